What follows belongs to an exercise in optimizing a design on an open flow for small area, a short achievable clock period and few clock cycles per item; a production flow would make more cautious choices.
Where RTL was checked, it was by simulation tests only, not by an equivalence proof against the original.
Runs are listed by start time; runs that overlapped did not see each other's results, and the first one shown may already differ from the original design.
Not every run is shown, and edits may drop behaviour that the tests do not exercise.
No functional check of the RTL was part of run 3.

==> design.v <==
module yuv2rgba_chan (
    input  wire               clk,
    input  wire               load,      
    input  wire               step,      
    input  wire signed [47:0] n,         
    input  wire signed [47:0] d,         
    output wire [7:0]         value      
);
    reg        sat_lo;                   
    reg        sat_hi;                   
    reg [55:0] rem;                      
    reg [55:0] dsh;                      
    reg [7:0]  q;
    wire [55:0] n_u  = {{8{n[47]}}, n};
    wire [55:0] p255 = (n_u << 8) - n_u;              
    wire [55:0] diff = rem - dsh;
    wire        ge   = (rem >= dsh);
    always @(posedge clk) begin
        if (load) begin
            sat_lo <= (n <= 48'sd0);
            sat_hi <= (n >= d);
            rem    <= p255;
            dsh    <= {8'd0, d} << 7;
            q      <= 8'd0;
        end else if (step) begin
            if (ge)
                rem <= diff;
            q   <= {q[6:0], ge};
            dsh <= dsh >> 1;
        end
    end
    assign value = sat_lo ? 8'd0 : (sat_hi ? 8'd255 : q);
endmodule
module yuv2rgba (
    input  wire        clk,
    input  wire        rst,
    input  wire        in_valid,
    output wire        in_ready,
    input  wire [31:0] in_y,
    input  wire [31:0] in_u,
    input  wire [31:0] in_v,
    input  wire [4:0]  in_depth_m1,
    output wire        out_valid,
    input  wire        out_ready,
    output wire [31:0] out_rgba
);
    localparam [1:0] S_IDLE = 2'd0,
                     S_CALC = 2'd1,
                     S_DIV  = 2'd2,
                     S_OUT  = 2'd3;
    reg [1:0]  state;
    reg [2:0]  cnt;
    reg [31:0] y_r, u_r, v_r;
    reg [4:0]  dm1_r;
    reg [7:0]  alpha;
    wire [5:0]  depth = {1'b0, dm1_r} + 6'd1;
    wire [32:0] m     = (33'd1 << depth) - 33'd1;
    wire signed [47:0] ms = $signed({15'd0, m});
    wire signed [47:0] ys = $signed({16'd0, y_r});
    wire signed [47:0] us = $signed({16'd0, u_r});
    wire signed [47:0] vs = $signed({16'd0, v_r});
    wire signed [47:0] uc = 48'sd2 * us - ms;
    wire signed [47:0] vc = 48'sd2 * vs - ms;
    wire signed [47:0] nr = 48'sd2000 * ys + 48'sd1402 * vc;
    wire signed [47:0] ng = 48'sd2000 * ys - 48'sd344 * uc - 48'sd714 * vc;
    wire signed [47:0] nb = 48'sd2000 * ys + 48'sd1772 * uc;
    wire signed [47:0] dd = 48'sd2000 * ms;
    wire load = (state == S_CALC);
    wire step = (state == S_DIV);
    wire [7:0] r8, g8, b8;
    yuv2rgba_chan u_r_chan (.clk(clk), .load(load), .step(step), .n(nr), .d(dd), .value(r8));
    yuv2rgba_chan u_g_chan (.clk(clk), .load(load), .step(step), .n(ng), .d(dd), .value(g8));
    yuv2rgba_chan u_b_chan (.clk(clk), .load(load), .step(step), .n(nb), .d(dd), .value(b8));
    always @(posedge clk) begin
        if (rst) begin
            state <= S_IDLE;
            cnt   <= 3'd0;
        end else begin
            case (state)
                S_IDLE: if (in_valid) state <= S_CALC;
                S_CALC: begin
                    state <= S_DIV;
                    cnt   <= 3'd7;
                end
                S_DIV: begin
                    if (cnt == 3'd0)
                        state <= S_OUT;
                    cnt <= cnt - 3'd1;
                end
                S_OUT: if (out_ready) state <= S_IDLE;
            endcase
        end
    end
    always @(posedge clk) begin
        if (state == S_IDLE && in_valid) begin
            y_r   <= in_y;
            u_r   <= in_u;
            v_r   <= in_v;
            dm1_r <= in_depth_m1;
        end
        if (state == S_CALC)
            alpha <= (m > 33'd255) ? 8'd255 : m[7:0];
    end
    assign in_ready  = (state == S_IDLE);
    assign out_valid = (state == S_OUT);
    assign out_rgba  = {alpha, b8, g8, r8};
endmodule
==> run.sh <==
#!/bin/bash
# synth_recipe.tcl (not shown) runs the flow's synth.tcl, then flattens the netlist and writes it again
# the make line also repeats each setting of config.mk as NAME=value (left out here)
make -C /OpenROAD-flow-scripts/flow DESIGN_CONFIG=/design/flow/config.mk WORK_HOME=/design/flow/orfs CLKGATE_MAP_FILE= SYNTH_SCRIPT=/design/flow/synth_recipe.tcl finish
==> config.mk <==
export PLATFORM = sky130hd
export DESIGN_NAME = yuv2rgba
export DESIGN_NICKNAME = yuv2rgba
export VERILOG_FILES = /design/flow/design.v
export SDC_FILE = /design/flow/constraint.sdc
export NUM_CORES = 4
export LEC_CHECK = 0
export CAP_MARGIN = 20
export CORE_MARGIN = 2
export CORE_UTILIZATION = 40
export PLACE_DENSITY = 0.6
export SLEW_MARGIN = 20
==> constraint.sdc <==
create_clock -name core_clock -period 16.0 [get_ports {clk}]
set_input_delay 3.2000 -clock core_clock [delete_from_list [all_inputs] [get_ports {clk}]]
set_output_delay 3.2000 -clock core_clock [all_outputs]
set_load 0.01 [all_outputs]
==> results of run 1 <==
## layout make-up
type / count / area [um2] / share of cell area (%)
antenna: 4 / 10.0 / 0.0114
clock buffer: 55 / 1290 / 1.47
clock inverter: 38 / 367 / 0.419
inverter: 1631 / 6140 / 7.01
multi-input combinational: 7217 / 63500 / 72.5
sequential: 363 / 10500 / 12.0
tap: 2656 / 3320 / 3.79
timing repair buffer: 280 / 2460 / 2.81
## logic make-up (layout without fill, tap and decap cells)
group | Yosys count | after routing
adder cells (fa/ha/maj) | 2009 | 2009
flip-flops | 363 | 363
multiplexers | 64 | 64
XOR/XNOR | 662 | 662
other | 2 | 32
AO/OA/AOI/OAI | 2455 | 2455
AND/OR/NAND/NOR | 1999 | 1999
buffers and inverters | 1798 | 2004
## metal layers
layer  global-route usage, %  vias to the layer above
met1                    36.7                    33600
met4                    12.2                        8
li1                        -                    32600
met5                       0                        -
met3                    3.59                      461
met2                    44.7                     2285
## final timing paths
check	start	slack [ps]	end
max	dm1_r[0]$_DFFE_PP_	620	u_g_chan.rem[51]$_DFFE_PP_
max reg2reg	dm1_r[0]$_DFFE_PP_	620	u_g_chan.rem[51]$_DFFE_PP_
min reg2reg	cnt[1]$_SDFFE_PP0P_	490	cnt[1]$_SDFFE_PP0P_
min	cnt[1]$_SDFFE_PP0P_	490	cnt[1]$_SDFFE_PP0P_
## placed cells by master, fill, tap and decap left out, types with 94 or more instances in the layout
cell type and n:
inv_1 1624, ha_1 1235, fa_1 754, a21oi_1 713
nor2_1 544, nand2_1 499, a21o_1 473, o21ai_0 458
xnor2_1 415, edfxtp_1 323, xor2_1 222, nand3_1 160
buf_4 141, clkdlybuf4s50_1 138, nor3_1 130, nand2b_1 118
o21a_1 101, o21bai_1 97, and3_1 95, nor2b_1 94
## worst max-delay path: cells and delay by family, from the launching register on
| kind | cells | cell delay, ps |
|---|---|---|
| compound gates | 16 | 4870 |
| xor+xnor | 3 | 970 |
| fa+ha+maj | 11 | 4310 |
| buf+inv | 8 | 880 |
| flops | 1 | 370 |
| mux | 1 | 390 |
| simple gates | 17 | 3320 |
## registers in the layout, summed over array words and instances (netlist names)
register and flops:
y_r 32, u_r_chan.rem 56, u_r_chan.q 8, u_r_chan.sat_lo 1, dm1_r 5, u_g_chan.sat_hi 1, u_b_chan.dsh 40, u_b_chan.sat_lo 1
u_b_chan.sat_hi 1, u_g_chan.q 8, u_r_chan.sat_hi 1, state 2, alpha 8, u_b_chan.q 8, cnt 3, u_g_chan.rem 56
u_g_chan.dsh 11, u_r 32, u_b_chan.rem 56, u_g_chan.sat_lo 1, v_r 32
## through the flow
| step | utilization, % | worst slack (ps) | setup TNS (ps) | hold WS [ps] |
|---|---|---|---|---|
| 2_1_floorplan | - | 1510 | 0 | 452 |
| 3_3_place_gp | 42.9 | -221 | -402 | 463 |
| 3_5_place_dp | 42.9 | -268 | -490 | 477 |
| 4_1_cts | 43.7 | 142 | 0 | 488 |
| 5_1_grt | 43.8 | -63.7 | -288 | 516 |
| 6_report | 43.8 | 619 | 0 | 487 |
## timing repair
item,4_1_cts,5_1_grt
pin swaps,0,1
endpoints found under the setup margin,3,26
resized for setup,2,28
endpoints found under the hold margin,0,0
==> results.cfg, run 1 <==
[floorplan]
start_util_pct = 40.2
die_h_um = 452
core_mm2 = 0.200
rows = 164
ios = 139
die_w_um = 452
dieArea_mm2 = 0.205

[layout]
num-fill-cells = 19900
drive_above_1_share_pct = 3.96
final_area_mm2 = 0.0876
num-nets-final = 11600
syn2layout_area_growth_pct = 8.89
layout.cells.non_filler = 12200

[logic_synthesis]
synth_comb_area_leader = adder cells
synth-edff-count = 323
ys.flop_type = edfxtp_1
async_flop_share_pct = 0
netlist_top_cells_area = ha_1 (19%), fa_1 (19%), edfxtp_1 (12%), inv_1 (7.6%), xnor2_1 (4.7%)
synthMostInstantiatedCell = inv_1
synth_warnings = 2
synth-seq-cells = 363
ys_seq_area_share_pct = 13.1
synth_cell_types = 120
yosys.area_share.xor_xnor_pct = 7.29
syn_inst = 9352
syn_area_per_cell_um2 = 8.60
synthTopCellsByCount = inv_1 (1626), ha_1 (1240), fa_1 (754), a21oi_1 (714), nor2_1 (545)
synth_top_area_cell = ha_1
synth_top_area_share_pct = 19.3
synth_area_mm2 = 0.0804
yosys.area_share.simple_pct = 12.1
yosys.area_share.adder_pct = 38.3
synth-compound-area-share_pct = 19.9
synth_mux_area_share_pct = 0.804

[drt]
vias = 69000
routed_wl_mm = 286
top_layer = met5
drc = 0
wl_met2_mm = 128
dr.pass1.iters = 6
wire_per_inst_um = 23.4
drtIter0Drc = 5850
viasPerCell = 5.63
met1Wirelength_mm = 124
dr_wl_met3_mm = 18.5
ant_nets = 0

[critical_path]
slowest_stage = xor2_1
path_max_fanout = 21
crit_type = register to register
crit_top_cell = ha_1
max_stage_delay_ps = 620
required_ps = 16470
crit_arrival_ps = 15850
start_kind = register
cp-end-kind = register
r2r_cells = 56

[sta]
clock.fmax_ghz = 0.0650
final.period_utilization_pct = 96.1
fin_crit_ps = 15380
hold_violations = 0
finalSetupViolations = 0
relSlewSlack_pct = 5.17
drv_slew = 0
worst_pin_slew_ps = 1390
fin_skew_ps = 66.7

[placement]
placement.io_buffers = 138
dp_hpwl_mm = 247
place_congestion = 1.03
placed_cell_area_mm2 = 0.0858
place_inst = 12100

[global_route]
antenna_found_initial = 10
grt-ovfl-total = 0
grt_pass1_wl_mm = 428
grt_pass1_vias = 69200
grtUsageTotal_pct = 27.6
grt_max_degree = 202

[clocking]
cts_sinks = 363
cts_made_buffers = 51
clk_pin_slew_ps = 60
cts_max_level = 2
clockRootBuffer = clkbuf_16
cts.path.max_buffers = 3
worstSkewPairLatency_ps = 720
cts_tree = built
cts_setup_buffers = 0
cts_hold_buf = 0

[flow_run]
cap_violations = 0

[min_path]
min_path_cells = 2
hold_class = register to register

[status]
status = timing/DRC/antenna clean
Testbench counts, summed over its fixed seeds: cycles 88,000, pixels 8,000.
Power of run 1 is left out: the tool's default activity adds up to more than one toggle a clock period on the data nets, which glitch-free logic cannot reach.
==> inputs of run 2 (changes only) <==
==> design.v (replaced) <==
module yuv2rgba_acc (
    input  wire               clk,
    input  wire               first,     
    input  wire signed [21:0] s,         
    output reg  signed [53:0] x          
);
    wire signed [29:0] p    = (s <<< 8) - s;                
    wire signed [53:0] base = first ? 54'sd0 : (x <<< 8);
    always @(posedge clk)
        x <= base + p;
endmodule
module yuv2rgba_div (
    input  wire               clk,
    input  wire               load,      
    input  wire               step,      
    input  wire signed [53:0] x,         
    input  wire [42:0]        d,         
    output wire [7:0]         value
);
    reg        sat_lo;                   
    reg        sat_hi;                   
    reg [42:0] rem;                      
    reg [7:0]  xq;                       
    wire [45:0] hi   = x[53:8];
    wire        neg  = x[53];
    wire        big  = (hi >= {3'd0, d});
    wire [42:0] r0   = load ? hi[42:0] : rem;
    wire [7:0]  b0   = load ? x[7:0]   : xq;
    wire [43:0] t1   = {r0, b0[7]};
    wire [44:0] d1   = {1'b0, t1} - {2'b0, d};
    wire        g1   = ~d1[44];
    wire [42:0] r1   = g1 ? d1[42:0] : t1[42:0];
    wire [43:0] t2   = {r1, b0[6]};
    wire [44:0] d2   = {1'b0, t2} - {2'b0, d};
    wire        g2   = ~d2[44];
    wire [42:0] r2   = g2 ? d2[42:0] : t2[42:0];
    always @(posedge clk) begin
        rem <= r2;
        if (load) begin
            sat_lo <= neg;
            sat_hi <= ~neg & big;
        end
        if (load | step)
            xq <= {b0[5:0], g1, g2};
    end
    assign value = sat_lo ? 8'd0 : (sat_hi ? 8'd255 : xq);
endmodule
module yuv2rgba (
    input  wire        clk,
    input  wire        rst,
    input  wire        in_valid,
    output wire        in_ready,
    input  wire [31:0] in_y,
    input  wire [31:0] in_u,
    input  wire [31:0] in_v,
    input  wire [4:0]  in_depth_m1,
    output wire        out_valid,
    input  wire        out_ready,
    output wire [31:0] out_rgba
);
    reg [1:0] ph;           
    reg       st;           
    reg [1:0] cnt;          
    reg       acc_v;        
    reg       bact;         
    reg       bdone;        
    reg       ov;           
    reg [4:0] dm_a, dm_b;
    reg [2:0] a_b, out_a;   
    reg [23:0] out_bgr;
    wire accept  = in_valid & in_ready & ~rst;
    wire deliver = ov & out_ready & ~rst;
    wire load    = (ph == 2'd1) & acc_v;
    wire move    = bdone & ~ov;
    assign in_ready = (ph == 2'd3) & st & ~cnt[1];
    wire [1:0] bi = ~ph;    
    reg  [7:0] yb, ub, vb, mb;
    integer j;
    always @(posedge clk) begin
        yb <= in_y[bi*8 +: 8];
        ub <= in_u[bi*8 +: 8];
        vb <= in_v[bi*8 +: 8];
        for (j = 0; j < 8; j = j + 1)
            mb[j] <= ({bi, 3'd0} | j[2:0]) <= in_depth_m1;
    end
    wire signed [21:0] ys = $signed({14'd0, yb});
    wire signed [21:0] us = $signed({14'd0, ub});
    wire signed [21:0] vs = $signed({14'd0, vb});
    wire signed [21:0] msv = $signed({14'd0, mb});
    wire signed [21:0] y2k = 22'sd2000 * ys;
    wire signed [21:0] sr = y2k + 22'sd2804 * vs - 22'sd1402 * msv;
    wire signed [21:0] sg = y2k - 22'sd688 * us - 22'sd1428 * vs + 22'sd1058 * msv;
    wire signed [21:0] sb = y2k + 22'sd3544 * us - 22'sd1772 * msv;
    wire first = (ph == 2'd1);
    wire signed [53:0] xr, xg, xb;
    yuv2rgba_acc u_acc_r (.clk(clk), .first(first), .s(sr), .x(xr));
    yuv2rgba_acc u_acc_g (.clk(clk), .first(first), .s(sg), .x(xg));
    yuv2rgba_acc u_acc_b (.clk(clk), .first(first), .s(sb), .x(xb));
    wire [5:0]  d_b = {1'b0, dm_b} + 6'd1;
    wire [42:0] dd  = (43'd2000 << d_b) - 43'd2000;
    wire [7:0] r8, g8, b8;
    yuv2rgba_div u_div_r (.clk(clk), .load(load), .step(bact), .x(xr), .d(dd), .value(r8));
    yuv2rgba_div u_div_g (.clk(clk), .load(load), .step(bact), .x(xg), .d(dd), .value(g8));
    yuv2rgba_div u_div_b (.clk(clk), .load(load), .step(bact), .x(xb), .d(dd), .value(b8));
    always @(posedge clk) begin
        if (rst) begin
            ph    <= 2'd0;
            st    <= 1'b0;
            cnt   <= 2'd0;
            acc_v <= 1'b0;
            bact  <= 1'b0;
            bdone <= 1'b0;
            ov    <= 1'b0;
        end else begin
            ph <= ph + 2'd1;
            if (ph == 2'd0)
                st <= in_valid;
            cnt <= cnt + {1'b0, accept} - {1'b0, deliver};
            if (accept)
                acc_v <= 1'b1;
            else if (ph == 2'd1)
                acc_v <= 1'b0;
            if (load)
                bact <= 1'b1;
            else if (ph == 2'd0)
                bact <= 1'b0;
            if (bact & (ph == 2'd0))
                bdone <= 1'b1;
            else if (move)
                bdone <= 1'b0;
            if (move)
                ov <= 1'b1;
            else if (deliver)
                ov <= 1'b0;
        end
    end
    always @(posedge clk) begin
        if (accept)
            dm_a <= in_depth_m1;
        if (acc_v & (ph == 2'd0))        
            dm_b <= dm_a;
        if (load)
            a_b <= (dm_a[4:3] != 2'd0) ? 3'd7 : dm_a[2:0];
        if (move) begin
            out_bgr <= {b8, g8, r8};
            out_a   <= a_b;
        end
    end
    wire [7:0] alpha;
    genvar k;
    generate
        for (k = 0; k < 8; k = k + 1) begin : g_alpha
            assign alpha[k] = (out_a >= k);
        end
    endgenerate
    assign out_valid = ov;
    assign out_rgba  = {alpha, out_bgr};
endmodule
==> run 2 against run 1 <==
Worst setup slack gained 2600 ps. Design area shrank 35%. Critical endpoint is now u_div_b.rem[42]$_DFF_P_. Largest cell class unchanged. Final cell count shrank 36%. Sequential cell count increased by 33. Still clean on timing, DRC and antenna. Sequential share of layout area rose by 3.1 points. Global-route usage decreased by 5.6 points. Core utilization grew 0.81 points. Critical path depth shrank 16. Synthesized cell count decreased by 35%. Register-to-register slack better by 2600 ps. First-iteration DRC count decreased by 53%.
==> results.cfg, run 2 <==
[status]
status = timing/DRC/antenna clean

[sta]
final.period_utilization_pct = 80.2
worst_pin_slew_ps = 1110
fin_skew_ps = 39.0
fin_crit_ps = 12820
fin_hold_ws_ps = 424
relSlewSlack_pct = 26.0
clock.fmax_ghz = 0.0780
fin_tns_setup_ps = 0
setup_ws_ps = 3180
hold_violations = 0
drv_slew = 0
finalSetupViolations = 0
rsz0062_at_grt = false

[critical_path]
crit_type = register to register
path_max_fanout = 58
cp-end-kind = register
crit_arrival_ps = 13380
start_kind = register
required_ps = 16550
r2r_cells = 40
r2r_slack_ps = 3180
rr_endpoint = u_div_b.rem[42]$_DFF_P_
rr_startpoint = dm_b[0]$_DFFE_PP_
max_stage_delay_ps = 680
slowest_stage = edfxtp_1

[layout]
syn2layout_area_growth_pct = 10.4
num-nets-final = 7379
reg.largest.list = u_acc_b.x (52), u_acc_g.x (52), u_acc_r.x (52)
n_antenna_cell = 0
drive_above_1_share_pct = 7.35
layout_commonest_cell = ha_1
register_area_mm2 = 0.00863
multi_input_comb_area_mm2 = 0.0406
num-fill-cells = 12600
final_cell_mix = ha_1 (905), inv_1 (543), a21oi_1 (466), nor2_1 (442), nand2_1 (350)

[drt]
drtIter0Drc = 2740
viasPerCell = 5.49
ant_nets = 0
routed_wl_mm = 147
dr.pass1.iters = 5
vias = 43300
drc = 0
wire_per_inst_um = 18.6

[min_path]
min_path_cells = 0
hold_start = a_b[2]$_SDFFCE_PP1P_
hold_class = register to register
hold_path_end = out_a[2]$_DFFE_PP_

[clocking]
clockRootBuffer = clkbuf_16
cts_hold_buf = 0
cts_max_level = 2
clk_pin_slew_ps = 60
cts_sinks = 396
cts_setup_buffers = 0
cts.path.max_buffers = 3
cts_made_buffers = 51
worstSkewPairLatency_ps = 670
cts_tree = built
cts_resized = 0

[global_route]
grt_pass1_wl_mm = 233
grtUsageTotal_pct = 22.0
grt-ovfl-total = 0
grt_pass1_vias = 42700
grt_max_degree = 59
antenna_found_initial = 1

[flow_run]
cap_violations = 0

[logic_synthesis]
ys.flop_type = dfxtp_1
async_flop_share_pct = 0
syn_area_per_cell_um2 = 8.55
ys_seq_area_share_pct = 16.7
syn_inst = 6045
synth_warnings = 3
synthMostInstantiatedCell = ha_1
synth-seq-cells = 396
synth_top_area_cell = ha_1
synthTopCellsByCount = ha_1 (906), inv_1 (543), a21oi_1 (466), nor2_1 (443), nand2_1 (351)
synth_top_area_share_pct = 21.9
synth_area_mm2 = 0.0517
synth-edff-count = 70
netlist_top_cells_area = ha_1 (22%), dfxtp_1 (13%), fa_1 (7.4%), xnor2_1 (5.7%), mux2_2 (4.5%)
synth_cell_types = 107

[floorplan]
die_h_um = 363
die_w_um = 363
rows = 131
core_mm2 = 0.128
ios = 139
start_util_pct = 40.4
dieArea_mm2 = 0.132

[placement]
place_congestion = 0.917
post-place-ws_ps = 3280
dp_hpwl_mm = 120
placement.io_buffers = 137
==> run 2: cell count changes after synthesis, moves of 102 or more <==
cell,delta
inv_1,-1083
fa_1,-564
ha_1,-334
dfxtp_1,+286
edfxtp_1,-253
a21oi_1,-248
a21o_1,-225
mux2_2,+203
o21ai_0,-181
nand2_1,-148
nor2b_1,+128
nor2_1,-102
==> run 2: cell families after synthesis <==
logic type / share of synthesized area (%)
muxes: 5.85
AOI/OAI and AO/OA: 19.5
adders and majority gates: 29.3
DFF: 16.7
xor gates and xnor gates: 8.97
buffers and inverters: 4.93
other: 0.00725
and+or+nand+nor: 14.7
==> run 2: cell type report <==
class / instances / share of cell area [%]
clock inverter: 33 / 0.781
timing repair buffer: 200 / 3.23
tap: 1662 / 3.64
sequential: 396 / 15.1
clock buffer: 63 / 2.44
multi-input combinational: 4982 / 71.2
inverter: 547 / 3.60
==> run 2: how the worst max path moves through the flow <==
stage	end	cells past startpoint	start	slack [ps]
floorplan	u_acc_g.x[51]$_DFF_P_	48	yb[0]$_DFF_P_	3790
global placement	u_acc_g.x[51]$_DFF_P_	45	yb[1]$_DFF_P_	3410
detailed placement	u_acc_g.x[51]$_DFF_P_	46	yb[1]$_DFF_P_	3280
CTS	u_acc_g.x[51]$_DFF_P_	46	yb[1]$_DFF_P_	3260
global route	u_div_b.rem[39]$_DFF_P_	39	dm_b[0]$_DFFE_PP_	2250
finish	u_div_b.rem[42]$_DFF_P_	40	dm_b[0]$_DFFE_PP_	3180
==> run 2: metal layers <==
| layer | track usage [%] | up-vias | share of wire (%) |
|---|---|---|---|
| li1 | - | 21900 | - |
| met3 | 2.09 | 200 | 4.2 |
| met2 | 37.7 | 939 | 47 |
| met1 | 29.4 | 20300 | 46 |
| met4 | 6.03 | 0 | 2.8 |
| met5 | 0 | - | 0 |
==> run 2: through the flow <==
stage                     utilization, %  cells  cell area [um2]
after floorplan                        -   6045            51700
after global placement              43.2   7787            55200
after detailed placement            43.2   7787            55200
after CTS                           44.6   7883            57100
after global routing                44.6   7883            57100
final                               44.6   7883            57100
==> run 2: critical path: cells and delay by family (launching register included) <==
kind,cells,cell delay [ps]
DFF,1,680
muxes,1,320
AOI/OAI and AO/OA,16,4560
and+or+nand+nor,13,3830
xor gates and xnor gates,1,530
buffers and inverters,5,1470
adders and majority gates,4,1270
Testbench counts for the RTL of run 2, summed over its fixed seeds: cycles 32,061, pixels 8,000.
Power of run 2 is left out for the same reason.
==> inputs of run 3 (changes only) <==
==> design.v (replaced) <==
module yuv2rgba_acc_r (
    input  wire        clk,
    input  wire        first,
    input  wire [7:0]  y,
    input  wire [9:0]  uc,      
    input  wire [9:0]  vc,      
    output reg  [53:0] x
);
    wire [45:0] a = first ? 46'd0 : x[45:0];
    wire w1, w2, w3, w4, w5, w6, w7, w8, w9, w10, w11, w12, w13, w14, w15, w16, w17, w18, w19, w20, w21, w22, w23, w24, w25, w26, w27, w28, w29, w30, w31, w32, w33, w34, w35, w36, w37, w38, w39, w40, w41, w42, w43, w44, w45, w46, w47, w48, w49, w50, w51, w52, w53, w54, w55, w56, w57, w58, w59, w60, w61, w62, w63, w64, w65, w66, w67, w68, w69, w70, w71, w72, w73, w74, w75, w76, w77, w78, w79, w80, w81, w82, w83, w84, w85, w86, w87, w88, w89, w90, w91, w92, w93, w94, w95, w96, w97, w98, w99, w100, w101, w102, w103, w104, w105, w106, w107, w108, w109, w110, w111, w112, w113, w114, w115, w116, w117, w118, w119, w120, w121, w122, w123, w124, w125, w126, w127, w128, w129, w130, w131, w132, w133, w134, w135, w136, w137, w138, w139, w140, w141, w142, w143, w144, w145, w146, w147, w148, w149, w150, w151, w152, w153, w154, w155, w156, w157, w158, w159, w160, w161, w162, w163, w164, w165, w166, w167, w168, w169, w170, w171, w172, w173, w174, w175, w176, w177, w178, w179, w180, w181, w182, w183, w184, w185, w186, w187, w188, w189, w190, w191, w192, w193, w194, w195, w196, w197, w198, w199, w200, w201, w202, w203, w204, w205, w206, w207, w208, w209, w210, w211, w212, w213, w214, w215, w216, w217, w218, w219, w220, w221, w222, w223, w224, w225, w226, w227, w228, w229, w230, w231, w232, w233, w234, w235, w236, w237, w238, w239, w240, w241, w242, w243, w244, w245, w246, w247, w248, w249, w250, w251, w252, w253, w254, w255, w256, w257, w258, w259, w260, w261, w262, w263, w264, w265, w266, w267, w268, w269, w270, w271, w272, w273, w274, w275, w276;
    assign w1 = ~y[5] ^ y[3];
    assign w2 = ~y[5] & y[3];
    assign w3 = ~y[6] ^ y[4] ^ ~vc[9];
    assign w4 = (~y[6] & y[4]) | (~vc[9] & (~y[6] ^ y[4]));
    assign w5 = vc[7] ^ vc[3];
    assign w6 = vc[7] & vc[3];
    assign w7 = ~y[7] ^ y[5] ^ y[0];
    assign w8 = (~y[7] & y[5]) | (y[0] & (~y[7] ^ y[5]));
    assign w9 = vc[8] ^ vc[4];
    assign w10 = vc[8] & vc[4];
    assign w11 = y[6] ^ y[1] ^ vc[9];
    assign w12 = (y[6] & y[1]) | (vc[9] & (y[6] ^ y[1]));
    assign w13 = vc[5] ^ vc[2];
    assign w14 = vc[5] & vc[2];
    assign w15 = y[7] ^ y[2] ^ vc[6];
    assign w16 = (y[7] & y[2]) | (vc[6] & (y[7] ^ y[2]));
    assign w17 = vc[3] ^ ~vc[1];
    assign w18 = vc[3] & ~vc[1];
    assign w19 = y[3] ^ ~y[0] ^ vc[7];
    assign w20 = (y[3] & ~y[0]) | (vc[7] & (y[3] ^ ~y[0]));
    assign w21 = y[4] ^ ~y[1] ^ vc[8];
    assign w22 = (y[4] & ~y[1]) | (vc[8] & (y[4] ^ ~y[1]));
    assign w23 = vc[5] ^ ~vc[3];
    assign w24 = vc[5] & ~vc[3];
    assign w25 = y[5] ^ ~y[2] ^ vc[9];
    assign w26 = (y[5] & ~y[2]) | (vc[9] & (y[5] ^ ~y[2]));
    assign w27 = vc[6] ^ ~vc[4] ^ ~vc[1];
    assign w28 = (vc[6] & ~vc[4]) | (~vc[1] & (vc[6] ^ ~vc[4]));
    assign w29 = y[6] ^ ~y[3] ^ vc[7];
    assign w30 = (y[6] & ~y[3]) | (vc[7] & (y[6] ^ ~y[3]));
    assign w31 = ~vc[5] ^ ~vc[2] ^ ~vc[0];
    assign w32 = (~vc[5] & ~vc[2]) | (~vc[0] & (~vc[5] ^ ~vc[2]));
    assign w33 = y[7] ^ ~y[4] ^ vc[8];
    assign w34 = (y[7] & ~y[4]) | (vc[8] & (y[7] ^ ~y[4]));
    assign w35 = ~vc[6] ^ ~vc[3];
    assign w36 = ~vc[6] & ~vc[3];
    assign w37 = ~y[5] ^ y[0] ^ vc[9];
    assign w38 = (~y[5] & y[0]) | (vc[9] & (~y[5] ^ y[0]));
    assign w39 = ~vc[7] ^ ~vc[4] ^ ~vc[2];
    assign w40 = (~vc[7] & ~vc[4]) | (~vc[2] & (~vc[7] ^ ~vc[4]));
    assign w41 = ~y[6] ^ y[1] ^ ~vc[8];
    assign w42 = (~y[6] & y[1]) | (~vc[8] & (~y[6] ^ y[1]));
    assign w43 = ~vc[5] ^ ~vc[3] ^ vc[1];
    assign w44 = (~vc[5] & ~vc[3]) | (vc[1] & (~vc[5] ^ ~vc[3]));
    assign w45 = ~y[7] ^ y[2] ^ ~vc[9];
    assign w46 = (~y[7] & y[2]) | (~vc[9] & (~y[7] ^ y[2]));
    assign w47 = ~vc[6] ^ ~vc[4];
    assign w48 = ~vc[6] & ~vc[4];
    assign w49 = y[3] ^ ~vc[7];
    assign w50 = y[3] & ~vc[7];
    assign w51 = ~y[3] ^ y[1] ^ ~vc[6];
    assign w52 = (~y[3] & y[1]) | (~vc[6] & (~y[3] ^ y[1]));
    assign w53 = ~y[4] ^ y[2] ^ ~vc[7];
    assign w54 = (~y[4] & y[2]) | (~vc[7] & (~y[4] ^ y[2]));
    assign w55 = vc[5] ^ vc[1];
    assign w56 = vc[5] & vc[1];
    assign w57 = ~vc[8] ^ vc[6] ^ vc[2];
    assign w58 = (~vc[8] & vc[6]) | (vc[2] & (~vc[8] ^ vc[6]));
    assign w59 = a[1] ^ 1'b1 ^ w1;
    assign w60 = (a[1] & 1'b1) | (w1 & (a[1] ^ 1'b1));
    assign w61 = vc[0] ^ a[2] ^ 1'b1;
    assign w62 = (vc[0] & a[2]) | (1'b1 & (vc[0] ^ a[2]));
    assign w63 = w2 ^ w3 ^ w5;
    assign w64 = (w2 & w3) | (w5 & (w2 ^ w3));
    assign w65 = vc[1] ^ a[3] ^ w4;
    assign w66 = (vc[1] & a[3]) | (w4 & (vc[1] ^ a[3]));
    assign w67 = w6 ^ w7 ^ w9;
    assign w68 = (w6 & w7) | (w9 & (w6 ^ w7));
    assign w69 = ~vc[0] ^ a[4] ^ w8;
    assign w70 = (~vc[0] & a[4]) | (w8 & (~vc[0] ^ a[4]));
    assign w71 = w10 ^ w11 ^ w13;
    assign w72 = (w10 & w11) | (w13 & (w10 ^ w11));
    assign w73 = a[5] ^ 1'b1 ^ w12;
    assign w74 = (a[5] & 1'b1) | (w12 & (a[5] ^ 1'b1));
    assign w75 = w14 ^ w15 ^ w17;
    assign w76 = (w14 & w15) | (w17 & (w14 ^ w15));
    assign w77 = vc[4] ^ ~vc[2] ^ a[6];
    assign w78 = (vc[4] & ~vc[2]) | (a[6] & (vc[4] ^ ~vc[2]));
    assign w79 = w16 ^ w18 ^ w19;
    assign w80 = (w16 & w18) | (w19 & (w16 ^ w18));
    assign w81 = ~vc[0] ^ a[7] ^ 1'b1;
    assign w82 = (~vc[0] & a[7]) | (1'b1 & (~vc[0] ^ a[7]));
    assign w83 = w20 ^ w21 ^ w23;
    assign w84 = (w20 & w21) | (w23 & (w20 ^ w21));
    assign w85 = a[8] ^ 1'b1 ^ w22;
    assign w86 = (a[8] & 1'b1) | (w22 & (a[8] ^ 1'b1));
    assign w87 = w24 ^ w25 ^ w27;
    assign w88 = (w24 & w25) | (w27 & (w24 ^ w25));
    assign w89 = a[9] ^ 1'b1 ^ w26;
    assign w90 = (a[9] & 1'b1) | (w26 & (a[9] ^ 1'b1));
    assign w91 = w28 ^ w29 ^ w31;
    assign w92 = (w28 & w29) | (w31 & (w28 ^ w29));
    assign w93 = ~vc[1] ^ a[10] ^ w30;
    assign w94 = (~vc[1] & a[10]) | (w30 & (~vc[1] ^ a[10]));
    assign w95 = w32 ^ w33 ^ w35;
    assign w96 = (w32 & w33) | (w35 & (w32 ^ w33));
    assign w97 = vc[0] ^ a[11] ^ w34;
    assign w98 = (vc[0] & a[11]) | (w34 & (vc[0] ^ a[11]));
    assign w99 = w36 ^ w37 ^ w39;
    assign w100 = (w36 & w37) | (w39 & (w36 ^ w37));
    assign w101 = a[12] ^ 1'b1 ^ w38;
    assign w102 = (a[12] & 1'b1) | (w38 & (a[12] ^ 1'b1));
    assign w103 = w40 ^ w41 ^ w43;
    assign w104 = (w40 & w41) | (w43 & (w40 ^ w41));
    assign w105 = vc[2] ^ a[13] ^ w42;
    assign w106 = (vc[2] & a[13]) | (w42 & (vc[2] ^ a[13]));
    assign w107 = w44 ^ w45 ^ w47;
    assign w108 = (w44 & w45) | (w47 & (w44 ^ w45));
    assign w109 = ~vc[5] ^ vc[3] ^ a[14];
    assign w110 = (~vc[5] & vc[3]) | (a[14] & (~vc[5] ^ vc[3]));
    assign w111 = w46 ^ w48 ^ w49;
    assign w112 = (w46 & w48) | (w49 & (w46 ^ w48));
    assign w113 = y[4] ^ ~vc[8] ^ ~vc[6];
    assign w114 = (y[4] & ~vc[8]) | (~vc[6] & (y[4] ^ ~vc[8]));
    assign w115 = vc[4] ^ a[15] ^ w50;
    assign w116 = (vc[4] & a[15]) | (w50 & (vc[4] ^ a[15]));
    assign w117 = y[5] ^ ~vc[9] ^ ~vc[7];
    assign w118 = (y[5] & ~vc[9]) | (~vc[7] & (y[5] ^ ~vc[9]));
    assign w119 = vc[5] ^ a[16];
    assign w120 = vc[5] & a[16];
    assign w121 = y[6] ^ ~vc[8] ^ vc[6];
    assign w122 = (y[6] & ~vc[8]) | (vc[6] & (y[6] ^ ~vc[8]));
    assign w123 = y[7] ^ ~vc[9];
    assign w124 = y[7] & ~vc[9];
    assign w125 = ~y[0] ^ ~vc[3];
    assign w126 = ~y[0] & ~vc[3];
    assign w127 = ~y[1] ^ ~vc[4];
    assign w128 = ~y[1] & ~vc[4];
    assign w129 = ~y[2] ^ y[0] ^ ~vc[5];
    assign w130 = (~y[2] & y[0]) | (~vc[5] & (~y[2] ^ y[0]));
    assign w131 = vc[4] ^ vc[0] ^ 1'b1;
    assign w132 = (vc[4] & vc[0]) | (1'b1 & (vc[4] ^ vc[0]));
    assign w133 = a[0] ^ w52 ^ w53;
    assign w134 = (a[0] & w52) | (w53 & (a[0] ^ w52));
    assign w135 = w54 ^ w56 ^ w57;
    assign w136 = (w54 & w56) | (w57 & (w54 ^ w56));
    assign w137 = w58 ^ w60 ^ w61;
    assign w138 = (w58 & w60) | (w61 & (w58 ^ w60));
    assign w139 = w62 ^ w64 ^ w65;
    assign w140 = (w62 & w64) | (w65 & (w62 ^ w64));
    assign w141 = w66 ^ w68 ^ w69;
    assign w142 = (w66 & w68) | (w69 & (w66 ^ w68));
    assign w143 = w70 ^ w72 ^ w73;
    assign w144 = (w70 & w72) | (w73 & (w70 ^ w72));
    assign w145 = w74 ^ w76 ^ w77;
    assign w146 = (w74 & w76) | (w77 & (w74 ^ w76));
    assign w147 = w78 ^ w80 ^ w81;
    assign w148 = (w78 & w80) | (w81 & (w78 ^ w80));
    assign w149 = w82 ^ w84 ^ w85;
    assign w150 = (w82 & w84) | (w85 & (w82 ^ w84));
    assign w151 = w86 ^ w88 ^ w89;
    assign w152 = (w86 & w88) | (w89 & (w86 ^ w88));
    assign w153 = w90 ^ w92 ^ w93;
    assign w154 = (w90 & w92) | (w93 & (w90 ^ w92));
    assign w155 = w94 ^ w96 ^ w97;
    assign w156 = (w94 & w96) | (w97 & (w94 ^ w96));
    assign w157 = w98 ^ w100 ^ w101;
    assign w158 = (w98 & w100) | (w101 & (w98 ^ w100));
    assign w159 = w102 ^ w104 ^ w105;
    assign w160 = (w102 & w104) | (w105 & (w102 ^ w104));
    assign w161 = w106 ^ w108 ^ w109;
    assign w162 = (w106 & w108) | (w109 & (w106 ^ w108));
    assign w163 = w110 ^ w112 ^ w113;
    assign w164 = (w110 & w112) | (w113 & (w110 ^ w112));
    assign w165 = w114 ^ w116 ^ w117;
    assign w166 = (w114 & w116) | (w117 & (w114 ^ w116));
    assign w167 = a[17] ^ w118 ^ w120;
    assign w168 = (a[17] & w118) | (w120 & (a[17] ^ w118));
    assign w169 = vc[7] ^ a[18] ^ w122;
    assign w170 = (vc[7] & a[18]) | (w122 & (vc[7] ^ a[18]));
    assign w171 = vc[8] ^ a[19];
    assign w172 = vc[8] & a[19];
    assign w173 = vc[9] ^ a[20];
    assign w174 = vc[9] & a[20];
    assign w175 = ~vc[2] ^ vc[0];
    assign w176 = ~vc[2] & vc[0];
    assign w177 = vc[1] ^ 1'b1 ^ w125;
    assign w178 = (vc[1] & 1'b1) | (w125 & (vc[1] ^ 1'b1));
    assign w179 = vc[2] ^ w126 ^ w127;
    assign w180 = (vc[2] & w126) | (w127 & (vc[2] ^ w126));
    assign w181 = vc[3] ^ w128 ^ w129;
    assign w182 = (vc[3] & w128) | (w129 & (vc[3] ^ w128));
    assign w183 = w51 ^ w130 ^ w131;
    assign w184 = (w51 & w130) | (w131 & (w51 ^ w130));
    assign w185 = w55 ^ w132 ^ w133;
    assign w186 = (w55 & w132) | (w133 & (w55 ^ w132));
    assign w187 = w59 ^ w134 ^ w135;
    assign w188 = (w59 & w134) | (w135 & (w59 ^ w134));
    assign w189 = w63 ^ w136 ^ w137;
    assign w190 = (w63 & w136) | (w137 & (w63 ^ w136));
    assign w191 = w67 ^ w138 ^ w139;
    assign w192 = (w67 & w138) | (w139 & (w67 ^ w138));
    assign w193 = w71 ^ w140 ^ w141;
    assign w194 = (w71 & w140) | (w141 & (w71 ^ w140));
    assign w195 = w75 ^ w142 ^ w143;
    assign w196 = (w75 & w142) | (w143 & (w75 ^ w142));
    assign w197 = w79 ^ w144 ^ w145;
    assign w198 = (w79 & w144) | (w145 & (w79 ^ w144));
    assign w199 = w83 ^ w146 ^ w147;
    assign w200 = (w83 & w146) | (w147 & (w83 ^ w146));
    assign w201 = w87 ^ w148 ^ w149;
    assign w202 = (w87 & w148) | (w149 & (w87 ^ w148));
    assign w203 = w91 ^ w150 ^ w151;
    assign w204 = (w91 & w150) | (w151 & (w91 ^ w150));
    assign w205 = w95 ^ w152 ^ w153;
    assign w206 = (w95 & w152) | (w153 & (w95 ^ w152));
    assign w207 = w99 ^ w154 ^ w155;
    assign w208 = (w99 & w154) | (w155 & (w99 ^ w154));
    assign w209 = w103 ^ w156 ^ w157;
    assign w210 = (w103 & w156) | (w157 & (w103 ^ w156));
    assign w211 = w107 ^ w158 ^ w159;
    assign w212 = (w107 & w158) | (w159 & (w107 ^ w158));
    assign w213 = w111 ^ w160 ^ w161;
    assign w214 = (w111 & w160) | (w161 & (w111 ^ w160));
    assign w215 = w115 ^ w162 ^ w163;
    assign w216 = (w115 & w162) | (w163 & (w115 ^ w162));
    assign w217 = w119 ^ w164 ^ w165;
    assign w218 = (w119 & w164) | (w165 & (w119 ^ w164));
    assign w219 = w121 ^ w166 ^ w167;
    assign w220 = (w121 & w166) | (w167 & (w121 ^ w166));
    assign w221 = w123 ^ w168 ^ w169;
    assign w222 = (w123 & w168) | (w169 & (w123 ^ w168));
    assign w223 = w124 ^ w170 ^ w171;
    assign w224 = (w124 & w170) | (w171 & (w124 ^ w170));
    assign w225 = 1'b1 ^ w172 ^ w173;
    assign w226 = (1'b1 & w172) | (w173 & (1'b1 ^ w172));
    assign w227 = a[21] ^ 1'b1 ^ w174;
    assign w228 = (a[21] & 1'b1) | (w174 & (a[21] ^ 1'b1));
    assign w229 = a[22] ^ 1'b1;
    assign w230 = a[22] & 1'b1;
    assign w231 = a[23] ^ 1'b1;
    assign w232 = a[23] & 1'b1;
    assign w233 = a[24] ^ 1'b1;
    assign w234 = a[24] & 1'b1;
    assign w235 = a[25] ^ 1'b1;
    assign w236 = a[25] & 1'b1;
    assign w237 = a[26] ^ 1'b1;
    assign w238 = a[26] & 1'b1;
    assign w239 = a[27] ^ 1'b1;
    assign w240 = a[27] & 1'b1;
    assign w241 = a[28] ^ 1'b1;
    assign w242 = a[28] & 1'b1;
    assign w243 = a[29] ^ 1'b1;
    assign w244 = a[29] & 1'b1;
    assign w245 = a[30] ^ 1'b1;
    assign w246 = a[30] & 1'b1;
    assign w247 = a[31] ^ 1'b1;
    assign w248 = a[31] & 1'b1;
    assign w249 = a[32] ^ 1'b1;
    assign w250 = a[32] & 1'b1;
    assign w251 = a[33] ^ 1'b1;
    assign w252 = a[33] & 1'b1;
    assign w253 = a[34] ^ 1'b1;
    assign w254 = a[34] & 1'b1;
    assign w255 = a[35] ^ 1'b1;
    assign w256 = a[35] & 1'b1;
    assign w257 = a[36] ^ 1'b1;
    assign w258 = a[36] & 1'b1;
    assign w259 = a[37] ^ 1'b1;
    assign w260 = a[37] & 1'b1;
    assign w261 = a[38] ^ 1'b1;
    assign w262 = a[38] & 1'b1;
    assign w263 = a[39] ^ 1'b1;
    assign w264 = a[39] & 1'b1;
    assign w265 = a[40] ^ 1'b1;
    assign w266 = a[40] & 1'b1;
    assign w267 = a[41] ^ 1'b1;
    assign w268 = a[41] & 1'b1;
    assign w269 = a[42] ^ 1'b1;
    assign w270 = a[42] & 1'b1;
    assign w271 = a[43] ^ 1'b1;
    assign w272 = a[43] & 1'b1;
    assign w273 = a[44] ^ 1'b1;
    assign w274 = a[44] & 1'b1;
    assign w275 = a[45] ^ 1'b1;
    assign w276 = a[45] & 1'b1;
    wire [53:0] sa = {w274, w272, w270, w268, w266, w264, w262, w260, w258, w256, w254, w252, w250, w248, w246, w244, w242, w240, w238, w236, w234, w232, w230, w228, w226, w224, w222, w220, w218, w216, w214, w212, w210, w208, w206, w204, w202, w200, w198, w196, w194, w192, w190, w188, w186, w184, w182, w180, w178, w176, 1'b1, ~vc[1], ~vc[0], 1'b0};
    wire [53:0] sb = {w275, w273, w271, w269, w267, w265, w263, w261, w259, w257, w255, w253, w251, w249, w247, w245, w243, w241, w239, w237, w235, w233, w231, w229, w227, w225, w223, w221, w219, w217, w215, w213, w211, w209, w207, w205, w203, w201, w199, w197, w195, w193, w191, w189, w187, w185, w183, w181, w179, w177, w175, 1'b0, 1'b0, 1'b0};
    always @(posedge clk)
        x <= sa + sb;
endmodule
module yuv2rgba_acc_g (
    input  wire        clk,
    input  wire        first,
    input  wire [7:0]  y,
    input  wire [9:0]  uc,      
    input  wire [9:0]  vc,      
    output reg  [53:0] x
);
    wire [45:0] a = first ? 46'd0 : x[45:0];
    wire w1, w2, w3, w4, w5, w6, w7, w8, w9, w10, w11, w12, w13, w14, w15, w16, w17, w18, w19, w20, w21, w22, w23, w24, w25, w26, w27, w28, w29, w30, w31, w32, w33, w34, w35, w36, w37, w38, w39, w40, w41, w42, w43, w44, w45, w46, w47, w48, w49, w50, w51, w52, w53, w54, w55, w56, w57, w58, w59, w60, w61, w62, w63, w64, w65, w66, w67, w68, w69, w70, w71, w72, w73, w74, w75, w76, w77, w78, w79, w80, w81, w82, w83, w84, w85, w86, w87, w88, w89, w90, w91, w92, w93, w94, w95, w96, w97, w98, w99, w100, w101, w102, w103, w104, w105, w106, w107, w108, w109, w110, w111, w112, w113, w114, w115, w116, w117, w118, w119, w120, w121, w122, w123, w124, w125, w126, w127, w128, w129, w130, w131, w132, w133, w134, w135, w136, w137, w138, w139, w140, w141, w142, w143, w144, w145, w146, w147, w148, w149, w150, w151, w152, w153, w154, w155, w156, w157, w158, w159, w160, w161, w162, w163, w164, w165, w166, w167, w168, w169, w170, w171, w172, w173, w174, w175, w176, w177, w178, w179, w180, w181, w182, w183, w184, w185, w186, w187, w188, w189, w190, w191, w192, w193, w194, w195, w196, w197, w198, w199, w200, w201, w202, w203, w204, w205, w206, w207, w208, w209, w210, w211, w212, w213, w214, w215, w216, w217, w218, w219, w220, w221, w222, w223, w224, w225, w226, w227, w228, w229, w230, w231, w232, w233, w234, w235, w236, w237, w238, w239, w240, w241, w242, w243, w244, w245, w246, w247, w248, w249, w250, w251, w252, w253, w254, w255, w256, w257, w258, w259, w260, w261, w262, w263, w264, w265, w266, w267, w268, w269, w270, w271, w272, w273, w274, w275, w276, w277, w278, w279, w280, w281, w282, w283, w284, w285, w286, w287, w288, w289, w290, w291, w292, w293, w294, w295, w296, w297, w298, w299, w300, w301, w302, w303, w304, w305, w306, w307, w308, w309, w310, w311, w312, w313, w314, w315, w316, w317, w318, w319, w320, w321, w322, w323, w324, w325, w326, w327, w328, w329, w330, w331, w332, w333, w334, w335, w336, w337, w338, w339, w340, w341, w342, w343, w344, w345, w346, w347, w348, w349, w350, w351, w352, w353, w354, w355, w356, w357, w358, w359, w360, w361, w362, w363, w364, w365, w366, w367, w368, w369, w370, w371, w372, w373, w374, w375, w376, w377, w378, w379, w380, w381, w382, w383, w384, w385, w386, w387, w388, w389, w390, w391, w392, w393, w394, w395, w396, w397, w398, w399, w400, w401, w402, w403, w404, w405, w406, w407, w408, w409, w410, w411, w412, w413, w414, w415, w416, w417, w418, w419, w420, w421, w422, w423, w424, w425, w426, w427, w428, w429, w430, w431, w432, w433, w434, w435, w436, w437, w438, w439, w440, w441, w442, w443, w444, w445, w446, w447, w448, w449, w450;
    assign w1 = ~y[7] ^ y[5];
    assign w2 = ~y[7] & y[5];
    assign w3 = y[6] ^ y[1];
    assign w4 = y[6] & y[1];
    assign w5 = ~y[4] ^ y[2] ^ ~uc[5];
    assign w6 = (~y[4] & y[2]) | (~uc[5] & (~y[4] ^ y[2]));
    assign w7 = ~y[5] ^ y[3] ^ ~uc[6];
    assign w8 = (~y[5] & y[3]) | (~uc[6] & (~y[5] ^ y[3]));
    assign w9 = ~uc[4] ^ ~uc[2];
    assign w10 = ~uc[4] & ~uc[2];
    assign w11 = ~y[6] ^ y[4] ^ ~uc[7];
    assign w12 = (~y[6] & y[4]) | (~uc[7] & (~y[6] ^ y[4]));
    assign w13 = ~uc[5] ^ ~uc[3] ^ uc[1];
    assign w14 = (~uc[5] & ~uc[3]) | (uc[1] & (~uc[5] ^ ~uc[3]));
    assign w15 = y[0] ^ ~uc[8] ^ ~uc[6];
    assign w16 = (y[0] & ~uc[8]) | (~uc[6] & (y[0] ^ ~uc[8]));
    assign w17 = ~uc[4] ^ uc[2] ^ uc[0];
    assign w18 = (~uc[4] & uc[2]) | (uc[0] & (~uc[4] ^ uc[2]));
    assign w19 = vc[8] ^ ~vc[5] ^ vc[3];
    assign w20 = (vc[8] & ~vc[5]) | (vc[3] & (vc[8] ^ ~vc[5]));
    assign w21 = ~uc[9] ^ ~uc[7] ^ ~uc[5];
    assign w22 = (~uc[9] & ~uc[7]) | (~uc[5] & (~uc[9] ^ ~uc[7]));
    assign w23 = uc[3] ^ uc[1] ^ vc[9];
    assign w24 = (uc[3] & uc[1]) | (vc[9] & (uc[3] ^ uc[1]));
    assign w25 = ~vc[6] ^ vc[4] ^ ~vc[1];
    assign w26 = (~vc[6] & vc[4]) | (~vc[1] & (~vc[6] ^ vc[4]));
    assign w27 = a[4] ^ 1'b1;
    assign w28 = a[4] & 1'b1;
    assign w29 = y[7] ^ y[2] ^ ~uc[8];
    assign w30 = (y[7] & y[2]) | (~uc[8] & (y[7] ^ y[2]));
    assign w31 = ~uc[6] ^ uc[4] ^ uc[2];
    assign w32 = (~uc[6] & uc[4]) | (uc[2] & (~uc[6] ^ uc[4]));
    assign w33 = uc[0] ^ ~vc[7] ^ vc[5];
    assign w34 = (uc[0] & ~vc[7]) | (vc[5] & (uc[0] ^ ~vc[7]));
    assign w35 = ~vc[2] ^ a[5];
    assign w36 = ~vc[2] & a[5];
    assign w37 = y[3] ^ ~y[0] ^ ~uc[9];
    assign w38 = (y[3] & ~y[0]) | (~uc[9] & (y[3] ^ ~y[0]));
    assign w39 = ~uc[7] ^ uc[5] ^ uc[3];
    assign w40 = (~uc[7] & uc[5]) | (uc[3] & (~uc[7] ^ uc[5]));
    assign w41 = uc[1] ^ ~vc[8] ^ vc[6];
    assign w42 = (uc[1] & ~vc[8]) | (vc[6] & (uc[1] ^ ~vc[8]));
    assign w43 = ~vc[3] ^ vc[0] ^ a[6];
    assign w44 = (~vc[3] & vc[0]) | (a[6] & (~vc[3] ^ vc[0]));
    assign w45 = y[4] ^ ~y[1] ^ ~uc[8];
    assign w46 = (y[4] & ~y[1]) | (~uc[8] & (y[4] ^ ~y[1]));
    assign w47 = uc[6] ^ uc[4] ^ uc[2];
    assign w48 = (uc[6] & uc[4]) | (uc[2] & (uc[6] ^ uc[4]));
    assign w49 = uc[0] ^ ~vc[9] ^ vc[7];
    assign w50 = (uc[0] & ~vc[9]) | (vc[7] & (uc[0] ^ ~vc[9]));
    assign w51 = ~vc[4] ^ vc[1];
    assign w52 = ~vc[4] & vc[1];
    assign w53 = y[5] ^ ~y[2] ^ ~uc[9];
    assign w54 = (y[5] & ~y[2]) | (~uc[9] & (y[5] ^ ~y[2]));
    assign w55 = uc[7] ^ uc[5] ^ uc[3];
    assign w56 = (uc[7] & uc[5]) | (uc[3] & (uc[7] ^ uc[5]));
    assign w57 = uc[1] ^ vc[8] ^ ~vc[5];
    assign w58 = (uc[1] & vc[8]) | (~vc[5] & (uc[1] ^ vc[8]));
    assign w59 = vc[2] ^ vc[0];
    assign w60 = vc[2] & vc[0];
    assign w61 = y[6] ^ ~y[3] ^ uc[8];
    assign w62 = (y[6] & ~y[3]) | (uc[8] & (y[6] ^ ~y[3]));
    assign w63 = uc[6] ^ uc[4] ^ uc[2];
    assign w64 = (uc[6] & uc[4]) | (uc[2] & (uc[6] ^ uc[4]));
    assign w65 = ~uc[0] ^ vc[9] ^ ~vc[6];
    assign w66 = (~uc[0] & vc[9]) | (~vc[6] & (~uc[0] ^ vc[9]));
    assign w67 = vc[3] ^ vc[1];
    assign w68 = vc[3] & vc[1];
    assign w69 = y[7] ^ ~y[4] ^ uc[9];
    assign w70 = (y[7] & ~y[4]) | (uc[9] & (y[7] ^ ~y[4]));
    assign w71 = uc[7] ^ uc[5] ^ uc[3];
    assign w72 = (uc[7] & uc[5]) | (uc[3] & (uc[7] ^ uc[5]));
    assign w73 = ~uc[1] ^ ~vc[7] ^ vc[4];
    assign w74 = (~uc[1] & ~vc[7]) | (vc[4] & (~uc[1] ^ ~vc[7]));
    assign w75 = vc[2] ^ ~vc[0] ^ a[10];
    assign w76 = (vc[2] & ~vc[0]) | (a[10] & (vc[2] ^ ~vc[0]));
    assign w77 = ~y[5] ^ y[0] ^ uc[8];
    assign w78 = (~y[5] & y[0]) | (uc[8] & (~y[5] ^ y[0]));
    assign w79 = uc[6] ^ uc[4] ^ ~uc[2];
    assign w80 = (uc[6] & uc[4]) | (~uc[2] & (uc[6] ^ uc[4]));
    assign w81 = ~vc[8] ^ vc[5] ^ vc[3];
    assign w82 = (~vc[8] & vc[5]) | (vc[3] & (~vc[8] ^ vc[5]));
    assign w83 = ~vc[1] ^ a[11];
    assign w84 = ~vc[1] & a[11];
    assign w85 = ~y[6] ^ y[1] ^ uc[9];
    assign w86 = (~y[6] & y[1]) | (uc[9] & (~y[6] ^ y[1]));
    assign w87 = uc[7] ^ uc[5] ^ ~uc[3];
    assign w88 = (uc[7] & uc[5]) | (~uc[3] & (uc[7] ^ uc[5]));
    assign w89 = ~vc[9] ^ vc[6] ^ vc[4];
    assign w90 = (~vc[9] & vc[6]) | (vc[4] & (~vc[9] ^ vc[6]));
    assign w91 = ~vc[2] ^ a[12];
    assign w92 = ~vc[2] & a[12];
    assign w93 = ~y[7] ^ y[2] ^ uc[8];
    assign w94 = (~y[7] & y[2]) | (uc[8] & (~y[7] ^ y[2]));
    assign w95 = uc[6] ^ ~uc[4] ^ vc[7];
    assign w96 = (uc[6] & ~uc[4]) | (vc[7] & (uc[6] ^ ~uc[4]));
    assign w97 = vc[5] ^ ~vc[3];
    assign w98 = vc[5] & ~vc[3];
    assign w99 = y[3] ^ uc[9] ^ uc[7];
    assign w100 = (y[3] & uc[9]) | (uc[7] & (y[3] ^ uc[9]));
    assign w101 = ~y[2] ^ y[0];
    assign w102 = ~y[2] & y[0];
    assign w103 = ~y[3] ^ y[1] ^ ~uc[4];
    assign w104 = (~y[3] & y[1]) | (~uc[4] & (~y[3] ^ y[1]));
    assign w105 = ~uc[2] ^ ~uc[0];
    assign w106 = ~uc[2] & ~uc[0];
    assign w107 = ~uc[3] ^ ~uc[1] ^ vc[7];
    assign w108 = (~uc[3] & ~uc[1]) | (vc[7] & (~uc[3] ^ ~uc[1]));
    assign w109 = vc[5] ^ ~vc[2] ^ vc[0];
    assign w110 = (vc[5] & ~vc[2]) | (vc[0] & (vc[5] ^ ~vc[2]));
    assign w111 = a[0] ^ 1'b1;
    assign w112 = a[0] & 1'b1;
    assign w113 = uc[0] ^ vc[8] ^ vc[6];
    assign w114 = (uc[0] & vc[8]) | (vc[6] & (uc[0] ^ vc[8]));
    assign w115 = ~vc[3] ^ vc[1] ^ a[1];
    assign w116 = (~vc[3] & vc[1]) | (a[1] & (~vc[3] ^ vc[1]));
    assign w117 = w6 ^ w7 ^ w9;
    assign w118 = (w6 & w7) | (w9 & (w6 ^ w7));
    assign w119 = vc[9] ^ vc[7] ^ ~vc[4];
    assign w120 = (vc[9] & vc[7]) | (~vc[4] & (vc[9] ^ vc[7]));
    assign w121 = vc[2] ^ a[2] ^ w8;
    assign w122 = (vc[2] & a[2]) | (w8 & (vc[2] ^ a[2]));
    assign w123 = w10 ^ w11 ^ w13;
    assign w124 = (w10 & w11) | (w13 & (w10 ^ w11));
    assign w125 = ~vc[0] ^ a[3] ^ 1'b1;
    assign w126 = (~vc[0] & a[3]) | (1'b1 & (~vc[0] ^ a[3]));
    assign w127 = w1 ^ w12 ^ w14;
    assign w128 = (w1 & w12) | (w14 & (w1 ^ w12));
    assign w129 = w15 ^ w17 ^ w19;
    assign w130 = (w15 & w17) | (w19 & (w15 ^ w17));
    assign w131 = w2 ^ w3 ^ w16;
    assign w132 = (w2 & w3) | (w16 & (w2 ^ w3));
    assign w133 = w18 ^ w20 ^ w21;
    assign w134 = (w18 & w20) | (w21 & (w18 ^ w20));
    assign w135 = w23 ^ w25 ^ w27;
    assign w136 = (w23 & w25) | (w27 & (w23 ^ w25));
    assign w137 = w4 ^ w22 ^ w24;
    assign w138 = (w4 & w22) | (w24 & (w4 ^ w22));
    assign w139 = w26 ^ w28 ^ w29;
    assign w140 = (w26 & w28) | (w29 & (w26 ^ w28));
    assign w141 = w31 ^ w33 ^ w35;
    assign w142 = (w31 & w33) | (w35 & (w31 ^ w33));
    assign w143 = 1'b1 ^ w30 ^ w32;
    assign w144 = (1'b1 & w30) | (w32 & (1'b1 ^ w30));
    assign w145 = w34 ^ w36 ^ w37;
    assign w146 = (w34 & w36) | (w37 & (w34 ^ w36));
    assign w147 = w39 ^ w41 ^ w43;
    assign w148 = (w39 & w41) | (w43 & (w39 ^ w41));
    assign w149 = a[7] ^ w38 ^ w40;
    assign w150 = (a[7] & w38) | (w40 & (a[7] ^ w38));
    assign w151 = w42 ^ w44 ^ w45;
    assign w152 = (w42 & w44) | (w45 & (w42 ^ w44));
    assign w153 = w47 ^ w49 ^ w51;
    assign w154 = (w47 & w49) | (w51 & (w47 ^ w49));
    assign w155 = a[8] ^ w46 ^ w48;
    assign w156 = (a[8] & w46) | (w48 & (a[8] ^ w46));
    assign w157 = w50 ^ w52 ^ w53;
    assign w158 = (w50 & w52) | (w53 & (w50 ^ w52));
    assign w159 = w55 ^ w57 ^ w59;
    assign w160 = (w55 & w57) | (w59 & (w55 ^ w57));
    assign w161 = a[9] ^ w54 ^ w56;
    assign w162 = (a[9] & w54) | (w56 & (a[9] ^ w54));
    assign w163 = w58 ^ w60 ^ w61;
    assign w164 = (w58 & w60) | (w61 & (w58 ^ w60));
    assign w165 = w63 ^ w65 ^ w67;
    assign w166 = (w63 & w65) | (w67 & (w63 ^ w65));
    assign w167 = 1'b1 ^ w62 ^ w64;
    assign w168 = (1'b1 & w62) | (w64 & (1'b1 ^ w62));
    assign w169 = w66 ^ w68 ^ w69;
    assign w170 = (w66 & w68) | (w69 & (w66 ^ w68));
    assign w171 = w71 ^ w73 ^ w75;
    assign w172 = (w71 & w73) | (w75 & (w71 ^ w73));
    assign w173 = 1'b1 ^ w70 ^ w72;
    assign w174 = (1'b1 & w70) | (w72 & (1'b1 ^ w70));
    assign w175 = w74 ^ w76 ^ w77;
    assign w176 = (w74 & w76) | (w77 & (w74 ^ w76));
    assign w177 = w79 ^ w81 ^ w83;
    assign w178 = (w79 & w81) | (w83 & (w79 ^ w81));
    assign w179 = 1'b1 ^ w78 ^ w80;
    assign w180 = (1'b1 & w78) | (w80 & (1'b1 ^ w78));
    assign w181 = w82 ^ w84 ^ w85;
    assign w182 = (w82 & w84) | (w85 & (w82 ^ w84));
    assign w183 = w87 ^ w89 ^ w91;
    assign w184 = (w87 & w89) | (w91 & (w87 ^ w89));
    assign w185 = a[13] ^ 1'b1 ^ w86;
    assign w186 = (a[13] & 1'b1) | (w86 & (a[13] ^ 1'b1));
    assign w187 = w88 ^ w90 ^ w92;
    assign w188 = (w88 & w90) | (w92 & (w88 ^ w90));
    assign w189 = w93 ^ w95 ^ w97;
    assign w190 = (w93 & w95) | (w97 & (w93 ^ w95));
    assign w191 = ~uc[5] ^ vc[8] ^ vc[6];
    assign w192 = (~uc[5] & vc[8]) | (vc[6] & (~uc[5] ^ vc[8]));
    assign w193 = ~vc[4] ^ a[14] ^ w94;
    assign w194 = (~vc[4] & a[14]) | (w94 & (~vc[4] ^ a[14]));
    assign w195 = w96 ^ w98 ^ w99;
    assign w196 = (w96 & w98) | (w99 & (w96 ^ w98));
    assign w197 = y[4] ^ uc[8] ^ ~uc[6];
    assign w198 = (y[4] & uc[8]) | (~uc[6] & (y[4] ^ uc[8]));
    assign w199 = vc[9] ^ vc[7] ^ ~vc[5];
    assign w200 = (vc[9] & vc[7]) | (~vc[5] & (vc[9] ^ vc[7]));
    assign w201 = a[15] ^ 1'b1 ^ w100;
    assign w202 = (a[15] & 1'b1) | (w100 & (a[15] ^ 1'b1));
    assign w203 = y[5] ^ uc[9] ^ ~uc[7];
    assign w204 = (y[5] & uc[9]) | (~uc[7] & (y[5] ^ uc[9]));
    assign w205 = vc[8] ^ ~vc[6] ^ a[16];
    assign w206 = (vc[8] & ~vc[6]) | (a[16] & (vc[8] ^ ~vc[6]));
    assign w207 = y[6] ^ ~uc[8] ^ vc[9];
    assign w208 = (y[6] & ~uc[8]) | (vc[9] & (y[6] ^ ~uc[8]));
    assign w209 = ~y[0] ^ ~uc[1];
    assign w210 = ~y[0] & ~uc[1];
    assign w211 = ~y[1] ^ ~uc[2] ^ ~uc[0];
    assign w212 = (~y[1] & ~uc[2]) | (~uc[0] & (~y[1] ^ ~uc[2]));
    assign w213 = ~uc[3] ^ ~uc[1] ^ vc[5];
    assign w214 = (~uc[3] & ~uc[1]) | (vc[5] & (~uc[3] ^ ~uc[1]));
    assign w215 = vc[3] ^ ~vc[0];
    assign w216 = vc[3] & ~vc[0];
    assign w217 = vc[6] ^ vc[4] ^ ~vc[1];
    assign w218 = (vc[6] & vc[4]) | (~vc[1] & (vc[6] ^ vc[4]));
    assign w219 = w102 ^ w103 ^ w105;
    assign w220 = (w102 & w103) | (w105 & (w102 ^ w103));
    assign w221 = w5 ^ w104 ^ w106;
    assign w222 = (w5 & w104) | (w106 & (w5 ^ w104));
    assign w223 = w107 ^ w109 ^ w111;
    assign w224 = (w107 & w109) | (w111 & (w107 ^ w109));
    assign w225 = w108 ^ w110 ^ w112;
    assign w226 = (w108 & w110) | (w112 & (w108 ^ w110));
    assign w227 = w113 ^ w115 ^ w117;
    assign w228 = (w113 & w115) | (w117 & (w113 ^ w115));
    assign w229 = w114 ^ w116 ^ w118;
    assign w230 = (w114 & w116) | (w118 & (w114 ^ w116));
    assign w231 = w119 ^ w121 ^ w123;
    assign w232 = (w119 & w121) | (w123 & (w119 ^ w121));
    assign w233 = w120 ^ w122 ^ w124;
    assign w234 = (w120 & w122) | (w124 & (w120 ^ w122));
    assign w235 = w125 ^ w127 ^ w129;
    assign w236 = (w125 & w127) | (w129 & (w125 ^ w127));
    assign w237 = w126 ^ w128 ^ w130;
    assign w238 = (w126 & w128) | (w130 & (w126 ^ w128));
    assign w239 = w131 ^ w133 ^ w135;
    assign w240 = (w131 & w133) | (w135 & (w131 ^ w133));
    assign w241 = w132 ^ w134 ^ w136;
    assign w242 = (w132 & w134) | (w136 & (w132 ^ w134));
    assign w243 = w137 ^ w139 ^ w141;
    assign w244 = (w137 & w139) | (w141 & (w137 ^ w139));
    assign w245 = w138 ^ w140 ^ w142;
    assign w246 = (w138 & w140) | (w142 & (w138 ^ w140));
    assign w247 = w143 ^ w145 ^ w147;
    assign w248 = (w143 & w145) | (w147 & (w143 ^ w145));
    assign w249 = w144 ^ w146 ^ w148;
    assign w250 = (w144 & w146) | (w148 & (w144 ^ w146));
    assign w251 = w149 ^ w151 ^ w153;
    assign w252 = (w149 & w151) | (w153 & (w149 ^ w151));
    assign w253 = w150 ^ w152 ^ w154;
    assign w254 = (w150 & w152) | (w154 & (w150 ^ w152));
    assign w255 = w155 ^ w157 ^ w159;
    assign w256 = (w155 & w157) | (w159 & (w155 ^ w157));
    assign w257 = w156 ^ w158 ^ w160;
    assign w258 = (w156 & w158) | (w160 & (w156 ^ w158));
    assign w259 = w161 ^ w163 ^ w165;
    assign w260 = (w161 & w163) | (w165 & (w161 ^ w163));
    assign w261 = w162 ^ w164 ^ w166;
    assign w262 = (w162 & w164) | (w166 & (w162 ^ w164));
    assign w263 = w167 ^ w169 ^ w171;
    assign w264 = (w167 & w169) | (w171 & (w167 ^ w169));
    assign w265 = w168 ^ w170 ^ w172;
    assign w266 = (w168 & w170) | (w172 & (w168 ^ w170));
    assign w267 = w173 ^ w175 ^ w177;
    assign w268 = (w173 & w175) | (w177 & (w173 ^ w175));
    assign w269 = w174 ^ w176 ^ w178;
    assign w270 = (w174 & w176) | (w178 & (w174 ^ w176));
    assign w271 = w179 ^ w181 ^ w183;
    assign w272 = (w179 & w181) | (w183 & (w179 ^ w181));
    assign w273 = w180 ^ w182 ^ w184;
    assign w274 = (w180 & w182) | (w184 & (w180 ^ w182));
    assign w275 = w185 ^ w187 ^ w189;
    assign w276 = (w185 & w187) | (w189 & (w185 ^ w187));
    assign w277 = w186 ^ w188 ^ w190;
    assign w278 = (w186 & w188) | (w190 & (w186 ^ w188));
    assign w279 = w191 ^ w193 ^ w195;
    assign w280 = (w191 & w193) | (w195 & (w191 ^ w193));
    assign w281 = w192 ^ w194 ^ w196;
    assign w282 = (w192 & w194) | (w196 & (w192 ^ w194));
    assign w283 = w197 ^ w199 ^ w201;
    assign w284 = (w197 & w199) | (w201 & (w197 ^ w199));
    assign w285 = 1'b1 ^ w198 ^ w200;
    assign w286 = (1'b1 & w198) | (w200 & (1'b1 ^ w198));
    assign w287 = w202 ^ w203 ^ w205;
    assign w288 = (w202 & w203) | (w205 & (w202 ^ w203));
    assign w289 = ~vc[7] ^ a[17] ^ 1'b1;
    assign w290 = (~vc[7] & a[17]) | (1'b1 & (~vc[7] ^ a[17]));
    assign w291 = w204 ^ w206 ^ w207;
    assign w292 = (w204 & w206) | (w207 & (w204 ^ w206));
    assign w293 = y[7] ^ ~uc[9] ^ ~vc[8];
    assign w294 = (y[7] & ~uc[9]) | (~vc[8] & (y[7] ^ ~uc[9]));
    assign w295 = a[18] ^ w208;
    assign w296 = a[18] & w208;
    assign w297 = ~vc[9] ^ a[19];
    assign w298 = ~vc[9] & a[19];
    assign w299 = ~uc[0] ^ vc[2];
    assign w300 = ~uc[0] & vc[2];
    assign w301 = vc[3] ^ vc[1] ^ 1'b1;
    assign w302 = (vc[3] & vc[1]) | (1'b1 & (vc[3] ^ vc[1]));
    assign w303 = vc[4] ^ vc[2] ^ w210;
    assign w304 = (vc[4] & vc[2]) | (w210 & (vc[4] ^ vc[2]));
    assign w305 = w101 ^ w212 ^ w213;
    assign w306 = (w101 & w212) | (w213 & (w101 ^ w212));
    assign w307 = w214 ^ w216 ^ w217;
    assign w308 = (w214 & w216) | (w217 & (w214 ^ w216));
    assign w309 = w218 ^ w220 ^ w221;
    assign w310 = (w218 & w220) | (w221 & (w218 ^ w220));
    assign w311 = w222 ^ w224 ^ w225;
    assign w312 = (w222 & w224) | (w225 & (w222 ^ w224));
    assign w313 = w226 ^ w228 ^ w229;
    assign w314 = (w226 & w228) | (w229 & (w226 ^ w228));
    assign w315 = w230 ^ w232 ^ w233;
    assign w316 = (w230 & w232) | (w233 & (w230 ^ w232));
    assign w317 = w234 ^ w236 ^ w237;
    assign w318 = (w234 & w236) | (w237 & (w234 ^ w236));
    assign w319 = w238 ^ w240 ^ w241;
    assign w320 = (w238 & w240) | (w241 & (w238 ^ w240));
    assign w321 = w242 ^ w244 ^ w245;
    assign w322 = (w242 & w244) | (w245 & (w242 ^ w244));
    assign w323 = w246 ^ w248 ^ w249;
    assign w324 = (w246 & w248) | (w249 & (w246 ^ w248));
    assign w325 = w250 ^ w252 ^ w253;
    assign w326 = (w250 & w252) | (w253 & (w250 ^ w252));
    assign w327 = w254 ^ w256 ^ w257;
    assign w328 = (w254 & w256) | (w257 & (w254 ^ w256));
    assign w329 = w258 ^ w260 ^ w261;
    assign w330 = (w258 & w260) | (w261 & (w258 ^ w260));
    assign w331 = w262 ^ w264 ^ w265;
    assign w332 = (w262 & w264) | (w265 & (w262 ^ w264));
    assign w333 = w266 ^ w268 ^ w269;
    assign w334 = (w266 & w268) | (w269 & (w266 ^ w268));
    assign w335 = w270 ^ w272 ^ w273;
    assign w336 = (w270 & w272) | (w273 & (w270 ^ w272));
    assign w337 = w274 ^ w276 ^ w277;
    assign w338 = (w274 & w276) | (w277 & (w274 ^ w276));
    assign w339 = w278 ^ w280 ^ w281;
    assign w340 = (w278 & w280) | (w281 & (w278 ^ w280));
    assign w341 = w282 ^ w284 ^ w285;
    assign w342 = (w282 & w284) | (w285 & (w282 ^ w284));
    assign w343 = w286 ^ w288 ^ w289;
    assign w344 = (w286 & w288) | (w289 & (w286 ^ w288));
    assign w345 = w290 ^ w292 ^ w293;
    assign w346 = (w290 & w292) | (w293 & (w290 ^ w292));
    assign w347 = 1'b1 ^ w294 ^ w296;
    assign w348 = (1'b1 & w294) | (w296 & (1'b1 ^ w294));
    assign w349 = vc[0] ^ 1'b1;
    assign w350 = vc[0] & 1'b1;
    assign w351 = w209 ^ w300 ^ w301;
    assign w352 = (w209 & w300) | (w301 & (w209 ^ w300));
    assign w353 = w211 ^ w302 ^ w303;
    assign w354 = (w211 & w302) | (w303 & (w211 ^ w302));
    assign w355 = w215 ^ w304 ^ w305;
    assign w356 = (w215 & w304) | (w305 & (w215 ^ w304));
    assign w357 = w219 ^ w306 ^ w307;
    assign w358 = (w219 & w306) | (w307 & (w219 ^ w306));
    assign w359 = w223 ^ w308 ^ w309;
    assign w360 = (w223 & w308) | (w309 & (w223 ^ w308));
    assign w361 = w227 ^ w310 ^ w311;
    assign w362 = (w227 & w310) | (w311 & (w227 ^ w310));
    assign w363 = w231 ^ w312 ^ w313;
    assign w364 = (w231 & w312) | (w313 & (w231 ^ w312));
    assign w365 = w235 ^ w314 ^ w315;
    assign w366 = (w235 & w314) | (w315 & (w235 ^ w314));
    assign w367 = w239 ^ w316 ^ w317;
    assign w368 = (w239 & w316) | (w317 & (w239 ^ w316));
    assign w369 = w243 ^ w318 ^ w319;
    assign w370 = (w243 & w318) | (w319 & (w243 ^ w318));
    assign w371 = w247 ^ w320 ^ w321;
    assign w372 = (w247 & w320) | (w321 & (w247 ^ w320));
    assign w373 = w251 ^ w322 ^ w323;
    assign w374 = (w251 & w322) | (w323 & (w251 ^ w322));
    assign w375 = w255 ^ w324 ^ w325;
    assign w376 = (w255 & w324) | (w325 & (w255 ^ w324));
    assign w377 = w259 ^ w326 ^ w327;
    assign w378 = (w259 & w326) | (w327 & (w259 ^ w326));
    assign w379 = w263 ^ w328 ^ w329;
    assign w380 = (w263 & w328) | (w329 & (w263 ^ w328));
    assign w381 = w267 ^ w330 ^ w331;
    assign w382 = (w267 & w330) | (w331 & (w267 ^ w330));
    assign w383 = w271 ^ w332 ^ w333;
    assign w384 = (w271 & w332) | (w333 & (w271 ^ w332));
    assign w385 = w275 ^ w334 ^ w335;
    assign w386 = (w275 & w334) | (w335 & (w275 ^ w334));
    assign w387 = w279 ^ w336 ^ w337;
    assign w388 = (w279 & w336) | (w337 & (w279 ^ w336));
    assign w389 = w283 ^ w338 ^ w339;
    assign w390 = (w283 & w338) | (w339 & (w283 ^ w338));
    assign w391 = w287 ^ w340 ^ w341;
    assign w392 = (w287 & w340) | (w341 & (w287 ^ w340));
    assign w393 = w291 ^ w342 ^ w343;
    assign w394 = (w291 & w342) | (w343 & (w291 ^ w342));
    assign w395 = w295 ^ w344 ^ w345;
    assign w396 = (w295 & w344) | (w345 & (w295 ^ w344));
    assign w397 = w297 ^ w346 ^ w347;
    assign w398 = (w297 & w346) | (w347 & (w297 ^ w346));
    assign w399 = a[20] ^ w298 ^ w348;
    assign w400 = (a[20] & w298) | (w348 & (a[20] ^ w298));
    assign w401 = a[21] ^ 1'b1;
    assign w402 = a[21] & 1'b1;
    assign w403 = a[22] ^ 1'b1;
    assign w404 = a[22] & 1'b1;
    assign w405 = a[23] ^ 1'b1;
    assign w406 = a[23] & 1'b1;
    assign w407 = a[24] ^ 1'b1;
    assign w408 = a[24] & 1'b1;
    assign w409 = a[25] ^ 1'b1;
    assign w410 = a[25] & 1'b1;
    assign w411 = a[26] ^ 1'b1;
    assign w412 = a[26] & 1'b1;
    assign w413 = a[27] ^ 1'b1;
    assign w414 = a[27] & 1'b1;
    assign w415 = a[28] ^ 1'b1;
    assign w416 = a[28] & 1'b1;
    assign w417 = a[29] ^ 1'b1;
    assign w418 = a[29] & 1'b1;
    assign w419 = a[30] ^ 1'b1;
    assign w420 = a[30] & 1'b1;
    assign w421 = a[31] ^ 1'b1;
    assign w422 = a[31] & 1'b1;
    assign w423 = a[32] ^ 1'b1;
    assign w424 = a[32] & 1'b1;
    assign w425 = a[33] ^ 1'b1;
    assign w426 = a[33] & 1'b1;
    assign w427 = a[34] ^ 1'b1;
    assign w428 = a[34] & 1'b1;
    assign w429 = a[35] ^ 1'b1;
    assign w430 = a[35] & 1'b1;
    assign w431 = a[36] ^ 1'b1;
    assign w432 = a[36] & 1'b1;
    assign w433 = a[37] ^ 1'b1;
    assign w434 = a[37] & 1'b1;
    assign w435 = a[38] ^ 1'b1;
    assign w436 = a[38] & 1'b1;
    assign w437 = a[39] ^ 1'b1;
    assign w438 = a[39] & 1'b1;
    assign w439 = a[40] ^ 1'b1;
    assign w440 = a[40] & 1'b1;
    assign w441 = a[41] ^ 1'b1;
    assign w442 = a[41] & 1'b1;
    assign w443 = a[42] ^ 1'b1;
    assign w444 = a[42] & 1'b1;
    assign w445 = a[43] ^ 1'b1;
    assign w446 = a[43] & 1'b1;
    assign w447 = a[44] ^ 1'b1;
    assign w448 = a[44] & 1'b1;
    assign w449 = a[45] ^ 1'b1;
    assign w450 = a[45] & 1'b1;
    wire [53:0] sa = {w448, w446, w444, w442, w440, w438, w436, w434, w432, w430, w428, w426, w424, w422, w420, w418, w416, w414, w412, w410, w408, w406, w404, w402, w400, w398, w396, w394, w392, w390, w388, w386, w384, w382, w380, w378, w376, w374, w372, w370, w368, w366, w364, w362, w360, w358, w356, w354, w352, w350, w299, vc[1], vc[0], 1'b0};
    wire [53:0] sb = {w449, w447, w445, w443, w441, w439, w437, w435, w433, w431, w429, w427, w425, w423, w421, w419, w417, w415, w413, w411, w409, w407, w405, w403, w401, w399, w397, w395, w393, w391, w389, w387, w385, w383, w381, w379, w377, w375, w373, w371, w369, w367, w365, w363, w361, w359, w357, w355, w353, w351, w349, 1'b0, 1'b1, 1'b0};
    always @(posedge clk)
        x <= sa + sb;
endmodule
module yuv2rgba_acc_b (
    input  wire        clk,
    input  wire        first,
    input  wire [7:0]  y,
    input  wire [9:0]  uc,      
    input  wire [9:0]  vc,      
    output reg  [53:0] x
);
    wire [45:0] a = first ? 46'd0 : x[45:0];
    wire w1, w2, w3, w4, w5, w6, w7, w8, w9, w10, w11, w12, w13, w14, w15, w16, w17, w18, w19, w20, w21, w22, w23, w24, w25, w26, w27, w28, w29, w30, w31, w32, w33, w34, w35, w36, w37, w38, w39, w40, w41, w42, w43, w44, w45, w46, w47, w48, w49, w50, w51, w52, w53, w54, w55, w56, w57, w58, w59, w60, w61, w62, w63, w64, w65, w66, w67, w68, w69, w70, w71, w72, w73, w74, w75, w76, w77, w78, w79, w80, w81, w82, w83, w84, w85, w86, w87, w88, w89, w90, w91, w92, w93, w94, w95, w96, w97, w98, w99, w100, w101, w102, w103, w104, w105, w106, w107, w108, w109, w110, w111, w112, w113, w114, w115, w116, w117, w118, w119, w120, w121, w122, w123, w124, w125, w126, w127, w128, w129, w130, w131, w132, w133, w134, w135, w136, w137, w138, w139, w140, w141, w142, w143, w144, w145, w146, w147, w148, w149, w150, w151, w152, w153, w154, w155, w156, w157, w158, w159, w160, w161, w162, w163, w164, w165, w166, w167, w168, w169, w170, w171, w172, w173, w174, w175, w176, w177, w178, w179, w180, w181, w182, w183, w184, w185, w186, w187, w188, w189, w190, w191, w192, w193, w194, w195, w196, w197, w198, w199, w200, w201, w202, w203, w204, w205, w206, w207, w208, w209, w210, w211, w212, w213, w214, w215, w216, w217, w218, w219, w220, w221, w222, w223, w224, w225, w226, w227, w228, w229, w230, w231, w232, w233, w234, w235, w236, w237, w238, w239, w240, w241, w242, w243, w244, w245, w246, w247, w248, w249, w250, w251, w252, w253, w254;
    assign w1 = ~y[4] ^ y[2];
    assign w2 = ~y[4] & y[2];
    assign w3 = ~y[5] ^ y[3];
    assign w4 = ~y[5] & y[3];
    assign w5 = ~y[6] ^ y[4] ^ uc[8];
    assign w6 = (~y[6] & y[4]) | (uc[8] & (~y[6] ^ y[4]));
    assign w7 = ~y[7] ^ y[5] ^ y[0];
    assign w8 = (~y[7] & y[5]) | (y[0] & (~y[7] ^ y[5]));
    assign w9 = uc[9] ^ uc[7];
    assign w10 = uc[9] & uc[7];
    assign w11 = y[6] ^ y[1] ^ uc[8];
    assign w12 = (y[6] & y[1]) | (uc[8] & (y[6] ^ y[1]));
    assign w13 = y[7] ^ y[2] ^ uc[9];
    assign w14 = (y[7] & y[2]) | (uc[9] & (y[7] ^ y[2]));
    assign w15 = uc[5] ^ uc[3];
    assign w16 = uc[5] & uc[3];
    assign w17 = y[3] ^ ~y[0] ^ uc[6];
    assign w18 = (y[3] & ~y[0]) | (uc[6] & (y[3] ^ ~y[0]));
    assign w19 = y[4] ^ ~y[1];
    assign w20 = y[4] & ~y[1];
    assign w21 = y[5] ^ ~y[2] ^ uc[8];
    assign w22 = (y[5] & ~y[2]) | (uc[8] & (y[5] ^ ~y[2]));
    assign w23 = uc[6] ^ ~uc[3];
    assign w24 = uc[6] & ~uc[3];
    assign w25 = y[6] ^ ~y[3] ^ uc[9];
    assign w26 = (y[6] & ~y[3]) | (uc[9] & (y[6] ^ ~y[3]));
    assign w27 = uc[7] ^ ~uc[4] ^ ~uc[1];
    assign w28 = (uc[7] & ~uc[4]) | (~uc[1] & (uc[7] ^ ~uc[4]));
    assign w29 = y[7] ^ ~y[4] ^ uc[8];
    assign w30 = (y[7] & ~y[4]) | (uc[8] & (y[7] ^ ~y[4]));
    assign w31 = ~y[5] ^ y[0] ^ uc[9];
    assign w32 = (~y[5] & y[0]) | (uc[9] & (~y[5] ^ y[0]));
    assign w33 = ~y[6] ^ y[1];
    assign w34 = ~y[6] & y[1];
    assign w35 = ~y[7] ^ y[2] ^ ~uc[8];
    assign w36 = (~y[7] & y[2]) | (~uc[8] & (~y[7] ^ y[2]));
    assign w37 = y[3] ^ ~uc[9];
    assign w38 = y[3] & ~uc[9];
    assign w39 = uc[6] ^ uc[4] ^ uc[0];
    assign w40 = (uc[6] & uc[4]) | (uc[0] & (uc[6] ^ uc[4]));
    assign w41 = uc[7] ^ uc[5] ^ uc[1];
    assign w42 = (uc[7] & uc[5]) | (uc[1] & (uc[7] ^ uc[5]));
    assign w43 = a[1] ^ w2;
    assign w44 = a[1] & w2;
    assign w45 = uc[6] ^ uc[2] ^ uc[0];
    assign w46 = (uc[6] & uc[2]) | (uc[0] & (uc[6] ^ uc[2]));
    assign w47 = a[2] ^ w4 ^ w5;
    assign w48 = (a[2] & w4) | (w5 & (a[2] ^ w4));
    assign w49 = uc[3] ^ uc[1] ^ a[3];
    assign w50 = (uc[3] & uc[1]) | (a[3] & (uc[3] ^ uc[1]));
    assign w51 = w6 ^ w7 ^ w9;
    assign w52 = (w6 & w7) | (w9 & (w6 ^ w7));
    assign w53 = uc[4] ^ uc[2] ^ a[4];
    assign w54 = (uc[4] & uc[2]) | (a[4] & (uc[4] ^ uc[2]));
    assign w55 = w8 ^ w10 ^ w11;
    assign w56 = (w8 & w10) | (w11 & (w8 ^ w10));
    assign w57 = ~uc[0] ^ a[5] ^ 1'b1;
    assign w58 = (~uc[0] & a[5]) | (1'b1 & (~uc[0] ^ a[5]));
    assign w59 = w12 ^ w13 ^ w15;
    assign w60 = (w12 & w13) | (w15 & (w12 ^ w13));
    assign w61 = uc[4] ^ ~uc[1] ^ a[6];
    assign w62 = (uc[4] & ~uc[1]) | (a[6] & (uc[4] ^ ~uc[1]));
    assign w63 = w14 ^ w16 ^ w17;
    assign w64 = (w14 & w16) | (w17 & (w14 ^ w16));
    assign w65 = uc[7] ^ uc[5] ^ ~uc[2];
    assign w66 = (uc[7] & uc[5]) | (~uc[2] & (uc[7] ^ uc[5]));
    assign w67 = a[7] ^ w18 ^ w19;
    assign w68 = (a[7] & w18) | (w19 & (a[7] ^ w18));
    assign w69 = ~uc[0] ^ a[8] ^ 1'b1;
    assign w70 = (~uc[0] & a[8]) | (1'b1 & (~uc[0] ^ a[8]));
    assign w71 = w20 ^ w21 ^ w23;
    assign w72 = (w20 & w21) | (w23 & (w20 ^ w21));
    assign w73 = a[9] ^ 1'b1 ^ w22;
    assign w74 = (a[9] & 1'b1) | (w22 & (a[9] ^ 1'b1));
    assign w75 = w24 ^ w25 ^ w27;
    assign w76 = (w24 & w25) | (w27 & (w24 ^ w25));
    assign w77 = ~uc[5] ^ ~uc[2] ^ a[10];
    assign w78 = (~uc[5] & ~uc[2]) | (a[10] & (~uc[5] ^ ~uc[2]));
    assign w79 = w26 ^ w28 ^ w29;
    assign w80 = (w26 & w28) | (w29 & (w26 ^ w28));
    assign w81 = ~uc[6] ^ ~uc[3] ^ uc[0];
    assign w82 = (~uc[6] & ~uc[3]) | (uc[0] & (~uc[6] ^ ~uc[3]));
    assign w83 = a[11] ^ w30 ^ w31;
    assign w84 = (a[11] & w30) | (w31 & (a[11] ^ w30));
    assign w85 = ~uc[7] ^ ~uc[4] ^ uc[1];
    assign w86 = (~uc[7] & ~uc[4]) | (uc[1] & (~uc[7] ^ ~uc[4]));
    assign w87 = a[12] ^ w32 ^ w33;
    assign w88 = (a[12] & w32) | (w33 & (a[12] ^ w32));
    assign w89 = ~uc[5] ^ uc[2] ^ a[13];
    assign w90 = (~uc[5] & uc[2]) | (a[13] & (~uc[5] ^ uc[2]));
    assign w91 = 1'b1 ^ w34 ^ w35;
    assign w92 = (1'b1 & w34) | (w35 & (1'b1 ^ w34));
    assign w93 = ~uc[6] ^ uc[3] ^ a[14];
    assign w94 = (~uc[6] & uc[3]) | (a[14] & (~uc[6] ^ uc[3]));
    assign w95 = 1'b1 ^ w36 ^ w37;
    assign w96 = (1'b1 & w36) | (w37 & (1'b1 ^ w36));
    assign w97 = y[4] ^ ~uc[7] ^ uc[4];
    assign w98 = (y[4] & ~uc[7]) | (uc[4] & (y[4] ^ ~uc[7]));
    assign w99 = a[15] ^ w38;
    assign w100 = a[15] & w38;
    assign w101 = y[5] ^ ~uc[8] ^ uc[5];
    assign w102 = (y[5] & ~uc[8]) | (uc[5] & (y[5] ^ ~uc[8]));
    assign w103 = y[6] ^ ~uc[9];
    assign w104 = y[6] & ~uc[9];
    assign w105 = y[7] ^ uc[7];
    assign w106 = y[7] & uc[7];
    assign w107 = ~y[1] ^ uc[3];
    assign w108 = ~y[1] & uc[3];
    assign w109 = ~y[2] ^ y[0] ^ uc[4];
    assign w110 = (~y[2] & y[0]) | (uc[4] & (~y[2] ^ y[0]));
    assign w111 = ~y[3] ^ y[1] ^ uc[5];
    assign w112 = (~y[3] & y[1]) | (uc[5] & (~y[3] ^ y[1]));
    assign w113 = a[0] ^ 1'b1 ^ w1;
    assign w114 = (a[0] & 1'b1) | (w1 & (a[0] ^ 1'b1));
    assign w115 = w3 ^ w40 ^ w41;
    assign w116 = (w3 & w40) | (w41 & (w3 ^ w40));
    assign w117 = w42 ^ w44 ^ w45;
    assign w118 = (w42 & w44) | (w45 & (w42 ^ w44));
    assign w119 = w46 ^ w48 ^ w49;
    assign w120 = (w46 & w48) | (w49 & (w46 ^ w48));
    assign w121 = w50 ^ w52 ^ w53;
    assign w122 = (w50 & w52) | (w53 & (w50 ^ w52));
    assign w123 = w54 ^ w56 ^ w57;
    assign w124 = (w54 & w56) | (w57 & (w54 ^ w56));
    assign w125 = w58 ^ w60 ^ w61;
    assign w126 = (w58 & w60) | (w61 & (w58 ^ w60));
    assign w127 = w62 ^ w64 ^ w65;
    assign w128 = (w62 & w64) | (w65 & (w62 ^ w64));
    assign w129 = w66 ^ w68 ^ w69;
    assign w130 = (w66 & w68) | (w69 & (w66 ^ w68));
    assign w131 = w70 ^ w72 ^ w73;
    assign w132 = (w70 & w72) | (w73 & (w70 ^ w72));
    assign w133 = w74 ^ w76 ^ w77;
    assign w134 = (w74 & w76) | (w77 & (w74 ^ w76));
    assign w135 = w78 ^ w80 ^ w81;
    assign w136 = (w78 & w80) | (w81 & (w78 ^ w80));
    assign w137 = w82 ^ w84 ^ w85;
    assign w138 = (w82 & w84) | (w85 & (w82 ^ w84));
    assign w139 = w86 ^ w88 ^ w89;
    assign w140 = (w86 & w88) | (w89 & (w86 ^ w88));
    assign w141 = w90 ^ w92 ^ w93;
    assign w142 = (w90 & w92) | (w93 & (w90 ^ w92));
    assign w143 = w94 ^ w96 ^ w97;
    assign w144 = (w94 & w96) | (w97 & (w94 ^ w96));
    assign w145 = a[16] ^ w98 ^ w100;
    assign w146 = (a[16] & w98) | (w100 & (a[16] ^ w98));
    assign w147 = uc[6] ^ a[17] ^ w102;
    assign w148 = (uc[6] & a[17]) | (w102 & (uc[6] ^ a[17]));
    assign w149 = a[18] ^ 1'b1 ^ w104;
    assign w150 = (a[18] & 1'b1) | (w104 & (a[18] ^ 1'b1));
    assign w151 = uc[8] ^ a[19];
    assign w152 = uc[8] & a[19];
    assign w153 = uc[9] ^ a[20];
    assign w154 = uc[9] & a[20];
    assign w155 = ~y[0] ^ uc[2];
    assign w156 = ~y[0] & uc[2];
    assign w157 = uc[1] ^ 1'b1 ^ w107;
    assign w158 = (uc[1] & 1'b1) | (w107 & (uc[1] ^ 1'b1));
    assign w159 = uc[2] ^ w108 ^ w109;
    assign w160 = (uc[2] & w108) | (w109 & (uc[2] ^ w108));
    assign w161 = uc[3] ^ w110 ^ w111;
    assign w162 = (uc[3] & w110) | (w111 & (uc[3] ^ w110));
    assign w163 = w39 ^ w112 ^ w113;
    assign w164 = (w39 & w112) | (w113 & (w39 ^ w112));
    assign w165 = w43 ^ w114 ^ w115;
    assign w166 = (w43 & w114) | (w115 & (w43 ^ w114));
    assign w167 = w47 ^ w116 ^ w117;
    assign w168 = (w47 & w116) | (w117 & (w47 ^ w116));
    assign w169 = w51 ^ w118 ^ w119;
    assign w170 = (w51 & w118) | (w119 & (w51 ^ w118));
    assign w171 = w55 ^ w120 ^ w121;
    assign w172 = (w55 & w120) | (w121 & (w55 ^ w120));
    assign w173 = w59 ^ w122 ^ w123;
    assign w174 = (w59 & w122) | (w123 & (w59 ^ w122));
    assign w175 = w63 ^ w124 ^ w125;
    assign w176 = (w63 & w124) | (w125 & (w63 ^ w124));
    assign w177 = w67 ^ w126 ^ w127;
    assign w178 = (w67 & w126) | (w127 & (w67 ^ w126));
    assign w179 = w71 ^ w128 ^ w129;
    assign w180 = (w71 & w128) | (w129 & (w71 ^ w128));
    assign w181 = w75 ^ w130 ^ w131;
    assign w182 = (w75 & w130) | (w131 & (w75 ^ w130));
    assign w183 = w79 ^ w132 ^ w133;
    assign w184 = (w79 & w132) | (w133 & (w79 ^ w132));
    assign w185 = w83 ^ w134 ^ w135;
    assign w186 = (w83 & w134) | (w135 & (w83 ^ w134));
    assign w187 = w87 ^ w136 ^ w137;
    assign w188 = (w87 & w136) | (w137 & (w87 ^ w136));
    assign w189 = w91 ^ w138 ^ w139;
    assign w190 = (w91 & w138) | (w139 & (w91 ^ w138));
    assign w191 = w95 ^ w140 ^ w141;
    assign w192 = (w95 & w140) | (w141 & (w95 ^ w140));
    assign w193 = w99 ^ w142 ^ w143;
    assign w194 = (w99 & w142) | (w143 & (w99 ^ w142));
    assign w195 = w101 ^ w144 ^ w145;
    assign w196 = (w101 & w144) | (w145 & (w101 ^ w144));
    assign w197 = w103 ^ w146 ^ w147;
    assign w198 = (w103 & w146) | (w147 & (w103 ^ w146));
    assign w199 = w105 ^ w148 ^ w149;
    assign w200 = (w105 & w148) | (w149 & (w105 ^ w148));
    assign w201 = w106 ^ w150 ^ w151;
    assign w202 = (w106 & w150) | (w151 & (w106 ^ w150));
    assign w203 = 1'b1 ^ w152 ^ w153;
    assign w204 = (1'b1 & w152) | (w153 & (1'b1 ^ w152));
    assign w205 = a[21] ^ 1'b1 ^ w154;
    assign w206 = (a[21] & 1'b1) | (w154 & (a[21] ^ 1'b1));
    assign w207 = a[22] ^ 1'b1;
    assign w208 = a[22] & 1'b1;
    assign w209 = a[23] ^ 1'b1;
    assign w210 = a[23] & 1'b1;
    assign w211 = a[24] ^ 1'b1;
    assign w212 = a[24] & 1'b1;
    assign w213 = a[25] ^ 1'b1;
    assign w214 = a[25] & 1'b1;
    assign w215 = a[26] ^ 1'b1;
    assign w216 = a[26] & 1'b1;
    assign w217 = a[27] ^ 1'b1;
    assign w218 = a[27] & 1'b1;
    assign w219 = a[28] ^ 1'b1;
    assign w220 = a[28] & 1'b1;
    assign w221 = a[29] ^ 1'b1;
    assign w222 = a[29] & 1'b1;
    assign w223 = a[30] ^ 1'b1;
    assign w224 = a[30] & 1'b1;
    assign w225 = a[31] ^ 1'b1;
    assign w226 = a[31] & 1'b1;
    assign w227 = a[32] ^ 1'b1;
    assign w228 = a[32] & 1'b1;
    assign w229 = a[33] ^ 1'b1;
    assign w230 = a[33] & 1'b1;
    assign w231 = a[34] ^ 1'b1;
    assign w232 = a[34] & 1'b1;
    assign w233 = a[35] ^ 1'b1;
    assign w234 = a[35] & 1'b1;
    assign w235 = a[36] ^ 1'b1;
    assign w236 = a[36] & 1'b1;
    assign w237 = a[37] ^ 1'b1;
    assign w238 = a[37] & 1'b1;
    assign w239 = a[38] ^ 1'b1;
    assign w240 = a[38] & 1'b1;
    assign w241 = a[39] ^ 1'b1;
    assign w242 = a[39] & 1'b1;
    assign w243 = a[40] ^ 1'b1;
    assign w244 = a[40] & 1'b1;
    assign w245 = a[41] ^ 1'b1;
    assign w246 = a[41] & 1'b1;
    assign w247 = a[42] ^ 1'b1;
    assign w248 = a[42] & 1'b1;
    assign w249 = a[43] ^ 1'b1;
    assign w250 = a[43] & 1'b1;
    assign w251 = a[44] ^ 1'b1;
    assign w252 = a[44] & 1'b1;
    assign w253 = a[45] ^ 1'b1;
    assign w254 = a[45] & 1'b1;
    wire [53:0] sa = {w252, w250, w248, w246, w244, w242, w240, w238, w236, w234, w232, w230, w228, w226, w224, w222, w220, w218, w216, w214, w212, w210, w208, w206, w204, w202, w200, w198, w196, w194, w192, w190, w188, w186, w184, w182, w180, w178, w176, w174, w172, w170, w168, w166, w164, w162, w160, w158, w156, uc[0], uc[1], uc[0], 1'b0, 1'b0};
    wire [53:0] sb = {w253, w251, w249, w247, w245, w243, w241, w239, w237, w235, w233, w231, w229, w227, w225, w223, w221, w219, w217, w215, w213, w211, w209, w207, w205, w203, w201, w199, w197, w195, w193, w191, w189, w187, w185, w183, w181, w179, w177, w175, w173, w171, w169, w167, w165, w163, w161, w159, w157, w155, 1'b0, 1'b1, 1'b0, 1'b0};
    always @(posedge clk)
        x <= sa + sb;
endmodule
module yuv2rgba_div (
    input  wire        clk,
    input  wire        load,      
    input  wire        step,      
    input  wire [53:0] x,         
    input  wire [38:0] dq,        
    output wire [7:0]  value
);
    reg        sat_lo;            
    reg        sat_hi;            
    reg [38:0] rem;               
    reg [7:0]  xq;                
    wire [41:0] hi  = x[53:12];
    wire        neg = x[53];
    wire        big = (hi[41:39] != 3'd0) | (hi[38:0] >= dq);
    wire [38:0] r0  = load ? hi[38:0] : rem;
    wire [7:0]  b0  = load ? x[11:4]  : xq;
    wire [39:0] t1  = {r0, b0[7]};
    wire [40:0] d1  = {1'b0, t1} - {2'b0, dq};
    wire        g1  = ~d1[40];
    wire [38:0] r1  = g1 ? d1[38:0] : t1[38:0];
    wire [39:0] t2  = {r1, b0[6]};
    wire [40:0] d2  = {1'b0, t2} - {2'b0, dq};
    wire        g2  = ~d2[40];
    wire [38:0] r2  = g2 ? d2[38:0] : t2[38:0];
    always @(posedge clk) begin
        rem <= r2;
        if (load) begin
            sat_lo <= neg;
            sat_hi <= ~neg & big;
        end
        if (load | step)
            xq <= {b0[5:0], g1, g2};
    end
    assign value = sat_lo ? 8'd0 : (sat_hi ? 8'd255 : xq);
endmodule
module yuv2rgba_dtab (
    input  wire [4:0]  dm,
    output reg  [38:0] dq
);
    always @(*) begin
        case (dm)
            5'd0: dq = 39'd125;
            5'd1: dq = 39'd375;
            5'd2: dq = 39'd875;
            5'd3: dq = 39'd1875;
            5'd4: dq = 39'd3875;
            5'd5: dq = 39'd7875;
            5'd6: dq = 39'd15875;
            5'd7: dq = 39'd31875;
            5'd8: dq = 39'd63875;
            5'd9: dq = 39'd127875;
            5'd10: dq = 39'd255875;
            5'd11: dq = 39'd511875;
            5'd12: dq = 39'd1023875;
            5'd13: dq = 39'd2047875;
            5'd14: dq = 39'd4095875;
            5'd15: dq = 39'd8191875;
            5'd16: dq = 39'd16383875;
            5'd17: dq = 39'd32767875;
            5'd18: dq = 39'd65535875;
            5'd19: dq = 39'd131071875;
            5'd20: dq = 39'd262143875;
            5'd21: dq = 39'd524287875;
            5'd22: dq = 39'd1048575875;
            5'd23: dq = 39'd2097151875;
            5'd24: dq = 39'd4194303875;
            5'd25: dq = 39'd8388607875;
            5'd26: dq = 39'd16777215875;
            5'd27: dq = 39'd33554431875;
            5'd28: dq = 39'd67108863875;
            5'd29: dq = 39'd134217727875;
            5'd30: dq = 39'd268435455875;
            5'd31: dq = 39'd536870911875;
            default: dq = 39'd0;
        endcase
    end
endmodule
module yuv2rgba (
    input  wire        clk,
    input  wire        rst,
    input  wire        in_valid,
    output wire        in_ready,
    input  wire [31:0] in_y,
    input  wire [31:0] in_u,
    input  wire [31:0] in_v,
    input  wire [4:0]  in_depth_m1,
    output wire        out_valid,
    input  wire        out_ready,
    output wire [31:0] out_rgba
);
    reg [1:0] ph;           
    reg       st;           
    reg [1:0] cnt;          
    reg       acc_v;        
    reg       bact;         
    reg       bdone;        
    reg       ov;           
    reg [4:0] dm_a;
    reg [2:0] a_b, out_a;   
    reg [23:0] out_bgr;
    wire accept  = in_valid & in_ready & ~rst;
    wire deliver = ov & out_ready & ~rst;
    wire load    = (ph == 2'd1) & acc_v;
    wire move    = bdone & ~ov;
    assign in_ready = (ph == 2'd3) & st & ~cnt[1];
    wire [1:0] bi = ~ph;    
    wire [7:0] in_yb = in_y[bi*8 +: 8];
    wire [7:0] in_ub = in_u[bi*8 +: 8];
    wire [7:0] in_vb = in_v[bi*8 +: 8];
    reg  [7:0] in_mn;       
    integer j;
    always @(*)
        for (j = 0; j < 8; j = j + 1)
            in_mn[j] = ({bi, 3'd0} | j[2:0]) > in_depth_m1;
    reg [7:0] yb;
    reg [9:0] ucb, vcb;     
    always @(posedge clk) begin
        yb  <= in_yb;
        ucb <= {1'b0, in_ub, 1'b0} + {2'b0, in_mn};
        vcb <= {1'b0, in_vb, 1'b0} + {2'b0, in_mn};
    end
    wire first = (ph == 2'd1);
    wire [53:0] xr, xg, xb;
    yuv2rgba_acc_r u_acc_r (.clk(clk), .first(first), .y(yb), .uc(ucb), .vc(vcb), .x(xr));
    yuv2rgba_acc_g u_acc_g (.clk(clk), .first(first), .y(yb), .uc(ucb), .vc(vcb), .x(xg));
    yuv2rgba_acc_b u_acc_b (.clk(clk), .first(first), .y(yb), .uc(ucb), .vc(vcb), .x(xb));
    wire [38:0] dq_a;
    reg  [38:0] dq;         
    yuv2rgba_dtab u_dtab (.dm(dm_a), .dq(dq_a));
    wire [7:0] r8, g8, b8;
    yuv2rgba_div u_div_r (.clk(clk), .load(load), .step(bact), .x(xr), .dq(dq), .value(r8));
    yuv2rgba_div u_div_g (.clk(clk), .load(load), .step(bact), .x(xg), .dq(dq), .value(g8));
    yuv2rgba_div u_div_b (.clk(clk), .load(load), .step(bact), .x(xb), .dq(dq), .value(b8));
    always @(posedge clk) begin
        if (rst) begin
            ph    <= 2'd0;
            st    <= 1'b0;
            cnt   <= 2'd0;
            acc_v <= 1'b0;
            bact  <= 1'b0;
            bdone <= 1'b0;
            ov    <= 1'b0;
        end else begin
            ph <= ph + 2'd1;
            if (ph == 2'd0)
                st <= in_valid;
            cnt <= cnt + {1'b0, accept} - {1'b0, deliver};
            if (accept)
                acc_v <= 1'b1;
            else if (ph == 2'd1)
                acc_v <= 1'b0;
            if (load)
                bact <= 1'b1;
            else if (ph == 2'd0)
                bact <= 1'b0;
            if (bact & (ph == 2'd0))
                bdone <= 1'b1;
            else if (move)
                bdone <= 1'b0;
            if (move)
                ov <= 1'b1;
            else if (deliver)
                ov <= 1'b0;
        end
    end
    always @(posedge clk) begin
        if (accept)
            dm_a <= in_depth_m1;
        if (acc_v & (ph == 2'd0))        
            dq <= dq_a;
        if (load)
            a_b <= (dm_a[4:3] != 2'd0) ? 3'd7 : dm_a[2:0];
        if (move) begin
            out_bgr <= {b8, g8, r8};
            out_a   <= a_b;
        end
    end
    wire [7:0] alpha;
    genvar k;
    generate
        for (k = 0; k < 8; k = k + 1) begin : g_alpha
            assign alpha[k] = (out_a >= k);
        end
    endgenerate
    assign out_valid = ov;
    assign out_rgba  = {alpha, out_bgr};
endmodule
==> run 3 against run 2 <==
First-iteration DRC count shrank 3.9%. Hold slack gained 15 ps. Fmax grew 16%. Synthesized area shrank 7.1%. Die area shrank 7.0%. Core utilization is essentially flat. Sequential cell count grew 16. Global-route usage grew 1.0 points. Worst setup slack gained 1800 ps. Non-clock buffer count grew 12. Count of clock-buffer cells in the layout grew 9. Clock skew grew 5.4 ps. Largest cell class unchanged. Highest routed layer unchanged.
==> results.cfg, run 3 <==
[floorplan]
core_mm2 = 0.119
die_h_um = 351
ios = 139
dieArea_mm2 = 0.123
start_util_pct = 40.2
die_w_um = 351
rows = 127

[critical_path]
crit_type = register to register
r2r_slack_ps = 4970
path_max_fanout = 58
required_ps = 16530
rr_startpoint = ph[0]$_SDFF_PP0_
cp-end-kind = register
start_kind = register
r2r_cells = 28
crit_arrival_ps = 11560
rr_endpoint = u_div_b.rem[30]$_DFF_P_
slowest_stage = dfxtp_2
max_stage_delay_ps = 930

[layout]
final_area_mm2 = 0.0533
reg.largest.list = u_acc_b.x (52), u_acc_g.x (52), u_acc_r.x (52)
drive_above_1_share_pct = 9.51
syn2layout_area_growth_pct = 11.0
final_cell_mix = inv_1 (621), ha_1 (609), a21oi_1 (431), fa_1 (333), dfxtp_1 (308)
num-nets-final = 6482
layout_commonest_cell = inv_1

[placement]
placement.io_buffers = 137
place_congestion = 0.916
dp_hpwl_mm = 114
post-place-ws_ps = 5140
placed_cell_area_mm2 = 0.0515

[sta]
setup_ws_ps = 4970
worst_pin_slew_ps = 1010
drv_slew = 0
fin_skew_ps = 44.5
clock.fmax_ghz = 0.0907
hold_violations = 0
relSlewSlack_pct = 32.7
rsz0062_at_grt = false
fin_hold_ws_ps = 439
final.period_utilization_pct = 68.9
fin_tns_setup_ps = 0
finalSetupViolations = 0
fin_crit_ps = 11030

[min_path]
hold_path_end = out_a[1]$_DFFE_PP_
min_path_cells = 0
hold_start = a_b[1]$_SDFFCE_PP1P_
hold_class = register to register

[flow_run]
cap_violations = 0

[logic_synthesis]
synth_top_area_share_pct = 15.9
synth-edff-count = 103
synth-seq-cells = 412
synthMostInstantiatedCell = inv_1
synth_cell_types = 90
ys_seq_area_share_pct = 19.3
syn_area_per_cell_um2 = 9.06
syn_inst = 5300
netlist_top_cells_area = ha_1 (16%), fa_1 (14%), dfxtp_1 (13%), edfxtp_1 (6.4%), mux2_2 (6.3%)
synth_area_mm2 = 0.0480
ys.flop_type = dfxtp_1
synthTopCellsByCount = inv_1 (622), ha_1 (610), a21oi_1 (432), fa_1 (333), dfxtp_1 (309)
async_flop_share_pct = 0
synth_top_area_cell = ha_1
synth_warnings = 6

[clocking]
clockRootBuffer = clkbuf_16
cts_max_level = 2
clk_pin_slew_ps = 60
cts_hold_buf = 0
cts_tree = built
cts.path.max_buffers = 3
worstSkewPairLatency_ps = 680
cts_setup_buffers = 0
cts_made_buffers = 52
cts_resized = 0
cts_sinks = 412

[drt]
routed_wl_mm = 142
dr.pass1.iters = 5
viasPerCell = 5.50
vias = 39000
wire_per_inst_um = 20.0
drtIter0Drc = 2632
drc = 0
ant_nets = 0

[global_route]
grt_max_degree = 59
grt_pass1_vias = 39000
grtUsageTotal_pct = 23.0
antenna_found_initial = 1
grt_pass1_wl_mm = 222
grt-ovfl-total = 0

[status]
status = timing/DRC/antenna clean
## run 3: changes by cell type after synthesis, sizes merged, moves of 67 or more
cell / before / now
ha: 906 / 610
nor2: 444 / 278
nor2b: 223 / 69
fa: 190 / 333
xnor2: 338 / 224
nand2: 351 / 246
nand2b: 75 / 168
inv: 547 / 624
mux2: 208 / 278
o21a: 124 / 57
## run 3: worst max path at each step
| stage | from | to | slack, ps | depth (start not counted) |
|---|---|---|---|---|
| 2_1_floorplan | ph[1]$_SDFF_PP0_ | u_div_b.rem[10]$_DFF_P_ | 7780 | 37 |
| 3_3_place_gp | ph[0]$_SDFF_PP0_ | u_div_b.rem[32]$_DFF_P_ | 5380 | 28 |
| 3_5_place_dp | ph[0]$_SDFF_PP0_ | u_div_b.rem[30]$_DFF_P_ | 5140 | 28 |
| 4_1_cts | ph[0]$_SDFF_PP0_ | u_div_b.rem[15]$_DFF_P_ | 5100 | 28 |
| 5_1_grt | ph[0]$_SDFF_PP0_ | u_div_b.rem[16]$_DFF_P_ | 4150 | 28 |
| 6_report | ph[0]$_SDFF_PP0_ | u_div_b.rem[30]$_DFF_P_ | 4970 | 28 |
## run 3: through the flow
stage / cells / utilization, %
6_report: 7091 / 44.6
5_1_grt: 7090 / 44.6
4_1_cts: 7089 / 44.6
3_5_place_dp: 6991 / 43.1
3_3_place_gp: 6991 / 43.1
2_1_floorplan: 5300 / -
## run 3: routing by layer
metal | wire length, um | vias up | track usage, %
met1 | 61900 | 18800 | 30.0
met5 | 0 | - | 0
met4 | 4920 | 0 | 7.48
met2 | 68000 | 1024 | 39.6
met3 | 6760 | 247 | 2.60
li1 | - | 18900 | -
## run 3: final cells by class
class,count,area (um2)
Fill cell,11800,66200
Timing Repair Buffer,212,1950
Clock buffer,72,1540
Antenna cell,1,2.50
Sequential cell,412,9280
Clock inverter,26,245
Tap cell,1612,2020
Multi-Input combinational cell,4132,35900
Inverter,624,2340
## run 3: logic make-up (layout without fill, tap and decap cells)
| family | after synthesis | after routing | synth area share, % |
|---|---|---|---|
| AO/OA/AOI/OAI | 1367 | 1367 | 18.2 |
| AND/OR/NAND/NOR | 1138 | 1138 | 11.9 |
| adder cells (fa/ha/maj) | 943 | 943 | 29.8 |
| buffers and inverters | 756 | 934 | 6.02 |
| flip-flops | 412 | 412 | 19.3 |
| XOR/XNOR | 361 | 361 | 6.58 |
| multiplexers | 322 | 322 | 8.12 |
| other | 1 | 2 | 0.00781 |
## run 3: critical path, delay by kind of cell, from the launching register on
| family | cells | cell delay (ps) |
|---|---|---|
| simple gates | 7 | 2220 |
| flops | 1 | 930 |
| compound gates | 12 | 3150 |
| mux | 3 | 1240 |
| buf+inv | 3 | 1760 |
| fa+ha+maj | 3 | 1360 |
Power of run 3 is left out for the same reason.
--- run 4: outline of the changes from run 3 ---
design.v: 1213 -> 1350 lines; modules unchanged: 0
  yuv2rgba_rows_r: new, 175 lines, not shown
  yuv2rgba_acc_r: edited, 291 -> 156 lines
  yuv2rgba_rows_g: new, 345 lines, shown in part
  yuv2rgba_acc_g: edited, 465 -> 156 lines
  yuv2rgba_rows_b: new, 159 lines, not shown
  yuv2rgba_acc_b: edited, 269 -> 154 lines
  yuv2rgba_div: edited, 36 -> 40 lines
  yuv2rgba_dtab: edited, 42 -> 43 lines
  yuv2rgba: edited, 110 -> 122 lines
==> module yuv2rgba_acc_r as of run 4 <==
module yuv2rgba_acc_r (
    input  wire        clk,
    input  wire        first,
    input  wire [28:0] pa,
    input  wire [28:0] pb,
    output reg  [53:0] x
);
    wire [45:0] a = first ? 46'd0 : x[45:0];
    wire w1, w2, w3, w4, w5, w6, w7, w8, w9, w10, w11, w12, w13, w14, w15, w16, w17, w18, w19, w20, w21, w22, w23, w24, w25, w26, w27, w28, w29, w30, w31, w32, w33, w34, w35, w36, w37, w38, w39, w40, w41, w42, w43, w44, w45, w46, w47, w48, w49, w50, w51, w52, w53, w54, w55, w56, w57, w58, w59, w60, w61, w62, w63, w64, w65, w66, w67, w68, w69, w70, w71, w72, w73, w74, w75, w76, w77, w78, w79, w80, w81, w82, w83, w84, w85, w86, w87, w88, w89, w90, w91, w92, w93, w94, w95, w96, w97, w98, w99, w100, w101, w102, w103, w104, w105, w106, w107, w108, w109, w110, w111, w112, w113, w114, w115, w116, w117, w118, w119, w120, w121, w122, w123, w124, w125, w126, w127, w128, w129, w130, w131, w132, w133, w134, w135, w136, w137, w138, w139, w140, w141, w142;
    assign w1 = pa[9] ^ pb[9];
    assign w2 = pa[9] & pb[9];
    assign w3 = pa[10] ^ pb[10] ^ a[2];
    assign w4 = (pa[10] & pb[10]) | (a[2] & (pa[10] ^ pb[10]));
    assign w5 = pa[11] ^ pb[11];
    assign w6 = pa[11] & pb[11];
    assign w7 = pa[12] ^ pb[12];
    assign w8 = pa[12] & pb[12];
    assign w9 = pa[13] ^ pb[13] ^ a[5];
    assign w10 = (pa[13] & pb[13]) | (a[5] & (pa[13] ^ pb[13]));
    assign w11 = pa[14] ^ pb[14];
    assign w12 = pa[14] & pb[14];
    assign w13 = pa[15] ^ pb[15] ^ a[7];
    assign w14 = (pa[15] & pb[15]) | (a[7] & (pa[15] ^ pb[15]));
    assign w15 = pa[16] ^ pb[16] ^ a[8];
    assign w16 = (pa[16] & pb[16]) | (a[8] & (pa[16] ^ pb[16]));
    assign w17 = pa[17] ^ pb[17] ^ a[9];
    assign w18 = (pa[17] & pb[17]) | (a[9] & (pa[17] ^ pb[17]));
    assign w19 = pa[18] ^ pb[18];
    assign w20 = pa[18] & pb[18];
    assign w21 = pa[19] ^ pb[19];
    assign w22 = pa[19] & pb[19];
    assign w23 = pa[20] ^ pb[20] ^ a[12];
    assign w24 = (pa[20] & pb[20]) | (a[12] & (pa[20] ^ pb[20]));
    assign w25 = pa[21] ^ pb[21];
    assign w26 = pa[21] & pb[21];
    assign w27 = pa[22] ^ pb[22];
    assign w28 = pa[22] & pb[22];
    assign w29 = pa[23] ^ pb[23];
    assign w30 = pa[23] & pb[23];
    assign w31 = pa[24] ^ pb[24];
    assign w32 = pa[24] & pb[24];
    assign w33 = pa[25] ^ pb[25];
    assign w34 = pa[25] & pb[25];
    assign w35 = pa[26] ^ pb[26];
    assign w36 = pa[26] & pb[26];
    assign w37 = pa[27] ^ pb[27];
    assign w38 = pa[27] & pb[27];
    assign w39 = pa[28] ^ pb[28] ^ a[20];
    assign w40 = (pa[28] & pb[28]) | (a[20] & (pa[28] ^ pb[28]));
    assign w41 = pa[3] ^ pb[3];
    assign w42 = pa[3] & pb[3];
    assign w43 = pa[4] ^ pb[4] ^ 1'b1;
    assign w44 = (pa[4] & pb[4]) | (1'b1 & (pa[4] ^ pb[4]));
    assign w45 = pa[5] ^ pb[5];
    assign w46 = pa[5] & pb[5];
    assign w47 = pa[6] ^ pb[6];
    assign w48 = pa[6] & pb[6];
    assign w49 = pa[7] ^ pb[7] ^ 1'b1;
    assign w50 = (pa[7] & pb[7]) | (1'b1 & (pa[7] ^ pb[7]));
    assign w51 = pa[8] ^ pb[8] ^ a[0];
    assign w52 = (pa[8] & pb[8]) | (a[0] & (pa[8] ^ pb[8]));
    assign w53 = a[1] ^ 1'b1 ^ w1;
    assign w54 = (a[1] & 1'b1) | (w1 & (a[1] ^ 1'b1));
    assign w55 = 1'b1 ^ w2 ^ w3;
    assign w56 = (1'b1 & w2) | (w3 & (1'b1 ^ w2));
    assign w57 = a[3] ^ w4 ^ w5;
    assign w58 = (a[3] & w4) | (w5 & (a[3] ^ w4));
    assign w59 = a[4] ^ w6 ^ w7;
    assign w60 = (a[4] & w6) | (w7 & (a[4] ^ w6));
    assign w61 = 1'b1 ^ w8 ^ w9;
    assign w62 = (1'b1 & w8) | (w9 & (1'b1 ^ w8));
    assign w63 = a[6] ^ w10 ^ w11;
    assign w64 = (a[6] & w10) | (w11 & (a[6] ^ w10));
    assign w65 = 1'b1 ^ w12 ^ w13;
    assign w66 = (1'b1 & w12) | (w13 & (1'b1 ^ w12));
    assign w67 = 1'b1 ^ w14 ^ w15;
    assign w68 = (1'b1 & w14) | (w15 & (1'b1 ^ w14));
    assign w69 = 1'b1 ^ w16 ^ w17;
    assign w70 = (1'b1 & w16) | (w17 & (1'b1 ^ w16));
    assign w71 = a[10] ^ w18 ^ w19;
    assign w72 = (a[10] & w18) | (w19 & (a[10] ^ w18));
    assign w73 = a[11] ^ w20 ^ w21;
    assign w74 = (a[11] & w20) | (w21 & (a[11] ^ w20));
    assign w75 = 1'b1 ^ w22 ^ w23;
    assign w76 = (1'b1 & w22) | (w23 & (1'b1 ^ w22));
    assign w77 = a[13] ^ w24 ^ w25;
    assign w78 = (a[13] & w24) | (w25 & (a[13] ^ w24));
    assign w79 = a[14] ^ w26 ^ w27;
    assign w80 = (a[14] & w26) | (w27 & (a[14] ^ w26));
    assign w81 = a[15] ^ w28 ^ w29;
    assign w82 = (a[15] & w28) | (w29 & (a[15] ^ w28));
    assign w83 = a[16] ^ w30 ^ w31;
    assign w84 = (a[16] & w30) | (w31 & (a[16] ^ w30));
    assign w85 = a[17] ^ w32 ^ w33;
    assign w86 = (a[17] & w32) | (w33 & (a[17] ^ w32));
    assign w87 = a[18] ^ w34 ^ w35;
    assign w88 = (a[18] & w34) | (w35 & (a[18] ^ w34));
    assign w89 = a[19] ^ w36 ^ w37;
    assign w90 = (a[19] & w36) | (w37 & (a[19] ^ w36));
    assign w91 = 1'b1 ^ w38 ^ w39;
    assign w92 = (1'b1 & w38) | (w39 & (1'b1 ^ w38));
    assign w93 = a[21] ^ 1'b1 ^ w40;
    assign w94 = (a[21] & 1'b1) | (w40 & (a[21] ^ 1'b1));
    assign w95 = a[22] ^ 1'b1;
    assign w96 = a[22] & 1'b1;
    assign w97 = a[23] ^ 1'b1;
    assign w98 = a[23] & 1'b1;
    assign w99 = a[24] ^ 1'b1;
    assign w100 = a[24] & 1'b1;
    assign w101 = a[25] ^ 1'b1;
    assign w102 = a[25] & 1'b1;
    assign w103 = a[26] ^ 1'b1;
    assign w104 = a[26] & 1'b1;
    assign w105 = a[27] ^ 1'b1;
    assign w106 = a[27] & 1'b1;
    assign w107 = a[28] ^ 1'b1;
    assign w108 = a[28] & 1'b1;
    assign w109 = a[29] ^ 1'b1;
    assign w110 = a[29] & 1'b1;
    assign w111 = a[30] ^ 1'b1;
    assign w112 = a[30] & 1'b1;
    assign w113 = a[31] ^ 1'b1;
    assign w114 = a[31] & 1'b1;
    assign w115 = a[32] ^ 1'b1;
    assign w116 = a[32] & 1'b1;
    assign w117 = a[33] ^ 1'b1;
    assign w118 = a[33] & 1'b1;
    assign w119 = a[34] ^ 1'b1;
    assign w120 = a[34] & 1'b1;
    assign w121 = a[35] ^ 1'b1;
    assign w122 = a[35] & 1'b1;
    assign w123 = a[36] ^ 1'b1;
    assign w124 = a[36] & 1'b1;
    assign w125 = a[37] ^ 1'b1;
    assign w126 = a[37] & 1'b1;
    assign w127 = a[38] ^ 1'b1;
    assign w128 = a[38] & 1'b1;
    assign w129 = a[39] ^ 1'b1;
    assign w130 = a[39] & 1'b1;
    assign w131 = a[40] ^ 1'b1;
    assign w132 = a[40] & 1'b1;
    assign w133 = a[41] ^ 1'b1;
    assign w134 = a[41] & 1'b1;
    assign w135 = a[42] ^ 1'b1;
    assign w136 = a[42] & 1'b1;
    assign w137 = a[43] ^ 1'b1;
    assign w138 = a[43] & 1'b1;
    assign w139 = a[44] ^ 1'b1;
    assign w140 = a[44] & 1'b1;
    assign w141 = a[45] ^ 1'b1;
    assign w142 = a[45] & 1'b1;
    wire [53:0] sa = {w140, w138, w136, w134, w132, w130, w128, w126, w124, w122, w120, w118, w116, w114, w112, w110, w108, w106, w104, w102, w100, w98, w96, w94, w92, w90, w88, w86, w84, w82, w80, w78, w76, w74, w72, w70, w68, w66, w64, w62, w60, w58, w56, w54, w52, w50, w48, w46, w44, w42, 1'b1, pa[2], pa[1], pa[0]};
    wire [53:0] sb = {w141, w139, w137, w135, w133, w131, w129, w127, w125, w123, w121, w119, w117, w115, w113, w111, w109, w107, w105, w103, w101, w99, w97, w95, w93, w91, w89, w87, w85, w83, w81, w79, w77, w75, w73, w71, w69, w67, w65, w63, w61, w59, w57, w55, w53, w51, w49, w47, w45, w43, w41, 1'b0, 1'b0, 1'b0};
    always @(posedge clk)
        x <= sa + sb;
endmodule
==> module yuv2rgba_rows_g as of run 4, first 11 of 345 lines <==
module yuv2rgba_rows_g (
    input  wire        clk,
    input  wire [7:0]  y,
    input  wire [7:0]  u,
    input  wire [7:0]  v,
    input  wire [7:0]  mn,      
    output reg  [28:0] pa,
    output reg  [27:0] pb
);
    wire [9:0] uc = {1'b0, u, 1'b0} + {2'b0, mn};    
    wire [9:0] vc = {1'b0, v, 1'b0} + {2'b0, mn};    
==> module yuv2rgba_acc_g as of run 4 <==
module yuv2rgba_acc_g (
    input  wire        clk,
    input  wire        first,
    input  wire [28:0] pa,
    input  wire [27:0] pb,
    output reg  [53:0] x
);
    wire [45:0] a = first ? 46'd0 : x[45:0];
    wire w1, w2, w3, w4, w5, w6, w7, w8, w9, w10, w11, w12, w13, w14, w15, w16, w17, w18, w19, w20, w21, w22, w23, w24, w25, w26, w27, w28, w29, w30, w31, w32, w33, w34, w35, w36, w37, w38, w39, w40, w41, w42, w43, w44, w45, w46, w47, w48, w49, w50, w51, w52, w53, w54, w55, w56, w57, w58, w59, w60, w61, w62, w63, w64, w65, w66, w67, w68, w69, w70, w71, w72, w73, w74, w75, w76, w77, w78, w79, w80, w81, w82, w83, w84, w85, w86, w87, w88, w89, w90, w91, w92, w93, w94, w95, w96, w97, w98, w99, w100, w101, w102, w103, w104, w105, w106, w107, w108, w109, w110, w111, w112, w113, w114, w115, w116, w117, w118, w119, w120, w121, w122, w123, w124, w125, w126, w127, w128, w129, w130, w131, w132, w133, w134, w135, w136, w137, w138, w139, w140, w141, w142;
    assign w1 = pa[8] ^ pb[8];
    assign w2 = pa[8] & pb[8];
    assign w3 = pa[9] ^ pb[9];
    assign w4 = pa[9] & pb[9];
    assign w5 = pa[10] ^ pb[10];
    assign w6 = pa[10] & pb[10];
    assign w7 = pa[11] ^ pb[11] ^ a[3];
    assign w8 = (pa[11] & pb[11]) | (a[3] & (pa[11] ^ pb[11]));
    assign w9 = pa[12] ^ pb[12] ^ a[4];
    assign w10 = (pa[12] & pb[12]) | (a[4] & (pa[12] ^ pb[12]));
    assign w11 = pa[13] ^ pb[13];
    assign w12 = pa[13] & pb[13];
    assign w13 = pa[14] ^ pb[14] ^ a[6];
    assign w14 = (pa[14] & pb[14]) | (a[6] & (pa[14] ^ pb[14]));
    assign w15 = pa[15] ^ pb[15];
    assign w16 = pa[15] & pb[15];
    assign w17 = pa[16] ^ pb[16];
    assign w18 = pa[16] & pb[16];
    assign w19 = pa[17] ^ pb[17];
    assign w20 = pa[17] & pb[17];
    assign w21 = pa[18] ^ pb[18] ^ a[10];
    assign w22 = (pa[18] & pb[18]) | (a[10] & (pa[18] ^ pb[18]));
    assign w23 = pa[19] ^ pb[19] ^ a[11];
    assign w24 = (pa[19] & pb[19]) | (a[11] & (pa[19] ^ pb[19]));
    assign w25 = pa[20] ^ pb[20] ^ a[12];
    assign w26 = (pa[20] & pb[20]) | (a[12] & (pa[20] ^ pb[20]));
    assign w27 = pa[21] ^ pb[21] ^ a[13];
    assign w28 = (pa[21] & pb[21]) | (a[13] & (pa[21] ^ pb[21]));
    assign w29 = pa[22] ^ pb[22];
    assign w30 = pa[22] & pb[22];
    assign w31 = pa[23] ^ pb[23] ^ a[15];
    assign w32 = (pa[23] & pb[23]) | (a[15] & (pa[23] ^ pb[23]));
    assign w33 = pa[24] ^ pb[24] ^ a[16];
    assign w34 = (pa[24] & pb[24]) | (a[16] & (pa[24] ^ pb[24]));
    assign w35 = pa[25] ^ pb[25] ^ a[17];
    assign w36 = (pa[25] & pb[25]) | (a[17] & (pa[25] ^ pb[25]));
    assign w37 = pa[26] ^ pb[26];
    assign w38 = pa[26] & pb[26];
    assign w39 = pa[27] ^ pb[27] ^ a[19];
    assign w40 = (pa[27] & pb[27]) | (a[19] & (pa[27] ^ pb[27]));
    assign w41 = pa[3] ^ pb[3];
    assign w42 = pa[3] & pb[3];
    assign w43 = pa[4] ^ pb[4] ^ 1'b1;
    assign w44 = (pa[4] & pb[4]) | (1'b1 & (pa[4] ^ pb[4]));
    assign w45 = pa[5] ^ pb[5];
    assign w46 = pa[5] & pb[5];
    assign w47 = pa[6] ^ pb[6];
    assign w48 = pa[6] & pb[6];
    assign w49 = pa[7] ^ pb[7];
    assign w50 = pa[7] & pb[7];
    assign w51 = a[0] ^ 1'b1 ^ w1;
    assign w52 = (a[0] & 1'b1) | (w1 & (a[0] ^ 1'b1));
    assign w53 = a[1] ^ w2 ^ w3;
    assign w54 = (a[1] & w2) | (w3 & (a[1] ^ w2));
    assign w55 = a[2] ^ w4 ^ w5;
    assign w56 = (a[2] & w4) | (w5 & (a[2] ^ w4));
    assign w57 = 1'b1 ^ w6 ^ w7;
    assign w58 = (1'b1 & w6) | (w7 & (1'b1 ^ w6));
    assign w59 = 1'b1 ^ w8 ^ w9;
    assign w60 = (1'b1 & w8) | (w9 & (1'b1 ^ w8));
    assign w61 = a[5] ^ w10 ^ w11;
    assign w62 = (a[5] & w10) | (w11 & (a[5] ^ w10));
    assign w63 = 1'b1 ^ w12 ^ w13;
    assign w64 = (1'b1 & w12) | (w13 & (1'b1 ^ w12));
    assign w65 = a[7] ^ w14 ^ w15;
    assign w66 = (a[7] & w14) | (w15 & (a[7] ^ w14));
    assign w67 = a[8] ^ w16 ^ w17;
    assign w68 = (a[8] & w16) | (w17 & (a[8] ^ w16));
    assign w69 = a[9] ^ w18 ^ w19;
    assign w70 = (a[9] & w18) | (w19 & (a[9] ^ w18));
    assign w71 = 1'b1 ^ w20 ^ w21;
    assign w72 = (1'b1 & w20) | (w21 & (1'b1 ^ w20));
    assign w73 = 1'b1 ^ w22 ^ w23;
    assign w74 = (1'b1 & w22) | (w23 & (1'b1 ^ w22));
    assign w75 = 1'b1 ^ w24 ^ w25;
    assign w76 = (1'b1 & w24) | (w25 & (1'b1 ^ w24));
    assign w77 = 1'b1 ^ w26 ^ w27;
    assign w78 = (1'b1 & w26) | (w27 & (1'b1 ^ w26));
    assign w79 = a[14] ^ w28 ^ w29;
    assign w80 = (a[14] & w28) | (w29 & (a[14] ^ w28));
    assign w81 = 1'b1 ^ w30 ^ w31;
    assign w82 = (1'b1 & w30) | (w31 & (1'b1 ^ w30));
    assign w83 = 1'b1 ^ w32 ^ w33;
    assign w84 = (1'b1 & w32) | (w33 & (1'b1 ^ w32));
    assign w85 = 1'b1 ^ w34 ^ w35;
    assign w86 = (1'b1 & w34) | (w35 & (1'b1 ^ w34));
    assign w87 = a[18] ^ w36 ^ w37;
    assign w88 = (a[18] & w36) | (w37 & (a[18] ^ w36));
    assign w89 = 1'b1 ^ w38 ^ w39;
    assign w90 = (1'b1 & w38) | (w39 & (1'b1 ^ w38));
    assign w91 = pa[28] ^ a[20] ^ w40;
    assign w92 = (pa[28] & a[20]) | (w40 & (pa[28] ^ a[20]));
    assign w93 = a[21] ^ 1'b1;
    assign w94 = a[21] & 1'b1;
    assign w95 = a[22] ^ 1'b1;
    assign w96 = a[22] & 1'b1;
    assign w97 = a[23] ^ 1'b1;
    assign w98 = a[23] & 1'b1;
    assign w99 = a[24] ^ 1'b1;
    assign w100 = a[24] & 1'b1;
    assign w101 = a[25] ^ 1'b1;
    assign w102 = a[25] & 1'b1;
    assign w103 = a[26] ^ 1'b1;
    assign w104 = a[26] & 1'b1;
    assign w105 = a[27] ^ 1'b1;
    assign w106 = a[27] & 1'b1;
    assign w107 = a[28] ^ 1'b1;
    assign w108 = a[28] & 1'b1;
    assign w109 = a[29] ^ 1'b1;
    assign w110 = a[29] & 1'b1;
    assign w111 = a[30] ^ 1'b1;
    assign w112 = a[30] & 1'b1;
    assign w113 = a[31] ^ 1'b1;
    assign w114 = a[31] & 1'b1;
    assign w115 = a[32] ^ 1'b1;
    assign w116 = a[32] & 1'b1;
    assign w117 = a[33] ^ 1'b1;
    assign w118 = a[33] & 1'b1;
    assign w119 = a[34] ^ 1'b1;
    assign w120 = a[34] & 1'b1;
    assign w121 = a[35] ^ 1'b1;
    assign w122 = a[35] & 1'b1;
    assign w123 = a[36] ^ 1'b1;
    assign w124 = a[36] & 1'b1;
    assign w125 = a[37] ^ 1'b1;
    assign w126 = a[37] & 1'b1;
    assign w127 = a[38] ^ 1'b1;
    assign w128 = a[38] & 1'b1;
    assign w129 = a[39] ^ 1'b1;
    assign w130 = a[39] & 1'b1;
    assign w131 = a[40] ^ 1'b1;
    assign w132 = a[40] & 1'b1;
    assign w133 = a[41] ^ 1'b1;
    assign w134 = a[41] & 1'b1;
    assign w135 = a[42] ^ 1'b1;
    assign w136 = a[42] & 1'b1;
    assign w137 = a[43] ^ 1'b1;
    assign w138 = a[43] & 1'b1;
    assign w139 = a[44] ^ 1'b1;
    assign w140 = a[44] & 1'b1;
    assign w141 = a[45] ^ 1'b1;
    assign w142 = a[45] & 1'b1;
    wire [53:0] sa = {w140, w138, w136, w134, w132, w130, w128, w126, w124, w122, w120, w118, w116, w114, w112, w110, w108, w106, w104, w102, w100, w98, w96, w94, w92, w90, w88, w86, w84, w82, w80, w78, w76, w74, w72, w70, w68, w66, w64, w62, w60, w58, w56, w54, w52, w50, w48, w46, w44, w42, 1'b1, pa[2], pa[1], pa[0]};
    wire [53:0] sb = {w141, w139, w137, w135, w133, w131, w129, w127, w125, w123, w121, w119, w117, w115, w113, w111, w109, w107, w105, w103, w101, w99, w97, w95, w93, w91, w89, w87, w85, w83, w81, w79, w77, w75, w73, w71, w69, w67, w65, w63, w61, w59, w57, w55, w53, w51, w49, w47, w45, w43, w41, 1'b0, 1'b1, 1'b0};
    always @(posedge clk)
        x <= sa + sb;
endmodule
==> module yuv2rgba_acc_b as of run 4 <==
module yuv2rgba_acc_b (
    input  wire        clk,
    input  wire        first,
    input  wire [28:0] pa,
    input  wire [27:0] pb,
    output reg  [53:0] x
);
    wire [45:0] a = first ? 46'd0 : x[45:0];
    wire w1, w2, w3, w4, w5, w6, w7, w8, w9, w10, w11, w12, w13, w14, w15, w16, w17, w18, w19, w20, w21, w22, w23, w24, w25, w26, w27, w28, w29, w30, w31, w32, w33, w34, w35, w36, w37, w38, w39, w40, w41, w42, w43, w44, w45, w46, w47, w48, w49, w50, w51, w52, w53, w54, w55, w56, w57, w58, w59, w60, w61, w62, w63, w64, w65, w66, w67, w68, w69, w70, w71, w72, w73, w74, w75, w76, w77, w78, w79, w80, w81, w82, w83, w84, w85, w86, w87, w88, w89, w90, w91, w92, w93, w94, w95, w96, w97, w98, w99, w100, w101, w102, w103, w104, w105, w106, w107, w108, w109, w110, w111, w112, w113, w114, w115, w116, w117, w118, w119, w120, w121, w122, w123, w124, w125, w126, w127, w128, w129, w130, w131, w132, w133, w134, w135, w136, w137, w138, w139, w140;
    assign w1 = pa[8] ^ pb[8];
    assign w2 = pa[8] & pb[8];
    assign w3 = pa[9] ^ pb[9];
    assign w4 = pa[9] & pb[9];
    assign w5 = pa[10] ^ pb[10];
    assign w6 = pa[10] & pb[10];
    assign w7 = pa[11] ^ pb[11];
    assign w8 = pa[11] & pb[11];
    assign w9 = pa[12] ^ pb[12];
    assign w10 = pa[12] & pb[12];
    assign w11 = pa[13] ^ pb[13] ^ a[5];
    assign w12 = (pa[13] & pb[13]) | (a[5] & (pa[13] ^ pb[13]));
    assign w13 = pa[14] ^ pb[14];
    assign w14 = pa[14] & pb[14];
    assign w15 = pa[15] ^ pb[15];
    assign w16 = pa[15] & pb[15];
    assign w17 = pa[16] ^ pb[16] ^ a[8];
    assign w18 = (pa[16] & pb[16]) | (a[8] & (pa[16] ^ pb[16]));
    assign w19 = pa[17] ^ pb[17] ^ a[9];
    assign w20 = (pa[17] & pb[17]) | (a[9] & (pa[17] ^ pb[17]));
    assign w21 = pa[18] ^ pb[18];
    assign w22 = pa[18] & pb[18];
    assign w23 = pa[19] ^ pb[19];
    assign w24 = pa[19] & pb[19];
    assign w25 = pa[20] ^ pb[20];
    assign w26 = pa[20] & pb[20];
    assign w27 = pa[21] ^ pb[21] ^ a[13];
    assign w28 = (pa[21] & pb[21]) | (a[13] & (pa[21] ^ pb[21]));
    assign w29 = pa[22] ^ pb[22] ^ a[14];
    assign w30 = (pa[22] & pb[22]) | (a[14] & (pa[22] ^ pb[22]));
    assign w31 = pa[23] ^ pb[23];
    assign w32 = pa[23] & pb[23];
    assign w33 = pa[24] ^ pb[24];
    assign w34 = pa[24] & pb[24];
    assign w35 = pa[25] ^ pb[25];
    assign w36 = pa[25] & pb[25];
    assign w37 = pa[26] ^ pb[26] ^ a[18];
    assign w38 = (pa[26] & pb[26]) | (a[18] & (pa[26] ^ pb[26]));
    assign w39 = pa[27] ^ pb[27];
    assign w40 = pa[27] & pb[27];
    assign w41 = pa[28] ^ a[20];
    assign w42 = pa[28] & a[20];
    assign w43 = pa[5] ^ pb[5];
    assign w44 = pa[5] & pb[5];
    assign w45 = pa[6] ^ pb[6];
    assign w46 = pa[6] & pb[6];
    assign w47 = pa[7] ^ pb[7];
    assign w48 = pa[7] & pb[7];
    assign w49 = a[0] ^ 1'b1 ^ w1;
    assign w50 = (a[0] & 1'b1) | (w1 & (a[0] ^ 1'b1));
    assign w51 = a[1] ^ w2 ^ w3;
    assign w52 = (a[1] & w2) | (w3 & (a[1] ^ w2));
    assign w53 = a[2] ^ w4 ^ w5;
    assign w54 = (a[2] & w4) | (w5 & (a[2] ^ w4));
    assign w55 = a[3] ^ w6 ^ w7;
    assign w56 = (a[3] & w6) | (w7 & (a[3] ^ w6));
    assign w57 = a[4] ^ w8 ^ w9;
    assign w58 = (a[4] & w8) | (w9 & (a[4] ^ w8));
    assign w59 = 1'b1 ^ w10 ^ w11;
    assign w60 = (1'b1 & w10) | (w11 & (1'b1 ^ w10));
    assign w61 = a[6] ^ w12 ^ w13;
    assign w62 = (a[6] & w12) | (w13 & (a[6] ^ w12));
    assign w63 = a[7] ^ w14 ^ w15;
    assign w64 = (a[7] & w14) | (w15 & (a[7] ^ w14));
    assign w65 = 1'b1 ^ w16 ^ w17;
    assign w66 = (1'b1 & w16) | (w17 & (1'b1 ^ w16));
    assign w67 = 1'b1 ^ w18 ^ w19;
    assign w68 = (1'b1 & w18) | (w19 & (1'b1 ^ w18));
    assign w69 = a[10] ^ w20 ^ w21;
    assign w70 = (a[10] & w20) | (w21 & (a[10] ^ w20));
    assign w71 = a[11] ^ w22 ^ w23;
    assign w72 = (a[11] & w22) | (w23 & (a[11] ^ w22));
    assign w73 = a[12] ^ w24 ^ w25;
    assign w74 = (a[12] & w24) | (w25 & (a[12] ^ w24));
    assign w75 = 1'b1 ^ w26 ^ w27;
    assign w76 = (1'b1 & w26) | (w27 & (1'b1 ^ w26));
    assign w77 = 1'b1 ^ w28 ^ w29;
    assign w78 = (1'b1 & w28) | (w29 & (1'b1 ^ w28));
    assign w79 = a[15] ^ w30 ^ w31;
    assign w80 = (a[15] & w30) | (w31 & (a[15] ^ w30));
    assign w81 = a[16] ^ w32 ^ w33;
    assign w82 = (a[16] & w32) | (w33 & (a[16] ^ w32));
    assign w83 = a[17] ^ w34 ^ w35;
    assign w84 = (a[17] & w34) | (w35 & (a[17] ^ w34));
    assign w85 = 1'b1 ^ w36 ^ w37;
    assign w86 = (1'b1 & w36) | (w37 & (1'b1 ^ w36));
    assign w87 = a[19] ^ w38 ^ w39;
    assign w88 = (a[19] & w38) | (w39 & (a[19] ^ w38));
    assign w89 = 1'b1 ^ w40 ^ w41;
    assign w90 = (1'b1 & w40) | (w41 & (1'b1 ^ w40));
    assign w91 = a[21] ^ 1'b1 ^ w42;
    assign w92 = (a[21] & 1'b1) | (w42 & (a[21] ^ 1'b1));
    assign w93 = a[22] ^ 1'b1;
    assign w94 = a[22] & 1'b1;
    assign w95 = a[23] ^ 1'b1;
    assign w96 = a[23] & 1'b1;
    assign w97 = a[24] ^ 1'b1;
    assign w98 = a[24] & 1'b1;
    assign w99 = a[25] ^ 1'b1;
    assign w100 = a[25] & 1'b1;
    assign w101 = a[26] ^ 1'b1;
    assign w102 = a[26] & 1'b1;
    assign w103 = a[27] ^ 1'b1;
    assign w104 = a[27] & 1'b1;
    assign w105 = a[28] ^ 1'b1;
    assign w106 = a[28] & 1'b1;
    assign w107 = a[29] ^ 1'b1;
    assign w108 = a[29] & 1'b1;
    assign w109 = a[30] ^ 1'b1;
    assign w110 = a[30] & 1'b1;
    assign w111 = a[31] ^ 1'b1;
    assign w112 = a[31] & 1'b1;
    assign w113 = a[32] ^ 1'b1;
    assign w114 = a[32] & 1'b1;
    assign w115 = a[33] ^ 1'b1;
    assign w116 = a[33] & 1'b1;
    assign w117 = a[34] ^ 1'b1;
    assign w118 = a[34] & 1'b1;
    assign w119 = a[35] ^ 1'b1;
    assign w120 = a[35] & 1'b1;
    assign w121 = a[36] ^ 1'b1;
    assign w122 = a[36] & 1'b1;
    assign w123 = a[37] ^ 1'b1;
    assign w124 = a[37] & 1'b1;
    assign w125 = a[38] ^ 1'b1;
    assign w126 = a[38] & 1'b1;
    assign w127 = a[39] ^ 1'b1;
    assign w128 = a[39] & 1'b1;
    assign w129 = a[40] ^ 1'b1;
    assign w130 = a[40] & 1'b1;
    assign w131 = a[41] ^ 1'b1;
    assign w132 = a[41] & 1'b1;
    assign w133 = a[42] ^ 1'b1;
    assign w134 = a[42] & 1'b1;
    assign w135 = a[43] ^ 1'b1;
    assign w136 = a[43] & 1'b1;
    assign w137 = a[44] ^ 1'b1;
    assign w138 = a[44] & 1'b1;
    assign w139 = a[45] ^ 1'b1;
    assign w140 = a[45] & 1'b1;
    wire [53:0] sa = {w138, w136, w134, w132, w130, w128, w126, w124, w122, w120, w118, w116, w114, w112, w110, w108, w106, w104, w102, w100, w98, w96, w94, w92, w90, w88, w86, w84, w82, w80, w78, w76, w74, w72, w70, w68, w66, w64, w62, w60, w58, w56, w54, w52, w50, w48, w46, w44, 1'b1, pa[4], pa[3], pa[2], pa[1], pa[0]};
    wire [53:0] sb = {w139, w137, w135, w133, w131, w129, w127, w125, w123, w121, w119, w117, w115, w113, w111, w109, w107, w105, w103, w101, w99, w97, w95, w93, w91, w89, w87, w85, w83, w81, w79, w77, w75, w73, w71, w69, w67, w65, w63, w61, w59, w57, w55, w53, w51, w49, w47, w45, w43, pb[4], 1'b0, 1'b1, 1'b0, 1'b0};
    always @(posedge clk)
        x <= sa + sb;
endmodule
==> module yuv2rgba_div as of run 4 <==
module yuv2rgba_div (
    input  wire        clk,
    input  wire        load,      
    input  wire        step,      
    input  wire [53:0] x,         
    input  wire [38:0] dq,        
    input  wire [40:0] dq3,       
    output wire [7:0]  value,     
    output wire [7:0]  value_nx   
);
    reg        sat_lo;            
    reg        sat_hi;            
    reg [38:0] rem;               
    reg [7:0]  xq;                
    wire [41:0] hi  = x[53:12];
    wire        neg = x[53];
    wire        big = (hi[41:39] != 3'd0) | (hi[38:0] >= dq);
    wire [38:0] r0  = load ? hi[38:0] : rem;
    wire [7:0]  b0  = load ? x[11:4]  : xq;
    wire [40:0] t   = {r0, b0[7:6]};
    wire [41:0] e1  = {1'b0, t} - {3'b0, dq};
    wire [41:0] e2  = {1'b0, t} - {2'b0, dq, 1'b0};
    wire [41:0] e3  = {1'b0, t} - {1'b0, dq3};
    wire        g1  = ~e1[41];
    wire        g2  = ~e2[41];
    wire        g3  = ~e3[41];
    wire [38:0] rn  = g3 ? e3[38:0] : (g2 ? e2[38:0] : (g1 ? e1[38:0] : t[38:0]));
    always @(posedge clk) begin
        rem <= rn;
        if (load) begin
            sat_lo <= neg;
            sat_hi <= ~neg & big;
        end
        if (load | step)
            xq <= xq_nx;
    end
    wire [7:0] xq_nx = {b0[5:0], g2, g3 | (g1 & ~g2)};
    assign value    = sat_lo ? 8'd0 : (sat_hi ? 8'd255 : xq);
    assign value_nx = sat_lo ? 8'd0 : (sat_hi ? 8'd255 : xq_nx);
endmodule
==> module yuv2rgba_dtab as of run 4 <==
module yuv2rgba_dtab (
    input  wire [4:0]  dm,
    output reg  [38:0] dq,
    output reg  [40:0] dq3
);
    always @(*) begin
        case (dm)
            5'd0: begin dq = 39'd125; dq3 = 41'd375; end
            5'd1: begin dq = 39'd375; dq3 = 41'd1125; end
            5'd2: begin dq = 39'd875; dq3 = 41'd2625; end
            5'd3: begin dq = 39'd1875; dq3 = 41'd5625; end
            5'd4: begin dq = 39'd3875; dq3 = 41'd11625; end
            5'd5: begin dq = 39'd7875; dq3 = 41'd23625; end
            5'd6: begin dq = 39'd15875; dq3 = 41'd47625; end
            5'd7: begin dq = 39'd31875; dq3 = 41'd95625; end
            5'd8: begin dq = 39'd63875; dq3 = 41'd191625; end
            5'd9: begin dq = 39'd127875; dq3 = 41'd383625; end
            5'd10: begin dq = 39'd255875; dq3 = 41'd767625; end
            5'd11: begin dq = 39'd511875; dq3 = 41'd1535625; end
            5'd12: begin dq = 39'd1023875; dq3 = 41'd3071625; end
            5'd13: begin dq = 39'd2047875; dq3 = 41'd6143625; end
            5'd14: begin dq = 39'd4095875; dq3 = 41'd12287625; end
            5'd15: begin dq = 39'd8191875; dq3 = 41'd24575625; end
            5'd16: begin dq = 39'd16383875; dq3 = 41'd49151625; end
            5'd17: begin dq = 39'd32767875; dq3 = 41'd98303625; end
            5'd18: begin dq = 39'd65535875; dq3 = 41'd196607625; end
            5'd19: begin dq = 39'd131071875; dq3 = 41'd393215625; end
            5'd20: begin dq = 39'd262143875; dq3 = 41'd786431625; end
            5'd21: begin dq = 39'd524287875; dq3 = 41'd1572863625; end
            5'd22: begin dq = 39'd1048575875; dq3 = 41'd3145727625; end
            5'd23: begin dq = 39'd2097151875; dq3 = 41'd6291455625; end
            5'd24: begin dq = 39'd4194303875; dq3 = 41'd12582911625; end
            5'd25: begin dq = 39'd8388607875; dq3 = 41'd25165823625; end
            5'd26: begin dq = 39'd16777215875; dq3 = 41'd50331647625; end
            5'd27: begin dq = 39'd33554431875; dq3 = 41'd100663295625; end
            5'd28: begin dq = 39'd67108863875; dq3 = 41'd201326591625; end
            5'd29: begin dq = 39'd134217727875; dq3 = 41'd402653183625; end
            5'd30: begin dq = 39'd268435455875; dq3 = 41'd805306367625; end
            5'd31: begin dq = 39'd536870911875; dq3 = 41'd1610612735625; end
            default: begin dq = 39'd0; dq3 = 41'd0; end
        endcase
    end
endmodule
==> module yuv2rgba as of run 4 <==
module yuv2rgba (
    input  wire        clk,
    input  wire        rst,
    input  wire        in_valid,
    output wire        in_ready,
    input  wire [31:0] in_y,
    input  wire [31:0] in_u,
    input  wire [31:0] in_v,
    input  wire [4:0]  in_depth_m1,
    output wire        out_valid,
    input  wire        out_ready,
    output wire [31:0] out_rgba
);
    reg [1:0] ph;           
    reg       st;           
    reg [1:0] cnt;          
    reg       acc_v;        
    reg       bact;         
    reg       bdone;        
    reg       ov;           
    reg [4:0] dm_a;
    reg [2:0] a_b, out_a;   
    reg [23:0] out_bgr;
    wire accept  = in_valid & in_ready & ~rst;
    wire deliver = ov & out_ready & ~rst;
    reg  first;             
    reg  load;              
    reg  last;              
    wire put_nx  = last & ~ov;      
    wire put_old = bdone & ~ov;     
    assign in_ready = (ph == 2'd3) & st & ~cnt[1];
    wire [1:0] bi = ~ph;    
    reg  [7:0] yb, ub, vb, mnb;
    integer j;
    always @(posedge clk) begin
        yb <= in_y[bi*8 +: 8];
        ub <= in_u[bi*8 +: 8];
        vb <= in_v[bi*8 +: 8];
        for (j = 0; j < 8; j = j + 1)
            mnb[j] <= ({bi, 3'd0} | j[2:0]) > in_depth_m1;    
    end
    wire [28:0] par, pag, pab;
    wire [28:0] pbr;
    wire [27:0] pbg, pbb;
    yuv2rgba_rows_r u_rows_r (.clk(clk), .y(yb), .u(ub), .v(vb), .mn(mnb), .pa(par), .pb(pbr));
    yuv2rgba_rows_g u_rows_g (.clk(clk), .y(yb), .u(ub), .v(vb), .mn(mnb), .pa(pag), .pb(pbg));
    yuv2rgba_rows_b u_rows_b (.clk(clk), .y(yb), .u(ub), .v(vb), .mn(mnb), .pa(pab), .pb(pbb));
    wire [53:0] xr, xg, xb;
    yuv2rgba_acc_r u_acc_r (.clk(clk), .first(first), .pa(par), .pb(pbr), .x(xr));
    yuv2rgba_acc_g u_acc_g (.clk(clk), .first(first), .pa(pag), .pb(pbg), .x(xg));
    yuv2rgba_acc_b u_acc_b (.clk(clk), .first(first), .pa(pab), .pb(pbb), .x(xb));
    wire [38:0] dq_a;
    wire [40:0] dq3_a;
    reg  [38:0] dq;         
    reg  [40:0] dq3;        
    yuv2rgba_dtab u_dtab (.dm(dm_a), .dq(dq_a), .dq3(dq3_a));
    wire [7:0] r8, g8, b8, r8n, g8n, b8n;
    yuv2rgba_div u_div_r (.clk(clk), .load(load), .step(bact), .x(xr), .dq(dq), .dq3(dq3), .value(r8), .value_nx(r8n));
    yuv2rgba_div u_div_g (.clk(clk), .load(load), .step(bact), .x(xg), .dq(dq), .dq3(dq3), .value(g8), .value_nx(g8n));
    yuv2rgba_div u_div_b (.clk(clk), .load(load), .step(bact), .x(xb), .dq(dq), .dq3(dq3), .value(b8), .value_nx(b8n));
    always @(posedge clk) begin
        if (rst) begin
            ph    <= 2'd0;
            first <= 1'b0;
            load  <= 1'b0;
            last  <= 1'b0;
            st    <= 1'b0;
            cnt   <= 2'd0;
            acc_v <= 1'b0;
            bact  <= 1'b0;
            bdone <= 1'b0;
            ov    <= 1'b0;
        end else begin
            ph    <= ph + 2'd1;
            first <= (ph == 2'd1);
            load  <= (ph == 2'd1) & acc_v;
            last  <= (ph == 2'd0) & bact;
            if (ph == 2'd0)
                st <= in_valid;
            cnt <= cnt + {1'b0, accept} - {1'b0, deliver};
            if (accept)
                acc_v <= 1'b1;
            else if (load)
                acc_v <= 1'b0;
            if (load)
                bact <= 1'b1;
            else if (last)
                bact <= 1'b0;
            if (last & ov)
                bdone <= 1'b1;
            else if (put_old)
                bdone <= 1'b0;
            if (put_nx | put_old)
                ov <= 1'b1;
            else if (deliver)
                ov <= 1'b0;
        end
    end
    always @(posedge clk) begin
        if (accept)
            dm_a <= in_depth_m1;
        if (acc_v & (ph == 2'd1)) begin    
            dq  <= dq_a;
            dq3 <= dq3_a;
        end
        if (load)
            a_b <= (dm_a[4:3] != 2'd0) ? 3'd7 : dm_a[2:0];
        if (put_nx | put_old) begin
            out_bgr <= put_nx ? {b8n, g8n, r8n} : {b8, g8, r8};
            out_a   <= a_b;
        end
    end
    wire [7:0] alpha;
    genvar k;
    generate
        for (k = 0; k < 8; k = k + 1) begin : g_alpha
            assign alpha[k] = (out_a >= k);
        end
    endgenerate
    assign out_valid = ov;
    assign out_rgba  = {alpha, out_bgr};
endmodule
==> run 4 against run 3 <==
Still clean. Design area grew 27%. Via count up 32%. Synthesized area is 28% higher. Register-to-register slack better by 4500 ps. First-iteration DRC count is 49% higher. Critical endpoint is now u_div_r.rem[20]$_DFF_P_.
==> results.cfg, run 4 <==
[global_route]
grt_pass1_wl_mm = 291
grt-ovfl-total = 0
grtUsageTotal_pct = 23.6
grt_max_degree = 89
antenna_found_initial = 3
grt_pass1_vias = 50200

[sta]
relSlewSlack_pct = 24.3
fin_skew_ps = 30.2
fin_crit_ps = 6520
fin_tns_setup_ps = 0
finalSetupViolations = 0
drv_slew = 0
clock.fmax_ghz = 0.153
rsz0062_at_grt = false
hold_violations = 0
final.period_utilization_pct = 40.8
worst_pin_slew_ps = 1130

[layout]
final_util_pct = 44.4
drive_above_1_share_pct = 6.23
num-nets-final = 8285
multi_input_comb_area_mm2 = 0.0439
layout_commonest_cell = inv_1
syn2layout_area_growth_pct = 10.0
final_cell_mix = inv_1 (816), ha_1 (772), a21oi_1 (601), dfxtp_1 (468), nand2_1 (432)
register_area_mm2 = 0.0137
reg.largest.list = u_acc_r.x (53), u_acc_b.x (52), u_acc_g.x (52)
n_antenna_cell = 0
top_register = u_acc_r.x
num-fill-cells = 15000
largest_reg_flops = 53

[floorplan]
core_mm2 = 0.152
die_w_um = 396
ios = 139
dieArea_mm2 = 0.157
die_h_um = 396
start_util_pct = 40.4
rows = 143

[clocking]
cts_resized = 0
cts_setup_buffers = 0
cts_hold_buf = 0
cts_made_buffers = 78
worstSkewPairLatency_ps = 690
cts_sinks = 612
cts_max_level = 3
cts_tree = built
cts.path.max_buffers = 3
clk_pin_slew_ps = 60
clockRootBuffer = clkbuf_16

[logic_synthesis]
synthTopCellsByCount = inv_1 (816), ha_1 (772), a21oi_1 (601), dfxtp_1 (471), nand2_1 (432)
netlist_top_cells_area = ha_1 (16%), dfxtp_1 (15%), fa_1 (11%), edfxtp_1 (6.9%), inv_1 (5.0%)
syn_area_per_cell_um2 = 8.74
ys_seq_area_share_pct = 22.2
synth_warnings = 9
synthMostInstantiatedCell = inv_1
synth-edff-count = 141
synth_area_mm2 = 0.0615
synth_top_area_share_pct = 15.7
ys.flop_type = dfxtp_1
synth-seq-cells = 612
syn_inst = 7037
synth_cell_types = 108
synth_top_area_cell = ha_1
async_flop_share_pct = 0

[placement]
place_congestion = 0.931
dp_hpwl_mm = 153
placement.io_buffers = 137

[drt]
vias = 51300
ant_nets = 0
drtIter0Drc = 3932
dr.pass1.iters = 6
routed_wl_mm = 190
wire_per_inst_um = 20.7
viasPerCell = 5.59
drc = 0

[critical_path]
crit_type = register to register
path_max_fanout = 58
cp-end-kind = register
start_kind = register
required_ps = 16530
crit_arrival_ps = 7050

[status]
status = timing/DRC/antenna clean

[flow_run]
cap_violations = 0

[min_path]
hold_class = register to register
## run 4: final timing paths
| kind | slack (ps) | startpoint | depth (start not counted) | to |
|---|---|---|---|---|
| worst max-delay path | 9480 | load$_SDFF_PP0_ | 17 | u_div_r.rem[20]$_DFF_P_ |
| worst min-delay path | 330 | u_rows_r.pa[1]$_DFF_P_ | 0 | u_acc_r.x[1]$_DFF_P_ |
| worst max register to register | 9480 | load$_SDFF_PP0_ | 17 | u_div_r.rem[20]$_DFF_P_ |
| worst min register to register | 330 | u_rows_r.pa[1]$_DFF_P_ | 0 | u_acc_r.x[1]$_DFF_P_ |
## run 4: worst max-delay path: stages (launching register included)
cell and delay (ps):
dfxtp_4 510, buf_4 650, buf_4 720, mux2i_1 400
inv_1 240, fa_1 490, a211oi_1 320, o211ai_1 200
a221o_1 400, a41o_1 340, a21oi_2 280, o21ai_2 170
a31oi_4 170, buf_4 500, inv_2 370, a211o_1 320
o211ai_1 90, o31ai_1 90
## run 4: cell type report
| class | instances | area share (%) |
|---|---|---|
| clock buffer | 102 | 3.26 |
| clock inverter | 41 | 0.654 |
| inverter | 819 | 4.54 |
| multi-input combinational | 5372 | 64.9 |
| sequential | 612 | 20.2 |
| tap | 2030 | 3.75 |
| timing repair buffer | 200 | 2.75 |
## run 4: cell families (layout without fill, tap and decap cells)
family	count (synthesis)	after routing	synth area share, %
AO/OA/AOI/OAI	2014	2014	21.3
AND/OR/NAND/NOR	1576	1576	12.7
adder cells (fa/ha/maj)	1097	1097	26.3
buffers and inverters	1053	1162	6.60
flip-flops	612	612	22.2
XOR/XNOR	468	468	6.66
multiplexers	216	216	4.33
other	1	1	0.00609
## run 4: routing by layer
metal	part of all wire, %	GRT usage, %	wire length [um]
met1	43	30.6	82400
met3	5.1	2.41	9710
met5	0	0	0
met4	3.7	8.70	7040
met2	48	40.5	90500
## run 4: stage by stage
stage	instances	setup slack, ps	cell area, um2	hold WS [ps]
floorplan	7037	10810	61500	310
global placement	9032	9600	65000	311
detailed placement	9032	9560	65000	316
CTS	9175	9540	67700	329
global route	9176	9030	67700	344
finish	9176	9480	67700	327
Testbench counts for the RTL of run 4, summed over its fixed seeds: cycles 32,061, pixels 8,000.
Power of run 4 is left out for the same reason.
==> inputs of run 5 (changes only) <==
--- a/design.v
+++ b/design.v
@@ -335,498 +335,504 @@
     input  wire [7:0]  u,
     input  wire [7:0]  v,
     input  wire [7:0]  mn,      
-    output reg  [28:0] pa,
+    output reg  [27:0] pa,
     output reg  [27:0] pb
 );
     wire [9:0] uc = {1'b0, u, 1'b0} + {2'b0, mn};    
     wire [9:0] vc = {1'b0, v, 1'b0} + {2'b0, mn};    
-    wire w1, w2, w3, w4, w5, w6, w7, w8, w9, w10, w11, w12, w13, w14, w15, w16, w17, w18, w19, w20, w21, w22, w23, w24, w25, w26, w27, w28, w29, w30, w31, w32, w33, w34, w35, w36, w37, w38, w39, w40, w41, w42, w43, w44, w45, w46, w47, w48, w49, w50, w51, w52, w53, w54, w55, w56, w57, w58, w59, w60, w61, w62, w63, w64, w65, w66, w67, w68, w69, w70, w71, w72, w73, w74, w75, w76, w77, w78, w79, w80, w81, w82, w83, w84, w85, w86, w87, w88, w89, w90, w91, w92, w93, w94, w95, w96, w97, w98, w99, w100, w101, w102, w103, w104, w105, w106, w107, w108, w109, w110, w111, w112, w113, w114, w115, w116, w117, w118, w119, w120, w121, w122, w123, w124, w125, w126, w127, w128, w129, w130, w131, w132, w133, w134, w135, w136, w137, w138, w139, w140, w141, w142, w143, w144, w145, w146, w147, w148, w149, w150, w151, w152, w153, w154, w155, w156, w157, w158, w159, w160, w161, w162, w163, w164, w165, w166, w167, w168, w169, w170, w171, w172, w173, w174, w175, w176, w177, w178, w179, w180, w181, w182, w183, w184, w185, w186, w187, w188, w189, w190, w191, w192, w193, w194, w195, w196, w197, w198, w199, w200, w201, w202, w203, w204, w205, w206, w207, w208, w209, w210, w211, w212, w213, w214, w215, w216, w217, w218, w219, w220, w221, w222, w223, w224, w225, w226, w227, w228, w229, w230, w231, w232, w233, w234, w235, w236, w237, w238, w239, w240, w241, w242, w243, w244, w245, w246, w247, w248, w249, w250, w251, w252, w253, w254, w255, w256, w257, w258, w259, w260, w261, w262, w263, w264, w265, w266, w267, w268, w269, w270, w271, w272, w273, w274, w275, w276, w277, w278, w279, w280, w281, w282, w283, w284, w285, w286, w287, w288, w289, w290, w291, w292, w293, w294, w295, w296, w297, w298, w299, w300, w301, w302, w303, w304, w305, w306, w307, w308, w309, w310, w311, w312, w313, w314, w315, w316, w317, w318, w319, w320, w321, w322, w323, w324, w325, w326, w327, w328;
-    assign w1 = ~y[5] ^ y[3];
-    assign w2 = ~y[5] & y[3];
-    assign w3 = ~y[6] ^ y[4] ^ ~uc[7];
-    assign w4 = (~y[6] & y[4]) | (~uc[7] & (~y[6] ^ y[4]));
-    assign w5 = ~y[7] ^ y[5] ^ y[0];
-    assign w6 = (~y[7] & y[5]) | (y[0] & (~y[7] ^ y[5]));
-    assign w7 = ~uc[8] ^ ~uc[6] ^ ~uc[4];
-    assign w8 = (~uc[8] & ~uc[6]) | (~uc[4] & (~uc[8] ^ ~uc[6]));
-    assign w9 = y[6] ^ y[1] ^ ~uc[9];
-    assign w10 = (y[6] & y[1]) | (~uc[9] & (y[6] ^ y[1]));
-    assign w11 = ~uc[7] ^ ~uc[5] ^ uc[3];
-    assign w12 = (~uc[7] & ~uc[5]) | (uc[3] & (~uc[7] ^ ~uc[5]));
-    assign w13 = y[7] ^ y[2] ^ ~uc[8];
-    assign w14 = (y[7] & y[2]) | (~uc[8] & (y[7] ^ y[2]));
-    assign w15 = ~uc[6] ^ uc[4];
-    assign w16 = ~uc[6] & uc[4];
-    assign w17 = y[3] ^ ~y[0] ^ ~uc[9];
-    assign w18 = (y[3] & ~y[0]) | (~uc[9] & (y[3] ^ ~y[0]));
-    assign w19 = ~uc[7] ^ uc[5] ^ uc[3];
-    assign w20 = (~uc[7] & uc[5]) | (uc[3] & (~uc[7] ^ uc[5]));
-    assign w21 = y[4] ^ ~y[1] ^ ~uc[8];
-    assign w22 = (y[4] & ~y[1]) | (~uc[8] & (y[4] ^ ~y[1]));
-    assign w23 = uc[6] ^ uc[4] ^ uc[2];
-    assign w24 = (uc[6] & uc[4]) | (uc[2] & (uc[6] ^ uc[4]));
-    assign w25 = y[5] ^ ~y[2] ^ ~uc[9];
-    assign w26 = (y[5] & ~y[2]) | (~uc[9] & (y[5] ^ ~y[2]));
-    assign w27 = uc[7] ^ uc[5] ^ uc[3];
-    assign w28 = (uc[7] & uc[5]) | (uc[3] & (uc[7] ^ uc[5]));
-    assign w29 = y[6] ^ ~y[3] ^ uc[8];
-    assign w30 = (y[6] & ~y[3]) | (uc[8] & (y[6] ^ ~y[3]));
-    assign w31 = uc[6] ^ uc[4] ^ uc[2];
-    assign w32 = (uc[6] & uc[4]) | (uc[2] & (uc[6] ^ uc[4]));
-    assign w33 = y[7] ^ ~y[4] ^ uc[9];
-    assign w34 = (y[7] & ~y[4]) | (uc[9] & (y[7] ^ ~y[4]));
-    assign w35 = uc[7] ^ uc[5] ^ uc[3];
-    assign w36 = (uc[7] & uc[5]) | (uc[3] & (uc[7] ^ uc[5]));
-    assign w37 = ~y[5] ^ y[0] ^ uc[8];
-    assign w38 = (~y[5] & y[0]) | (uc[8] & (~y[5] ^ y[0]));
-    assign w39 = uc[6] ^ uc[4];
-    assign w40 = uc[6] & uc[4];
-    assign w41 = ~y[6] ^ y[1] ^ uc[9];
-    assign w42 = (~y[6] & y[1]) | (uc[9] & (~y[6] ^ y[1]));
-    assign w43 = uc[7] ^ uc[5];
-    assign w44 = uc[7] & uc[5];
-    assign w45 = ~y[7] ^ y[2];
-    assign w46 = ~y[7] & y[2];
-    assign w47 = ~y[2] ^ y[0];
-    assign w48 = ~y[2] & y[0];
-    assign w49 = ~y[3] ^ y[1] ^ ~uc[4];
-    assign w50 = (~y[3] & y[1]) | (~uc[4] & (~y[3] ^ y[1]));
-    assign w51 = ~uc[2] ^ ~uc[0];
-    assign w52 = ~uc[2] & ~uc[0];
-    assign w53 = ~y[4] ^ y[2] ^ ~uc[5];
-    assign w54 = (~y[4] & y[2]) | (~uc[5] & (~y[4] ^ y[2]));
-    assign w55 = ~uc[3] ^ ~uc[1] ^ vc[7];
-    assign w56 = (~uc[3] & ~uc[1]) | (vc[7] & (~uc[3] ^ ~uc[1]));
-    assign w57 = vc[5] ^ ~vc[2];
-    assign w58 = vc[5] & ~vc[2];
-    assign w59 = ~uc[6] ^ ~uc[4] ^ ~uc[2];
-    assign w60 = (~uc[6] & ~uc[4]) | (~uc[2] & (~uc[6] ^ ~uc[4]));
-    assign w61 = uc[0] ^ vc[8] ^ vc[6];
-    assign w62 = (uc[0] & vc[8]) | (vc[6] & (uc[0] ^ vc[8]));
-    assign w63 = ~vc[3] ^ vc[1] ^ w1;
-    assign w64 = (~vc[3] & vc[1]) | (w1 & (~vc[3] ^ vc[1]));
-    assign w65 = ~uc[5] ^ ~uc[3] ^ uc[1];
-    assign w66 = (~uc[5] & ~uc[3]) | (uc[1] & (~uc[5] ^ ~uc[3]));
-    assign w67 = vc[9] ^ vc[7] ^ ~vc[4];
-    assign w68 = (vc[9] & vc[7]) | (~vc[4] & (vc[9] ^ vc[7]));
-    assign w69 = vc[2] ^ w2 ^ w3;
-    assign w70 = (vc[2] & w2) | (w3 & (vc[2] ^ w2));
-    assign w71 = uc[2] ^ uc[0] ^ vc[8];
-    assign w72 = (uc[2] & uc[0]) | (vc[8] & (uc[2] ^ uc[0]));
-    assign w73 = ~vc[5] ^ vc[3] ^ ~vc[0];
-    assign w74 = (~vc[5] & vc[3]) | (~vc[0] & (~vc[5] ^ vc[3]));
-    assign w75 = w4 ^ w5 ^ w7;
-    assign w76 = (w4 & w5) | (w7 & (w4 ^ w5));
-    assign w77 = uc[1] ^ vc[9] ^ ~vc[6];
-    assign w78 = (uc[1] & vc[9]) | (~vc[6] & (uc[1] ^ vc[9]));
-    assign w79 = vc[4] ^ ~vc[1] ^ w6;
-    assign w80 = (vc[4] & ~vc[1]) | (w6 & (vc[4] ^ ~vc[1]));
-    assign w81 = w8 ^ w9 ^ w11;
-    assign w82 = (w8 & w9) | (w11 & (w8 ^ w9));
-    assign w83 = uc[2] ^ uc[0] ^ ~vc[7];
-    assign w84 = (uc[2] & uc[0]) | (~vc[7] & (uc[2] ^ uc[0]));
-    assign w85 = vc[5] ^ ~vc[2] ^ w10;
-    assign w86 = (vc[5] & ~vc[2]) | (w10 & (vc[5] ^ ~vc[2]));
-    assign w87 = w12 ^ w13 ^ w15;
-    assign w88 = (w12 & w13) | (w15 & (w12 ^ w13));
-    assign w89 = uc[1] ^ ~vc[8] ^ vc[6];
-    assign w90 = (uc[1] & ~vc[8]) | (vc[6] & (uc[1] ^ ~vc[8]));
-    assign w91 = ~vc[3] ^ vc[0] ^ w14;
-    assign w92 = (~vc[3] & vc[0]) | (w14 & (~vc[3] ^ vc[0]));
-    assign w93 = w16 ^ w17 ^ w19;
-    assign w94 = (w16 & w17) | (w19 & (w16 ^ w17));
-    assign w95 = uc[0] ^ ~vc[9] ^ vc[7];
-    assign w96 = (uc[0] & ~vc[9]) | (vc[7] & (uc[0] ^ ~vc[9]));
-    assign w97 = ~vc[4] ^ vc[1] ^ w18;
-    assign w98 = (~vc[4] & vc[1]) | (w18 & (~vc[4] ^ vc[1]));
-    assign w99 = w20 ^ w21 ^ w23;
-    assign w100 = (w20 & w21) | (w23 & (w20 ^ w21));
-    assign w101 = uc[1] ^ vc[8] ^ ~vc[5];
-    assign w102 = (uc[1] & vc[8]) | (~vc[5] & (uc[1] ^ vc[8]));
-    assign w103 = vc[2] ^ vc[0] ^ w22;
-    assign w104 = (vc[2] & vc[0]) | (w22 & (vc[2] ^ vc[0]));
-    assign w105 = w24 ^ w25 ^ w27;
-    assign w106 = (w24 & w25) | (w27 & (w24 ^ w25));
-    assign w107 = ~uc[0] ^ vc[9] ^ ~vc[6];
-    assign w108 = (~uc[0] & vc[9]) | (~vc[6] & (~uc[0] ^ vc[9]));
-    assign w109 = vc[3] ^ vc[1] ^ w26;
-    assign w110 = (vc[3] & vc[1]) | (w26 & (vc[3] ^ vc[1]));
-    assign w111 = w28 ^ w29 ^ w31;
-    assign w112 = (w28 & w29) | (w31 & (w28 ^ w29));
-    assign w113 = ~uc[1] ^ ~vc[7] ^ vc[4];
-    assign w114 = (~uc[1] & ~vc[7]) | (vc[4] & (~uc[1] ^ ~vc[7]));
-    assign w115 = vc[2] ^ ~vc[0] ^ w30;
-    assign w116 = (vc[2] & ~vc[0]) | (w30 & (vc[2] ^ ~vc[0]));
-    assign w117 = w32 ^ w33 ^ w35;
-    assign w118 = (w32 & w33) | (w35 & (w32 ^ w33));
-    assign w119 = ~uc[2] ^ ~vc[8] ^ vc[5];
-    assign w120 = (~uc[2] & ~vc[8]) | (vc[5] & (~uc[2] ^ ~vc[8]));
-    assign w121 = vc[3] ^ ~vc[1] ^ w34;
-    assign w122 = (vc[3] & ~vc[1]) | (w34 & (vc[3] ^ ~vc[1]));
-    assign w123 = w36 ^ w37 ^ w39;
-    assign w124 = (w36 & w37) | (w39 & (w36 ^ w37));
-    assign w125 = ~uc[3] ^ ~vc[9] ^ vc[6];
-    assign w126 = (~uc[3] & ~vc[9]) | (vc[6] & (~uc[3] ^ ~vc[9]));
-    assign w127 = vc[4] ^ ~vc[2] ^ w38;
-    assign w128 = (vc[4] & ~vc[2]) | (w38 & (vc[4] ^ ~vc[2]));
-    assign w129 = w40 ^ w41 ^ w43;
-    assign w130 = (w40 & w41) | (w43 & (w40 ^ w41));
-    assign w131 = uc[8] ^ uc[6] ^ ~uc[4];
-    assign w132 = (uc[8] & uc[6]) | (~uc[4] & (uc[8] ^ uc[6]));
-    assign w133 = vc[7] ^ vc[5] ^ ~vc[3];
-    assign w134 = (vc[7] & vc[5]) | (~vc[3] & (vc[7] ^ vc[5]));
-    assign w135 = w42 ^ w44 ^ w45;
-    assign w136 = (w42 & w44) | (w45 & (w42 ^ w44));
-    assign w137 = y[3] ^ uc[9] ^ uc[7];
-    assign w138 = (y[3] & uc[9]) | (uc[7] & (y[3] ^ uc[9]));
-    assign w139 = ~uc[5] ^ vc[8] ^ vc[6];
-    assign w140 = (~uc[5] & vc[8]) | (vc[6] & (~uc[5] ^ vc[8]));
-    assign w141 = ~vc[4] ^ w46;
-    assign w142 = ~vc[4] & w46;
-    assign w143 = y[4] ^ uc[8] ^ ~uc[6];
-    assign w144 = (y[4] & uc[8]) | (~uc[6] & (y[4] ^ uc[8]));
-    assign w145 = vc[9] ^ vc[7];
-    assign w146 = vc[9] & vc[7];
-    assign w147 = y[5] ^ uc[9];
-    assign w148 = y[5] & uc[9];
-    assign w149 = ~y[1] ^ ~uc[2];
-    assign w150 = ~y[1] & ~uc[2];
-    assign w151 = ~uc[3] ^ ~uc[1] ^ vc[5];
-    assign w152 = (~uc[3] & ~uc[1]) | (vc[5] & (~uc[3] ^ ~uc[1]));
-    assign w153 = vc[3] ^ ~vc[0];
-    assign w154 = vc[3] & ~vc[0];
-    assign w155 = vc[6] ^ vc[4] ^ ~vc[1];
-    assign w156 = (vc[6] & vc[4]) | (~vc[1] & (vc[6] ^ vc[4]));
-    assign w157 = w48 ^ w49 ^ w51;
-    assign w158 = (w48 & w49) | (w51 & (w48 ^ w49));
-    assign w159 = vc[0] ^ w50 ^ w52;
-    assign w160 = (vc[0] & w50) | (w52 & (vc[0] ^ w50));
-    assign w161 = w53 ^ w55 ^ w57;
-    assign w162 = (w53 & w55) | (w57 & (w53 ^ w55));
-    assign w163 = w54 ^ w56 ^ w58;
-    assign w164 = (w54 & w56) | (w58 & (w54 ^ w56));
-    assign w165 = w59 ^ w61 ^ w63;
-    assign w166 = (w59 & w61) | (w63 & (w59 ^ w61));
-    assign w167 = w60 ^ w62 ^ w64;
-    assign w168 = (w60 & w62) | (w64 & (w60 ^ w62));
-    assign w169 = w65 ^ w67 ^ w69;
-    assign w170 = (w65 & w67) | (w69 & (w65 ^ w67));
-    assign w171 = w66 ^ w68 ^ w70;
-    assign w172 = (w66 & w68) | (w70 & (w66 ^ w68));
-    assign w173 = w71 ^ w73 ^ w75;
-    assign w174 = (w71 & w73) | (w75 & (w71 ^ w73));
-    assign w175 = w72 ^ w74 ^ w76;
-    assign w176 = (w72 & w74) | (w76 & (w72 ^ w74));
-    assign w177 = w77 ^ w79 ^ w81;
-    assign w178 = (w77 & w79) | (w81 & (w77 ^ w79));
-    assign w179 = w78 ^ w80 ^ w82;
-    assign w180 = (w78 & w80) | (w82 & (w78 ^ w80));
-    assign w181 = w83 ^ w85 ^ w87;
-    assign w182 = (w83 & w85) | (w87 & (w83 ^ w85));
-    assign w183 = w84 ^ w86 ^ w88;
-    assign w184 = (w84 & w86) | (w88 & (w84 ^ w86));
-    assign w185 = w89 ^ w91 ^ w93;
-    assign w186 = (w89 & w91) | (w93 & (w89 ^ w91));
-    assign w187 = w90 ^ w92 ^ w94;
-    assign w188 = (w90 & w92) | (w94 & (w90 ^ w92));
-    assign w189 = w95 ^ w97 ^ w99;
-    assign w190 = (w95 & w97) | (w99 & (w95 ^ w97));
-    assign w191 = w96 ^ w98 ^ w100;
-    assign w192 = (w96 & w98) | (w100 & (w96 ^ w98));
-    assign w193 = w101 ^ w103 ^ w105;
-    assign w194 = (w101 & w103) | (w105 & (w101 ^ w103));
-    assign w195 = w102 ^ w104 ^ w106;
-    assign w196 = (w102 & w104) | (w106 & (w102 ^ w104));
-    assign w197 = w107 ^ w109 ^ w111;
-    assign w198 = (w107 & w109) | (w111 & (w107 ^ w109));
-    assign w199 = w108 ^ w110 ^ w112;
-    assign w200 = (w108 & w110) | (w112 & (w108 ^ w110));
-    assign w201 = w113 ^ w115 ^ w117;
-    assign w202 = (w113 & w115) | (w117 & (w113 ^ w115));
-    assign w203 = w114 ^ w116 ^ w118;
-    assign w204 = (w114 & w116) | (w118 & (w114 ^ w116));
-    assign w205 = w119 ^ w121 ^ w123;
-    assign w206 = (w119 & w121) | (w123 & (w119 ^ w121));
-    assign w207 = w120 ^ w122 ^ w124;
-    assign w208 = (w120 & w122) | (w124 & (w120 ^ w122));
-    assign w209 = w125 ^ w127 ^ w129;
-    assign w210 = (w125 & w127) | (w129 & (w125 ^ w127));
-    assign w211 = w126 ^ w128 ^ w130;
-    assign w212 = (w126 & w128) | (w130 & (w126 ^ w128));
-    assign w213 = w131 ^ w133 ^ w135;
-    assign w214 = (w131 & w133) | (w135 & (w131 ^ w133));
-    assign w215 = w132 ^ w134 ^ w136;
-    assign w216 = (w132 & w134) | (w136 & (w132 ^ w134));
-    assign w217 = w137 ^ w139 ^ w141;
-    assign w218 = (w137 & w139) | (w141 & (w137 ^ w139));
-    assign w219 = ~vc[5] ^ w138 ^ w140;
-    assign w220 = (~vc[5] & w138) | (w140 & (~vc[5] ^ w138));
-    assign w221 = w142 ^ w143 ^ w145;
-    assign w222 = (w142 & w143) | (w145 & (w142 ^ w143));
-    assign w223 = ~uc[7] ^ vc[8] ^ ~vc[6];
-    assign w224 = (~uc[7] & vc[8]) | (~vc[6] & (~uc[7] ^ vc[8]));
-    assign w225 = w144 ^ w146 ^ w147;
-    assign w226 = (w144 & w146) | (w147 & (w144 ^ w146));
-    assign w227 = y[6] ^ ~uc[8] ^ vc[9];
-    assign w228 = (y[6] & ~uc[8]) | (vc[9] & (y[6] ^ ~uc[8]));
-    assign w229 = ~vc[7] ^ w148;
-    assign w230 = ~vc[7] & w148;
-    assign w231 = y[7] ^ ~uc[9];
-    assign w232 = y[7] & ~uc[9];
-    assign w233 = ~y[0] ^ ~uc[1];
-    assign w234 = ~y[0] & ~uc[1];
-    assign w235 = ~uc[0] ^ vc[4] ^ vc[2];
-    assign w236 = (~uc[0] & vc[4]) | (vc[2] & (~uc[0] ^ vc[4]));
-    assign w237 = w47 ^ w150 ^ w151;
-    assign w238 = (w47 & w150) | (w151 & (w47 ^ w150));
-    assign w239 = w152 ^ w154 ^ w155;
-    assign w240 = (w152 & w154) | (w155 & (w152 ^ w154));
-    assign w241 = w156 ^ w158 ^ w159;
-    assign w242 = (w156 & w158) | (w159 & (w156 ^ w158));
-    assign w243 = w160 ^ w162 ^ w163;
-    assign w244 = (w160 & w162) | (w163 & (w160 ^ w162));
-    assign w245 = w164 ^ w166 ^ w167;
-    assign w246 = (w164 & w166) | (w167 & (w164 ^ w166));
-    assign w247 = w168 ^ w170 ^ w171;
-    assign w248 = (w168 & w170) | (w171 & (w168 ^ w170));
-    assign w249 = w172 ^ w174 ^ w175;
-    assign w250 = (w172 & w174) | (w175 & (w172 ^ w174));
-    assign w251 = w176 ^ w178 ^ w179;
-    assign w252 = (w176 & w178) | (w179 & (w176 ^ w178));
-    assign w253 = w180 ^ w182 ^ w183;
-    assign w254 = (w180 & w182) | (w183 & (w180 ^ w182));
-    assign w255 = w184 ^ w186 ^ w187;
-    assign w256 = (w184 & w186) | (w187 & (w184 ^ w186));
-    assign w257 = w188 ^ w190 ^ w191;
-    assign w258 = (w188 & w190) | (w191 & (w188 ^ w190));
-    assign w259 = w192 ^ w194 ^ w195;
-    assign w260 = (w192 & w194) | (w195 & (w192 ^ w194));
-    assign w261 = w196 ^ w198 ^ w199;
-    assign w262 = (w196 & w198) | (w199 & (w196 ^ w198));
-    assign w263 = w200 ^ w202 ^ w203;
-    assign w264 = (w200 & w202) | (w203 & (w200 ^ w202));
-    assign w265 = w204 ^ w206 ^ w207;
-    assign w266 = (w204 & w206) | (w207 & (w204 ^ w206));
-    assign w267 = w208 ^ w210 ^ w211;
-    assign w268 = (w208 & w210) | (w211 & (w208 ^ w210));
-    assign w269 = w212 ^ w214 ^ w215;
-    assign w270 = (w212 & w214) | (w215 & (w212 ^ w214));
-    assign w271 = w216 ^ w218 ^ w219;
-    assign w272 = (w216 & w218) | (w219 & (w216 ^ w218));
-    assign w273 = w220 ^ w222 ^ w223;
-    assign w274 = (w220 & w222) | (w223 & (w220 ^ w222));
-    assign w275 = w224 ^ w226 ^ w227;
-    assign w276 = (w224 & w226) | (w227 & (w224 ^ w226));
-    assign w277 = ~vc[8] ^ w228 ^ w230;
-    assign w278 = (~vc[8] & w228) | (w230 & (~vc[8] ^ w228));
-    assign w279 = ~uc[0] ^ vc[2];
-    assign w280 = ~uc[0] & vc[2];
-    assign w281 = vc[3] ^ vc[1] ^ w233;
-    assign w282 = (vc[3] & vc[1]) | (w233 & (vc[3] ^ vc[1]));
-    assign w283 = w149 ^ w234 ^ w235;
-    assign w284 = (w149 & w234) | (w235 & (w149 ^ w234));
-    assign w285 = w153 ^ w236 ^ w237;
-    assign w286 = (w153 & w236) | (w237 & (w153 ^ w236));
-    assign w287 = w157 ^ w238 ^ w239;
-    assign w288 = (w157 & w238) | (w239 & (w157 ^ w238));
-    assign w289 = w161 ^ w240 ^ w241;
-    assign w290 = (w161 & w240) | (w241 & (w161 ^ w240));
-    assign w291 = w165 ^ w242 ^ w243;
-    assign w292 = (w165 & w242) | (w243 & (w165 ^ w242));
-    assign w293 = w169 ^ w244 ^ w245;
-    assign w294 = (w169 & w244) | (w245 & (w169 ^ w244));
-    assign w295 = w173 ^ w246 ^ w247;
-    assign w296 = (w173 & w246) | (w247 & (w173 ^ w246));
-    assign w297 = w177 ^ w248 ^ w249;
-    assign w298 = (w177 & w248) | (w249 & (w177 ^ w248));
-    assign w299 = w181 ^ w250 ^ w251;
-    assign w300 = (w181 & w250) | (w251 & (w181 ^ w250));
-    assign w301 = w185 ^ w252 ^ w253;
-    assign w302 = (w185 & w252) | (w253 & (w185 ^ w252));
-    assign w303 = w189 ^ w254 ^ w255;
-    assign w304 = (w189 & w254) | (w255 & (w189 ^ w254));
-    assign w305 = w193 ^ w256 ^ w257;
-    assign w306 = (w193 & w256) | (w257 & (w193 ^ w256));
-    assign w307 = w197 ^ w258 ^ w259;
-    assign w308 = (w197 & w258) | (w259 & (w197 ^ w258));
-    assign w309 = w201 ^ w260 ^ w261;
-    assign w310 = (w201 & w260) | (w261 & (w201 ^ w260));
-    assign w311 = w205 ^ w262 ^ w263;
-    assign w312 = (w205 & w262) | (w263 & (w205 ^ w262));
-    assign w313 = w209 ^ w264 ^ w265;
-    assign w314 = (w209 & w264) | (w265 & (w209 ^ w264));
-    assign w315 = w213 ^ w266 ^ w267;
-    assign w316 = (w213 & w266) | (w267 & (w213 ^ w266));
-    assign w317 = w217 ^ w268 ^ w269;
-    assign w318 = (w217 & w268) | (w269 & (w217 ^ w268));
-    assign w319 = w221 ^ w270 ^ w271;
-    assign w320 = (w221 & w270) | (w271 & (w221 ^ w270));
-    assign w321 = w225 ^ w272 ^ w273;
-    assign w322 = (w225 & w272) | (w273 & (w225 ^ w272));
-    assign w323 = w229 ^ w274 ^ w275;
-    assign w324 = (w229 & w274) | (w275 & (w229 ^ w274));
-    assign w325 = w231 ^ w276 ^ w277;
-    assign w326 = (w231 & w276) | (w277 & (w231 ^ w276));
-    assign w327 = ~vc[9] ^ w232 ^ w278;
-    assign w328 = (~vc[9] & w232) | (w278 & (~vc[9] ^ w232));
+    wire w1, w2, w3, w4, w5, w6, w7, w8, w9, w10, w11, w12, w13, w14, w15, w16, w17, w18, w19, w20, w21, w22, w23, w24, w25, w26, w27, w28, w29, w30, w31, w32, w33, w34, w35, w36, w37, w38, w39, w40, w41, w42, w43, w44, w45, w46, w47, w48, w49, w50, w51, w52, w53, w54, w55, w56, w57, w58, w59, w60, w61, w62, w63, w64, w65, w66, w67, w68, w69, w70, w71, w72, w73, w74, w75, w76, w77, w78, w79, w80, w81, w82, w83, w84, w85, w86, w87, w88, w89, w90, w91, w92, w93, w94, w95, w96, w97, w98, w99, w100, w101, w102, w103, w104, w105, w106, w107, w108, w109, w110, w111, w112, w113, w114, w115, w116, w117, w118, w119, w120, w121, w122, w123, w124, w125, w126, w127, w128, w129, w130, w131, w132, w133, w134, w135, w136, w137, w138, w139, w140, w141, w142, w143, w144, w145, w146, w147, w148, w149, w150, w151, w152, w153, w154, w155, w156, w157, w158, w159, w160, w161, w162, w163, w164, w165, w166, w167, w168, w169, w170, w171, w172, w173, w174, w175, w176, w177, w178, w179, w180, w181, w182, w183, w184, w185, w186, w187, w188, w189, w190, w191, w192, w193, w194, w195, w196, w197, w198, w199, w200, w201, w202, w203, w204, w205, w206, w207, w208, w209, w210, w211, w212, w213, w214, w215, w216, w217, w218, w219, w220, w221, w222, w223, w224, w225, w226, w227, w228, w229, w230, w231, w232, w233, w234, w235, w236, w237, w238, w239, w240, w241, w242, w243, w244, w245, w246, w247, w248, w249, w250, w251, w252, w253, w254, w255, w256, w257, w258, w259, w260, w261, w262, w263, w264, w265, w266, w267, w268, w269, w270, w271, w272, w273, w274, w275, w276, w277, w278, w279, w280, w281, w282, w283, w284, w285, w286, w287, w288, w289, w290, w291, w292, w293, w294, w295, w296, w297, w298, w299, w300, w301, w302, w303, w304, w305, w306, w307, w308, w309, w310, w311, w312, w313, w314, w315, w316, w317, w318, w319, w320, w321, w322, w323, w324, w325, w326, w327, w328, w329, w330, w331, w332, w333, w334, w335, w336, w337, w338, w339, w340, w341, w342, w343, w344, w345, w346;
+    assign w1 = ~y[4] ^ y[2];
+    assign w2 = ~y[4] & y[2];
+    assign w3 = ~y[5] ^ y[3] ^ ~u[5];
+    assign w4 = (~y[5] & y[3]) | (~u[5] & (~y[5] ^ y[3]));
+    assign w5 = ~u[3] ^ ~u[1];
+    assign w6 = ~u[3] & ~u[1];
+    assign w7 = ~y[6] ^ y[4] ^ ~u[6];
+    assign w8 = (~y[6] & y[4]) | (~u[6] & (~y[6] ^ y[4]));
+    assign w9 = ~u[4] ^ ~u[2] ^ u[0];
+    assign w10 = (~u[4] & ~u[2]) | (u[0] & (~u[4] ^ ~u[2]));
+    assign w11 = ~y[7] ^ y[5] ^ y[0];
+    assign w12 = (~y[7] & y[5]) | (y[0] & (~y[7] ^ y[5]));
+    assign w13 = ~u[7] ^ ~u[5] ^ ~u[3];
+    assign w14 = (~u[7] & ~u[5]) | (~u[3] & (~u[7] ^ ~u[5]));
+    assign w15 = u[1] ^ v[7];
+    assign w16 = u[1] & v[7];
+    assign w17 = y[6] ^ y[1] ^ ~u[6];
+    assign w18 = (y[6] & y[1]) | (~u[6] & (y[6] ^ y[1]));
+    assign w19 = ~u[4] ^ u[2] ^ u[0];
+    assign w20 = (~u[4] & u[2]) | (u[0] & (~u[4] ^ u[2]));
+    assign w21 = ~v[5] ^ v[3];
+    assign w22 = ~v[5] & v[3];
+    assign w23 = y[7] ^ y[2] ^ ~u[7];
+    assign w24 = (y[7] & y[2]) | (~u[7] & (y[7] ^ y[2]));
+    assign w25 = ~u[5] ^ u[3] ^ u[1];
+    assign w26 = (~u[5] & u[3]) | (u[1] & (~u[5] ^ u[3]));
+    assign w27 = ~v[6] ^ v[4];
+    assign w28 = ~v[6] & v[4];
+    assign w29 = y[3] ^ ~y[0] ^ ~u[6];
+    assign w30 = (y[3] & ~y[0]) | (~u[6] & (y[3] ^ ~y[0]));
+    assign w31 = u[4] ^ u[2] ^ u[0];
+    assign w32 = (u[4] & u[2]) | (u[0] & (u[4] ^ u[2]));
+    assign w33 = ~v[7] ^ v[5];
+    assign w34 = ~v[7] & v[5];
+    assign w35 = y[4] ^ ~y[1] ^ ~u[7];
+    assign w36 = (y[4] & ~y[1]) | (~u[7] & (y[4] ^ ~y[1]));
+    assign w37 = u[5] ^ u[3] ^ u[1];
+    assign w38 = (u[5] & u[3]) | (u[1] & (u[5] ^ u[3]));
+    assign w39 = v[6] ^ ~v[3];
+    assign w40 = v[6] & ~v[3];
+    assign w41 = y[5] ^ ~y[2] ^ u[6];
+    assign w42 = (y[5] & ~y[2]) | (u[6] & (y[5] ^ ~y[2]));
+    assign w43 = u[4] ^ u[2] ^ u[0];
+    assign w44 = (u[4] & u[2]) | (u[0] & (u[4] ^ u[2]));
+    assign w45 = v[7] ^ ~v[4];
+    assign w46 = v[7] & ~v[4];
+    assign w47 = y[6] ^ ~y[3] ^ u[7];
+    assign w48 = (y[6] & ~y[3]) | (u[7] & (y[6] ^ ~y[3]));
+    assign w49 = u[5] ^ u[3] ^ u[1];
+    assign w50 = (u[5] & u[3]) | (u[1] & (u[5] ^ u[3]));
+    assign w51 = y[7] ^ ~y[4] ^ u[6];
+    assign w52 = (y[7] & ~y[4]) | (u[6] & (y[7] ^ ~y[4]));
+    assign w53 = u[4] ^ u[2] ^ ~u[0];
+    assign w54 = (u[4] & u[2]) | (~u[0] & (u[4] ^ u[2]));
+    assign w55 = ~y[5] ^ y[0] ^ u[7];
+    assign w56 = (~y[5] & y[0]) | (u[7] & (~y[5] ^ y[0]));
+    assign w57 = u[5] ^ u[3] ^ ~u[1];
+    assign w58 = (u[5] & u[3]) | (~u[1] & (u[5] ^ u[3]));
+    assign w59 = ~v[7] ^ v[4];
+    assign w60 = ~v[7] & v[4];
+    assign w61 = ~y[6] ^ y[1] ^ u[6];
+    assign w62 = (~y[6] & y[1]) | (u[6] & (~y[6] ^ y[1]));
+    assign w63 = u[4] ^ ~u[2] ^ v[5];
+    assign w64 = (u[4] & ~u[2]) | (v[5] & (u[4] ^ ~u[2]));
+    assign w65 = ~y[7] ^ y[2] ^ u[7];
+    assign w66 = (~y[7] & y[2]) | (u[7] & (~y[7] ^ y[2]));
+    assign w67 = ~y[2] ^ y[0] ^ ~u[2];
+    assign w68 = (~y[2] & y[0]) | (~u[2] & (~y[2] ^ y[0]));
+    assign w69 = ~y[3] ^ y[1] ^ ~u[3];
+    assign w70 = (~y[3] & y[1]) | (~u[3] & (~y[3] ^ y[1]));
+    assign w71 = ~u[1] ^ v[5] ^ v[3];
+    assign w72 = (~u[1] & v[5]) | (v[3] & (~u[1] ^ v[5]));
+    assign w73 = ~u[4] ^ ~u[2] ^ ~u[0];
+    assign w74 = (~u[4] & ~u[2]) | (~u[0] & (~u[4] ^ ~u[2]));
+    assign w75 = v[6] ^ v[4] ^ ~v[1];
+    assign w76 = (v[6] & v[4]) | (~v[1] & (v[6] ^ v[4]));
+    assign w77 = mn[7] ^ mn[3];
+    assign w78 = mn[7] & mn[3];
+    assign w79 = v[7] ^ v[5] ^ ~v[2];
+    assign w80 = (v[7] & v[5]) | (~v[2] & (v[7] ^ v[5]));
+    assign w81 = v[0] ^ mn[4] ^ mn[0];
+    assign w82 = (v[0] & mn[4]) | (mn[0] & (v[0] ^ mn[4]));
+    assign w83 = w2 ^ w3 ^ w5;
+    assign w84 = (w2 & w3) | (w5 & (w2 ^ w3));
+    assign w85 = v[6] ^ ~v[3] ^ v[1];
+    assign w86 = (v[6] & ~v[3]) | (v[1] & (v[6] ^ ~v[3]));
+    assign w87 = mn[5] ^ mn[1] ^ w4;
+    assign w88 = (mn[5] & mn[1]) | (w4 & (mn[5] ^ mn[1]));
+    assign w89 = w6 ^ w7 ^ w9;
+    assign w90 = (w6 & w7) | (w9 & (w6 ^ w7));
+    assign w91 = ~v[4] ^ v[2] ^ mn[6];
+    assign w92 = (~v[4] & v[2]) | (mn[6] & (~v[4] ^ v[2]));
+    assign w93 = mn[2] ^ w8 ^ w10;
+    assign w94 = (mn[2] & w8) | (w10 & (mn[2] ^ w8));
+    assign w95 = w11 ^ w13 ^ w15;
+    assign w96 = (w11 & w13) | (w15 & (w11 ^ w13));
+    assign w97 = ~v[0] ^ mn[7] ^ mn[3];
+    assign w98 = (~v[0] & mn[7]) | (mn[3] & (~v[0] ^ mn[7]));
+    assign w99 = w12 ^ w14 ^ w16;
+    assign w100 = (w12 & w14) | (w16 & (w12 ^ w14));
+    assign w101 = w17 ^ w19 ^ w21;
+    assign w102 = (w17 & w19) | (w21 & (w17 ^ w19));
+    assign w103 = ~v[1] ^ mn[4] ^ ~mn[0];
+    assign w104 = (~v[1] & mn[4]) | (~mn[0] & (~v[1] ^ mn[4]));
+    assign w105 = w18 ^ w20 ^ w22;
+    assign w106 = (w18 & w20) | (w22 & (w18 ^ w20));
+    assign w107 = w23 ^ w25 ^ w27;
+    assign w108 = (w23 & w25) | (w27 & (w23 ^ w25));
+    assign w109 = ~v[2] ^ mn[5] ^ ~mn[1];
+    assign w110 = (~v[2] & mn[5]) | (~mn[1] & (~v[2] ^ mn[5]));
+    assign w111 = w24 ^ w26 ^ w28;
+    assign w112 = (w24 & w26) | (w28 & (w24 ^ w26));
+    assign w113 = w29 ^ w31 ^ w33;
+    assign w114 = (w29 & w31) | (w33 & (w29 ^ w31));
+    assign w115 = v[0] ^ mn[6] ^ ~mn[2];
+    assign w116 = (v[0] & mn[6]) | (~mn[2] & (v[0] ^ mn[6]));
+    assign w117 = w30 ^ w32 ^ w34;
+    assign w118 = (w30 & w32) | (w34 & (w30 ^ w32));
+    assign w119 = w35 ^ w37 ^ w39;
+    assign w120 = (w35 & w37) | (w39 & (w35 ^ w37));
+    assign w121 = v[1] ^ mn[7] ^ ~mn[3];
+    assign w122 = (v[1] & mn[7]) | (~mn[3] & (v[1] ^ mn[7]));
+    assign w123 = w36 ^ w38 ^ w40;
+    assign w124 = (w36 & w38) | (w40 & (w36 ^ w38));
+    assign w125 = w41 ^ w43 ^ w45;
+    assign w126 = (w41 & w43) | (w45 & (w41 ^ w43));
+    assign w127 = ~v[5] ^ v[2] ^ v[0];
+    assign w128 = (~v[5] & v[2]) | (v[0] & (~v[5] ^ v[2]));
+    assign w129 = ~mn[4] ^ w42 ^ w44;
+    assign w130 = (~mn[4] & w42) | (w44 & (~mn[4] ^ w42));
+    assign w131 = w46 ^ w47 ^ w49;
+    assign w132 = (w46 & w47) | (w49 & (w46 ^ w47));
+    assign w133 = ~v[6] ^ v[3] ^ v[1];
+    assign w134 = (~v[6] & v[3]) | (v[1] & (~v[6] ^ v[3]));
+    assign w135 = ~mn[5] ^ ~mn[0] ^ w48;
+    assign w136 = (~mn[5] & ~mn[0]) | (w48 & (~mn[5] ^ ~mn[0]));
+    assign w137 = w50 ^ w51 ^ w53;
+    assign w138 = (w50 & w51) | (w53 & (w50 ^ w51));
+    assign w139 = v[2] ^ ~v[0] ^ ~mn[6];
+    assign w140 = (v[2] & ~v[0]) | (~mn[6] & (v[2] ^ ~v[0]));
+    assign w141 = ~mn[1] ^ w52 ^ w54;
+    assign w142 = (~mn[1] & w52) | (w54 & (~mn[1] ^ w52));
+    assign w143 = w55 ^ w57 ^ w59;
+    assign w144 = (w55 & w57) | (w59 & (w55 ^ w57));
+    assign w145 = v[3] ^ ~v[1] ^ ~mn[7];
+    assign w146 = (v[3] & ~v[1]) | (~mn[7] & (v[3] ^ ~v[1]));
+    assign w147 = ~mn[2] ^ w56 ^ w58;
+    assign w148 = (~mn[2] & w56) | (w58 & (~mn[2] ^ w56));
+    assign w149 = w60 ^ w61 ^ w63;
+    assign w150 = (w60 & w61) | (w63 & (w60 ^ w61));
+    assign w151 = u[5] ^ ~u[3] ^ v[6];
+    assign w152 = (u[5] & ~u[3]) | (v[6] & (u[5] ^ ~u[3]));
+    assign w153 = v[4] ^ ~v[2] ^ ~mn[3];
+    assign w154 = (v[4] & ~v[2]) | (~mn[3] & (v[4] ^ ~v[2]));
+    assign w155 = w62 ^ w64 ^ w65;
+    assign w156 = (w62 & w64) | (w65 & (w62 ^ w64));
+    assign w157 = y[3] ^ u[6] ^ ~u[4];
+    assign w158 = (y[3] & u[6]) | (~u[4] & (y[3] ^ u[6]));
+    assign w159 = v[7] ^ v[5] ^ ~v[3];
+    assign w160 = (v[7] & v[5]) | (~v[3] & (v[7] ^ v[5]));
+    assign w161 = ~mn[4] ^ w66;
+    assign w162 = ~mn[4] & w66;
+    assign w163 = y[4] ^ u[7] ^ ~u[5];
+    assign w164 = (y[4] & u[7]) | (~u[5] & (y[4] ^ u[7]));
+    assign w165 = v[6] ^ ~v[4];
+    assign w166 = v[6] & ~v[4];
+    assign w167 = y[5] ^ ~u[6];
+    assign w168 = y[5] & ~u[6];
+    assign w169 = ~y[0] ^ ~u[0];
+    assign w170 = ~y[0] & ~u[0];
+    assign w171 = ~y[1] ^ ~u[1] ^ v[3];
+    assign w172 = (~y[1] & ~u[1]) | (v[3] & (~y[1] ^ ~u[1]));
+    assign w173 = v[1] ^ mn[4];
+    assign w174 = v[1] & mn[4];
+    assign w175 = ~u[0] ^ v[4] ^ v[2];
+    assign w176 = (~u[0] & v[4]) | (v[2] & (~u[0] ^ v[4]));
+    assign w177 = mn[5] ^ mn[1] ^ w67;
+    assign w178 = (mn[5] & mn[1]) | (w67 & (mn[5] ^ mn[1]));
+    assign w179 = ~v[0] ^ mn[6] ^ mn[2];
+    assign w180 = (~v[0] & mn[6]) | (mn[2] & (~v[0] ^ mn[6]));
+    assign w181 = w68 ^ w69 ^ w71;
+    assign w182 = (w68 & w69) | (w71 & (w68 ^ w69));
+    assign w183 = w1 ^ w70 ^ w72;
+    assign w184 = (w1 & w70) | (w72 & (w1 ^ w70));
+    assign w185 = w73 ^ w75 ^ w77;
+    assign w186 = (w73 & w75) | (w77 & (w73 ^ w75));
+    assign w187 = w74 ^ w76 ^ w78;
+    assign w188 = (w74 & w76) | (w78 & (w74 ^ w76));
+    assign w189 = w79 ^ w81 ^ w83;
+    assign w190 = (w79 & w81) | (w83 & (w79 ^ w81));
+    assign w191 = w80 ^ w82 ^ w84;
+    assign w192 = (w80 & w82) | (w84 & (w80 ^ w82));
+    assign w193 = w85 ^ w87 ^ w89;
+    assign w194 = (w85 & w87) | (w89 & (w85 ^ w87));
+    assign w195 = w86 ^ w88 ^ w90;
+    assign w196 = (w86 & w88) | (w90 & (w86 ^ w88));
+    assign w197 = w91 ^ w93 ^ w95;
+    assign w198 = (w91 & w93) | (w95 & (w91 ^ w93));
+    assign w199 = w92 ^ w94 ^ w96;
+    assign w200 = (w92 & w94) | (w96 & (w92 ^ w94));
+    assign w201 = w97 ^ w99 ^ w101;
+    assign w202 = (w97 & w99) | (w101 & (w97 ^ w99));
+    assign w203 = w98 ^ w100 ^ w102;
+    assign w204 = (w98 & w100) | (w102 & (w98 ^ w100));
+    assign w205 = w103 ^ w105 ^ w107;
+    assign w206 = (w103 & w105) | (w107 & (w103 ^ w105));
+    assign w207 = w104 ^ w106 ^ w108;
+    assign w208 = (w104 & w106) | (w108 & (w104 ^ w106));
+    assign w209 = w109 ^ w111 ^ w113;
+    assign w210 = (w109 & w111) | (w113 & (w109 ^ w111));
+    assign w211 = w110 ^ w112 ^ w114;
+    assign w212 = (w110 & w112) | (w114 & (w110 ^ w112));
+    assign w213 = w115 ^ w117 ^ w119;
+    assign w214 = (w115 & w117) | (w119 & (w115 ^ w117));
+    assign w215 = w116 ^ w118 ^ w120;
+    assign w216 = (w116 & w118) | (w120 & (w116 ^ w118));
+    assign w217 = w121 ^ w123 ^ w125;
+    assign w218 = (w121 & w123) | (w125 & (w121 ^ w123));
+    assign w219 = w122 ^ w124 ^ w126;
+    assign w220 = (w122 & w124) | (w126 & (w122 ^ w124));
+    assign w221 = w127 ^ w129 ^ w131;
+    assign w222 = (w127 & w129) | (w131 & (w127 ^ w129));
+    assign w223 = w128 ^ w130 ^ w132;
+    assign w224 = (w128 & w130) | (w132 & (w128 ^ w130));
+    assign w225 = w133 ^ w135 ^ w137;
+    assign w226 = (w133 & w135) | (w137 & (w133 ^ w135));
+    assign w227 = w134 ^ w136 ^ w138;
+    assign w228 = (w134 & w136) | (w138 & (w134 ^ w136));
+    assign w229 = w139 ^ w141 ^ w143;
+    assign w230 = (w139 & w141) | (w143 & (w139 ^ w141));
+    assign w231 = w140 ^ w142 ^ w144;
+    assign w232 = (w140 & w142) | (w144 & (w140 ^ w142));
+    assign w233 = w145 ^ w147 ^ w149;
+    assign w234 = (w145 & w147) | (w149 & (w145 ^ w147));
+    assign w235 = w146 ^ w148 ^ w150;
+    assign w236 = (w146 & w148) | (w150 & (w146 ^ w148));
+    assign w237 = w151 ^ w153 ^ w155;
+    assign w238 = (w151 & w153) | (w155 & (w151 ^ w153));
+    assign w239 = w152 ^ w154 ^ w156;
+    assign w240 = (w152 & w154) | (w156 & (w152 ^ w154));
+    assign w241 = w157 ^ w159 ^ w161;
+    assign w242 = (w157 & w159) | (w161 & (w157 ^ w159));
+    assign w243 = ~mn[5] ^ w158 ^ w160;
+    assign w244 = (~mn[5] & w158) | (w160 & (~mn[5] ^ w158));
+    assign w245 = w162 ^ w163 ^ w165;
+    assign w246 = (w162 & w163) | (w165 & (w162 ^ w163));
+    assign w247 = v[7] ^ ~v[5] ^ ~mn[6];
+    assign w248 = (v[7] & ~v[5]) | (~mn[6] & (v[7] ^ ~v[5]));
+    assign w249 = w164 ^ w166 ^ w167;
+    assign w250 = (w164 & w166) | (w167 & (w164 ^ w166));
+    assign w251 = y[6] ^ ~u[7] ^ ~v[6];
+    assign w252 = (y[6] & ~u[7]) | (~v[6] & (y[6] ^ ~u[7]));
+    assign w253 = ~mn[7] ^ w168;
+    assign w254 = ~mn[7] & w168;
+    assign w255 = v[2] ^ v[0];
+    assign w256 = v[2] & v[0];
+    assign w257 = mn[0] ^ w170 ^ w171;
+    assign w258 = (mn[0] & w170) | (w171 & (mn[0] ^ w170));
+    assign w259 = w172 ^ w174 ^ w175;
+    assign w260 = (w172 & w174) | (w175 & (w172 ^ w174));
+    assign w261 = w176 ^ w178 ^ w179;
+    assign w262 = (w176 & w178) | (w179 & (w176 ^ w178));
+    assign w263 = w180 ^ w182 ^ w183;
+    assign w264 = (w180 & w182) | (w183 & (w180 ^ w182));
+    assign w265 = w184 ^ w186 ^ w187;
+    assign w266 = (w184 & w186) | (w187 & (w184 ^ w186));
+    assign w267 = w188 ^ w190 ^ w191;
+    assign w268 = (w188 & w190) | (w191 & (w188 ^ w190));
+    assign w269 = w192 ^ w194 ^ w195;
+    assign w270 = (w192 & w194) | (w195 & (w192 ^ w194));
+    assign w271 = w196 ^ w198 ^ w199;
+    assign w272 = (w196 & w198) | (w199 & (w196 ^ w198));
+    assign w273 = w200 ^ w202 ^ w203;
+    assign w274 = (w200 & w202) | (w203 & (w200 ^ w202));
+    assign w275 = w204 ^ w206 ^ w207;
+    assign w276 = (w204 & w206) | (w207 & (w204 ^ w206));
+    assign w277 = w208 ^ w210 ^ w211;
+    assign w278 = (w208 & w210) | (w211 & (w208 ^ w210));
+    assign w279 = w212 ^ w214 ^ w215;
+    assign w280 = (w212 & w214) | (w215 & (w212 ^ w214));
+    assign w281 = w216 ^ w218 ^ w219;
+    assign w282 = (w216 & w218) | (w219 & (w216 ^ w218));
+    assign w283 = w220 ^ w222 ^ w223;
+    assign w284 = (w220 & w222) | (w223 & (w220 ^ w222));
+    assign w285 = w224 ^ w226 ^ w227;
+    assign w286 = (w224 & w226) | (w227 & (w224 ^ w226));
+    assign w287 = w228 ^ w230 ^ w231;
+    assign w288 = (w228 & w230) | (w231 & (w228 ^ w230));
+    assign w289 = w232 ^ w234 ^ w235;
+    assign w290 = (w232 & w234) | (w235 & (w232 ^ w234));
+    assign w291 = w236 ^ w238 ^ w239;
+    assign w292 = (w236 & w238) | (w239 & (w236 ^ w238));
+    assign w293 = w240 ^ w242 ^ w243;
+    assign w294 = (w240 & w242) | (w243 & (w240 ^ w242));
+    assign w295 = w244 ^ w246 ^ w247;
+    assign w296 = (w244 & w246) | (w247 & (w244 ^ w246));
+    assign w297 = w248 ^ w250 ^ w251;
+    assign w298 = (w248 & w250) | (w251 & (w248 ^ w250));
+    assign w299 = y[7] ^ ~v[7] ^ w252;
+    assign w300 = (y[7] & ~v[7]) | (w252 & (y[7] ^ ~v[7]));
+    assign w301 = mn[3] ^ w169;
+    assign w302 = mn[3] & w169;
+    assign w303 = w173 ^ w256 ^ w257;
+    assign w304 = (w173 & w256) | (w257 & (w173 ^ w256));
+    assign w305 = w177 ^ w258 ^ w259;
+    assign w306 = (w177 & w258) | (w259 & (w177 ^ w258));
+    assign w307 = w181 ^ w260 ^ w261;
+    assign w308 = (w181 & w260) | (w261 & (w181 ^ w260));
+    assign w309 = w185 ^ w262 ^ w263;
+    assign w310 = (w185 & w262) | (w263 & (w185 ^ w262));
+    assign w311 = w189 ^ w264 ^ w265;
+    assign w312 = (w189 & w264) | (w265 & (w189 ^ w264));
+    assign w313 = w193 ^ w266 ^ w267;
+    assign w314 = (w193 & w266) | (w267 & (w193 ^ w266));
+    assign w315 = w197 ^ w268 ^ w269;
+    assign w316 = (w197 & w268) | (w269 & (w197 ^ w268));
+    assign w317 = w201 ^ w270 ^ w271;
+    assign w318 = (w201 & w270) | (w271 & (w201 ^ w270));
+    assign w319 = w205 ^ w272 ^ w273;
+    assign w320 = (w205 & w272) | (w273 & (w205 ^ w272));
+    assign w321 = w209 ^ w274 ^ w275;
+    assign w322 = (w209 & w274) | (w275 & (w209 ^ w274));
+    assign w323 = w213 ^ w276 ^ w277;
+    assign w324 = (w213 & w276) | (w277 & (w213 ^ w276));
+    assign w325 = w217 ^ w278 ^ w279;
+    assign w326 = (w217 & w278) | (w279 & (w217 ^ w278));
+    assign w327 = w221 ^ w280 ^ w281;
+    assign w328 = (w221 & w280) | (w281 & (w221 ^ w280));
+    assign w329 = w225 ^ w282 ^ w283;
+    assign w330 = (w225 & w282) | (w283 & (w225 ^ w282));
+    assign w331 = w229 ^ w284 ^ w285;
+    assign w332 = (w229 & w284) | (w285 & (w229 ^ w284));
+    assign w333 = w233 ^ w286 ^ w287;
+    assign w334 = (w233 & w286) | (w287 & (w233 ^ w286));
+    assign w335 = w237 ^ w288 ^ w289;
+    assign w336 = (w237 & w288) | (w289 & (w237 ^ w288));
+    assign w337 = w241 ^ w290 ^ w291;
+    assign w338 = (w241 & w290) | (w291 & (w241 ^ w290));
+    assign w339 = w245 ^ w292 ^ w293;
+    assign w340 = (w245 & w292) | (w293 & (w245 ^ w292));
+    assign w341 = w249 ^ w294 ^ w295;
+    assign w342 = (w249 & w294) | (w295 & (w249 ^ w294));
+    assign w343 = w253 ^ w296 ^ w297;
+    assign w344 = (w253 & w296) | (w297 & (w253 ^ w296));
+    assign w345 = w254 ^ w298 ^ w299;
+    assign w346 = (w254 & w298) | (w299 & (w254 ^ w298));
     always @(posedge clk) begin
-        pa <= {w328, w326, w324, w322, w320, w318, w316, w314, w312, w310, w308, w306, w304, w302, w300, w298, w296, w294, w292, w290, w288, w286, w284, w282, w280, vc[0], vc[1], vc[0], 1'b0};
-        pb <= {w327, w325, w323, w321, w319, w317, w315, w313, w311, w309, w307, w305, w303, w301, w299, w297, w295, w293, w291, w289, w287, w285, w283, w281, w279, 1'b0, 1'b0, 1'b0};
+        pa <= {w300, w344, w342, w340, w338, w336, w334, w332, w330, w328, w326, w324, w322, w320, w318, w316, w314, w312, w310, w308, w306, w304, w302, w255, v[1], v[0], mn[0], 1'b0};
+        pb <= {w346, w345, w343, w341, w339, w337, w335, w333, w331, w329, w327, w325, w323, w321, w319, w317, w315, w313, w311, w309, w307, w305, w303, w301, mn[2], mn[1], 1'b0, 1'b0};
     end
 endmodule
 module yuv2rgba_acc_g (
     input  wire        clk,
     input  wire        first,
-    input  wire [28:0] pa,
+    input  wire [27:0] pa,
     input  wire [27:0] pb,
     output reg  [53:0] x
 );
     wire [45:0] a = first ? 46'd0 : x[45:0];
-    wire w1, w2, w3, w4, w5, w6, w7, w8, w9, w10, w11, w12, w13, w14, w15, w16, w17, w18, w19, w20, w21, w22, w23, w24, w25, w26, w27, w28, w29, w30, w31, w32, w33, w34, w35, w36, w37, w38, w39, w40, w41, w42, w43, w44, w45, w46, w47, w48, w49, w50, w51, w52, w53, w54, w55, w56, w57, w58, w59, w60, w61, w62, w63, w64, w65, w66, w67, w68, w69, w70, w71, w72, w73, w74, w75, w76, w77, w78, w79, w80, w81, w82, w83, w84, w85, w86, w87, w88, w89, w90, w91, w92, w93, w94, w95, w96, w97, w98, w99, w100, w101, w102, w103, w104, w105, w106, w107, w108, w109, w110, w111, w112, w113, w114, w115, w116, w117, w118, w119, w120, w121, w122, w123, w124, w125, w126, w127, w128, w129, w130, w131, w132, w133, w134, w135, w136, w137, w138, w139, w140, w141, w142;
-    assign w1 = pa[8] ^ pb[8];
-    assign w2 = pa[8] & pb[8];
-    assign w3 = pa[9] ^ pb[9];
-    assign w4 = pa[9] & pb[9];
-    assign w5 = pa[10] ^ pb[10];
-    assign w6 = pa[10] & pb[10];
-    assign w7 = pa[11] ^ pb[11] ^ a[3];
-    assign w8 = (pa[11] & pb[11]) | (a[3] & (pa[11] ^ pb[11]));
-    assign w9 = pa[12] ^ pb[12] ^ a[4];
-    assign w10 = (pa[12] & pb[12]) | (a[4] & (pa[12] ^ pb[12]));
-    assign w11 = pa[13] ^ pb[13];
-    assign w12 = pa[13] & pb[13];
-    assign w13 = pa[14] ^ pb[14] ^ a[6];
-    assign w14 = (pa[14] & pb[14]) | (a[6] & (pa[14] ^ pb[14]));
-    assign w15 = pa[15] ^ pb[15];
-    assign w16 = pa[15] & pb[15];
-    assign w17 = pa[16] ^ pb[16];
-    assign w18 = pa[16] & pb[16];
-    assign w19 = pa[17] ^ pb[17];
-    assign w20 = pa[17] & pb[17];
-    assign w21 = pa[18] ^ pb[18] ^ a[10];
-    assign w22 = (pa[18] & pb[18]) | (a[10] & (pa[18] ^ pb[18]));
-    assign w23 = pa[19] ^ pb[19] ^ a[11];
-    assign w24 = (pa[19] & pb[19]) | (a[11] & (pa[19] ^ pb[19]));
-    assign w25 = pa[20] ^ pb[20] ^ a[12];
-    assign w26 = (pa[20] & pb[20]) | (a[12] & (pa[20] ^ pb[20]));
-    assign w27 = pa[21] ^ pb[21] ^ a[13];
-    assign w28 = (pa[21] & pb[21]) | (a[13] & (pa[21] ^ pb[21]));
-    assign w29 = pa[22] ^ pb[22];
-    assign w30 = pa[22] & pb[22];
-    assign w31 = pa[23] ^ pb[23] ^ a[15];
-    assign w32 = (pa[23] & pb[23]) | (a[15] & (pa[23] ^ pb[23]));
-    assign w33 = pa[24] ^ pb[24] ^ a[16];
-    assign w34 = (pa[24] & pb[24]) | (a[16] & (pa[24] ^ pb[24]));
-    assign w35 = pa[25] ^ pb[25] ^ a[17];
-    assign w36 = (pa[25] & pb[25]) | (a[17] & (pa[25] ^ pb[25]));
-    assign w37 = pa[26] ^ pb[26];
-    assign w38 = pa[26] & pb[26];
-    assign w39 = pa[27] ^ pb[27] ^ a[19];
-    assign w40 = (pa[27] & pb[27]) | (a[19] & (pa[27] ^ pb[27]));
-    assign w41 = pa[3] ^ pb[3];
-    assign w42 = pa[3] & pb[3];
-    assign w43 = pa[4] ^ pb[4] ^ 1'b1;
-    assign w44 = (pa[4] & pb[4]) | (1'b1 & (pa[4] ^ pb[4]));
-    assign w45 = pa[5] ^ pb[5];
-    assign w46 = pa[5] & pb[5];
-    assign w47 = pa[6] ^ pb[6];
-    assign w48 = pa[6] & pb[6];
-    assign w49 = pa[7] ^ pb[7];
-    assign w50 = pa[7] & pb[7];
-    assign w51 = a[0] ^ 1'b1 ^ w1;
-    assign w52 = (a[0] & 1'b1) | (w1 & (a[0] ^ 1'b1));
-    assign w53 = a[1] ^ w2 ^ w3;
-    assign w54 = (a[1] & w2) | (w3 & (a[1] ^ w2));
-    assign w55 = a[2] ^ w4 ^ w5;
-    assign w56 = (a[2] & w4) | (w5 & (a[2] ^ w4));
-    assign w57 = 1'b1 ^ w6 ^ w7;
-    assign w58 = (1'b1 & w6) | (w7 & (1'b1 ^ w6));
-    assign w59 = 1'b1 ^ w8 ^ w9;
-    assign w60 = (1'b1 & w8) | (w9 & (1'b1 ^ w8));
-    assign w61 = a[5] ^ w10 ^ w11;
-    assign w62 = (a[5] & w10) | (w11 & (a[5] ^ w10));
-    assign w63 = 1'b1 ^ w12 ^ w13;
-    assign w64 = (1'b1 & w12) | (w13 & (1'b1 ^ w12));
-    assign w65 = a[7] ^ w14 ^ w15;
-    assign w66 = (a[7] & w14) | (w15 & (a[7] ^ w14));
-    assign w67 = a[8] ^ w16 ^ w17;
-    assign w68 = (a[8] & w16) | (w17 & (a[8] ^ w16));
-    assign w69 = a[9] ^ w18 ^ w19;
-    assign w70 = (a[9] & w18) | (w19 & (a[9] ^ w18));
-    assign w71 = 1'b1 ^ w20 ^ w21;
-    assign w72 = (1'b1 & w20) | (w21 & (1'b1 ^ w20));
-    assign w73 = 1'b1 ^ w22 ^ w23;
-    assign w74 = (1'b1 & w22) | (w23 & (1'b1 ^ w22));
-    assign w75 = 1'b1 ^ w24 ^ w25;
-    assign w76 = (1'b1 & w24) | (w25 & (1'b1 ^ w24));
-    assign w77 = 1'b1 ^ w26 ^ w27;
-    assign w78 = (1'b1 & w26) | (w27 & (1'b1 ^ w26));
-    assign w79 = a[14] ^ w28 ^ w29;
-    assign w80 = (a[14] & w28) | (w29 & (a[14] ^ w28));
-    assign w81 = 1'b1 ^ w30 ^ w31;
-    assign w82 = (1'b1 & w30) | (w31 & (1'b1 ^ w30));
-    assign w83 = 1'b1 ^ w32 ^ w33;
-    assign w84 = (1'b1 & w32) | (w33 & (1'b1 ^ w32));
-    assign w85 = 1'b1 ^ w34 ^ w35;
-    assign w86 = (1'b1 & w34) | (w35 & (1'b1 ^ w34));
-    assign w87 = a[18] ^ w36 ^ w37;
-    assign w88 = (a[18] & w36) | (w37 & (a[18] ^ w36));
-    assign w89 = 1'b1 ^ w38 ^ w39;
-    assign w90 = (1'b1 & w38) | (w39 & (1'b1 ^ w38));
-    assign w91 = pa[28] ^ a[20] ^ w40;
-    assign w92 = (pa[28] & a[20]) | (w40 & (pa[28] ^ a[20]));
-    assign w93 = a[21] ^ 1'b1;
-    assign w94 = a[21] & 1'b1;
-    assign w95 = a[22] ^ 1'b1;
-    assign w96 = a[22] & 1'b1;
-    assign w97 = a[23] ^ 1'b1;
-    assign w98 = a[23] & 1'b1;
-    assign w99 = a[24] ^ 1'b1;
-    assign w100 = a[24] & 1'b1;
-    assign w101 = a[25] ^ 1'b1;
-    assign w102 = a[25] & 1'b1;
-    assign w103 = a[26] ^ 1'b1;
-    assign w104 = a[26] & 1'b1;
-    assign w105 = a[27] ^ 1'b1;
-    assign w106 = a[27] & 1'b1;
-    assign w107 = a[28] ^ 1'b1;
-    assign w108 = a[28] & 1'b1;
-    assign w109 = a[29] ^ 1'b1;
-    assign w110 = a[29] & 1'b1;
-    assign w111 = a[30] ^ 1'b1;
-    assign w112 = a[30] & 1'b1;
-    assign w113 = a[31] ^ 1'b1;
-    assign w114 = a[31] & 1'b1;
-    assign w115 = a[32] ^ 1'b1;
-    assign w116 = a[32] & 1'b1;
-    assign w117 = a[33] ^ 1'b1;
-    assign w118 = a[33] & 1'b1;
-    assign w119 = a[34] ^ 1'b1;
-    assign w120 = a[34] & 1'b1;
-    assign w121 = a[35] ^ 1'b1;
-    assign w122 = a[35] & 1'b1;
-    assign w123 = a[36] ^ 1'b1;
-    assign w124 = a[36] & 1'b1;
-    assign w125 = a[37] ^ 1'b1;
-    assign w126 = a[37] & 1'b1;
-    assign w127 = a[38] ^ 1'b1;
-    assign w128 = a[38] & 1'b1;
-    assign w129 = a[39] ^ 1'b1;
-    assign w130 = a[39] & 1'b1;
-    assign w131 = a[40] ^ 1'b1;
-    assign w132 = a[40] & 1'b1;
-    assign w133 = a[41] ^ 1'b1;
-    assign w134 = a[41] & 1'b1;
-    assign w135 = a[42] ^ 1'b1;
-    assign w136 = a[42] & 1'b1;
-    assign w137 = a[43] ^ 1'b1;
-    assign w138 = a[43] & 1'b1;
-    assign w139 = a[44] ^ 1'b1;
-    assign w140 = a[44] & 1'b1;
-    assign w141 = a[45] ^ 1'b1;
-    assign w142 = a[45] & 1'b1;
-    wire [53:0] sa = {w140, w138, w136, w134, w132, w130, w128, w126, w124, w122, w120, w118, w116, w114, w112, w110, w108, w106, w104, w102, w100, w98, w96, w94, w92, w90, w88, w86, w84, w82, w80, w78, w76, w74, w72, w70, w68, w66, w64, w62, w60, w58, w56, w54, w52, w50, w48, w46, w44, w42, 1'b1, pa[2], pa[1], pa[0]};
-    wire [53:0] sb = {w141, w139, w137, w135, w133, w131, w129, w127, w125, w123, w121, w119, w117, w115, w113, w111, w109, w107, w105, w103, w101, w99, w97, w95, w93, w91, w89, w87, w85, w83, w81, w79, w77, w75, w73, w71, w69, w67, w65, w63, w61, w59, w57, w55, w53, w51, w49, w47, w45, w43, w41, 1'b0, 1'b1, 1'b0};
+    wire w1, w2, w3, w4, w5, w6, w7, w8, w9, w10, w11, w12, w13, w14, w15, w16, w17, w18, w19, w20, w21, w22, w23, w24, w25, w26, w27, w28, w29, w30, w31, w32, w33, w34, w35, w36, w37, w38, w39, w40, w41, w42, w43, w44, w45, w46, w47, w48, w49, w50, w51, w52, w53, w54, w55, w56, w57, w58, w59, w60, w61, w62, w63, w64, w65, w66, w67, w68, w69, w70, w71, w72, w73, w74, w75, w76, w77, w78, w79, w80, w81, w82, w83, w84, w85, w86, w87, w88, w89, w90, w91, w92, w93, w94, w95, w96, w97, w98, w99, w100, w101, w102, w103, w104, w105, w106, w107, w108, w109, w110, w111, w112, w113, w114, w115, w116, w117, w118, w119, w120, w121, w122, w123, w124, w125, w126, w127, w128, w129, w130;
+    assign w1 = pa[9] ^ pb[9];
+    assign w2 = pa[9] & pb[9];
+    assign w3 = pa[10] ^ pb[10];
+    assign w4 = pa[10] & pb[10];
+    assign w5 = pa[11] ^ pb[11];
+    assign w6 = pa[11] & pb[11];
+    assign w7 = pa[12] ^ pb[12] ^ a[4];
+    assign w8 = (pa[12] & pb[12]) | (a[4] & (pa[12] ^ pb[12]));
+    assign w9 = pa[13] ^ pb[13];
+    assign w10 = pa[13] & pb[13];
+    assign w11 = pa[14] ^ pb[14] ^ a[6];
+    assign w12 = (pa[14] & pb[14]) | (a[6] & (pa[14] ^ pb[14]));
+    assign w13 = pa[15] ^ pb[15];
+    assign w14 = pa[15] & pb[15];
+    assign w15 = pa[16] ^ pb[16];
+    assign w16 = pa[16] & pb[16];
+    assign w17 = pa[17] ^ pb[17];
+    assign w18 = pa[17] & pb[17];
+    assign w19 = pa[18] ^ pb[18];
+    assign w20 = pa[18] & pb[18];
+    assign w21 = pa[19] ^ pb[19] ^ a[11];
+    assign w22 = (pa[19] & pb[19]) | (a[11] & (pa[19] ^ pb[19]));
+    assign w23 = pa[20] ^ pb[20] ^ a[12];
+    assign w24 = (pa[20] & pb[20]) | (a[12] & (pa[20] ^ pb[20]));
+    assign w25 = pa[21] ^ pb[21] ^ a[13];
+    assign w26 = (pa[21] & pb[21]) | (a[13] & (pa[21] ^ pb[21]));
+    assign w27 = pa[22] ^ pb[22];
+    assign w28 = pa[22] & pb[22];
+    assign w29 = pa[23] ^ pb[23] ^ a[15];
+    assign w30 = (pa[23] & pb[23]) | (a[15] & (pa[23] ^ pb[23]));
+    assign w31 = pa[24] ^ pb[24] ^ a[16];
+    assign w32 = (pa[24] & pb[24]) | (a[16] & (pa[24] ^ pb[24]));
+    assign w33 = pa[25] ^ pb[25] ^ a[17];
+    assign w34 = (pa[25] & pb[25]) | (a[17] & (pa[25] ^ pb[25]));
+    assign w35 = pa[26] ^ pb[26];
+    assign w36 = pa[26] & pb[26];
+    assign w37 = pa[27] ^ pb[27];
+    assign w38 = pa[27] & pb[27];
+    assign w39 = pa[8] ^ pb[8];
+    assign w40 = pa[8] & pb[8];
+    assign w41 = a[1] ^ 1'b1 ^ w1;
+    assign w42 = (a[1] & 1'b1) | (w1 & (a[1] ^ 1'b1));
+    assign w43 = a[2] ^ w2 ^ w3;
+    assign w44 = (a[2] & w2) | (w3 & (a[2] ^ w2));
+    assign w45 = a[3] ^ w4 ^ w5;
+    assign w46 = (a[3] & w4) | (w5 & (a[3] ^ w4));
+    assign w47 = 1'b1 ^ w6 ^ w7;
+    assign w48 = (1'b1 & w6) | (w7 & (1'b1 ^ w6));
+    assign w49 = a[5] ^ w8 ^ w9;
+    assign w50 = (a[5] & w8) | (w9 & (a[5] ^ w8));
+    assign w51 = 1'b1 ^ w10 ^ w11;
+    assign w52 = (1'b1 & w10) | (w11 & (1'b1 ^ w10));
+    assign w53 = a[7] ^ w12 ^ w13;
+    assign w54 = (a[7] & w12) | (w13 & (a[7] ^ w12));
+    assign w55 = a[8] ^ w14 ^ w15;
+    assign w56 = (a[8] & w14) | (w15 & (a[8] ^ w14));
+    assign w57 = a[9] ^ w16 ^ w17;
+    assign w58 = (a[9] & w16) | (w17 & (a[9] ^ w16));
+    assign w59 = a[10] ^ w18 ^ w19;
+    assign w60 = (a[10] & w18) | (w19 & (a[10] ^ w18));
+    assign w61 = 1'b1 ^ w20 ^ w21;
+    assign w62 = (1'b1 & w20) | (w21 & (1'b1 ^ w20));
+    assign w63 = 1'b1 ^ w22 ^ w23;
+    assign w64 = (1'b1 & w22) | (w23 & (1'b1 ^ w22));
+    assign w65 = 1'b1 ^ w24 ^ w25;
+    assign w66 = (1'b1 & w24) | (w25 & (1'b1 ^ w24));
+    assign w67 = a[14] ^ w26 ^ w27;
+    assign w68 = (a[14] & w26) | (w27 & (a[14] ^ w26));
+    assign w69 = 1'b1 ^ w28 ^ w29;
+    assign w70 = (1'b1 & w28) | (w29 & (1'b1 ^ w28));
+    assign w71 = 1'b1 ^ w30 ^ w31;
+    assign w72 = (1'b1 & w30) | (w31 & (1'b1 ^ w30));
+    assign w73 = 1'b1 ^ w32 ^ w33;
+    assign w74 = (1'b1 & w32) | (w33 & (1'b1 ^ w32));
+    assign w75 = a[18] ^ w34 ^ w35;
+    assign w76 = (a[18] & w34) | (w35 & (a[18] ^ w34));
+    assign w77 = a[19] ^ w36 ^ w37;
+    assign w78 = (a[19] & w36) | (w37 & (a[19] ^ w36));
+    assign w79 = a[20] ^ 1'b1 ^ w38;
+    assign w80 = (a[20] & 1'b1) | (w38 & (a[20] ^ 1'b1));
+    assign w81 = a[21] ^ 1'b1;
+    assign w82 = a[21] & 1'b1;
+    assign w83 = a[22] ^ 1'b1;
+    assign w84 = a[22] & 1'b1;
+    assign w85 = a[23] ^ 1'b1;
+    assign w86 = a[23] & 1'b1;
+    assign w87 = a[24] ^ 1'b1;
+    assign w88 = a[24] & 1'b1;
+    assign w89 = a[25] ^ 1'b1;
+    assign w90 = a[25] & 1'b1;
+    assign w91 = a[26] ^ 1'b1;
+    assign w92 = a[26] & 1'b1;
+    assign w93 = a[27] ^ 1'b1;
+    assign w94 = a[27] & 1'b1;
+    assign w95 = a[28] ^ 1'b1;
+    assign w96 = a[28] & 1'b1;
+    assign w97 = a[29] ^ 1'b1;
+    assign w98 = a[29] & 1'b1;
+    assign w99 = a[30] ^ 1'b1;
+    assign w100 = a[30] & 1'b1;
+    assign w101 = a[31] ^ 1'b1;
+    assign w102 = a[31] & 1'b1;
+    assign w103 = a[32] ^ 1'b1;
+    assign w104 = a[32] & 1'b1;
+    assign w105 = a[33] ^ 1'b1;
+    assign w106 = a[33] & 1'b1;
+    assign w107 = a[34] ^ 1'b1;
+    assign w108 = a[34] & 1'b1;
+    assign w109 = a[35] ^ 1'b1;
+    assign w110 = a[35] & 1'b1;
+    assign w111 = a[36] ^ 1'b1;
+    assign w112 = a[36] & 1'b1;
+    assign w113 = a[37] ^ 1'b1;
+    assign w114 = a[37] & 1'b1;
+    assign w115 = a[38] ^ 1'b1;
+    assign w116 = a[38] & 1'b1;
+    assign w117 = a[39] ^ 1'b1;
+    assign w118 = a[39] & 1'b1;
+    assign w119 = a[40] ^ 1'b1;
+    assign w120 = a[40] & 1'b1;
+    assign w121 = a[41] ^ 1'b1;
+    assign w122 = a[41] & 1'b1;
+    assign w123 = a[42] ^ 1'b1;
+    assign w124 = a[42] & 1'b1;
+    assign w125 = a[43] ^ 1'b1;
+    assign w126 = a[43] & 1'b1;
+    assign w127 = a[44] ^ 1'b1;
+    assign w128 = a[44] & 1'b1;
+    assign w129 = a[45] ^ 1'b1;
+    assign w130 = a[45] & 1'b1;
+    wire [53:0] sa = {w128, w126, w124, w122, w120, w118, w116, w114, w112, w110, w108, w106, w104, w102, w100, w98, w96, w94, w92, w90, w88, w86, w84, w82, w80, w78, w76, w74, w72, w70, w68, w66, w64, w62, w60, w58, w56, w54, w52, w50, w48, w46, w44, w42, w40, a[0], pa[7], pa[6], pa[5], pa[4], pa[3], pa[2], pa[1], pa[0]};
+    wire [53:0] sb = {w129, w127, w125, w123, w121, w119, w117, w115, w113, w111, w109, w107, w105, w103, w101, w99, w97, w95, w93, w91, w89, w87, w85, w83, w81, w79, w77, w75, w73, w71, w69, w67, w65, w63, w61, w59, w57, w55, w53, w51, w49, w47, w45, w43, w41, w39, pb[7], pb[6], pb[5], pb[4], pb[3], pb[2], 1'b1, 1'b0};
     always @(posedge clk)
         x <= sa + sb;
 endmodule
@@ -1267,7 +1273,8 @@
         for (j = 0; j < 8; j = j + 1)
             mnb[j] <= ({bi, 3'd0} | j[2:0]) > in_depth_m1;    
     end
-    wire [28:0] par, pag, pab;
+    wire [28:0] par, pab;
+    wire [27:0] pag;
     wire [28:0] pbr;
     wire [27:0] pbg, pbb;
     yuv2rgba_rows_r u_rows_r (.clk(clk), .y(yb), .u(ub), .v(vb), .mn(mnb), .pa(par), .pb(pbr));
==> run 5 against run 4 <==
Critical path depth down 3. Sequential cell count up 2. Worst setup slack better by 360 ps.
==> results.cfg, run 5 <==
[floorplan]
dieArea_mm2 = 0.156
die_w_um = 395
rows = 143
core_mm2 = 0.152
die_h_um = 395
ios = 139
start_util_pct = 40.2

[layout]
top_register = u_acc_r.x
drive_above_1_share_pct = 6.15
final_cell_mix = inv_1 (858), ha_1 (758), a21oi_1 (593), dfxtp_1 (470), nand2_1 (450)
reg.largest.list = u_acc_r.x (53), u_acc_b.x (52), u_acc_g.x (52)
num-nets-final = 8237
layout_commonest_cell = inv_1
syn2layout_area_growth_pct = 10.4
largest_reg_flops = 53

[global_route]
grtUsageTotal_pct = 23.1
grt_max_degree = 83
grt-ovfl-total = 0
grt_pass1_vias = 49400
antenna_found_initial = 3
grt_pass1_wl_mm = 284

[critical_path]
cp-end-kind = register
path_max_fanout = 54
required_ps = 16410
crit_top_cell = o21ai_0
crit_arrival_ps = 6580
crit_type = register to register
cp_cell_sequence = buf_4 > mux2_2 > ha_1 > a21oi_1 > o21ai_0 > a311oi_1 > o2bb2ai_1 > o21ai_0 > nand3_1 > a21oi_4 > buf_4 > o21ai_0 > mux2i_1 > a21oi_1
start_kind = register
slowest_stage = dfxtp_4
max_stage_delay_ps = 820
r2r_cells = 14
r2r_slack_ps = 9840

[drt]
drtIter0Drc = 3842
drc = 0
wire_per_inst_um = 20.1
routed_wl_mm = 184
viasPerCell = 5.52
vias = 50400
dr.pass1.iters = 6
ant_nets = 0

[clocking]
clockRootBuffer = clkbuf_16
cts_hold_buf = 0
cts_made_buffers = 80
cts.path.max_buffers = 3
cts_tree = built
worstSkewPairLatency_ps = 700
cts_max_level = 3
cts_setup_buffers = 0
clk_pin_slew_ps = 60
cts_sinks = 614
cts_resized = 0

[logic_synthesis]
synthMostInstantiatedCell = inv_1
async_flop_share_pct = 0
synth_top_area_cell = ha_1
syn_inst = 6979
ys_seq_area_share_pct = 22.4
synth_top_area_share_pct = 15.5
ys.flop_type = dfxtp_1
synthTopCellsByCount = inv_1 (858), ha_1 (758), a21oi_1 (595), dfxtp_1 (473), nand2_1 (450)
synth-seq-cells = 614
synth_warnings = 9
netlist_top_cells_area = ha_1 (16%), dfxtp_1 (15%), fa_1 (11%), edfxtp_1 (6.9%), inv_1 (5.3%)
synth_area_mm2 = 0.0611
synth_cell_types = 100
synth-edff-count = 141
syn_area_per_cell_um2 = 8.76

[sta]
relSlewSlack_pct = 26.6
final.period_utilization_pct = 38.5
finalSetupViolations = 0
fin_crit_ps = 6160
rsz0062_at_grt = false
fin_tns_setup_ps = 0
drv_slew = 0
hold_violations = 0
clock.fmax_ghz = 0.162
worst_pin_slew_ps = 1100
fin_skew_ps = 56.2
setup_ws_ps = 9840

[placement]
post-place-ws_ps = 9950
placement.io_buffers = 137
place_congestion = 0.943
dp_hpwl_mm = 149

[status]
status = timing/DRC/antenna clean

[flow_run]
cap_violations = 0

[min_path]
min_path_cells = 0
hold_class = register to register
run 5: changes by cell type after synthesis, sizes merged, moves of 13 or more:
cell	delta
fa	+20
nand2	+18
o21ai	+14
inv	+41
o211ai	-25
nor3	-13
xor2	-21
nor2	-29
buf	-32
nand4	-14
ha	-14
a21o	-43
run 5: worst paths after layout:
path / start / end
setup / recovery: load$_SDFF_PP0_ / out_bgr[8]$_DFFE_PP_
hold / removal: u_rows_r.pa[2]$_DFF_P_ / u_acc_r.x[2]$_DFF_P_
setup reg to reg: load$_SDFF_PP0_ / out_bgr[8]$_DFFE_PP_
hold reg to reg: u_rows_r.pa[2]$_DFF_P_ / u_acc_r.x[2]$_DFF_P_
run 5: layout make-up:
cell class / count / area, um2
Clock inverter: 35 / 474
Multi-Input combinational cell: 5293 / 43400
Antenna cell: 1 / 2.50
Inverter: 861 / 3230
Fill cell: 14800 / 84500
Tap cell: 2030 / 2540
Timing Repair Buffer: 179 / 1690
Sequential cell: 614 / 13700
Clock buffer: 113 / 2400
run 5: per-stage QoR:
stage / cells / hold WS (ps) / utilization (%) / area [um2]
after floorplan: 6979 / 310 / - / 61100
after detailed placement: 8976 / 324 / 42.5 / 64500
final: 9126 / 335 / 44.4 / 67500
after global routing: 9125 / 340 / 44.4 / 67400
after global placement: 8976 / 312 / 42.5 / 64500
after CTS: 9124 / 339 / 44.4 / 67400
run 5: critical path, delay by kind of cell (launching register included):
family,cells,cell delay (ps)
adder cells (fa/ha/maj),1,360
multiplexers,2,700
buffers and inverters,2,1180
flip-flops,1,820
AO/OA/AOI/OAI,8,2260
AND/OR/NAND/NOR,1,410
run 5: kinds of logic (layout without fill, tap and decap cells):
| kind of cell | count (synthesis) | after routing | synth area share, % |
|---|---|---|---|
| AO/OA/AOI/OAI | 1958 | 1958 | 20.3 |
| buffers and inverters | 1072 | 1188 | 6.70 |
| flip-flops | 614 | 614 | 22.4 |
| other | 1 | 2 | 0.00614 |
| AND/OR/NAND/NOR | 1534 | 1534 | 12.4 |
| XOR/XNOR | 459 | 459 | 6.58 |
| multiplexers | 238 | 238 | 4.75 |
| adder cells (fa/ha/maj) | 1103 | 1103 | 26.8 |
run 5: per-layer routing:
metal / GRT usage (%) / wire length (um)
met1: 31.1 / 83400
met4: 9.80 / 8250
met5: 0 / 0
met3: 2.57 / 9090
met2: 37.5 / 83100
Testbench counts for the RTL of run 5, summed over its fixed seeds: cycles 32,061, pixels 8,000.
Power of run 5 is left out for the same reason.
==> inputs of run 6 (changes only) <==
--- a/config.mk
+++ b/config.mk
@@ -7,6 +7,6 @@
 export LEC_CHECK = 0
 export CAP_MARGIN = 20
 export CORE_MARGIN = 2
-export CORE_UTILIZATION = 40
-export PLACE_DENSITY = 0.6
+export CORE_UTILIZATION = 65
+export PLACE_DENSITY = 0.75
 export SLEW_MARGIN = 20
==> run 6 against run 5 <==
Register-to-register slack gained 140 ps. Clock skew fell by 21 ps. Worst setup slack better by 140 ps.
==> results.cfg, run 6 <==
[logic_synthesis]
synth_top_area_share_pct = 15.5
synth_area_mm2 = 0.0611
synth_top_area_cell = ha_1
synthTopCellsByCount = inv_1 (858), ha_1 (758), a21oi_1 (595), dfxtp_1 (473), nand2_1 (450)
async_flop_share_pct = 0
ys.flop_type = dfxtp_1
synth_warnings = 9
syn_inst = 6979
synth-seq-cells = 614
netlist_top_cells_area = ha_1 (16%), dfxtp_1 (15%), fa_1 (11%), edfxtp_1 (6.9%), inv_1 (5.3%)
ys_seq_area_share_pct = 22.4
synth-edff-count = 141
syn_area_per_cell_um2 = 8.76
synthMostInstantiatedCell = inv_1
synth_cell_types = 100

[clocking]
clk_pin_slew_ps = 60
cts_tree = built
cts_max_level = 3
cts_resized = 0
worstSkewPairLatency_ps = 660
cts_setup_buffers = 0
clockRootBuffer = clkbuf_16
cts_sinks = 614
cts.path.max_buffers = 3
cts_made_buffers = 74
cts_hold_buf = 0

[global_route]
grt_pass1_vias = 50300
gr-usage-met1_pct = 46.5
grt_pass1_wl_mm = 276
grtUsageTotal_pct = 36.0
antenna_found_initial = 0
busiest_layer = met2
use_met2_pct = 58.4
grt_max_degree = 91
grt_use_met3_pct = 5.13
grt-ovfl-total = 0

[drt]
vias = 51500
drtIter0Drc = 4256
viasPerCell = 6.17
wire_per_inst_um = 21.2
drc = 0
ant_nets = 0
dr.pass1.iters = 6
routed_wl_mm = 177

[layout]
final_cell_mix = inv_1 (858), ha_1 (758), a21oi_1 (593), dfxtp_1 (470), nand2_1 (450)
drive_above_1_share_pct = 5.89
top_register = u_acc_r.x
multi_input_comb_area_mm2 = 0.0434
largest_reg_flops = 53
num-nets-final = 8231
register_area_mm2 = 0.0137
num-fill-cells = 7450
n_antenna_cell = 0
layout_commonest_cell = inv_1
syn2layout_area_growth_pct = 8.31
reg.largest.list = u_acc_r.x (53), u_acc_b.x (52), u_acc_g.x (52)

[critical_path]
path_delay_family = compound AO/OA/AOI/OAI gates
max_stage_delay_ps = 740
critPathBufInv = 2
slowest_stage = buf_4
cp-end-kind = register
cp_cell_sequence = buf_4 > nand2b_1 > fa_1 > ha_1 > inv_1 > ha_1 > nand2_1 > o21bai_1 > a21o_1 > a31oi_1 > o21ai_0 > a21oi_1 > o21ai_0 > a21o_1 > a21oi_1 > or4b_2 > nand4b_1
required_ps = 16570
crit_type = register to register
start_kind = register
crit_arrival_ps = 6590
path_max_fanout = 90

[floorplan]
rows = 112
ios = 139
die_h_um = 311
start_util_pct = 65.6
dieArea_mm2 = 0.0965
core_mm2 = 0.0932
die_w_um = 311

[sta]
fin_skew_ps = 35.2
fin_crit_ps = 6020
drv_slew = 0
worst_pin_slew_ps = 1140
rsz0062_at_grt = false
relSlewSlack_pct = 23.9
final.period_utilization_pct = 37.7
hold_violations = 0
finalSetupViolations = 0
clock.fmax_ghz = 0.166
fin_tns_setup_ps = 0

[min_path]
hold_class = register to register

[status]
status = timing/DRC/antenna clean

[flow_run]
cap_violations = 0

[placement]
dp_hpwl_mm = 141
place_congestion = 0.982
placement.io_buffers = 137
## run 6: cell counts after synthesis
No cell type changed its count.
## run 6: kinds of logic after synthesis
family                   Yosys count  share of synthesized area, %
XOR/XNOR                         459                          6.58
adder cells (fa/ha/maj)         1103                          26.8
multiplexers                     238                          4.75
other                              1                       0.00614
flip-flops                       614                          22.4
AO/OA/AOI/OAI                   1958                          20.3
AND/OR/NAND/NOR                 1534                          12.4
buffers and inverters           1072                          6.70
## run 6: area by class of cell
type | count | share of cell area (%)
flip-flops and latches | 614 | 20.7
clock inverters | 39 | 0.826
inverters | 861 | 4.88
repair buffers | 179 | 2.55
clock buffers | 97 | 3.13
multi-input cells | 5293 | 65.5
well taps | 1254 | 2.37
## run 6: path summary, 6_finish.rpt
| kind | cells past startpoint | start | slack [ps] | end |
|---|---|---|---|---|
| setup / recovery | 17 | first$_SDFF_PP0_ | 9980 | u_acc_r.x[49]$_DFF_P_ |
| hold / removal | 0 | u_rows_r.pa[1]$_DFF_P_ | 330 | u_acc_r.x[1]$_DFF_P_ |
| hold reg to reg | 0 | u_rows_r.pa[1]$_DFF_P_ | 330 | u_acc_r.x[1]$_DFF_P_ |
| setup reg to reg | 17 | first$_SDFF_PP0_ | 9980 | u_acc_r.x[49]$_DFF_P_ |
## run 6: routing by layer
| layer | wire length [um] | part of all wire [%] |
|---|---|---|
| met2 | 80300 | 45 |
| met4 | 10500 | 5.9 |
| met1 | 73700 | 42 |
| met3 | 12200 | 6.9 |
| met5 | 0 | 0 |
## run 6: stage by stage
stage / setup slack (ps) / std cells / util [%] / cell area [um2] / hold WS, ps
detailed placement: 10100 / 8201 / 68.2 / 63600 / 316
CTS: 10070 / 8337 / 71.0 / 66200 / 330
floorplan: 11140 / 6979 / - / 61100 / 310
global route: 9610 / 8337 / 71.0 / 66200 / 332
finish: 9980 / 8337 / 71.0 / 66200 / 333
global placement: 10260 / 8201 / 68.2 / 63600 / 310
Power of run 6 is left out for the same reason.
==> inputs of run 7 (changes only) <==
--- a/design.v
+++ b/design.v
@@ -175,12 +175,13 @@
 endmodule
 module yuv2rgba_acc_r (
     input  wire        clk,
-    input  wire        first,
+    input  wire        clr,
     input  wire [28:0] pa,
     input  wire [28:0] pb,
-    output reg  [53:0] x
+    output wire [53:0] xn
 );
-    wire [45:0] a = first ? 46'd0 : x[45:0];
+    reg  [53:0] x;
+    wire [45:0] a = x[45:0];
     wire w1, w2, w3, w4, w5, w6, w7, w8, w9, w10, w11, w12, w13, w14, w15, w16, w17, w18, w19, w20, w21, w22, w23, w24, w25, w26, w27, w28, w29, w30, w31, w32, w33, w34, w35, w36, w37, w38, w39, w40, w41, w42, w43, w44, w45, w46, w47, w48, w49, w50, w51, w52, w53, w54, w55, w56, w57, w58, w59, w60, w61, w62, w63, w64, w65, w66, w67, w68, w69, w70, w71, w72, w73, w74, w75, w76, w77, w78, w79, w80, w81, w82, w83, w84, w85, w86, w87, w88, w89, w90, w91, w92, w93, w94, w95, w96, w97, w98, w99, w100, w101, w102, w103, w104, w105, w106, w107, w108, w109, w110, w111, w112, w113, w114, w115, w116, w117, w118, w119, w120, w121, w122, w123, w124, w125, w126, w127, w128, w129, w130, w131, w132, w133, w134, w135, w136, w137, w138, w139, w140, w141, w142;
     assign w1 = pa[9] ^ pb[9];
     assign w2 = pa[9] & pb[9];
@@ -326,8 +327,9 @@
     assign w142 = a[45] & 1'b1;
     wire [53:0] sa = {w140, w138, w136, w134, w132, w130, w128, w126, w124, w122, w120, w118, w116, w114, w112, w110, w108, w106, w104, w102, w100, w98, w96, w94, w92, w90, w88, w86, w84, w82, w80, w78, w76, w74, w72, w70, w68, w66, w64, w62, w60, w58, w56, w54, w52, w50, w48, w46, w44, w42, 1'b1, pa[2], pa[1], pa[0]};
     wire [53:0] sb = {w141, w139, w137, w135, w133, w131, w129, w127, w125, w123, w121, w119, w117, w115, w113, w111, w109, w107, w105, w103, w101, w99, w97, w95, w93, w91, w89, w87, w85, w83, w81, w79, w77, w75, w73, w71, w69, w67, w65, w63, w61, w59, w57, w55, w53, w51, w49, w47, w45, w43, w41, 1'b0, 1'b0, 1'b0};
+    assign xn = sa + sb;
     always @(posedge clk)
-        x <= sa + sb;
+        x <= clr ? 54'd0 : xn;
 endmodule
 module yuv2rgba_rows_g (
     input  wire        clk,
@@ -694,12 +696,13 @@
 endmodule
 module yuv2rgba_acc_g (
     input  wire        clk,
-    input  wire        first,
+    input  wire        clr,
     input  wire [27:0] pa,
     input  wire [27:0] pb,
-    output reg  [53:0] x
+    output wire [53:0] xn
 );
-    wire [45:0] a = first ? 46'd0 : x[45:0];
+    reg  [53:0] x;
+    wire [45:0] a = x[45:0];
     wire w1, w2, w3, w4, w5, w6, w7, w8, w9, w10, w11, w12, w13, w14, w15, w16, w17, w18, w19, w20, w21, w22, w23, w24, w25, w26, w27, w28, w29, w30, w31, w32, w33, w34, w35, w36, w37, w38, w39, w40, w41, w42, w43, w44, w45, w46, w47, w48, w49, w50, w51, w52, w53, w54, w55, w56, w57, w58, w59, w60, w61, w62, w63, w64, w65, w66, w67, w68, w69, w70, w71, w72, w73, w74, w75, w76, w77, w78, w79, w80, w81, w82, w83, w84, w85, w86, w87, w88, w89, w90, w91, w92, w93, w94, w95, w96, w97, w98, w99, w100, w101, w102, w103, w104, w105, w106, w107, w108, w109, w110, w111, w112, w113, w114, w115, w116, w117, w118, w119, w120, w121, w122, w123, w124, w125, w126, w127, w128, w129, w130;
     assign w1 = pa[9] ^ pb[9];
     assign w2 = pa[9] & pb[9];
@@ -833,8 +836,9 @@
     assign w130 = a[45] & 1'b1;
     wire [53:0] sa = {w128, w126, w124, w122, w120, w118, w116, w114, w112, w110, w108, w106, w104, w102, w100, w98, w96, w94, w92, w90, w88, w86, w84, w82, w80, w78, w76, w74, w72, w70, w68, w66, w64, w62, w60, w58, w56, w54, w52, w50, w48, w46, w44, w42, w40, a[0], pa[7], pa[6], pa[5], pa[4], pa[3], pa[2], pa[1], pa[0]};
     wire [53:0] sb = {w129, w127, w125, w123, w121, w119, w117, w115, w113, w111, w109, w107, w105, w103, w101, w99, w97, w95, w93, w91, w89, w87, w85, w83, w81, w79, w77, w75, w73, w71, w69, w67, w65, w63, w61, w59, w57, w55, w53, w51, w49, w47, w45, w43, w41, w39, pb[7], pb[6], pb[5], pb[4], pb[3], pb[2], 1'b1, 1'b0};
+    assign xn = sa + sb;
     always @(posedge clk)
-        x <= sa + sb;
+        x <= clr ? 54'd0 : xn;
 endmodule
 module yuv2rgba_rows_b (
     input  wire        clk,
@@ -997,12 +1001,13 @@
 endmodule
 module yuv2rgba_acc_b (
     input  wire        clk,
-    input  wire        first,
+    input  wire        clr,
     input  wire [28:0] pa,
     input  wire [27:0] pb,
-    output reg  [53:0] x
+    output wire [53:0] xn
 );
-    wire [45:0] a = first ? 46'd0 : x[45:0];
+    reg  [53:0] x;
+    wire [45:0] a = x[45:0];
     wire w1, w2, w3, w4, w5, w6, w7, w8, w9, w10, w11, w12, w13, w14, w15, w16, w17, w18, w19, w20, w21, w22, w23, w24, w25, w26, w27, w28, w29, w30, w31, w32, w33, w34, w35, w36, w37, w38, w39, w40, w41, w42, w43, w44, w45, w46, w47, w48, w49, w50, w51, w52, w53, w54, w55, w56, w57, w58, w59, w60, w61, w62, w63, w64, w65, w66, w67, w68, w69, w70, w71, w72, w73, w74, w75, w76, w77, w78, w79, w80, w81, w82, w83, w84, w85, w86, w87, w88, w89, w90, w91, w92, w93, w94, w95, w96, w97, w98, w99, w100, w101, w102, w103, w104, w105, w106, w107, w108, w109, w110, w111, w112, w113, w114, w115, w116, w117, w118, w119, w120, w121, w122, w123, w124, w125, w126, w127, w128, w129, w130, w131, w132, w133, w134, w135, w136, w137, w138, w139, w140;
     assign w1 = pa[8] ^ pb[8];
     assign w2 = pa[8] & pb[8];
@@ -1146,29 +1151,28 @@
     assign w140 = a[45] & 1'b1;
     wire [53:0] sa = {w138, w136, w134, w132, w130, w128, w126, w124, w122, w120, w118, w116, w114, w112, w110, w108, w106, w104, w102, w100, w98, w96, w94, w92, w90, w88, w86, w84, w82, w80, w78, w76, w74, w72, w70, w68, w66, w64, w62, w60, w58, w56, w54, w52, w50, w48, w46, w44, 1'b1, pa[4], pa[3], pa[2], pa[1], pa[0]};
     wire [53:0] sb = {w139, w137, w135, w133, w131, w129, w127, w125, w123, w121, w119, w117, w115, w113, w111, w109, w107, w105, w103, w101, w99, w97, w95, w93, w91, w89, w87, w85, w83, w81, w79, w77, w75, w73, w71, w69, w67, w65, w63, w61, w59, w57, w55, w53, w51, w49, w47, w45, w43, pb[4], 1'b0, 1'b1, 1'b0, 1'b0};
+    assign xn = sa + sb;
     always @(posedge clk)
-        x <= sa + sb;
+        x <= clr ? 54'd0 : xn;
 endmodule
 module yuv2rgba_div (
     input  wire        clk,
-    input  wire        load,      
+    input  wire        ldr,       
+    input  wire        ld,        
+    input  wire        fs,        
     input  wire        step,      
-    input  wire [53:0] x,         
+    input  wire [53:0] xn,        
     input  wire [38:0] dq,        
     input  wire [40:0] dq3,       
     output wire [7:0]  value,     
     output wire [7:0]  value_nx   
 );
-    reg        sat_lo;            
+    reg        neg;               
+    reg        hb;                
     reg        sat_hi;            
     reg [38:0] rem;               
     reg [7:0]  xq;                
-    wire [41:0] hi  = x[53:12];
-    wire        neg = x[53];
-    wire        big = (hi[41:39] != 3'd0) | (hi[38:0] >= dq);
-    wire [38:0] r0  = load ? hi[38:0] : rem;
-    wire [7:0]  b0  = load ? x[11:4]  : xq;
-    wire [40:0] t   = {r0, b0[7:6]};
+    wire [40:0] t   = {rem, xq[7:6]};
     wire [41:0] e1  = {1'b0, t} - {3'b0, dq};
     wire [41:0] e2  = {1'b0, t} - {2'b0, dq, 1'b0};
     wire [41:0] e3  = {1'b0, t} - {1'b0, dq3};
@@ -1176,18 +1180,22 @@
     wire        g2  = ~e2[41];
     wire        g3  = ~e3[41];
     wire [38:0] rn  = g3 ? e3[38:0] : (g2 ? e2[38:0] : (g1 ? e1[38:0] : t[38:0]));
+    wire [7:0] xq_nx = {xq[5:0], g2, g3 | (g1 & ~g2)};
     always @(posedge clk) begin
-        rem <= rn;
-        if (load) begin
-            sat_lo <= neg;
-            sat_hi <= ~neg & big;
+        rem <= ldr ? xn[50:12] : rn;
+        if (ld) begin
+            neg <= xn[53];
+            hb  <= xn[53:51] != 3'd0;
         end
-        if (load | step)
+        if (fs)
+            sat_hi <= ~neg & (hb | (rem >= dq));
+        if (ld)
+            xq <= xn[11:4];
+        else if (step)
             xq <= xq_nx;
     end
-    wire [7:0] xq_nx = {b0[5:0], g2, g3 | (g1 & ~g2)};
-    assign value    = sat_lo ? 8'd0 : (sat_hi ? 8'd255 : xq);
-    assign value_nx = sat_lo ? 8'd0 : (sat_hi ? 8'd255 : xq_nx);
+    assign value    = neg ? 8'd0 : (sat_hi ? 8'd255 : xq);
+    assign value_nx = neg ? 8'd0 : (sat_hi ? 8'd255 : xq_nx);
 endmodule
 module yuv2rgba_dtab (
     input  wire [4:0]  dm,
@@ -1249,7 +1257,11 @@
     reg       st;           
     reg [1:0] cnt;          
     reg       acc_v;        
+    reg       clr;          
+    reg       ld;           
+    reg       fs;           
     reg       bact;         
+    reg       last;         
     reg       bdone;        
     reg       ov;           
     reg [4:0] dm_a;
@@ -1257,9 +1269,6 @@
     reg [23:0] out_bgr;
     wire accept  = in_valid & in_ready & ~rst;
     wire deliver = ov & out_ready & ~rst;
-    reg  first;             
-    reg  load;              
-    reg  last;              
     wire put_nx  = last & ~ov;      
     wire put_old = bdone & ~ov;     
     assign in_ready = (ph == 2'd3) & st & ~cnt[1];
@@ -1281,23 +1290,24 @@
     yuv2rgba_rows_g u_rows_g (.clk(clk), .y(yb), .u(ub), .v(vb), .mn(mnb), .pa(pag), .pb(pbg));
     yuv2rgba_rows_b u_rows_b (.clk(clk), .y(yb), .u(ub), .v(vb), .mn(mnb), .pa(pab), .pb(pbb));
     wire [53:0] xr, xg, xb;
-    yuv2rgba_acc_r u_acc_r (.clk(clk), .first(first), .pa(par), .pb(pbr), .x(xr));
-    yuv2rgba_acc_g u_acc_g (.clk(clk), .first(first), .pa(pag), .pb(pbg), .x(xg));
-    yuv2rgba_acc_b u_acc_b (.clk(clk), .first(first), .pa(pab), .pb(pbb), .x(xb));
+    yuv2rgba_acc_r u_acc_r (.clk(clk), .clr(clr), .pa(par), .pb(pbr), .xn(xr));
+    yuv2rgba_acc_g u_acc_g (.clk(clk), .clr(clr), .pa(pag), .pb(pbg), .xn(xg));
+    yuv2rgba_acc_b u_acc_b (.clk(clk), .clr(clr), .pa(pab), .pb(pbb), .xn(xb));
     wire [38:0] dq_a;
     wire [40:0] dq3_a;
     reg  [38:0] dq;         
     reg  [40:0] dq3;        
     yuv2rgba_dtab u_dtab (.dm(dm_a), .dq(dq_a), .dq3(dq3_a));
     wire [7:0] r8, g8, b8, r8n, g8n, b8n;
-    yuv2rgba_div u_div_r (.clk(clk), .load(load), .step(bact), .x(xr), .dq(dq), .dq3(dq3), .value(r8), .value_nx(r8n));
-    yuv2rgba_div u_div_g (.clk(clk), .load(load), .step(bact), .x(xg), .dq(dq), .dq3(dq3), .value(g8), .value_nx(g8n));
-    yuv2rgba_div u_div_b (.clk(clk), .load(load), .step(bact), .x(xb), .dq(dq), .dq3(dq3), .value(b8), .value_nx(b8n));
+    yuv2rgba_div u_div_r (.clk(clk), .ldr(clr), .ld(ld), .fs(fs), .step(bact), .xn(xr), .dq(dq), .dq3(dq3), .value(r8), .value_nx(r8n));
+    yuv2rgba_div u_div_g (.clk(clk), .ldr(clr), .ld(ld), .fs(fs), .step(bact), .xn(xg), .dq(dq), .dq3(dq3), .value(g8), .value_nx(g8n));
+    yuv2rgba_div u_div_b (.clk(clk), .ldr(clr), .ld(ld), .fs(fs), .step(bact), .xn(xb), .dq(dq), .dq3(dq3), .value(b8), .value_nx(b8n));
     always @(posedge clk) begin
         if (rst) begin
             ph    <= 2'd0;
-            first <= 1'b0;
-            load  <= 1'b0;
+            clr   <= 1'b0;
+            ld    <= 1'b0;
+            fs    <= 1'b0;
             last  <= 1'b0;
             st    <= 1'b0;
             cnt   <= 2'd0;
@@ -1307,17 +1317,18 @@
             ov    <= 1'b0;
         end else begin
             ph    <= ph + 2'd1;
-            first <= (ph == 2'd1);
-            load  <= (ph == 2'd1) & acc_v;
+            clr   <= (ph == 2'd0);
+            ld    <= (ph == 2'd0) & acc_v;
+            fs    <= ld;
             last  <= (ph == 2'd0) & bact;
             if (ph == 2'd0)
                 st <= in_valid;
             cnt <= cnt + {1'b0, accept} - {1'b0, deliver};
             if (accept)
                 acc_v <= 1'b1;
-            else if (load)
+            else if (ld)
                 acc_v <= 1'b0;
-            if (load)
+            if (ld)
                 bact <= 1'b1;
             else if (last)
                 bact <= 1'b0;
@@ -1338,7 +1349,7 @@
             dq  <= dq_a;
             dq3 <= dq3_a;
         end
-        if (load)
+        if (ld)
             a_b <= (dm_a[4:3] != 2'd0) ? 3'd7 : dm_a[2:0];
         if (put_nx | put_old) begin
             out_bgr <= put_nx ? {b8n, g8n, r8n} : {b8, g8, r8};
--- a/config.mk
+++ b/config.mk
@@ -7,6 +7,6 @@
 export LEC_CHECK = 0
 export CAP_MARGIN = 20
 export CORE_MARGIN = 2
-export CORE_UTILIZATION = 65
-export PLACE_DENSITY = 0.75
+export CORE_UTILIZATION = 40
+export PLACE_DENSITY = 0.6
 export SLEW_MARGIN = 20
==> run 7 against run 6 <==
Final cell count rose by 10%. Synthesized cell count increased by 1.5%. Register-to-register slack better by 1100 ps. Die area is 61% higher. Sequential share of layout area is 0.79 points lower.
==> results.cfg, run 7 <==
[sta]
fin_crit_ps = 5920
finalSetupViolations = 0
worst_pin_slew_ps = 1110
rsz0062_at_grt = false
drv_slew = 0
fin_hold_ws_ps = 417
final.period_utilization_pct = 37.0
fin_tns_setup_ps = 0
hold_violations = 0
fin_skew_ps = 47.7
clock.fmax_ghz = 0.169
relSlewSlack_pct = 25.9

[layout]
reg.largest.list = u_acc_g.x (45), u_acc_r.x (45), u_acc_b.x (43)
final_area_mm2 = 0.0669
syn2layout_area_growth_pct = 9.77
final_cell_mix = inv_1 (809), ha_1 (755), a21oi_1 (683), nand2_1 (503), dfxtp_1 (447)
drive_above_1_share_pct = 4.64
layout_commonest_cell = inv_1
final_util_pct = 44.1
num-fill-cells = 15100
num-nets-final = 8317

[logic_synthesis]
synthMostInstantiatedCell = inv_1
synth-seq-cells = 594
ys.flop_type = dfxtp_1
async_flop_share_pct = 0
synth_area_mm2 = 0.0610
syn_area_per_cell_um2 = 8.61
synthTopCellsByCount = inv_1 (810), ha_1 (755), a21oi_1 (683), nand2_1 (503), dfxtp_1 (450)
syn_inst = 7084
synth_warnings = 9
netlist_top_cells_area = ha_1 (15%), dfxtp_1 (15%), fa_1 (11%), edfxtp_1 (7.1%), a21oi_1 (5.6%)
ys_seq_area_share_pct = 21.9
synth-edff-count = 144
synth_top_area_share_pct = 15.5
synth_cell_types = 125
synth_top_area_cell = ha_1

[min_path]
hold_start = a_b[0]$_SDFFCE_PP1P_
hold_path_end = out_a[0]$_DFFE_PP_
min_path_cells = 0
hold_class = register to register

[clocking]
cts.path.max_buffers = 3
worstSkewPairLatency_ps = 730
cts_max_level = 3
clk_pin_slew_ps = 60
cts_tree = built
cts_setup_buffers = 0
clockRootBuffer = clkbuf_16
cts_resized = 0
cts_hold_buf = 0
cts_sinks = 594
cts_made_buffers = 75

[global_route]
grt_pass1_wl_mm = 296
grt-ovfl-total = 0
antenna_found_initial = 1
grt_max_degree = 108
grtUsageTotal_pct = 24.2
grt_pass1_vias = 50300

[floorplan]
rows = 143
die_w_um = 394
start_util_pct = 40.2
ios = 139
core_mm2 = 0.152
die_h_um = 394
dieArea_mm2 = 0.156

[critical_path]
crit_arrival_ps = 2720
path_max_fanout = 29
required_ps = 12800
rr_startpoint = mnb[1]$_DFF_P_
crit_type = register to output port
cp-end-kind = output port
rr_endpoint = u_rows_b.pb[13]$_DFF_P_
start_kind = register
r2r_cells = 15
r2r_slack_ps = 11120

[placement]
place_congestion = 0.952
dp_hpwl_mm = 157
placed_cell_area_mm2 = 0.0643
placement.io_buffers = 137

[drt]
ant_nets = 0
viasPerCell = 5.65
vias = 52000
wire_per_inst_um = 21.0
dr.pass1.iters = 8
drc = 0
drtIter0Drc = 4642
routed_wl_mm = 193

[status]
status = timing/DRC/antenna clean

[flow_run]
cap_violations = 0
==> run 7: changes by cell type in the layout (fill, tap and decap cells not counted), sizes merged, moves of 13 or more <==
cell	before	now
nor2	325	431
dfxtp	473	450
nand2b	210	60
a2bb2oi	2	15
and2	42	86
nand3	99	114
inv	869	813
a21o	298	271
nor3	68	100
a21oi	597	686
nand2	450	504
mux2	162	25
a211oi	86	125
a22oi	6	21
==> run 7: per-layer routing <==
| layer | GRT usage, % | vias up | share of wire [%] |
|---|---|---|---|
| met2 | 38.4 | 1846 | 44 |
| met5 | 0 | - | 0.0067 |
| met1 | 33.1 | 24600 | 45 |
| li1 | - | 25200 | - |
| met3 | 3.58 | 403 | 6.3 |
| met4 | 9.67 | 2 | 4.4 |
==> run 7: worst max-delay path: stages, from the launching register on <==
cell and delay (ps):
dfxtp_2 930, ha_1 340, nand2_1 70, nor2_1 120, clkdlybuf4s50_1 550
==> run 7: cell type report <==
type                       instances  area, um2  share of cell area, %
antenna                            1       2.50                0.00374
inverter                         810       3040                   4.54
clock inverter                    38        549                  0.820
timing repair buffer             188       1770                   2.64
clock buffer                     101       2120                   3.17
tap                             2030       2540                   3.79
sequential                       594      13300                   19.9
multi-input combinational       5443      43600                   65.1
==> run 7: per-stage QoR <==
stage               cells  setup WS (ps)
global placement     9065          10730
CTS                  9204           9960
detailed placement   9065          10740
floorplan            7084          11700
finish               9205          10080
global route         9204           9890
==> run 7: kinds of logic after synthesis <==
| logic type | after synthesis | share of synthesized area (%) |
|---|---|---|
| simple gates | 1639 | 12.8 |
| compound gates | 2143 | 22.9 |
| xor+xnor | 457 | 6.56 |
| other cells | 1 | 0.00615 |
| fa+ha+maj | 1100 | 26.8 |
| buf+inv | 1047 | 6.79 |
| mux | 103 | 2.23 |
| flops | 594 | 21.9 |
==> run 7: how the worst max path moves through the flow <==
stage,from,to,slack (ps),depth (start not counted)
after global placement,ph[0]$_SDFF_PP0_,in_ready,10730,4
after global routing,ph[0]$_SDFF_PP0_,in_ready,9890,4
after CTS,ph[0]$_SDFF_PP0_,in_ready,9960,4
after detailed placement,ph[0]$_SDFF_PP0_,in_ready,10740,4
final,ph[0]$_SDFF_PP0_,in_ready,10080,4
after floorplan,in_depth_m1[4],mnb[5]$_DFF_P_,11700,6
Testbench counts for the RTL of run 7, summed over its fixed seeds: cycles 32,061, pixels 8,000.
Power of run 7 is left out for the same reason.
==> inputs of run 8 (changes only) <==
==> flow/run.sh (new file) <==
#!/bin/bash
# The standard layout, with timing repair aiming for 11 ns of setup slack
# at the design's clock period (the constraints are unchanged).
set -euo pipefail
export SETUP_SLACK_MARGIN=11
bash standard.sh > standard_make.log 2>&1
==> standard.sh (new file) <==
#!/bin/bash
# synth_recipe.tcl (not shown) runs the flow's synth.tcl, then flattens the netlist and writes it again
# the make line also repeats each setting of config.mk as NAME=value (left out here)
make -C /OpenROAD-flow-scripts/flow DESIGN_CONFIG=/design/flow/config.mk WORK_HOME=/design/flow/orfs CLKGATE_MAP_FILE= SYNTH_SCRIPT=/design/flow/synth_recipe.tcl "${@:-finish}"
removed: run.sh
==> run 8 against run 7 <==
Still clean on timing, DRC and antenna. Worst setup slack better by 970 ps. Fmax is 20% higher. Non-clock buffer count up 4. Sequential share of layout area about the same. Hold slack gained 0.52 ps. Count of clock-buffer cells in the layout is the same. Die area did not move.
==> results.cfg, run 8 <==
[clocking]
clk_pin_slew_ps = 60
cts_tree = built
clockRootBuffer = clkbuf_16
cts_sinks = 594
cts_made_buffers = 75
worstSkewPairLatency_ps = 730
cts_max_level = 3
cts.path.max_buffers = 3

[logic_synthesis]
ys.flop_type = dfxtp_1
synthTopCellsByCount = inv_1 (810), ha_1 (755), a21oi_1 (683), nand2_1 (503), dfxtp_1 (450)
synth_top_area_share_pct = 15.5
synthMostInstantiatedCell = inv_1
netlist_top_cells_area = ha_1 (15%), dfxtp_1 (15%), fa_1 (11%), edfxtp_1 (7.1%), a21oi_1 (5.6%)
async_flop_share_pct = 0
synth_top_area_cell = ha_1
synth_cell_types = 125
syn_inst = 7084
synth-seq-cells = 594
synth_warnings = 9
ys_seq_area_share_pct = 21.9
synth-edff-count = 144
syn_area_per_cell_um2 = 8.61
synth_area_mm2 = 0.0610

[critical_path]
rr_endpoint = u_div_b.hb$_DFFE_PP_
critical_path.startpoint = out_a[2]$_DFFE_PP_
cp-end-kind = output port
required_ps = 12800
r2r_cells = 16
crit_arrival_ps = 1750
r2r_slack_ps = 11240
crit_type = register to output port
path_max_fanout = 4
endpoint = out_rgba[28]
start_kind = register
rr_startpoint = u_rows_b.pa[13]$_DFF_P_

[sta]
rsz0062_at_grt = true
relSlewSlack_pct = 27.5
fin_tns_setup_ps = 0
setup_ws_ps = 11050
clock.fmax_ghz = 0.202
finalSetupViolations = 0
fin_skew_ps = 50.4
drv_slew = 0
hold_violations = 0
worst_pin_slew_ps = 1090
final.period_utilization_pct = 30.9
fin_hold_ws_ps = 418
fin_crit_ps = 4950

[placement]
dp_hpwl_mm = 157
place_congestion = 0.952
placement.io_buffers = 137
post-place-ws_ps = 10740

[layout]
layout_commonest_cell = inv_1
reg.largest.list = u_acc_g.x (45), u_acc_r.x (45), u_acc_b.x (43)
final_cell_mix = inv_1 (809), ha_1 (754), a21oi_1 (683), nand2_1 (503), dfxtp_1 (446)
num-fill-cells = 15100
n_antenna_cell = 0
syn2layout_area_growth_pct = 9.83
num-nets-final = 8321
final_util_pct = 44.1
drive_above_1_share_pct = 4.75

[floorplan]
die_h_um = 394
ios = 139
die_w_um = 394
core_mm2 = 0.152
dieArea_mm2 = 0.156
start_util_pct = 40.2
rows = 143

[global_route]
use_met2_pct = 38.4
grt-ovfl-total = 0
gr-usage-met1_pct = 33.1
grt_use_met3_pct = 3.61
grt_max_degree = 108
busiest_layer = met2
grtUsageTotal_pct = 24.3
grt_pass1_wl_mm = 296
grt_pass1_vias = 50400
antenna_found_initial = 2

[drt]
viasPerCell = 5.65
ant_nets = 0
drc = 0
dr.pass1.iters = 7
vias = 52100
routed_wl_mm = 194
drtIter0Drc = 4760
wire_per_inst_um = 21.0

[min_path]
min_path_cells = 0
hold_class = register to register

[status]
status = timing/DRC/antenna clean

[flow_run]
cap_violations = 0
-- run 8: cell counts after synthesis --
Identical to the previous run, type by type.
-- run 8: cell families after synthesis --
group	share of synthesized area, %
mux	2.23
fa+ha+maj	26.8
buf+inv	6.79
other cells	0.00615
xor+xnor	6.56
flops	21.9
compound gates	22.9
simple gates	12.8
-- run 8: final cells by class --
cell class | instances | area, um2 | area share [%]
flip-flops and latches | 594 | 13300 | 19.9
well taps | 2030 | 2540 | 3.79
repair buffers | 192 | 1800 | 2.68
clock inverters | 38 | 549 | 0.820
multi-input cells | 5443 | 43600 | 65.1
clock buffers | 101 | 2120 | 3.17
inverters | 810 | 3040 | 4.54
-- run 8: how the worst min path moves through the flow --
stage | start | end | slack [ps]
2_1_floorplan | a_b[0]$_SDFFCE_PP1P_ | out_a[0]$_DFFE_PP_ | 400
3_3_place_gp | a_b[0]$_SDFFCE_PP1P_ | out_a[0]$_DFFE_PP_ | 410
3_5_place_dp | a_b[0]$_SDFFCE_PP1P_ | out_a[0]$_DFFE_PP_ | 400
4_1_cts | a_b[0]$_SDFFCE_PP1P_ | out_a[0]$_DFFE_PP_ | 420
5_1_grt | a_b[0]$_SDFFCE_PP1P_ | out_a[0]$_DFFE_PP_ | 420
6_report | a_b[0]$_SDFFCE_PP1P_ | out_a[0]$_DFFE_PP_ | 420
-- run 8: timing repair --
item | in CTS | in global routing
hold buffers | 0 | 0
setup buffers | 4 | 0
setup endpoints to repair | 14 | 6
resized for setup | 18 | 6
pin swaps | 0 | 1
endpoints found under the hold margin | 0 | 0
-- run 8: per-stage QoR --
step                instances  cell area (um2)
finish                   9208            67000
global route             9208            67000
CTS                      9208            67000
detailed placement       9065            64300
global placement         9065            64300
floorplan                7084            61000
-- run 8: per-layer routing --
| layer | up-vias | routed length [um] |
|---|---|---|
| met4 | 2 | 8530 |
| met5 | - | 13 |
| met2 | 1871 | 85400 |
| met3 | 408 | 12000 |
| li1 | 25200 | - |
| met1 | 24600 | 87700 |
-- run 8: worst max-delay path: stages (launching register included) --
cell             delay (ps)
edfxtp_1                400
buf_4                   160
clkdlybuf4s50_1         470
Power of run 8 is left out for the same reason.
==> run 9: too many edits to list; what changed since run 8 <==
design.v: 1368 -> 1498 lines; modules unchanged: 1
  yuv2rgba_rows_r: edited, 175 -> 220 lines, not shown
  yuv2rgba_acc_r: edited, 158 -> 148 lines
  yuv2rgba_rows_g: edited, 363 -> 370 lines, shown in part
  yuv2rgba_acc_g: edited, 146 -> 146 lines
  yuv2rgba_rows_b: edited, 159 -> 204 lines, not shown
  yuv2rgba_acc_b: edited, 156 -> 156 lines, not shown
  yuv2rgba_dtab: edited, 43 -> 86 lines
  yuv2rgba: edited, 126 -> 126 lines
==> module yuv2rgba_acc_r as of run 9 <==
module yuv2rgba_acc_r (
    input  wire        clk,
    input  wire        clr,
    input  wire [28:0] pa,
    input  wire [27:0] pb,
    output wire [53:0] xn
);
    reg  [53:0] x;
    wire [45:0] a = x[45:0];
    wire w1, w2, w3, w4, w5, w6, w7, w8, w9, w10, w11, w12, w13, w14, w15, w16, w17, w18, w19, w20, w21, w22, w23, w24, w25, w26, w27, w28, w29, w30, w31, w32, w33, w34, w35, w36, w37, w38, w39, w40, w41, w42, w43, w44, w45, w46, w47, w48, w49, w50, w51, w52, w53, w54, w55, w56, w57, w58, w59, w60, w61, w62, w63, w64, w65, w66, w67, w68, w69, w70, w71, w72, w73, w74, w75, w76, w77, w78, w79, w80, w81, w82, w83, w84, w85, w86, w87, w88, w89, w90, w91, w92, w93, w94, w95, w96, w97, w98, w99, w100, w101, w102, w103, w104, w105, w106, w107, w108, w109, w110, w111, w112, w113, w114, w115, w116, w117, w118, w119, w120, w121, w122, w123, w124, w125, w126, w127, w128, w129, w130, w131, w132;
    assign w1 = pa[14] ^ pb[14];
    assign w2 = pa[14] & pb[14];
    assign w3 = pa[15] ^ pb[15] ^ a[7];
    assign w4 = (pa[15] & pb[15]) | (a[7] & (pa[15] ^ pb[15]));
    assign w5 = pa[16] ^ pb[16];
    assign w6 = pa[16] & pb[16];
    assign w7 = pa[17] ^ pb[17] ^ a[9];
    assign w8 = (pa[17] & pb[17]) | (a[9] & (pa[17] ^ pb[17]));
    assign w9 = pa[18] ^ pb[18];
    assign w10 = pa[18] & pb[18];
    assign w11 = pa[19] ^ pb[19] ^ a[11];
    assign w12 = (pa[19] & pb[19]) | (a[11] & (pa[19] ^ pb[19]));
    assign w13 = pa[20] ^ pb[20];
    assign w14 = pa[20] & pb[20];
    assign w15 = pa[21] ^ pb[21] ^ a[13];
    assign w16 = (pa[21] & pb[21]) | (a[13] & (pa[21] ^ pb[21]));
    assign w17 = pa[22] ^ pb[22];
    assign w18 = pa[22] & pb[22];
    assign w19 = pa[23] ^ pb[23] ^ a[15];
    assign w20 = (pa[23] & pb[23]) | (a[15] & (pa[23] ^ pb[23]));
    assign w21 = pa[24] ^ pb[24];
    assign w22 = pa[24] & pb[24];
    assign w23 = pa[25] ^ pb[25] ^ a[17];
    assign w24 = (pa[25] & pb[25]) | (a[17] & (pa[25] ^ pb[25]));
    assign w25 = pa[26] ^ pb[26];
    assign w26 = pa[26] & pb[26];
    assign w27 = pa[27] ^ pb[27];
    assign w28 = pa[27] & pb[27];
    assign w29 = pa[28] ^ a[20];
    assign w30 = pa[28] & a[20];
    assign w31 = pa[3] ^ pb[3];
    assign w32 = pa[3] & pb[3];
    assign w33 = pa[4] ^ pb[4] ^ 1'b1;
    assign w34 = (pa[4] & pb[4]) | (1'b1 & (pa[4] ^ pb[4]));
    assign w35 = pa[5] ^ pb[5];
    assign w36 = pa[5] & pb[5];
    assign w37 = pa[6] ^ pb[6];
    assign w38 = pa[6] & pb[6];
    assign w39 = pa[7] ^ pb[7] ^ 1'b1;
    assign w40 = (pa[7] & pb[7]) | (1'b1 & (pa[7] ^ pb[7]));
    assign w41 = pa[8] ^ pb[8] ^ a[0];
    assign w42 = (pa[8] & pb[8]) | (a[0] & (pa[8] ^ pb[8]));
    assign w43 = pa[9] ^ pb[9] ^ a[1];
    assign w44 = (pa[9] & pb[9]) | (a[1] & (pa[9] ^ pb[9]));
    assign w45 = pa[10] ^ pb[10] ^ a[2];
    assign w46 = (pa[10] & pb[10]) | (a[2] & (pa[10] ^ pb[10]));
    assign w47 = pa[11] ^ pb[11] ^ a[3];
    assign w48 = (pa[11] & pb[11]) | (a[3] & (pa[11] ^ pb[11]));
    assign w49 = pa[12] ^ pb[12] ^ a[4];
    assign w50 = (pa[12] & pb[12]) | (a[4] & (pa[12] ^ pb[12]));
    assign w51 = pa[13] ^ pb[13] ^ a[5];
    assign w52 = (pa[13] & pb[13]) | (a[5] & (pa[13] ^ pb[13]));
    assign w53 = a[6] ^ 1'b1 ^ w1;
    assign w54 = (a[6] & 1'b1) | (w1 & (a[6] ^ 1'b1));
    assign w55 = 1'b1 ^ w2 ^ w3;
    assign w56 = (1'b1 & w2) | (w3 & (1'b1 ^ w2));
    assign w57 = a[8] ^ w4 ^ w5;
    assign w58 = (a[8] & w4) | (w5 & (a[8] ^ w4));
    assign w59 = 1'b1 ^ w6 ^ w7;
    assign w60 = (1'b1 & w6) | (w7 & (1'b1 ^ w6));
    assign w61 = a[10] ^ w8 ^ w9;
    assign w62 = (a[10] & w8) | (w9 & (a[10] ^ w8));
    assign w63 = 1'b1 ^ w10 ^ w11;
    assign w64 = (1'b1 & w10) | (w11 & (1'b1 ^ w10));
    assign w65 = a[12] ^ w12 ^ w13;
    assign w66 = (a[12] & w12) | (w13 & (a[12] ^ w12));
    assign w67 = 1'b1 ^ w14 ^ w15;
    assign w68 = (1'b1 & w14) | (w15 & (1'b1 ^ w14));
    assign w69 = a[14] ^ w16 ^ w17;
    assign w70 = (a[14] & w16) | (w17 & (a[14] ^ w16));
    assign w71 = 1'b1 ^ w18 ^ w19;
    assign w72 = (1'b1 & w18) | (w19 & (1'b1 ^ w18));
    assign w73 = a[16] ^ w20 ^ w21;
    assign w74 = (a[16] & w20) | (w21 & (a[16] ^ w20));
    assign w75 = 1'b1 ^ w22 ^ w23;
    assign w76 = (1'b1 & w22) | (w23 & (1'b1 ^ w22));
    assign w77 = a[18] ^ w24 ^ w25;
    assign w78 = (a[18] & w24) | (w25 & (a[18] ^ w24));
    assign w79 = a[19] ^ w26 ^ w27;
    assign w80 = (a[19] & w26) | (w27 & (a[19] ^ w26));
    assign w81 = 1'b1 ^ w28 ^ w29;
    assign w82 = (1'b1 & w28) | (w29 & (1'b1 ^ w28));
    assign w83 = a[21] ^ 1'b1 ^ w30;
    assign w84 = (a[21] & 1'b1) | (w30 & (a[21] ^ 1'b1));
    assign w85 = a[22] ^ 1'b1;
    assign w86 = a[22] & 1'b1;
    assign w87 = a[23] ^ 1'b1;
    assign w88 = a[23] & 1'b1;
    assign w89 = a[24] ^ 1'b1;
    assign w90 = a[24] & 1'b1;
    assign w91 = a[25] ^ 1'b1;
    assign w92 = a[25] & 1'b1;
    assign w93 = a[26] ^ 1'b1;
    assign w94 = a[26] & 1'b1;
    assign w95 = a[27] ^ 1'b1;
    assign w96 = a[27] & 1'b1;
    assign w97 = a[28] ^ 1'b1;
    assign w98 = a[28] & 1'b1;
    assign w99 = a[29] ^ 1'b1;
    assign w100 = a[29] & 1'b1;
    assign w101 = a[30] ^ 1'b1;
    assign w102 = a[30] & 1'b1;
    assign w103 = a[31] ^ 1'b1;
    assign w104 = a[31] & 1'b1;
    assign w105 = a[32] ^ 1'b1;
    assign w106 = a[32] & 1'b1;
    assign w107 = a[33] ^ 1'b1;
    assign w108 = a[33] & 1'b1;
    assign w109 = a[34] ^ 1'b1;
    assign w110 = a[34] & 1'b1;
    assign w111 = a[35] ^ 1'b1;
    assign w112 = a[35] & 1'b1;
    assign w113 = a[36] ^ 1'b1;
    assign w114 = a[36] & 1'b1;
    assign w115 = a[37] ^ 1'b1;
    assign w116 = a[37] & 1'b1;
    assign w117 = a[38] ^ 1'b1;
    assign w118 = a[38] & 1'b1;
    assign w119 = a[39] ^ 1'b1;
    assign w120 = a[39] & 1'b1;
    assign w121 = a[40] ^ 1'b1;
    assign w122 = a[40] & 1'b1;
    assign w123 = a[41] ^ 1'b1;
    assign w124 = a[41] & 1'b1;
    assign w125 = a[42] ^ 1'b1;
    assign w126 = a[42] & 1'b1;
    assign w127 = a[43] ^ 1'b1;
    assign w128 = a[43] & 1'b1;
    assign w129 = a[44] ^ 1'b1;
    assign w130 = a[44] & 1'b1;
    assign w131 = a[45] ^ 1'b1;
    assign w132 = a[45] & 1'b1;
    wire [53:0] sa = {w130, w128, w126, w124, w122, w120, w118, w116, w114, w112, w110, w108, w106, w104, w102, w100, w98, w96, w94, w92, w90, w88, w86, w84, w82, w80, w78, w76, w74, w72, w70, w68, w66, w64, w62, w60, w58, w56, w54, w52, w50, w48, w46, w44, w42, w40, w38, w36, w34, w32, 1'b1, pa[2], pa[1], pa[0]};
    wire [53:0] sb = {w131, w129, w127, w125, w123, w121, w119, w117, w115, w113, w111, w109, w107, w105, w103, w101, w99, w97, w95, w93, w91, w89, w87, w85, w83, w81, w79, w77, w75, w73, w71, w69, w67, w65, w63, w61, w59, w57, w55, w53, w51, w49, w47, w45, w43, w41, w39, w37, w35, w33, w31, pb[2], 1'b1, 1'b1};
    assign xn = sa + sb;
    always @(posedge clk)
        x <= clr ? 54'd0 : xn;
endmodule
==> module yuv2rgba_rows_g, changes in run 9, first 18 of 727 lines <==
@@ -1,363 +1,370 @@
 module yuv2rgba_rows_g (
     input  wire        clk,
-    input  wire [7:0]  y,
-    input  wire [7:0]  u,
-    input  wire [7:0]  v,
-    input  wire [7:0]  mn,      
-    output reg  [27:0] pa,
+    input  wire [7:0] y,
+    input  wire [7:0] u,
+    input  wire [7:0] v,
+    input  wire [1:0]  bi,      
+    input  wire [4:0]  dm,      
+    output reg  [28:0] pa,
     output reg  [27:0] pb
 );
-    wire [9:0] uc = {1'b0, u, 1'b0} + {2'b0, mn};    
-    wire [9:0] vc = {1'b0, v, 1'b0} + {2'b0, mn};    
==> module yuv2rgba_acc_g as of run 9 <==
module yuv2rgba_acc_g (
    input  wire        clk,
    input  wire        clr,
    input  wire [28:0] pa,
    input  wire [27:0] pb,
    output wire [53:0] xn
);
    reg  [53:0] x;
    wire [45:0] a = x[45:0];
    wire w1, w2, w3, w4, w5, w6, w7, w8, w9, w10, w11, w12, w13, w14, w15, w16, w17, w18, w19, w20, w21, w22, w23, w24, w25, w26, w27, w28, w29, w30, w31, w32, w33, w34, w35, w36, w37, w38, w39, w40, w41, w42, w43, w44, w45, w46, w47, w48, w49, w50, w51, w52, w53, w54, w55, w56, w57, w58, w59, w60, w61, w62, w63, w64, w65, w66, w67, w68, w69, w70, w71, w72, w73, w74, w75, w76, w77, w78, w79, w80, w81, w82, w83, w84, w85, w86, w87, w88, w89, w90, w91, w92, w93, w94, w95, w96, w97, w98, w99, w100, w101, w102, w103, w104, w105, w106, w107, w108, w109, w110, w111, w112, w113, w114, w115, w116, w117, w118, w119, w120, w121, w122, w123, w124, w125, w126, w127, w128, w129, w130;
    assign w1 = pa[10] ^ pb[10];
    assign w2 = pa[10] & pb[10];
    assign w3 = pa[11] ^ pb[11];
    assign w4 = pa[11] & pb[11];
    assign w5 = pa[12] ^ pb[12] ^ a[4];
    assign w6 = (pa[12] & pb[12]) | (a[4] & (pa[12] ^ pb[12]));
    assign w7 = pa[13] ^ pb[13];
    assign w8 = pa[13] & pb[13];
    assign w9 = pa[14] ^ pb[14] ^ a[6];
    assign w10 = (pa[14] & pb[14]) | (a[6] & (pa[14] ^ pb[14]));
    assign w11 = pa[15] ^ pb[15];
    assign w12 = pa[15] & pb[15];
    assign w13 = pa[16] ^ pb[16];
    assign w14 = pa[16] & pb[16];
    assign w15 = pa[17] ^ pb[17] ^ a[9];
    assign w16 = (pa[17] & pb[17]) | (a[9] & (pa[17] ^ pb[17]));
    assign w17 = pa[18] ^ pb[18] ^ a[10];
    assign w18 = (pa[18] & pb[18]) | (a[10] & (pa[18] ^ pb[18]));
    assign w19 = pa[19] ^ pb[19];
    assign w20 = pa[19] & pb[19];
    assign w21 = pa[20] ^ pb[20] ^ a[12];
    assign w22 = (pa[20] & pb[20]) | (a[12] & (pa[20] ^ pb[20]));
    assign w23 = pa[21] ^ pb[21] ^ a[13];
    assign w24 = (pa[21] & pb[21]) | (a[13] & (pa[21] ^ pb[21]));
    assign w25 = pa[22] ^ pb[22];
    assign w26 = pa[22] & pb[22];
    assign w27 = pa[23] ^ pb[23] ^ a[15];
    assign w28 = (pa[23] & pb[23]) | (a[15] & (pa[23] ^ pb[23]));
    assign w29 = pa[24] ^ pb[24] ^ a[16];
    assign w30 = (pa[24] & pb[24]) | (a[16] & (pa[24] ^ pb[24]));
    assign w31 = pa[25] ^ pb[25] ^ a[17];
    assign w32 = (pa[25] & pb[25]) | (a[17] & (pa[25] ^ pb[25]));
    assign w33 = pa[26] ^ pb[26];
    assign w34 = pa[26] & pb[26];
    assign w35 = pa[27] ^ pb[27];
    assign w36 = pa[27] & pb[27];
    assign w37 = pa[28] ^ a[20];
    assign w38 = pa[28] & a[20];
    assign w39 = pa[8] ^ pb[8];
    assign w40 = pa[8] & pb[8];
    assign w41 = pa[9] ^ pb[9] ^ a[1];
    assign w42 = (pa[9] & pb[9]) | (a[1] & (pa[9] ^ pb[9]));
    assign w43 = a[2] ^ 1'b1 ^ w1;
    assign w44 = (a[2] & 1'b1) | (w1 & (a[2] ^ 1'b1));
    assign w45 = a[3] ^ w2 ^ w3;
    assign w46 = (a[3] & w2) | (w3 & (a[3] ^ w2));
    assign w47 = 1'b1 ^ w4 ^ w5;
    assign w48 = (1'b1 & w4) | (w5 & (1'b1 ^ w4));
    assign w49 = a[5] ^ w6 ^ w7;
    assign w50 = (a[5] & w6) | (w7 & (a[5] ^ w6));
    assign w51 = 1'b1 ^ w8 ^ w9;
    assign w52 = (1'b1 & w8) | (w9 & (1'b1 ^ w8));
    assign w53 = a[7] ^ w10 ^ w11;
    assign w54 = (a[7] & w10) | (w11 & (a[7] ^ w10));
    assign w55 = a[8] ^ w12 ^ w13;
    assign w56 = (a[8] & w12) | (w13 & (a[8] ^ w12));
    assign w57 = 1'b1 ^ w14 ^ w15;
    assign w58 = (1'b1 & w14) | (w15 & (1'b1 ^ w14));
    assign w59 = 1'b1 ^ w16 ^ w17;
    assign w60 = (1'b1 & w16) | (w17 & (1'b1 ^ w16));
    assign w61 = a[11] ^ w18 ^ w19;
    assign w62 = (a[11] & w18) | (w19 & (a[11] ^ w18));
    assign w63 = 1'b1 ^ w20 ^ w21;
    assign w64 = (1'b1 & w20) | (w21 & (1'b1 ^ w20));
    assign w65 = 1'b1 ^ w22 ^ w23;
    assign w66 = (1'b1 & w22) | (w23 & (1'b1 ^ w22));
    assign w67 = a[14] ^ w24 ^ w25;
    assign w68 = (a[14] & w24) | (w25 & (a[14] ^ w24));
    assign w69 = 1'b1 ^ w26 ^ w27;
    assign w70 = (1'b1 & w26) | (w27 & (1'b1 ^ w26));
    assign w71 = 1'b1 ^ w28 ^ w29;
    assign w72 = (1'b1 & w28) | (w29 & (1'b1 ^ w28));
    assign w73 = 1'b1 ^ w30 ^ w31;
    assign w74 = (1'b1 & w30) | (w31 & (1'b1 ^ w30));
    assign w75 = a[18] ^ w32 ^ w33;
    assign w76 = (a[18] & w32) | (w33 & (a[18] ^ w32));
    assign w77 = a[19] ^ w34 ^ w35;
    assign w78 = (a[19] & w34) | (w35 & (a[19] ^ w34));
    assign w79 = 1'b1 ^ w36 ^ w37;
    assign w80 = (1'b1 & w36) | (w37 & (1'b1 ^ w36));
    assign w81 = a[21] ^ 1'b1 ^ w38;
    assign w82 = (a[21] & 1'b1) | (w38 & (a[21] ^ 1'b1));
    assign w83 = a[22] ^ 1'b1;
    assign w84 = a[22] & 1'b1;
    assign w85 = a[23] ^ 1'b1;
    assign w86 = a[23] & 1'b1;
    assign w87 = a[24] ^ 1'b1;
    assign w88 = a[24] & 1'b1;
    assign w89 = a[25] ^ 1'b1;
    assign w90 = a[25] & 1'b1;
    assign w91 = a[26] ^ 1'b1;
    assign w92 = a[26] & 1'b1;
    assign w93 = a[27] ^ 1'b1;
    assign w94 = a[27] & 1'b1;
    assign w95 = a[28] ^ 1'b1;
    assign w96 = a[28] & 1'b1;
    assign w97 = a[29] ^ 1'b1;
    assign w98 = a[29] & 1'b1;
    assign w99 = a[30] ^ 1'b1;
    assign w100 = a[30] & 1'b1;
    assign w101 = a[31] ^ 1'b1;
    assign w102 = a[31] & 1'b1;
    assign w103 = a[32] ^ 1'b1;
    assign w104 = a[32] & 1'b1;
    assign w105 = a[33] ^ 1'b1;
    assign w106 = a[33] & 1'b1;
    assign w107 = a[34] ^ 1'b1;
    assign w108 = a[34] & 1'b1;
    assign w109 = a[35] ^ 1'b1;
    assign w110 = a[35] & 1'b1;
    assign w111 = a[36] ^ 1'b1;
    assign w112 = a[36] & 1'b1;
    assign w113 = a[37] ^ 1'b1;
    assign w114 = a[37] & 1'b1;
    assign w115 = a[38] ^ 1'b1;
    assign w116 = a[38] & 1'b1;
    assign w117 = a[39] ^ 1'b1;
    assign w118 = a[39] & 1'b1;
    assign w119 = a[40] ^ 1'b1;
    assign w120 = a[40] & 1'b1;
    assign w121 = a[41] ^ 1'b1;
    assign w122 = a[41] & 1'b1;
    assign w123 = a[42] ^ 1'b1;
    assign w124 = a[42] & 1'b1;
    assign w125 = a[43] ^ 1'b1;
    assign w126 = a[43] & 1'b1;
    assign w127 = a[44] ^ 1'b1;
    assign w128 = a[44] & 1'b1;
    assign w129 = a[45] ^ 1'b1;
    assign w130 = a[45] & 1'b1;
    wire [53:0] sa = {w128, w126, w124, w122, w120, w118, w116, w114, w112, w110, w108, w106, w104, w102, w100, w98, w96, w94, w92, w90, w88, w86, w84, w82, w80, w78, w76, w74, w72, w70, w68, w66, w64, w62, w60, w58, w56, w54, w52, w50, w48, w46, w44, w42, w40, a[0], pa[7], pa[6], pa[5], pa[4], pa[3], pa[2], pa[1], pa[0]};
    wire [53:0] sb = {w129, w127, w125, w123, w121, w119, w117, w115, w113, w111, w109, w107, w105, w103, w101, w99, w97, w95, w93, w91, w89, w87, w85, w83, w81, w79, w77, w75, w73, w71, w69, w67, w65, w63, w61, w59, w57, w55, w53, w51, w49, w47, w45, w43, w41, w39, pb[7], pb[6], pb[5], pb[4], pb[3], pb[2], 1'b1, 1'b0};
    assign xn = sa + sb;
    always @(posedge clk)
        x <= clr ? 54'd0 : xn;
endmodule
==> module yuv2rgba_dtab as of run 9 <==
module yuv2rgba_dtab (
    input  wire [4:0]  dm,
    output wire [38:0] dq,
    output wire [40:0] dq3
);
    assign dq[0] = 1'b1;
    assign dq[1] = (dm >= 5'd1);
    assign dq[2] = (dm <= 5'd1);
    assign dq[3] = (dm == 5'd0) | (dm == 5'd2);
    assign dq[4] = (dm <= 5'd1) | (dm == 5'd3);
    assign dq[5] = (dm <= 5'd2) | (dm == 5'd4);
    assign dq[6] = (dm <= 5'd3) | (dm == 5'd5);
    assign dq[7] = (dm == 5'd5) | (dm >= 5'd7);
    assign dq[8] = (dm >= 5'd1 && dm <= 5'd4) | (dm >= 5'd8);
    assign dq[9] = (dm >= 5'd2 && dm <= 5'd6) | (dm >= 5'd9);
    assign dq[10] = (dm >= 5'd3 && dm <= 5'd7) | (dm >= 5'd10);
    assign dq[11] = (dm >= 5'd4 && dm <= 5'd8) | (dm >= 5'd11);
    assign dq[12] = (dm >= 5'd5 && dm <= 5'd9) | (dm >= 5'd12);
    assign dq[13] = (dm >= 5'd6 && dm <= 5'd10) | (dm >= 5'd13);
    assign dq[14] = (dm >= 5'd7 && dm <= 5'd11) | (dm >= 5'd14);
    assign dq[15] = (dm >= 5'd8 && dm <= 5'd12) | (dm >= 5'd15);
    assign dq[16] = (dm >= 5'd9 && dm <= 5'd13) | (dm >= 5'd16);
    assign dq[17] = (dm >= 5'd10 && dm <= 5'd14) | (dm >= 5'd17);
    assign dq[18] = (dm >= 5'd11 && dm <= 5'd15) | (dm >= 5'd18);
    assign dq[19] = (dm >= 5'd12 && dm <= 5'd16) | (dm >= 5'd19);
    assign dq[20] = (dm >= 5'd13 && dm <= 5'd17) | (dm >= 5'd20);
    assign dq[21] = (dm >= 5'd14 && dm <= 5'd18) | (dm >= 5'd21);
    assign dq[22] = (dm >= 5'd15 && dm <= 5'd19) | (dm >= 5'd22);
    assign dq[23] = (dm >= 5'd16 && dm <= 5'd20) | (dm >= 5'd23);
    assign dq[24] = (dm >= 5'd17 && dm <= 5'd21) | (dm >= 5'd24);
    assign dq[25] = (dm >= 5'd18 && dm <= 5'd22) | (dm >= 5'd25);
    assign dq[26] = (dm >= 5'd19 && dm <= 5'd23) | (dm >= 5'd26);
    assign dq[27] = (dm >= 5'd20 && dm <= 5'd24) | (dm >= 5'd27);
    assign dq[28] = (dm >= 5'd21 && dm <= 5'd25) | (dm >= 5'd28);
    assign dq[29] = (dm >= 5'd22 && dm <= 5'd26) | (dm >= 5'd29);
    assign dq[30] = (dm >= 5'd23 && dm <= 5'd27) | (dm >= 5'd30);
    assign dq[31] = (dm >= 5'd24 && dm <= 5'd28) | (dm == 5'd31);
    assign dq[32] = (dm >= 5'd25 && dm <= 5'd29);
    assign dq[33] = (dm >= 5'd26 && dm <= 5'd30);
    assign dq[34] = (dm >= 5'd27);
    assign dq[35] = (dm >= 5'd28);
    assign dq[36] = (dm >= 5'd29);
    assign dq[37] = (dm >= 5'd30);
    assign dq[38] = (dm == 5'd31);
    assign dq3[0] = 1'b1;
    assign dq3[1] = (dm == 5'd0);
    assign dq3[2] = (dm <= 5'd1);
    assign dq3[3] = (dm >= 5'd3);
    assign dq3[4] = (dm == 5'd0) | (dm == 5'd3);
    assign dq3[5] = (dm <= 5'd1) | (dm >= 5'd3 && dm <= 5'd4);
    assign dq3[6] = (dm <= 5'd5);
    assign dq3[7] = (dm == 5'd3) | (dm >= 5'd7);
    assign dq3[8] = (dm == 5'd0) | (dm >= 5'd3 && dm <= 5'd4) | (dm == 5'd7);
    assign dq3[9] = (dm == 5'd2) | (dm == 5'd6) | (dm >= 5'd9);
    assign dq3[10] = (dm == 5'd1) | (dm >= 5'd3 && dm <= 5'd5) | (dm >= 5'd7 && dm <= 5'd8) | (dm >= 5'd10);
    assign dq3[11] = (dm == 5'd2) | (dm >= 5'd4 && dm <= 5'd6) | (dm >= 5'd8 && dm <= 5'd9) | (dm >= 5'd11);
    assign dq3[12] = (dm == 5'd3) | (dm >= 5'd5 && dm <= 5'd7) | (dm >= 5'd9 && dm <= 5'd10) | (dm >= 5'd12);
    assign dq3[13] = (dm == 5'd4) | (dm >= 5'd6 && dm <= 5'd8) | (dm >= 5'd10 && dm <= 5'd11) | (dm >= 5'd13);
    assign dq3[14] = (dm == 5'd5) | (dm >= 5'd7 && dm <= 5'd9) | (dm >= 5'd11 && dm <= 5'd12) | (dm >= 5'd14);
    assign dq3[15] = (dm == 5'd6) | (dm >= 5'd8 && dm <= 5'd10) | (dm >= 5'd12 && dm <= 5'd13) | (dm >= 5'd15);
    assign dq3[16] = (dm == 5'd7) | (dm >= 5'd9 && dm <= 5'd11) | (dm >= 5'd13 && dm <= 5'd14) | (dm >= 5'd16);
    assign dq3[17] = (dm == 5'd8) | (dm >= 5'd10 && dm <= 5'd12) | (dm >= 5'd14 && dm <= 5'd15) | (dm >= 5'd17);
    assign dq3[18] = (dm == 5'd9) | (dm >= 5'd11 && dm <= 5'd13) | (dm >= 5'd15 && dm <= 5'd16) | (dm >= 5'd18);
    assign dq3[19] = (dm == 5'd10) | (dm >= 5'd12 && dm <= 5'd14) | (dm >= 5'd16 && dm <= 5'd17) | (dm >= 5'd19);
    assign dq3[20] = (dm == 5'd11) | (dm >= 5'd13 && dm <= 5'd15) | (dm >= 5'd17 && dm <= 5'd18) | (dm >= 5'd20);
    assign dq3[21] = (dm == 5'd12) | (dm >= 5'd14 && dm <= 5'd16) | (dm >= 5'd18 && dm <= 5'd19) | (dm >= 5'd21);
    assign dq3[22] = (dm == 5'd13) | (dm >= 5'd15 && dm <= 5'd17) | (dm >= 5'd19 && dm <= 5'd20) | (dm >= 5'd22);
    assign dq3[23] = (dm == 5'd14) | (dm >= 5'd16 && dm <= 5'd18) | (dm >= 5'd20 && dm <= 5'd21) | (dm >= 5'd23);
    assign dq3[24] = (dm == 5'd15) | (dm >= 5'd17 && dm <= 5'd19) | (dm >= 5'd21 && dm <= 5'd22) | (dm >= 5'd24);
    assign dq3[25] = (dm == 5'd16) | (dm >= 5'd18 && dm <= 5'd20) | (dm >= 5'd22 && dm <= 5'd23) | (dm >= 5'd25);
    assign dq3[26] = (dm == 5'd17) | (dm >= 5'd19 && dm <= 5'd21) | (dm >= 5'd23 && dm <= 5'd24) | (dm >= 5'd26);
    assign dq3[27] = (dm == 5'd18) | (dm >= 5'd20 && dm <= 5'd22) | (dm >= 5'd24 && dm <= 5'd25) | (dm >= 5'd27);
    assign dq3[28] = (dm == 5'd19) | (dm >= 5'd21 && dm <= 5'd23) | (dm >= 5'd25 && dm <= 5'd26) | (dm >= 5'd28);
    assign dq3[29] = (dm == 5'd20) | (dm >= 5'd22 && dm <= 5'd24) | (dm >= 5'd26 && dm <= 5'd27) | (dm >= 5'd29);
    assign dq3[30] = (dm == 5'd21) | (dm >= 5'd23 && dm <= 5'd25) | (dm >= 5'd27 && dm <= 5'd28) | (dm >= 5'd30);
    assign dq3[31] = (dm == 5'd22) | (dm >= 5'd24 && dm <= 5'd26) | (dm >= 5'd28 && dm <= 5'd29) | (dm == 5'd31);
    assign dq3[32] = (dm == 5'd23) | (dm >= 5'd25 && dm <= 5'd27) | (dm >= 5'd29 && dm <= 5'd30);
    assign dq3[33] = (dm == 5'd24) | (dm >= 5'd26 && dm <= 5'd28) | (dm >= 5'd30);
    assign dq3[34] = (dm == 5'd25) | (dm >= 5'd27 && dm <= 5'd29) | (dm == 5'd31);
    assign dq3[35] = (dm == 5'd26) | (dm >= 5'd28 && dm <= 5'd30);
    assign dq3[36] = (dm == 5'd27) | (dm >= 5'd29);
    assign dq3[37] = (dm == 5'd28) | (dm >= 5'd30);
    assign dq3[38] = (dm == 5'd29) | (dm == 5'd31);
    assign dq3[39] = (dm == 5'd30);
    assign dq3[40] = (dm == 5'd31);
endmodule
==> module yuv2rgba as of run 9 <==
module yuv2rgba (
    input  wire        clk,
    input  wire        rst,
    input  wire        in_valid,
    output wire        in_ready,
    input  wire [31:0] in_y,
    input  wire [31:0] in_u,
    input  wire [31:0] in_v,
    input  wire [4:0]  in_depth_m1,
    output wire        out_valid,
    input  wire        out_ready,
    output wire [31:0] out_rgba
);
    reg [1:0] ph;           
    reg       st;           
    reg [1:0] cnt;          
    reg       acc_v;        
    reg       clr;          
    reg       ld;           
    reg       fs;           
    reg       bact;         
    reg       last;         
    reg       bdone;        
    reg       ov;           
    reg [4:0] dm_a;
    reg       rdy;          
    reg [7:0] a_b, out_a;   
    reg [23:0] out_bgr;
    wire accept  = in_valid & rdy;
    wire deliver = ov & out_ready;
    wire put_nx  = last & ~ov;      
    wire put_old = bdone & ~ov;     
    assign in_ready = rdy;
    wire [1:0] bi = ~ph;    
    reg  [7:0] yb, ub, vb;
    reg  [1:0] bib;         
    reg  [4:0] dmb;         
    integer i;
    always @(posedge clk) begin
        yb  <= in_y[bi*8 +: 8];
        ub  <= in_u[bi*8 +: 8];
        vb  <= in_v[bi*8 +: 8];
        bib <= bi;
        dmb <= in_depth_m1;
    end
    wire [28:0] par, pag, pab;
    wire [27:0] pbr, pbg, pbb;
    yuv2rgba_rows_r u_rows_r (.clk(clk), .y(yb), .u(ub), .v(vb), .bi(bib), .dm(dmb), .pa(par), .pb(pbr));
    yuv2rgba_rows_g u_rows_g (.clk(clk), .y(yb), .u(ub), .v(vb), .bi(bib), .dm(dmb), .pa(pag), .pb(pbg));
    yuv2rgba_rows_b u_rows_b (.clk(clk), .y(yb), .u(ub), .v(vb), .bi(bib), .dm(dmb), .pa(pab), .pb(pbb));
    wire [53:0] xr, xg, xb;
    yuv2rgba_acc_r u_acc_r (.clk(clk), .clr(clr), .pa(par), .pb(pbr), .xn(xr));
    yuv2rgba_acc_g u_acc_g (.clk(clk), .clr(clr), .pa(pag), .pb(pbg), .xn(xg));
    yuv2rgba_acc_b u_acc_b (.clk(clk), .clr(clr), .pa(pab), .pb(pbb), .xn(xb));
    wire [38:0] dq_a;
    wire [40:0] dq3_a;
    reg  [38:0] dq;         
    reg  [40:0] dq3;        
    yuv2rgba_dtab u_dtab (.dm(dm_a), .dq(dq_a), .dq3(dq3_a));
    wire [7:0] r8, g8, b8, r8n, g8n, b8n;
    yuv2rgba_div u_div_r (.clk(clk), .ldr(clr), .ld(ld), .fs(fs), .step(bact), .xn(xr), .dq(dq), .dq3(dq3), .value(r8), .value_nx(r8n));
    yuv2rgba_div u_div_g (.clk(clk), .ldr(clr), .ld(ld), .fs(fs), .step(bact), .xn(xg), .dq(dq), .dq3(dq3), .value(g8), .value_nx(g8n));
    yuv2rgba_div u_div_b (.clk(clk), .ldr(clr), .ld(ld), .fs(fs), .step(bact), .xn(xb), .dq(dq), .dq3(dq3), .value(b8), .value_nx(b8n));
    always @(posedge clk) begin
        if (rst) begin
            ph    <= 2'd0;
            rdy   <= 1'b0;
            clr   <= 1'b0;
            ld    <= 1'b0;
            fs    <= 1'b0;
            last  <= 1'b0;
            st    <= 1'b0;
            cnt   <= 2'd0;
            acc_v <= 1'b0;
            bact  <= 1'b0;
            bdone <= 1'b0;
            ov    <= 1'b0;
        end else begin
            ph    <= ph + 2'd1;
            rdy   <= (ph == 2'd2) & st & (~cnt[1] | (cnt == 2'd2 & deliver));
            clr   <= (ph == 2'd0);
            ld    <= (ph == 2'd0) & acc_v;
            fs    <= ld;
            last  <= (ph == 2'd0) & bact;
            if (ph == 2'd0)
                st <= in_valid;
            if (accept & ~deliver)
                cnt <= cnt + 2'd1;
            else if (deliver & ~accept)
                cnt <= cnt - 2'd1;
            if (accept)
                acc_v <= 1'b1;
            else if (ld)
                acc_v <= 1'b0;
            if (ld)
                bact <= 1'b1;
            else if (last)
                bact <= 1'b0;
            if (last & ov)
                bdone <= 1'b1;
            else if (put_old)
                bdone <= 1'b0;
            if (put_nx | put_old)
                ov <= 1'b1;
            else if (deliver)
                ov <= 1'b0;
        end
    end
    always @(posedge clk) begin
        if (accept)
            dm_a <= in_depth_m1;
        if (acc_v & (ph == 2'd1)) begin    
            dq  <= dq_a;
            dq3 <= dq3_a;
        end
        if (ld)
            for (i = 0; i < 8; i = i + 1)
                a_b[i] <= i[2:0] <= dm_a;
        if (put_nx | put_old) begin
            out_bgr <= put_nx ? {b8n, g8n, r8n} : {b8, g8, r8};
            out_a   <= a_b;
        end
    end
    assign out_valid = ov;
    assign out_rgba  = {out_a, out_bgr};
endmodule
==> flow/run.sh (replaced) <==
#!/bin/bash
# The standard layout (standard.sh, unchanged synthesis and steps), with its
# timing repair aiming for 12 ns of setup slack at the design's clock period
# instead of 0; the clock period and constraints are the design's.
set -euo pipefail
export SETUP_SLACK_MARGIN=12
bash standard.sh > standard_make.log 2>&1
--- a/config.mk
+++ b/config.mk
@@ -7,6 +7,6 @@
 export LEC_CHECK = 0
 export CAP_MARGIN = 20
 export CORE_MARGIN = 2
-export CORE_UTILIZATION = 40
-export PLACE_DENSITY = 0.6
+export CORE_UTILIZATION = 65
+export PLACE_DENSITY = 0.75
 export SLEW_MARGIN = 20
==> run 9 against run 8 <==
Routed wire length is 18% higher. Fmax is 7.0% higher. Synthesized cell count is 3.8% higher. Non-clock buffer count is 216 higher. Via count is 16% higher. Sequential share of layout area is 0.59 points lower. Global-route usage is 20 points higher.
==> results.cfg, run 9 <==
[logic_synthesis]
synth_top_area_share_pct = 14.7
synth-seq-cells = 610
synth_area_mm2 = 0.0623
synth_top_area_cell = ha_1
synthTopCellsByCount = inv_1 (800), ha_1 (730), a21oi_1 (672), nor2_1 (517), nand2_1 (513)
syn_inst = 7352
synth-edff-count = 154
ys_seq_area_share_pct = 22.1
async_flop_share_pct = 0
syn_area_per_cell_um2 = 8.47
synth_warnings = 8
synth_cell_types = 107
synthMostInstantiatedCell = inv_1
ys.flop_type = dfxtp_1
netlist_top_cells_area = ha_1 (15%), dfxtp_1 (15%), fa_1 (11%), edfxtp_1 (7.4%), a21oi_1 (5.4%)

[clocking]
cts_max_level = 3
clk_pin_slew_ps = 60
cts_hold_buf = 0
cts_tree = built
worstSkewPairLatency_ps = 690
cts_made_buffers = 76
clockRootBuffer = clkbuf_16
cts_sinks = 610
cts.path.max_buffers = 3

[drt]
vias = 60300
viasPerCell = 6.75
ant_nets = 0
routed_wl_mm = 229
drtIter0Drc = 7925
wire_per_inst_um = 25.6
dr.pass1.iters = 7
drc = 0

[layout]
syn2layout_area_growth_pct = 14.5
num-nets-final = 8777
reg.largest.list = u_acc_b.x (45), u_acc_g.x (45), u_acc_r.x (44)
drive_above_1_share_pct = 12.2
layout_commonest_cell = inv_1
final_cell_mix = inv_1 (748), ha_1 (668), a21oi_1 (623), nand2_1 (505), nor2_1 (504)

[floorplan]
die_w_um = 314
dieArea_mm2 = 0.0984
start_util_pct = 65.6
ios = 139
die_h_um = 314
core_mm2 = 0.0950
rows = 113

[sta]
finalSetupViolations = 0
drv_slew = 0
fin_skew_ps = 61.8
fin_tns_setup_ps = 0
worst_pin_slew_ps = 1300
clock.fmax_ghz = 0.216
rsz0062_at_grt = true
hold_violations = 0
final.period_utilization_pct = 28.9
fin_crit_ps = 4630
relSlewSlack_pct = 12.8

[critical_path]
start_kind = register
max_stage_delay_ps = 550
crit_type = register to output port
path_delay_family = flip-flops
cp-end-kind = output port
critPathBufInv = 1
cp_cell_sequence = buf_2
required_ps = 12800
path_max_fanout = 1
crit_arrival_ps = 1430
slowest_stage = edfxtp_1

[global_route]
grt_pass1_vias = 56600
antenna_found_initial = 8
grt-ovfl-total = 0
grt_max_degree = 120
grt_pass1_wl_mm = 332
grtUsageTotal_pct = 44.0

[placement]
placement.io_buffers = 138
place_congestion = 1.12
dp_hpwl_mm = 171

[flow_run]
cap_violations = 0

[status]
status = timing/DRC/antenna clean

[min_path]
hold_class = register to register
-- run 9: path summary, 6_finish.rpt --
path | slack [ps] | to | cells after the start | from
hold / removal | 420 | out_a[5]$_DFFE_PP_ | 0 | a_b[5]$_DFFE_PP_
hold reg to reg | 420 | out_a[5]$_DFFE_PP_ | 0 | a_b[5]$_DFFE_PP_
setup reg to reg | 11760 | u_div_r.hb$_DFFE_PP_ | 12 | u_rows_b.pa[1]$_DFF_P_
setup / recovery | 11370 | out_rgba[11] | 1 | out_bgr[11]$_DFFE_PP_
-- run 9: kinds of logic after synthesis --
family,count (synthesis),synth area share (%)
AND/OR/NAND/NOR,1852,14.1
flip-flops,610,22.1
other,1,0.00602
buffers and inverters,1051,6.46
adder cells (fa/ha/maj),1081,25.9
multiplexers,69,1.64
AO/OA/AOI/OAI,2279,24.0
XOR/XNOR,409,5.75
-- run 9: final cells by class --
| class | count | area (um2) |
|---|---|---|
| clock inverter | 36 | 453 |
| fill | 6998 | 23700 |
| multi-input combinational | 5695 | 46700 |
| inverter | 800 | 3130 |
| clock buffer | 105 | 2200 |
| timing repair buffer | 408 | 3530 |
| timing repair inverter | 1 | 7.51 |
| antenna | 2 | 5.00 |
| sequential | 610 | 13800 |
| tap | 1265 | 1580 |
-- run 9: repair_timing --
| action | CTS | global route |
|---|---|---|
| cloned | 0 | 7 |
| endpoints found under the setup margin | 243 | 212 |
| resized for setup | 344 | 321 |
| setup buffers | 62 | 150 |
| pin swaps | 60 | 94 |
-- run 9: worst reg2reg max path: cells and delay by family, from the launching register on --
kind | cells | cell delay [ps]
compound gates | 6 | 1430
xor+xnor | 1 | 140
fa+ha+maj | 1 | 450
buf+inv | 1 | 160
flops | 1 | 710
simple gates | 3 | 1080
-- run 9: routing by layer --
metal / GRT usage [%] / vias to the layer above / wire length [um] / part of all wire (%)
met5: 0 / - / 115 / 0.050
met4: 31.3 / 8 / 19000 / 8.3
met3: 8.94 / 972 / 25900 / 11
met2: 66.9 / 4025 / 98400 / 43
met1: 56.1 / 28400 / 85300 / 37
li1: - / 26800 / - / -
-- run 9: through the flow --
stage / setup slack (ps) / utilization (%) / cell area (um2) / cells / hold slack (ps)
floorplan: 11900 / - / 62300 / 7353 / 400
global placement: 11160 / 68.2 / 64800 / 8560 / 401
detailed placement: 11120 / 68.2 / 64800 / 8560 / 414
CTS: 11410 / 72.3 / 68700 / 8763 / 429
global route: 11400 / 75.1 / 71300 / 8920 / 437
finish: 11370 / 75.1 / 71400 / 8922 / 425
Testbench counts for the RTL of run 9, summed over its fixed seeds: cycles 32,061, pixels 8,000.
Power of run 9 is left out for the same reason.
## Run 10: large edit since run 9, in outline
design.v: 1498 -> 2319 lines; modules unchanged: 1
  yuv2rgba_rows_r: edited, 220 -> 432 lines, not shown
  yuv2rgba_acc_r: edited, 148 -> 159 lines, not shown
  yuv2rgba_rows_g: edited, 370 -> 704 lines, shown in part
  yuv2rgba_acc_g: edited, 146 -> 141 lines
  yuv2rgba_rows_b: edited, 204 -> 402 lines, not shown
  yuv2rgba_acc_b: edited, 156 -> 157 lines
  yuv2rgba_add: new, 34 lines
  yuv2rgba_div: edited, 42 -> 44 lines
  yuv2rgba: edited, 126 -> 160 lines
==> module yuv2rgba_rows_g, changes in run 10, first 26 of 1067 lines <==
@@ -1,370 +1,704 @@
 module yuv2rgba_rows_g (
     input  wire        clk,
-    input  wire [7:0] y,
-    input  wire [7:0] u,
-    input  wire [7:0] v,
-    input  wire [1:0]  bi,      
+    input  wire [15:0] y,
+    input  wire [15:0] u,
+    input  wire [15:0] v,
+    input  wire [0:0]  bi,      
     input  wire [4:0]  dm,      
-    output reg  [28:0] pa,
-    output reg  [27:0] pb
+    output reg  [36:0] pa,
+    output reg  [35:0] pb
 );
-    wire [26:0] z;              
+    wire [34:0] z;              
     assign z[0] = 1'b0;
-    assign z[1] = (bi == 2'd1 && dm <= 5'd7) | (bi == 2'd2 && dm <= 5'd15) | (bi == 2'd3 && dm <= 5'd23);
-    assign z[2] = (bi == 2'd0 && dm == 5'd0) | (bi == 2'd1 && dm <= 5'd8) | (bi == 2'd2 && dm <= 5'd16) | (bi == 2'd3 && dm <= 5'd24);
-    assign z[3] = (bi == 2'd0 && dm <= 5'd1) | (bi == 2'd1 && dm <= 5'd9) | (bi == 2'd2 && dm <= 5'd17) | (bi == 2'd3 && dm <= 5'd25);
-    assign z[4] = (bi == 2'd0 && dm <= 5'd2) | (bi == 2'd1 && dm <= 5'd10) | (bi == 2'd2 && dm <= 5'd18) | (bi == 2'd3 && dm <= 5'd26);
-    assign z[5] = (bi == 2'd0 && dm <= 5'd3) | (bi == 2'd1 && dm >= 5'd8 && dm <= 5'd11) | (bi == 2'd2 && dm >= 5'd16 && dm <= 5'd19) | (bi == 2'd3 && dm >= 5'd24 && dm <= 5'd27);
-    assign z[6] = (bi == 2'd0 && dm >= 5'd1 && dm <= 5'd4) | (bi == 2'd1 && dm <= 5'd7) | (bi == 2'd1 && dm >= 5'd9 && dm <= 5'd12) | (bi == 2'd2 && dm <= 5'd15) | (bi == 2'd2 && dm >= 5'd17 && dm <= 5'd20) | (bi == 2'd3 && dm <= 5'd23) | (bi == 2'd3 && dm >= 5'd25 && dm <= 5'd28);
==> module yuv2rgba_acc_g as of run 10 <==
module yuv2rgba_acc_g (
    input  wire        clk,
    input  wire        clr,
    input  wire [36:0] pa,
    input  wire [35:0] pb,
    output wire [53:0] xn
);
    reg  [53:0] x;
    wire [37:0] a = x[37:0];
    wire w1, w2, w3, w4, w5, w6, w7, w8, w9, w10, w11, w12, w13, w14, w15, w16, w17, w18, w19, w20, w21, w22, w23, w24, w25, w26, w27, w28, w29, w30, w31, w32, w33, w34, w35, w36, w37, w38, w39, w40, w41, w42, w43, w44, w45, w46, w47, w48, w49, w50, w51, w52, w53, w54, w55, w56, w57, w58, w59, w60, w61, w62, w63, w64, w65, w66, w67, w68, w69, w70, w71, w72, w73, w74, w75, w76, w77, w78, w79, w80, w81, w82, w83, w84, w85, w86, w87, w88, w89, w90, w91, w92, w93, w94, w95, w96, w97, w98, w99, w100, w101, w102, w103, w104, w105, w106, w107, w108, w109, w110, w111, w112, w113, w114, w115, w116, w117, w118, w119, w120, w121, w122, w123, w124;
    assign w1 = pa[19] ^ pb[19];
    assign w2 = pa[19] & pb[19];
    assign w3 = pa[20] ^ pb[20];
    assign w4 = pa[20] & pb[20];
    assign w5 = pa[21] ^ pb[21] ^ a[5];
    assign w6 = (pa[21] & pb[21]) | (a[5] & (pa[21] ^ pb[21]));
    assign w7 = pa[22] ^ pb[22];
    assign w8 = pa[22] & pb[22];
    assign w9 = pa[23] ^ pb[23];
    assign w10 = pa[23] & pb[23];
    assign w11 = pa[24] ^ pb[24];
    assign w12 = pa[24] & pb[24];
    assign w13 = pa[25] ^ pb[25] ^ a[9];
    assign w14 = (pa[25] & pb[25]) | (a[9] & (pa[25] ^ pb[25]));
    assign w15 = pa[26] ^ pb[26] ^ a[10];
    assign w16 = (pa[26] & pb[26]) | (a[10] & (pa[26] ^ pb[26]));
    assign w17 = pa[27] ^ pb[27] ^ a[11];
    assign w18 = (pa[27] & pb[27]) | (a[11] & (pa[27] ^ pb[27]));
    assign w19 = pa[28] ^ pb[28];
    assign w20 = pa[28] & pb[28];
    assign w21 = pa[29] ^ pb[29] ^ a[13];
    assign w22 = (pa[29] & pb[29]) | (a[13] & (pa[29] ^ pb[29]));
    assign w23 = pa[30] ^ pb[30];
    assign w24 = pa[30] & pb[30];
    assign w25 = pa[31] ^ pb[31] ^ a[15];
    assign w26 = (pa[31] & pb[31]) | (a[15] & (pa[31] ^ pb[31]));
    assign w27 = pa[32] ^ pb[32] ^ a[16];
    assign w28 = (pa[32] & pb[32]) | (a[16] & (pa[32] ^ pb[32]));
    assign w29 = pa[33] ^ pb[33] ^ a[17];
    assign w30 = (pa[33] & pb[33]) | (a[17] & (pa[33] ^ pb[33]));
    assign w31 = pa[34] ^ pb[34];
    assign w32 = pa[34] & pb[34];
    assign w33 = pa[35] ^ pb[35];
    assign w34 = pa[35] & pb[35];
    assign w35 = pa[36] ^ a[20];
    assign w36 = pa[36] & a[20];
    assign w37 = pa[10] ^ pb[10];
    assign w38 = pa[10] & pb[10];
    assign w39 = pa[11] ^ pb[11];
    assign w40 = pa[11] & pb[11];
    assign w41 = pa[12] ^ pb[12] ^ 1'b1;
    assign w42 = (pa[12] & pb[12]) | (1'b1 & (pa[12] ^ pb[12]));
    assign w43 = pa[13] ^ pb[13] ^ 1'b1;
    assign w44 = (pa[13] & pb[13]) | (1'b1 & (pa[13] ^ pb[13]));
    assign w45 = pa[14] ^ pb[14];
    assign w46 = pa[14] & pb[14];
    assign w47 = pa[15] ^ pb[15];
    assign w48 = pa[15] & pb[15];
    assign w49 = pa[16] ^ pb[16] ^ a[0];
    assign w50 = (pa[16] & pb[16]) | (a[0] & (pa[16] ^ pb[16]));
    assign w51 = pa[17] ^ pb[17] ^ a[1];
    assign w52 = (pa[17] & pb[17]) | (a[1] & (pa[17] ^ pb[17]));
    assign w53 = pa[18] ^ pb[18] ^ a[2];
    assign w54 = (pa[18] & pb[18]) | (a[2] & (pa[18] ^ pb[18]));
    assign w55 = a[3] ^ 1'b1 ^ w1;
    assign w56 = (a[3] & 1'b1) | (w1 & (a[3] ^ 1'b1));
    assign w57 = a[4] ^ w2 ^ w3;
    assign w58 = (a[4] & w2) | (w3 & (a[4] ^ w2));
    assign w59 = 1'b1 ^ w4 ^ w5;
    assign w60 = (1'b1 & w4) | (w5 & (1'b1 ^ w4));
    assign w61 = a[6] ^ w7 ^ w6;
    assign w62 = (a[6] & w7) | (w6 & (a[6] ^ w7));
    assign w63 = a[7] ^ w8 ^ w9;
    assign w64 = (a[7] & w8) | (w9 & (a[7] ^ w8));
    assign w65 = a[8] ^ w10 ^ w11;
    assign w66 = (a[8] & w10) | (w11 & (a[8] ^ w10));
    assign w67 = 1'b1 ^ w12 ^ w13;
    assign w68 = (1'b1 & w12) | (w13 & (1'b1 ^ w12));
    assign w69 = 1'b1 ^ w14 ^ w15;
    assign w70 = (1'b1 & w14) | (w15 & (1'b1 ^ w14));
    assign w71 = 1'b1 ^ w16 ^ w17;
    assign w72 = (1'b1 & w16) | (w17 & (1'b1 ^ w16));
    assign w73 = a[12] ^ w19 ^ w18;
    assign w74 = (a[12] & w19) | (w18 & (a[12] ^ w19));
    assign w75 = 1'b1 ^ w20 ^ w21;
    assign w76 = (1'b1 & w20) | (w21 & (1'b1 ^ w20));
    assign w77 = a[14] ^ w23 ^ w22;
    assign w78 = (a[14] & w23) | (w22 & (a[14] ^ w23));
    assign w79 = 1'b1 ^ w24 ^ w25;
    assign w80 = (1'b1 & w24) | (w25 & (1'b1 ^ w24));
    assign w81 = 1'b1 ^ w26 ^ w27;
    assign w82 = (1'b1 & w26) | (w27 & (1'b1 ^ w26));
    assign w83 = 1'b1 ^ w28 ^ w29;
    assign w84 = (1'b1 & w28) | (w29 & (1'b1 ^ w28));
    assign w85 = a[18] ^ w31 ^ w30;
    assign w86 = (a[18] & w31) | (w30 & (a[18] ^ w31));
    assign w87 = a[19] ^ w32 ^ w33;
    assign w88 = (a[19] & w32) | (w33 & (a[19] ^ w32));
    assign w89 = 1'b1 ^ w34 ^ w35;
    assign w90 = (1'b1 & w34) | (w35 & (1'b1 ^ w34));
    assign w91 = a[21] ^ 1'b1 ^ w36;
    assign w92 = (a[21] & 1'b1) | (w36 & (a[21] ^ 1'b1));
    assign w93 = a[22] ^ 1'b1;
    assign w94 = a[22] & 1'b1;
    assign w95 = a[23] ^ 1'b1;
    assign w96 = a[23] & 1'b1;
    assign w97 = a[24] ^ 1'b1;
    assign w98 = a[24] & 1'b1;
    assign w99 = a[25] ^ 1'b1;
    assign w100 = a[25] & 1'b1;
    assign w101 = a[26] ^ 1'b1;
    assign w102 = a[26] & 1'b1;
    assign w103 = a[27] ^ 1'b1;
    assign w104 = a[27] & 1'b1;
    assign w105 = a[28] ^ 1'b1;
    assign w106 = a[28] & 1'b1;
    assign w107 = a[29] ^ 1'b1;
    assign w108 = a[29] & 1'b1;
    assign w109 = a[30] ^ 1'b1;
    assign w110 = a[30] & 1'b1;
    assign w111 = a[31] ^ 1'b1;
    assign w112 = a[31] & 1'b1;
    assign w113 = a[32] ^ 1'b1;
    assign w114 = a[32] & 1'b1;
    assign w115 = a[33] ^ 1'b1;
    assign w116 = a[33] & 1'b1;
    assign w117 = a[34] ^ 1'b1;
    assign w118 = a[34] & 1'b1;
    assign w119 = a[35] ^ 1'b1;
    assign w120 = a[35] & 1'b1;
    assign w121 = a[36] ^ 1'b1;
    assign w122 = a[36] & 1'b1;
    assign w123 = a[37] ^ 1'b1;
    assign w124 = a[37] & 1'b1;
    wire [53:0] sa = {w122, w120, w118, w116, w114, w112, w110, w108, w106, w104, w102, w100, w98, w96, w94, w93, w90, w88, w87, w84, w82, w80, w78, w76, w74, w72, w70, w68, w66, w64, w63, w60, w58, w56, w54, w52, w50, w48, w46, w45, w42, w40, w38, 1'b1, pa[9], pa[8], pa[7], pa[6], pa[5], pa[4], pa[3], pa[2], pa[1], pa[0]};
    wire [53:0] sb = {w123, w121, w119, w117, w115, w113, w111, w109, w107, w105, w103, w101, w99, w97, w95, w92, w91, w89, w86, w85, w83, w81, w79, w77, w75, w73, w71, w69, w67, w65, w62, w61, w59, w57, w55, w53, w51, w49, w47, w44, w43, w41, w39, w37, pb[9], pb[8], pb[7], pb[6], pb[5], pb[4], pb[3], pb[2], 1'b1, 1'b0};
    wire co;
    yuv2rgba_add #(54) u_cpa (.a(sa), .b(sb), .ci(1'b0), .s(xn), .co(co));
    always @(posedge clk)
        x <= clr ? 54'd0 : xn;
endmodule
==> module yuv2rgba_acc_b as of run 10 <==
module yuv2rgba_acc_b (
    input  wire        clk,
    input  wire        clr,
    input  wire [36:0] pa,
    input  wire [35:0] pb,
    output wire [53:0] xn
);
    reg  [53:0] x;
    wire [37:0] a = x[37:0];
    wire w1, w2, w3, w4, w5, w6, w7, w8, w9, w10, w11, w12, w13, w14, w15, w16, w17, w18, w19, w20, w21, w22, w23, w24, w25, w26, w27, w28, w29, w30, w31, w32, w33, w34, w35, w36, w37, w38, w39, w40, w41, w42, w43, w44, w45, w46, w47, w48, w49, w50, w51, w52, w53, w54, w55, w56, w57, w58, w59, w60, w61, w62, w63, w64, w65, w66, w67, w68, w69, w70, w71, w72, w73, w74, w75, w76, w77, w78, w79, w80, w81, w82, w83, w84, w85, w86, w87, w88, w89, w90, w91, w92, w93, w94, w95, w96, w97, w98, w99, w100, w101, w102, w103, w104, w105, w106, w107, w108, w109, w110, w111, w112, w113, w114, w115, w116, w117, w118, w119, w120, w121, w122, w123, w124, w125, w126, w127, w128, w129, w130, w131, w132, w133, w134, w135, w136, w137, w138, w139, w140;
    assign w1 = pa[16] ^ pb[16];
    assign w2 = pa[16] & pb[16];
    assign w3 = pa[17] ^ pb[17];
    assign w4 = pa[17] & pb[17];
    assign w5 = pa[18] ^ pb[18];
    assign w6 = pa[18] & pb[18];
    assign w7 = pa[19] ^ pb[19] ^ a[3];
    assign w8 = (pa[19] & pb[19]) | (a[3] & (pa[19] ^ pb[19]));
    assign w9 = pa[20] ^ pb[20] ^ a[4];
    assign w10 = (pa[20] & pb[20]) | (a[4] & (pa[20] ^ pb[20]));
    assign w11 = pa[21] ^ pb[21] ^ a[5];
    assign w12 = (pa[21] & pb[21]) | (a[5] & (pa[21] ^ pb[21]));
    assign w13 = pa[22] ^ pb[22] ^ a[6];
    assign w14 = (pa[22] & pb[22]) | (a[6] & (pa[22] ^ pb[22]));
    assign w15 = pa[23] ^ pb[23] ^ a[7];
    assign w16 = (pa[23] & pb[23]) | (a[7] & (pa[23] ^ pb[23]));
    assign w17 = pa[24] ^ pb[24] ^ a[8];
    assign w18 = (pa[24] & pb[24]) | (a[8] & (pa[24] ^ pb[24]));
    assign w19 = pa[25] ^ pb[25] ^ a[9];
    assign w20 = (pa[25] & pb[25]) | (a[9] & (pa[25] ^ pb[25]));
    assign w21 = pa[26] ^ pb[26] ^ a[10];
    assign w22 = (pa[26] & pb[26]) | (a[10] & (pa[26] ^ pb[26]));
    assign w23 = pa[27] ^ pb[27] ^ a[11];
    assign w24 = (pa[27] & pb[27]) | (a[11] & (pa[27] ^ pb[27]));
    assign w25 = pa[28] ^ pb[28] ^ a[12];
    assign w26 = (pa[28] & pb[28]) | (a[12] & (pa[28] ^ pb[28]));
    assign w27 = pa[29] ^ pb[29] ^ a[13];
    assign w28 = (pa[29] & pb[29]) | (a[13] & (pa[29] ^ pb[29]));
    assign w29 = pa[30] ^ pb[30] ^ a[14];
    assign w30 = (pa[30] & pb[30]) | (a[14] & (pa[30] ^ pb[30]));
    assign w31 = pa[31] ^ pb[31];
    assign w32 = pa[31] & pb[31];
    assign w33 = pa[32] ^ pb[32] ^ a[16];
    assign w34 = (pa[32] & pb[32]) | (a[16] & (pa[32] ^ pb[32]));
    assign w35 = pa[33] ^ pb[33];
    assign w36 = pa[33] & pb[33];
    assign w37 = pa[34] ^ pb[34] ^ a[18];
    assign w38 = (pa[34] & pb[34]) | (a[18] & (pa[34] ^ pb[34]));
    assign w39 = pa[35] ^ pb[35];
    assign w40 = pa[35] & pb[35];
    assign w41 = pa[36] ^ a[20];
    assign w42 = pa[36] & a[20];
    assign w43 = pa[5] ^ pb[5];
    assign w44 = pa[5] & pb[5];
    assign w45 = pa[6] ^ pb[6];
    assign w46 = pa[6] & pb[6];
    assign w47 = pa[7] ^ pb[7];
    assign w48 = pa[7] & pb[7];
    assign w49 = pa[8] ^ pb[8] ^ 1'b1;
    assign w50 = (pa[8] & pb[8]) | (1'b1 & (pa[8] ^ pb[8]));
    assign w51 = pa[9] ^ pb[9];
    assign w52 = pa[9] & pb[9];
    assign w53 = pa[10] ^ pb[10] ^ 1'b1;
    assign w54 = (pa[10] & pb[10]) | (1'b1 & (pa[10] ^ pb[10]));
    assign w55 = pa[11] ^ pb[11];
    assign w56 = pa[11] & pb[11];
    assign w57 = pa[12] ^ pb[12];
    assign w58 = pa[12] & pb[12];
    assign w59 = pa[13] ^ pb[13] ^ 1'b1;
    assign w60 = (pa[13] & pb[13]) | (1'b1 & (pa[13] ^ pb[13]));
    assign w61 = pa[14] ^ pb[14] ^ 1'b1;
    assign w62 = (pa[14] & pb[14]) | (1'b1 & (pa[14] ^ pb[14]));
    assign w63 = pa[15] ^ pb[15];
    assign w64 = pa[15] & pb[15];
    assign w65 = a[0] ^ 1'b1 ^ w1;
    assign w66 = (a[0] & 1'b1) | (w1 & (a[0] ^ 1'b1));
    assign w67 = a[1] ^ w2 ^ w3;
    assign w68 = (a[1] & w2) | (w3 & (a[1] ^ w2));
    assign w69 = a[2] ^ w4 ^ w5;
    assign w70 = (a[2] & w4) | (w5 & (a[2] ^ w4));
    assign w71 = 1'b1 ^ w6 ^ w7;
    assign w72 = (1'b1 & w6) | (w7 & (1'b1 ^ w6));
    assign w73 = 1'b1 ^ w8 ^ w9;
    assign w74 = (1'b1 & w8) | (w9 & (1'b1 ^ w8));
    assign w75 = 1'b1 ^ w10 ^ w11;
    assign w76 = (1'b1 & w10) | (w11 & (1'b1 ^ w10));
    assign w77 = 1'b1 ^ w12 ^ w13;
    assign w78 = (1'b1 & w12) | (w13 & (1'b1 ^ w12));
    assign w79 = 1'b1 ^ w14 ^ w15;
    assign w80 = (1'b1 & w14) | (w15 & (1'b1 ^ w14));
    assign w81 = 1'b1 ^ w16 ^ w17;
    assign w82 = (1'b1 & w16) | (w17 & (1'b1 ^ w16));
    assign w83 = 1'b1 ^ w18 ^ w19;
    assign w84 = (1'b1 & w18) | (w19 & (1'b1 ^ w18));
    assign w85 = 1'b1 ^ w20 ^ w21;
    assign w86 = (1'b1 & w20) | (w21 & (1'b1 ^ w20));
    assign w87 = 1'b1 ^ w22 ^ w23;
    assign w88 = (1'b1 & w22) | (w23 & (1'b1 ^ w22));
    assign w89 = 1'b1 ^ w24 ^ w25;
    assign w90 = (1'b1 & w24) | (w25 & (1'b1 ^ w24));
    assign w91 = 1'b1 ^ w26 ^ w27;
    assign w92 = (1'b1 & w26) | (w27 & (1'b1 ^ w26));
    assign w93 = 1'b1 ^ w28 ^ w29;
    assign w94 = (1'b1 & w28) | (w29 & (1'b1 ^ w28));
    assign w95 = a[15] ^ w31 ^ w30;
    assign w96 = (a[15] & w31) | (w30 & (a[15] ^ w31));
    assign w97 = 1'b1 ^ w32 ^ w33;
    assign w98 = (1'b1 & w32) | (w33 & (1'b1 ^ w32));
    assign w99 = a[17] ^ w35 ^ w34;
    assign w100 = (a[17] & w35) | (w34 & (a[17] ^ w35));
    assign w101 = 1'b1 ^ w36 ^ w37;
    assign w102 = (1'b1 & w36) | (w37 & (1'b1 ^ w36));
    assign w103 = a[19] ^ w39 ^ w38;
    assign w104 = (a[19] & w39) | (w38 & (a[19] ^ w39));
    assign w105 = 1'b1 ^ w40 ^ w41;
    assign w106 = (1'b1 & w40) | (w41 & (1'b1 ^ w40));
    assign w107 = a[21] ^ 1'b1 ^ w42;
    assign w108 = (a[21] & 1'b1) | (w42 & (a[21] ^ 1'b1));
    assign w109 = a[22] ^ 1'b1;
    assign w110 = a[22] & 1'b1;
    assign w111 = a[23] ^ 1'b1;
    assign w112 = a[23] & 1'b1;
    assign w113 = a[24] ^ 1'b1;
    assign w114 = a[24] & 1'b1;
    assign w115 = a[25] ^ 1'b1;
    assign w116 = a[25] & 1'b1;
    assign w117 = a[26] ^ 1'b1;
    assign w118 = a[26] & 1'b1;
    assign w119 = a[27] ^ 1'b1;
    assign w120 = a[27] & 1'b1;
    assign w121 = a[28] ^ 1'b1;
    assign w122 = a[28] & 1'b1;
    assign w123 = a[29] ^ 1'b1;
    assign w124 = a[29] & 1'b1;
    assign w125 = a[30] ^ 1'b1;
    assign w126 = a[30] & 1'b1;
    assign w127 = a[31] ^ 1'b1;
    assign w128 = a[31] & 1'b1;
    assign w129 = a[32] ^ 1'b1;
    assign w130 = a[32] & 1'b1;
    assign w131 = a[33] ^ 1'b1;
    assign w132 = a[33] & 1'b1;
    assign w133 = a[34] ^ 1'b1;
    assign w134 = a[34] & 1'b1;
    assign w135 = a[35] ^ 1'b1;
    assign w136 = a[35] & 1'b1;
    assign w137 = a[36] ^ 1'b1;
    assign w138 = a[36] & 1'b1;
    assign w139 = a[37] ^ 1'b1;
    assign w140 = a[37] & 1'b1;
    wire [53:0] sa = {w138, w136, w134, w132, w130, w128, w126, w124, w122, w120, w118, w116, w114, w112, w110, w109, w106, w105, w102, w100, w98, w96, w94, w92, w90, w88, w86, w84, w82, w80, w78, w76, w74, w72, w70, w68, w66, w64, w63, w60, w58, w56, w55, w52, w51, w48, w46, w44, 1'b1, pa[4], pa[3], pa[2], pa[1], pa[0]};
    wire [53:0] sb = {w139, w137, w135, w133, w131, w129, w127, w125, w123, w121, w119, w117, w115, w113, w111, w108, w107, w104, w103, w101, w99, w97, w95, w93, w91, w89, w87, w85, w83, w81, w79, w77, w75, w73, w71, w69, w67, w65, w62, w61, w59, w57, w54, w53, w50, w49, w47, w45, w43, pb[4], pb[3], 1'b1, 1'b0, 1'b1};
    wire co;
    yuv2rgba_add #(54) u_cpa (.a(sa), .b(sb), .ci(1'b0), .s(xn), .co(co));
    always @(posedge clk)
        x <= clr ? 54'd0 : xn;
endmodule
==> module yuv2rgba_add as of run 10 <==
module yuv2rgba_add #(parameter N = 41) (
    input  wire [N-1:0] a,
    input  wire [N-1:0] b,
    input  wire         ci,
    output wire [N-1:0] s,
    output wire         co
);
    localparam L = 6;                     
    wire [N:0] g0, p0;
    assign g0[0] = ci;
    assign p0[0] = 1'b0;
    assign g0[N:1] = a & b;
    assign p0[N:1] = a ^ b;
    wire [N:0] G [0:L];
    wire [N:0] P [0:L];
    assign G[0] = g0;
    assign P[0] = p0;
    genvar l, i;
    generate
        for (l = 0; l < L; l = l + 1) begin : lv
            for (i = 0; i <= N; i = i + 1) begin : bt
                if ((i >> l) & 1) begin : m
                    assign G[l+1][i] = G[l][i] | (P[l][i] & G[l][((i >> l) << l) - 1]);
                    assign P[l+1][i] = P[l][i] & P[l][((i >> l) << l) - 1];
                end else begin : k
                    assign G[l+1][i] = G[l][i];
                    assign P[l+1][i] = P[l][i];
                end
            end
        end
    endgenerate
    assign s  = p0[N:1] ^ G[L][N-1:0];
    assign co = G[L][N];
endmodule
==> module yuv2rgba_div as of run 10 <==
module yuv2rgba_div (
    input  wire        clk,
    input  wire        ldr,       
    input  wire        ld,        
    input  wire        fs,        
    input  wire        step,      
    input  wire [53:0] xn,        
    input  wire [38:0] dq,        
    input  wire [40:0] dq3,       
    output wire [7:0]  value,     
    output wire [7:0]  value_nx   
);
    reg        neg;               
    reg        hb;                
    reg        sat_hi;            
    reg [38:0] rem;               
    reg [7:0]  xq;                
    wire [40:0] t   = {rem, xq[7:6]};
    wire [40:0] e1, e2, e3;       
    wire        g1, g2, g3;
    yuv2rgba_add #(41) u_s1 (.a(t), .b(~{2'b0, dq}), .ci(1'b1), .s(e1), .co(g1));
    yuv2rgba_add #(41) u_s2 (.a(t), .b(~{1'b0, dq, 1'b0}), .ci(1'b1), .s(e2), .co(g2));
    yuv2rgba_add #(41) u_s3 (.a(t), .b(~dq3), .ci(1'b1), .s(e3), .co(g3));
    wire [38:0] ec;
    wire        big;              
    yuv2rgba_add #(39) u_cmp (.a(rem), .b(~dq), .ci(1'b1), .s(ec), .co(big));
    wire [38:0] rn  = g3 ? e3[38:0] : (g2 ? e2[38:0] : (g1 ? e1[38:0] : t[38:0]));
    wire [7:0] xq_nx = {xq[5:0], g2, g3 | (g1 & ~g2)};
    always @(posedge clk) begin
        rem <= ldr ? xn[50:12] : rn;
        if (ld) begin
            neg <= xn[53];
            hb  <= xn[53:51] != 3'd0;
        end
        if (fs)
            sat_hi <= ~neg & (hb | big);
        if (ld)
            xq <= xn[11:4];
        else if (step)
            xq <= xq_nx;
    end
    assign value    = neg ? 8'd0 : (sat_hi ? 8'd255 : xq);
    assign value_nx = neg ? 8'd0 : (sat_hi ? 8'd255 : xq_nx);
endmodule
==> module yuv2rgba as of run 10 <==
module yuv2rgba (
    input  wire        clk,
    input  wire        rst,
    input  wire        in_valid,
    output wire        in_ready,
    input  wire [31:0] in_y,
    input  wire [31:0] in_u,
    input  wire [31:0] in_v,
    input  wire [4:0]  in_depth_m1,
    output wire        out_valid,
    input  wire        out_ready,
    output wire [31:0] out_rgba
);
    reg        ph;          
    reg        rdy;         
    reg [3:0]  cnt;         
    reg        av;          
    reg        clr;         
    reg        sel;         
    reg        nx;          
    reg [4:0]  dm_a;
    reg        ld0, ld1, fs0, fs1, bact0, bact1, last0, last1, bdone0, bdone1;
    reg [7:0]  a0, a1;      
    reg        ov, sv;      
    reg [31:0] out_q, skid_q;
    wire accept  = in_valid & rdy;
    wire deliver = ov & out_ready;
    assign in_ready = rdy;
    reg  [15:0] yh, uh, vh;
    reg         bih;        
    reg  [4:0]  dmh;        
    integer i;
    always @(posedge clk) begin
        yh  <= ph ? in_y[15:0] : in_y[31:16];
        uh  <= ph ? in_u[15:0] : in_u[31:16];
        vh  <= ph ? in_v[15:0] : in_v[31:16];
        bih <= ~ph;
        dmh <= in_depth_m1;
    end
    wire [36:0] par, pag, pab;
    wire [35:0] pbr, pbg, pbb;
    yuv2rgba_rows_r u_rows_r (.clk(clk), .y(yh), .u(uh), .v(vh), .bi(bih), .dm(dmh), .pa(par), .pb(pbr));
    yuv2rgba_rows_g u_rows_g (.clk(clk), .y(yh), .u(uh), .v(vh), .bi(bih), .dm(dmh), .pa(pag), .pb(pbg));
    yuv2rgba_rows_b u_rows_b (.clk(clk), .y(yh), .u(uh), .v(vh), .bi(bih), .dm(dmh), .pa(pab), .pb(pbb));
    wire [53:0] xr, xg, xb;
    yuv2rgba_acc_r u_acc_r (.clk(clk), .clr(clr), .pa(par), .pb(pbr), .xn(xr));
    yuv2rgba_acc_g u_acc_g (.clk(clk), .clr(clr), .pa(pag), .pb(pbg), .xn(xg));
    yuv2rgba_acc_b u_acc_b (.clk(clk), .clr(clr), .pa(pab), .pb(pbb), .xn(xb));
    wire [38:0] dq_a;
    wire [40:0] dq3_a;
    reg  [38:0] dq0, dq1;       
    reg  [40:0] dq30, dq31;     
    yuv2rgba_dtab u_dtab (.dm(dm_a), .dq(dq_a), .dq3(dq3_a));
    wire ldr0 = clr & ~sel;
    wire ldr1 = clr & sel;
    wire [7:0] r0, g0, b0, r0n, g0n, b0n;
    wire [7:0] r1, g1, b1, r1n, g1n, b1n;
    yuv2rgba_div u_div0_r (.clk(clk), .ldr(ldr0), .ld(ld0), .fs(fs0), .step(bact0), .xn(xr), .dq(dq0), .dq3(dq30), .value(r0), .value_nx(r0n));
    yuv2rgba_div u_div0_g (.clk(clk), .ldr(ldr0), .ld(ld0), .fs(fs0), .step(bact0), .xn(xg), .dq(dq0), .dq3(dq30), .value(g0), .value_nx(g0n));
    yuv2rgba_div u_div0_b (.clk(clk), .ldr(ldr0), .ld(ld0), .fs(fs0), .step(bact0), .xn(xb), .dq(dq0), .dq3(dq30), .value(b0), .value_nx(b0n));
    yuv2rgba_div u_div1_r (.clk(clk), .ldr(ldr1), .ld(ld1), .fs(fs1), .step(bact1), .xn(xr), .dq(dq1), .dq3(dq31), .value(r1), .value_nx(r1n));
    yuv2rgba_div u_div1_g (.clk(clk), .ldr(ldr1), .ld(ld1), .fs(fs1), .step(bact1), .xn(xg), .dq(dq1), .dq3(dq31), .value(g1), .value_nx(g1n));
    yuv2rgba_div u_div1_b (.clk(clk), .ldr(ldr1), .ld(ld1), .fs(fs1), .step(bact1), .xn(xb), .dq(dq1), .dq3(dq31), .value(b1), .value_nx(b1n));
    wire        rdy0 = last0 | bdone0;
    wire        rdy1 = last1 | bdone1;
    wire        wr   = (nx ? rdy1 : rdy0) & ~sv;
    wire [31:0] wd   = nx ? {a1, (last1 ? {b1n, g1n, r1n} : {b1, g1, r1})}
                          : {a0, (last0 ? {b0n, g0n, r0n} : {b0, g0, r0})};
    always @(posedge clk) begin
        if (rst) begin
            ph     <= 1'b0;
            rdy    <= 1'b0;
            cnt    <= 4'd0;
            av     <= 1'b0;
            clr    <= 1'b0;
            sel    <= 1'b0;
            nx     <= 1'b0;
            ld0    <= 1'b0;
            ld1    <= 1'b0;
            fs0    <= 1'b0;
            fs1    <= 1'b0;
            bact0  <= 1'b0;
            bact1  <= 1'b0;
            last0  <= 1'b0;
            last1  <= 1'b0;
            bdone0 <= 1'b0;
            bdone1 <= 1'b0;
            ov     <= 1'b0;
            sv     <= 1'b0;
        end else begin
            ph  <= ~ph;
            clr <= ~ph;
            rdy <= ~ph & in_valid & (~cnt[3] | deliver);
            if (accept & ~deliver)
                cnt <= {cnt[2:0], 1'b1};
            else if (deliver & ~accept)
                cnt <= {1'b0, cnt[3:1]};
            if (ph)
                av <= accept;
            ld0 <= ~ph & av & ~sel;
            ld1 <= ~ph & av & sel;
            if (clr & av)
                sel <= ~sel;
            fs0 <= ld0;
            fs1 <= ld1;
            if (ld0)
                bact0 <= 1'b1;
            else if (last0)
                bact0 <= 1'b0;
            if (ld1)
                bact1 <= 1'b1;
            else if (last1)
                bact1 <= 1'b0;
            last0 <= bact0 & ~ph & ~fs0;
            last1 <= bact1 & ~ph & ~fs1;
            if (last0 & ~(wr & ~nx))
                bdone0 <= 1'b1;
            else if (wr & ~nx)
                bdone0 <= 1'b0;
            if (last1 & ~(wr & nx))
                bdone1 <= 1'b1;
            else if (wr & nx)
                bdone1 <= 1'b0;
            if (wr)
                nx <= ~nx;
            if (~ov) begin
                ov <= wr;
            end else if (deliver) begin
                if (sv)
                    sv <= wr;
                else
                    ov <= wr;
            end else if (wr) begin
                sv <= 1'b1;
            end
        end
    end
    always @(posedge clk) begin
        if (accept)
            dm_a <= in_depth_m1;
        if (clr & av & ~sel) begin
            dq0  <= dq_a;
            dq30 <= dq3_a;
            for (i = 0; i < 8; i = i + 1)
                a0[i] <= i[2:0] <= dm_a;
        end
        if (clr & av & sel) begin
            dq1  <= dq_a;
            dq31 <= dq3_a;
            for (i = 0; i < 8; i = i + 1)
                a1[i] <= i[2:0] <= dm_a;
        end
        if (~ov | deliver)
            out_q <= (ov & sv) ? skid_q : wd;
        if (wr & ov & (sv | ~deliver))
            skid_q <= wd;
    end
    assign out_valid = ov;
    assign out_rgba  = out_q;
endmodule
==> flow/run.sh (replaced) <==
#!/bin/bash
# The standard layout (standard.sh, unchanged synthesis and steps), with its
# timing repair aiming for 11 ns of setup slack at the design's clock period
# instead of 0; the clock period and constraints are the design's.
set -euo pipefail
export SETUP_SLACK_MARGIN=11
bash standard.sh > standard_make.log 2>&1
==> run 10 against run 9 <==
Still clean on timing, DRC and antenna. Global-route usage increased by 5.0 points. Die area increased by 48%. Core utilization decreased by 3.0 points. Critical path depth increased by 10. Worst setup slack got worse by 480 ps. Sequential cell count increased by 314. Sequential share of layout area increased by 1.7 points. Synthesized cell count increased by 37%. Clock skew increased by 5.3 ps. Fmax decreased by 9.5%. Synthesized area increased by 49%. Critical path type is now register to register. Highest routed layer unchanged.
==> results.cfg, run 10 <==
[floorplan]
rows = 138
core_mm2 = 0.142
die_w_um = 382
start_util_pct = 65.5
ios = 139
dieArea_mm2 = 0.146
die_h_um = 382

[critical_path]
rr_startpoint = yh[6]$_DFF_P_
slowest_stage = dfxtp_1
max_stage_delay_ps = 890
cp_cell_sequence = inv_1 > fa_1 > inv_1 > fa_1 > fa_1 > inv_1 > fa_1 > inv_1 > fa_1 > inv_1 > fa_1
crit_top_cell = fa_1
path_max_fanout = 6
crit_type = register to register
start_kind = register
critical_path.startpoint = yh[6]$_DFF_P_
crit_arrival_ps = 5690
cp-end-kind = register
critPathBufInv = 5
path_delay_family = adder cells
required_ps = 16570

[sta]
fin_tns_setup_ps = 0
fin_crit_ps = 5110
drv_slew = 0
fin_skew_ps = 67.1
clock.fmax_ghz = 0.196
setup_ws_ps = 10890
final.period_utilization_pct = 32.0
rsz0062_at_grt = true
worst_pin_slew_ps = 1340
relSlewSlack_pct = 9.88
finalSetupViolations = 0
hold_violations = 0

[logic_synthesis]
ys_seq_area_share_pct = 23.2
syn_inst = 10100
synth_area_mm2 = 0.0927
netlist_top_cells_area = ha_1 (17%), fa_1 (16%), dfxtp_1 (14%), edfxtp_1 (9.7%), inv_1 (5.4%)
synthTopCellsByCount = inv_1 (1345), ha_1 (1225), a21oi_1 (835), fa_1 (759), dfxtp_1 (625)
synth_cell_types = 101
synth-seq-cells = 924
synth-edff-count = 299
syn_area_per_cell_um2 = 9.21
synth_top_area_share_pct = 16.5
synth_warnings = 11
synthMostInstantiatedCell = inv_1
async_flop_share_pct = 0
ys.flop_type = dfxtp_1
synth_top_area_cell = ha_1

[flow_run]
cap_violations = 0

[clocking]
clockRootBuffer = clkbuf_16
cts.path.max_buffers = 3
cts_made_buffers = 104
cts_max_level = 3
clk_pin_slew_ps = 60
worstSkewPairLatency_ps = 790
cts_tree = built
cts_sinks = 924

[status]
status = timing/DRC/antenna clean

[layout]
num-nets-final = 12400
final_cell_mix = inv_1 (1330), ha_1 (1225), a21oi_1 (827), fa_1 (757), dfxtp_1 (616)
drive_above_1_share_pct = 7.34
syn2layout_area_growth_pct = 10.2
layout_commonest_cell = inv_1

[drt]
vias = 81700
wire_per_inst_um = 29.6
viasPerCell = 6.66
routed_wl_mm = 363
dr.pass1.iters = 8
drc = 0
ant_nets = 0
drtIter0Drc = 8994

[min_path]
hold_start = u_rows_g.pa[1]$_DFF_P_
hold_class = register to register

[global_route]
grt_max_degree = 63
grt_pass1_vias = 81800
antenna_found_initial = 14
grt_pass1_wl_mm = 525
grt-ovfl-total = 0
grtUsageTotal_pct = 49.0

[placement]
dp_hpwl_mm = 282
post-place-ws_ps = 10260
placement.io_buffers = 138
place_congestion = 1.13
==> run 10: cell types whose count changed after synthesis, moves of 86 or more <==
cell and delta:
fa_1 +409, mux2_2 +86, edfxtp_1 +145, ha_1 +495, nor2_1 +93, a21o_1 +91, o21ai_0 +95, xor2_1 +134
xnor2_1 +117, a21oi_1 +163, inv_1 +545, dfxtp_1 +169, nor2b_1 +128
==> run 10: routing by layer <==
metal  share of wire, %  GRT usage (%)  up-vias
li1                   -              -    35500
met3                 10           11.4     1822
met2                 43           75.4     5364
met1                 33           53.7    38900
met5              0.018          0.132        -
met4                 14           52.4       12
==> run 10: area by class of cell <==
type,count,area (um2)
sequential,924,21500
timing repair buffer,395,3420
clock inverter,53,763
multi-input combinational,7511,65900
fill,10400,39500
tap,1890,2360
inverter,1347,5120
clock buffer,145,3060
antenna,6,15.0
==> run 10: kinds of logic (layout without fill, tap and decap cells) <==
group                    after synthesis  in the layout  synth area share, %
XOR/XNOR                             660            660                 6.24
AND/OR/NAND/NOR                     2006           2007                 10.4
flip-flops                           924            924                 23.2
buffers and inverters               1626           1940                 6.66
AO/OA/AOI/OAI                       2704           2704                 18.8
adder cells (fa/ha/maj)             1984           1984                 32.9
other                                  1              8              0.00405
multiplexers                         154            154                 1.81
==> run 10: stage by stage <==
stage	util (%)	cells	hold slack [ps]	instance area (um2)
after detailed placement	68.5	12000	427	97000
after global routing	72.1	12300	473	102000
final	72.1	12300	437	102000
after CTS	71.5	12200	441	101000
after floorplan	-	10100	386	92700
after global placement	68.4	12000	417	96900
==> run 10: final timing paths <==
path	depth (start not counted)	end	slack, ps
setup / recovery	11	u_rows_g.pb[22]$_DFF_P_	10890
setup reg to reg	11	u_rows_g.pb[22]$_DFF_P_	10890
hold reg to reg	1	u_acc_g.x[1]$_SDFF_PP0_	440
hold / removal	1	u_acc_g.x[1]$_SDFF_PP0_	440
==> run 10: what timing repair did <==
| action | in CTS | in global routing |
|---|---|---|
| pin swaps | 3 | 12 |
| setup buffers | 23 | 53 |
| resized for setup | 50 | 81 |
| cloned | 0 | 1 |
| hold buffers | 0 | 0 |
| endpoints found under the setup margin | 130 | 205 |
Testbench counts for the RTL of run 10, summed over its fixed seeds: cycles 16,058, pixels 8,000.
Power of run 10 is left out for the same reason.
==> inputs of run 11 (changes only) <==
==> flow/run.sh (replaced) <==
#!/bin/bash
# The standard layout (standard.sh, unchanged synthesis and steps), with its
# timing repair aiming for 11.5 ns of setup slack at the design's clock period
# instead of 0; the clock period and constraints are the design's.
set -euo pipefail
export SETUP_SLACK_MARGIN=11.5
bash standard.sh > standard_make.log 2>&1
--- a/config.mk
+++ b/config.mk
@@ -7,6 +7,6 @@
 export LEC_CHECK = 0
 export CAP_MARGIN = 20
 export CORE_MARGIN = 2
-export CORE_UTILIZATION = 65
-export PLACE_DENSITY = 0.75
+export CORE_UTILIZATION = 55
+export PLACE_DENSITY = 0.7
 export SLEW_MARGIN = 20
==> run 11 against run 10 <==
Design area increased by 2.6%. Global-route usage decreased by 6.7 points. Synthesized cell count unchanged. Final cell count increased by 3.5%. Via count decreased by 3.1%. Synthesized area unchanged. Count of clock-buffer cells in the layout decreased by 4. Hold slack improved by 2.2 ps. Sequential cell count unchanged. Fmax increased by 9.3%. Die area increased by 18%. Non-clock buffer count increased by 111.
==> results.cfg, run 11 <==
[drt]
top_layer = met5
wl_met2_mm = 167
vias = 79200
ant_nets = 0
dr.pass1.iters = 7
routed_wl_mm = 372
viasPerCell = 6.23
met1Wirelength_mm = 132
dr_wl_met3_mm = 25.6
drtIter0Drc = 7473
drc = 0
wire_per_inst_um = 29.3

[floorplan]
die_h_um = 414
die_w_um = 414
ios = 139
core_mm2 = 0.167
rows = 150
start_util_pct = 55.4
dieArea_mm2 = 0.172

[logic_synthesis]
yosys.area_share.simple_pct = 10.4
yosys.area_share.adder_pct = 32.9
synth_area_mm2 = 0.0927
synthMostInstantiatedCell = inv_1
synth_comb_area_leader = adder cells
ys_seq_area_share_pct = 23.2
netlist_top_cells_area = ha_1 (17%), fa_1 (16%), dfxtp_1 (14%), edfxtp_1 (9.7%), inv_1 (5.4%)
synth-edff-count = 299
yosys.area_share.xor_xnor_pct = 6.24
synth-seq-cells = 924
async_flop_share_pct = 0
synthTopCellsByCount = inv_1 (1345), ha_1 (1225), a21oi_1 (835), fa_1 (759), dfxtp_1 (625)
synth_warnings = 11
syn_inst = 10100
synth_top_area_share_pct = 16.5
synth-compound-area-share_pct = 18.8
syn_area_per_cell_um2 = 9.21
ys.flop_type = dfxtp_1
synth_top_area_cell = ha_1
synth_cell_types = 101
synth_mux_area_share_pct = 1.81

[global_route]
grt_pass1_vias = 78500
grt_max_degree = 69
grt-ovfl-total = 0
grt_pass1_wl_mm = 528
antenna_found_initial = 8
grtUsageTotal_pct = 42.2

[clocking]
cts_sinks = 924
clk_pin_slew_ps = 60
cts_max_level = 3
cts_made_buffers = 109
cts_tree = built
cts.path.max_buffers = 3
worstSkewPairLatency_ps = 820
clockRootBuffer = clkbuf_16

[critical_path]
endpoint = out_rgba[8]
crit_arrival_ps = 1480
rr_endpoint = u_div0_r.rem[19]$_DFF_P_
r2r_cells = 16
cp_cell_sequence = buf_2
crit_type = register to output port
rr_startpoint = u_rows_r.pa[28]$_DFF_P_
r2r_slack_ps = 11490
path_depth = 1
max_stage_delay_ps = 480
critPathBufInv = 1
cp-end-kind = output port
path_delay_family = flip-flops
critical_path.startpoint = out_q[8]$_DFFE_PP_
start_kind = register
required_ps = 12800
slowest_stage = edfxtp_1
path_max_fanout = 1

[sta]
final.period_utilization_pct = 29.2
fin_crit_ps = 4680
fin_skew_ps = 83.6
rsz0062_at_grt = true
clock.fmax_ghz = 0.214
relSlewSlack_pct = 15.0
fin_tns_setup_ps = 0
finalSetupViolations = 0
hold_violations = 0
worst_pin_slew_ps = 1270
drv_slew = 0

[layout]
layout_commonest_cell = inv_1
register_area_mm2 = 0.0215
final_cell_mix = inv_1 (1301), ha_1 (1216), a21oi_1 (809), fa_1 (751), dfxtp_1 (603)
num-fill-cells = 14100
drive_above_1_share_pct = 10.4
syn2layout_area_growth_pct = 13.0
multi_input_comb_area_mm2 = 0.0668
num-nets-final = 12500

[placement]
place_congestion = 1.07
placement.io_buffers = 138
dp_hpwl_mm = 297

[flow_run]
cap_violations = 0

[status]
status = timing/DRC/antenna clean

[min_path]
min_path_cells = 1
hold_class = register to register
-- run 11: cell families after synthesis --
group,Yosys count
xor+xnor,660
buf+inv,1626
mux,154
other cells,1
flops,924
compound gates,2704
fa+ha+maj,1984
simple gates,2006
-- run 11: cell type report --
| type | count | share of cell area (%) |
|---|---|---|
| Antenna cell | 3 | 0.00717 |
| Multi-Input combinational cell | 7511 | 63.8 |
| Inverter | 1347 | 4.97 |
| Timing Repair Buffer | 506 | 4.24 |
| Clock buffer | 141 | 3.00 |
| Tap cell | 2204 | 2.63 |
| Clock inverter | 65 | 0.761 |
| Sequential cell | 924 | 20.6 |
-- run 11: worst min-delay path by stage --
stage | from | endpoint | slack (ps)
after floorplan | u_rows_g.pa[1]$_DFF_P_ | u_acc_g.x[1]$_SDFF_PP0_ | 390
after global placement | u_rows_g.pa[1]$_DFF_P_ | u_acc_g.x[1]$_SDFF_PP0_ | 420
after detailed placement | u_rows_g.pa[1]$_DFF_P_ | u_acc_g.x[1]$_SDFF_PP0_ | 430
after CTS | u_rows_g.pa[1]$_DFF_P_ | u_acc_g.x[1]$_SDFF_PP0_ | 440
after global routing | u_rows_g.pa[1]$_DFF_P_ | u_acc_g.x[1]$_SDFF_PP0_ | 440
final | u_rows_g.pa[1]$_DFF_P_ | u_acc_g.x[1]$_SDFF_PP0_ | 440
-- run 11: worst register-to-register path, cell delays in order, from the launching register on --
cell	delay (ps)
dfxtp_1	310
inv_1	50
fa_1	430
fa_1	490
inv_1	70
ha_4	310
nand2_1	90
nor3_4	230
inv_1	70
o41a_1	390
buf_6	200
buf_4	150
buf_4	130
nor2_4	280
inv_1	110
fa_2	820
o211ai_1	180
-- run 11: metrics by stage --
step	setup WS [ps]	std cells	utilization [%]	area, um2	hold slack [ps]
after floorplan	11510	10100	-	92700	386
after global placement	10350	12300	58.3	97500	415
after detailed placement	10450	12300	58.3	97600	428
after CTS	11280	12600	61.9	103000	438
after global routing	11320	12700	62.6	105000	441
final	11320	12700	62.6	105000	439
-- run 11: routing by layer --
layer  track usage (%)  up-vias
li1                  -    35800
met1              46.8    38500
met2              67.5     3635
met3              6.71     1311
met4              44.0        4
met5                 0        -
-- run 11: timing repair --
item | in CTS | in global routing
gates resized for setup | 371 | 153
hold endpoints to repair | 0 | 0
gates cloned | 2 | 4
setup buffers | 109 | 67
pin swaps | 31 | 55
setup endpoints to repair | 372 | 298
hold buffers | 0 | 0
Power of run 11 is left out for the same reason.
==> inputs of run 12 (changes only) <==
--- a/design.v
+++ b/design.v
@@ -596,8 +596,9 @@
     input  wire [15:0] v,
     input  wire [0:0]  bi,      
     input  wire [4:0]  dm,      
-    output reg  [36:0] pa,
-    output reg  [35:0] pb
+    output reg  [35:0] pa,
+    output reg  [35:0] pb,
+    output reg  [34:0] pc
 );
     wire [34:0] z;              
     assign z[0] = 1'b0;
@@ -635,7 +636,7 @@
     assign z[32] = (bi == 1'd0 && dm == 5'd13) | (bi == 1'd1 && dm == 5'd29);
     assign z[33] = (bi == 1'd0 && dm == 5'd14) | (bi == 1'd1 && dm == 5'd30);
     assign z[34] = (bi == 1'd0 && dm >= 5'd15) | (bi == 1'd1 && dm == 5'd31);
-    wire w1, w2, w3, w4, w5, w6, w7, w8, w9, w10, w11, w12, w13, w14, w15, w16, w17, w18, w19, w20, w21, w22, w23, w24, w25, w26, w27, w28, w29, w30, w31, w32, w33, w34, w35, w36, w37, w38, w39, w40, w41, w42, w43, w44, w45, w46, w47, w48, w49, w50, w51, w52, w53, w54, w55, w56, w57, w58, w59, w60, w61, w62, w63, w64, w65, w66, w67, w68, w69, w70, w71, w72, w73, w74, w75, w76, w77, w78, w79, w80, w81, w82, w83, w84, w85, w86, w87, w88, w89, w90, w91, w92, w93, w94, w95, w96, w97, w98, w99, w100, w101, w102, w103, w104, w105, w106, w107, w108, w109, w110, w111, w112, w113, w114, w115, w116, w117, w118, w119, w120, w121, w122, w123, w124, w125, w126, w127, w128, w129, w130, w131, w132, w133, w134, w135, w136, w137, w138, w139, w140, w141, w142, w143, w144, w145, w146, w147, w148, w149, w150, w151, w152, w153, w154, w155, w156, w157, w158, w159, w160, w161, w162, w163, w164, w165, w166, w167, w168, w169, w170, w171, w172, w173, w174, w175, w176, w177, w178, w179, w180, w181, w182, w183, w184, w185, w186, w187, w188, w189, w190, w191, w192, w193, w194, w195, w196, w197, w198, w199, w200, w201, w202, w203, w204, w205, w206, w207, w208, w209, w210, w211, w212, w213, w214, w215, w216, w217, w218, w219, w220, w221, w222, w223, w224, w225, w226, w227, w228, w229, w230, w231, w232, w233, w234, w235, w236, w237, w238, w239, w240, w241, w242, w243, w244, w245, w246, w247, w248, w249, w250, w251, w252, w253, w254, w255, w256, w257, w258, w259, w260, w261, w262, w263, w264, w265, w266, w267, w268, w269, w270, w271, w272, w273, w274, w275, w276, w277, w278, w279, w280, w281, w282, w283, w284, w285, w286, w287, w288, w289, w290, w291, w292, w293, w294, w295, w296, w297, w298, w299, w300, w301, w302, w303, w304, w305, w306, w307, w308, w309, w310, w311, w312, w313, w314, w315, w316, w317, w318, w319, w320, w321, w322, w323, w324, w325, w326, w327, w328, w329, w330, w331, w332, w333, w334, w335, w336, w337, w338, w339, w340, w341, w342, w343, w344, w345, w346, w347, w348, w349, w350, w351, w352, w353, w354, w355, w356, w357, w358, w359, w360, w361, w362, w363, w364, w365, w366, w367, w368, w369, w370, w371, w372, w373, w374, w375, w376, w377, w378, w379, w380, w381, w382, w383, w384, w385, w386, w387, w388, w389, w390, w391, w392, w393, w394, w395, w396, w397, w398, w399, w400, w401, w402, w403, w404, w405, w406, w407, w408, w409, w410, w411, w412, w413, w414, w415, w416, w417, w418, w419, w420, w421, w422, w423, w424, w425, w426, w427, w428, w429, w430, w431, w432, w433, w434, w435, w436, w437, w438, w439, w440, w441, w442, w443, w444, w445, w446, w447, w448, w449, w450, w451, w452, w453, w454, w455, w456, w457, w458, w459, w460, w461, w462, w463, w464, w465, w466, w467, w468, w469, w470, w471, w472, w473, w474, w475, w476, w477, w478, w479, w480, w481, w482, w483, w484, w485, w486, w487, w488, w489, w490, w491, w492, w493, w494, w495, w496, w497, w498, w499, w500, w501, w502, w503, w504, w505, w506, w507, w508, w509, w510, w511, w512, w513, w514, w515, w516, w517, w518, w519, w520, w521, w522, w523, w524, w525, w526, w527, w528, w529, w530, w531, w532, w533, w534, w535, w536, w537, w538, w539, w540, w541, w542, w543, w544, w545, w546, w547, w548, w549, w550, w551, w552, w553, w554, w555, w556, w557, w558, w559, w560, w561, w562, w563, w564, w565, w566, w567, w568, w569, w570, w571, w572, w573, w574, w575, w576, w577, w578, w579, w580, w581, w582, w583, w584, w585, w586, w587, w588, w589, w590, w591, w592, w593, w594, w595, w596, w597, w598, w599, w600, w601, w602, w603, w604, w605, w606, w607, w608, w609, w610, w611, w612, w613, w614, w615, w616, w617, w618, w619, w620, w621, w622, w623, w624, w625, w626, w627, w628, w629, w630, w631, w632, w633, w634, w635, w636, w637, w638, w639, w640, w641, w642, w643, w644, w645, w646, w647, w648, w649, w650, w651, w652;
+    wire w1, w2, w3, w4, w5, w6, w7, w8, w9, w10, w11, w12, w13, w14, w15, w16, w17, w18, w19, w20, w21, w22, w23, w24, w25, w26, w27, w28, w29, w30, w31, w32, w33, w34, w35, w36, w37, w38, w39, w40, w41, w42, w43, w44, w45, w46, w47, w48, w49, w50, w51, w52, w53, w54, w55, w56, w57, w58, w59, w60, w61, w62, w63, w64, w65, w66, w67, w68, w69, w70, w71, w72, w73, w74, w75, w76, w77, w78, w79, w80, w81, w82, w83, w84, w85, w86, w87, w88, w89, w90, w91, w92, w93, w94, w95, w96, w97, w98, w99, w100, w101, w102, w103, w104, w105, w106, w107, w108, w109, w110, w111, w112, w113, w114, w115, w116, w117, w118, w119, w120, w121, w122, w123, w124, w125, w126, w127, w128, w129, w130, w131, w132, w133, w134, w135, w136, w137, w138, w139, w140, w141, w142, w143, w144, w145, w146, w147, w148, w149, w150, w151, w152, w153, w154, w155, w156, w157, w158, w159, w160, w161, w162, w163, w164, w165, w166, w167, w168, w169, w170, w171, w172, w173, w174, w175, w176, w177, w178, w179, w180, w181, w182, w183, w184, w185, w186, w187, w188, w189, w190, w191, w192, w193, w194, w195, w196, w197, w198, w199, w200, w201, w202, w203, w204, w205, w206, w207, w208, w209, w210, w211, w212, w213, w214, w215, w216, w217, w218, w219, w220, w221, w222, w223, w224, w225, w226, w227, w228, w229, w230, w231, w232, w233, w234, w235, w236, w237, w238, w239, w240, w241, w242, w243, w244, w245, w246, w247, w248, w249, w250, w251, w252, w253, w254, w255, w256, w257, w258, w259, w260, w261, w262, w263, w264, w265, w266, w267, w268, w269, w270, w271, w272, w273, w274, w275, w276, w277, w278, w279, w280, w281, w282, w283, w284, w285, w286, w287, w288, w289, w290, w291, w292, w293, w294, w295, w296, w297, w298, w299, w300, w301, w302, w303, w304, w305, w306, w307, w308, w309, w310, w311, w312, w313, w314, w315, w316, w317, w318, w319, w320, w321, w322, w323, w324, w325, w326, w327, w328, w329, w330, w331, w332, w333, w334, w335, w336, w337, w338, w339, w340, w341, w342, w343, w344, w345, w346, w347, w348, w349, w350, w351, w352, w353, w354, w355, w356, w357, w358, w359, w360, w361, w362, w363, w364, w365, w366, w367, w368, w369, w370, w371, w372, w373, w374, w375, w376, w377, w378, w379, w380, w381, w382, w383, w384, w385, w386, w387, w388, w389, w390, w391, w392, w393, w394, w395, w396, w397, w398, w399, w400, w401, w402, w403, w404, w405, w406, w407, w408, w409, w410, w411, w412, w413, w414, w415, w416, w417, w418, w419, w420, w421, w422, w423, w424, w425, w426, w427, w428, w429, w430, w431, w432, w433, w434, w435, w436, w437, w438, w439, w440, w441, w442, w443, w444, w445, w446, w447, w448, w449, w450, w451, w452, w453, w454, w455, w456, w457, w458, w459, w460, w461, w462, w463, w464, w465, w466, w467, w468, w469, w470, w471, w472, w473, w474, w475, w476, w477, w478, w479, w480, w481, w482, w483, w484, w485, w486, w487, w488, w489, w490, w491, w492, w493, w494, w495, w496, w497, w498, w499, w500, w501, w502, w503, w504, w505, w506, w507, w508, w509, w510, w511, w512, w513, w514, w515, w516, w517, w518, w519, w520, w521, w522, w523, w524, w525, w526, w527, w528, w529, w530, w531, w532, w533, w534, w535, w536, w537, w538, w539, w540, w541, w542, w543, w544, w545, w546, w547, w548, w549, w550, w551, w552, w553, w554, w555, w556, w557, w558, w559, w560, w561, w562, w563, w564, w565, w566, w567, w568, w569, w570, w571, w572, w573, w574, w575, w576, w577, w578, w579, w580, w581, w582, w583, w584, w585, w586, w587, w588;
     assign w1 = ~y[15] ^ y[13] ^ y[8];
     assign w2 = (~y[15] & y[13]) | (y[8] & (~y[15] ^ y[13]));
     assign w3 = ~y[8] ^ y[6];
@@ -1224,211 +1225,209 @@
     assign w586 = (w521 & w518) | (w523 & (w521 ^ w518));
     assign w587 = w525 ^ w522 ^ z[34];
     assign w588 = (w525 & w522) | (z[34] & (w525 ^ w522));
-    assign w589 = w409 ^ w527;
-    assign w590 = w409 & w527;
-    assign w591 = w528 ^ z[5] ^ w529;
-    assign w592 = (w528 & z[5]) | (w529 & (w528 ^ z[5]));
-    assign w593 = z[6] ^ w530 ^ w531;
-    assign w594 = (z[6] & w530) | (w531 & (z[6] ^ w530));
-    assign w595 = w532 ^ w419 ^ w533;
-    assign w596 = (w532 & w419) | (w533 & (w532 ^ w419));
-    assign w597 = w423 ^ w534 ^ w535;
-    assign w598 = (w423 & w534) | (w535 & (w423 ^ w534));
-    assign w599 = w427 ^ w536 ^ w537;
-    assign w600 = (w427 & w536) | (w537 & (w427 ^ w536));
-    assign w601 = w431 ^ w538 ^ w539;
-    assign w602 = (w431 & w538) | (w539 & (w431 ^ w538));
-    assign w603 = w435 ^ w540 ^ w541;
-    assign w604 = (w435 & w540) | (w541 & (w435 ^ w540));
-    assign w605 = w439 ^ w542 ^ w543;
-    assign w606 = (w439 & w542) | (w543 & (w439 ^ w542));
-    assign w607 = w443 ^ w544 ^ w545;
-    assign w608 = (w443 & w544) | (w545 & (w443 ^ w544));
-    assign w609 = w447 ^ w546 ^ w547;
-    assign w610 = (w447 & w546) | (w547 & (w447 ^ w546));
-    assign w611 = w451 ^ w548 ^ w549;
-    assign w612 = (w451 & w548) | (w549 & (w451 ^ w548));
-    assign w613 = w455 ^ w550 ^ w551;
-    assign w614 = (w455 & w550) | (w551 & (w455 ^ w550));
-    assign w615 = w459 ^ w552 ^ w553;
-    assign w616 = (w459 & w552) | (w553 & (w459 ^ w552));
-    assign w617 = w463 ^ w554 ^ w555;
-    assign w618 = (w463 & w554) | (w555 & (w463 ^ w554));
-    assign w619 = w467 ^ w556 ^ w557;
-    assign w620 = (w467 & w556) | (w557 & (w467 ^ w556));
-    assign w621 = w471 ^ w558 ^ w559;
-    assign w622 = (w471 & w558) | (w559 & (w471 ^ w558));
-    assign w623 = w475 ^ w560 ^ w561;
-    assign w624 = (w475 & w560) | (w561 & (w475 ^ w560));
-    assign w625 = w479 ^ w562 ^ w563;
-    assign w626 = (w479 & w562) | (w563 & (w479 ^ w562));
-    assign w627 = w480 ^ w565 ^ w564;
-    assign w628 = (w480 & w565) | (w564 & (w480 ^ w565));
-    assign w629 = w484 ^ w567 ^ w566;
-    assign w630 = (w484 & w567) | (w566 & (w484 ^ w567));
-    assign w631 = w491 ^ w568 ^ w569;
-    assign w632 = (w491 & w568) | (w569 & (w491 ^ w568));
-    assign w633 = w495 ^ w570 ^ w571;
-    assign w634 = (w495 & w570) | (w571 & (w495 ^ w570));
-    assign w635 = w499 ^ w572 ^ w573;
-    assign w636 = (w499 & w572) | (w573 & (w499 ^ w572));
-    assign w637 = w503 ^ w574 ^ w575;
-    assign w638 = (w503 & w574) | (w575 & (w503 ^ w574));
-    assign w639 = w504 ^ w577 ^ w576;
-    assign w640 = (w504 & w577) | (w576 & (w504 ^ w577));
-    assign w641 = w511 ^ w578 ^ w579;
-    assign w642 = (w511 & w578) | (w579 & (w511 ^ w578));
-    assign w643 = w512 ^ w581 ^ w580;
-    assign w644 = (w512 & w581) | (w580 & (w512 ^ w581));
-    assign w645 = w516 ^ w583 ^ w582;
-    assign w646 = (w516 & w583) | (w582 & (w516 ^ w583));
-    assign w647 = w520 ^ w585 ^ w584;
-    assign w648 = (w520 & w585) | (w584 & (w520 ^ w585));
-    assign w649 = w524 ^ w587 ^ w586;
-    assign w650 = (w524 & w587) | (w586 & (w524 ^ w587));
-    assign w651 = w526 ^ w588;
-    assign w652 = w526 & w588;
     always @(posedge clk) begin
-        pa <= {w652, w651, w649, w647, w645, w642, w641, w638, w636, w634, w632, w631, w629, w626, w624, w622, w620, w618, w616, w614, w612, w610, w608, w606, w604, w602, w600, w598, w596, w594, w592, w590, w589, v[1], v[0], z[1], z[0]};
-        pb <= {w650, w648, w646, w644, w643, w640, w639, w637, w635, w633, w630, w628, w627, w625, w623, w621, w619, w617, w615, w613, w611, w609, w607, w605, w603, w601, w599, w597, w595, w593, w591, z[4], z[3], z[2], 1'b0, 1'b0};
+        pa <= {w526, w524, w520, w516, w512, w511, w504, w503, w499, w495, w491, w484, w480, w479, w475, w471, w467, w463, w459, w455, w451, w447, w443, w439, w435, w431, w427, w423, w532, z[6], w528, w409, v[1], v[0], z[1], z[0]};
+        pb <= {w588, w587, w585, w583, w581, w578, w577, w574, w572, w570, w568, w567, w565, w562, w560, w558, w556, w554, w552, w550, w548, w546, w544, w542, w540, w538, w536, w534, w419, w530, z[5], w527, z[3], z[2], 1'b0, 1'b0};
+        pc <= {w586, w584, w582, w580, w579, w576, w575, w573, w571, w569, w566, w564, w563, w561, w559, w557, w555, w553, w551, w549, w547, w545, w543, w541, w539, w537, w535, w533, w531, w529, z[4], 1'b0, 1'b0, 1'b0, 1'b0};
     end
 endmodule
 module yuv2rgba_acc_g (
     input  wire        clk,
     input  wire        clr,
-    input  wire [36:0] pa,
+    input  wire [35:0] pa,
     input  wire [35:0] pb,
+    input  wire [34:0] pc,
     output wire [53:0] xn
 );
     reg  [53:0] x;
     wire [37:0] a = x[37:0];
-    wire w1, w2, w3, w4, w5, w6, w7, w8, w9, w10, w11, w12, w13, w14, w15, w16, w17, w18, w19, w20, w21, w22, w23, w24, w25, w26, w27, w28, w29, w30, w31, w32, w33, w34, w35, w36, w37, w38, w39, w40, w41, w42, w43, w44, w45, w46, w47, w48, w49, w50, w51, w52, w53, w54, w55, w56, w57, w58, w59, w60, w61, w62, w63, w64, w65, w66, w67, w68, w69, w70, w71, w72, w73, w74, w75, w76, w77, w78, w79, w80, w81, w82, w83, w84, w85, w86, w87, w88, w89, w90, w91, w92, w93, w94, w95, w96, w97, w98, w99, w100, w101, w102, w103, w104, w105, w106, w107, w108, w109, w110, w111, w112, w113, w114, w115, w116, w117, w118, w119, w120, w121, w122, w123, w124;
+    wire w1, w2, w3, w4, w5, w6, w7, w8, w9, w10, w11, w12, w13, w14, w15, w16, w17, w18, w19, w20, w21, w22, w23, w24, w25, w26, w27, w28, w29, w30, w31, w32, w33, w34, w35, w36, w37, w38, w39, w40, w41, w42, w43, w44, w45, w46, w47, w48, w49, w50, w51, w52, w53, w54, w55, w56, w57, w58, w59, w60, w61, w62, w63, w64, w65, w66, w67, w68, w69, w70, w71, w72, w73, w74, w75, w76, w77, w78, w79, w80, w81, w82, w83, w84, w85, w86, w87, w88, w89, w90, w91, w92, w93, w94, w95, w96, w97, w98, w99, w100, w101, w102, w103, w104, w105, w106, w107, w108, w109, w110, w111, w112, w113, w114, w115, w116, w117, w118, w119, w120, w121, w122, w123, w124, w125, w126, w127, w128, w129, w130, w131, w132, w133, w134, w135, w136, w137, w138, w139, w140, w141, w142, w143, w144, w145, w146, w147, w148, w149, w150, w151, w152, w153, w154, w155, w156, w157, w158, w159, w160, w161, w162, w163, w164, w165, w166, w167, w168, w169, w170, w171, w172, w173, w174, w175, w176, w177, w178, w179, w180, w181, w182, w183, w184;
     assign w1 = pa[19] ^ pb[19];
     assign w2 = pa[19] & pb[19];
     assign w3 = pa[20] ^ pb[20];
     assign w4 = pa[20] & pb[20];
-    assign w5 = pa[21] ^ pb[21] ^ a[5];
-    assign w6 = (pa[21] & pb[21]) | (a[5] & (pa[21] ^ pb[21]));
+    assign w5 = pa[21] ^ pb[21] ^ pc[21];
+    assign w6 = (pa[21] & pb[21]) | (pc[21] & (pa[21] ^ pb[21]));
     assign w7 = pa[22] ^ pb[22];
     assign w8 = pa[22] & pb[22];
     assign w9 = pa[23] ^ pb[23];
     assign w10 = pa[23] & pb[23];
     assign w11 = pa[24] ^ pb[24];
     assign w12 = pa[24] & pb[24];
-    assign w13 = pa[25] ^ pb[25] ^ a[9];
-    assign w14 = (pa[25] & pb[25]) | (a[9] & (pa[25] ^ pb[25]));
-    assign w15 = pa[26] ^ pb[26] ^ a[10];
-    assign w16 = (pa[26] & pb[26]) | (a[10] & (pa[26] ^ pb[26]));
-    assign w17 = pa[27] ^ pb[27] ^ a[11];
-    assign w18 = (pa[27] & pb[27]) | (a[11] & (pa[27] ^ pb[27]));
+    assign w13 = pa[25] ^ pb[25] ^ pc[25];
+    assign w14 = (pa[25] & pb[25]) | (pc[25] & (pa[25] ^ pb[25]));
+    assign w15 = pa[26] ^ pb[26] ^ pc[26];
+    assign w16 = (pa[26] & pb[26]) | (pc[26] & (pa[26] ^ pb[26]));
+    assign w17 = pa[27] ^ pb[27] ^ pc[27];
+    assign w18 = (pa[27] & pb[27]) | (pc[27] & (pa[27] ^ pb[27]));
     assign w19 = pa[28] ^ pb[28];
     assign w20 = pa[28] & pb[28];
-    assign w21 = pa[29] ^ pb[29] ^ a[13];
-    assign w22 = (pa[29] & pb[29]) | (a[13] & (pa[29] ^ pb[29]));
+    assign w21 = pa[29] ^ pb[29] ^ pc[29];
+    assign w22 = (pa[29] & pb[29]) | (pc[29] & (pa[29] ^ pb[29]));
     assign w23 = pa[30] ^ pb[30];
     assign w24 = pa[30] & pb[30];
-    assign w25 = pa[31] ^ pb[31] ^ a[15];
-    assign w26 = (pa[31] & pb[31]) | (a[15] & (pa[31] ^ pb[31]));
-    assign w27 = pa[32] ^ pb[32] ^ a[16];
-    assign w28 = (pa[32] & pb[32]) | (a[16] & (pa[32] ^ pb[32]));
-    assign w29 = pa[33] ^ pb[33] ^ a[17];
-    assign w30 = (pa[33] & pb[33]) | (a[17] & (pa[33] ^ pb[33]));
+    assign w25 = pa[31] ^ pb[31] ^ pc[31];
+    assign w26 = (pa[31] & pb[31]) | (pc[31] & (pa[31] ^ pb[31]));
+    assign w27 = pa[32] ^ pb[32] ^ pc[32];
+    assign w28 = (pa[32] & pb[32]) | (pc[32] & (pa[32] ^ pb[32]));
+    assign w29 = pa[33] ^ pb[33] ^ pc[33];
+    assign w30 = (pa[33] & pb[33]) | (pc[33] & (pa[33] ^ pb[33]));
     assign w31 = pa[34] ^ pb[34];
     assign w32 = pa[34] & pb[34];
-    assign w33 = pa[35] ^ pb[35];
-    assign w34 = pa[35] & pb[35];
-    assign w35 = pa[36] ^ a[20];
-    assign w36 = pa[36] & a[20];
-    assign w37 = pa[10] ^ pb[10];
-    assign w38 = pa[10] & pb[10];
-    assign w39 = pa[11] ^ pb[11];
-    assign w40 = pa[11] & pb[11];
-    assign w41 = pa[12] ^ pb[12] ^ 1'b1;
-    assign w42 = (pa[12] & pb[12]) | (1'b1 & (pa[12] ^ pb[12]));
-    assign w43 = pa[13] ^ pb[13] ^ 1'b1;
-    assign w44 = (pa[13] & pb[13]) | (1'b1 & (pa[13] ^ pb[13]));
-    assign w45 = pa[14] ^ pb[14];
-    assign w46 = pa[14] & pb[14];
-    assign w47 = pa[15] ^ pb[15];
-    assign w48 = pa[15] & pb[15];
-    assign w49 = pa[16] ^ pb[16] ^ a[0];
-    assign w50 = (pa[16] & pb[16]) | (a[0] & (pa[16] ^ pb[16]));
-    assign w51 = pa[17] ^ pb[17] ^ a[1];
-    assign w52 = (pa[17] & pb[17]) | (a[1] & (pa[17] ^ pb[17]));
-    assign w53 = pa[18] ^ pb[18] ^ a[2];
-    assign w54 = (pa[18] & pb[18]) | (a[2] & (pa[18] ^ pb[18]));
-    assign w55 = a[3] ^ 1'b1 ^ w1;
-    assign w56 = (a[3] & 1'b1) | (w1 & (a[3] ^ 1'b1));
-    assign w57 = a[4] ^ w2 ^ w3;
-    assign w58 = (a[4] & w2) | (w3 & (a[4] ^ w2));
-    assign w59 = 1'b1 ^ w4 ^ w5;
-    assign w60 = (1'b1 & w4) | (w5 & (1'b1 ^ w4));
-    assign w61 = a[6] ^ w7 ^ w6;
-    assign w62 = (a[6] & w7) | (w6 & (a[6] ^ w7));
-    assign w63 = a[7] ^ w8 ^ w9;
-    assign w64 = (a[7] & w8) | (w9 & (a[7] ^ w8));
-    assign w65 = a[8] ^ w10 ^ w11;
-    assign w66 = (a[8] & w10) | (w11 & (a[8] ^ w10));
-    assign w67 = 1'b1 ^ w12 ^ w13;
-    assign w68 = (1'b1 & w12) | (w13 & (1'b1 ^ w12));
-    assign w69 = 1'b1 ^ w14 ^ w15;
-    assign w70 = (1'b1 & w14) | (w15 & (1'b1 ^ w14));
-    assign w71 = 1'b1 ^ w16 ^ w17;
-    assign w72 = (1'b1 & w16) | (w17 & (1'b1 ^ w16));
-    assign w73 = a[12] ^ w19 ^ w18;
-    assign w74 = (a[12] & w19) | (w18 & (a[12] ^ w19));
-    assign w75 = 1'b1 ^ w20 ^ w21;
-    assign w76 = (1'b1 & w20) | (w21 & (1'b1 ^ w20));
-    assign w77 = a[14] ^ w23 ^ w22;
-    assign w78 = (a[14] & w23) | (w22 & (a[14] ^ w23));
-    assign w79 = 1'b1 ^ w24 ^ w25;
-    assign w80 = (1'b1 & w24) | (w25 & (1'b1 ^ w24));
-    assign w81 = 1'b1 ^ w26 ^ w27;
-    assign w82 = (1'b1 & w26) | (w27 & (1'b1 ^ w26));
-    assign w83 = 1'b1 ^ w28 ^ w29;
-    assign w84 = (1'b1 & w28) | (w29 & (1'b1 ^ w28));
-    assign w85 = a[18] ^ w31 ^ w30;
-    assign w86 = (a[18] & w31) | (w30 & (a[18] ^ w31));
-    assign w87 = a[19] ^ w32 ^ w33;
-    assign w88 = (a[19] & w32) | (w33 & (a[19] ^ w32));
-    assign w89 = 1'b1 ^ w34 ^ w35;
-    assign w90 = (1'b1 & w34) | (w35 & (1'b1 ^ w34));
-    assign w91 = a[21] ^ 1'b1 ^ w36;
-    assign w92 = (a[21] & 1'b1) | (w36 & (a[21] ^ 1'b1));
-    assign w93 = a[22] ^ 1'b1;
-    assign w94 = a[22] & 1'b1;
-    assign w95 = a[23] ^ 1'b1;
-    assign w96 = a[23] & 1'b1;
-    assign w97 = a[24] ^ 1'b1;
-    assign w98 = a[24] & 1'b1;
-    assign w99 = a[25] ^ 1'b1;
-    assign w100 = a[25] & 1'b1;
-    assign w101 = a[26] ^ 1'b1;
-    assign w102 = a[26] & 1'b1;
-    assign w103 = a[27] ^ 1'b1;
-    assign w104 = a[27] & 1'b1;
-    assign w105 = a[28] ^ 1'b1;
-    assign w106 = a[28] & 1'b1;
-    assign w107 = a[29] ^ 1'b1;
-    assign w108 = a[29] & 1'b1;
-    assign w109 = a[30] ^ 1'b1;
-    assign w110 = a[30] & 1'b1;
-    assign w111 = a[31] ^ 1'b1;
-    assign w112 = a[31] & 1'b1;
-    assign w113 = a[32] ^ 1'b1;
-    assign w114 = a[32] & 1'b1;
-    assign w115 = a[33] ^ 1'b1;
-    assign w116 = a[33] & 1'b1;
-    assign w117 = a[34] ^ 1'b1;
-    assign w118 = a[34] & 1'b1;
-    assign w119 = a[35] ^ 1'b1;
-    assign w120 = a[35] & 1'b1;
-    assign w121 = a[36] ^ 1'b1;
-    assign w122 = a[36] & 1'b1;
-    assign w123 = a[37] ^ 1'b1;
-    assign w124 = a[37] & 1'b1;
-    wire [53:0] sa = {w122, w120, w118, w116, w114, w112, w110, w108, w106, w104, w102, w100, w98, w96, w94, w93, w90, w88, w87, w84, w82, w80, w78, w76, w74, w72, w70, w68, w66, w64, w63, w60, w58, w56, w54, w52, w50, w48, w46, w45, w42, w40, w38, 1'b1, pa[9], pa[8], pa[7], pa[6], pa[5], pa[4], pa[3], pa[2], pa[1], pa[0]};
-    wire [53:0] sb = {w123, w121, w119, w117, w115, w113, w111, w109, w107, w105, w103, w101, w99, w97, w95, w92, w91, w89, w86, w85, w83, w81, w79, w77, w75, w73, w71, w69, w67, w65, w62, w61, w59, w57, w55, w53, w51, w49, w47, w44, w43, w41, w39, w37, pb[9], pb[8], pb[7], pb[6], pb[5], pb[4], pb[3], pb[2], 1'b1, 1'b0};
+    assign w33 = pa[10] ^ pb[10];
+    assign w34 = pa[10] & pb[10];
+    assign w35 = pa[11] ^ pb[11];
+    assign w36 = pa[11] & pb[11];
+    assign w37 = pa[12] ^ pb[12] ^ pc[12];
+    assign w38 = (pa[12] & pb[12]) | (pc[12] & (pa[12] ^ pb[12]));
+    assign w39 = pa[13] ^ pb[13] ^ pc[13];
+    assign w40 = (pa[13] & pb[13]) | (pc[13] & (pa[13] ^ pb[13]));
+    assign w41 = pa[14] ^ pb[14];
+    assign w42 = pa[14] & pb[14];
+    assign w43 = pa[15] ^ pb[15];
+    assign w44 = pa[15] & pb[15];
+    assign w45 = pa[16] ^ pb[16] ^ pc[16];
+    assign w46 = (pa[16] & pb[16]) | (pc[16] & (pa[16] ^ pb[16]));
+    assign w47 = pa[17] ^ pb[17] ^ pc[17];
+    assign w48 = (pa[17] & pb[17]) | (pc[17] & (pa[17] ^ pb[17]));
+    assign w49 = pa[18] ^ pb[18] ^ pc[18];
+    assign w50 = (pa[18] & pb[18]) | (pc[18] & (pa[18] ^ pb[18]));
+    assign w51 = pc[19] ^ a[3] ^ 1'b1;
+    assign w52 = (pc[19] & a[3]) | (1'b1 & (pc[19] ^ a[3]));
+    assign w53 = pc[20] ^ a[4] ^ w2;
+    assign w54 = (pc[20] & a[4]) | (w2 & (pc[20] ^ a[4]));
+    assign w55 = a[5] ^ 1'b1 ^ w4;
+    assign w56 = (a[5] & 1'b1) | (w4 & (a[5] ^ 1'b1));
+    assign w57 = pc[22] ^ a[6] ^ w7;
+    assign w58 = (pc[22] & a[6]) | (w7 & (pc[22] ^ a[6]));
+    assign w59 = pc[23] ^ a[7] ^ w8;
+    assign w60 = (pc[23] & a[7]) | (w8 & (pc[23] ^ a[7]));
+    assign w61 = pc[24] ^ a[8] ^ w10;
+    assign w62 = (pc[24] & a[8]) | (w10 & (pc[24] ^ a[8]));
+    assign w63 = a[9] ^ 1'b1 ^ w12;
+    assign w64 = (a[9] & 1'b1) | (w12 & (a[9] ^ 1'b1));
+    assign w65 = a[10] ^ 1'b1 ^ w14;
+    assign w66 = (a[10] & 1'b1) | (w14 & (a[10] ^ 1'b1));
+    assign w67 = a[11] ^ 1'b1 ^ w16;
+    assign w68 = (a[11] & 1'b1) | (w16 & (a[11] ^ 1'b1));
+    assign w69 = pc[28] ^ a[12] ^ w19;
+    assign w70 = (pc[28] & a[12]) | (w19 & (pc[28] ^ a[12]));
+    assign w71 = a[13] ^ 1'b1 ^ w20;
+    assign w72 = (a[13] & 1'b1) | (w20 & (a[13] ^ 1'b1));
+    assign w73 = pc[30] ^ a[14] ^ w23;
+    assign w74 = (pc[30] & a[14]) | (w23 & (pc[30] ^ a[14]));
+    assign w75 = a[15] ^ 1'b1 ^ w24;
+    assign w76 = (a[15] & 1'b1) | (w24 & (a[15] ^ 1'b1));
+    assign w77 = a[16] ^ 1'b1 ^ w26;
+    assign w78 = (a[16] & 1'b1) | (w26 & (a[16] ^ 1'b1));
+    assign w79 = a[17] ^ 1'b1 ^ w28;
+    assign w80 = (a[17] & 1'b1) | (w28 & (a[17] ^ 1'b1));
+    assign w81 = pc[34] ^ a[18] ^ w31;
+    assign w82 = (pc[34] & a[18]) | (w31 & (pc[34] ^ a[18]));
+    assign w83 = pa[35] ^ pb[35] ^ a[19];
+    assign w84 = (pa[35] & pb[35]) | (a[19] & (pa[35] ^ pb[35]));
+    assign w85 = pa[4] ^ pb[4];
+    assign w86 = pa[4] & pb[4];
+    assign w87 = pa[5] ^ pb[5] ^ pc[5];
+    assign w88 = (pa[5] & pb[5]) | (pc[5] & (pa[5] ^ pb[5]));
+    assign w89 = pa[6] ^ pb[6] ^ pc[6];
+    assign w90 = (pa[6] & pb[6]) | (pc[6] & (pa[6] ^ pb[6]));
+    assign w91 = pa[7] ^ pb[7] ^ pc[7];
+    assign w92 = (pa[7] & pb[7]) | (pc[7] & (pa[7] ^ pb[7]));
+    assign w93 = pa[8] ^ pb[8] ^ pc[8];
+    assign w94 = (pa[8] & pb[8]) | (pc[8] & (pa[8] ^ pb[8]));
+    assign w95 = pa[9] ^ pb[9] ^ pc[9];
+    assign w96 = (pa[9] & pb[9]) | (pc[9] & (pa[9] ^ pb[9]));
+    assign w97 = pc[10] ^ 1'b1 ^ w33;
+    assign w98 = (pc[10] & 1'b1) | (w33 & (pc[10] ^ 1'b1));
+    assign w99 = pc[11] ^ w34 ^ w35;
+    assign w100 = (pc[11] & w34) | (w35 & (pc[11] ^ w34));
+    assign w101 = 1'b1 ^ w36 ^ w37;
+    assign w102 = (1'b1 & w36) | (w37 & (1'b1 ^ w36));
+    assign w103 = 1'b1 ^ w38 ^ w39;
+    assign w104 = (1'b1 & w38) | (w39 & (1'b1 ^ w38));
+    assign w105 = pc[14] ^ w41 ^ w40;
+    assign w106 = (pc[14] & w41) | (w40 & (pc[14] ^ w41));
+    assign w107 = pc[15] ^ w42 ^ w43;
+    assign w108 = (pc[15] & w42) | (w43 & (pc[15] ^ w42));
+    assign w109 = a[0] ^ w44 ^ w45;
+    assign w110 = (a[0] & w44) | (w45 & (a[0] ^ w44));
+    assign w111 = a[1] ^ w46 ^ w47;
+    assign w112 = (a[1] & w46) | (w47 & (a[1] ^ w46));
+    assign w113 = a[2] ^ w48 ^ w49;
+    assign w114 = (a[2] & w48) | (w49 & (a[2] ^ w48));
+    assign w115 = w1 ^ w50 ^ w51;
+    assign w116 = (w1 & w50) | (w51 & (w1 ^ w50));
+    assign w117 = w3 ^ w52 ^ w53;
+    assign w118 = (w3 & w52) | (w53 & (w3 ^ w52));
+    assign w119 = w5 ^ w54 ^ w55;
+    assign w120 = (w5 & w54) | (w55 & (w5 ^ w54));
+    assign w121 = w6 ^ w56 ^ w57;
+    assign w122 = (w6 & w56) | (w57 & (w6 ^ w56));
+    assign w123 = w9 ^ w58 ^ w59;
+    assign w124 = (w9 & w58) | (w59 & (w9 ^ w58));
+    assign w125 = w11 ^ w60 ^ w61;
+    assign w126 = (w11 & w60) | (w61 & (w11 ^ w60));
+    assign w127 = w13 ^ w62 ^ w63;
+    assign w128 = (w13 & w62) | (w63 & (w13 ^ w62));
+    assign w129 = w15 ^ w64 ^ w65;
+    assign w130 = (w15 & w64) | (w65 & (w15 ^ w64));
+    assign w131 = w17 ^ w66 ^ w67;
+    assign w132 = (w17 & w66) | (w67 & (w17 ^ w66));
+    assign w133 = w18 ^ w69 ^ w68;
+    assign w134 = (w18 & w69) | (w68 & (w18 ^ w69));
+    assign w135 = w21 ^ w70 ^ w71;
+    assign w136 = (w21 & w70) | (w71 & (w21 ^ w70));
+    assign w137 = w22 ^ w72 ^ w73;
+    assign w138 = (w22 & w72) | (w73 & (w22 ^ w72));
+    assign w139 = w25 ^ w74 ^ w75;
+    assign w140 = (w25 & w74) | (w75 & (w25 ^ w74));
+    assign w141 = w27 ^ w76 ^ w77;
+    assign w142 = (w27 & w76) | (w77 & (w27 ^ w76));
+    assign w143 = w29 ^ w78 ^ w79;
+    assign w144 = (w29 & w78) | (w79 & (w29 ^ w78));
+    assign w145 = w30 ^ w81 ^ w80;
+    assign w146 = (w30 & w81) | (w80 & (w30 ^ w81));
+    assign w147 = w32 ^ w83 ^ w82;
+    assign w148 = (w32 & w83) | (w82 & (w32 ^ w83));
+    assign w149 = a[20] ^ 1'b1 ^ w84;
+    assign w150 = (a[20] & 1'b1) | (w84 & (a[20] ^ 1'b1));
+    assign w151 = a[21] ^ 1'b1;
+    assign w152 = a[21] & 1'b1;
+    assign w153 = a[22] ^ 1'b1;
+    assign w154 = a[22] & 1'b1;
+    assign w155 = a[23] ^ 1'b1;
+    assign w156 = a[23] & 1'b1;
+    assign w157 = a[24] ^ 1'b1;
+    assign w158 = a[24] & 1'b1;
+    assign w159 = a[25] ^ 1'b1;
+    assign w160 = a[25] & 1'b1;
+    assign w161 = a[26] ^ 1'b1;
+    assign w162 = a[26] & 1'b1;
+    assign w163 = a[27] ^ 1'b1;
+    assign w164 = a[27] & 1'b1;
+    assign w165 = a[28] ^ 1'b1;
+    assign w166 = a[28] & 1'b1;
+    assign w167 = a[29] ^ 1'b1;
+    assign w168 = a[29] & 1'b1;
+    assign w169 = a[30] ^ 1'b1;
+    assign w170 = a[30] & 1'b1;
+    assign w171 = a[31] ^ 1'b1;
+    assign w172 = a[31] & 1'b1;
+    assign w173 = a[32] ^ 1'b1;
+    assign w174 = a[32] & 1'b1;
+    assign w175 = a[33] ^ 1'b1;
+    assign w176 = a[33] & 1'b1;
+    assign w177 = a[34] ^ 1'b1;
+    assign w178 = a[34] & 1'b1;
+    assign w179 = a[35] ^ 1'b1;
+    assign w180 = a[35] & 1'b1;
+    assign w181 = a[36] ^ 1'b1;
+    assign w182 = a[36] & 1'b1;
+    assign w183 = a[37] ^ 1'b1;
+    assign w184 = a[37] & 1'b1;
+    wire [53:0] sa = {w182, w180, w178, w176, w174, w172, w170, w168, w166, w164, w162, w160, w158, w156, w154, w152, w151, w149, w147, w144, w142, w140, w138, w136, w135, w132, w130, w128, w126, w124, w122, w120, w118, w116, w114, w112, w110, w108, w107, w104, w102, w100, w98, w96, w94, w92, w90, w88, w86, pc[4], pa[3], pa[2], pa[1], pa[0]};
+    wire [53:0] sb = {w183, w181, w179, w177, w175, w173, w171, w169, w167, w165, w163, w161, w159, w157, w155, w153, w150, w148, w146, w145, w143, w141, w139, w137, w134, w133, w131, w129, w127, w125, w123, w121, w119, w117, w115, w113, w111, w109, w106, w105, w103, w101, w99, w97, w95, w93, w91, w89, w87, w85, pb[3], pb[2], 1'b1, 1'b0};
     wire co;
     yuv2rgba_add #(54) u_cpa (.a(sa), .b(sb), .ci(1'b0), .s(xn), .co(co));
     always @(posedge clk)
@@ -2196,14 +2195,15 @@
         bih <= ~ph;
         dmh <= in_depth_m1;
     end
-    wire [36:0] par, pag, pab;
-    wire [35:0] pbr, pbg, pbb;
+    wire [36:0] par, pab;
+    wire [35:0] pbr, pbb, pag, pbg;
+    wire [34:0] pcg;
     yuv2rgba_rows_r u_rows_r (.clk(clk), .y(yh), .u(uh), .v(vh), .bi(bih), .dm(dmh), .pa(par), .pb(pbr));
-    yuv2rgba_rows_g u_rows_g (.clk(clk), .y(yh), .u(uh), .v(vh), .bi(bih), .dm(dmh), .pa(pag), .pb(pbg));
+    yuv2rgba_rows_g u_rows_g (.clk(clk), .y(yh), .u(uh), .v(vh), .bi(bih), .dm(dmh), .pa(pag), .pb(pbg), .pc(pcg));
     yuv2rgba_rows_b u_rows_b (.clk(clk), .y(yh), .u(uh), .v(vh), .bi(bih), .dm(dmh), .pa(pab), .pb(pbb));
     wire [53:0] xr, xg, xb;
     yuv2rgba_acc_r u_acc_r (.clk(clk), .clr(clr), .pa(par), .pb(pbr), .xn(xr));
-    yuv2rgba_acc_g u_acc_g (.clk(clk), .clr(clr), .pa(pag), .pb(pbg), .xn(xg));
+    yuv2rgba_acc_g u_acc_g (.clk(clk), .clr(clr), .pa(pag), .pb(pbg), .pc(pcg), .xn(xg));
     yuv2rgba_acc_b u_acc_b (.clk(clk), .clr(clr), .pa(pab), .pb(pbb), .xn(xb));
     wire [38:0] dq_a;
     wire [40:0] dq3_a;
==> run 12 against run 11 <==
Clock skew shrank 42 ps. Count of clock-buffer cells in the layout grew 4. Fmax rose by 0.15%. Synthesized cell count is 1.9% higher. Critical path depth is 12 higher. Sequential share of layout area rose by 0.21 points. Largest cell class unchanged. Critical endpoint is now out_q[0]$_DFFE_PP_. Core utilization is 0.12 points higher.
==> results.cfg, run 12 <==
[sta]
drv_slew = 0
fin_tns_setup_ps = 0
finalSetupViolations = 0
fin_skew_ps = 41.7
worst_pin_slew_ps = 1280
clock.fmax_ghz = 0.214
hold_violations = 0
relSlewSlack_pct = 14.5
final.period_utilization_pct = 29.2
rsz0062_at_grt = true
fin_crit_ps = 4670

[clocking]
cts_max_level = 3
cts.path.max_buffers = 3
worstSkewPairLatency_ps = 780
clockRootBuffer = clkbuf_16
cts_hold_buf = 0
cts_made_buffers = 114
cts_sinks = 954
clk_pin_slew_ps = 70
cts_tree = built

[global_route]
grtUsageTotal_pct = 44.9
grt_pass1_wl_mm = 561
grt_max_degree = 110
grt_pass1_vias = 80100
antenna_found_initial = 70
grt-ovfl-total = 0

[critical_path]
crit_type = register to register
path_max_fanout = 38
required_ps = 16510
r2r_cells = 13
path_depth = 13
rr_endpoint = out_q[0]$_DFFE_PP_
rr_startpoint = dq0[4]$_DFFE_PP_
r2r_slack_ps = 11330
critical_path.startpoint = dq0[4]$_DFFE_PP_
crit_top_cell = a211oi_2
cp_cell_sequence = inv_1 > ha_1 > nor4_1 > a211oi_2 > nand3_1 > a211oi_2 > o2111ai_2 > nand2_2 > a221o_4 > buf_8 > a21oi_1 > a311oi_2 > mux2_2
cp-end-kind = register
slowest_stage = a221o_4
max_stage_delay_ps = 570
crit_arrival_ps = 5180
start_kind = register
critPathBufInv = 2
endpoint = out_q[0]$_DFFE_PP_
path_delay_family = compound AO/OA/AOI/OAI gates

[drt]
viasPerCell = 6.48
dr.pass1.iters = 6
wire_per_inst_um = 31.0
vias = 83800
drtIter0Drc = 10700
ant_nets = 0
drc = 0
routed_wl_mm = 401

[logic_synthesis]
ys_seq_area_share_pct = 23.5
synth-seq-cells = 954
synth_top_area_share_pct = 16.3
syn_inst = 10200
synth-edff-count = 299
synth_cell_types = 97
syn_area_per_cell_um2 = 9.17
async_flop_share_pct = 0
synth_area_mm2 = 0.0940
synth_top_area_cell = ha_1
netlist_top_cells_area = ha_1 (16%), fa_1 (16%), dfxtp_1 (14%), edfxtp_1 (9.5%), inv_1 (5.3%)
synth_warnings = 11
ys.flop_type = dfxtp_1
synthMostInstantiatedCell = inv_1
synthTopCellsByCount = inv_1 (1322), ha_1 (1223), a21oi_1 (815), fa_1 (759), nor2_1 (671)

[layout]
syn2layout_area_growth_pct = 13.2
drive_above_1_share_pct = 10.4
layout_commonest_cell = inv_1
final_cell_mix = inv_1 (1281), ha_1 (1214), a21oi_1 (794), fa_1 (756), nor2_1 (652)
num-nets-final = 12700

[flow_run]
cap_violations = 0

[floorplan]
dieArea_mm2 = 0.174
rows = 151
ios = 139
die_h_um = 417
die_w_um = 417
start_util_pct = 55.4
core_mm2 = 0.170

[placement]
placement.io_buffers = 138
dp_hpwl_mm = 318
place_congestion = 1.08

[status]
status = timing/DRC/antenna clean

[min_path]
hold_class = register to register
run 12: cell types whose count changed after synthesis, sizes merged, moves of 19 or more:
cell	previous run	this run
a21oi	837	818
xnor2	366	391
and3	55	75
a21o	399	351
xor2	294	266
inv	1345	1323
nand2	471	555
nor2	612	672
nor2b	173	149
dfxtp	625	655
nor3	125	155
o211ai	134	104
a211oi	175	198
run 12: area by class of cell:
cell class / count / area (um2)
flip-flops and latches: 954 / 22100
inverters: 1325 / 5130
multi-input cells: 7692 / 67800
diodes: 37 / 92.6
clock inverters: 72 / 933
repair buffers: 491 / 4360
fillers: 14400 / 63200
well taps: 2218 / 2780
clock buffers: 145 / 3240
run 12: routing by layer:
| layer | global-route usage, % | up-vias | wire length, um |
|---|---|---|---|
| met4 | 32.5 | 42 | 35100 |
| met2 | 64.7 | 5103 | 165000 |
| met3 | 14.3 | 1294 | 50600 |
| met1 | 56.6 | 40800 | 150000 |
| met5 | 0 | - | 265 |
| li1 | - | 36500 | - |
run 12: cells by family after synthesis:
kind of cell / synth area share (%)
DFF: 23.5
adders and majority gates: 32.5
buffers and inverters: 6.47
xor gates and xnor gates: 6.12
AOI/OAI and AO/OA: 18.5
muxes: 1.95
other: 0.00399
and+or+nand+nor: 11.0
run 12: how the worst min path moves through the flow:
stage / startpoint / end / cells past startpoint
after floorplan: u_rows_g.pa[1]$_DFF_P_ / u_acc_g.x[1]$_SDFF_PP0_ / 1
after global placement: u_rows_g.pa[1]$_DFF_P_ / u_acc_g.x[1]$_SDFF_PP0_ / 1
after detailed placement: u_rows_g.pa[1]$_DFF_P_ / u_acc_g.x[1]$_SDFF_PP0_ / 1
after CTS: u_rows_g.pa[1]$_DFF_P_ / u_acc_g.x[1]$_SDFF_PP0_ / 1
after global routing: u_rows_g.pa[1]$_DFF_P_ / u_acc_g.x[1]$_SDFF_PP0_ / 1
final: u_rows_g.pa[1]$_DFF_P_ / u_acc_g.x[1]$_SDFF_PP0_ / 1
run 12: worst reg2reg max path, delay by kind of cell, from the launching register on:
| kind | cells | cell delay [ps] |
|---|---|---|
| mux | 1 | 330 |
| compound gates | 6 | 1810 |
| buf+inv | 2 | 590 |
| flops | 1 | 480 |
| fa+ha+maj | 1 | 350 |
| simple gates | 3 | 870 |
run 12: what timing repair did:
item / 4_1_cts / 5_1_grt
endpoints found under the setup margin: 354 / 251
resized for setup: 320 / 159
hold endpoints to repair: 0 / 0
setup buffers: 80 / 91
gates cloned: 1 / 3
pin swaps: 21 / 32
run 12: metrics by stage:
stage          instance area [um2]  util (%)  setup WS (ps)  cells  hold slack [ps]
2_1_floorplan                94000         -          11510  10300              386
3_5_place_dp                 99100      58.4          10420  12500              401
5_1_grt                     106000      62.7          11250  12900              435
6_report                    106000      62.7          11330  12900              414
3_3_place_gp                 99000      58.4          10500  12500              397
4_1_cts                     105000      61.7          11290  12800              422
Testbench counts for the RTL of run 12, summed over its fixed seeds: cycles 16,058, pixels 8,000.
Power of run 12 is left out for the same reason.

-- re-timing with driven ports --
Ports are ideal in the flow. The routed layouts listed here were re-timed in OpenROAD. Step 1 assumes that a clkbuf_16 drives the clock port and a buf_2 every other input. Step 2 also shifts input and output timing later by t, the mid clock arrival at the registers, as if the neighbouring blocks saw the same clock. a / b / c = no drivers / after step 1 / after step 2; a / b = the first two.
run	t (ns)	setup slack, ns	clock arrival spread, ns	worst slew at a driven data input, ns
run 1	0.774	0.619 / 0.619 / 0.619	0.067 / 0.067	0.13
run 2	0.726	3.176 / 3.176 / 3.176	0.041 / 0.041	0.06
run 3	0.733	4.975 / 4.975 / 4.975	0.047 / 0.048	0.04
run 4	0.755	9.478 / 9.478 / 9.478	0.031 / 0.030	0.07
run 5	0.762	9.836 / 9.836 / 9.836	0.059 / 0.059	0.04
run 6	0.722	9.976 / 9.976 / 9.976	0.040 / 0.039	0.05
run 7	0.776	10.082 / 10.011 / 10.787	0.049 / 0.049	0.06
run 8	0.778	11.048 / 10.977 / 10.864	0.052 / 0.051	0.06
run 9	0.732	11.370 / 11.293 / 11.369	0.063 / 0.063	0.06
run 10	0.851	10.887 / 10.887 / 10.630	0.067 / 0.067	0.06
run 11	0.871	11.323 / 11.229 / 10.751	0.084 / 0.084	0.07
run 12	0.854	11.330 / 11.330 / 10.880	0.042 / 0.042	0.08
After both steps every run listed still meets setup and hold. The setup slack of run 11, which loses most, moves by -0.094 ns with the drivers and by -0.572 ns with both steps.
